Source: an optimization exercise on an open RTL-to-GDS flow (aim: small area, a short achievable clock period and few clock cycles). Production flows keep margins and buffers that such runs may drop. Where RTL was checked, it was by simulation tests only, not by an equivalence proof against the original. Order is by start time. A run may have started before the one above it ended, and the first run may already hold edits. Some runs may be left out. An edit can pass the tests and still lose a function that they never use. For runs 5 to 7, 11 to 21, 23 to 31, 33 to 35, 41 and 42, only the layout was checked, not whether the RTL still works.

**flow/constraint.sdc**
```tcl
create_clock -name core_clock -period 5.0 [get_ports {clk}]
set_input_delay 1.0000 -clock core_clock [delete_from_list [all_inputs] [get_ports {clk}]]
set_output_delay 1.0000 -clock core_clock [all_outputs]
set_load 0.01 [all_outputs]
```
**flow/config.mk**
```make
export PLATFORM = sky130hd
export DESIGN_NAME = rawc_seq
export DESIGN_NICKNAME = rawc_seq
export VERILOG_FILES = /design/flow/design.v
export SDC_FILE = /design/flow/constraint.sdc
export NUM_CORES = 4
export LEC_CHECK = 0
export CAP_MARGIN = 20
export CORE_MARGIN = 2
export CORE_UTILIZATION = 40
export SLEW_MARGIN = 20
```
**flow/design.v**
```verilog
module rawc_seq (
    input  wire        clk,
    input  wire        rst,         
    input  wire        cmd_valid,
    output wire        cmd_ready,
    input  wire [31:0] cmd_word,
    input  wire        wr_valid,
    output wire        wr_ready,
    input  wire [7:0]  wr_byte,
    output reg         rd_valid,
    output reg  [7:0]  rd_byte,
    output reg         rsp_valid,
    input  wire        rsp_ready,
    output reg  [31:0] rsp_word,
    output reg         p_valid,
    input  wire        p_ready,
    output reg  [3:0]  p_kind,
    output reg  [5:0]  p_reg,
    output reg         p_word,
    output reg  [15:0] p_wdata,
    input  wire [31:0] p_rdata
);
    localparam K_RD    = 4'd1;    
    localparam K_WR    = 4'd2;    
    localparam K_ARD   = 4'd3;    
    localparam K_ARDB  = 4'd4;    
    localparam K_AWR   = 4'd5;    
    localparam K_AWRB  = 4'd6;    
    localparam K_EDIS  = 4'd7;    
    localparam K_EEN   = 4'd8;    
    localparam K_TMR   = 4'd9;    
    localparam K_DLY   = 4'd10;   
    localparam K_DIAG  = 4'd11;   
    localparam [5:0] R_INTR      = 6'd30;
    localparam [5:0] R_INTR2     = 6'd31;
    localparam [5:0] R_FIFO_MGMT = 6'd32;
    localparam [5:0] R_FIFO_DATA = 6'd33;
    localparam OP_INIT     = 4'h1;
    localparam OP_ALLOC_M  = 4'h2;
    localparam OP_ALLOC_D  = 4'h3;
    localparam OP_DEALL_M  = 4'h4;
    localparam OP_DEALL_D  = 4'h5;
    localparam OP_MOUNT_RX = 4'h6;
    localparam OP_SEND_M   = 4'h7;
    localparam OP_SET_IDX  = 4'h8;
    localparam OP_GET_IDX  = 4'h9;
    localparam OP_READ_B   = 4'hA;
    localparam OP_WRITE_B  = 4'hB;
    localparam OP_GET_ST   = 4'hC;
    localparam OP_SET_ST   = 4'hD;
    localparam OP_MOVE     = 4'hE;
    localparam OP_RDCSR    = 4'hF;
    localparam [31:0] T_INDEX = 32'd5;
    localparam [31:0] T_MOVE  = 32'd20;
    localparam S_IDLE     = 6'd0;
    localparam S_DECODE   = 6'd1;
    localparam S_RSP      = 6'd2;
    localparam SI_WRIDX   = 6'd3;
    localparam SI_T0      = 6'd4;
    localparam SI_RDSTAT  = 6'd5;
    localparam SI_RDTMR   = 6'd6;
    localparam SI_DIAG    = 6'd7;
    localparam GI_RD      = 6'd8;
    localparam X_DIAG     = 6'd9;
    localparam X_HDR      = 6'd10;
    localparam X_BYTE     = 6'd11;
    localparam AL_RDFIFO  = 6'd12;
    localparam MV_EDIS    = 6'd13;
    localparam MV_PRECLR  = 6'd14;
    localparam MV_WRCTL   = 6'd15;
    localparam MV_EEN     = 6'd16;
    localparam MV_T0      = 6'd17;
    localparam MV_RDINT   = 6'd18;
    localparam MV_CLR2    = 6'd19;
    localparam MV_CLR1    = 6'd20;
    localparam MV_RDTMR   = 6'd21;
    localparam MV_DIAG    = 6'd22;
    localparam MV_DELAY   = 6'd23;
    localparam MV_EREST   = 6'd24;
    localparam MV_RDBC    = 6'd25;
    localparam MV_RET     = 6'd26;
    localparam MR_DIAG    = 6'd27;
    reg [5:0]  state;
    reg [3:0]  c_op;
    reg        c_d;
    reg [2:0]  c_w;
    reg [2:0]  c_p;
    reg [15:0] c_imm;
    reg        c_err;
    reg [5:0]  oob;
    reg [1:0]  mnt;           
    reg [3:0]  diags;
    reg [2:0]  mv_w;
    reg [2:0]  mv_p;
    reg        mv_d;
    reg [11:0] mv_size;
    reg        mv_prior;
    reg [7:0]  mv_v;
    reg [15:0] mv_bc;
    reg        mv_second;     
    reg [31:0] t0;
    reg [15:0] xcnt;          
    function [5:0] reg_of;
        input [2:0] w;
        input [2:0] which;    
        begin
            reg_of = w * 6'd5 + {3'd0, which};
        end
    endfunction
    function [7:0] mask1;
        input [2:0] w;
        begin
            case (w)
                3'd0:    mask1 = 8'h02;
                3'd1:    mask1 = 8'h04;
                default: mask1 = 8'h01;
            endcase
        end
    endfunction
    function [15:0] mask2;
        input [2:0] w;
        begin
            case (w)
                3'd2:    mask2 = 16'h0010;
                3'd3:    mask2 = 16'h0020;
                3'd4:    mask2 = 16'h0004;
                default: mask2 = 16'h0008;
            endcase
        end
    endfunction
    function legal;
        input [31:0] x;
        reg [3:0] op;
        reg [2:0] w;
        reg [2:0] p;
        begin
            op = x[31:28];
            w  = x[26:24];
            p  = x[22:20];
            case (op)
                OP_INIT, OP_DEALL_M, OP_DEALL_D:
                    legal = (x[27:0] == 28'd0);
                OP_ALLOC_M, OP_ALLOC_D, OP_SEND_M:
                    legal = (x[27:16] == 12'd0) && (x[15:12] == 4'd0);
                OP_RDCSR:
                    legal = (x[27:16] == 12'd0) && (x[15:1] == 15'd0);
                OP_MOUNT_RX, OP_GET_IDX:
                    legal = !x[27] && (x[23:0] == 24'd0) && (w <= 3'd5);
                OP_GET_ST:
                    legal = !x[27] && (x[23:0] == 24'd0) && (w <= 3'd1);
                OP_SET_IDX, OP_READ_B, OP_WRITE_B:
                    legal = !x[27] && (x[23:16] == 8'd0) && (w <= 3'd5);
                OP_SET_ST:
                    legal = !x[27] && (x[23:1] == 23'd0) && (w <= 3'd1);
                OP_MOVE:
                    legal = !x[23] && (x[19:12] == 8'd0) && (w <= 3'd5) && (p <= 3'd4);
                default:
                    legal = 1'b0;
            endcase
        end
    endfunction
    wire [31:0] elapsed   = p_rdata - t0;
    assign cmd_ready = (state == S_IDLE);
    assign wr_ready  = (state == X_BYTE) && (c_op == OP_WRITE_B) && !p_valid;
    task issue;
        input [3:0]  kind;
        input [5:0]  r;
        input        word;
        input [15:0] data;
        begin
            p_valid <= 1'b1;
            p_kind  <= kind;
            p_reg   <= r;
            p_word  <= word;
            p_wdata <= data;
        end
    endtask
    task respond;
        input [15:0] value;
        begin
            rsp_valid <= 1'b1;
            rsp_word  <= {1'b0, 11'd0, diags, value};
            state     <= S_RSP;
        end
    endtask
    task start_move;
        input [2:0]  w;
        input [2:0]  p;
        input        d;
        input [11:0] size;
        input        second;
        begin
            mv_w      <= w;
            mv_p      <= p;
            mv_d      <= d;
            mv_size   <= size;
            mv_second <= second;
            state     <= MV_EDIS;
        end
    endtask
    always @(posedge clk) begin
        rd_valid <= 1'b0;
        if (rst) begin
            state     <= S_IDLE;
            oob       <= 6'd0;
            mnt       <= 2'd0;
            diags     <= 4'd0;
            p_valid   <= 1'b0;
            rsp_valid <= 1'b0;
            rd_valid  <= 1'b0;
        end else begin
            case (state)
                S_IDLE: begin
                    if (cmd_valid) begin
                        c_op  <= cmd_word[31:28];
                        c_d   <= cmd_word[27];
                        c_w   <= cmd_word[26:24];
                        c_p   <= cmd_word[22:20];
                        c_imm <= cmd_word[15:0];
                        c_err <= !legal(cmd_word);
                        diags <= 4'd0;
                        state <= S_DECODE;
                    end
                end
                S_DECODE: begin
                    if (c_err) begin
                        rsp_valid <= 1'b1;
                        rsp_word  <= 32'h8000_0000;
                        state     <= S_RSP;
                    end else begin
                        case (c_op)
                            OP_INIT:     start_move(3'd1, 3'd3, 1'b0, 12'd0, 1'b0);
                            OP_ALLOC_M,
                            OP_ALLOC_D:  state <= AL_RDFIFO;
                            OP_DEALL_M:  start_move(3'd2, 3'd1, 1'b0, 12'd0, 1'b0);
                            OP_DEALL_D: begin
                                mnt[0] <= 1'b0;
                                start_move(3'd0, 3'd2, 1'b0, 12'd0, 1'b0);
                            end
                            OP_MOUNT_RX: start_move(c_w, 3'd0, 1'b1, 12'd0, 1'b0);
                            OP_SEND_M:   start_move(3'd3, 3'd0, 1'b0, c_imm[11:0], 1'b0);
                            OP_SET_IDX:  state <= SI_WRIDX;
                            OP_GET_IDX:  state <= GI_RD;
                            OP_READ_B,
                            OP_WRITE_B: begin
                                xcnt <= c_imm;
                                if (oob[c_w]) state <= X_DIAG;
                                else          state <= X_HDR;
                            end
                            OP_GET_ST:   respond({15'd0, mnt[c_w[0]]});
                            OP_SET_ST: begin
                                mnt[c_w[0]] <= c_imm[0];
                                respond(16'd0);
                            end
                            OP_MOVE:     start_move(c_w, c_p, c_d, c_imm[11:0], 1'b0);
                            OP_RDCSR: begin
                                if (c_imm[0]) respond({14'd0, mnt});
                                else          respond({10'd0, oob});
                            end
                            default:     respond(16'd0);
                        endcase
                    end
                end
                S_RSP: begin
                    if (rsp_ready) begin
                        rsp_valid <= 1'b0;
                        state     <= S_IDLE;
                    end
                end
                SI_WRIDX: begin
                    if (!p_valid) issue(K_WR, reg_of(c_w, 3'd0), 1'b1, c_imm);
                    else if (p_ready) begin
                        p_valid <= 1'b0;
                        state   <= SI_T0;
                    end
                end
                SI_T0: begin
                    if (!p_valid) issue(K_TMR, 6'd0, 1'b0, 16'd0);
                    else if (p_ready) begin
                        p_valid <= 1'b0;
                        t0      <= p_rdata;
                        state   <= SI_RDSTAT;
                    end
                end
                SI_RDSTAT: begin
                    if (!p_valid) issue(K_RD, reg_of(c_w, 3'd1), 1'b1, 16'd0);
                    else if (p_ready) begin
                        p_valid <= 1'b0;
                        if (!p_rdata[0]) begin
                            oob[c_w] <= 1'b0;
                            respond(16'd0);
                        end else begin
                            state <= SI_RDTMR;
                        end
                    end
                end
                SI_RDTMR: begin
                    if (!p_valid) issue(K_TMR, 6'd0, 1'b0, 16'd0);
                    else if (p_ready) begin
                        p_valid <= 1'b0;
                        if (elapsed >= T_INDEX) begin
                            oob[c_w] <= 1'b1;
                            state    <= SI_DIAG;
                        end else begin
                            state <= SI_RDSTAT;
                        end
                    end
                end
                SI_DIAG: begin
                    if (!p_valid) issue(K_DIAG, {3'd1, c_w}, 1'b0, c_imm);
                    else if (p_ready) begin
                        p_valid <= 1'b0;
                        diags[0] <= 1'b1;
                        rsp_valid <= 1'b1;
                        rsp_word  <= {1'b0, 11'd0, diags | 4'b0001, 16'd0};
                        state     <= S_RSP;
                    end
                end
                GI_RD: begin
                    if (!p_valid) issue(K_RD, reg_of(c_w, 3'd0), 1'b1, 16'd0);
                    else if (p_ready) begin
                        p_valid <= 1'b0;
                        respond(p_rdata[15:0]);
                    end
                end
                X_DIAG: begin
                    if (!p_valid)
                        issue(K_DIAG, {3'd2, c_w}, 1'b0, {15'd0, c_op == OP_WRITE_B});
                    else if (p_ready) begin
                        p_valid  <= 1'b0;
                        diags[1] <= 1'b1;
                        state    <= X_HDR;
                    end
                end
                X_HDR: begin
                    if (!p_valid)
                        issue((c_op == OP_WRITE_B) ? K_AWR : K_ARD, reg_of(c_w, 3'd4), 1'b0, c_imm);
                    else if (p_ready) begin
                        p_valid <= 1'b0;
                        if (xcnt == 16'd0) respond(c_imm);
                        else               state <= X_BYTE;
                    end
                end
                X_BYTE: begin
                    if (!p_valid) begin
                        if (c_op == OP_WRITE_B) begin
                            if (wr_valid) issue(K_AWRB, reg_of(c_w, 3'd4), 1'b0, {8'd0, wr_byte});
                        end else begin
                            issue(K_ARDB, reg_of(c_w, 3'd4), 1'b0, 16'd0);
                        end
                    end else if (p_ready) begin
                        p_valid <= 1'b0;
                        if (c_op == OP_READ_B) begin
                            rd_valid <= 1'b1;
                            rd_byte  <= p_rdata[7:0];
                        end
                        xcnt <= xcnt - 16'd1;
                        if (xcnt == 16'd1) respond(c_imm);
                    end
                end
                AL_RDFIFO: begin
                    if (!p_valid)
                        issue(K_RD, (c_op == OP_ALLOC_M) ? R_FIFO_MGMT : R_FIFO_DATA, 1'b1, 16'd0);
                    else if (p_ready) begin
                        p_valid  <= 1'b0;
                        if (p_rdata[15:0] >= c_imm) begin
                            if (c_op == OP_ALLOC_M) start_move(3'd3, 3'd1, 1'b1, c_imm[11:0], 1'b0);
                            else                    start_move(3'd1, 3'd2, 1'b1, c_imm[11:0], 1'b0);
                        end else if (c_op == OP_ALLOC_M && p_rdata[15:0] != 16'd0) begin
                            start_move(3'd2, 3'd1, 1'b0, 12'd0, 1'b1);
                        end else begin
                            respond(16'd0);
                        end
                    end
                end
                MV_EDIS: begin
                    if (!p_valid) issue(K_EDIS, 6'd0, 1'b0, 16'd0);
                    else if (p_ready) begin
                        p_valid  <= 1'b0;
                        mv_prior <= p_rdata[0];
                        state    <= MV_PRECLR;
                    end
                end
                MV_PRECLR: begin
                    if (!p_valid) begin
                        if (mv_w <= 3'd1) issue(K_WR, R_INTR, 1'b0, {8'd0, mask1(mv_w)});
                        else              issue(K_WR, R_INTR2, 1'b1, mask2(mv_w));
                    end else if (p_ready) begin
                        p_valid <= 1'b0;
                        state   <= MV_WRCTL;
                    end
                end
                MV_WRCTL: begin
                    if (!p_valid)
                        issue(K_WR, reg_of(mv_w, 3'd2), 1'b1, {mv_d, mv_p, mv_size});
                    else if (p_ready) begin
                        p_valid <= 1'b0;
                        state   <= MV_EEN;
                    end
                end
                MV_EEN: begin
                    if (!p_valid) issue(K_EEN, 6'd0, 1'b0, 16'd0);
                    else if (p_ready) begin
                        p_valid <= 1'b0;
                        state   <= MV_T0;
                    end
                end
                MV_T0: begin
                    if (!p_valid) issue(K_TMR, 6'd0, 1'b0, 16'd0);
                    else if (p_ready) begin
                        p_valid <= 1'b0;
                        t0      <= p_rdata;
                        state   <= MV_RDINT;
                    end
                end
                MV_RDINT: begin
                    if (!p_valid) issue(K_RD, R_INTR, 1'b0, 16'd0);
                    else if (p_ready) begin
                        p_valid <= 1'b0;
                        mv_v    <= p_rdata[7:0];
                        if ((p_rdata[7:0] & mask1(mv_w)) != 8'd0) begin
                            if (mv_w >= 3'd2) state <= MV_CLR2;
                            else              state <= MV_CLR1;
                        end else begin
                            state <= MV_RDTMR;
                        end
                    end
                end
                MV_CLR2: begin
                    if (!p_valid) issue(K_WR, R_INTR2, 1'b1, 16'h003C);
                    else if (p_ready) begin
                        p_valid <= 1'b0;
                        state   <= MV_CLR1;
                    end
                end
                MV_CLR1: begin
                    if (!p_valid) issue(K_WR, R_INTR, 1'b0, {8'd0, mv_v & mask1(mv_w)});
                    else if (p_ready) begin
                        p_valid <= 1'b0;
                        state   <= mv_prior ? MV_RDBC : MV_EREST;
                    end
                end
                MV_RDTMR: begin
                    if (!p_valid) issue(K_TMR, 6'd0, 1'b0, 16'd0);
                    else if (p_ready) begin
                        p_valid <= 1'b0;
                        if (elapsed >= T_MOVE) state <= MV_DIAG;
                        else                   state <= MV_DELAY;
                    end
                end
                MV_DIAG: begin
                    if (!p_valid) issue(K_DIAG, {3'd3, mv_w}, 1'b0, 16'd0);
                    else if (p_ready) begin
                        p_valid  <= 1'b0;
                        diags[2] <= 1'b1;
                        state    <= mv_prior ? MV_RDBC : MV_EREST;
                    end
                end
                MV_DELAY: begin
                    if (!p_valid) issue(K_DLY, 6'd0, 1'b0, 16'd0);
                    else if (p_ready) begin
                        p_valid <= 1'b0;
                        state   <= MV_RDINT;
                    end
                end
                MV_EREST: begin
                    if (!p_valid) issue(K_EDIS, 6'd0, 1'b0, 16'd0);
                    else if (p_ready) begin
                        p_valid <= 1'b0;
                        state   <= MV_RDBC;
                    end
                end
                MV_RDBC: begin
                    if (!p_valid) issue(K_RD, reg_of(mv_w, 3'd3), 1'b1, 16'd0);
                    else if (p_ready) begin
                        p_valid <= 1'b0;
                        mv_bc   <= p_rdata[15:0];
                        state   <= MV_RET;
                    end
                end
                MV_RET: begin
                    case (c_op)
                        OP_INIT: begin
                            if (!mv_second) begin
                                start_move(3'd4, 3'd3, 1'b1, 12'd0, 1'b1);
                            end else begin
                                mnt <= 2'b00;
                                respond(16'd0);
                            end
                        end
                        OP_ALLOC_M: begin
                            if (mv_second || mv_bc == 16'd0) begin
                                respond(16'd0);
                            end else begin
                                oob[3] <= 1'b0;
                                respond(16'd1);
                            end
                        end
                        OP_ALLOC_D: begin
                            if (mv_bc == 16'd0) begin
                                respond(16'd0);
                            end else begin
                                oob[1] <= 1'b0;
                                mnt[1] <= 1'b1;
                                respond(16'd1);
                            end
                        end
                        OP_MOUNT_RX: begin
                            if (mv_bc == 16'd0) begin
                                state <= MR_DIAG;
                            end else begin
                                if (c_w == 3'd0) mnt[0] <= 1'b1;
                                respond(mv_bc);
                            end
                        end
                        OP_MOVE:  respond(mv_bc);
                        default:  respond(16'd0);
                    endcase
                end
                MR_DIAG: begin
                    if (!p_valid) issue(K_DIAG, {3'd4, c_w}, 1'b0, 16'd0);
                    else if (p_ready) begin
                        p_valid   <= 1'b0;
                        diags[3]  <= 1'b1;
                        if (c_w == 3'd0) mnt[0] <= 1'b1;
                        rsp_valid <= 1'b1;
                        rsp_word  <= {1'b0, 11'd0, diags | 4'b1000, 16'd0};
                        state     <= S_RSP;
                    end
                end
                default: state <= S_IDLE;
            endcase
        end
    end
endmodule
```
**flow/run.sh**
```bash
#!/bin/bash
# synth_recipe.tcl (not shown) runs the flow's synth.tcl, then flattens the netlist and writes it again
# the make line also repeats each setting of config.mk as NAME=value (left out here)
make -C /OpenROAD-flow-scripts/flow DESIGN_CONFIG=/design/flow/config.mk WORK_HOME=/design/flow/orfs CLKGATE_MAP_FILE= SYNTH_SCRIPT=/design/flow/synth_recipe.tcl finish
```
==> impl_metrics.json, run 1 <==
{
  "worst_pin_slew_ns": 0.835,
  "vias": 11900,
  "die_w_um": 183,
  "criticalPathCategory": "in2reg",
  "synthTopCellsByArea": "edfxtp_1 40%, ha_1 6.4%, nand2_1 4.1%",
  "synth.cell_area_um2": 12800,
  "finClkSkew_ns": 0.0165,
  "antenna_cells": 0,
  "dieArea_um2": 33500,
  "maxCapViolations": 0,
  "grt_pass1_wl_um": 64800,
  "wl_per_cell_um": 21.7,
  "htreeDepth": 4,
  "largest_reg_flops": 32,
  "max_stage_delay_ns": 0.63,
  "port_buffers": 138,
  "fillers": 3041,
  "hpwl_um": 32500,
  "dieHeight_um": 183,
  "clk_latency_ns": 0.47,
  "drc": 0,
  "grt_overflow": 0,
  "yosysTopAreaCell": "edfxtp_1",
  "ys_ff_latch": 192,
  "wl_um": 42200,
  "hold_path.class": "reg2reg",
  "clock.fmax_ghz": 0.225,
  "avgSynthCellArea_um2": 9.20,
  "core_area_um2": 31600,
  "synth_cell_type_count": 78,
  "syn_inst": 1393,
  "placementRows": 65,
  "crit_top_cell": "a21oi_1",
  "min_path_cells": 1,
  "grt_pass1_vias": 11400,
  "viasPerCell": 6.11,
  "grt_antenna_before_repair": 0,
  "cp.depth": 14,
  "period_share_pct": 89.0,
  "final.min_clock_period_ns": 4.45,
  "cts_buffer_depth": 2,
  "netlist.area_leader.share_pct": 40.3,
  "largest_register": "t0",
  "cts_root_buffer": "clkbuf_16",
  "crit_buf_inv": 4,
  "io_pins": 150,
  "ys_seq_area_share_pct": 43.4,
  "rsz0062_at_grt": "false",
  "start_kind": "input pin",
  "slowest_stage": "a21oi_1",
  "cts.sink_count": 192,
  "cts-resized-gates": 0,
  "drtIter0Drc": 1341,
  "biggestRegsByFlops": "t0 x32, rsp_word x21",
  "tritoncts": "done",
  "drive_above_1_share_pct": 7.27,
  "ant_nets": 0,
  "grt_max_degree": 48,
  "synth_edf_count": 172,
  "synthFlopType": "edfxtp_1",
  "outcome": "complete, no violations",
  "crit_required_ns": 5.16,
  "busiest_layer": "met2",
  "cts_hold_buf": 0,
  "critPathTopFamily": "compound AO/OA/AOI/OAI gates",
  "critical_path.cell_chain": "clkdlybuf4s50_1, inv_1, buf_4, ha_1, nand2b_1, a21o_1, a21o_1, a21oi_1, o21ai_0, a21oi_1, a21oi_1, nor3_1, and4_1, buf_12",
  "use_met3_pct": 4.23,
  "layout.nets": 1672,
  "synthArstFlopShare_pct": 0,
  "area.growth.synth_to_final_pct": 19.7,
  "cts_buffers": 17,
  "relSlewSlack_pct": 44.3,
  "globalRouteMet1Util_pct": 33.0,
  "dr.pass1.iters": 6,
  "ys_warn_count": 1,
  "track_usage_pct": 25.3,
  "r2r_cells": 11,
  "clk_pin_slew_ns": 0.07,
  "gp_congestion": 0.959,
  "path_max_fanout": 22,
  "post-cts-setup-buffer-count": 0,
  "initial_core_util_pct": 40.6,
  "fin_setup_tns_ns": 0,
  "use_met2_pct": 40.8,
  "arrival_ns": 4.61,
  "finalHoldViolCount": 0,
  "setup_viol": 0,
  "crit_path_end_kind": "register",
  "slew_violations": 0
}
-- path summary, 6_finish.rpt --
kind | from | to | slack, ns
min | rsp_valid | rsp_valid | 0.47
max | p_rdata[0] | rsp_word[15] | 0.55
min reg2reg | rsp_valid | rsp_valid | 0.47
max reg2reg | c_imm[0] | rsp_word[15] | 1.15
-- routing by layer --
metal / routed length (um) / vias up
li1: - / 5490
met1: 18100 / 5753
met2: 19300 / 516
met3: 2700 / 103
met4: 2110 / 0
met5: 0 / -
-- synth_stat cells, types with 15 or more instances --
library cell / n
a21oi_1: 102
a222oi_1: 20
and2_1: 23
buf_4: 16
clkbuf_1: 51
dfxtp_1: 20
edfxtp_1: 172
ha_1: 66
inv_1: 89
nand2_1: 141
nand2b_1: 27
nand3_1: 24
nand4_1: 24
nor2_1: 116
nor3_1: 42
nor4_1: 36
o21a_1: 15
o21ai_0: 104
xnor2_1: 19
-- per-stage QoR --
step | setup slack, ns | cells | utilization, % | hold slack (ns) | cell area (um^2)
floorplan | 1.04 | 1403 | - | 0.435 | 12900
global placement | 0.114 | 1909 | 46.8 | 0.451 | 14800
CTS | 0.588 | 1942 | 48.6 | 0.475 | 15300
finish | 0.551 | 1942 | 48.6 | 0.469 | 15300
global route | 0.303 | 1942 | 48.6 | 0.498 | 15300
detailed placement | 0.110 | 1910 | 46.8 | 0.457 | 14800
-- cells in the final DEF, fill, tap and decap left out, types with 8 or more instances in the layout --
cell type and instances:
edfxtp_1 172, nand2_1 141, clkdlybuf4s50_1 138, nor2_1 115, o21ai_0 104, a21oi_1 102, inv_1 89, ha_1 66
buf_4 52, nor3_1 41, nor4_1 33, nand2b_1 27, nand3_1 24, nand4_1 24, and2_1 23, a222oi_1 20
dfxtp_1 20, xnor2_1 19, clkbuf_16 17, o21a_1 15, nor2b_1 14, a21o_1 14, o211ai_1 13, xor2_1 13
o22ai_1 13, a211oi_1 12, a22oi_1 11, mux2i_1 11, conb_1 11, a22o_1 10, and3_1 10, a221o_1 9
or3_1 9, nand3b_1 8
-- final cells by class --
type | count | area (um^2) | share of cell area [%]
tap | 402 | 503 | 3.28
clock inverter | 13 | 123 | 0.800
timing repair buffer | 191 | 1790 | 11.7
inverter | 90 | 338 | 2.20
sequential | 192 | 5570 | 36.3
clock buffer | 19 | 433 | 2.82
multi-input combinational | 1035 | 6580 | 42.9
-- cell families (layout without fill, tap and decap cells) --
logic type / Yosys count / in the layout / share of synthesized area [%]
AOI/OAI and AO/OA: 414 / 414 / 21.6
xor gates and xnor gates: 32 / 32 / 2.19
adders and majority gates: 67 / 67 / 6.60
buffers and inverters: 176 / 313 / 5.81
DFF: 192 / 192 / 43.4
muxes: 13 / 13 / 1.12
other: 1 / 11 / 0.0293
and+or+nand+nor: 498 / 498 / 19.2
-- worst register-to-register path: stages, from the launching register on --
cell,delay [ns]
edfxtp_1,0.69
ha_1,0.33
nand2b_1,0.15
a21o_1,0.20
a21o_1,0.19
a21oi_1,0.16
o21ai_0,0.11
a21oi_1,0.63
a21oi_1,0.22
nor3_1,0.36
and4_1,0.29
buf_12,0.21
Testbench counts, summed over its fixed seeds: cycles 300,434.
Power of run 1 is not shown: the default activity estimate is doubtful for this run.
==> run 2: changes to the inputs <==
==> flow/design.v (replaced) <==
module rawc_seq (
    input  wire        clk,
    input  wire        rst,         
    input  wire        cmd_valid,
    output wire        cmd_ready,
    input  wire [31:0] cmd_word,
    input  wire        wr_valid,
    output wire        wr_ready,
    input  wire [7:0]  wr_byte,
    output wire        rd_valid,
    output wire [7:0]  rd_byte,
    output wire        rsp_valid,
    input  wire        rsp_ready,
    output wire [31:0] rsp_word,
    output wire        p_valid,
    input  wire        p_ready,
    output wire [3:0]  p_kind,
    output wire [5:0]  p_reg,
    output wire        p_word,
    output wire [15:0] p_wdata,
    input  wire [31:0] p_rdata
);
    localparam [3:0] K_RD    = 4'd1;    
    localparam [3:0] K_WR    = 4'd2;    
    localparam [3:0] K_ARD   = 4'd3;    
    localparam [3:0] K_ARDB  = 4'd4;    
    localparam [3:0] K_AWR   = 4'd5;    
    localparam [3:0] K_AWRB  = 4'd6;    
    localparam [3:0] K_EDIS  = 4'd7;    
    localparam [3:0] K_EEN   = 4'd8;    
    localparam [3:0] K_TMR   = 4'd9;    
    localparam [3:0] K_DLY   = 4'd10;   
    localparam [3:0] K_DIAG  = 4'd11;   
    localparam [3:0] OP_INIT     = 4'h1;
    localparam [3:0] OP_ALLOC_M  = 4'h2;
    localparam [3:0] OP_ALLOC_D  = 4'h3;
    localparam [3:0] OP_DEALL_M  = 4'h4;
    localparam [3:0] OP_DEALL_D  = 4'h5;
    localparam [3:0] OP_MOUNT_RX = 4'h6;
    localparam [3:0] OP_SEND_M   = 4'h7;
    localparam [3:0] OP_SET_IDX  = 4'h8;
    localparam [3:0] OP_GET_IDX  = 4'h9;
    localparam [3:0] OP_READ_B   = 4'hA;
    localparam [3:0] OP_WRITE_B  = 4'hB;
    localparam [3:0] OP_GET_ST   = 4'hC;
    localparam [3:0] OP_SET_ST   = 4'hD;
    localparam [3:0] OP_MOVE     = 4'hE;
    localparam [3:0] OP_RDCSR    = 4'hF;
    localparam [6:0] S_IDLE   = {3'd0, 4'd0};
    localparam [6:0] S_RSP    = {3'd1, 4'd0};
    localparam [6:0] S_RDINT  = {3'd0, K_RD};     
    localparam [6:0] S_RDBC   = {3'd1, K_RD};     
    localparam [6:0] S_FIFO   = {3'd2, K_RD};     
    localparam [6:0] S_STAT   = {3'd3, K_RD};     
    localparam [6:0] S_GIDX   = {3'd4, K_RD};     
    localparam [6:0] S_PRE    = {3'd0, K_WR};     
    localparam [6:0] S_CTL    = {3'd1, K_WR};     
    localparam [6:0] S_CLR2   = {3'd2, K_WR};     
    localparam [6:0] S_CLR1   = {3'd3, K_WR};     
    localparam [6:0] S_SIDX   = {3'd4, K_WR};     
    localparam [6:0] S_ARD    = {3'd0, K_ARD};
    localparam [6:0] S_ARDB   = {3'd0, K_ARDB};
    localparam [6:0] S_AWR    = {3'd0, K_AWR};
    localparam [6:0] S_AWRB   = {3'd0, K_AWRB};
    localparam [6:0] S_EDIS   = {3'd0, K_EDIS};   
    localparam [6:0] S_EREST  = {3'd1, K_EDIS};   
    localparam [6:0] S_EEN    = {3'd0, K_EEN};
    localparam [6:0] S_T0     = {3'd0, K_TMR};    
    localparam [6:0] S_TMR    = {3'd1, K_TMR};    
    localparam [6:0] S_DLY    = {3'd0, K_DLY};
    localparam [6:0] S_DGI    = {3'd1, K_DIAG};   
    localparam [6:0] S_DGX    = {3'd2, K_DIAG};   
    localparam [6:0] S_DGM    = {3'd3, K_DIAG};   
    localparam [6:0] S_DGZ    = {3'd4, K_DIAG};   
    reg [6:0]  st;
    reg        pv;            
    reg        rq;            
    reg [3:0]  op;
    reg        ill;           
    reg [15:0] imm;
    reg [2:0]  w;             
    reg [2:0]  mp;            
    reg        md;            
    reg        second;        
    reg [5:0]  oob;
    reg [1:0]  mnt;           
    reg [3:0]  diags;
    reg        prior;         
    reg [31:0] t0;
    function [5:0] reg_of;
        input [2:0] ww;
        input [2:0] which;    
        begin
            reg_of = ww * 6'd5 + {3'd0, which};
        end
    endfunction
    function [7:0] mask1;
        input [2:0] ww;
        begin
            case (ww)
                3'd0:    mask1 = 8'h02;
                3'd1:    mask1 = 8'h04;
                default: mask1 = 8'h01;
            endcase
        end
    endfunction
    function [15:0] mask2;
        input [2:0] ww;
        begin
            case (ww)
                3'd2:    mask2 = 16'h0010;
                3'd3:    mask2 = 16'h0020;
                3'd4:    mask2 = 16'h0004;
                default: mask2 = 16'h0008;
            endcase
        end
    endfunction
    function legal;
        input [31:0] x;
        reg [3:0] o;
        reg [2:0] xw;
        reg [2:0] xp;
        begin
            o  = x[31:28];
            xw = x[26:24];
            xp = x[22:20];
            case (o)
                OP_INIT, OP_DEALL_M, OP_DEALL_D:
                    legal = (x[27:0] == 28'd0);
                OP_ALLOC_M, OP_ALLOC_D, OP_SEND_M:
                    legal = (x[27:16] == 12'd0) && (x[15:12] == 4'd0);
                OP_RDCSR:
                    legal = (x[27:16] == 12'd0) && (x[15:1] == 15'd0);
                OP_MOUNT_RX, OP_GET_IDX:
                    legal = !x[27] && (x[23:0] == 24'd0) && (xw <= 3'd5);
                OP_GET_ST:
                    legal = !x[27] && (x[23:0] == 24'd0) && (xw <= 3'd1);
                OP_SET_IDX, OP_READ_B, OP_WRITE_B:
                    legal = !x[27] && (x[23:16] == 8'd0) && (xw <= 3'd5);
                OP_SET_ST:
                    legal = !x[27] && (x[23:1] == 23'd0) && (xw <= 3'd1);
                OP_MOVE:
                    legal = !x[23] && (x[19:12] == 8'd0) && (xw <= 3'd5) && (xp <= 3'd4);
                default:
                    legal = 1'b0;
            endcase
        end
    endfunction
    wire [3:0] kind = st[3:0];
    wire       hs   = pv && p_ready;
    assign p_valid = pv;
    assign p_kind  = kind;
    assign rd_valid = hs && (st == S_ARDB);
    assign rd_byte  = p_rdata[7:0];
    reg [5:0]  o_reg;
    reg        o_word;
    reg [15:0] o_wdata;
    always @(*) begin
        o_reg   = reg_of(w, 3'd4);
        o_word  = 1'b1;
        o_wdata = imm;
        case (st)
            S_RDINT: begin o_reg = 6'd30; o_word = 1'b0; end
            S_RDBC:  o_reg = reg_of(w, 3'd3);
            S_FIFO:  o_reg = (op == OP_ALLOC_M) ? 6'd32 : 6'd33;
            S_STAT:  o_reg = reg_of(w, 3'd1);
            S_GIDX:  o_reg = reg_of(w, 3'd0);
            S_PRE: begin
                if (w <= 3'd1) begin
                    o_reg = 6'd30; o_word = 1'b0; o_wdata = {8'd0, mask1(w)};
                end else begin
                    o_reg = 6'd31; o_wdata = mask2(w);
                end
            end
            S_CTL: begin
                o_reg   = reg_of(w, 3'd2);
                o_wdata = {md, mp, second ? 12'd0 : imm[11:0]};
            end
            S_CLR2:  begin o_reg = 6'd31; o_wdata = 16'h003C; end
            S_CLR1:  begin o_reg = 6'd30; o_word = 1'b0; o_wdata = {8'd0, mask1(w)}; end
            S_SIDX:  o_reg = reg_of(w, 3'd0);
            S_AWRB:  o_wdata = {8'd0, t0[23:16]};
            S_DGI:   o_reg = {3'd1, w};
            S_DGX: begin o_reg = {3'd2, w}; o_wdata = {15'd0, op == OP_WRITE_B}; end
            S_DGM: begin o_reg = {3'd3, w}; o_wdata = 16'd0; end
            S_DGZ: begin o_reg = {3'd4, w}; o_wdata = 16'd0; end
            default: ;
        endcase
    end
    assign p_reg   = o_reg;
    assign p_word  = o_word;
    assign p_wdata = o_wdata;
    assign rsp_valid = rq;
    assign rsp_word  = {ill, 11'd0, diags, t0[15:0]};
    wire [15:0] rd16    = p_rdata[15:0];
    wire        rd_nz   = (rd16 != 16'd0);
    wire [31:0] elapsed = p_rdata - t0;
    wire        tmo     = (op == OP_SET_IDX) ? (elapsed >= 32'd5) : (elapsed >= 32'd20);
    wire        hit     = (w == 3'd0) ? p_rdata[1] : (w == 3'd1) ? p_rdata[2] : p_rdata[0];
    wire        fifo_ok = (rd16 >= imm);
    wire        last_b  = (t0[15:0] == 16'd1);
    wire        zlen    = (imm == 16'd0);
    reg         fin;
    reg [15:0]  fval;
    always @(*) begin
        fin  = 1'b0;
        fval = 16'd0;
        case (st)
            S_RDBC: begin
                case (op)
                    OP_INIT:     fin = second;
                    OP_MOUNT_RX: fin = rd_nz;
                    default:     fin = 1'b1;
                endcase
                case (op)
                    OP_ALLOC_M:  fval = {15'd0, rd_nz && !second};
                    OP_ALLOC_D:  fval = {15'd0, rd_nz};
                    OP_MOUNT_RX,
                    OP_MOVE:     fval = rd16;
                    default:     fval = 16'd0;
                endcase
            end
            S_FIFO:  fin = !fifo_ok && !(op == OP_ALLOC_M && rd_nz);
            S_STAT:  fin = !p_rdata[0];
            S_GIDX: begin fin = 1'b1; fval = rd16; end
            S_ARD,
            S_AWR:   begin fin = zlen; fval = imm; end
            S_ARDB,
            S_AWRB:  begin fin = last_b; fval = imm; end
            S_DGI,
            S_DGZ:   fin = 1'b1;
            default: ;
        endcase
    end
    wire want_b = (st == S_AWR && !zlen) || (st == S_AWRB && !last_b);
    assign wr_ready = (hs && want_b) || (st == S_AWRB && !pv);
    wire take_b = wr_ready && wr_valid;
    assign cmd_ready = (st == S_IDLE) || (rq && rsp_ready);
    wire acc = cmd_valid && cmd_ready;
    wire [3:0] c_op = cmd_word[31:28];
    wire [2:0] c_w  = cmd_word[26:24];
    wire       c_ok = legal(cmd_word);
    always @(posedge clk) begin
        if (rst) begin
            st  <= S_IDLE;
            pv  <= 1'b0;
            rq  <= 1'b0;
            oob <= 6'd0;
            mnt <= 2'd0;
        end else begin
            if (rq && rsp_ready) begin
                rq <= 1'b0;
                st <= S_IDLE;
            end
            if (take_b) t0[23:16] <= wr_byte;
            if (st == S_AWRB && !pv && wr_valid) pv <= 1'b1;
            if (hs) begin
                case (st)
                    S_EDIS: begin
                        prior <= p_rdata[0];
                        st    <= S_PRE;
                    end
                    S_PRE:   st <= S_CTL;
                    S_CTL:   st <= S_EEN;
                    S_EEN:   st <= S_T0;
                    S_T0: begin
                        t0 <= p_rdata;
                        st <= (op == OP_SET_IDX) ? S_STAT : S_RDINT;
                    end
                    S_RDINT: begin
                        if (hit) st <= (w >= 3'd2) ? S_CLR2 : S_CLR1;
                        else     st <= S_TMR;
                    end
                    S_CLR2:  st <= S_CLR1;
                    S_CLR1:  st <= prior ? S_RDBC : S_EREST;
                    S_TMR: begin
                        if (op == OP_SET_IDX) begin
                            if (tmo) begin
                                oob[w]   <= 1'b1;
                                diags[0] <= 1'b1;
                                st       <= S_DGI;
                            end else begin
                                st <= S_STAT;
                            end
                        end else begin
                            if (tmo) begin
                                diags[2] <= 1'b1;
                                st       <= S_DGM;
                            end else begin
                                st <= S_DLY;
                            end
                        end
                    end
                    S_DGM:   st <= prior ? S_RDBC : S_EREST;
                    S_DLY:   st <= S_RDINT;
                    S_EREST: st <= S_RDBC;
                    S_RDBC: begin
                        case (op)
                            OP_INIT: begin
                                if (!second) begin
                                    second <= 1'b1;
                                    w      <= 3'd4;
                                    md     <= 1'b1;
                                    st     <= S_EDIS;
                                end else begin
                                    mnt <= 2'b00;
                                end
                            end
                            OP_ALLOC_M: begin
                                if (rd_nz && !second) oob[3] <= 1'b0;
                            end
                            OP_ALLOC_D: begin
                                if (rd_nz) begin
                                    oob[1] <= 1'b0;
                                    mnt[1] <= 1'b1;
                                end
                            end
                            OP_MOUNT_RX: begin
                                if (!rd_nz) begin
                                    diags[3] <= 1'b1;
                                    st       <= S_DGZ;
                                end else if (w == 3'd0) begin
                                    mnt[0] <= 1'b1;
                                end
                            end
                            default: ;
                        endcase
                    end
                    S_DGZ: begin
                        if (w == 3'd0) mnt[0] <= 1'b1;
                    end
                    S_FIFO: begin
                        if (fifo_ok) begin
                            st <= S_EDIS;
                        end else if (op == OP_ALLOC_M && rd_nz) begin
                            second <= 1'b1;
                            w      <= 3'd2;
                            md     <= 1'b0;
                            st     <= S_EDIS;
                        end
                    end
                    S_STAT: begin
                        if (p_rdata[0]) st <= S_TMR;
                        else            oob[w] <= 1'b0;
                    end
                    S_SIDX:  st <= S_T0;
                    S_DGX:   st <= (op == OP_WRITE_B) ? S_AWR : S_ARD;
                    S_ARD:   st <= S_ARDB;
                    S_AWR: begin
                        st <= S_AWRB;
                        pv <= wr_valid;
                    end
                    S_ARDB:  t0[15:0] <= t0[15:0] - 16'd1;
                    S_AWRB: begin
                        t0[15:0] <= t0[15:0] - 16'd1;
                        pv       <= wr_valid;
                    end
                    default: ;
                endcase
                if (fin) begin
                    pv       <= 1'b0;
                    rq       <= 1'b1;
                    t0[15:0] <= fval;
                    st       <= S_RSP;
                end
            end
            if (acc) begin
                op     <= c_op;
                ill    <= !c_ok;
                imm    <= cmd_word[15:0];
                t0[15:0] <= cmd_word[15:0];
                diags  <= 4'd0;
                second <= 1'b0;
                w      <= c_w;
                mp     <= cmd_word[22:20];
                md     <= cmd_word[27];
                pv     <= 1'b1;
                rq     <= 1'b0;
                if (!c_ok) begin
                    pv <= 1'b0;
                    rq <= 1'b1;
                    t0[15:0] <= 16'd0;
                    st <= S_RSP;
                end else begin
                    case (c_op)
                        OP_INIT:     begin w <= 3'd1; mp <= 3'd3; md <= 1'b0; st <= S_EDIS; end
                        OP_ALLOC_M:  begin w <= 3'd3; mp <= 3'd1; md <= 1'b1; st <= S_FIFO; end
                        OP_ALLOC_D:  begin w <= 3'd1; mp <= 3'd2; md <= 1'b1; st <= S_FIFO; end
                        OP_DEALL_M:  begin w <= 3'd2; mp <= 3'd1; md <= 1'b0; st <= S_EDIS; end
                        OP_DEALL_D:  begin w <= 3'd0; mp <= 3'd2; md <= 1'b0; st <= S_EDIS;
                                           mnt[0] <= 1'b0; end
                        OP_MOUNT_RX: begin mp <= 3'd0; md <= 1'b1; st <= S_EDIS; end
                        OP_SEND_M:   begin w <= 3'd3; mp <= 3'd0; md <= 1'b0; st <= S_EDIS; end
                        OP_SET_IDX:  st <= S_SIDX;
                        OP_GET_IDX:  st <= S_GIDX;
                        OP_READ_B:   st <= oob[c_w] ? S_DGX : S_ARD;
                        OP_WRITE_B:  st <= oob[c_w] ? S_DGX : S_AWR;
                        OP_MOVE:     st <= S_EDIS;
                        OP_GET_ST: begin
                            pv <= 1'b0;
                            rq <= 1'b1;
                            t0[15:0] <= {15'd0, mnt[c_w[0]]};
                            st <= S_RSP;
                        end
                        OP_SET_ST: begin
                            mnt[c_w[0]] <= cmd_word[0];
                            pv <= 1'b0;
                            rq <= 1'b1;
                            t0[15:0] <= 16'd0;
                            st <= S_RSP;
                        end
                        default: begin    
                            pv <= 1'b0;
                            rq <= 1'b1;
                            t0[15:0] <= cmd_word[0] ? {14'd0, mnt} : {10'd0, oob};
                            st <= S_RSP;
                        end
                    endcase
                    if ((c_op == OP_READ_B || c_op == OP_WRITE_B) && oob[c_w])
                        diags[1] <= 1'b1;
                end
            end
        end
    end
endmodule
==> impl_metrics.json, run 2 <==
{
  "outcome": "complete, no violations",
  "hpwl_um": 28400,
  "finalHoldViolCount": 0,
  "synthArstFlopShare_pct": 0,
  "rsz0062_at_grt": "false",
  "criticalPathCategory": "in2reg",
  "hold_path.class": "reg2reg",
  "ys_seq_area_share_pct": 25.0,
  "area.growth.synth_to_final_pct": 21.9,
  "cts_root_buffer": "clkbuf_16",
  "final.min_clock_period_ns": 4.76,
  "worst_pin_slew_ns": 0.945,
  "maxCapViolations": 0,
  "dieHeight_um": 156,
  "viasPerCell": 6.10,
  "largest_register": "t0",
  "relSlewSlack_pct": 36.8,
  "port_buffers": 138,
  "gp_congestion": 0.984,
  "drive_above_1_share_pct": 7.74,
  "setup_viol": 0,
  "cts-resized-gates": 0,
  "synth_common_cells": "137 x nand2_1, 101 x a21oi_1, 87 x nor2_1, 78 x o21ai_0",
  "grt_pass1_wl_um": 53700,
  "fin_setup_tns_ns": 0,
  "final_cell_mix": "138 x clkdlybuf4s50_1, 137 x nand2_1, 101 x a21oi_1",
  "layout.nets": 1482,
  "grt_pass1_vias": 9543,
  "tritoncts": "done",
  "multiInputGateArea_um2": 6190,
  "slew_violations": 0,
  "drc": 0,
  "arrival_ns": 5.05,
  "io_pins": 150,
  "final_common_cell": "clkdlybuf4s50_1",
  "period_share_pct": 95.2,
  "crit_top_cell": "buf_4",
  "cts_buffer_depth": 2,
  "synth.cell_area_um2": 9290,
  "synth_cell_type_count": 90,
  "biggestRegsByFlops": "t0 x32, imm x16, st x7",
  "cts_hold_buf": 0,
  "vias": 9941,
  "wl_um": 35200,
  "clock.fmax_ghz": 0.210,
  "cts_buffers": 9,
  "grt_max_degree": 32,
  "core_area_um2": 22700,
  "ys_ff_latch": 83,
  "utilization_pct": 49.8,
  "htreeDepth": 3,
  "yosysTopAreaCell": "edfxtp_1",
  "fillers": 2284,
  "dr.pass1.iters": 6,
  "synthTopCellsByArea": "edfxtp_1 21%, ha_1 8.5%, nand2_1 5.5%",
  "finClkSkew_ns": 0.0132,
  "placed_area_um2": 11000,
  "dieArea_um2": 24400,
  "crit_buf_inv": 5,
  "max_stage_delay_ns": 0.49,
  "critPathTopFamily": "compound AO/OA/AOI/OAI gates",
  "grt_overflow": 0,
  "avgSynthCellArea_um2": 7.62,
  "post-cts-setup-buffer-count": 0,
  "rr_startpoint": "t0[0]",
  "initial_core_util_pct": 40.9,
  "antenna_cells": 0,
  "grt_antenna_before_repair": 0,
  "die_w_um": 156,
  "clk_pin_slew_ns": 0.07,
  "crit_required_ns": 5.29,
  "clk_latency_ns": 0.36,
  "cts.sink_count": 83,
  "wl_per_cell_um": 21.6,
  "largest_reg_flops": 32,
  "track_usage_pct": 28.6,
  "crit_start": "p_rdata[0]",
  "ant_nets": 0,
  "critical_path.cell_chain": "clkdlybuf4s50_1, inv_1, ha_1, fa_1, and2b_1, o2111ai_4, a211oi_1, buf_4, o31a_1, a311oi_1, a2111oi_0, and4_1, nand3_1, buf_4, buf_4, o21ai_1, mux2i_1",
  "netlist.area_leader.share_pct": 21.3,
  "drtIter0Drc": 847,
  "path_max_fanout": 7,
  "finalInstanceArea_um2": 11300,
  "crit_path_end_kind": "register",
  "placementRows": 55,
  "synthFlopType": "edfxtp_1",
  "ys_warn_count": 1,
  "seq_area_um2": 2320,
  "syn_inst": 1218,
  "start_kind": "input pin",
  "synth_edf_count": 66,
  "slowest_stage": "clkdlybuf4s50_1",
  "yosys.cell_count.top_type": "nand2_1"
}
==> run 2: cell count changes after synthesis, sizes merged, moves of 8 or more <==
cell / previous run / this run
a22oi: 11 / 20
buf: 34 / 55
and2: 23 / 15
inv: 90 / 68
a211oi: 13 / 21
nand2b: 27 / 16
nor2: 116 / 87
a222oi: 20 / 2
edfxtp: 172 / 66
==> run 2: layout make-up <==
class                   instances  share of cell area (%)
multi-input cells             973                    54.7
flip-flops and latches         83                    20.5
repair buffers                203                    16.5
clock buffers                  11                    2.43
inverters                      69                    2.29
clock inverters                 5                   0.376
well taps                     285                    3.15
==> run 2: kinds of logic after synthesis <==
kind of cell / synth area share [%]
AO/OA/AOI/OAI: 27.7
XOR/XNOR: 3.30
adder cells (fa/ha/maj): 9.03
buffers and inverters: 8.73
flip-flops: 25.0
multiplexers: 1.55
other: 0.0404
AND/OR/NAND/NOR: 24.7
==> run 2: path summary, 6_finish.rpt <==
check	end	cells after the start	slack, ns
setup reg to reg	register	15	0.95
hold / removal	register	2	0.49
hold reg to reg	register	2	0.49
setup / recovery	register	17	0.24
==> run 2: worst min-delay path: stages, from the launching register on <==
cell and delay (ns):
dfxtp_1 0.32, nand2_1 0.06, mux2i_1 0.06
==> run 2: per-stage QoR <==
step / hold WS (ns) / setup slack, ns / cells
2_1_floorplan: 0.448 / 0.849 / 1228
3_3_place_gp: 0.473 / 0.0613 / 1613
3_5_place_dp: 0.480 / -0.0346 / 1613
4_1_cts: 0.491 / 0.320 / 1629
5_1_grt: 0.516 / 0.0481 / 1629
6_report: 0.488 / 0.238 / 1629
==> run 2: metal layers <==
metal	part of all wire, %	GRT usage [%]
met5	0	0
met4	4.7	13.8
met3	7.1	3.66
met2	45	45.2
met1	43	38.6
Testbench counts for the RTL of run 2, summed over its fixed seeds: cycles 146,720.
Power of run 2 is not shown: the default activity estimate is doubtful for this run.
==> run 3: changes to the inputs <==
--- a/flow/config.mk
+++ b/flow/config.mk
@@ -9,3 +9,4 @@
 export CORE_MARGIN = 2
 export CORE_UTILIZATION = 40
+export SETUP_SLACK_MARGIN = 1.5
 export SLEW_MARGIN = 20
==> impl_metrics.json, run 3 <==
{
  "outcome": "complete, no violations",
  "min_path_cells": 2,
  "hpwl_um": 28800,
  "setup_viol": 0,
  "crit_path_end_kind": "register",
  "start_kind": "input pin",
  "largest_register": "t0",
  "tritoncts": "done",
  "grt_max_degree": 33,
  "fin_setup_tns_ns": 0,
  "largest_reg_flops": 32,
  "cts.sink_count": 83,
  "cp.depth": 14,
  "yosys.cell_count.top_type": "nand2_1",
  "yosysTopAreaCell": "edfxtp_1",
  "relSlewSlack_pct": 34.7,
  "synth_common_cells": "137 x nand2_1, 101 x a21oi_1, 87 x nor2_1, 78 x o21ai_0",
  "synthArstFlopShare_pct": 0,
  "criticalPathCategory": "in2reg",
  "grt_pass1_vias": 9848,
  "grt_antenna_before_repair": 0,
  "slowest_stage": "or4_4",
  "busiest_layer": "met2",
  "max_stage_delay_ns": 0.51,
  "synthFlopType": "edfxtp_1",
  "use_met2_pct": 48.6,
  "synthTopCellsByArea": "edfxtp_1 21%, ha_1 8.5%, nand2_1 5.5%",
  "drc": 0,
  "viasPerCell": 6.19,
  "avgSynthCellArea_um2": 7.62,
  "layout.nets": 1563,
  "port_buffers": 138,
  "biggestRegsByFlops": "t0 x32, imm x16, st x7",
  "drtIter0Drc": 916,
  "clk_pin_slew_ns": 0.06,
  "placementRows": 55,
  "ys_ff_latch": 83,
  "clk_latency_ns": 0.36,
  "netlist.area_leader.share_pct": 21.3,
  "ys_warn_count": 1,
  "dieArea_um2": 24400,
  "finalHoldViolCount": 0,
  "cts_hold_buf": 0,
  "r2r_cells": 12,
  "die_w_um": 156,
  "core_area_um2": 22700,
  "worst_pin_slew_ns": 0.970,
  "path_max_fanout": 2,
  "globalRouteMet1Util_pct": 40.0,
  "crit_required_ns": 5.12,
  "use_met3_pct": 4.18,
  "dr.pass1.iters": 5,
  "final.min_clock_period_ns": 3.82,
  "critical_path.cell_chain": "buf_12, inv_12, ha_4, fa_2, and2b_2, o2111ai_4, a211o_1, a211oi_2, nor3_1, or4_4, nor4_4, nand3_2, or2_1, a31o_1",
  "critPathTopFamily": "simple AND/OR/NAND/NOR gates",
  "hold_path.class": "reg2reg",
  "ys_seq_area_share_pct": 25.0,
  "finClkSkew_ns": 0.00954,
  "drive_above_1_share_pct": 25.7,
  "syn_inst": 1218,
  "synth_cell_type_count": 90,
  "cts_buffers": 9,
  "vias": 10600,
  "period_share_pct": 76.4,
  "gp_congestion": 0.984,
  "cts_root_buffer": "clkbuf_16",
  "track_usage_pct": 30.1,
  "area.growth.synth_to_final_pct": 39.7,
  "grt_pass1_wl_um": 56600,
  "rsz0062_at_grt": "true",
  "ant_nets": 0,
  "fillers": 2153,
  "synth_edf_count": 66,
  "dieHeight_um": 156,
  "wl_per_cell_um": 22.1,
  "final_common_cell": "nand2_1",
  "cts_buffer_depth": 2,
  "grt_overflow": 0,
  "clock.fmax_ghz": 0.262,
  "htreeDepth": 3,
  "maxCapViolations": 0,
  "crit_buf_inv": 2,
  "initial_core_util_pct": 40.9,
  "antenna_cells": 0,
  "io_pins": 150,
  "slew_violations": 0,
  "arrival_ns": 3.94,
  "wl_um": 37800,
  "synth.cell_area_um2": 9290,
  "final_cell_mix": "128 x nand2_1, 116 x buf_4, 86 x a21oi_1"
}
==> run 3: final timing paths <==
path	slack (ns)	from	endpoint
setup / recovery	1.18	p_rdata[0]	diags[0]
hold / removal	0.50	register	register
setup reg to reg	1.31	t0[0]	diags[0]
hold reg to reg	0.50	register	register
==> run 3: layout make-up <==
cell class	instances	area, um^2	area share [%]
well taps	285	357	2.75
flip-flops and latches	83	2340	18.1
clock buffers	10	229	1.77
multi-input cells	974	7160	55.2
inverters	69	282	2.17
repair buffers	283	2530	19.5
clock inverters	6	63.8	0.492
==> run 3: metrics by stage <==
step           area (um^2)  cells  hold slack [ns]  utilization, %  setup slack (ns)
6_report             13000   1710            0.498            57.1              1.18
5_1_grt              13000   1710            0.517            57.1              1.05
4_1_cts              12400   1684            0.494            54.4              1.02
3_5_place_dp         11100   1611            0.479            48.7            0.0810
3_3_place_gp         11100   1611            0.474            48.7             0.122
2_1_floorplan         9410   1228            0.448               -              1.06
==> run 3: routing by layer <==
layer | up-vias | part of all wire, %
met5 | - | 0
met4 | 0 | 4.4
met3 | 105 | 7.4
met2 | 527 | 46
met1 | 5046 | 42
li1 | 4909 | -
==> run 3: what timing repair did <==
item | CTS | global route
gates resized for setup | 222 | 149
pin swaps | 50 | 51
endpoints found under the setup margin | 83 | 80
gates cloned | 2 | 0
setup buffers | 55 | 26
==> run 3: tightest hold or removal path: cells and delay by family (launching register included) <==
| family | cells | cell delay, ns |
|---|---|---|
| flip-flops | 1 | 0.33 |
| multiplexers | 1 | 0.05 |
| AND/OR/NAND/NOR | 1 | 0.06 |
==> run 3: cell families (layout without fill, tap and decap cells) <==
kind of cell	after synthesis	count (layout)	share of synthesized area [%]
simple gates	454	454	24.7
compound gates	394	395	27.7
buf+inv	172	368	8.73
flops	83	83	25.0
fa+ha+maj	66	66	9.03
xor+xnor	35	35	3.30
mux	13	13	1.55
other cells	1	11	0.0404
Power of run 3 is not shown: the default activity estimate is doubtful for this run.
==> run 4: changes to the inputs <==
--- a/flow/config.mk
+++ b/flow/config.mk
@@ -6,7 +6,8 @@
 export NUM_CORES = 4
 export LEC_CHECK = 0
+export ABC_CLOCK_PERIOD_IN_PS = 2800
 export CAP_MARGIN = 20
 export CORE_MARGIN = 2
 export CORE_UTILIZATION = 40
-export SETUP_SLACK_MARGIN = 1.5
+export SETUP_SLACK_MARGIN = 2.2
 export SLEW_MARGIN = 20
==> impl_metrics.json, run 4 <==
{
  "biggestRegsByFlops": "t0 x32, imm x16, st x7",
  "layout.nets": 1605,
  "clk_latency_ns": 0.36,
  "final_cell_mix": "115 x nand2_1, 109 x buf_4, 80 x a21oi_1",
  "synth_edf_count": 66,
  "io_pins": 150,
  "synth_cell_type_count": 90,
  "cts.sink_count": 83,
  "dieHeight_um": 156,
  "grt_max_degree": 33,
  "avgSynthCellArea_um2": 7.62,
  "cts_buffers": 9,
  "crit_path_end_kind": "register",
  "placementRows": 55,
  "rsz0062_at_grt": "true",
  "dr.pass1.iters": 5,
  "setup_viol": 0,
  "dieArea_um2": 24400,
  "track_usage_pct": 30.7,
  "path_max_fanout": 6,
  "yosys.cell_count.top_type": "nand2_1",
  "drive_above_1_share_pct": 34.4,
  "viasPerCell": 6.20,
  "synth_common_cells": "137 x nand2_1, 101 x a21oi_1, 87 x nor2_1, 78 x o21ai_0",
  "holdWs_ns": 0.493,
  "maxCapViolations": 0,
  "grt_pass1_wl_um": 57700,
  "core_area_um2": 22700,
  "slew_violations": 0,
  "arrival_ns": 4.23,
  "r2r_cells": 16,
  "tritoncts": "done",
  "synthArstFlopShare_pct": 0,
  "grt_pass1_vias": 10100,
  "relSlewSlack_pct": 13.3,
  "wl_per_cell_um": 22.4,
  "vias": 10900,
  "slowest_stage": "clkdlybuf4s50_1",
  "crit_required_ns": 5.28,
  "reg2reg_slack_ns": 1.27,
  "period_share_pct": 78.9,
  "largest_register": "t0",
  "die_w_um": 156,
  "ant_nets": 0,
  "criticalPathCategory": "in2reg",
  "port_buffers": 138,
  "syn_inst": 1218,
  "htreeDepth": 3,
  "start_kind": "input pin",
  "yosysTopAreaCell": "edfxtp_1",
  "hold_path.class": "reg2reg",
  "finalHoldViolCount": 0,
  "crit_top_cell": "buf_4",
  "ys_ff_latch": 83,
  "clk_pin_slew_ns": 0.07,
  "crit_buf_inv": 5,
  "synthTopCellsByArea": "edfxtp_1 21%, ha_1 8.5%, nand2_1 5.5%",
  "finClkSkew_ns": 0.00994,
  "max_stage_delay_ns": 0.57,
  "wl_um": 39300,
  "ys_warn_count": 1,
  "netlist.area_leader.share_pct": 21.3,
  "min_path_cells": 2,
  "worst_pin_slew_ns": 1.28,
  "drtIter0Drc": 1188,
  "cts_root_buffer": "clkbuf_16",
  "outcome": "complete, no violations",
  "grt_antenna_before_repair": 0,
  "fin_setup_tns_ns": 0,
  "ys_seq_area_share_pct": 25.0,
  "synth.cell_area_um2": 9290,
  "largest_reg_flops": 32,
  "hpwl_um": 28500,
  "fillers": 1986,
  "dp_slack_ns": 0.104,
  "setup_slack_ns": 1.06,
  "critPathTopFamily": "buffers and inverters",
  "drc": 0,
  "initial_core_util_pct": 40.9,
  "utilization_pct": 61.6,
  "grt_overflow": 0,
  "antenna_cells": 0,
  "final.min_clock_period_ns": 3.94,
  "synthFlopType": "edfxtp_1",
  "gp_congestion": 1.03,
  "clock.fmax_ghz": 0.254,
  "rr_startpoint": "t0[0]",
  "critical_path.cell_chain": "clkdlybuf4s50_1, ha_4, nand2_1, nor2_1, buf_4, o2111ai_1, a31oi_2, buf_4, a2111oi_1, a21oi_1, nor4_2, nand3_4, buf_6, clkbuf_16, o21ai_2, mux2i_1",
  "area.growth.synth_to_final_pct": 50.7,
  "cts_buffer_depth": 2,
  "final_common_cell": "nand2_1"
}
==> run 4: logic make-up (layout without fill, tap and decap cells) <==
kind of cell               Yosys count  after routing  share of synthesized area (%)
DFF                                 83             83                           25.0
muxes                               13             13                           1.55
and+or+nand+nor                    454            454                           24.7
adders and majority gates           66             66                           9.03
other                                1             11                         0.0404
AOI/OAI and AO/OA                  394            394                           27.7
buffers and inverters              172            411                           8.73
xor gates and xnor gates            35             35                           3.30
==> run 4: metrics by stage <==
| step | cell area (um^2) | instances |
|---|---|---|
| after floorplan | 9660 | 1228 |
| after global placement | 11200 | 1603 |
| after detailed placement | 11200 | 1603 |
| after CTS | 13000 | 1709 |
| after global routing | 14000 | 1752 |
| final | 14000 | 1752 |
==> run 4: how the worst max path moves through the flow <==
stage,start,endpoint,slack [ns],cells past startpoint
after floorplan,p_rdata[0],diags[0],1.06,13
after global placement,p_rdata[0],diags[0],0.12,15
after detailed placement,p_rdata[0],st[0],0.10,16
after CTS,p_rdata[0],diags[0],0.81,15
after global routing,p_rdata[22],register,0.94,13
final,p_rdata[20],register,1.06,16
==> run 4: tightest hold or removal path, stage by stage (launching register included) <==
cell     delay (ns)
dfxtp_1        0.33
nand2_1        0.06
mux2i_1        0.06
==> run 4: layer usage <==
layer / wire length [um] / GRT usage, % / vias up
li1: - / - / 4995
met5: 0 / 0 / -
met2: 18600 / 50.1 / 555
met1: 16300 / 41.0 / 5208
met4: 1720 / 13.1 / 0
met3: 2650 / 3.63 / 102
==> run 4: area by class of cell <==
type / instances / area (um^2) / share of cell area, %
multi-input combinational: 973 / 7670 / 54.8
timing repair buffer: 326 / 3070 / 21.9
sequential: 83 / 2340 / 16.7
tap: 285 / 357 / 2.55
inverter: 69 / 279 / 1.99
clock buffer: 10 / 229 / 1.64
clock inverter: 6 / 46.3 / 0.331
==> run 4: what timing repair did <==
| action | 4_1_cts | 5_1_grt |
|---|---|---|
| setup buffers | 87 | 41 |
| cloned | 3 | 2 |
| endpoints found under the setup margin | 131 | 121 |
| pin swaps | 90 | 80 |
| hold buffers | 0 | 0 |
| gates resized for setup | 433 | 194 |
Power of run 4 is not shown: the default activity estimate is doubtful for this run.
==> run 5: changes to the inputs <==
--- a/flow/design.v
+++ b/flow/design.v
@@ -92,5 +92,39 @@
         input [2:0] which;    
         begin
-            reg_of = ww * 6'd5 + {3'd0, which};
+            case (ww)
+                3'd0:    reg_of = 6'd0  + {3'd0, which};
+                3'd1:    reg_of = 6'd5  + {3'd0, which};
+                3'd2:    reg_of = 6'd10 + {3'd0, which};
+                3'd3:    reg_of = 6'd15 + {3'd0, which};
+                3'd4:    reg_of = 6'd20 + {3'd0, which};
+                default: reg_of = 6'd25 + {3'd0, which};
+            endcase
+        end
+    endfunction
+    function ge12;
+        input [11:0] a;
+        input [11:0] b;
+        integer i;
+        reg gt, eq;
+        begin
+            gt = 1'b0;
+            eq = 1'b1;
+            for (i = 11; i >= 0; i = i - 1) begin
+                gt = gt | (eq & a[i] & ~b[i]);
+                eq = eq & ~(a[i] ^ b[i]);
+            end
+            ge12 = gt | eq;
+        end
+    endfunction
+    function [15:0] dec16;
+        input [15:0] a;
+        integer i;
+        reg borrow;
+        begin
+            borrow = 1'b1;
+            for (i = 0; i < 16; i = i + 1) begin
+                dec16[i] = a[i] ^ borrow;
+                borrow   = borrow & ~a[i];
+            end
         end
     endfunction
@@ -133,13 +167,13 @@
                     legal = (x[27:16] == 12'd0) && (x[15:1] == 15'd0);
                 OP_MOUNT_RX, OP_GET_IDX:
-                    legal = !x[27] && (x[23:0] == 24'd0) && (xw <= 3'd5);
+                    legal = !x[27] && (x[23:0] == 24'd0) && !(xw[2] && xw[1]);
                 OP_GET_ST:
-                    legal = !x[27] && (x[23:0] == 24'd0) && (xw <= 3'd1);
+                    legal = !x[27] && (x[23:0] == 24'd0) && (xw[2:1] == 2'd0);
                 OP_SET_IDX, OP_READ_B, OP_WRITE_B:
-                    legal = !x[27] && (x[23:16] == 8'd0) && (xw <= 3'd5);
+                    legal = !x[27] && (x[23:16] == 8'd0) && !(xw[2] && xw[1]);
                 OP_SET_ST:
-                    legal = !x[27] && (x[23:1] == 23'd0) && (xw <= 3'd1);
+                    legal = !x[27] && (x[23:1] == 23'd0) && (xw[2:1] == 2'd0);
                 OP_MOVE:
-                    legal = !x[23] && (x[19:12] == 8'd0) && (xw <= 3'd5) && (xp <= 3'd4);
+                    legal = !x[23] && (x[19:12] == 8'd0) && !(xw[2] && xw[1]) && !(xp[2] && xp[1:0] != 2'd0);
                 default:
                     legal = 1'b0;
@@ -167,5 +201,5 @@
             S_GIDX:  o_reg = reg_of(w, 3'd0);
             S_PRE: begin
-                if (w <= 3'd1) begin
+                if (w[2:1] == 2'd0) begin
                     o_reg = 6'd30; o_word = 1'b0; o_wdata = {8'd0, mask1(w)};
                 end else begin
@@ -195,9 +229,20 @@
     wire [15:0] rd16    = p_rdata[15:0];
     wire        rd_nz   = (rd16 != 16'd0);
-    wire [31:0] elapsed = p_rdata - t0;
-    wire        tmo     = (op == OP_SET_IDX) ? (elapsed >= 32'd5) : (elapsed >= 32'd20);
+    wire [5:0]  dlo   = {1'b0, p_rdata[4:0]} - {1'b0, t0[4:0]};
+    wire        blo   = dlo[5];
+    wire [26:0] th    = p_rdata[31:5];
+    wire [26:0] t0h   = t0[31:5];
+    wire [26:0] xeq   = ~(th ^ t0h);                
+    wire [26:0] oc    = th | ~t0h;                  
+    wire        hi_eq0 = &xeq;                      
+    wire        hi_eq1 = !xeq[0] && (xeq[26:1] == oc[25:0]);    
+    wire        hi_z  = blo ? hi_eq1 : hi_eq0;
+    wire        lt5   = (dlo[4:3] == 2'd0) && !(dlo[2] && dlo[1:0] != 2'd0);
+    wire        lt20  = !dlo[4] || (dlo[3:2] == 2'd0);
+    wire        lo_lt = (op == OP_SET_IDX) ? lt5 : lt20;
+    wire        tmo   = !(hi_z && lo_lt);
     wire        hit     = (w == 3'd0) ? p_rdata[1] : (w == 3'd1) ? p_rdata[2] : p_rdata[0];
-    wire        fifo_ok = (rd16 >= imm);
-    wire        last_b  = (t0[15:0] == 16'd1);
+    wire        fifo_ok = (rd16[15:12] != 4'd0) || ge12(rd16[11:0], imm[11:0]);    
+    wire        last_b  = (imm == 16'd1);
     wire        zlen    = (imm == 16'd0);
     reg         fin;
@@ -225,7 +270,7 @@
             S_GIDX: begin fin = 1'b1; fval = rd16; end
             S_ARD,
-            S_AWR:   begin fin = zlen; fval = imm; end
+            S_AWR:   begin fin = zlen; fval = t0[15:0]; end
             S_ARDB,
-            S_AWRB:  begin fin = last_b; fval = imm; end
+            S_AWRB:  begin fin = last_b; fval = t0[15:0]; end
             S_DGI,
             S_DGZ:   fin = 1'b1;
@@ -236,5 +281,5 @@
     assign wr_ready = (hs && want_b) || (st == S_AWRB && !pv);
     wire take_b = wr_ready && wr_valid;
-    assign cmd_ready = (st == S_IDLE) || (rq && rsp_ready);
+    assign cmd_ready = (kind == 4'd0);
     wire acc = cmd_valid && cmd_ready;
     wire [3:0] c_op = cmd_word[31:28];
@@ -269,5 +314,5 @@
                     end
                     S_RDINT: begin
-                        if (hit) st <= (w >= 3'd2) ? S_CLR2 : S_CLR1;
+                        if (hit) st <= (w[2:1] != 2'd0) ? S_CLR2 : S_CLR1;
                         else     st <= S_TMR;
                     end
@@ -351,7 +396,7 @@
                         pv <= wr_valid;
                     end
-                    S_ARDB:  t0[15:0] <= t0[15:0] - 16'd1;
+                    S_ARDB:  imm <= dec16(imm);
                     S_AWRB: begin
-                        t0[15:0] <= t0[15:0] - 16'd1;
+                        imm <= dec16(imm);
                         pv       <= wr_valid;
                     end
--- a/flow/config.mk
+++ b/flow/config.mk
@@ -6,8 +6,7 @@
 export NUM_CORES = 4
 export LEC_CHECK = 0
-export ABC_CLOCK_PERIOD_IN_PS = 2800
 export CAP_MARGIN = 20
 export CORE_MARGIN = 2
 export CORE_UTILIZATION = 40
-export SETUP_SLACK_MARGIN = 2.2
+export SETUP_SLACK_MARGIN = 1.5
 export SLEW_MARGIN = 20
==> impl_metrics.json, run 5 <==
{
  "outcome": "complete, no violations",
  "fin_setup_tns_ns": 0,
  "drtIter0Drc": 791,
  "dp_slack_ns": 0.507,
  "synthSimpleGateAreaFrac_pct": 22.1,
  "arrival_ns": 3.75,
  "grt_antenna_before_repair": 1,
  "biggestRegsByFlops": "t0 x32, imm x16, st x7",
  "crit_required_ns": 5.24,
  "setup_slack_ns": 1.49,
  "cts.sink_count": 83,
  "placementRows": 51,
  "synth_comb_area_leader": "compound AO/OA/AOI/OAI gates",
  "track_usage_pct": 28.8,
  "cts_buffer_depth": 2,
  "worst_pin_slew_ns": 0.840,
  "ys_ff_latch": 83,
  "synthTopCellsByArea": "edfxtp_1 25%, ha_1 9.4%, a21oi_1 4.6%",
  "core_area_um2": 19400,
  "avgSynthCellArea_um2": 8.39,
  "synth-compound-area-share_pct": 22.5,
  "synth_common_cells": "80 x nor2_1, 73 x a21oi_1, 66 x edfxtp_1, 65 x nand2_1, 63 x inv_1",
  "initial_core_util_pct": 40.6,
  "antenna_cells": 0,
  "dieHeight_um": 144,
  "hold_path.class": "reg2reg",
  "layout.nets": 1251,
  "clock.fmax_ghz": 0.285,
  "largest_register": "t0",
  "dieArea_um2": 20900,
  "muxShareOfSynthArea_pct": 2.35,
  "maxCapViolations": 0,
  "ys_seq_area_share_pct": 29.5,
  "grt_pass1_vias": 7880,
  "finalHoldViolCount": 0,
  "area.growth.synth_to_final_pct": 40.1,
  "dr.pass1.iters": 5,
  "wl_per_cell_um": 22.4,
  "io_pins": 150,
  "synth.cell_area_um2": 7890,
  "final_common_cell": "buf_4",
  "synth-xor-area-share_pct": 3.78,
  "synthFlopType": "edfxtp_1",
  "drive_above_1_share_pct": 28.5,
  "cts_hold_buf": 0,
  "grt_max_degree": 34,
  "tritoncts": "done",
  "holdWs_ns": 0.529,
  "vias": 8450,
  "grt_overflow": 0,
  "die_w_um": 144,
  "drc": 0,
  "clk_latency_ns": 0.35,
  "final.min_clock_period_ns": 3.51,
  "netlist.area_leader.share_pct": 25.1,
  "ant_nets": 0,
  "syn_inst": 940,
  "synthArstFlopShare_pct": 0,
  "finClkSkew_ns": 0.00839,
  "yosys.cell_count.top_type": "nor2_1",
  "slew_violations": 0,
  "fillers": 1752,
  "cts_root_buffer": "clkbuf_16",
  "cts_buffers": 9,
  "viasPerCell": 6.11,
  "path_max_fanout": 2,
  "ys_warn_count": 1,
  "synth_cell_type_count": 91,
  "yosysTopAreaCell": "edfxtp_1",
  "setup_viol": 0,
  "wl_um": 30900,
  "grt_pass1_wl_um": 45600,
  "final_cell_mix": "87 x buf_4, 80 x clkdlybuf4s50_1, 74 x nor2_1",
  "synth_edf_count": 66,
  "largest_reg_flops": 32,
  "port_buffers": 138,
  "crit_path_end_kind": "register",
  "gp_congestion": 0.983,
  "criticalPathCategory": "in2reg",
  "relSlewSlack_pct": 43.8,
  "htreeDepth": 3,
  "synth_fa_ha_area_share_pct": 10.0,
  "rsz0062_at_grt": "true",
  "clk_pin_slew_ns": 0.07,
  "hpwl_um": 22100,
  "start_kind": "input pin",
  "period_share_pct": 70.2
}
## run 5: layout make-up
| class | count | area [um^2] | share of cell area [%] |
|---|---|---|---|
| Multi-Input combinational cell | 713 | 5710 | 51.6 |
| Sequential cell | 83 | 2340 | 21.2 |
| Timing Repair Buffer | 240 | 2080 | 18.9 |
| Tap cell | 265 | 332 | 3.00 |
| Inverter | 66 | 272 | 2.46 |
| Clock buffer | 9 | 225 | 2.04 |
| Clock inverter | 6 | 88.8 | 0.804 |
## run 5: layer usage
layer	share of wire, %	track usage [%]	up-vias
met1	41	39.2	4017
met3	10	6.09	81
met4	3.2	9.25	2
li1	-	-	3818
met5	0.042	0	-
met2	45	45.9	532
## run 5: cells by family (layout without fill, tap and decap cells)
family | count (synthesis) | count (layout)
flops | 83 | 83
fa+ha+maj | 63 | 63
simple gates | 327 | 327
buf+inv | 154 | 321
other cells | 1 | 11
mux | 17 | 17
compound gates | 261 | 261
xor+xnor | 34 | 34
## run 5: path summary, 6_finish.rpt
check,slack (ns),start,cells past startpoint,endpoint
worst max register to register,1.60,imm[1],17,imm[15]
worst min-delay path,0.53,oob[3],2,oob[3]
worst min register to register,0.53,oob[3],2,oob[3]
worst max-delay path,1.49,p_rdata[9],14,st[4]
## run 5: timing repair
action                                  in CTS  in global routing
pin swaps                                   28                 40
gates resized for setup                    207                156
cloned                                       1                  0
endpoints found under the setup margin      65                 76
setup buffers                               51                 20
## run 5: worst max-delay path, stage by stage
cell and delay [ns]:
buf_12 0.09, clkinv_8 0.04, ha_4 0.25, xnor2_4 0.15
nor4_4 0.29, nand4_1 0.19, o41ai_4 0.45, and3_4 0.27
ha_4 0.14, o31ai_4 0.05, a32oi_2 0.24, o2111ai_1 0.14
a21o_1 0.19, o31a_1 0.26
## run 5: through the flow
stage | instances | area [um^2] | util (%)
global route | 1382 | 11100 | 57.0
finish | 1382 | 11100 | 57.0
global placement | 1295 | 9340 | 48.1
CTS | 1362 | 10500 | 54.1
floorplan | 950 | 7920 | -
detailed placement | 1295 | 9340 | 48.1
Power of run 5 is not shown: the default activity estimate is doubtful for this run.
==> run 6: changes to the inputs <==
--- a/flow/config.mk
+++ b/flow/config.mk
@@ -9,4 +9,4 @@
 export CORE_MARGIN = 2
 export CORE_UTILIZATION = 40
-export SETUP_SLACK_MARGIN = 1.5
+export SETUP_SLACK_MARGIN = 2.0
 export SLEW_MARGIN = 20
==> impl_metrics.json, run 6 <==
{
  "synthFlopType": "edfxtp_1",
  "cts.sink_count": 83,
  "fillers": 1655,
  "placementRows": 51,
  "outcome": "complete, no violations",
  "initial_core_util_pct": 40.6,
  "criticalPathCategory": "reg2out",
  "utilization_pct": 62.4,
  "viasPerCell": 6.08,
  "cts_buffers": 9,
  "synthArstFlopShare_pct": 0,
  "yosysTopAreaCell": "edfxtp_1",
  "gp_congestion": 0.928,
  "slowest_stage": "edfxtp_1",
  "maxCapViolations": 0,
  "start_kind": "register",
  "setup_viol": 0,
  "avgSynthCellArea_um2": 8.39,
  "layout.nets": 1303,
  "synth_cell_type_count": 91,
  "finalInstanceArea_um2": 12100,
  "worst_pin_slew_ns": 0.996,
  "cts_hold_buf": 0,
  "track_usage_pct": 29.6,
  "cts_buffer_depth": 2,
  "final_common_cell": "buf_4",
  "dieArea_um2": 20900,
  "crit_buf_inv": 3,
  "grt_pass1_wl_um": 46200,
  "seq_area_um2": 2350,
  "synth_edf_count": 66,
  "ys_seq_area_share_pct": 29.5,
  "rsz0062_at_grt": "true",
  "arrival_ns": 2.40,
  "dr.pass1.iters": 5,
  "clock.fmax_ghz": 0.294,
  "grt_antenna_before_repair": 1,
  "path_max_fanout": 3,
  "wl_per_cell_um": 22.6,
  "largest_reg_flops": 32,
  "vias": 8736,
  "area.growth.synth_to_final_pct": 53.6,
  "multiInputGateArea_um2": 6270,
  "drive_above_1_share_pct": 40.2,
  "final_cell_mix": "119 x buf_4, 66 x edfxtp_1, 65 x nor2_1",
  "crit_required_ns": 4.00,
  "yosys.cell_count.top_type": "nor2_1",
  "clk_latency_ns": 0.36,
  "grt_max_degree": 29,
  "placed_area_um2": 9640,
  "htreeDepth": 3,
  "ant_nets": 0,
  "port_buffers": 138,
  "core_area_um2": 19400,
  "tritoncts": "done",
  "io_pins": 150,
  "wl_um": 32500,
  "max_stage_delay_ns": 0.51,
  "biggestRegsByFlops": "t0 x32, imm x16, st x7",
  "relSlewSlack_pct": 32.9,
  "dieHeight_um": 144,
  "die_w_um": 144,
  "fin_setup_tns_ns": 0,
  "critical_path.cell_chain": "inv_2, ha_4, buf_4, ha_2, a22oi_2, o21ai_1, a32oi_2, o21ai_4, buf_6",
  "largest_register": "t0",
  "syn_inst": 940,
  "holdWs_ns": 0.557,
  "crit_path_end_kind": "primary output",
  "synth_common_cells": "80 x nor2_1, 73 x a21oi_1, 66 x edfxtp_1, 65 x nand2_1, 63 x inv_1",
  "finClkSkew_ns": 0.0127,
  "hold_path.class": "reg2reg",
  "period_share_pct": 68.0,
  "slew_violations": 0,
  "critPathTopFamily": "compound AO/OA/AOI/OAI gates",
  "ys_ff_latch": 83,
  "hpwl_um": 22500,
  "synth.cell_area_um2": 7890,
  "drc": 0,
  "netlist.area_leader.share_pct": 25.1,
  "cts_root_buffer": "clkbuf_16",
  "clk_pin_slew_ns": 0.07,
  "grt_pass1_vias": 8117,
  "finalHoldViolCount": 0,
  "final.min_clock_period_ns": 3.40,
  "synthTopCellsByArea": "edfxtp_1 25%, ha_1 9.4%, a21oi_1 4.6%",
  "reg2reg_slack_ns": 1.87,
  "ys_warn_count": 1,
  "grt_overflow": 0,
  "drtIter0Drc": 954
}
[run 6: kinds of logic after synthesis]
group	share of synthesized area [%]
flops	29.5
mux	2.35
fa+ha+maj	10.0
compound gates	22.5
other cells	0.0476
xor+xnor	3.78
buf+inv	9.81
simple gates	22.1
[run 6: final cells by class]
class	count	area share, %
diodes	1	0.0207
clock buffers	9	1.86
clock inverters	7	0.806
inverters	66	2.45
multi-input cells	715	51.8
flip-flops and latches	83	19.4
well taps	265	2.74
repair buffers	290	21.0
[run 6: metal layers]
layer,vias to the layer above,track usage [%],wire (um)
li1,3928,-,-
met1,4185,39.1,13200
met2,522,46.6,14800
met3,101,7.81,3180
met4,0,10.7,1280
met5,-,0,0
[run 6: final timing paths]
kind | cells past startpoint | endpoint | from
worst max-delay path | 9 | p_wdata[2] | w[1]
worst max register to register | 12 | st[4] | t0[16]
worst min-delay path | 2 | oob[3] | oob[3]
worst min register to register | 2 | oob[3] | oob[3]
[run 6: metrics by stage]
| step | setup slack (ns) | std cells |
|---|---|---|
| final | 1.60 | 1436 |
| after global placement | 0.725 | 1290 |
| after global routing | 1.52 | 1436 |
| after detailed placement | 0.679 | 1290 |
| after floorplan | 1.66 | 950 |
| after CTS | 1.57 | 1395 |
[run 6: worst reg2reg max path, cell delays in order (launching register included)]
cell	delay, ns
edfxtp_1	0.50
ha_4	0.30
xnor2_2	0.12
nor4_1	0.26
nand4_1	0.16
o41ai_2	0.44
and3_4	0.28
ha_4	0.13
o31ai_2	0.05
a32oi_1	0.23
o2111ai_1	0.13
a21o_1	0.18
o31a_1	0.22
[run 6: timing repair]
| action | in CTS | in global routing |
|---|---|---|
| cloned | 3 | 1 |
| setup endpoints to repair | 98 | 95 |
| gates resized for setup | 395 | 162 |
| setup buffers | 86 | 39 |
| pin swaps | 74 | 69 |
Power of run 6 is not shown: the default activity estimate is doubtful for this run.
==> run 7: changes to the inputs <==
==> flow/flow/run.sh (new file) <==
#!/bin/bash
# Layout flow: the standard ORFS flow, unchanged, except that the port
# buffers inserted during placement use the smallest buffer cell.
set -euo pipefail
export BUFFER_PORTS_ARGS="-buffer_cell sky130_fd_sc_hd__buf_1"
bash standard.sh > standard_flow.log 2>&1
==> flow/standard.sh (new file) <==
#!/bin/bash
# synth_recipe.tcl (not shown) runs the flow's synth.tcl, then flattens the netlist and writes it again
# the make line also repeats each setting of config.mk as NAME=value (left out here)
make -C /OpenROAD-flow-scripts/flow DESIGN_CONFIG=/design/flow/config.mk WORK_HOME=/design/flow/orfs CLKGATE_MAP_FILE= SYNTH_SCRIPT=/design/flow/synth_recipe.tcl "${@:-finish}"
--- a/flow/config.mk
+++ b/flow/config.mk
@@ -9,4 +9,4 @@
 export CORE_MARGIN = 2
 export CORE_UTILIZATION = 40
-export SETUP_SLACK_MARGIN = 2.0
+export SETUP_SLACK_MARGIN = 1.5
 export SLEW_MARGIN = 20
removed: flow/run.sh
==> impl_metrics.json, run 7 <==
{
  "synthArstFlopShare_pct": 0,
  "layout.nets": 1202,
  "drc": 0,
  "yosys.cell_count.top_type": "nor2_1",
  "grt_antenna_before_repair": 0,
  "synth_common_cells": "80 x nor2_1, 73 x a21oi_1, 66 x edfxtp_1, 65 x nand2_1, 63 x inv_1",
  "maxCapViolations": 0,
  "htreeDepth": 3,
  "grt_overflow": 0,
  "cts.sink_count": 83,
  "hold_path.class": "reg2reg",
  "netlist.area_leader.share_pct": 25.1,
  "hpwl_um": 21100,
  "fin_setup_tns_ns": 0,
  "track_usage_pct": 26.2,
  "stdcell_count": 1334,
  "syn_inst": 940,
  "crit_path_end_kind": "register",
  "synth.cell_area_um2": 7890,
  "synth_cell_type_count": 91,
  "final_common_cell": "buf_1",
  "final.min_clock_period_ns": 3.53,
  "clock.fmax_ghz": 0.283,
  "arrival_ns": 3.76,
  "start_kind": "input pin",
  "path_max_fanout": 4,
  "tritoncts": "done",
  "grt_pass1_vias": 7340,
  "avgSynthCellArea_um2": 8.39,
  "drive_above_1_share_pct": 17.4,
  "cts_root_buffer": "clkbuf_16",
  "dieArea_um2": 20900,
  "worst_pin_slew_ns": 0.891,
  "io_pins": 150,
  "clk_pin_slew_ns": 0.06,
  "dieHeight_um": 144,
  "relSlewSlack_pct": 40.1,
  "synthTopCellsByArea": "edfxtp_1 25%, ha_1 9.4%, a21oi_1 4.6%",
  "cts_hold_buf": 0,
  "port_buffers": 138,
  "wl_um": 28300,
  "criticalPathCategory": "in2reg",
  "rsz0062_at_grt": "true",
  "area.growth.synth_to_final_pct": 21.0,
  "largest_register": "t0",
  "viasPerCell": 6.08,
  "setup_viol": 0,
  "finClkSkew_ns": 0.0104,
  "antenna_cells": 0,
  "dr.pass1.iters": 6,
  "biggestRegsByFlops": "t0 x32, imm x16, st x7",
  "synthFlopType": "edfxtp_1",
  "ant_nets": 0,
  "period_share_pct": 70.6,
  "drtIter0Drc": 1004,
  "vias": 8114,
  "outcome": "complete, no violations",
  "cts_buffer_depth": 2,
  "wl_per_cell_um": 21.2,
  "yosysTopAreaCell": "edfxtp_1",
  "dp.cells": 1289,
  "gp_congestion": 1.00,
  "slew_violations": 0,
  "ys_ff_latch": 83,
  "clk_latency_ns": 0.35,
  "largest_reg_flops": 32,
  "core_area_um2": 19400,
  "ys_warn_count": 1,
  "placementRows": 51,
  "ys_seq_area_share_pct": 29.5,
  "final_cell_mix": "123 x buf_1, 75 x nor2_1, 72 x a21oi_1",
  "finalHoldViolCount": 0,
  "synth_edf_count": 66,
  "initial_core_util_pct": 40.6,
  "cts_buffers": 9,
  "grt_pass1_wl_um": 41700,
  "die_w_um": 144,
  "grt_max_degree": 36,
  "crit_required_ns": 5.23
}
## run 7: cell counts after synthesis
Identical to the previous run, type by type.
## run 7: routing by layer
| metal | track usage (%) | vias to the layer above | share of wire (%) |
|---|---|---|---|
| met2 | 39.4 | 531 | 43 |
| met3 | 7.72 | 76 | 12 |
| met1 | 36.0 | 3785 | 42 |
| met4 | 8.74 | 0 | 3.1 |
| met5 | 0 | - | 0 |
| li1 | - | 3722 | - |
## run 7: worst paths after layout
check | start | end | slack (ns) | cells past startpoint
worst min register to register | oob[3] | oob[3] | 0.54 | 2
worst max-delay path | p_rdata[6] | st[4] | 1.47 | 14
worst min-delay path | oob[3] | oob[3] | 0.54 | 2
worst max register to register | imm[1] | imm[15] | 1.61 | 17
## run 7: cell type report
class,count,area [um^2]
clock buffers,9,225
clock inverters,7,75.1
fillers,1911,9860
inverters,66,251
multi-input cells,714,5340
flip-flops and latches,83,2340
well taps,265,332
repair buffers,190,976
## run 7: critical path, cell delays in order
cell       delay, ns
buf_2           0.13
inv_1           0.09
ha_1            0.20
xnor2_1         0.15
nor4_1          0.29
nand4_1         0.15
o41ai_2         0.46
and3_4          0.27
ha_4            0.13
o31ai_2         0.05
a32oi_1         0.26
o2111ai_1       0.14
a21o_1          0.18
o31a_1          0.27
## run 7: through the flow
step | hold WS [ns] | util [%] | setup WS, ns | area [um^2]
after CTS | 0.534 | 46.4 | 1.42 | 9000
after global routing | 0.553 | 49.2 | 1.38 | 9540
after detailed placement | 0.516 | 43.4 | 0.895 | 8430
after global placement | 0.526 | 43.4 | 0.976 | 8430
final | 0.540 | 49.2 | 1.47 | 9540
after floorplan | 0.456 | - | 1.50 | 7920
## run 7: logic make-up after synthesis
group           share of synthesized area (%)
simple gates                             22.1
xor+xnor                                 3.78
other cells                            0.0476
compound gates                           22.5
flops                                    29.5
mux                                      2.35
fa+ha+maj                                10.0
buf+inv                                  9.81
## run 7: repair_timing
action                                  in CTS  in global routing
endpoints found under the setup margin      38                 38
setup buffers                               12                 16
resized for setup                           46                 78
gates cloned                                 0                  1
pin swaps                                   11                 31
Power of run 7 is not shown: the default activity estimate is doubtful for this run.
==> run 8: changes to the inputs <==
--- a/flow/design.v
+++ b/flow/design.v
@@ -229,53 +229,83 @@
     wire [15:0] rd16    = p_rdata[15:0];
     wire        rd_nz   = (rd16 != 16'd0);
-    wire [5:0]  dlo   = {1'b0, p_rdata[4:0]} - {1'b0, t0[4:0]};
-    wire        blo   = dlo[5];
-    wire [26:0] th    = p_rdata[31:5];
-    wire [26:0] t0h   = t0[31:5];
-    wire [26:0] xeq   = ~(th ^ t0h);                
-    wire [26:0] oc    = th | ~t0h;                  
-    wire        hi_eq0 = &xeq;                      
-    wire        hi_eq1 = !xeq[0] && (xeq[26:1] == oc[25:0]);    
-    wire        hi_z  = blo ? hi_eq1 : hi_eq0;
-    wire        lt5   = (dlo[4:3] == 2'd0) && !(dlo[2] && dlo[1:0] != 2'd0);
-    wire        lt20  = !dlo[4] || (dlo[3:2] == 2'd0);
-    wire        lo_lt = (op == OP_SET_IDX) ? lt5 : lt20;
-    wire        tmo   = !(hi_z && lo_lt);
+    wire        rd0     = p_rdata[0];
+    wire [5:0]  dlo    = {1'b0, p_rdata[4:0]} - {1'b0, t0[4:0]};
+    wire        blo    = dlo[5];
+    wire [26:0] th     = p_rdata[31:5];
+    wire [26:0] t0h    = t0[31:5];
+    wire [26:0] xeq    = ~(th ^ t0h);                   
+    reg  [26:0] c1;
+    integer ci;
+    always @(*) begin
+        c1[0] = !xeq[0];
+        for (ci = 1; ci < 27; ci = ci + 1)
+            c1[ci] = t0h[ci-1] ? (xeq[ci] == th[ci-1]) : xeq[ci];
+    end
+    wire        hi_eq0 = &xeq;
+    wire        hi_eq1 = &c1;
+    wire        lt5    = (dlo[4:3] == 2'd0) && !(dlo[2] && dlo[1:0] != 2'd0);
+    wire        lt20   = !dlo[4] || (dlo[3:2] == 2'd0);
+    wire        is_si  = (op == OP_SET_IDX);
+    wire        lo_lt  = is_si ? lt5 : lt20;
+    wire        tmo    = !((blo ? hi_eq1 : hi_eq0) && lo_lt);
     wire        hit     = (w == 3'd0) ? p_rdata[1] : (w == 3'd1) ? p_rdata[2] : p_rdata[0];
     wire        fifo_ok = (rd16[15:12] != 4'd0) || ge12(rd16[11:0], imm[11:0]);    
+    wire        go_mv   = fifo_ok || (op == OP_ALLOC_M && rd_nz);
     wire        last_b  = (imm == 16'd1);
     wire        zlen    = (imm == 16'd0);
-    reg         fin;
-    reg [15:0]  fval;
+    reg [6:0] nA, nB;
+    reg       dsel_hit, dsel_tmo, dsel_nz, dsel_go, dsel_rd0;
     always @(*) begin
-        fin  = 1'b0;
-        fval = 16'd0;
+        nA = S_RSP;
+        nB = S_RSP;
+        dsel_hit = 1'b0;
+        dsel_tmo = 1'b0;
+        dsel_nz  = 1'b0;
+        dsel_go  = 1'b0;
+        dsel_rd0 = 1'b0;
         case (st)
+            S_EDIS:  begin nA = S_PRE; nB = S_PRE; end
+            S_PRE:   begin nA = S_CTL; nB = S_CTL; end
+            S_CTL:   begin nA = S_EEN; nB = S_EEN; end
+            S_EEN:   begin nA = S_T0;  nB = S_T0;  end
+            S_T0:    begin nA = is_si ? S_STAT : S_RDINT; nB = nA; end
+            S_RDINT: begin
+                dsel_hit = 1'b1;
+                nA = (w[2:1] != 2'd0) ? S_CLR2 : S_CLR1;
+                nB = S_TMR;
+            end
+            S_CLR2:  begin nA = S_CLR1; nB = S_CLR1; end
+            S_CLR1,
+            S_DGM:   begin nA = prior ? S_RDBC : S_EREST; nB = nA; end
+            S_TMR: begin
+                dsel_tmo = 1'b1;
+                nA = is_si ? S_DGI : S_DGM;
+                nB = is_si ? S_STAT : S_DLY;
+            end
+            S_DLY:   begin nA = S_RDINT; nB = S_RDINT; end
+            S_EREST: begin nA = S_RDBC;  nB = S_RDBC;  end
             S_RDBC: begin
-                case (op)
-                    OP_INIT:     fin = second;
-                    OP_MOUNT_RX: fin = rd_nz;
-                    default:     fin = 1'b1;
-                endcase
-                case (op)
-                    OP_ALLOC_M:  fval = {15'd0, rd_nz && !second};
-                    OP_ALLOC_D:  fval = {15'd0, rd_nz};
-                    OP_MOUNT_RX,
-                    OP_MOVE:     fval = rd16;
-                    default:     fval = 16'd0;
-                endcase
+                if (op == OP_INIT && !second) begin
+                    nA = S_EDIS; nB = S_EDIS;
+                end else if (op == OP_MOUNT_RX) begin
+                    dsel_nz = 1'b1;
+                    nA = S_RSP; nB = S_DGZ;
+                end
             end
-            S_FIFO:  fin = !fifo_ok && !(op == OP_ALLOC_M && rd_nz);
-            S_STAT:  fin = !p_rdata[0];
-            S_GIDX: begin fin = 1'b1; fval = rd16; end
+            S_FIFO:  begin dsel_go = 1'b1; nA = S_EDIS; nB = S_RSP; end
+            S_STAT:  begin dsel_rd0 = 1'b1; nA = S_TMR; nB = S_RSP; end
+            S_SIDX:  begin nA = S_T0; nB = S_T0; end
+            S_DGX:   begin nA = (op == OP_WRITE_B) ? S_AWR : S_ARD; nB = nA; end
             S_ARD,
-            S_AWR:   begin fin = zlen; fval = t0[15:0]; end
-            S_ARDB,
-            S_AWRB:  begin fin = last_b; fval = t0[15:0]; end
-            S_DGI,
-            S_DGZ:   fin = 1'b1;
+            S_ARDB:  begin nA = zlen || last_b && st == S_ARDB ? S_RSP : S_ARDB; nB = nA; end
+            S_AWR,
+            S_AWRB:  begin nA = zlen || last_b && st == S_AWRB ? S_RSP : S_AWRB; nB = nA; end
             default: ;
         endcase
     end
+    wire d = (dsel_hit && hit) || (dsel_tmo && tmo) || (dsel_nz && rd_nz) ||
+             (dsel_go && go_mv) || (dsel_rd0 && rd0);
+    wire [6:0] n_hs = d ? nA : nB;
+    wire       fin  = (n_hs == S_RSP);
     wire want_b = (st == S_AWR && !zlen) || (st == S_AWRB && !last_b);
     assign wr_ready = (hs && want_b) || (st == S_AWRB && !pv);
@@ -301,59 +331,35 @@
             if (st == S_AWRB && !pv && wr_valid) pv <= 1'b1;
             if (hs) begin
+                st <= n_hs;
+                rq <= fin;
+                pv <= !fin && !((n_hs == S_AWRB) && !wr_valid);
                 case (st)
-                    S_EDIS: begin
-                        prior <= p_rdata[0];
-                        st    <= S_PRE;
-                    end
-                    S_PRE:   st <= S_CTL;
-                    S_CTL:   st <= S_EEN;
-                    S_EEN:   st <= S_T0;
-                    S_T0: begin
-                        t0 <= p_rdata;
-                        st <= (op == OP_SET_IDX) ? S_STAT : S_RDINT;
-                    end
-                    S_RDINT: begin
-                        if (hit) st <= (w[2:1] != 2'd0) ? S_CLR2 : S_CLR1;
-                        else     st <= S_TMR;
-                    end
-                    S_CLR2:  st <= S_CLR1;
-                    S_CLR1:  st <= prior ? S_RDBC : S_EREST;
-                    S_TMR: begin
-                        if (op == OP_SET_IDX) begin
-                            if (tmo) begin
-                                oob[w]   <= 1'b1;
-                                diags[0] <= 1'b1;
-                                st       <= S_DGI;
-                            end else begin
-                                st <= S_STAT;
-                            end
-                        end else begin
-                            if (tmo) begin
-                                diags[2] <= 1'b1;
-                                st       <= S_DGM;
-                            end else begin
-                                st <= S_DLY;
-                            end
-                        end
+                    S_EDIS:  prior <= rd0;
+                    S_T0:    t0 <= p_rdata;
+                    S_DGI:   begin
+                        oob[w]   <= 1'b1;
+                        diags[0] <= 1'b1;
+                        t0[15:0] <= 16'd0;
+                    end
+                    S_DGX:   diags[1] <= 1'b1;
+                    S_DGM:   diags[2] <= 1'b1;
+                    S_DGZ:   begin
+                        diags[3] <= 1'b1;
+                        t0[15:0] <= 16'd0;
                     end
-                    S_DGM:   st <= prior ? S_RDBC : S_EREST;
-                    S_DLY:   st <= S_RDINT;
-                    S_EREST: st <= S_RDBC;
                     S_RDBC: begin
                         case (op)
                             OP_INIT: begin
-                                if (!second) begin
-                                    second <= 1'b1;
-                                    w      <= 3'd4;
-                                    md     <= 1'b1;
-                                    st     <= S_EDIS;
-                                end else begin
-                                    mnt <= 2'b00;
-                                end
+                                second <= 1'b1;
+                                w      <= 3'd4;
+                                md     <= 1'b1;
+                                t0[15:0] <= 16'd0;
                             end
                             OP_ALLOC_M: begin
+                                t0[15:0] <= {15'd0, rd_nz && !second};
                                 if (rd_nz && !second) oob[3] <= 1'b0;
                             end
                             OP_ALLOC_D: begin
+                                t0[15:0] <= {15'd0, rd_nz};
                                 if (rd_nz) begin
                                     oob[1] <= 1'b0;
@@ -361,52 +367,28 @@
                                 end
                             end
-                            OP_MOUNT_RX: begin
-                                if (!rd_nz) begin
-                                    diags[3] <= 1'b1;
-                                    st       <= S_DGZ;
-                                end else if (w == 3'd0) begin
-                                    mnt[0] <= 1'b1;
-                                end
-                            end
-                            default: ;
+                            OP_MOUNT_RX,
+                            OP_MOVE: t0[15:0] <= rd16;
+                            default: t0[15:0] <= 16'd0;
                         endcase
                     end
-                    S_DGZ: begin
-                        if (w == 3'd0) mnt[0] <= 1'b1;
-                    end
                     S_FIFO: begin
-                        if (fifo_ok) begin
-                            st <= S_EDIS;
-                        end else if (op == OP_ALLOC_M && rd_nz) begin
+                        t0[15:0] <= 16'd0;
+                        if (!fifo_ok) begin
                             second <= 1'b1;
                             w      <= 3'd2;
                             md     <= 1'b0;
-                            st     <= S_EDIS;
                         end
                     end
                     S_STAT: begin
-                        if (p_rdata[0]) st <= S_TMR;
-                        else            oob[w] <= 1'b0;
-                    end
-                    S_SIDX:  st <= S_T0;
-                    S_DGX:   st <= (op == OP_WRITE_B) ? S_AWR : S_ARD;
-                    S_ARD:   st <= S_ARDB;
-                    S_AWR: begin
-                        st <= S_AWRB;
-                        pv <= wr_valid;
-                    end
-                    S_ARDB:  imm <= dec16(imm);
-                    S_AWRB: begin
-                        imm <= dec16(imm);
-                        pv       <= wr_valid;
+                        if (!rd0) begin
+                            oob[w]   <= 1'b0;
+                            t0[15:0] <= 16'd0;
+                        end
                     end
+                    S_GIDX:  t0[15:0] <= rd16;
+                    S_ARDB,
+                    S_AWRB:  imm <= dec16(imm);
                     default: ;
                 endcase
-                if (fin) begin
-                    pv       <= 1'b0;
-                    rq       <= 1'b1;
-                    t0[15:0] <= fval;
-                    st       <= S_RSP;
-                end
             end
             if (acc) begin
@@ -429,5 +411,6 @@
                 end else begin
                     case (c_op)
-                        OP_INIT:     begin w <= 3'd1; mp <= 3'd3; md <= 1'b0; st <= S_EDIS; end
+                        OP_INIT:     begin w <= 3'd1; mp <= 3'd3; md <= 1'b0; st <= S_EDIS;
+                                           mnt <= 2'b00; end
                         OP_ALLOC_M:  begin w <= 3'd3; mp <= 3'd1; md <= 1'b1; st <= S_FIFO; end
                         OP_ALLOC_D:  begin w <= 3'd1; mp <= 3'd2; md <= 1'b1; st <= S_FIFO; end
@@ -435,5 +418,6 @@
                         OP_DEALL_D:  begin w <= 3'd0; mp <= 3'd2; md <= 1'b0; st <= S_EDIS;
                                            mnt[0] <= 1'b0; end
-                        OP_MOUNT_RX: begin mp <= 3'd0; md <= 1'b1; st <= S_EDIS; end
+                        OP_MOUNT_RX: begin mp <= 3'd0; md <= 1'b1; st <= S_EDIS;
+                                           if (c_w == 3'd0) mnt[0] <= 1'b1; end
                         OP_SEND_M:   begin w <= 3'd3; mp <= 3'd0; md <= 1'b0; st <= S_EDIS; end
                         OP_SET_IDX:  st <= S_SIDX;
@@ -462,6 +446,4 @@
                         end
                     endcase
-                    if ((c_op == OP_READ_B || c_op == OP_WRITE_B) && oob[c_w])
-                        diags[1] <= 1'b1;
                 end
             end
==> flow/run.sh (new file) <==
#!/bin/bash
# synth_recipe.tcl (not shown) runs the flow's synth.tcl, then flattens the netlist and writes it again
# the make line also repeats each setting of config.mk as NAME=value (left out here)
make -C /OpenROAD-flow-scripts/flow DESIGN_CONFIG=/design/flow/config.mk WORK_HOME=/design/flow/orfs CLKGATE_MAP_FILE= SYNTH_SCRIPT=/design/flow/synth_recipe.tcl finish
removed: flow/flow/run.sh
removed: flow/standard.sh
==> impl_metrics.json, run 8 <==
{
  "synthTopCellsByArea": "edfxtp_1 25%, ha_1 4.8%, a21oi_1 4.6%",
  "r2r_end": "imm[15]",
  "grt_overflow": 0,
  "outcome": "complete, no violations",
  "hold_path.class": "reg2reg",
  "rr_startpoint": "imm[0]",
  "r2r_cells": 17,
  "yosysTopAreaCell": "edfxtp_1",
  "cts_buffers": 9,
  "hpwl_um": 22100,
  "die_w_um": 144,
  "grt_pass1_vias": 7636,
  "cp-endpoint": "p_reg[2]",
  "core_area_um2": 19300,
  "utilization_pct": 54.4,
  "ys_seq_area_share_pct": 29.6,
  "wl_um": 29600,
  "cts_root_buffer": "clkbuf_16",
  "synth_common_cells": "94 x nor2_1, 74 x nand2_1, 72 x a21oi_1, 66 x edfxtp_1, 59 x o21ai_0",
  "area.growth.synth_to_final_pct": 33.9,
  "multiInputGateArea_um2": 5380,
  "setup_viol": 0,
  "largest_register": "t0",
  "finClkSkew_ns": 0.0119,
  "avgSynthCellArea_um2": 8.08,
  "drive_above_1_share_pct": 18.3,
  "reg2reg_slack_ns": 1.63,
  "stdcell_count": 1387,
  "dieHeight_um": 144,
  "grt_max_degree": 55,
  "drtIter0Drc": 716,
  "criticalPathCategory": "reg2out",
  "netlist.area_leader.share_pct": 25.2,
  "port_buffers": 138,
  "final.min_clock_period_ns": 3.53,
  "htreeDepth": 3,
  "finalHoldViolCount": 0,
  "cts_buffer_depth": 2,
  "dr.pass1.iters": 5,
  "clk_pin_slew_ns": 0.07,
  "placementRows": 51,
  "rsz0062_at_grt": "true",
  "placed_area_um2": 9320,
  "grt_antenna_before_repair": 0,
  "syn_inst": 972,
  "final_common_cell": "clkdlybuf4s50_1",
  "track_usage_pct": 27.7,
  "synth_cell_type_count": 82,
  "antenna_cells": 0,
  "crit_start": "st[2]",
  "fillers": 1863,
  "gp_congestion": 0.976,
  "seq_area_um2": 2350,
  "grt_pass1_wl_um": 43800,
  "tritoncts": "done",
  "synthArstFlopShare_pct": 0,
  "worst_pin_slew_ns": 0.789,
  "dieArea_um2": 20800,
  "wl_per_cell_um": 21.3,
  "vias": 8302,
  "path_max_fanout": 15,
  "crit_required_ns": 4.00,
  "drc": 0,
  "clk_latency_ns": 0.36,
  "io_pins": 150,
  "crit_path_end_kind": "primary output",
  "initial_core_util_pct": 40.6,
  "biggestRegsByFlops": "t0 x32, imm x16, st x7",
  "synth_edf_count": 66,
  "ys_ff_latch": 83,
  "clock.fmax_ghz": 0.283,
  "slew_violations": 0,
  "start_kind": "register",
  "relSlewSlack_pct": 47.2,
  "layout.nets": 1226,
  "fin_setup_tns_ns": 0,
  "finalInstanceArea_um2": 10500,
  "synth.cell_area_um2": 7850,
  "ant_nets": 0,
  "synthFlopType": "edfxtp_1",
  "yosys.cell_count.top_type": "nor2_1",
  "final_cell_mix": "107 x clkdlybuf4s50_1, 85 x nor2_1, 70 x a21oi_1",
  "cts.sink_count": 83,
  "largest_reg_flops": 32,
  "dp.cells": 1324,
  "period_share_pct": 70.5,
  "maxCapViolations": 0,
  "arrival_ns": 2.53,
  "ys_warn_count": 1,
  "viasPerCell": 5.99
}
## run 8: layout make-up
type                            instances  area share, %
Clock buffer                           10           2.18
Multi-Input combinational cell        767           51.2
Timing Repair Buffer                  213           18.7
Clock inverter                          6          0.928
Inverter                               43           1.53
Tap cell                              265           3.15
Sequential cell                        83           22.3
## run 8: logic make-up after synthesis
| logic type | after synthesis | synth area share [%] |
|---|---|---|
| AOI/OAI and AO/OA | 265 | 22.4 |
| xor gates and xnor gates | 40 | 4.46 |
| muxes | 24 | 3.27 |
| other | 1 | 0.0478 |
| DFF | 83 | 29.6 |
| and+or+nand+nor | 394 | 26.5 |
| buffers and inverters | 132 | 8.37 |
| adders and majority gates | 33 | 5.29 |
## run 8: metrics by stage
step	hold slack [ns]	setup WS [ns]
5_1_grt	0.559	1.36
3_3_place_gp	0.500	0.561
3_5_place_dp	0.502	0.558
2_1_floorplan	0.451	1.66
4_1_cts	0.516	1.31
6_report	0.511	1.47
## run 8: critical path: stages (launching register included)
cell	delay (ns)
dfxtp_4	0.40
or4b_4	0.60
nor2_4	0.24
a21oi_1	0.10
o22ai_1	0.30
nor4bb_4	0.09
nand3_1	0.09
a21oi_1	0.06
a21oi_1	0.12
clkbuf_2	0.15
## run 8: what timing repair did
action / 4_1_cts / 5_1_grt
setup endpoints to repair: 38 / 56
cloned: 0 / 0
pin swaps: 14 / 19
setup buffers: 20 / 27
hold buffers: 0 / 0
resized for setup: 95 / 78
## run 8: worst min-delay path by stage
stage	startpoint	to	cells past startpoint	slack, ns
2_1_floorplan	oob[3]	oob[3]	2	0.45
3_3_place_gp	rq	rq	2	0.50
3_5_place_dp	rq	rq	2	0.50
4_1_cts	rq	rq	2	0.52
5_1_grt	rq	rq	2	0.56
6_report	oob[3]	oob[3]	2	0.51
## run 8: routing by layer
metal | vias up | share of wire [%] | wire length (um) | global-route usage (%)
met3 | 65 | 8.3 | 2470 | 4.54
met1 | 3964 | 42 | 12500 | 37.4
met2 | 412 | 46 | 13700 | 44.2
met4 | 0 | 3.2 | 941 | 11.2
li1 | 3861 | - | - | -
met5 | - | 0 | 0 | 0
Testbench counts for the RTL of run 8, summed over its fixed seeds: cycles 146,720.
Power of run 8 is not shown: the default activity estimate is doubtful for this run.
==> run 9: changes to the inputs <==
==> flow/flow/run.sh (new file) <==
#!/bin/bash
# Layout flow: the standard ORFS flow, unchanged, except that the port
# buffers inserted during placement use the smallest buffer cell.
set -euo pipefail
export BUFFER_PORTS_ARGS="-buffer_cell sky130_fd_sc_hd__buf_1"
bash standard.sh > standard_flow.log 2>&1
==> flow/standard.sh (new file) <==
#!/bin/bash
# synth_recipe.tcl (not shown) runs the flow's synth.tcl, then flattens the netlist and writes it again
# the make line also repeats each setting of config.mk as NAME=value (left out here)
make -C /OpenROAD-flow-scripts/flow DESIGN_CONFIG=/design/flow/config.mk WORK_HOME=/design/flow/orfs CLKGATE_MAP_FILE= SYNTH_SCRIPT=/design/flow/synth_recipe.tcl "${@:-finish}"
removed: flow/run.sh
==> impl_metrics.json, run 9 <==
{
  "outcome": "complete, no violations",
  "worst_pin_slew_ns": 1.02,
  "antenna_cells": 0,
  "wl_um": 28400,
  "dr.pass1.iters": 5,
  "ant_nets": 0,
  "netlist.area_leader.share_pct": 25.2,
  "cts_buffer_depth": 2,
  "r2r_end": "imm[15]",
  "relSlewSlack_pct": 31.5,
  "grt_pass1_vias": 7610,
  "viasPerCell": 6.01,
  "avgSynthCellArea_um2": 8.08,
  "biggestRegsByFlops": "t0 x32, imm x16, st x7",
  "worstHoldStart": "oob[3]",
  "synth.cell_area_um2": 7850,
  "grt_overflow": 0,
  "grt_pass1_wl_um": 42400,
  "yosys.cell_count.top_type": "nor2_1",
  "die_w_um": 144,
  "htreeDepth": 3,
  "arrival_ns": 2.50,
  "hpwl_um": 21400,
  "cts_root_buffer": "clkbuf_16",
  "io_pins": 150,
  "crit_required_ns": 4.00,
  "criticalPathCategory": "reg2out",
  "drc": 0,
  "finalHoldViolCount": 0,
  "start_kind": "register",
  "area.growth.synth_to_final_pct": 17.4,
  "grt_max_degree": 54,
  "hold_end": "oob[3]",
  "initial_core_util_pct": 40.6,
  "syn_inst": 972,
  "synth_cell_type_count": 82,
  "slew_violations": 0,
  "fillers": 1955,
  "clock.fmax_ghz": 0.285,
  "synthFlopType": "edfxtp_1",
  "gp_congestion": 0.919,
  "tritoncts": "done",
  "synth_common_cells": "94 x nor2_1, 74 x nand2_1, 72 x a21oi_1, 66 x edfxtp_1, 59 x o21ai_0",
  "dieArea_um2": 20800,
  "grt_antenna_before_repair": 0,
  "max_stage_delay_ns": 0.56,
  "clk_pin_slew_ns": 0.07,
  "layout.nets": 1198,
  "cts_buffers": 9,
  "drtIter0Drc": 805,
  "period_share_pct": 70.1,
  "slowest_stage": "or4b_4",
  "placementRows": 51,
  "yosysTopAreaCell": "edfxtp_1",
  "final_cell_mix": "133 x buf_1, 89 x nor2_1, 72 x nand2_1",
  "critical_path.cell_chain": "buf_6, or4b_4, o211ai_1, nand2_2, nor4bb_4, nand3_1, a21oi_1, a21oi_1, buf_2",
  "r2r_cells": 17,
  "crit_top_cell": "a21oi_1",
  "final.min_clock_period_ns": 3.50,
  "reg2reg_slack_ns": 1.63,
  "finClkSkew_ns": 0.00683,
  "cts_hold_buf": 0,
  "vias": 8173,
  "track_usage_pct": 26.7,
  "hold_path.class": "reg2reg",
  "rr_startpoint": "imm[0]",
  "ys_warn_count": 1,
  "largest_register": "t0",
  "wl_per_cell_um": 20.9,
  "largest_reg_flops": 32,
  "cts.sink_count": 83,
  "fin_setup_tns_ns": 0,
  "rsz0062_at_grt": "true",
  "crit_path_end_kind": "primary output",
  "synthArstFlopShare_pct": 0,
  "core_area_um2": 19300,
  "synthTopCellsByArea": "edfxtp_1 25%, ha_1 4.8%, a21oi_1 4.6%",
  "path_max_fanout": 12,
  "synth_edf_count": 66,
  "final_common_cell": "buf_1",
  "maxCapViolations": 0,
  "port_buffers": 138,
  "min_path_cells": 2,
  "drive_above_1_share_pct": 12.7,
  "clk_latency_ns": 0.35,
  "dieHeight_um": 144,
  "setup_viol": 0,
  "ys_ff_latch": 83,
  "ys_seq_area_share_pct": 29.6,
  "crit_start": "st[1]"
}
run 9: logic make-up after synthesis:
group | Yosys count | synth area share (%)
simple gates | 394 | 26.5
compound gates | 265 | 22.4
other cells | 1 | 0.0478
fa+ha+maj | 33 | 5.29
mux | 24 | 3.27
flops | 83 | 29.6
xor+xnor | 40 | 4.46
buf+inv | 132 | 8.37
run 9: cell type report:
| type | instances | area (um^2) | area share [%] |
|---|---|---|---|
| inverters | 43 | 165 | 1.79 |
| repair buffers | 184 | 901 | 9.77 |
| multi-input cells | 768 | 5170 | 56.1 |
| flip-flops and latches | 83 | 2350 | 25.5 |
| well taps | 265 | 332 | 3.60 |
| clock buffers | 9 | 225 | 2.44 |
| clock inverters | 7 | 77.6 | 0.842 |
run 9: worst max-delay path: cells and delay by family, from the launching register on:
family,cells,cell delay (ns)
AND/OR/NAND/NOR,4,1.13
AO/OA/AOI/OAI,3,0.37
flip-flops,1,0.36
buffers and inverters,2,0.30
run 9: worst max path at each step:
stage                     to  slack (ns)
floorplan            imm[15]        1.66
global placement          pv        0.84
detailed placement        pv        0.82
CTS                 p_reg[2]        1.50
global route        p_reg[2]        1.38
finish              p_reg[2]        1.50
run 9: routing by layer:
| layer | part of all wire, % | track usage, % | up-vias |
|---|---|---|---|
| met2 | 47 | 44.2 | 408 |
| met4 | 2.7 | 10.0 | 0 |
| met5 | 0 | 0 | - |
| met1 | 42 | 34.6 | 3889 |
| met3 | 8.8 | 5.20 | 58 |
| li1 | - | - | 3818 |
run 9: timing repair:
item	CTS	global route
pin swaps	7	13
resized for setup	48	38
setup endpoints to repair	41	30
setup buffers	20	10
cloned	0	1
run 9: per-stage QoR:
stage | instance area [um^2] | hold WS [ns] | std cells | setup slack (ns) | util [%]
floorplan | 7890 | 0.451 | 982 | 1.66 | -
global placement | 8360 | 0.498 | 1312 | 0.835 | 43.2
detailed placement | 8360 | 0.503 | 1312 | 0.821 | 43.2
CTS | 8990 | 0.510 | 1348 | 1.50 | 46.5
global route | 9220 | 0.553 | 1359 | 1.38 | 47.7
finish | 9220 | 0.519 | 1359 | 1.50 | 47.7
Power of run 9 is not shown: the default activity estimate is doubtful for this run.
==> run 10: changes to the inputs <==
--- a/flow/config.mk
+++ b/flow/config.mk
@@ -9,4 +9,4 @@
 export CORE_MARGIN = 2
 export CORE_UTILIZATION = 40
-export SETUP_SLACK_MARGIN = 1.5
+export SETUP_SLACK_MARGIN = 2.0
 export SLEW_MARGIN = 20
==> impl_metrics.json, run 10 <==
{
  "grt_max_degree": 39,
  "r2r_end": "imm[15]",
  "finalHoldViolCount": 0,
  "hold_end": "oob[3]",
  "yosysTopAreaCell": "edfxtp_1",
  "worstHoldStart": "oob[3]",
  "final_cell_mix": "103 x buf_1, 88 x nor2_1, 80 x buf_4",
  "stdcell_count": 1411,
  "ys_ff_latch": 83,
  "viasPerCell": 5.98,
  "rsz0062_at_grt": "true",
  "drive_above_1_share_pct": 24.4,
  "seq_area_um2": 2350,
  "arrival_ns": 2.56,
  "worst_pin_slew_ns": 0.970,
  "clock.fmax_ghz": 0.281,
  "avgSynthCellArea_um2": 8.08,
  "finClkSkew_ns": 0.0112,
  "final_common_cell": "buf_1",
  "setup_viol": 0,
  "largest_register": "t0",
  "htreeDepth": 3,
  "synthTopCellsByArea": "edfxtp_1 25%, ha_1 4.8%, a21oi_1 4.6%",
  "tritoncts": "done",
  "r2r_cells": 17,
  "muxShareOfSynthArea_pct": 3.27,
  "dieArea_um2": 20800,
  "holdWs_ns": 0.497,
  "synthArstFlopShare_pct": 0,
  "dp.cells": 1306,
  "initial_core_util_pct": 40.6,
  "core_area_um2": 19300,
  "synth_fa_ha_area_share_pct": 5.29,
  "criticalPathCategory": "reg2out",
  "placementRows": 51,
  "synth-compound-area-share_pct": 22.4,
  "synthFlopType": "edfxtp_1",
  "ys_warn_count": 1,
  "track_usage_pct": 27.2,
  "drc": 0,
  "crit_required_ns": 4.00,
  "clk_pin_slew_ns": 0.07,
  "period_share_pct": 71.3,
  "cts_buffer_depth": 2,
  "clk_latency_ns": 0.35,
  "synth_cell_type_count": 82,
  "outcome": "complete, no violations",
  "port_buffers": 138,
  "biggestRegsByFlops": "t0 x32, imm x16, st x7",
  "use_met2_pct": 45.5,
  "fillers": 1858,
  "synth.cell_area_um2": 7850,
  "fin_setup_tns_ns": 0,
  "path_max_fanout": 9,
  "cts_buffers": 9,
  "dieHeight_um": 144,
  "largest_reg_flops": 32,
  "setup_slack_ns": 1.44,
  "ys_seq_area_share_pct": 29.6,
  "start_kind": "register",
  "synth-xor-area-share_pct": 4.46,
  "slew_violations": 0,
  "die_w_um": 144,
  "final.min_clock_period_ns": 3.56,
  "rr_startpoint": "imm[0]",
  "use_met3_pct": 5.13,
  "min_path_cells": 2,
  "maxCapViolations": 0,
  "yosys.cell_count.top_type": "nor2_1",
  "wl_per_cell_um": 20.8,
  "relSlewSlack_pct": 35.1,
  "gp_congestion": 0.939,
  "cts_root_buffer": "clkbuf_16",
  "hold_path.class": "reg2reg",
  "vias": 8439,
  "synth_edf_count": 66,
  "synthSimpleGateAreaFrac_pct": 26.5,
  "grt_overflow": 0,
  "cts.sink_count": 83,
  "grt_pass1_wl_um": 43000,
  "hpwl_um": 21200,
  "multiInputGateArea_um2": 5700,
  "grt_antenna_before_repair": 0,
  "dr.pass1.iters": 5,
  "io_pins": 150,
  "crit_path_end_kind": "primary output",
  "globalRouteMet1Util_pct": 35.4,
  "syn_inst": 972,
  "antenna_cells": 0,
  "cts_hold_buf": 0,
  "area.growth.synth_to_final_pct": 31.9,
  "busiest_layer": "met2",
  "drtIter0Drc": 738,
  "dp_slack_ns": 0.838,
  "synth_comb_area_leader": "simple AND/OR/NAND/NOR gates",
  "layout.nets": 1250,
  "synth_common_cells": "94 x nor2_1, 74 x nand2_1, 72 x a21oi_1, 66 x edfxtp_1, 59 x o21ai_0",
  "ant_nets": 0,
  "grt_pass1_vias": 7558,
  "wl_um": 29300,
  "reg2reg_slack_ns": 1.92,
  "netlist.area_leader.share_pct": 25.2
}
[run 10: kinds of logic after synthesis]
family                   after synthesis
other                                  1
flip-flops                            83
adder cells (fa/ha/maj)               33
AND/OR/NAND/NOR                      394
AO/OA/AOI/OAI                        265
XOR/XNOR                              40
multiplexers                          24
buffers and inverters                132
[run 10: final cells by class]
class	count	area share (%)
flip-flops and latches	83	22.7
inverters	43	1.70
multi-input cells	767	55.1
clock buffers	9	2.18
clock inverters	7	1.03
well taps	265	3.20
repair buffers	237	14.2
[run 10: worst max-delay path, stage by stage (launching register included)]
cell and delay, ns:
dfxtp_4 0.35, buf_12 0.12, or4b_4 0.59, buf_4 0.17, o21ai_2 0.05, a22oi_2 0.09, o21bai_4 0.21, buf_8 0.14
a221o_1 0.33, buf_1 0.14
[run 10: metrics by stage]
step	cell area, um^2	util, %
after floorplan	8190	-
after global placement	8610	44.5
after detailed placement	8610	44.5
after CTS	9780	50.6
after global routing	10400	53.5
final	10400	53.5
[run 10: timing repair]
item | in CTS | in global routing
pin swaps | 46 | 40
setup endpoints to repair | 99 | 66
gates cloned | 1 | 0
gates resized for setup | 107 | 91
setup buffers | 56 | 31
[run 10: worst max-delay path by stage]
stage,startpoint,slack [ns],end,cells after the start
finish,st[0],1.44,p_wdata[2],9
global route,w[0],1.40,p_reg[2],12
CTS,st[0],1.50,p_reg[2],9
detailed placement,p_rdata[0],0.84,pv,12
global placement,p_rdata[0],0.88,pv,12
floorplan,p_rdata[0],1.78,pv,11
[run 10: routing by layer]
layer | vias to the layer above | part of all wire, %
met1 | 3995 | 41
met2 | 462 | 47
met4 | 0 | 3.3
li1 | 3913 | -
met3 | 69 | 8.8
met5 | - | 0
Power of run 10 is not shown: the default activity estimate is doubtful for this run.
==> run 11: changes to the inputs <==
--- a/flow/design.v
+++ b/flow/design.v
@@ -226,5 +226,5 @@
     assign p_wdata = o_wdata;
     assign rsp_valid = rq;
-    assign rsp_word  = {ill, 11'd0, diags, t0[15:0]};
+    assign rsp_word  = {ill, 11'd0, diags, ill ? 16'd0 : t0[15:0]};
     wire [15:0] rd16    = p_rdata[15:0];
     wire        rd_nz   = (rd16 != 16'd0);
@@ -396,5 +396,4 @@
                 ill    <= !c_ok;
                 imm    <= cmd_word[15:0];
-                t0[15:0] <= cmd_word[15:0];
                 diags  <= 4'd0;
                 second <= 1'b0;
@@ -402,4 +401,20 @@
                 mp     <= cmd_word[22:20];
                 md     <= cmd_word[27];
+                case (c_op)
+                    OP_INIT:     begin w <= 3'd1; mp <= 3'd3; md <= 1'b0; end
+                    OP_ALLOC_M:  begin w <= 3'd3; mp <= 3'd1; md <= 1'b1; end
+                    OP_ALLOC_D:  begin w <= 3'd1; mp <= 3'd2; md <= 1'b1; end
+                    OP_DEALL_M:  begin w <= 3'd2; mp <= 3'd1; md <= 1'b0; end
+                    OP_DEALL_D:  begin w <= 3'd0; mp <= 3'd2; md <= 1'b0; end
+                    OP_MOUNT_RX: begin mp <= 3'd0; md <= 1'b1; end
+                    OP_SEND_M:   begin w <= 3'd3; mp <= 3'd0; md <= 1'b0; end
+                    default: ;
+                endcase
+                case (c_op)
+                    OP_GET_ST: t0[15:0] <= {15'd0, mnt[c_w[0]]};
+                    OP_SET_ST: t0[15:0] <= 16'd0;
+                    OP_RDCSR:  t0[15:0] <= cmd_word[0] ? {14'd0, mnt} : {10'd0, oob};
+                    default:   t0[15:0] <= cmd_word[15:0];
+                endcase
                 pv     <= 1'b1;
                 rq     <= 1'b0;
@@ -407,34 +422,23 @@
                     pv <= 1'b0;
                     rq <= 1'b1;
-                    t0[15:0] <= 16'd0;
                     st <= S_RSP;
                 end else begin
                     case (c_op)
-                        OP_INIT:     begin w <= 3'd1; mp <= 3'd3; md <= 1'b0; st <= S_EDIS;
-                                           mnt <= 2'b00; end
-                        OP_ALLOC_M:  begin w <= 3'd3; mp <= 3'd1; md <= 1'b1; st <= S_FIFO; end
-                        OP_ALLOC_D:  begin w <= 3'd1; mp <= 3'd2; md <= 1'b1; st <= S_FIFO; end
-                        OP_DEALL_M:  begin w <= 3'd2; mp <= 3'd1; md <= 1'b0; st <= S_EDIS; end
-                        OP_DEALL_D:  begin w <= 3'd0; mp <= 3'd2; md <= 1'b0; st <= S_EDIS;
-                                           mnt[0] <= 1'b0; end
-                        OP_MOUNT_RX: begin mp <= 3'd0; md <= 1'b1; st <= S_EDIS;
-                                           if (c_w == 3'd0) mnt[0] <= 1'b1; end
-                        OP_SEND_M:   begin w <= 3'd3; mp <= 3'd0; md <= 1'b0; st <= S_EDIS; end
+                        OP_INIT:     begin st <= S_EDIS; mnt <= 2'b00; end
+                        OP_ALLOC_M,
+                        OP_ALLOC_D:  st <= S_FIFO;
+                        OP_DEALL_D:  begin st <= S_EDIS; mnt[0] <= 1'b0; end
+                        OP_MOUNT_RX: begin st <= S_EDIS; if (c_w == 3'd0) mnt[0] <= 1'b1; end
+                        OP_DEALL_M,
+                        OP_SEND_M,
+                        OP_MOVE:     st <= S_EDIS;
                         OP_SET_IDX:  st <= S_SIDX;
                         OP_GET_IDX:  st <= S_GIDX;
                         OP_READ_B:   st <= oob[c_w] ? S_DGX : S_ARD;
                         OP_WRITE_B:  st <= oob[c_w] ? S_DGX : S_AWR;
-                        OP_MOVE:     st <= S_EDIS;
-                        OP_GET_ST: begin
-                            pv <= 1'b0;
-                            rq <= 1'b1;
-                            t0[15:0] <= {15'd0, mnt[c_w[0]]};
-                            st <= S_RSP;
-                        end
                         OP_SET_ST: begin
                             mnt[c_w[0]] <= cmd_word[0];
                             pv <= 1'b0;
                             rq <= 1'b1;
-                            t0[15:0] <= 16'd0;
                             st <= S_RSP;
                         end
@@ -442,5 +446,4 @@
                             pv <= 1'b0;
                             rq <= 1'b1;
-                            t0[15:0] <= cmd_word[0] ? {14'd0, mnt} : {10'd0, oob};
                             st <= S_RSP;
                         end
--- a/flow/config.mk
+++ b/flow/config.mk
@@ -8,5 +8,5 @@
 export CAP_MARGIN = 20
 export CORE_MARGIN = 2
-export CORE_UTILIZATION = 40
-export SETUP_SLACK_MARGIN = 2.0
+export CORE_UTILIZATION = 60
+export SETUP_SLACK_MARGIN = 1.5
 export SLEW_MARGIN = 20
==> impl_metrics.json, run 11 <==
{
  "cts_buffer_depth": 2,
  "placementRows": 41,
  "dieHeight_um": 116,
  "ant_nets": 0,
  "grt_overflow": 0,
  "grt_max_degree": 49,
  "io_pins": 150,
  "use_met2_pct": 57.9,
  "hpwl_um": 19200,
  "globalRouteMet1Util_pct": 54.7,
  "viasPerCell": 6.53,
  "cts.sink_count": 83,
  "vias": 8216,
  "crit_path_end_kind": "primary output",
  "cts_root_buffer": "clkbuf_16",
  "syn_inst": 920,
  "grt_pass1_vias": 7295,
  "ys_warn_count": 1,
  "largest_reg_flops": 32,
  "rsz0062_at_grt": "true",
  "cts_buffers": 9,
  "area.growth.synth_to_final_pct": 23.0,
  "seq_area_um2": 2330,
  "biggestRegsByFlops": "t0 x32, imm x16, st x7",
  "criticalPathCategory": "reg2out",
  "synthArstFlopShare_pct": 0,
  "htreeDepth": 3,
  "setup_viol": 0,
  "finalHoldViolCount": 0,
  "dr.pass1.iters": 7,
  "busiest_layer": "met2",
  "arrival_ns": 2.62,
  "layout.nets": 1190,
  "relSlewSlack_pct": 32.2,
  "synthFlopType": "edfxtp_1",
  "yosysTopAreaCell": "edfxtp_1",
  "path_max_fanout": 13,
  "gp_congestion": 1.02,
  "crit_start": "st[3]",
  "ys_ff_latch": 83,
  "cts_hold_buf": 0,
  "period_share_pct": 72.4,
  "slew_violations": 0,
  "rr_startpoint": "st[4]",
  "worst_pin_slew_ns": 1.01,
  "tritoncts": "done",
  "netlist.area_leader.share_pct": 26.1,
  "final.min_clock_period_ns": 3.62,
  "fin_setup_tns_ns": 0,
  "clock.fmax_ghz": 0.276,
  "wl_per_cell_um": 21.5,
  "ys_seq_area_share_pct": 30.6,
  "crit_required_ns": 4.00,
  "synthTopCellsByArea": "edfxtp_1 26%, ha_1 5.0%, nor2_1 4.9%",
  "outcome": "complete, no violations",
  "largest_register": "t0",
  "fillers": 1009,
  "worstHoldStart": "rq",
  "synth.cell_area_um2": 7580,
  "drc": 0,
  "start_kind": "register",
  "hold_path.class": "reg2reg",
  "yosys.cell_count.top_type": "nor2_1",
  "final_cell_mix": "126 x buf_1, 91 x nor2_1, 69 x nand2_1",
  "synth_edf_count": 66,
  "finClkSkew_ns": 0.00538,
  "core_area_um2": 12500,
  "grt_antenna_before_repair": 1,
  "drtIter0Drc": 1108,
  "track_usage_pct": 38.8,
  "maxCapViolations": 0,
  "synth_cell_type_count": 83,
  "drive_above_1_share_pct": 17.0,
  "avgSynthCellArea_um2": 8.24,
  "clk_pin_slew_ns": 0.06,
  "die_w_um": 116,
  "dieArea_um2": 13500,
  "multiInputGateArea_um2": 5170,
  "initial_core_util_pct": 60.8,
  "port_buffers": 138,
  "final_common_cell": "buf_1",
  "clk_latency_ns": 0.35,
  "wl_um": 27000,
  "grt_pass1_wl_um": 39900,
  "synth_common_cells": "98 x nor2_1, 70 x nand2_1, 66 x edfxtp_1, 63 x a21oi_1, 48 x o21ai_0",
  "use_met3_pct": 10.3
}
-- run 11: cell type report --
type / instances / share of cell area, %
clock inverters: 2 / 0.107
clock buffers: 14 / 2.95
repair buffers: 208 / 12.2
diodes: 1 / 0.0268
flip-flops and latches: 83 / 25.0
well taps: 172 / 2.31
inverters: 47 / 1.92
multi-input cells: 732 / 55.5
-- run 11: worst max-delay path, stage by stage (launching register included) --
cell and delay (ns):
dfxtp_1 0.32, buf_4 0.19, nor2_1 0.27, nand2_2 0.28, a21oi_2 0.26, nor3_4 0.08
buf_6 0.13, a21o_4 0.22, a221o_1 0.35, buf_2 0.15
-- run 11: timing repair --
| item | in CTS | in global routing |
|---|---|---|
| pin swaps | 18 | 24 |
| endpoints found under the setup margin | 28 | 34 |
| gates cloned | 0 | 0 |
| resized for setup | 59 | 73 |
| setup buffers | 36 | 13 |
| hold endpoints to repair | 0 | 0 |
-- run 11: stage by stage --
step / setup WS (ns) / cell area [um^2] / hold WS [ns] / instances / util [%]
finish: 1.38 / 9320 / 0.513 / 1259 / 74.8
global route: 1.31 / 9320 / 0.530 / 1259 / 74.8
CTS: 1.37 / 8930 / 0.511 / 1245 / 71.6
detailed placement: 0.793 / 8160 / 0.500 / 1193 / 65.4
global placement: 0.836 / 8160 / 0.498 / 1193 / 65.4
floorplan: 1.29 / 7620 / 0.487 / 930 / -
-- run 11: kinds of logic after synthesis --
logic type	share of synthesized area [%]
other cells	0.0495
xor+xnor	3.22
fa+ha+maj	5.48
compound gates	22.2
mux	4.87
buf+inv	6.98
flops	30.6
simple gates	26.5
-- run 11: per-layer routing --
metal	wire [um]	vias to the layer above	share of wire (%)
met5	0	-	0
met2	11800	574	44
met3	3170	75	12
met4	939	0	3.5
li1	-	3714	-
met1	11100	3853	41
-- run 11: worst paths after layout --
kind	to	slack [ns]	depth (start not counted)
hold / removal	rq	0.51	2
hold reg to reg	rq	0.51	2
setup reg to reg	st[2]	1.46	23
setup / recovery	p_wdata[1]	1.38	9
Power of run 11 is not shown: the default activity estimate is doubtful for this run.
==> run 12: changes to the inputs <==
--- a/flow/config.mk
+++ b/flow/config.mk
@@ -8,5 +8,5 @@
 export CAP_MARGIN = 20
 export CORE_MARGIN = 2
-export CORE_UTILIZATION = 60
+export CORE_UTILIZATION = 40
 export SETUP_SLACK_MARGIN = 1.5
 export SLEW_MARGIN = 20
==> impl_metrics.json, run 12 <==
{
  "synth.cell_area_um2": 7580,
  "ys_warn_count": 1,
  "crit_required_ns": 5.25,
  "busiest_layer": "met2",
  "start_kind": "input pin",
  "dr.pass1.iters": 8,
  "relSlewSlack_pct": 31.8,
  "final_common_cell": "buf_1",
  "max_stage_delay_ns": 0.56,
  "viasPerCell": 6.02,
  "dieHeight_um": 142,
  "cts_hold_buf": 0,
  "synth_cell_type_count": 83,
  "syn_inst": 920,
  "avgSynthCellArea_um2": 8.24,
  "drive_above_1_share_pct": 18.5,
  "placementRows": 50,
  "setup_slack_ns": 1.34,
  "rsz0062_at_grt": "true",
  "fin_setup_tns_ns": 0,
  "grt_antenna_before_repair": 0,
  "largest_register": "t0",
  "crit_path_end_kind": "register",
  "criticalPathCategory": "in2reg",
  "drc": 0,
  "use_met2_pct": 41.7,
  "die_w_um": 142,
  "clk_latency_ns": 0.35,
  "ys_ff_latch": 83,
  "antenna_cells": 0,
  "track_usage_pct": 27.7,
  "htreeDepth": 3,
  "finalHoldViolCount": 0,
  "slew_violations": 0,
  "critical_path.cell_chain": "buf_12, xnor2_4, or3b_4, or4_4, nor4_4, a31oi_4, a211oi_4, a22oi_2, or4_4, o41ai_2",
  "dp_slack_ns": 0.720,
  "cts_root_buffer": "clkbuf_16",
  "layout.nets": 1196,
  "synth_common_cells": "98 x nor2_1, 70 x nand2_1, 66 x edfxtp_1, 63 x a21oi_1, 48 x o21ai_0",
  "area.growth.synth_to_final_pct": 25.3,
  "globalRouteMet1Util_pct": 39.2,
  "wl_per_cell_um": 21.5,
  "setup_viol": 0,
  "grt_pass1_vias": 7388,
  "hold_path.class": "reg2reg",
  "ys_seq_area_share_pct": 30.6,
  "clk_pin_slew_ns": 0.06,
  "synthTopCellsByArea": "edfxtp_1 26%, ha_1 5.0%, nor2_1 4.9%",
  "wl_um": 28500,
  "grt_pass1_wl_um": 42700,
  "ant_nets": 0,
  "port_buffers": 138,
  "synth_edf_count": 66,
  "io_pins": 150,
  "tritoncts": "done",
  "worst_pin_slew_ns": 1.02,
  "use_met3_pct": 6.38,
  "initial_core_util_pct": 40.7,
  "outcome": "complete, no violations",
  "vias": 7983,
  "largest_reg_flops": 32,
  "arrival_ns": 3.91,
  "cts_buffers": 9,
  "cts_buffer_depth": 2,
  "finClkSkew_ns": 0.00940,
  "cts.sink_count": 83,
  "yosysTopAreaCell": "edfxtp_1",
  "synthArstFlopShare_pct": 0,
  "crit_top_cell": "or4_4",
  "slowest_stage": "or4_4",
  "core_area_um2": 18600,
  "hpwl_um": 21000,
  "final_cell_mix": "120 x buf_1, 91 x nor2_1, 66 x edfxtp_1",
  "path_max_fanout": 4,
  "period_share_pct": 73.2,
  "gp_congestion": 0.969,
  "grt_overflow": 0,
  "clock.fmax_ghz": 0.273,
  "biggestRegsByFlops": "t0 x32, imm x16, st x7",
  "dieArea_um2": 20100,
  "maxCapViolations": 0,
  "synthFlopType": "edfxtp_1",
  "drtIter0Drc": 963,
  "final.min_clock_period_ns": 3.66,
  "yosys.cell_count.top_type": "nor2_1",
  "grt_max_degree": 49,
  "netlist.area_leader.share_pct": 26.1
}
-- run 12: cell counts after synthesis --
No cell type changed its count.
-- run 12: layer usage --
| layer | wire, um | share of wire, % |
|---|---|---|
| met5 | 0 | 0 |
| met1 | 12200 | 43 |
| met4 | 777 | 2.7 |
| met3 | 2750 | 9.6 |
| met2 | 12800 | 45 |
-- run 12: kinds of logic (layout without fill, tap and decap cells) --
kind of cell             Yosys count  count (layout)  share of synthesized area [%]
AO/OA/AOI/OAI                    246             247                           22.2
XOR/XNOR                          27              27                           3.22
AND/OR/NAND/NOR                  380             380                           26.5
buffers and inverters            115             276                           6.98
flip-flops                        83              83                           30.6
adder cells (fa/ha/maj)           33              33                           5.48
other                              1              11                         0.0495
multiplexers                      35              35                           4.87
-- run 12: path summary, 6_finish.rpt --
path                                  start  endpoint  slack (ns)  cells past startpoint
worst max-delay path            p_rdata[10]        rq        1.34                     10
worst min-delay path                     rq        rq        0.53                      2
worst max register to register        st[3]        rq        1.51                     11
worst min register to register           rq        rq        0.53                      2
-- run 12: final cells by class --
| class | count | area (um^2) |
|---|---|---|
| sequential | 83 | 2330 |
| fill | 1813 | 9150 |
| multi-input combinational | 733 | 5190 |
| clock buffer | 9 | 225 |
| clock inverter | 7 | 75.1 |
| inverter | 47 | 176 |
| timing repair buffer | 213 | 1200 |
| tap | 234 | 293 |
-- run 12: metrics by stage --
stage | hold WS, ns | instance area (um^2) | cells | utilization, %
after global routing | 0.531 | 9490 | 1326 | 50.9
after detailed placement | 0.512 | 8270 | 1260 | 44.4
after floorplan | 0.487 | 7620 | 930 | -
after CTS | 0.525 | 9210 | 1314 | 49.4
after global placement | 0.513 | 8270 | 1260 | 44.4
final | 0.530 | 9490 | 1326 | 50.9
-- run 12: repair_timing --
action                                 4_1_cts  5_1_grt
pin swaps                                   31       22
gates resized for setup                     97       53
endpoints found under the hold margin        0        0
setup endpoints to repair                   30       35
gates cloned                                 1        0
setup buffers                               37       12
-- run 12: worst max-delay path: cells and delay by family --
kind                   cells  cell delay [ns]
AND/OR/NAND/NOR            4             1.84
AO/OA/AOI/OAI              4             0.85
XOR/XNOR                   1             0.12
buffers and inverters      1             0.11
Power of run 12 is not shown: the default activity estimate is doubtful for this run.
==> run 13: changes to the inputs <==
==> flow/flow/run.sh (replaced) <==
#!/bin/bash
# Layout flow: the standard ORFS flow (standard.sh), with two changes:
#  - the port buffers inserted during placement use the smallest buffer cell;
#  - synthesis leaves adders to ABC instead of extracting half/full adder
#    cells (ADDER_MAP_FILE empty), so carry chains are mapped as logic.
# The synthesis script and its register names are the standard ones.
set -euo pipefail
export BUFFER_PORTS_ARGS="-buffer_cell sky130_fd_sc_hd__buf_1"
export ADDER_MAP_FILE=
bash standard.sh > standard_flow.log 2>&1
--- a/flow/config.mk
+++ b/flow/config.mk
@@ -6,4 +6,5 @@
 export NUM_CORES = 4
 export LEC_CHECK = 0
+export ABC_CLOCK_PERIOD_IN_PS = 2500
 export CAP_MARGIN = 20
 export CORE_MARGIN = 2
==> impl_metrics.json, run 13 <==
{
  "criticalPathCategory": "reg2out",
  "ys_warn_count": 1,
  "finClkSkew_ns": 0.0119,
  "largest_register": "t0",
  "biggestRegsByFlops": "t0 x32, imm x16, st x7",
  "path_max_fanout": 12,
  "drive_above_1_share_pct": 12.0,
  "rr_startpoint": "w[1]",
  "final_cell_mix": "126 x buf_1, 97 x nor2_1, 91 x nand2_1",
  "htreeDepth": 3,
  "grt_pass1_wl_um": 41300,
  "r2r_cells": 10,
  "dr.pass1.iters": 6,
  "port_buffers": 138,
  "dp_slack_ns": 1.08,
  "worst_pin_slew_ns": 0.935,
  "ys_seq_area_share_pct": 30.8,
  "crit_required_ns": 4.00,
  "layout.nets": 1149,
  "setup_slack_ns": 1.59,
  "hold_end": "mnt[0]",
  "synth.cell_area_um2": 7540,
  "cts_buffers": 9,
  "synthArstFlopShare_pct": 0,
  "yosys.cell_count.top_type": "nor2_1",
  "hold_path.class": "reg2reg",
  "tritoncts": "done",
  "maxCapViolations": 0,
  "final_common_cell": "buf_1",
  "drc": 0,
  "yosysTopAreaCell": "edfxtp_1",
  "wl_um": 27600,
  "synth_common_cells": "100 x nor2_1, 93 x nand2_1, 67 x o21ai_0, 66 x a21oi_1, 66 x edfxtp_1",
  "synthFlopType": "edfxtp_1",
  "grt_pass1_vias": 7343,
  "rsz0062_at_grt": "true",
  "cts.sink_count": 83,
  "syn_inst": 957,
  "final.min_clock_period_ns": 3.41,
  "utilization_pct": 48.0,
  "initial_core_util_pct": 40.6,
  "drtIter0Drc": 828,
  "fin_setup_tns_ns": 0,
  "period_share_pct": 68.3,
  "largest_reg_flops": 32,
  "ys_ff_latch": 83,
  "placementRows": 50,
  "viasPerCell": 6.16,
  "cts_root_buffer": "clkbuf_16",
  "setup_viol": 0,
  "finalHoldViolCount": 0,
  "placed_area_um2": 8130,
  "synth_cell_type_count": 85,
  "io_pins": 150,
  "dieHeight_um": 141,
  "r2r_end": "pv",
  "finalInstanceArea_um2": 8910,
  "grt_overflow": 0,
  "core_area_um2": 18600,
  "hpwl_um": 20800,
  "relSlewSlack_pct": 37.5,
  "worstHoldStart": "mnt[0]",
  "die_w_um": 141,
  "ant_nets": 0,
  "netlist.area_leader.share_pct": 26.3,
  "arrival_ns": 2.41,
  "antenna_cells": 0,
  "grt_antenna_before_repair": 0,
  "slew_violations": 0,
  "reg2reg_slack_ns": 1.66,
  "gp_congestion": 0.991,
  "synth_edf_count": 66,
  "area.growth.synth_to_final_pct": 18.1,
  "clk_latency_ns": 0.35,
  "wl_per_cell_um": 21.1,
  "cts_buffer_depth": 2,
  "start_kind": "register",
  "avgSynthCellArea_um2": 7.88,
  "track_usage_pct": 26.6,
  "crit_path_end_kind": "primary output",
  "min_path_cells": 2,
  "vias": 8066,
  "outcome": "complete, no violations",
  "synthTopCellsByArea": "edfxtp_1 26%, xnor2_1 5.7%, nor2_1 5.0%",
  "clock.fmax_ghz": 0.293,
  "dieArea_um2": 20000,
  "clk_pin_slew_ns": 0.07,
  "grt_max_degree": 39
}
-- run 13: changes by cell type after synthesis, sizes merged, moves of 10 or more --
cell   change
ha        -30
inv       -28
xnor2     +27
nand2     +23
o21ai     +23
nand4     +10
-- run 13: how the worst max path moves through the flow --
stage / cells past startpoint / end / slack [ns] / start
3_3_place_gp: 11 / mnt[1] / 1.11 / cmd_word[29]
2_1_floorplan: 11 / pv / 1.69 / p_rdata[0]
4_1_cts: 7 / p_reg[0] / 1.50 / st[0]
3_5_place_dp: 11 / pv / 1.08 / p_rdata[10]
5_1_grt: 9 / p_reg[2] / 1.46 / st[2]
6_report: 6 / p_wdata[5] / 1.59 / st[6]
-- run 13: per-stage QoR --
stage | instances | hold WS, ns
global placement | 1277 | 0.495
detailed placement | 1277 | 0.488
CTS | 1296 | 0.507
finish | 1310 | 0.507
global route | 1310 | 0.534
floorplan | 967 | 0.457
-- run 13: area by class of cell --
cell class              count  area [um^2]
fillers                  1896         9670
repair buffers            174          816
clock inverters             2         38.8
inverters                  18         67.6
flip-flops and latches     83         2340
clock buffers              14          339
multi-input cells         785         5010
well taps                 234          293
-- run 13: kinds of logic after synthesis --
| kind of cell | share of synthesized area (%) |
|---|---|
| DFF | 30.8 |
| muxes | 3.10 |
| adders and majority gates | 0.431 |
| other | 0.0497 |
| and+or+nand+nor | 28.9 |
| AOI/OAI and AO/OA | 23.6 |
| xor gates and xnor gates | 6.93 |
| buffers and inverters | 6.22 |
-- run 13: per-layer routing --
layer  routed length (um)  up-vias  GRT usage (%)
met4                  886        0           10.1
met3                 2020       57           4.29
met1                12000     3865           36.5
met2                12700      395           42.3
met5                    0        -              0
li1                     -     3749              -
-- run 13: worst max-delay path: stages (launching register included) --
cell     delay [ns]
dfxtp_4        0.46
or3b_2         0.55
o22ai_2        0.26
o22ai_1        0.11
buf_4          0.20
a221o_1        0.33
buf_1          0.15
-- run 13: repair_timing --
action,4_1_cts,5_1_grt
hold buffers,0,0
gates resized for setup,34,33
setup buffers,3,14
setup endpoints to repair,24,26
pin swaps,2,3
Power of run 13 is not shown: the default activity estimate is doubtful for this run.
==> run 14: changes to the inputs <==
--- a/flow/config.mk
+++ b/flow/config.mk
@@ -6,5 +6,4 @@
 export NUM_CORES = 4
 export LEC_CHECK = 0
-export ABC_CLOCK_PERIOD_IN_PS = 2500
 export CAP_MARGIN = 20
 export CORE_MARGIN = 2
==> impl_metrics.json, run 14 <==
{
  "outcome": "complete, no violations",
  "wl_per_cell_um": 21.1,
  "io_pins": 150,
  "finClkSkew_ns": 0.0119,
  "synth_cell_type_count": 85,
  "cts_buffer_depth": 2,
  "synthArstFlopShare_pct": 0,
  "grt_pass1_vias": 7343,
  "finalInstanceArea_um2": 8910,
  "placementRows": 50,
  "synthTopCellsByArea": "edfxtp_1 26%, xnor2_1 5.7%, nor2_1 5.0%",
  "final.min_clock_period_ns": 3.41,
  "grt_pass1_wl_um": 41300,
  "worst_pin_slew_ns": 0.935,
  "arrival_ns": 2.41,
  "grt_overflow": 0,
  "antenna_cells": 0,
  "synth_edf_count": 66,
  "initial_core_util_pct": 40.6,
  "fillers": 1896,
  "gp_congestion": 0.991,
  "reg2reg_slack_ns": 1.66,
  "synthFlopType": "edfxtp_1",
  "hpwl_um": 20800,
  "utilization_pct": 48.0,
  "maxCapViolations": 0,
  "rsz0062_at_grt": "true",
  "cts_buffers": 9,
  "yosysTopAreaCell": "edfxtp_1",
  "syn_inst": 957,
  "crit_required_ns": 4.00,
  "avgSynthCellArea_um2": 7.88,
  "synth_common_cells": "100 x nor2_1, 93 x nand2_1, 67 x o21ai_0, 66 x a21oi_1, 66 x edfxtp_1",
  "tritoncts": "done",
  "ys_warn_count": 1,
  "cts_root_buffer": "clkbuf_16",
  "largest_reg_flops": 32,
  "seq_area_um2": 2340,
  "holdWs_ns": 0.507,
  "drtIter0Drc": 828,
  "fin_setup_tns_ns": 0,
  "placed_area_um2": 8130,
  "synth.cell_area_um2": 7540,
  "ys_ff_latch": 83,
  "clock.fmax_ghz": 0.293,
  "drive_above_1_share_pct": 12.0,
  "period_share_pct": 68.3,
  "clk_pin_slew_ns": 0.07,
  "start_kind": "register",
  "grt_antenna_before_repair": 0,
  "port_buffers": 138,
  "final_cell_mix": "126 x buf_1, 97 x nor2_1, 91 x nand2_1",
  "htreeDepth": 3,
  "cts.sink_count": 83,
  "core_area_um2": 18600,
  "drc": 0,
  "multiInputGateArea_um2": 5010,
  "yosys.cell_count.top_type": "nor2_1",
  "cts_hold_buf": 0,
  "biggestRegsByFlops": "t0 x32, imm x16, st x7",
  "track_usage_pct": 26.6,
  "criticalPathCategory": "reg2out",
  "wl_um": 27600,
  "viasPerCell": 6.16,
  "netlist.area_leader.share_pct": 26.3,
  "setup_viol": 0,
  "largest_register": "t0",
  "clk_latency_ns": 0.35,
  "relSlewSlack_pct": 37.5,
  "grt_max_degree": 39,
  "dieHeight_um": 141,
  "area.growth.synth_to_final_pct": 18.1,
  "hold_path.class": "reg2reg",
  "dieArea_um2": 20000,
  "slew_violations": 0,
  "layout.nets": 1149,
  "final_common_cell": "buf_1",
  "dr.pass1.iters": 6,
  "ant_nets": 0,
  "ys_seq_area_share_pct": 30.8,
  "vias": 8066,
  "path_max_fanout": 12,
  "crit_path_end_kind": "primary output",
  "finalHoldViolCount": 0,
  "die_w_um": 141
}
run 14: cell counts in the layout (fill, tap and decap cells not counted):
No cell type changed its count.
run 14: cells by family after synthesis:
kind of cell	after synthesis	synth area share [%]
other cells	1	0.0497
buf+inv	99	6.22
mux	22	3.10
xor+xnor	58	6.93
fa+ha+maj	3	0.431
simple gates	420	28.9
compound gates	271	23.6
flops	83	30.8
run 14: routing by layer:
metal / vias to the layer above / routed length (um) / global-route usage [%]
met4: 0 / 886 / 10.1
met2: 395 / 12700 / 42.3
met5: - / 0 / 0
met3: 57 / 2020 / 4.29
met1: 3865 / 12000 / 36.5
li1: 3749 / - / -
run 14: what timing repair did:
item,4_1_cts,5_1_grt
setup endpoints to repair,24,26
setup buffers,3,14
gates resized for setup,34,33
pin swaps,2,3
cloned,0,0
run 14: through the flow:
stage                     setup slack, ns  cells
after global routing                 1.46   1310
after CTS                            1.50   1296
after global placement               1.11   1277
after floorplan                      1.69    967
after detailed placement             1.08   1277
final                                1.59   1310
run 14: worst paths after layout:
kind / startpoint / end / cells after the start
worst max-delay path: st[6] / p_wdata[5] / 6
worst min-delay path: mnt[0] / mnt[0] / 2
worst max register to register: w[1] / pv / 10
worst min register to register: mnt[0] / mnt[0] / 2
run 14: final cells by class:
type	count	area share, %
flip-flops and latches	83	26.3
repair buffers	174	9.16
clock inverters	2	0.435
multi-input cells	785	56.3
clock buffers	14	3.81
inverters	18	0.758
well taps	234	3.29
run 14: critical path, stage by stage, from the launching register on:
cell and delay, ns:
dfxtp_4 0.46, or3b_2 0.55, o22ai_2 0.26, o22ai_1 0.11, buf_4 0.20, a221o_1 0.33
buf_1 0.15
Power of run 14 is not shown: the default activity estimate is doubtful for this run.
==> run 15: changes to the inputs <==
--- a/flow/config.mk
+++ b/flow/config.mk
@@ -9,4 +9,4 @@
 export CORE_MARGIN = 2
 export CORE_UTILIZATION = 40
-export SETUP_SLACK_MARGIN = 1.5
+export SETUP_SLACK_MARGIN = 2.5
 export SLEW_MARGIN = 20
==> impl_metrics.json, run 15 <==
{
  "clock.fmax_ghz": 0.304,
  "use_met3_pct": 5.20,
  "vias": 8736,
  "worst_pin_slew_ns": 0.657,
  "dieHeight_um": 141,
  "cts_buffer_depth": 2,
  "setup_viol": 0,
  "cts_root_buffer": "clkbuf_16",
  "hold_end": "rq",
  "slew_violations": 0,
  "synthFlopType": "edfxtp_1",
  "largest_reg_flops": 32,
  "drc": 0,
  "synthSimpleGateAreaFrac_pct": 28.9,
  "cts_buffers": 9,
  "clk_latency_ns": 0.36,
  "synth_fa_ha_area_share_pct": 0.431,
  "htreeDepth": 3,
  "dieArea_um2": 20000,
  "yosys.cell_count.top_type": "nor2_1",
  "clk_pin_slew_ns": 0.07,
  "synth-compound-area-share_pct": 23.6,
  "ys_warn_count": 1,
  "fin_setup_tns_ns": 0,
  "cts.sink_count": 83,
  "crit_top_cell": "nand4_1",
  "ys_ff_latch": 83,
  "use_met2_pct": 48.3,
  "gp_congestion": 1.01,
  "synth-xor-area-share_pct": 6.93,
  "finalHoldViolCount": 0,
  "maxCapViolations": 0,
  "holdWs_ns": 0.524,
  "initial_core_util_pct": 40.6,
  "grt_max_degree": 38,
  "port_buffers": 138,
  "viasPerCell": 6.12,
  "wl_um": 30700,
  "outcome": "complete, no violations",
  "final.min_clock_period_ns": 3.29,
  "period_share_pct": 65.8,
  "synthTopCellsByArea": "edfxtp_1 26%, xnor2_1 5.7%, nor2_1 5.0%",
  "finClkSkew_ns": 0.0128,
  "path_max_fanout": 3,
  "netlist.area_leader.share_pct": 26.3,
  "grt_pass1_vias": 8090,
  "synth.cell_area_um2": 7540,
  "avgSynthCellArea_um2": 7.88,
  "dr.pass1.iters": 6,
  "ant_nets": 0,
  "synth_edf_count": 66,
  "yosysTopAreaCell": "edfxtp_1",
  "fillers": 1605,
  "rsz0062_at_grt": "true",
  "cts_hold_buf": 0,
  "start_kind": "input pin",
  "grt_pass1_wl_um": 45800,
  "relSlewSlack_pct": 56.2,
  "critPathTopFamily": "simple AND/OR/NAND/NOR gates",
  "hold_path.class": "reg2reg",
  "tritoncts": "done",
  "r2r_end": "pv",
  "reg2reg_slack_ns": 1.82,
  "hpwl_um": 20800,
  "slowest_stage": "or4_4",
  "antenna_cells": 0,
  "ys_seq_area_share_pct": 30.8,
  "stdcell_count": 1428,
  "criticalPathCategory": "in2reg",
  "crit_path_end_kind": "register",
  "crit_buf_inv": 1,
  "arrival_ns": 3.55,
  "r2r_cells": 9,
  "synth_common_cells": "100 x nor2_1, 93 x nand2_1, 67 x o21ai_0, 66 x a21oi_1, 66 x edfxtp_1",
  "grt_antenna_before_repair": 0,
  "critical_path.cell_chain": "buf_8, xnor2_4, xnor2_1, nor4_1, nand4_1, a2111o_1, a21boi_4, or4_4, a31oi_4, nand4_1, o21a_1",
  "wl_per_cell_um": 21.5,
  "synth_comb_area_leader": "simple AND/OR/NAND/NOR gates",
  "syn_inst": 957,
  "muxShareOfSynthArea_pct": 3.10,
  "synthArstFlopShare_pct": 0,
  "largest_register": "t0",
  "rr_startpoint": "op[3]",
  "dp.cells": 1268,
  "placementRows": 50,
  "layout.nets": 1267,
  "final_cell_mix": "128 x buf_4, 81 x nor2_1, 78 x nand2_1, 78 x buf_1, 66 x edfxtp_1",
  "utilization_pct": 59.4,
  "crit_required_ns": 5.26,
  "area.growth.synth_to_final_pct": 46.3,
  "globalRouteMet1Util_pct": 39.3,
  "grt_overflow": 0,
  "io_pins": 150,
  "min_path_cells": 2,
  "core_area_um2": 18600,
  "biggestRegsByFlops": "t0 x32, imm x16, st x7",
  "drtIter0Drc": 879,
  "die_w_um": 141,
  "max_stage_delay_ns": 0.53,
  "busiest_layer": "met2",
  "worstHoldStart": "rq",
  "synth_cell_type_count": 85,
  "track_usage_pct": 29.3,
  "final_common_cell": "buf_4",
  "drive_above_1_share_pct": 34.9
}
==> run 15: cells by family after synthesis <==
| logic type | after synthesis |
|---|---|
| AND/OR/NAND/NOR | 420 |
| buffers and inverters | 99 |
| AO/OA/AOI/OAI | 271 |
| other | 1 |
| adder cells (fa/ha/maj) | 3 |
| XOR/XNOR | 58 |
| flip-flops | 83 |
| multiplexers | 22 |
==> run 15: area by class of cell <==
| cell class | instances | area (um^2) | area share, % |
|---|---|---|---|
| multi-input cells | 785 | 5890 | 53.4 |
| inverters | 18 | 70.1 | 0.635 |
| flip-flops and latches | 83 | 2350 | 21.3 |
| clock buffers | 11 | 243 | 2.20 |
| repair buffers | 292 | 2160 | 19.6 |
| well taps | 234 | 293 | 2.65 |
| clock inverters | 5 | 33.8 | 0.306 |
==> run 15: metrics by stage <==
step | instance area [um^2] | setup WS [ns]
2_1_floorplan | 8110 | 1.79
3_3_place_gp | 8460 | 1.17
3_5_place_dp | 8460 | 1.15
4_1_cts | 10200 | 1.75
5_1_grt | 11000 | 1.63
6_report | 11000 | 1.71
==> run 15: what timing repair did <==
action,CTS,global route
setup endpoints to repair,110,117
cloned,1,0
pin swaps,96,67
setup buffers,98,45
gates resized for setup,194,123
hold endpoints to repair,0,0
==> run 15: worst max path at each step <==
stage | from | endpoint | slack (ns) | cells after the start
finish | p_rdata[20] | pv | 1.71 | 11
floorplan | p_rdata[0] | pv | 1.79 | 11
detailed placement | p_rdata[10] | pv | 1.15 | 11
CTS | st[0] | p_wdata[0] | 1.75 | 8
global placement | p_rdata[10] | pv | 1.17 | 11
global route | st[0] | p_wdata[0] | 1.63 | 8
==> run 15: worst register-to-register path, stage by stage (launching register included) <==
cell and delay (ns):
edfxtp_1 0.55, nor3_1 0.28, nand3b_1 0.28, and3_1 0.34, a22oi_1 0.41, nand2_1 0.17, or4_4 0.52, a31oi_4 0.19
nand4_1 0.13, o21a_1 0.20
==> run 15: metal layers <==
metal,share of wire (%),up-vias,wire length [um]
li1,-,3979,-
met1,42,4184,12800
met2,47,481,14400
met3,8.0,92,2450
met4,3.2,0,986
met5,0,-,0
Power of run 15 is not shown: the default activity estimate is doubtful for this run.
==> run 16: changes to the inputs <==
--- a/flow/config.mk
+++ b/flow/config.mk
@@ -9,4 +9,4 @@
 export CORE_MARGIN = 2
 export CORE_UTILIZATION = 40
-export SETUP_SLACK_MARGIN = 2.5
+export SETUP_SLACK_MARGIN = 2.0
 export SLEW_MARGIN = 20
==> impl_metrics.json, run 16 <==
{
  "outcome": "complete, no violations",
  "syn_inst": 957,
  "arrival_ns": 2.31,
  "relSlewSlack_pct": 41.1,
  "setup_viol": 0,
  "synthFlopType": "edfxtp_1",
  "max_stage_delay_ns": 0.62,
  "placementRows": 50,
  "slowest_stage": "or4b_4",
  "netlist.area_leader.share_pct": 26.3,
  "grt_pass1_wl_um": 45600,
  "finalInstanceArea_um2": 10400,
  "htreeDepth": 3,
  "grt_overflow": 0,
  "crit_required_ns": 4.00,
  "cp.depth": 8,
  "crit_start": "st[2]",
  "grt_antenna_before_repair": 0,
  "drc": 0,
  "cts.sink_count": 83,
  "finClkSkew_ns": 0.0117,
  "vias": 8618,
  "hold_path.class": "reg2reg",
  "clock.fmax_ghz": 0.302,
  "ys_seq_area_share_pct": 30.8,
  "globalRouteMet1Util_pct": 37.9,
  "gp_congestion": 0.999,
  "grt_pass1_vias": 8051,
  "final_cell_mix": "114 x buf_4, 88 x buf_1, 86 x nor2_1",
  "slew_violations": 0,
  "synth.cell_area_um2": 7540,
  "antenna_cells": 0,
  "utilization_pct": 56.0,
  "synth_common_cells": "100 x nor2_1, 93 x nand2_1, 67 x o21ai_0, 66 x a21oi_1, 66 x edfxtp_1",
  "io_pins": 150,
  "rr_startpoint": "op[3]",
  "largest_register": "t0",
  "use_met3_pct": 7.36,
  "final_common_cell": "buf_4",
  "port_buffers": 138,
  "dp_slack_ns": 1.08,
  "start_kind": "register",
  "path_max_fanout": 8,
  "final.min_clock_period_ns": 3.31,
  "avgSynthCellArea_um2": 7.88,
  "criticalPathCategory": "reg2out",
  "critPathTopFamily": "simple AND/OR/NAND/NOR gates",
  "clk_pin_slew_ns": 0.07,
  "dieHeight_um": 141,
  "cp-endpoint": "p_reg[3]",
  "worst_pin_slew_ns": 0.880,
  "ant_nets": 0,
  "crit_top_cell": "buf_6",
  "dr.pass1.iters": 5,
  "r2r_cells": 9,
  "placed_area_um2": 8230,
  "largest_reg_flops": 32,
  "dieArea_um2": 20000,
  "grt_max_degree": 38,
  "tritoncts": "done",
  "hpwl_um": 21100,
  "critical_path.cell_chain": "or4b_4, buf_6, nor2_4, buf_4, buf_6, a21oi_1, o2111ai_1, buf_2",
  "track_usage_pct": 29.4,
  "ys_warn_count": 1,
  "setup_slack_ns": 1.69,
  "cts_buffer_depth": 2,
  "drtIter0Drc": 739,
  "viasPerCell": 6.13,
  "reg2reg_slack_ns": 1.90,
  "use_met2_pct": 48.1,
  "yosysTopAreaCell": "edfxtp_1",
  "crit_buf_inv": 4,
  "ys_ff_latch": 83,
  "rsz0062_at_grt": "true",
  "r2r_end": "pv",
  "crit_path_end_kind": "primary output",
  "busiest_layer": "met2",
  "drive_above_1_share_pct": 30.3,
  "layout.nets": 1244,
  "finalHoldViolCount": 0,
  "core_area_um2": 18600,
  "synthArstFlopShare_pct": 0,
  "die_w_um": 141,
  "cts_buffers": 9,
  "cts_hold_buf": 0,
  "biggestRegsByFlops": "t0 x32, imm x16, st x7",
  "fillers": 1715,
  "cts_root_buffer": "clkbuf_16",
  "period_share_pct": 66.1,
  "wl_um": 30400,
  "fin_setup_tns_ns": 0,
  "area.growth.synth_to_final_pct": 38.0,
  "synthTopCellsByArea": "edfxtp_1 26%, xnor2_1 5.7%, nor2_1 5.0%",
  "clk_latency_ns": 0.36,
  "synth_cell_type_count": 85,
  "maxCapViolations": 0,
  "synth_edf_count": 66,
  "yosys.cell_count.top_type": "nor2_1",
  "initial_core_util_pct": 40.6,
  "wl_per_cell_um": 21.6
}
[run 16: changes by cell type in the layout (fill, tap and decap cells not counted), moves of 3 or more]
cell,before,now
buf_1,78,88
buf_12,9,2
buf_2,18,27
buf_4,128,114
buf_6,43,24
inv_1,13,16
nand2_1,78,84
nand2_4,5,1
nor2_1,81,86
nor2_2,9,6
nor4_1,9,14
nor4_4,8,5
o21ai_0,52,59
o21ai_1,16,10
[run 16: timing repair]
item / 4_1_cts / 5_1_grt
endpoints found under the setup margin: 57 / 35
pin swaps: 37 / 52
gates resized for setup: 178 / 106
setup buffers: 81 / 31
gates cloned: 1 / 1
[run 16: cell type report]
cell class	instances	area (um^2)	area share, %
clock buffers	11	243	2.33
clock inverters	5	58.8	0.565
inverters	18	67.6	0.649
multi-input cells	785	5660	54.4
flip-flops and latches	83	2350	22.6
well taps	234	293	2.81
repair buffers	269	1740	16.7
[run 16: cells by family (layout without fill, tap and decap cells)]
| family | Yosys count | in the layout | synth area share (%) |
|---|---|---|---|
| xor+xnor | 58 | 58 | 6.93 |
| fa+ha+maj | 3 | 3 | 0.431 |
| flops | 83 | 83 | 30.8 |
| mux | 22 | 22 | 3.10 |
| other cells | 1 | 11 | 0.0497 |
| buf+inv | 99 | 303 | 6.22 |
| simple gates | 420 | 420 | 28.9 |
| compound gates | 271 | 271 | 23.6 |
[run 16: routing by layer]
layer / wire length [um] / part of all wire (%)
met1: 12300 / 41
met2: 14300 / 47
met4: 917 / 3.0
met3: 2820 / 9.3
met5: 0 / 0
[run 16: worst min path at each step]
stage | cells past startpoint | to | startpoint | slack [ns]
floorplan | 2 | mnt[0] | mnt[0] | 0.46
global placement | 2 | mnt[0] | mnt[0] | 0.50
detailed placement | 2 | rq | rq | 0.51
CTS | 2 | mnt[0] | mnt[0] | 0.52
global route | 2 | mnt[0] | mnt[0] | 0.53
finish | 2 | mnt[0] | mnt[0] | 0.52
[run 16: per-stage QoR]
| stage | hold WS (ns) | cells |
|---|---|---|
| 2_1_floorplan | 0.457 | 967 |
| 3_3_place_gp | 0.496 | 1275 |
| 6_report | 0.520 | 1405 |
| 5_1_grt | 0.533 | 1405 |
| 4_1_cts | 0.517 | 1373 |
| 3_5_place_dp | 0.506 | 1275 |
[run 16: worst register-to-register path: stages, from the launching register on]
cell      delay (ns)
edfxtp_1        0.54
nor3_1          0.28
nand3b_1        0.28
and3_1          0.33
a22oi_2         0.24
nand2_1         0.19
or4_4           0.58
a31oi_4         0.19
nand4_1         0.15
o21a_1          0.20
Power of run 16 is not shown: the default activity estimate is doubtful for this run.
==> run 17: changes to the inputs <==
--- a/flow/config.mk
+++ b/flow/config.mk
@@ -9,4 +9,4 @@
 export CORE_MARGIN = 2
 export CORE_UTILIZATION = 40
-export SETUP_SLACK_MARGIN = 2.0
+export SETUP_SLACK_MARGIN = 1.25
 export SLEW_MARGIN = 20
==> impl_metrics.json, run 17 <==
{
  "track_usage_pct": 26.3,
  "final.min_clock_period_ns": 3.66,
  "utilization_pct": 46.3,
  "crit_required_ns": 4.00,
  "cts.sink_count": 83,
  "slowest_stage": "dfxtp_2",
  "grt_pass1_wl_um": 40900,
  "dr.pass1.iters": 7,
  "ant_nets": 0,
  "highest_layer": "met4",
  "area.growth.synth_to_final_pct": 14.1,
  "yosys.cell_count.top_type": "nor2_1",
  "outcome": "complete, no violations",
  "finalHoldViolCount": 0,
  "avgSynthCellArea_um2": 7.88,
  "final_cell_mix": "137 x buf_1, 97 x nor2_1, 93 x nand2_1",
  "viasPerCell": 6.10,
  "ys_seq_area_share_pct": 30.8,
  "io_pins": 150,
  "grt_max_degree": 39,
  "setup_viol": 0,
  "final_common_cell": "buf_1",
  "syn_inst": 957,
  "synth.cell_area_um2": 7540,
  "setup_slack_ns": 1.34,
  "cts_root_buffer": "clkbuf_16",
  "path_max_fanout": 21,
  "wl_met2_um": 12200,
  "grt_overflow": 0,
  "clock.fmax_ghz": 0.273,
  "die_w_um": 141,
  "criticalPathCategory": "reg2out",
  "wl_per_cell_um": 21.0,
  "max_stage_delay_ns": 0.62,
  "r2r_cells": 10,
  "holdWs_ns": 0.508,
  "core_area_um2": 18600,
  "hold_path.class": "reg2reg",
  "crit_buf_inv": 2,
  "dieHeight_um": 141,
  "synthArstFlopShare_pct": 0,
  "fin_setup_tns_ns": 0,
  "rsz0062_at_grt": "true",
  "critPathTopFamily": "compound AO/OA/AOI/OAI gates",
  "antenna_cells": 0,
  "synth_edf_count": 66,
  "htreeDepth": 3,
  "synth_cell_type_count": 85,
  "largest_register": "t0",
  "min_path_cells": 2,
  "drive_above_1_share_pct": 7.84,
  "gp_congestion": 0.991,
  "grt_pass1_vias": 7259,
  "slew_violations": 0,
  "critical_path.cell_chain": "or3b_2, o22ai_2, o22ai_1, buf_4, a221o_1, buf_1",
  "tritoncts": "done",
  "ys_warn_count": 1,
  "ys_ff_latch": 83,
  "initial_core_util_pct": 40.6,
  "hpwl_um": 20800,
  "grt_antenna_before_repair": 0,
  "biggestRegsByFlops": "t0 x32, imm x16, st x7",
  "worst_pin_slew_ns": 0.958,
  "drtIter0Drc": 788,
  "cts_hold_buf": 0,
  "synth_common_cells": "100 x nor2_1, 93 x nand2_1, 67 x o21ai_0, 66 x a21oi_1, 66 x edfxtp_1",
  "cts_buffer_depth": 2,
  "largest_reg_flops": 32,
  "dieArea_um2": 20000,
  "placementRows": 50,
  "yosysTopAreaCell": "edfxtp_1",
  "arrival_ns": 2.66,
  "met1_length_um": 12100,
  "finClkSkew_ns": 0.0137,
  "crit_path_end_kind": "primary output",
  "start_kind": "register",
  "cts_buffers": 9,
  "maxCapViolations": 0,
  "port_buffers": 138,
  "dp_slack_ns": 1.08,
  "synthTopCellsByArea": "edfxtp_1 26%, xnor2_1 5.7%, nor2_1 5.0%",
  "clk_pin_slew_ns": 0.07,
  "synthFlopType": "edfxtp_1",
  "drc": 0,
  "dr_wl_met3_um": 1970,
  "clk_latency_ns": 0.35,
  "netlist.area_leader.share_pct": 26.3,
  "relSlewSlack_pct": 35.9,
  "period_share_pct": 73.2,
  "layout.nets": 1132,
  "cp.depth": 6,
  "vias": 7883,
  "wl_um": 27200
}
[run 17: final cells by class]
| cell class | count | area, um^2 |
|---|---|---|
| Clock buffer | 14 | 339 |
| Fill cell | 1928 | 9970 |
| Multi-Input combinational cell | 785 | 4870 |
| Inverter | 18 | 67.6 |
| Sequential cell | 83 | 2330 |
| Timing Repair Buffer | 157 | 662 |
| Clock inverter | 2 | 38.8 |
| Tap cell | 234 | 293 |
[run 17: repair_timing]
action | CTS | global route
resized for setup | 14 | 11
setup buffers | 0 | 0
endpoints found under the setup margin | 22 | 19
[run 17: logic make-up after synthesis]
family          synth area share (%)
simple gates                    28.9
compound gates                  23.6
buf+inv                         6.22
flops                           30.8
xor+xnor                        6.93
mux                             3.10
fa+ha+maj                      0.431
other cells                   0.0497
[run 17: per-layer routing]
layer,global-route usage [%],vias up
met2,41.4,377
li1,-,3699
met5,0,-
met3,4.45,59
met4,10.5,0
met1,36.1,3748
[run 17: worst min-delay path: stages (launching register included)]
cell and delay, ns:
dfxtp_1 0.34, nand2_1 0.07, a21oi_1 0.05
[run 17: path summary, 6_finish.rpt]
check                            start         end  slack, ns
worst min register to register  mnt[0]      mnt[0]       0.51
worst max register to register    w[1]          pv       1.56
worst max-delay path             st[6]  p_wdata[3]       1.34
worst min-delay path            mnt[0]      mnt[0]       0.51
[run 17: metrics by stage]
stage	cell area [um^2]	instances
final	8610	1293
after global routing	8610	1293
after CTS	8560	1293
after detailed placement	8130	1277
after global placement	8130	1277
after floorplan	7580	967
Power of run 17 is not shown: the default activity estimate is doubtful for this run.
==> run 18: changes to the inputs <==
--- a/flow/config.mk
+++ b/flow/config.mk
@@ -9,4 +9,4 @@
 export CORE_MARGIN = 2
 export CORE_UTILIZATION = 40
-export SETUP_SLACK_MARGIN = 1.25
+export SETUP_SLACK_MARGIN = 1.0
 export SLEW_MARGIN = 20
==> impl_metrics.json, run 18 <==
{
  "outcome": "complete, no violations",
  "yosys.cell_count.top_type": "nor2_1",
  "crit_required_ns": 4.00,
  "arrival_ns": 2.84,
  "crit_path_end_kind": "primary output",
  "synth_cell_type_count": 85,
  "grt_pass1_wl_um": 40800,
  "final.min_clock_period_ns": 3.84,
  "criticalPathCategory": "reg2out",
  "ys_ff_latch": 83,
  "htreeDepth": 3,
  "track_usage_pct": 26.3,
  "relSlewSlack_pct": 36.0,
  "clk_latency_ns": 0.35,
  "min_path_cells": 2,
  "viasPerCell": 6.14,
  "vias": 7937,
  "synth_edf_count": 66,
  "port_buffers": 138,
  "synthArstFlopShare_pct": 0,
  "netlist.area_leader.share_pct": 26.3,
  "io_pins": 150,
  "synth-compound-area-share_pct": 23.6,
  "maxCapViolations": 0,
  "cts_buffers": 9,
  "largest_register": "t0",
  "synth.cell_area_um2": 7540,
  "clock.fmax_ghz": 0.260,
  "start_kind": "register",
  "syn_inst": 957,
  "placementRows": 50,
  "dp.cells": 1277,
  "final_cell_mix": "138 x buf_1, 99 x nor2_1, 93 x nand2_1",
  "critPathTopFamily": "simple AND/OR/NAND/NOR gates",
  "rsz0062_at_grt": "false",
  "worstHoldStart": "mnt[0]",
  "ys_warn_count": 1,
  "fin_setup_tns_ns": 0,
  "synthTopCellsByArea": "edfxtp_1 26%, xnor2_1 5.7%, nor2_1 5.0%",
  "yosysTopAreaCell": "edfxtp_1",
  "final_common_cell": "buf_1",
  "drive_above_1_share_pct": 6.89,
  "area.growth.synth_to_final_pct": 13.3,
  "layout.nets": 1132,
  "crit_start": "st[4]",
  "ys_seq_area_share_pct": 30.8,
  "tritoncts": "done",
  "wl_per_cell_um": 21.1,
  "dr.pass1.iters": 5,
  "finClkSkew_ns": 0.0127,
  "largest_reg_flops": 32,
  "worst_pin_slew_ns": 0.957,
  "synth-xor-area-share_pct": 6.93,
  "cts_root_buffer": "clkbuf_16",
  "dieArea_um2": 20000,
  "cts_hold_buf": 0,
  "hpwl_um": 20800,
  "grt_pass1_vias": 7252,
  "muxShareOfSynthArea_pct": 3.10,
  "period_share_pct": 76.8,
  "slowest_stage": "dfxtp_1",
  "core_area_um2": 18600,
  "slew_violations": 0,
  "rr_startpoint": "w[1]",
  "synth_comb_area_leader": "simple AND/OR/NAND/NOR gates",
  "drc": 0,
  "gp_congestion": 0.991,
  "cp.depth": 9,
  "synth_fa_ha_area_share_pct": 0.431,
  "grt_antenna_before_repair": 0,
  "r2r_cells": 10,
  "synthFlopType": "edfxtp_1",
  "cts.sink_count": 83,
  "die_w_um": 141,
  "avgSynthCellArea_um2": 7.88,
  "synth_common_cells": "100 x nor2_1, 93 x nand2_1, 67 x o21ai_0, 66 x a21oi_1, 66 x edfxtp_1",
  "critical_path.cell_chain": "or3b_2, nor2_4, a221oi_1, nand2_1, o21ai_0, o2111ai_1, nor2_1, a21oi_1, buf_1",
  "dieHeight_um": 141,
  "path_max_fanout": 23,
  "biggestRegsByFlops": "t0 x32, imm x16, st x7",
  "stdcell_count": 1293,
  "fillers": 1932,
  "initial_core_util_pct": 40.6,
  "grt_max_degree": 39,
  "finalHoldViolCount": 0,
  "drtIter0Drc": 824,
  "antenna_cells": 0,
  "setup_viol": 0,
  "wl_um": 27200,
  "hold_path.class": "reg2reg",
  "crit_buf_inv": 1,
  "cts_buffer_depth": 2,
  "max_stage_delay_ns": 0.85,
  "synthSimpleGateAreaFrac_pct": 28.9,
  "clk_pin_slew_ns": 0.07,
  "ant_nets": 0,
  "grt_overflow": 0
}
run 18: cell counts after synthesis:
No cell type changed its count.
run 18: tightest hold or removal path: stages (launching register included):
cell	delay, ns
dfxtp_1	0.34
nand2_1	0.07
a21oi_1	0.05
run 18: what timing repair did:
action,4_1_cts,5_1_grt
setup buffers,0,0
hold endpoints to repair,0,0
setup endpoints to repair,3,19
gates resized for setup,3,7
run 18: final timing paths:
| check | end | slack, ns |
|---|---|---|
| max | p_reg[2] | 1.16 |
| max reg2reg | pv | 1.53 |
| min reg2reg | mnt[0] | 0.51 |
| min | mnt[0] | 0.51 |
run 18: metal layers:
| layer | routed length [um] | share of wire (%) | global-route usage, % | vias up |
|---|---|---|---|---|
| li1 | - | - | - | 3699 |
| met1 | 11900 | 44 | 36.2 | 3784 |
| met2 | 12400 | 46 | 41.4 | 397 |
| met3 | 2070 | 7.6 | 4.32 | 57 |
| met4 | 812 | 3.0 | 10.3 | 0 |
| met5 | 0 | 0 | 0 | - |
run 18: layout make-up:
type	instances	area [um^2]	share of cell area (%)
clock buffer	14	339	3.97
clock inverter	2	38.8	0.454
inverter	18	67.6	0.791
multi-input combinational	785	4820	56.4
sequential	83	2330	27.2
tap	234	293	3.43
timing repair buffer	157	661	7.73
run 18: logic make-up after synthesis:
logic type,count (synthesis)
AND/OR/NAND/NOR,420
AO/OA/AOI/OAI,271
buffers and inverters,99
flip-flops,83
XOR/XNOR,58
multiplexers,22
adder cells (fa/ha/maj),3
other,1
run 18: through the flow:
step | area [um^2] | util, % | hold slack [ns] | worst slack (ns)
after floorplan | 7580 | - | 0.457 | 1.69
after global placement | 8130 | 43.8 | 0.495 | 1.11
after detailed placement | 8130 | 43.8 | 0.488 | 1.08
after CTS | 8520 | 45.9 | 0.507 | 1.01
after global routing | 8550 | 46.0 | 0.534 | 1.00
final | 8550 | 46.0 | 0.507 | 1.16
Power of run 18 is not shown: the default activity estimate is doubtful for this run.
==> run 19: changes to the inputs <==
--- a/flow/design.v
+++ b/flow/design.v
@@ -306,6 +306,8 @@
     wire d = (dsel_hit && hit) || (dsel_tmo && tmo) || (dsel_nz && rd_nz) ||
              (dsel_go && go_mv) || (dsel_rd0 && rd0);
-    wire [6:0] n_hs = d ? nA : nB;
-    wire       fin  = (n_hs == S_RSP);
+    wire rqA = (nA == S_RSP);
+    wire rqB = (nB == S_RSP);
+    wire pvA = !rqA && !(nA == S_AWRB && !wr_valid);
+    wire pvB = !rqB && !(nB == S_AWRB && !wr_valid);
     wire want_b = (st == S_AWR && !zlen) || (st == S_AWRB && !last_b);
     assign wr_ready = (hs && want_b) || (st == S_AWRB && !pv);
@@ -316,22 +318,63 @@
     wire [2:0] c_w  = cmd_word[26:24];
     wire       c_ok = legal(cmd_word);
+    reg [6:0] st_acc;
+    reg       pv_acc;
+    always @(*) begin
+        pv_acc = 1'b1;
+        st_acc = S_RSP;
+        case (c_op)
+            OP_INIT, OP_DEALL_M, OP_DEALL_D, OP_MOUNT_RX,
+            OP_SEND_M, OP_MOVE:       st_acc = S_EDIS;
+            OP_ALLOC_M, OP_ALLOC_D:   st_acc = S_FIFO;
+            OP_SET_IDX:               st_acc = S_SIDX;
+            OP_GET_IDX:               st_acc = S_GIDX;
+            OP_READ_B:                st_acc = oob[c_w] ? S_DGX : S_ARD;
+            OP_WRITE_B:               st_acc = oob[c_w] ? S_DGX : S_AWR;
+            default:                  pv_acc = 1'b0;    
+        endcase
+        if (!c_ok) begin
+            st_acc = S_RSP;
+            pv_acc = 1'b0;
+        end
+    end
+    reg [6:0] st_o;
+    reg       pv_o, rq_o;
+    always @(*) begin
+        st_o = st;
+        pv_o = pv;
+        rq_o = rq;
+        if (rq && rsp_ready) begin
+            rq_o = 1'b0;
+            st_o = S_IDLE;
+        end
+        if (st == S_AWRB && !pv && wr_valid) pv_o = 1'b1;
+        if (acc) begin
+            st_o = st_acc;
+            pv_o = pv_acc;
+            rq_o = !pv_acc;
+        end
+    end
+    always @(posedge clk) begin
+        if (rst) begin
+            st <= S_IDLE;
+            pv <= 1'b0;
+            rq <= 1'b0;
+        end else if (hs) begin
+            st <= d ? nA  : nB;
+            pv <= d ? pvA : pvB;
+            rq <= d ? rqA : rqB;
+        end else begin
+            st <= st_o;
+            pv <= pv_o;
+            rq <= rq_o;
+        end
+    end
     always @(posedge clk) begin
         if (rst) begin
-            st  <= S_IDLE;
-            pv  <= 1'b0;
-            rq  <= 1'b0;
             oob <= 6'd0;
             mnt <= 2'd0;
         end else begin
-            if (rq && rsp_ready) begin
-                rq <= 1'b0;
-                st <= S_IDLE;
-            end
             if (take_b) t0[23:16] <= wr_byte;
-            if (st == S_AWRB && !pv && wr_valid) pv <= 1'b1;
             if (hs) begin
-                st <= n_hs;
-                rq <= fin;
-                pv <= !fin && !((n_hs == S_AWRB) && !wr_valid);
                 case (st)
                     S_EDIS:  prior <= rd0;
@@ -417,35 +460,11 @@
                     default:   t0[15:0] <= cmd_word[15:0];
                 endcase
-                pv     <= 1'b1;
-                rq     <= 1'b0;
-                if (!c_ok) begin
-                    pv <= 1'b0;
-                    rq <= 1'b1;
-                    st <= S_RSP;
-                end else begin
+                if (c_ok) begin
                     case (c_op)
-                        OP_INIT:     begin st <= S_EDIS; mnt <= 2'b00; end
-                        OP_ALLOC_M,
-                        OP_ALLOC_D:  st <= S_FIFO;
-                        OP_DEALL_D:  begin st <= S_EDIS; mnt[0] <= 1'b0; end
-                        OP_MOUNT_RX: begin st <= S_EDIS; if (c_w == 3'd0) mnt[0] <= 1'b1; end
-                        OP_DEALL_M,
-                        OP_SEND_M,
-                        OP_MOVE:     st <= S_EDIS;
-                        OP_SET_IDX:  st <= S_SIDX;
-                        OP_GET_IDX:  st <= S_GIDX;
-                        OP_READ_B:   st <= oob[c_w] ? S_DGX : S_ARD;
-                        OP_WRITE_B:  st <= oob[c_w] ? S_DGX : S_AWR;
-                        OP_SET_ST: begin
-                            mnt[c_w[0]] <= cmd_word[0];
-                            pv <= 1'b0;
-                            rq <= 1'b1;
-                            st <= S_RSP;
-                        end
-                        default: begin    
-                            pv <= 1'b0;
-                            rq <= 1'b1;
-                            st <= S_RSP;
-                        end
+                        OP_INIT:     mnt <= 2'b00;
+                        OP_DEALL_D:  mnt[0] <= 1'b0;
+                        OP_MOUNT_RX: if (c_w == 3'd0) mnt[0] <= 1'b1;
+                        OP_SET_ST:   mnt[c_w[0]] <= cmd_word[0];
+                        default: ;
                     endcase
                 end
--- a/flow/config.mk
+++ b/flow/config.mk
@@ -9,4 +9,4 @@
 export CORE_MARGIN = 2
 export CORE_UTILIZATION = 40
-export SETUP_SLACK_MARGIN = 1.0
+export SETUP_SLACK_MARGIN = 1.5
 export SLEW_MARGIN = 20
==> impl_metrics.json, run 19 <==
{
  "outcome": "complete, no violations",
  "rsz0062_at_grt": "true",
  "critical_path.cell_chain": "nand2b_2, or3_4, o211ai_1, nand2_2, nor2_1, o2111ai_1, o21ai_1, o311ai_0, buf_1",
  "crit_required_ns": 4.00,
  "die_w_um": 142,
  "drtIter0Drc": 1072,
  "area.growth.synth_to_final_pct": 18.0,
  "dr.pass1.iters": 6,
  "clock.fmax_ghz": 0.288,
  "path_max_fanout": 7,
  "final_common_cell": "buf_1",
  "io_pins": 150,
  "dieHeight_um": 142,
  "synthFlopType": "edfxtp_1",
  "gp_congestion": 0.947,
  "finClkSkew_ns": 0.00934,
  "netlist.area_leader.share_pct": 25.9,
  "grt_overflow": 0,
  "antenna_cells": 0,
  "vias": 8466,
  "setup_viol": 0,
  "grt_pass1_vias": 7414,
  "cts_buffers": 9,
  "synthTopCellsByArea": "edfxtp_1 26%, nor2_1 5.0%, xnor2_1 5.0%",
  "layout.nets": 1182,
  "drive_above_1_share_pct": 12.4,
  "crit_buf_inv": 1,
  "yosysTopAreaCell": "edfxtp_1",
  "cts_buffer_depth": 2,
  "synth_common_cells": "103 x nor2_1, 100 x nand2_1, 66 x edfxtp_1, 61 x o21ai_0, 54 x a21oi_1",
  "grt_antenna_before_repair": 0,
  "finalHoldViolCount": 0,
  "hpwl_um": 22100,
  "final.min_clock_period_ns": 3.47,
  "crit_path_end_kind": "primary output",
  "maxCapViolations": 0,
  "cts.sink_count": 83,
  "arrival_ns": 2.47,
  "synth_edf_count": 66,
  "synthArstFlopShare_pct": 0,
  "clk_latency_ns": 0.36,
  "biggestRegsByFlops": "t0 x32, imm x16, st x7",
  "dieArea_um2": 20300,
  "hold_path.class": "reg2reg",
  "synth_cell_type_count": 80,
  "yosys.cell_count.top_type": "nor2_1",
  "max_stage_delay_ns": 0.46,
  "cts_root_buffer": "clkbuf_16",
  "critPathTopFamily": "simple AND/OR/NAND/NOR gates",
  "criticalPathCategory": "reg2out",
  "ys_warn_count": 1,
  "largest_reg_flops": 32,
  "final_cell_mix": "133 x buf_1, 99 x nor2_1, 98 x nand2_1",
  "track_usage_pct": 28.3,
  "ys_seq_area_share_pct": 30.3,
  "largest_register": "t0",
  "ys_ff_latch": 83,
  "placementRows": 50,
  "grt_max_degree": 33,
  "syn_inst": 973,
  "wl_um": 30000,
  "tritoncts": "done",
  "worst_pin_slew_ns": 0.944,
  "relSlewSlack_pct": 37.1,
  "core_area_um2": 18800,
  "port_buffers": 138,
  "ant_nets": 0,
  "htreeDepth": 3,
  "slowest_stage": "or3_4",
  "grt_pass1_wl_um": 43900,
  "synth.cell_area_um2": 7660,
  "fin_setup_tns_ns": 0,
  "period_share_pct": 69.4,
  "clk_pin_slew_ns": 0.07,
  "drc": 0,
  "slew_violations": 0,
  "wl_per_cell_um": 22.4,
  "start_kind": "register",
  "viasPerCell": 6.30,
  "avgSynthCellArea_um2": 7.87,
  "initial_core_util_pct": 40.8
}
-- run 19: changes by cell type after synthesis, sizes merged, moves of 5 or more --
cell and change:
xnor2 -7, nor2b -8, a221oi +6, o21ai -8, nand4 -5, a21o +5, nand2b +8, o211ai +7
nor3 +6, a21oi -13, nand2 +7, inv +6
-- run 19: final timing paths --
| path | from | endpoint | slack (ns) | cells after the start |
|---|---|---|---|---|
| max | st[0] | p_reg[0] | 1.53 | 9 |
| min | register | register | 0.55 | 2 |
| max reg2reg | st[0] | t0[14] | 1.82 | 8 |
| min reg2reg | register | register | 0.55 | 2 |
-- run 19: area by class of cell --
cell class                      count  area, um^2
Multi-Input combinational cell    793        5070
Timing Repair Buffer              192         941
Fill cell                        1911        9730
Inverter                           25        97.6
Sequential cell                    83        2350
Clock buffer                        9         225
Tap cell                          234         293
Clock inverter                      7        60.1
-- run 19: worst register-to-register path, stage by stage, from the launching register on --
cell and delay (ns):
dfxtp_4 0.39, buf_8 0.17, nor4_1 0.33, and2_1 0.29, buf_4 0.42, clkinvlp_4 0.47, buf_4 0.34, and2_1 0.30
a22o_1 0.24
-- run 19: cell families after synthesis --
group | share of synthesized area [%]
DFF | 30.3
AOI/OAI and AO/OA | 24.1
muxes | 3.09
buffers and inverters | 6.65
and+or+nand+nor | 29.1
adders and majority gates | 0.654
other | 0.0490
xor gates and xnor gates | 5.95
-- run 19: through the flow --
stage                     cell area [um^2]  hold slack (ns)  std cells  utilization (%)  setup slack [ns]
final                                 9040            0.550       1343             48.2              1.53
after global routing                  9040            0.551       1343             48.2              1.39
after detailed placement              8280            0.536       1295             44.1             0.958
after floorplan                       7690            0.468        983                -              1.65
after CTS                             8680            0.544       1316             46.3              1.39
after global placement                8280            0.540       1295             44.1             0.986
-- run 19: repair_timing --
action | CTS | global route
hold buffers | 0 | 0
setup buffers | 5 | 25
resized for setup | 29 | 46
pin swaps | 0 | 5
cloned | 0 | 2
setup endpoints to repair | 51 | 44
-- run 19: per-layer routing --
metal  track usage (%)  up-vias  part of all wire (%)
met5                 0        -                     0
met4              9.90        0                   3.0
met3              4.54       66                   8.9
met2              41.8      517                    44
met1              41.7     4025                    44
li1                  -     3858                     -
Power of run 19 is not shown: the default activity estimate is doubtful for this run.
==> run 20: changes to the inputs <==
--- a/flow/config.mk
+++ b/flow/config.mk
@@ -9,4 +9,4 @@
 export CORE_MARGIN = 2
 export CORE_UTILIZATION = 40
-export SETUP_SLACK_MARGIN = 1.5
+export SETUP_SLACK_MARGIN = 1.75
 export SLEW_MARGIN = 20
==> impl_metrics.json, run 20 <==
{
  "reg2reg_slack_ns": 1.97,
  "drtIter0Drc": 1106,
  "multiInputGateArea_um2": 5330,
  "antenna_cells": 0,
  "area.growth.synth_to_final_pct": 25.2,
  "ys_warn_count": 1,
  "dr.pass1.iters": 5,
  "drc": 0,
  "hold_path.class": "reg2reg",
  "relSlewSlack_pct": 44.7,
  "r2r_end": "rq",
  "grt_max_degree": 36,
  "htreeDepth": 3,
  "worst_pin_slew_ns": 0.827,
  "layout.nets": 1202,
  "grt_overflow": 0,
  "maxCapViolations": 0,
  "viasPerCell": 6.36,
  "slew_violations": 0,
  "synthTopCellsByArea": "edfxtp_1 26%, nor2_1 5.0%, xnor2_1 5.0%",
  "clk_pin_slew_ns": 0.07,
  "r2r_cells": 12,
  "setup_slack_ns": 1.61,
  "fin_setup_tns_ns": 0,
  "clock.fmax_ghz": 0.295,
  "crit_path_end_kind": "primary output",
  "grt_pass1_wl_um": 46100,
  "track_usage_pct": 29.7,
  "worstHoldStart": "mnt[0]",
  "syn_inst": 973,
  "dp_slack_ns": 0.991,
  "initial_core_util_pct": 40.8,
  "yosysTopAreaCell": "edfxtp_1",
  "cts_buffer_depth": 2,
  "yosys.cell_count.top_type": "nor2_1",
  "seq_area_um2": 2350,
  "ys_seq_area_share_pct": 30.3,
  "hold_end": "mnt[0]",
  "io_pins": 150,
  "synth_common_cells": "103 x nor2_1, 100 x nand2_1, 66 x edfxtp_1, 61 x o21ai_0, 54 x a21oi_1",
  "synth.cell_area_um2": 7660,
  "path_max_fanout": 9,
  "criticalPathCategory": "reg2out",
  "start_kind": "register",
  "largest_register": "t0",
  "ys_ff_latch": 83,
  "clk_latency_ns": 0.36,
  "wl_um": 31300,
  "cts_root_buffer": "clkbuf_16",
  "port_buffers": 138,
  "crit_required_ns": 4.00,
  "grt_pass1_vias": 7776,
  "final_common_cell": "buf_1",
  "finClkSkew_ns": 0.0150,
  "hpwl_um": 22200,
  "synthFlopType": "edfxtp_1",
  "dieArea_um2": 20300,
  "core_area_um2": 18800,
  "outcome": "complete, no violations",
  "drive_above_1_share_pct": 18.1,
  "period_share_pct": 67.8,
  "tritoncts": "done",
  "synthArstFlopShare_pct": 0,
  "fillers": 1827,
  "arrival_ns": 2.39,
  "rr_startpoint": "st[1]",
  "finalHoldViolCount": 0,
  "synth_cell_type_count": 80,
  "rsz0062_at_grt": "true",
  "netlist.area_leader.share_pct": 25.9,
  "synth_edf_count": 66,
  "final_cell_mix": "113 x buf_1, 99 x nand2_1, 90 x nor2_1",
  "gp_congestion": 1.00,
  "avgSynthCellArea_um2": 7.87,
  "ant_nets": 0,
  "utilization_pct": 51.1,
  "largest_reg_flops": 32,
  "placementRows": 50,
  "cts.sink_count": 83,
  "wl_per_cell_um": 23.0,
  "biggestRegsByFlops": "t0 x32, imm x16, st x7",
  "grt_antenna_before_repair": 0,
  "final.min_clock_period_ns": 3.39,
  "vias": 8667,
  "min_path_cells": 2,
  "die_w_um": 142,
  "dieHeight_um": 142,
  "setup_viol": 0,
  "cts_buffers": 9
}
==> run 20: timing repair <==
action / 4_1_cts / 5_1_grt
gates resized for setup: 98 / 56
pin swaps: 21 / 29
endpoints found under the setup margin: 40 / 55
gates cloned: 3 / 0
hold buffers: 0 / 0
setup buffers: 37 / 15
==> run 20: logic make-up after synthesis <==
group	count (synthesis)	synth area share, %
XOR/XNOR	52	5.95
other	1	0.0490
AND/OR/NAND/NOR	432	29.1
buffers and inverters	109	6.65
adder cells (fa/ha/maj)	5	0.654
flip-flops	83	30.3
AO/OA/AOI/OAI	269	24.1
multiplexers	22	3.09
==> run 20: metal layers <==
layer | routed length [um] | global-route usage, % | part of all wire, % | vias up
li1 | - | - | - | 3902
met2 | 13600 | 44.6 | 43 | 582
met4 | 1200 | 11.0 | 3.8 | 0
met3 | 3040 | 4.07 | 9.7 | 94
met5 | 0 | 0 | 0 | -
met1 | 13500 | 43.6 | 43 | 4089
==> run 20: final cells by class <==
class                      instances  area share (%)
clock inverter                     6           0.666
tap                              234            3.05
clock buffer                      10            2.39
inverter                          25           0.979
multi-input combinational        792            55.6
timing repair buffer             213            12.8
sequential                        83            24.5
==> run 20: through the flow <==
step           hold slack (ns)  instance area, um^2  cells
6_report                 0.546                 9590   1363
5_1_grt                  0.577                 9590   1363
3_3_place_gp             0.534                 8260   1292
4_1_cts                  0.541                 9260   1348
2_1_floorplan            0.468                 7700    983
3_5_place_dp             0.535                 8260   1292
==> run 20: critical path, cell delays in order (launching register included) <==
cell and delay (ns):
dfxtp_4 0.41, buf_4 0.17, or3_4 0.46, o211ai_1 0.15, nand2_2 0.14, nor2_2 0.10, o2111ai_1 0.09, o21ai_1 0.20
o311ai_2 0.14, buf_2 0.17
==> run 20: worst max-delay path by stage <==
stage | end | slack, ns | from
floorplan | st[3] | 1.78 | cmd_word[21]
global placement | p_wdata[0] | 0.99 | st[2]
detailed placement | st[6] | 0.99 | p_rdata[12]
CTS | p_reg[0] | 1.67 | st[1]
global route | p_reg[0] | 1.51 | st[1]
finish | p_reg[0] | 1.61 | st[3]
Power of run 20 is not shown: the default activity estimate is doubtful for this run.
==> run 21: changes to the inputs <==
--- a/flow/design.v
+++ b/flow/design.v
@@ -49,17 +49,17 @@
     localparam [6:0] S_IDLE   = {3'd0, 4'd0};
     localparam [6:0] S_RSP    = {3'd1, 4'd0};
-    localparam [6:0] S_RDINT  = {3'd0, K_RD};     
-    localparam [6:0] S_RDBC   = {3'd1, K_RD};     
-    localparam [6:0] S_FIFO   = {3'd2, K_RD};     
-    localparam [6:0] S_STAT   = {3'd3, K_RD};     
-    localparam [6:0] S_GIDX   = {3'd4, K_RD};     
-    localparam [6:0] S_PRE    = {3'd0, K_WR};     
-    localparam [6:0] S_CTL    = {3'd1, K_WR};     
-    localparam [6:0] S_CLR2   = {3'd2, K_WR};     
-    localparam [6:0] S_CLR1   = {3'd3, K_WR};     
-    localparam [6:0] S_SIDX   = {3'd4, K_WR};     
-    localparam [6:0] S_ARD    = {3'd0, K_ARD};
+    localparam [6:0] S_RDINT  = {3'd6, K_RD};     
+    localparam [6:0] S_RDBC   = {3'd3, K_RD};     
+    localparam [6:0] S_FIFO   = {3'd7, K_RD};     
+    localparam [6:0] S_STAT   = {3'd1, K_RD};     
+    localparam [6:0] S_GIDX   = {3'd0, K_RD};     
+    localparam [6:0] S_PRE    = {3'd5, K_WR};     
+    localparam [6:0] S_CTL    = {3'd2, K_WR};     
+    localparam [6:0] S_CLR2   = {3'd7, K_WR};     
+    localparam [6:0] S_CLR1   = {3'd6, K_WR};     
+    localparam [6:0] S_SIDX   = {3'd0, K_WR};     
+    localparam [6:0] S_ARD    = {3'd4, K_ARD};
     localparam [6:0] S_ARDB   = {3'd0, K_ARDB};
-    localparam [6:0] S_AWR    = {3'd0, K_AWR};
+    localparam [6:0] S_AWR    = {3'd4, K_AWR};
     localparam [6:0] S_AWRB   = {3'd0, K_AWRB};
     localparam [6:0] S_EDIS   = {3'd0, K_EDIS};   
@@ -87,4 +87,5 @@
     reg [3:0]  diags;
     reg        prior;         
+    reg        rz;            
     reg [31:0] t0;
     function [5:0] reg_of;
@@ -187,44 +188,38 @@
     assign rd_valid = hs && (st == S_ARDB);
     assign rd_byte  = p_rdata[7:0];
-    reg [5:0]  o_reg;
-    reg        o_word;
-    reg [15:0] o_wdata;
+    wire [2:0] sub     = st[6:4];
+    wire       is_diag = kind[3] && kind[1];               
+    wire       fixed   = sub[2] && (sub[1] || sub[0]);     
+    wire       w_lo    = (w[2:1] == 2'd0);                 
+    wire [7:0] m1      = {5'd0, w == 3'd1, w == 3'd0, w_lo ? 1'b0 : 1'b1};
+    reg  [5:0] fix_reg;
     always @(*) begin
-        o_reg   = reg_of(w, 3'd4);
-        o_word  = 1'b1;
-        o_wdata = imm;
-        case (st)
-            S_RDINT: begin o_reg = 6'd30; o_word = 1'b0; end
-            S_RDBC:  o_reg = reg_of(w, 3'd3);
-            S_FIFO:  o_reg = (op == OP_ALLOC_M) ? 6'd32 : 6'd33;
-            S_STAT:  o_reg = reg_of(w, 3'd1);
-            S_GIDX:  o_reg = reg_of(w, 3'd0);
-            S_PRE: begin
-                if (w[2:1] == 2'd0) begin
-                    o_reg = 6'd30; o_word = 1'b0; o_wdata = {8'd0, mask1(w)};
-                end else begin
-                    o_reg = 6'd31; o_wdata = mask2(w);
-                end
-            end
-            S_CTL: begin
-                o_reg   = reg_of(w, 3'd2);
-                o_wdata = {md, mp, second ? 12'd0 : imm[11:0]};
-            end
-            S_CLR2:  begin o_reg = 6'd31; o_wdata = 16'h003C; end
-            S_CLR1:  begin o_reg = 6'd30; o_word = 1'b0; o_wdata = {8'd0, mask1(w)}; end
-            S_SIDX:  o_reg = reg_of(w, 3'd0);
-            S_AWRB:  o_wdata = {8'd0, t0[23:16]};
-            S_DGI:   o_reg = {3'd1, w};
-            S_DGX: begin o_reg = {3'd2, w}; o_wdata = {15'd0, op == OP_WRITE_B}; end
-            S_DGM: begin o_reg = {3'd3, w}; o_wdata = 16'd0; end
-            S_DGZ: begin o_reg = {3'd4, w}; o_wdata = 16'd0; end
-            default: ;
+        case (sub[1:0])
+            2'd1:    fix_reg = w_lo ? 6'd30 : 6'd31;             
+            2'd2:    fix_reg = 6'd30;                            
+            default: fix_reg = kind[0] ? ((op == OP_ALLOC_M) ? 6'd32 : 6'd33) : 6'd31;   
         endcase
     end
-    assign p_reg   = o_reg;
-    assign p_word  = o_word;
-    assign p_wdata = o_wdata;
+    assign p_reg  = is_diag ? {sub, w} : fixed ? fix_reg : reg_of(w, sub);
+    assign p_word = !(fixed && (sub[1:0] == 2'd2 || (sub[1:0] == 2'd1 && w_lo)));
+    wire        use_byte = kind[2] && kind[1];         
+    wire        use_fix  = fixed && !is_diag;          
+    wire        use_ctl  = (sub == 3'd2) && !is_diag;  
+    wire        use_dz   = is_diag && (sub != 3'd1);   
+    reg  [15:0] fix_data;
+    always @(*) begin
+        case (sub[1:0])
+            2'd1:    fix_data = w_lo ? {8'd0, m1} : mask2(w);    
+            2'd2:    fix_data = {8'd0, m1};                       
+            default: fix_data = 16'h003C;                         
+        endcase
+    end
+    assign p_wdata = use_byte ? {8'd0, t0[23:16]} :
+                     use_fix  ? fix_data :
+                     use_ctl  ? {md, mp, second ? 12'd0 : imm[11:0]} :
+                     use_dz   ? {15'd0, (sub == 3'd2) && (op == OP_WRITE_B)} :
+                     imm;
     assign rsp_valid = rq;
-    assign rsp_word  = {ill, 11'd0, diags, ill ? 16'd0 : t0[15:0]};
+    assign rsp_word  = {ill, 11'd0, diags, rz ? 16'd0 : t0[15:0]};
     wire [15:0] rd16    = p_rdata[15:0];
     wire        rd_nz   = (rd16 != 16'd0);
@@ -383,13 +378,15 @@
                         oob[w]   <= 1'b1;
                         diags[0] <= 1'b1;
-                        t0[15:0] <= 16'd0;
                     end
                     S_DGX:   diags[1] <= 1'b1;
                     S_DGM:   diags[2] <= 1'b1;
-                    S_DGZ:   begin
-                        diags[3] <= 1'b1;
-                        t0[15:0] <= 16'd0;
-                    end
+                    S_DGZ:   diags[3] <= 1'b1;
                     S_RDBC: begin
+                        if (op == OP_ALLOC_M || op == OP_ALLOC_D) begin
+                            t0[15:0] <= {15'd0, rd_nz};
+                            rz       <= second;
+                        end else begin
+                            t0[15:0] <= rd16;
+                        end
                         case (op)
                             OP_INIT: begin
@@ -397,12 +394,9 @@
                                 w      <= 3'd4;
                                 md     <= 1'b1;
-                                t0[15:0] <= 16'd0;
                             end
                             OP_ALLOC_M: begin
-                                t0[15:0] <= {15'd0, rd_nz && !second};
                                 if (rd_nz && !second) oob[3] <= 1'b0;
                             end
                             OP_ALLOC_D: begin
-                                t0[15:0] <= {15'd0, rd_nz};
                                 if (rd_nz) begin
                                     oob[1] <= 1'b0;
@@ -410,11 +404,9 @@
                                 end
                             end
-                            OP_MOUNT_RX,
-                            OP_MOVE: t0[15:0] <= rd16;
-                            default: t0[15:0] <= 16'd0;
+                            default: ;
                         endcase
                     end
                     S_FIFO: begin
-                        t0[15:0] <= 16'd0;
+                        rz <= 1'b1;
                         if (!fifo_ok) begin
                             second <= 1'b1;
@@ -424,8 +416,5 @@
                     end
                     S_STAT: begin
-                        if (!rd0) begin
-                            oob[w]   <= 1'b0;
-                            t0[15:0] <= 16'd0;
-                        end
+                        if (!rd0) oob[w] <= 1'b0;
                     end
                     S_GIDX:  t0[15:0] <= rd16;
@@ -456,8 +445,12 @@
                 case (c_op)
                     OP_GET_ST: t0[15:0] <= {15'd0, mnt[c_w[0]]};
-                    OP_SET_ST: t0[15:0] <= 16'd0;
                     OP_RDCSR:  t0[15:0] <= cmd_word[0] ? {14'd0, mnt} : {10'd0, oob};
                     default:   t0[15:0] <= cmd_word[15:0];
                 endcase
+                case (c_op)
+                    OP_INIT, OP_DEALL_M, OP_DEALL_D, OP_SEND_M,
+                    OP_SET_IDX, OP_SET_ST: rz <= 1'b1;
+                    default:               rz <= !c_ok;
+                endcase
                 if (c_ok) begin
                     case (c_op)
--- a/flow/config.mk
+++ b/flow/config.mk
@@ -8,5 +8,6 @@
 export CAP_MARGIN = 20
 export CORE_MARGIN = 2
-export CORE_UTILIZATION = 40
-export SETUP_SLACK_MARGIN = 1.75
+export CORE_UTILIZATION = 55
+export CTS_BUF_LIST = sky130_fd_sc_hd__clkbuf_4 sky130_fd_sc_hd__clkbuf_8
+export SETUP_SLACK_MARGIN = 1.5
 export SLEW_MARGIN = 20
==> impl_metrics.json, run 21 <==
{
  "path_max_fanout": 8,
  "avgSynthCellArea_um2": 7.80,
  "layout.nets": 1164,
  "slew_violations": 0,
  "crit_required_ns": 4.00,
  "ys_seq_area_share_pct": 30.1,
  "cts_root_buffer": "clkbuf_8",
  "start_kind": "register",
  "fin_setup_tns_ns": 0,
  "clk_latency_ns": 0.38,
  "yosys.cell_count.top_type": "nor2_1",
  "placementRows": 43,
  "drive_above_1_share_pct": 6.23,
  "critical_path.cell_chain": "nor2_1, nand2_1, nor2_4, a2bb2oi_1, o32ai_1, buf_1",
  "port_buffers": 138,
  "final_common_cell": "buf_1",
  "setup_viol": 0,
  "largest_register": "t0",
  "final_cell_mix": "135 x buf_1, 99 x nor2_1, 93 x nand2_1",
  "period_share_pct": 68.9,
  "clock.fmax_ghz": 0.290,
  "initial_core_util_pct": 56.2,
  "antenna_cells": 0,
  "netlist.area_leader.share_pct": 25.8,
  "ys_warn_count": 1,
  "synthArstFlopShare_pct": 0,
  "slowest_stage": "edfxtp_1",
  "synth_common_cells": "105 x nor2_1, 93 x nand2_1, 77 x a21oi_1, 67 x edfxtp_1, 60 x o21ai_0",
  "synth_cell_type_count": 86,
  "cts_buffers": 9,
  "synth_edf_count": 67,
  "cts.sink_count": 84,
  "rsz0062_at_grt": "true",
  "ys_ff_latch": 84,
  "use_met3_pct": 5.58,
  "synthFlopType": "edfxtp_1",
  "outcome": "complete, no violations",
  "max_stage_delay_ns": 0.57,
  "drtIter0Drc": 1042,
  "vias": 8201,
  "grt_max_degree": 40,
  "gp_congestion": 1.01,
  "globalRouteMet1Util_pct": 52.6,
  "clk_pin_slew_ns": 0.10,
  "dieHeight_um": 123,
  "grt_overflow": 0,
  "cts_buffer_depth": 2,
  "dieArea_um2": 15200,
  "relSlewSlack_pct": 41.5,
  "cts_hold_buf": 0,
  "finalHoldViolCount": 0,
  "drc": 0,
  "finClkSkew_ns": 0.0155,
  "fillers": 1362,
  "track_usage_pct": 34.8,
  "dr.pass1.iters": 5,
  "grt_pass1_wl_um": 40000,
  "busiest_layer": "met1",
  "ant_nets": 0,
  "hold_path.class": "reg2reg",
  "htreeDepth": 3,
  "hpwl_um": 19900,
  "grt_pass1_vias": 7156,
  "wl_um": 26300,
  "final.min_clock_period_ns": 3.44,
  "largest_reg_flops": 32,
  "arrival_ns": 2.44,
  "synth.cell_area_um2": 7800,
  "syn_inst": 1001,
  "criticalPathCategory": "reg2out",
  "worst_pin_slew_ns": 0.872,
  "synthTopCellsByArea": "edfxtp_1 26%, nor2_1 5.1%, a21oi_1 4.9%",
  "io_pins": 150,
  "crit_path_end_kind": "primary output",
  "core_area_um2": 13900,
  "grt_antenna_before_repair": 0,
  "area.growth.synth_to_final_pct": 9.56,
  "wl_per_cell_um": 20.7,
  "biggestRegsByFlops": "t0 x32, imm x16, st x7",
  "viasPerCell": 6.45,
  "die_w_um": 123,
  "use_met2_pct": 50.6,
  "tritoncts": "done",
  "yosysTopAreaCell": "edfxtp_1",
  "maxCapViolations": 0
}
==> run 21: critical path, delay by kind of cell (launching register included) <==
kind | cells | cell delay [ns]
AO/OA/AOI/OAI | 2 | 0.34
buffers and inverters | 1 | 0.14
flip-flops | 1 | 0.57
AND/OR/NAND/NOR | 3 | 1.00
==> run 21: cell type report <==
cell class	count	area (um^2)	area share, %
multi-input combinational	806	4980	58.3
sequential	84	2350	27.5
timing repair buffer	156	662	7.74
tap	180	225	2.63
clock buffer	10	131	1.54
inverter	29	109	1.27
clock inverter	6	86.3	1.01
==> run 21: path summary, 6_finish.rpt <==
kind                                 end  depth (start not counted)  slack, ns    from
worst max register to register   imm[15]                          9       1.87  imm[0]
worst min-delay path                  rq                          2       0.49      rq
worst max-delay path            wr_ready                          6       1.56  imm[0]
worst min register to register        rq                          2       0.49      rq
==> run 21: kinds of logic (layout without fill, tap and decap cells) <==
family,after synthesis,after routing,share of synthesized area (%)
AO/OA/AOI/OAI,276,276,23.5
XOR/XNOR,49,49,5.50
adder cells (fa/ha/maj),7,7,0.946
buffers and inverters,121,201,7.05
flip-flops,84,84,30.1
multiplexers,22,22,3.01
other,1,11,0.0481
AND/OR/NAND/NOR,441,441,29.8
==> run 21: stage by stage <==
stage	worst slack [ns]	cells	instance area [um^2]	utilization, %	hold WS (ns)
after detailed placement	1.17	1251	8250	59.4	0.473
after global routing	1.45	1271	8550	61.6	0.543
after CTS	1.56	1269	8500	61.2	0.497
after floorplan	1.86	1011	7840	-	0.456
after global placement	1.20	1251	8250	59.4	0.484
final	1.56	1271	8550	61.6	0.493
==> run 21: routing by layer <==
layer | up-vias | routed length (um)
li1 | 3832 | -
met5 | - | 0
met4 | 0 | 607
met3 | 49 | 2990
met2 | 509 | 11300
met1 | 3811 | 11500
==> run 21: what timing repair did <==
| item | in CTS | in global routing |
|---|---|---|
| gates resized for setup | 6 | 12 |
| endpoints found under the setup margin | 8 | 20 |
| pin swaps | 1 | 0 |
| setup buffers | 2 | 2 |
Power of run 21 is not shown: the default activity estimate is doubtful for this run.
==> run 22: changes to the inputs <==
--- a/flow/design.v
+++ b/flow/design.v
@@ -87,5 +87,4 @@
     reg [3:0]  diags;
     reg        prior;         
-    reg        rz;            
     reg [31:0] t0;
     function [5:0] reg_of;
@@ -221,5 +220,5 @@
                      imm;
     assign rsp_valid = rq;
-    assign rsp_word  = {ill, 11'd0, diags, rz ? 16'd0 : t0[15:0]};
+    assign rsp_word  = {ill, 11'd0, diags, ill ? 16'd0 : t0[15:0]};
     wire [15:0] rd16    = p_rdata[15:0];
     wire        rd_nz   = (rd16 != 16'd0);
@@ -313,4 +312,31 @@
     wire [2:0] c_w  = cmd_word[26:24];
     wire       c_ok = legal(cmd_word);
+    reg [5:0] oob_set, oob_clr;
+    always @(*) begin
+        oob_set = 6'd0;
+        oob_clr = 6'd0;
+        if (hs) begin
+            case (st)
+                S_DGI:  oob_set[w] = 1'b1;
+                S_STAT: oob_clr[w] = !rd0;
+                S_RDBC: begin
+                    oob_clr[3] = (op == OP_ALLOC_M) && rd_nz && !second;
+                    oob_clr[1] = (op == OP_ALLOC_D) && rd_nz;
+                end
+                default: ;
+            endcase
+        end
+    end
+    genvar gi;
+    generate
+        for (gi = 0; gi < 6; gi = gi + 1) begin : g_oob
+            always @(posedge clk) begin
+                if (rst)
+                    oob[gi] <= 1'b0;
+                else if (oob_set[gi] || oob_clr[gi])
+                    oob[gi] <= oob_set[gi];
+            end
+        end
+    endgenerate
     reg [6:0] st_acc;
     reg       pv_acc;
@@ -367,5 +393,4 @@
     always @(posedge clk) begin
         if (rst) begin
-            oob <= 6'd0;
             mnt <= 2'd0;
         end else begin
@@ -376,17 +401,14 @@
                     S_T0:    t0 <= p_rdata;
                     S_DGI:   begin
-                        oob[w]   <= 1'b1;
                         diags[0] <= 1'b1;
+                        t0[15:0] <= 16'd0;
                     end
                     S_DGX:   diags[1] <= 1'b1;
                     S_DGM:   diags[2] <= 1'b1;
-                    S_DGZ:   diags[3] <= 1'b1;
+                    S_DGZ:   begin
+                        diags[3] <= 1'b1;
+                        t0[15:0] <= 16'd0;
+                    end
                     S_RDBC: begin
-                        if (op == OP_ALLOC_M || op == OP_ALLOC_D) begin
-                            t0[15:0] <= {15'd0, rd_nz};
-                            rz       <= second;
-                        end else begin
-                            t0[15:0] <= rd16;
-                        end
                         case (op)
                             OP_INIT: begin
@@ -394,19 +416,20 @@
                                 w      <= 3'd4;
                                 md     <= 1'b1;
+                                t0[15:0] <= 16'd0;
                             end
                             OP_ALLOC_M: begin
-                                if (rd_nz && !second) oob[3] <= 1'b0;
+                                t0[15:0] <= {15'd0, rd_nz && !second};
                             end
                             OP_ALLOC_D: begin
-                                if (rd_nz) begin
-                                    oob[1] <= 1'b0;
-                                    mnt[1] <= 1'b1;
-                                end
+                                t0[15:0] <= {15'd0, rd_nz};
+                                if (rd_nz) mnt[1] <= 1'b1;
                             end
-                            default: ;
+                            OP_MOUNT_RX,
+                            OP_MOVE: t0[15:0] <= rd16;
+                            default: t0[15:0] <= 16'd0;
                         endcase
                     end
                     S_FIFO: begin
-                        rz <= 1'b1;
+                        t0[15:0] <= 16'd0;
                         if (!fifo_ok) begin
                             second <= 1'b1;
@@ -416,5 +439,5 @@
                     end
                     S_STAT: begin
-                        if (!rd0) oob[w] <= 1'b0;
+                        if (!rd0) t0[15:0] <= 16'd0;
                     end
                     S_GIDX:  t0[15:0] <= rd16;
@@ -445,12 +468,8 @@
                 case (c_op)
                     OP_GET_ST: t0[15:0] <= {15'd0, mnt[c_w[0]]};
+                    OP_SET_ST: t0[15:0] <= 16'd0;
                     OP_RDCSR:  t0[15:0] <= cmd_word[0] ? {14'd0, mnt} : {10'd0, oob};
                     default:   t0[15:0] <= cmd_word[15:0];
                 endcase
-                case (c_op)
-                    OP_INIT, OP_DEALL_M, OP_DEALL_D, OP_SEND_M,
-                    OP_SET_IDX, OP_SET_ST: rz <= 1'b1;
-                    default:               rz <= !c_ok;
-                endcase
                 if (c_ok) begin
                     case (c_op)
==> impl_metrics.json, run 22 <==
{
  "htreeDepth": 3,
  "synth_edf_count": 66,
  "synth-xor-area-share_pct": 6.33,
  "layout.nets": 1121,
  "worst_pin_slew_ns": 0.974,
  "biggestRegsByFlops": "t0 x32, imm x16, st x7",
  "rr_startpoint": "op[2]",
  "grt_pass1_vias": 7100,
  "final_cell_mix": "134 x buf_1, 108 x nor2_1, 75 x nand2_1",
  "r2r_end": "st[1]",
  "initial_core_util_pct": 56.4,
  "grt_antenna_before_repair": 0,
  "period_share_pct": 70.3,
  "tritoncts": "done",
  "grt_overflow": 0,
  "worstHoldStart": "oob[1]",
  "relSlewSlack_pct": 34.5,
  "yosysTopAreaCell": "edfxtp_1",
  "cts_buffers": 9,
  "synthSimpleGateAreaFrac_pct": 29.5,
  "synth.cell_area_um2": 7470,
  "finClkSkew_ns": 0.0118,
  "setup_viol": 0,
  "yosys.cell_count.top_type": "nor2_1",
  "slew_violations": 0,
  "track_usage_pct": 34.1,
  "crit_path_end_kind": "primary output",
  "wl_per_cell_um": 20.5,
  "hpwl_um": 18800,
  "port_buffers": 138,
  "maxCapViolations": 0,
  "synth_fa_ha_area_share_pct": 0.954,
  "die_w_um": 121,
  "avgSynthCellArea_um2": 7.88,
  "finalHoldViolCount": 0,
  "ys_ff_latch": 83,
  "gp_congestion": 1.04,
  "synth-compound-area-share_pct": 21.9,
  "antenna_cells": 0,
  "area.growth.synth_to_final_pct": 10.9,
  "largest_register": "t0",
  "dieArea_um2": 14500,
  "synthFlopType": "edfxtp_1",
  "core_area_um2": 13200,
  "dr.pass1.iters": 6,
  "ant_nets": 0,
  "placementRows": 42,
  "clk_latency_ns": 0.39,
  "synth_comb_area_leader": "simple AND/OR/NAND/NOR gates",
  "dieHeight_um": 121,
  "path_max_fanout": 23,
  "clock.fmax_ghz": 0.285,
  "synthArstFlopShare_pct": 0,
  "cts.sink_count": 83,
  "cts_root_buffer": "clkbuf_8",
  "largest_reg_flops": 32,
  "grt_pass1_wl_um": 38600,
  "ys_warn_count": 1,
  "crit_required_ns": 4.00,
  "outcome": "complete, no violations",
  "vias": 7827,
  "reg2reg_slack_ns": 1.79,
  "synthTopCellsByArea": "edfxtp_1 27%, nor2_1 5.6%, dfxtp_1 4.6%",
  "synth_common_cells": "112 x nor2_1, 76 x nand2_1, 66 x edfxtp_1, 64 x a21oi_1, 49 x o21ai_0",
  "clk_pin_slew_ns": 0.09,
  "arrival_ns": 2.51,
  "viasPerCell": 6.39,
  "io_pins": 150,
  "fin_setup_tns_ns": 0,
  "drive_above_1_share_pct": 7.06,
  "cts_buffer_depth": 2,
  "netlist.area_leader.share_pct": 26.5,
  "wl_um": 25000,
  "muxShareOfSynthArea_pct": 3.16,
  "hold_path.class": "reg2reg",
  "syn_inst": 948,
  "rsz0062_at_grt": "true",
  "final_common_cell": "buf_1",
  "synth_cell_type_count": 83,
  "r2r_cells": 10,
  "start_kind": "register",
  "criticalPathCategory": "reg2out",
  "drtIter0Drc": 1075,
  "hold_end": "oob[1]",
  "drc": 0,
  "fillers": 1257,
  "min_path_cells": 2,
  "grt_max_degree": 30,
  "final.min_clock_period_ns": 3.51,
  "ys_seq_area_share_pct": 31.1
}
-- run 22: changes by cell type in the layout (fill, tap and decap cells not counted), moves of 5 or more --
cell	delta
o21ai_1	+6
a21oi_1	-14
o21ai_0	-11
inv_1	-8
nor2_1	+9
nand4_1	-5
nand2_1	-18
nand3_1	+5
a211oi_1	-10
and2_1	-5
a22oi_1	+5
-- run 22: critical path, stage by stage (launching register included) --
cell and delay, ns:
dfxtp_4 0.49, nor3b_1 0.21, buf_4 0.19, nand2_1 0.10
a21oi_4 0.25, nor2b_1 0.08, a31oi_1 0.17, nor2_1 0.06
a31oi_1 0.25, a21oi_1 0.16, buf_1 0.16
-- run 22: cells by family after synthesis --
kind of cell | Yosys count
simple gates | 424
compound gates | 248
buf+inv | 109
flops | 83
xor+xnor | 54
mux | 22
fa+ha+maj | 7
other cells | 1
-- run 22: routing by layer --
layer | vias up | wire length (um) | part of all wire, % | GRT usage, %
met5 | - | 0 | 0 | 0
met4 | 0 | 666 | 2.7 | 12.4
met3 | 55 | 2260 | 9.0 | 3.96
met2 | 456 | 11700 | 47 | 55.7
met1 | 3668 | 10400 | 41 | 46.6
li1 | 3648 | - | - | -
-- run 22: timing repair --
action	4_1_cts	5_1_grt
setup endpoints to repair	20	27
pin swaps	0	3
hold buffers	0	0
gates resized for setup	8	12
setup buffers	0	10
-- run 22: final cells by class --
class,count,area (um^2),area share (%)
sequential,83,2330,28.1
clock inverter,7,120,1.45
timing repair buffer,160,701,8.45
tap,176,220,2.66
multi-input combinational,766,4710,56.8
inverter,23,86.3,1.04
clock buffer,9,124,1.49
-- run 22: worst max path at each step --
stage,slack (ns),from,depth (start not counted),end
after floorplan,1.63,p_rdata[0],10,st[0]
after global placement,1.06,cmd_word[31],10,st[6]
after detailed placement,1.00,cmd_word[31],10,st[6]
after CTS,1.43,st[5],10,p_wdata[0]
after global routing,1.42,st[5],10,p_wdata[0]
final,1.49,st[5],10,p_wdata[0]
-- run 22: through the flow --
stage                     utilization, %  hold slack, ns  std cells  cell area [um^2]  worst slack (ns)
after global placement              59.7           0.495       1198              7900              1.06
after CTS                           61.7           0.505       1214              8170              1.43
after global routing                62.6           0.546       1224              8290              1.42
after floorplan                        -           0.452        958              7510              1.63
final                               62.6           0.534       1224              8290              1.49
after detailed placement            59.7           0.492       1198              7900              1.00
Testbench counts for the RTL of run 22, summed over its fixed seeds: cycles 146,720.
Power of run 22 is not shown: the default activity estimate is doubtful for this run.
==> run 23: changes to the inputs <==
--- a/flow/design.v
+++ b/flow/design.v
@@ -87,4 +87,5 @@
     reg [3:0]  diags;
     reg        prior;         
+    reg        rz;            
     reg [31:0] t0;
     function [5:0] reg_of;
@@ -220,5 +221,5 @@
                      imm;
     assign rsp_valid = rq;
-    assign rsp_word  = {ill, 11'd0, diags, ill ? 16'd0 : t0[15:0]};
+    assign rsp_word  = {ill, 11'd0, diags, rz ? 16'd0 : t0[15:0]};
     wire [15:0] rd16    = p_rdata[15:0];
     wire        rd_nz   = (rd16 != 16'd0);
@@ -402,13 +403,15 @@
                     S_DGI:   begin
                         diags[0] <= 1'b1;
-                        t0[15:0] <= 16'd0;
                     end
                     S_DGX:   diags[1] <= 1'b1;
                     S_DGM:   diags[2] <= 1'b1;
-                    S_DGZ:   begin
-                        diags[3] <= 1'b1;
-                        t0[15:0] <= 16'd0;
-                    end
+                    S_DGZ:   diags[3] <= 1'b1;
                     S_RDBC: begin
+                        if (op == OP_ALLOC_M || op == OP_ALLOC_D) begin
+                            t0[15:0] <= {15'd0, rd_nz};
+                            rz       <= second;
+                        end else begin
+                            t0[15:0] <= rd16;
+                        end
                         case (op)
                             OP_INIT: begin
@@ -416,20 +419,15 @@
                                 w      <= 3'd4;
                                 md     <= 1'b1;
-                                t0[15:0] <= 16'd0;
                             end
                             OP_ALLOC_M: begin
-                                t0[15:0] <= {15'd0, rd_nz && !second};
                             end
                             OP_ALLOC_D: begin
-                                t0[15:0] <= {15'd0, rd_nz};
                                 if (rd_nz) mnt[1] <= 1'b1;
                             end
-                            OP_MOUNT_RX,
-                            OP_MOVE: t0[15:0] <= rd16;
-                            default: t0[15:0] <= 16'd0;
+                            default: ;
                         endcase
                     end
                     S_FIFO: begin
-                        t0[15:0] <= 16'd0;
+                        rz <= 1'b1;
                         if (!fifo_ok) begin
                             second <= 1'b1;
@@ -439,5 +437,4 @@
                     end
                     S_STAT: begin
-                        if (!rd0) t0[15:0] <= 16'd0;
                     end
                     S_GIDX:  t0[15:0] <= rd16;
@@ -468,8 +465,12 @@
                 case (c_op)
                     OP_GET_ST: t0[15:0] <= {15'd0, mnt[c_w[0]]};
-                    OP_SET_ST: t0[15:0] <= 16'd0;
                     OP_RDCSR:  t0[15:0] <= cmd_word[0] ? {14'd0, mnt} : {10'd0, oob};
                     default:   t0[15:0] <= cmd_word[15:0];
                 endcase
+                case (c_op)
+                    OP_INIT, OP_DEALL_M, OP_DEALL_D, OP_SEND_M,
+                    OP_SET_IDX, OP_SET_ST: rz <= 1'b1;
+                    default:               rz <= !c_ok;
+                endcase
                 if (c_ok) begin
                     case (c_op)
==> impl_metrics.json, run 23 <==
{
  "crit_top_cell": "nor2_1",
  "die_w_um": 123,
  "grt_overflow": 0,
  "grt_pass1_vias": 7104,
  "period_share_pct": 68.9,
  "start_kind": "register",
  "avgSynthCellArea_um2": 7.93,
  "synth_common_cells": "90 x nor2_1, 77 x a21oi_1, 67 x edfxtp_1, 67 x nand2_1, 67 x o21ai_0",
  "hold_path.class": "reg2reg",
  "cts_buffer_depth": 2,
  "rr_startpoint": "st[4]",
  "clk_latency_ns": 0.38,
  "synth_edf_count": 67,
  "drtIter0Drc": 830,
  "cp-endpoint": "p_wdata[2]",
  "rsz0062_at_grt": "true",
  "relSlewSlack_pct": 34.4,
  "seq_area_um2": 2350,
  "cts.sink_count": 84,
  "maxCapViolations": 0,
  "finClkSkew_ns": 0.0109,
  "max_stage_delay_ns": 0.62,
  "dp_slack_ns": 1.17,
  "critical_path.cell_chain": "or2_2, nor2_1, o21ai_0, nand4_1, a22oi_1, nor2_1, buf_1",
  "area.growth.synth_to_final_pct": 11.8,
  "synthFlopType": "edfxtp_1",
  "synth.cell_area_um2": 7810,
  "ys_warn_count": 1,
  "multiInputGateArea_um2": 5100,
  "ys_seq_area_share_pct": 30.1,
  "viasPerCell": 6.44,
  "synthSimpleGateAreaFrac_pct": 29.9,
  "slew_violations": 0,
  "cp.depth": 7,
  "placementRows": 43,
  "dp.cells": 1242,
  "clock.fmax_ghz": 0.290,
  "fin_setup_tns_ns": 0,
  "drive_above_1_share_pct": 7.69,
  "setup_slack_ns": 1.56,
  "syn_inst": 986,
  "layout.nets": 1166,
  "crit_start": "w[0]",
  "tritoncts": "done",
  "path_max_fanout": 12,
  "slowest_stage": "edfxtp_1",
  "muxShareOfSynthArea_pct": 2.48,
  "worst_pin_slew_ns": 0.985,
  "ys_ff_latch": 84,
  "dieArea_um2": 15200,
  "fillers": 1344,
  "final.min_clock_period_ns": 3.44,
  "track_usage_pct": 34.2,
  "antenna_cells": 0,
  "r2r_end": "rq",
  "gp_congestion": 0.948,
  "io_pins": 150,
  "wl_um": 26500,
  "synth_cell_type_count": 88,
  "r2r_cells": 9,
  "grt_antenna_before_repair": 0,
  "crit_buf_inv": 1,
  "synthArstFlopShare_pct": 0,
  "cts_root_buffer": "clkbuf_8",
  "largest_register": "t0",
  "ant_nets": 0,
  "synth-xor-area-share_pct": 6.39,
  "final_cell_mix": "137 x buf_1, 89 x nor2_1, 76 x a21oi_1",
  "hpwl_um": 20000,
  "crit_path_end_kind": "primary output",
  "yosys.cell_count.top_type": "nor2_1",
  "arrival_ns": 2.44,
  "final_common_cell": "buf_1",
  "port_buffers": 138,
  "dieHeight_um": 123,
  "clk_pin_slew_ns": 0.09,
  "dr.pass1.iters": 5,
  "biggestRegsByFlops": "t0 x32, imm x16, st x7",
  "cts_buffers": 9,
  "grt_max_degree": 35,
  "initial_core_util_pct": 56.3,
  "core_area_um2": 13900,
  "largest_reg_flops": 32,
  "grt_pass1_wl_um": 39300,
  "vias": 8203,
  "drc": 0,
  "finalHoldViolCount": 0,
  "setup_viol": 0,
  "outcome": "complete, no violations",
  "critPathTopFamily": "simple AND/OR/NAND/NOR gates",
  "stdcell_count": 1273,
  "wl_per_cell_um": 20.8,
  "crit_required_ns": 4.00,
  "netlist.area_leader.share_pct": 25.7,
  "synth_fa_ha_area_share_pct": 0.384,
  "yosysTopAreaCell": "edfxtp_1",
  "criticalPathCategory": "reg2out",
  "synth-compound-area-share_pct": 23.9,
  "synth_comb_area_leader": "simple AND/OR/NAND/NOR gates",
  "htreeDepth": 3,
  "reg2reg_slack_ns": 1.76,
  "synthTopCellsByArea": "edfxtp_1 26%, xnor2_1 5.8%, nor2b_1 5.2%"
}
run 23: cell count changes in the layout (fill, tap and decap cells not counted), moves of 7 or more:
| cell | change |
|---|---|
| nor2_1 | -19 |
| xnor2_1 | +19 |
| o21ai_0 | +18 |
| nor2b_1 | +17 |
| xor2_1 | -16 |
| nand4_1 | +14 |
| a21oi_1 | +13 |
| nand2_1 | -9 |
| nor3_1 | -8 |
| buf_4 | +7 |
run 23: worst min path at each step:
stage / depth (start not counted) / to / start / slack, ns
finish: 2 / oob[1] / oob[1] / 0.53
global route: 2 / oob[1] / oob[1] / 0.56
CTS: 2 / oob[1] / oob[1] / 0.53
detailed placement: 2 / oob[1] / oob[1] / 0.51
global placement: 2 / oob[1] / oob[1] / 0.51
floorplan: 2 / oob[1] / oob[1] / 0.47
run 23: through the flow:
| stage | utilization (%) | hold slack, ns | area, um^2 |
|---|---|---|---|
| CTS | 61.6 | 0.529 | 8550 |
| floorplan | - | 0.469 | 7850 |
| detailed placement | 59.5 | 0.511 | 8260 |
| global placement | 59.5 | 0.506 | 8260 |
| global route | 62.9 | 0.561 | 8740 |
| finish | 62.9 | 0.529 | 8740 |
run 23: layout make-up:
type                       count  area share (%)
clock inverter                 4           0.645
timing repair buffer         168            8.65
clock buffer                  12            1.82
sequential                    84            27.0
multi-input combinational    802            58.4
tap                          180            2.58
inverter                      23           0.988
run 23: logic make-up after synthesis:
kind of cell | count (synthesis)
flip-flops | 84
adder cells (fa/ha/maj) | 3
AND/OR/NAND/NOR | 429
AO/OA/AOI/OAI | 284
buffers and inverters | 110
multiplexers | 18
XOR/XNOR | 57
other | 1
run 23: timing repair:
action                     CTS  global route
pin swaps                    1             3
resized for setup           12            16
setup endpoints to repair   13            17
setup buffers                2            13
hold buffers                 0             0
run 23: metal layers:
metal  routed length, um  GRT usage (%)
met1               10900           44.6
met2               12200           54.6
met3                2260           6.78
met4                1070           15.8
met5                   0              0
run 23: worst reg2reg max path, cell delays in order, from the launching register on:
cell,delay [ns]
dfxtp_1,0.39
buf_4,0.23
nand2_1,0.35
or3_1,0.43
nor2_1,0.14
nor4_1,0.56
nand4_1,0.14
or3b_1,0.43
o311a_1,0.32
a211oi_2,0.19
Power of run 23 is not shown: the default activity estimate is doubtful for this run.
==> run 24: changes to the inputs <==
--- a/flow/design.v
+++ b/flow/design.v
@@ -80,7 +80,4 @@
     reg [15:0] imm;
     reg [2:0]  w;             
-    reg [2:0]  mp;            
-    reg        md;            
-    reg        second;        
     reg [5:0]  oob;
     reg [1:0]  mnt;           
@@ -205,5 +202,4 @@
     wire        use_byte = kind[2] && kind[1];         
     wire        use_fix  = fixed && !is_diag;          
-    wire        use_ctl  = (sub == 3'd2) && !is_diag;  
     wire        use_dz   = is_diag && (sub != 3'd1);   
     reg  [15:0] fix_data;
@@ -217,9 +213,9 @@
     assign p_wdata = use_byte ? {8'd0, t0[23:16]} :
                      use_fix  ? fix_data :
-                     use_ctl  ? {md, mp, second ? 12'd0 : imm[11:0]} :
                      use_dz   ? {15'd0, (sub == 3'd2) && (op == OP_WRITE_B)} :
                      imm;
     assign rsp_valid = rq;
     assign rsp_word  = {ill, 11'd0, diags, rz ? 16'd0 : t0[15:0]};
+    wire        second  = (op == OP_INIT && w == 3'd4) || (op == OP_ALLOC_M && w == 3'd2);
     wire [15:0] rd16    = p_rdata[15:0];
     wire        rd_nz   = (rd16 != 16'd0);
@@ -416,7 +412,6 @@
                         case (op)
                             OP_INIT: begin
-                                second <= 1'b1;
-                                w      <= 3'd4;
-                                md     <= 1'b1;
+                                w   <= 3'd4;
+                                imm <= {1'b1, 3'd3, 12'd0};
                             end
                             OP_ALLOC_M: begin
@@ -431,7 +426,6 @@
                         rz <= 1'b1;
                         if (!fifo_ok) begin
-                            second <= 1'b1;
-                            w      <= 3'd2;
-                            md     <= 1'b0;
+                            w   <= 3'd2;
+                            imm <= {1'b0, 3'd1, 12'd0};
                         end
                     end
@@ -449,16 +443,14 @@
                 imm    <= cmd_word[15:0];
                 diags  <= 4'd0;
-                second <= 1'b0;
                 w      <= c_w;
-                mp     <= cmd_word[22:20];
-                md     <= cmd_word[27];
                 case (c_op)
-                    OP_INIT:     begin w <= 3'd1; mp <= 3'd3; md <= 1'b0; end
-                    OP_ALLOC_M:  begin w <= 3'd3; mp <= 3'd1; md <= 1'b1; end
-                    OP_ALLOC_D:  begin w <= 3'd1; mp <= 3'd2; md <= 1'b1; end
-                    OP_DEALL_M:  begin w <= 3'd2; mp <= 3'd1; md <= 1'b0; end
-                    OP_DEALL_D:  begin w <= 3'd0; mp <= 3'd2; md <= 1'b0; end
-                    OP_MOUNT_RX: begin mp <= 3'd0; md <= 1'b1; end
-                    OP_SEND_M:   begin w <= 3'd3; mp <= 3'd0; md <= 1'b0; end
+                    OP_INIT:     begin w <= 3'd1; imm[15:12] <= {1'b0, 3'd3}; end
+                    OP_ALLOC_M:  begin w <= 3'd3; imm[15:12] <= {1'b1, 3'd1}; end
+                    OP_ALLOC_D:  begin w <= 3'd1; imm[15:12] <= {1'b1, 3'd2}; end
+                    OP_DEALL_M:  begin w <= 3'd2; imm[15:12] <= {1'b0, 3'd1}; end
+                    OP_DEALL_D:  begin w <= 3'd0; imm[15:12] <= {1'b0, 3'd2}; end
+                    OP_MOUNT_RX: imm[15:12] <= {1'b1, 3'd0};
+                    OP_SEND_M:   begin w <= 3'd3; imm[15:12] <= {1'b0, 3'd0}; end
+                    OP_MOVE:     imm[15:12] <= {cmd_word[27], cmd_word[22:20]};
                     default: ;
                 endcase
==> impl_metrics.json, run 24 <==
{
  "yosysTopAreaCell": "edfxtp_1",
  "drtIter0Drc": 959,
  "min_path_cells": 2,
  "cts_root_buffer": "clkbuf_8",
  "hpwl_um": 20000,
  "start_kind": "register",
  "layout.nets": 1147,
  "wl_per_cell_um": 21.4,
  "initial_core_util_pct": 55.9,
  "dr.pass1.iters": 6,
  "critical_path.cell_chain": "or4_4, nor4b_4, and3_4, nand3_4, o2111a_2, or2_1, buf_2",
  "worst_pin_slew_ns": 1.07,
  "path_max_fanout": 2,
  "ys_ff_latch": 79,
  "port_buffers": 138,
  "grt_antenna_before_repair": 0,
  "final_common_cell": "buf_1",
  "maxCapViolations": 0,
  "grt_max_degree": 38,
  "vias": 8196,
  "drive_above_1_share_pct": 8.19,
  "clk_latency_ns": 0.39,
  "viasPerCell": 6.54,
  "core_area_um2": 13800,
  "synthTopCellsByArea": "edfxtp_1 24%, xnor2_1 5.9%, dfxtp_1 4.4%",
  "synth-compound-area-share_pct": 23.5,
  "gp_congestion": 0.965,
  "synth_comb_area_leader": "simple AND/OR/NAND/NOR gates",
  "synthSimpleGateAreaFrac_pct": 29.2,
  "grt_overflow": 0,
  "placementRows": 43,
  "synth_common_cells": "82 x nor2_1, 77 x nand2_1, 62 x edfxtp_1, 60 x a21oi_1, 52 x xnor2_1",
  "final_cell_mix": "136 x buf_1, 81 x nor2_1, 76 x nand2_1",
  "relSlewSlack_pct": 28.1,
  "crit_buf_inv": 1,
  "drc": 0,
  "synth-xor-area-share_pct": 7.25,
  "htreeDepth": 3,
  "crit_path_end_kind": "primary output",
  "criticalPathCategory": "reg2out",
  "synth_edf_count": 62,
  "largest_reg_flops": 32,
  "max_stage_delay_ns": 0.58,
  "period_share_pct": 72.4,
  "final.min_clock_period_ns": 3.62,
  "biggestRegsByFlops": "t0 x32, imm x16, st x7",
  "avgSynthCellArea_um2": 7.98,
  "synth_fa_ha_area_share_pct": 0.648,
  "hold_path.class": "reg2reg",
  "netlist.area_leader.share_pct": 24.1,
  "grt_pass1_wl_um": 40100,
  "clock.fmax_ghz": 0.276,
  "finClkSkew_ns": 0.0198,
  "io_pins": 150,
  "largest_register": "t0",
  "arrival_ns": 2.62,
  "setup_viol": 0,
  "slew_violations": 0,
  "cts_buffers": 9,
  "clk_pin_slew_ns": 0.10,
  "ant_nets": 0,
  "slowest_stage": "or4_4",
  "ys_seq_area_share_pct": 28.5,
  "antenna_cells": 0,
  "die_w_um": 123,
  "outcome": "complete, no violations",
  "dieHeight_um": 123,
  "grt_pass1_vias": 7269,
  "syn_inst": 968,
  "fin_setup_tns_ns": 0,
  "rsz0062_at_grt": "true",
  "cts_buffer_depth": 2,
  "finalHoldViolCount": 0,
  "synth.cell_area_um2": 7730,
  "synthArstFlopShare_pct": 0,
  "reg2reg_slack_ns": 1.78,
  "track_usage_pct": 34.9,
  "r2r_cells": 9,
  "area.growth.synth_to_final_pct": 9.80,
  "critPathTopFamily": "simple AND/OR/NAND/NOR gates",
  "wl_um": 26800,
  "synthFlopType": "edfxtp_1",
  "yosys.cell_count.top_type": "nor2_1",
  "muxShareOfSynthArea_pct": 2.66,
  "cts.sink_count": 79,
  "synth_cell_type_count": 91,
  "ys_warn_count": 1,
  "cp.depth": 7,
  "tritoncts": "done",
  "crit_required_ns": 4.00,
  "dieArea_um2": 15000
}
## run 24: changes by cell type after synthesis, moves of 9 or more
cell | before | now
nand2_1 | 67 | 77
nor2b_1 | 65 | 50
buf_2 | 11 | 2
a31oi_1 | 18 | 9
o21ai_0 | 67 | 48
a21oi_1 | 77 | 60
o22ai_1 | 6 | 16
## run 24: per-stage QoR
stage / area, um^2 / hold slack, ns / worst slack (ns) / cells / util, %
after floorplan: 7760 / 0.483 / 1.63 / 978 / -
after global placement: 8120 / 0.528 / 1.25 / 1219 / 58.7
after detailed placement: 8120 / 0.546 / 1.13 / 1219 / 58.7
after CTS: 8390 / 0.560 / 1.32 / 1245 / 60.7
after global routing: 8480 / 0.593 / 1.33 / 1254 / 61.4
final: 8480 / 0.563 / 1.38 / 1254 / 61.4
## run 24: what timing repair did
| action | CTS | global route |
|---|---|---|
| endpoints found under the setup margin | 18 | 18 |
| setup buffers | 10 | 9 |
| resized for setup | 10 | 6 |
| hold buffers | 0 | 0 |
| pin swaps | 6 | 5 |
## run 24: final cells by class
type | instances | area (um^2)
Fill cell | 1385 | 5340
Tap cell | 180 | 225
Timing Repair Buffer | 174 | 796
Inverter | 28 | 105
Sequential cell | 79 | 2210
Multi-Input combinational cell | 777 | 4970
Clock inverter | 7 | 52.6
Clock buffer | 9 | 124
## run 24: final timing paths
path	from	to
max	imm[1]	wr_ready
min	oob[1]	oob[1]
max reg2reg	imm[11]	pv
min reg2reg	oob[1]	oob[1]
## run 24: worst register-to-register path, cell delays in order (launching register included)
cell,delay (ns)
edfxtp_1,0.52
nor4_1,0.41
nand4_1,0.17
buf_4,0.21
o2111ai_1,0.35
nand2_1,0.19
or4b_1,0.59
o41ai_1,0.43
or3_1,0.17
nand3_1,0.07
## run 24: kinds of logic (layout without fill, tap and decap cells)
logic type	after synthesis	count (layout)
mux	19	19
other cells	1	11
flops	79	79
buf+inv	122	218
simple gates	416	416
xor+xnor	64	64
fa+ha+maj	5	5
compound gates	262	262
## run 24: routing by layer
layer / track usage [%] / wire (um) / vias to the layer above
li1: - / - / 3805
met1: 45.2 / 10800 / 3858
met2: 58.5 / 12800 / 469
met3: 5.25 / 2290 / 64
met4: 13.7 / 874 / 0
met5: 0 / 0 / -
Power of run 24 is not shown: the default activity estimate is doubtful for this run.
==> run 25: changes to the inputs <==
--- a/flow/design.v
+++ b/flow/design.v
@@ -301,5 +301,5 @@
     wire pvA = !rqA && !(nA == S_AWRB && !wr_valid);
     wire pvB = !rqB && !(nB == S_AWRB && !wr_valid);
-    wire want_b = (st == S_AWR && !zlen) || (st == S_AWRB && !last_b);
+    wire want_b = (st == S_AWR) || (st == S_AWRB);
     assign wr_ready = (hs && want_b) || (st == S_AWRB && !pv);
     wire take_b = wr_ready && wr_valid;
==> impl_metrics.json, run 25 <==
{
  "outcome": "complete, no violations",
  "max_stage_delay_ns": 0.69,
  "criticalPathCategory": "reg2out",
  "setup_viol": 0,
  "hold_path.class": "reg2reg",
  "critPathTopFamily": "compound AO/OA/AOI/OAI gates",
  "dieArea_um2": 15000,
  "slowest_stage": "edfxtp_1",
  "drc": 0,
  "track_usage_pct": 34.9,
  "relSlewSlack_pct": 32.8,
  "cts_hold_buf": 0,
  "gp_congestion": 0.959,
  "largest_reg_flops": 32,
  "stdcell_count": 1262,
  "dieHeight_um": 122,
  "viasPerCell": 6.51,
  "crit_start": "w[0]",
  "reg2reg_slack_ns": 1.84,
  "ys_warn_count": 1,
  "rr_startpoint": "st[2]",
  "drtIter0Drc": 842,
  "syn_inst": 987,
  "synth_common_cells": "111 x nor2_1, 77 x nand2_1, 70 x a21oi_1, 62 x edfxtp_1, 55 x o21ai_0",
  "clock.fmax_ghz": 0.287,
  "initial_core_util_pct": 55.9,
  "final_cell_mix": "137 x buf_1, 111 x nor2_1, 76 x nand2_1",
  "dr.pass1.iters": 5,
  "grt_pass1_vias": 7348,
  "synth.cell_area_um2": 7700,
  "layout.nets": 1155,
  "core_area_um2": 13800,
  "final.min_clock_period_ns": 3.49,
  "final_common_cell": "buf_1",
  "start_kind": "register",
  "crit_buf_inv": 1,
  "use_met2_pct": 56.6,
  "slew_violations": 0,
  "r2r_end": "st[3]",
  "critical_path.cell_chain": "or2_2, a311o_1, o21ai_0, o21ai_0, nand2_1, buf_1",
  "area.growth.synth_to_final_pct": 10.0,
  "crit_required_ns": 4.00,
  "fin_setup_tns_ns": 0,
  "drive_above_1_share_pct": 6.93,
  "ant_nets": 0,
  "finalHoldViolCount": 0,
  "busiest_layer": "met2",
  "rsz0062_at_grt": "true",
  "globalRouteMet1Util_pct": 46.9,
  "holdWs_ns": 0.506,
  "cts_root_buffer": "clkbuf_8",
  "synthTopCellsByArea": "edfxtp_1 24%, nor2_1 5.4%, a21oi_1 4.6%",
  "synth_cell_type_count": 87,
  "cts.sink_count": 79,
  "clk_latency_ns": 0.38,
  "grt_overflow": 0,
  "cts_buffers": 9,
  "biggestRegsByFlops": "t0 x32, imm x16, st x7",
  "r2r_cells": 9,
  "grt_pass1_wl_um": 40200,
  "largest_register": "t0",
  "finClkSkew_ns": 0.0135,
  "grt_antenna_before_repair": 0,
  "synthArstFlopShare_pct": 0,
  "period_share_pct": 69.8,
  "ys_seq_area_share_pct": 28.6,
  "io_pins": 150,
  "synthFlopType": "edfxtp_1",
  "worstHoldStart": "rq",
  "cts_buffer_depth": 2,
  "cp.depth": 6,
  "placementRows": 43,
  "path_max_fanout": 21,
  "cp-endpoint": "p_reg[1]",
  "maxCapViolations": 0,
  "netlist.area_leader.share_pct": 24.2,
  "port_buffers": 138,
  "hpwl_um": 19800,
  "worst_pin_slew_ns": 1.00,
  "yosysTopAreaCell": "edfxtp_1",
  "dp.cells": 1237,
  "crit_path_end_kind": "primary output",
  "antenna_cells": 0,
  "tritoncts": "done",
  "synth_edf_count": 62,
  "die_w_um": 122,
  "htreeDepth": 3,
  "vias": 8210,
  "avgSynthCellArea_um2": 7.80,
  "use_met3_pct": 4.60,
  "yosys.cell_count.top_type": "nor2_1",
  "arrival_ns": 2.49,
  "ys_ff_latch": 79,
  "grt_max_degree": 29,
  "clk_pin_slew_ns": 0.09,
  "wl_per_cell_um": 21.0,
  "utilization_pct": 61.5,
  "wl_um": 26500,
  "crit_top_cell": "o21ai_0"
}
[run 25: area by class of cell]
| class | count | area [um^2] |
|---|---|---|
| Clock buffer | 11 | 139 |
| Clock inverter | 5 | 106 |
| Fill cell | 1313 | 5300 |
| Inverter | 29 | 109 |
| Multi-Input combinational cell | 797 | 4990 |
| Sequential cell | 79 | 2210 |
| Tap cell | 180 | 225 |
| Timing Repair Buffer | 161 | 692 |
[run 25: kinds of logic (layout without fill, tap and decap cells)]
kind of cell,Yosys count,in the layout,share of synthesized area [%]
XOR/XNOR,45,45,5.12
adder cells (fa/ha/maj),3,3,0.390
AO/OA/AOI/OAI,277,277,24.6
buffers and inverters,121,206,7.35
AND/OR/NAND/NOR,436,436,30.5
other,1,11,0.0487
flip-flops,79,79,28.6
multiplexers,25,25,3.46
[run 25: how the worst min path moves through the flow]
| stage | end | slack (ns) | depth (start not counted) |
|---|---|---|---|
| finish | rq | 0.51 | 2 |
| global route | rq | 0.54 | 2 |
| detailed placement | rq | 0.49 | 2 |
| floorplan | oob[0] | 0.45 | 2 |
| CTS | rq | 0.51 | 2 |
| global placement | rq | 0.49 | 2 |
[run 25: through the flow]
step                setup slack (ns)  instance area [um^2]
global route                    1.41                  8470
detailed placement              1.21                  8140
floorplan                       1.83                  7740
CTS                             1.50                  8390
global placement                1.28                  8140
finish                          1.51                  8470
[run 25: layer usage]
metal / up-vias / wire length, um
met4: 0 / 903
met5: - / 0
met3: 74 / 2150
met1: 3873 / 10900
li1: 3814 / -
met2: 449 / 12600
[run 25: repair_timing]
| item | in CTS | in global routing |
|---|---|---|
| resized for setup | 4 | 6 |
| setup endpoints to repair | 19 | 24 |
| cloned | 0 | 0 |
| setup buffers | 0 | 8 |
| pin swaps | 0 | 2 |
[run 25: worst reg2reg max path, delay by kind of cell (launching register included)]
family	cells	cell delay [ns]
muxes	1	0.33
AOI/OAI and AO/OA	4	1.09
DFF	1	0.78
and+or+nand+nor	3	0.78
buffers and inverters	1	0.10
Power of run 25 is not shown: the default activity estimate is doubtful for this run.
==> run 26: changes to the inputs <==
--- a/flow/config.mk
+++ b/flow/config.mk
@@ -6,8 +6,8 @@
 export NUM_CORES = 4
 export LEC_CHECK = 0
-export CAP_MARGIN = 20
+export CAP_MARGIN = 10
 export CORE_MARGIN = 2
 export CORE_UTILIZATION = 55
 export CTS_BUF_LIST = sky130_fd_sc_hd__clkbuf_4 sky130_fd_sc_hd__clkbuf_8
-export SETUP_SLACK_MARGIN = 1.5
-export SLEW_MARGIN = 20
+export SETUP_SLACK_MARGIN = 1.6
+export SLEW_MARGIN = 10
==> impl_metrics.json, run 26 <==
{
  "wl_per_cell_um": 21.2,
  "arrival_ns": 2.41,
  "cts.sink_count": 79,
  "grt_overflow": 0,
  "yosysTopAreaCell": "edfxtp_1",
  "netlist.area_leader.share_pct": 24.2,
  "outcome": "complete, no violations",
  "dieHeight_um": 122,
  "ys_ff_latch": 79,
  "finClkSkew_ns": 0.0180,
  "io_pins": 150,
  "grt_pass1_vias": 7377,
  "drc": 0,
  "area.growth.synth_to_final_pct": 10.4,
  "clock.fmax_ghz": 0.293,
  "drtIter0Drc": 894,
  "synth-xor-area-share_pct": 5.12,
  "port_buffers": 138,
  "cts_root_buffer": "clkbuf_8",
  "synthArstFlopShare_pct": 0,
  "worst_pin_slew_ns": 1.12,
  "grt_max_degree": 29,
  "hpwl_um": 19800,
  "initial_core_util_pct": 55.9,
  "yosys.cell_count.top_type": "nor2_1",
  "setup_viol": 0,
  "synth_fa_ha_area_share_pct": 0.390,
  "muxShareOfSynthArea_pct": 3.46,
  "slowest_stage": "edfxtp_1",
  "cts_buffers": 9,
  "dieArea_um2": 15000,
  "max_stage_delay_ns": 0.58,
  "biggestRegsByFlops": "t0 x32, imm x16, st x7",
  "largest_register": "t0",
  "grt_pass1_wl_um": 40400,
  "final_common_cell": "buf_1",
  "tritoncts": "done",
  "synthFlopType": "edfxtp_1",
  "synth_comb_area_leader": "simple AND/OR/NAND/NOR gates",
  "synth_common_cells": "111 x nor2_1, 77 x nand2_1, 70 x a21oi_1, 62 x edfxtp_1, 55 x o21ai_0",
  "path_max_fanout": 12,
  "cts_buffer_depth": 2,
  "synth.cell_area_um2": 7700,
  "dr.pass1.iters": 7,
  "vias": 8210,
  "finalHoldViolCount": 0,
  "die_w_um": 122,
  "placementRows": 43,
  "wl_um": 26700,
  "synth_cell_type_count": 87,
  "clk_pin_slew_ns": 0.09,
  "final_cell_mix": "137 x buf_1, 111 x nor2_1, 76 x nand2_1",
  "crit_required_ns": 4.00,
  "viasPerCell": 6.50,
  "synthSimpleGateAreaFrac_pct": 30.5,
  "slew_violations": 0,
  "relSlewSlack_pct": 25.2,
  "hold_path.class": "reg2reg",
  "period_share_pct": 68.3,
  "critical_path.cell_chain": "nand4b_1, o31ai_1, a22oi_1, nor2_1, a31oi_1, o221ai_1, o21a_1, buf_1",
  "synth-compound-area-share_pct": 24.6,
  "synth_edf_count": 62,
  "htreeDepth": 3,
  "synthTopCellsByArea": "edfxtp_1 24%, nor2_1 5.4%, a21oi_1 4.6%",
  "final.min_clock_period_ns": 3.41,
  "avgSynthCellArea_um2": 7.80,
  "fin_setup_tns_ns": 0,
  "track_usage_pct": 35.1,
  "antenna_cells": 0,
  "grt_antenna_before_repair": 0,
  "maxCapViolations": 0,
  "clk_latency_ns": 0.38,
  "criticalPathCategory": "reg2out",
  "gp_congestion": 0.959,
  "ys_warn_count": 1,
  "crit_path_end_kind": "primary output",
  "syn_inst": 987,
  "drive_above_1_share_pct": 7.38,
  "core_area_um2": 13800,
  "layout.nets": 1157,
  "ant_nets": 0,
  "start_kind": "register",
  "ys_seq_area_share_pct": 28.6,
  "rsz0062_at_grt": "true",
  "largest_reg_flops": 32
}
run 26: layout make-up:
cell class	count	area [um^2]
inverters	29	109
fillers	1308	5280
multi-input cells	797	5000
repair buffers	163	707
well taps	180	225
clock inverters	5	106
clock buffers	11	139
flip-flops and latches	79	2210
run 26: kinds of logic after synthesis:
logic type               after synthesis
AND/OR/NAND/NOR                      436
AO/OA/AOI/OAI                        277
buffers and inverters                121
flip-flops                            79
XOR/XNOR                              45
multiplexers                          25
adder cells (fa/ha/maj)                3
other                                  1
run 26: repair_timing:
item / CTS / global route
hold buffers: 0 / 0
pin swaps: 0 / 2
endpoints found under the setup margin: 21 / 32
setup buffers: 3 / 8
gates cloned: 0 / 0
resized for setup: 4 / 10
hold endpoints to repair: 0 / 0
run 26: path summary, 6_finish.rpt:
kind | startpoint | slack, ns | to | cells after the start
max reg2reg | st[0] | 1.86 | t0[29] | 6
min reg2reg | rq | 0.51 | rq | 2
min | rq | 0.51 | rq | 2
max | op[0] | 1.59 | p_wdata[0] | 8
run 26: per-stage QoR:
stage	hold WS (ns)	setup WS, ns	instance area, um^2	utilization [%]	cells
2_1_floorplan	0.454	1.83	7740	-	997
3_3_place_gp	0.492	1.28	8140	59.1	1237
3_5_place_dp	0.491	1.21	8140	59.1	1237
4_1_cts	0.510	1.60	8410	61.1	1256
5_1_grt	0.541	1.45	8500	61.7	1264
6_report	0.507	1.59	8500	61.7	1264
run 26: critical path: cells and delay by family, from the launching register on:
kind	cells	cell delay [ns]
AOI/OAI and AO/OA	5	0.85
and+or+nand+nor	2	0.47
DFF	1	0.58
buffers and inverters	1	0.14
run 26: layer usage:
metal / wire, um / up-vias / share of wire, % / GRT usage, %
li1: - / 3822 / - / -
met1: 11100 / 3878 / 41 / 47.2
met2: 12700 / 433 / 48 / 56.9
met3: 2030 / 77 / 7.6 / 4.60
met4: 882 / 0 / 3.3 / 14.4
met5: 0 / - / 0 / 0
Power of run 26 is not shown: the default activity estimate is doubtful for this run.
==> run 27: changes to the inputs <==
--- a/flow/design.v
+++ b/flow/design.v
@@ -395,5 +395,13 @@
             if (hs) begin
                 case (st)
-                    S_EDIS:  prior <= rd0;
+                    S_EDIS: begin
+                        prior <= rd0;
+                        case (op)
+                            OP_INIT:     mnt <= 2'b00;
+                            OP_DEALL_D:  mnt[0] <= 1'b0;
+                            OP_MOUNT_RX: if (w == 3'd0) mnt[0] <= 1'b1;
+                            default: ;
+                        endcase
+                    end
                     S_T0:    t0 <= p_rdata;
                     S_DGI:   begin
@@ -465,13 +473,7 @@
                     default:               rz <= !c_ok;
                 endcase
-                if (c_ok) begin
-                    case (c_op)
-                        OP_INIT:     mnt <= 2'b00;
-                        OP_DEALL_D:  mnt[0] <= 1'b0;
-                        OP_MOUNT_RX: if (c_w == 3'd0) mnt[0] <= 1'b1;
-                        OP_SET_ST:   mnt[c_w[0]] <= cmd_word[0];
-                        default: ;
-                    endcase
-                end
+                if (c_op == OP_SET_ST && !cmd_word[27] && cmd_word[26:25] == 2'd0 &&
+                    cmd_word[23:1] == 23'd0)
+                    mnt[c_w[0]] <= cmd_word[0];
             end
         end
--- a/flow/config.mk
+++ b/flow/config.mk
@@ -6,8 +6,8 @@
 export NUM_CORES = 4
 export LEC_CHECK = 0
-export CAP_MARGIN = 10
+export CAP_MARGIN = 20
 export CORE_MARGIN = 2
 export CORE_UTILIZATION = 55
 export CTS_BUF_LIST = sky130_fd_sc_hd__clkbuf_4 sky130_fd_sc_hd__clkbuf_8
-export SETUP_SLACK_MARGIN = 1.6
-export SLEW_MARGIN = 10
+export SETUP_SLACK_MARGIN = 1.5
+export SLEW_MARGIN = 20
==> impl_metrics.json, run 27 <==
{
  "ys_seq_area_share_pct": 29.1,
  "use_met2_pct": 54.6,
  "cts.sink_count": 79,
  "htreeDepth": 3,
  "crit_required_ns": 5.29,
  "hold_path.class": "reg2reg",
  "drtIter0Drc": 926,
  "dieArea_um2": 14700,
  "fin_setup_tns_ns": 0,
  "synth_cell_type_count": 85,
  "crit_start": "p_rdata[9]",
  "track_usage_pct": 34.6,
  "gp_congestion": 0.967,
  "worstHoldStart": "mnt[1]",
  "maxCapViolations": 0,
  "busiest_layer": "met2",
  "cts_hold_buf": 0,
  "die_w_um": 121,
  "synthTopCellsByArea": "edfxtp_1 25%, xnor2_1 5.0%, dfxtp_1 4.5%",
  "setup_viol": 0,
  "clk_latency_ns": 0.38,
  "path_max_fanout": 7,
  "grt_antenna_before_repair": 0,
  "start_kind": "input pin",
  "period_share_pct": 70.0,
  "final_cell_mix": "130 x buf_1, 77 x nor2_1, 74 x nand2_1",
  "grt_overflow": 0,
  "rsz0062_at_grt": "true",
  "wl_per_cell_um": 21.0,
  "r2r_end": "st[4]",
  "crit_path_end_kind": "register",
  "criticalPathCategory": "in2reg",
  "netlist.area_leader.share_pct": 24.6,
  "arrival_ns": 3.79,
  "synth.cell_area_um2": 7570,
  "final.min_clock_period_ns": 3.50,
  "clock.fmax_ghz": 0.286,
  "hold_end": "mnt[1]",
  "wl_um": 25900,
  "grt_pass1_wl_um": 39400,
  "layout.nets": 1135,
  "dieHeight_um": 121,
  "drive_above_1_share_pct": 9.13,
  "rr_startpoint": "t0[9]",
  "clk_pin_slew_ns": 0.08,
  "avgSynthCellArea_um2": 7.99,
  "yosys.cell_count.top_type": "nor2_1",
  "initial_core_util_pct": 56.7,
  "grt_max_degree": 31,
  "finClkSkew_ns": 0.0146,
  "placementRows": 42,
  "relSlewSlack_pct": 30.3,
  "viasPerCell": 6.57,
  "outcome": "complete, no violations",
  "dp_slack_ns": 0.957,
  "largest_register": "t0",
  "use_met3_pct": 4.09,
  "biggestRegsByFlops": "t0 x32, imm x16, st x7",
  "setup_slack_ns": 1.50,
  "worst_pin_slew_ns": 1.05,
  "synth_edf_count": 62,
  "area.growth.synth_to_final_pct": 12.5,
  "hpwl_um": 19200,
  "synthFlopType": "edfxtp_1",
  "largest_reg_flops": 32,
  "grt_pass1_vias": 7197,
  "min_path_cells": 2,
  "slew_violations": 0,
  "final_common_cell": "buf_1",
  "r2r_cells": 9,
  "globalRouteMet1Util_pct": 48.4,
  "cts_buffer_depth": 2,
  "reg2reg_slack_ns": 1.72,
  "port_buffers": 138,
  "holdWs_ns": 0.522,
  "synthArstFlopShare_pct": 0,
  "dr.pass1.iters": 7,
  "ys_warn_count": 1,
  "core_area_um2": 13300,
  "syn_inst": 948,
  "antenna_cells": 0,
  "synth_common_cells": "77 x nor2_1, 75 x nand2_1, 62 x edfxtp_1, 55 x o21ai_0, 54 x a21oi_1",
  "ant_nets": 0,
  "drc": 0,
  "cts_root_buffer": "clkbuf_8",
  "cts_buffers": 9,
  "io_pins": 150,
  "yosysTopAreaCell": "edfxtp_1",
  "tritoncts": "done",
  "finalHoldViolCount": 0,
  "vias": 8139,
  "ys_ff_latch": 79
}
[run 27: cell types whose count changed after synthesis, sizes merged, moves of 5 or more]
cell and delta:
nor2 -35, nor3 -6, and3 +7, xor2 -22
nand2b -11, o211ai +7, nor3b +5, xnor2 +32
a21oi -16, buf -6, nand4 +5, nand3 +12
[run 27: stage by stage]
step,utilization [%],cells,area (um^2)
floorplan,-,958,7610
global placement,60.2,1205,8030
detailed placement,60.2,1205,8030
CTS,62.7,1231,8370
global route,63.9,1238,8520
finish,63.9,1238,8520
[run 27: metal layers]
layer | vias up | share of wire [%]
met4 | 0 | 3.6
met1 | 3819 | 42
met3 | 67 | 8.8
met5 | - | 0
met2 | 476 | 45
li1 | 3777 | -
[run 27: layout make-up]
type	instances	area, um^2
clock buffers	11	139
clock inverters	5	81.3
fillers	1256	4820
inverters	32	124
multi-input cells	765	4960
flip-flops and latches	79	2210
well taps	176	220
repair buffers	170	788
[run 27: worst max-delay path: stages]
cell      delay (ns)
buf_6           0.11
xor2_2          0.15
or3b_1          0.35
and3_4          0.18
or4_4           0.47
or4_4           0.56
o211ai_4        0.27
nand3_4         0.17
mux2_4          0.34
a311oi_2        0.18
[run 27: kinds of logic after synthesis]
group                      Yosys count  share of synthesized area [%]
AOI/OAI and AO/OA                  265                           24.2
xor gates and xnor gates            55                           6.36
adders and majority gates            6                          0.793
buffers and inverters              114                           7.25
DFF                                 79                           29.1
muxes                               22                           3.22
other                                1                         0.0495
and+or+nand+nor                    406                           29.1
[run 27: worst max path at each step]
stage	to	slack, ns
2_1_floorplan	st[4]	1.51
3_3_place_gp	st[3]	1.03
3_5_place_dp	st[6]	0.96
4_1_cts	st[4]	1.52
5_1_grt	st[4]	1.46
6_report	st[4]	1.50
[run 27: what timing repair did]
action / in CTS / in global routing
endpoints found under the hold margin: 0 / 0
endpoints found under the setup margin: 24 / 31
pin swaps: 2 / 10
setup buffers: 10 / 7
resized for setup: 13 / 30
Power of run 27 is not shown: the default activity estimate is doubtful for this run.
==> run 28: changes to the inputs <==
--- a/flow/config.mk
+++ b/flow/config.mk
@@ -6,8 +6,8 @@
 export NUM_CORES = 4
 export LEC_CHECK = 0
-export CAP_MARGIN = 20
+export CAP_MARGIN = 10
 export CORE_MARGIN = 2
 export CORE_UTILIZATION = 55
 export CTS_BUF_LIST = sky130_fd_sc_hd__clkbuf_4 sky130_fd_sc_hd__clkbuf_8
-export SETUP_SLACK_MARGIN = 1.5
-export SLEW_MARGIN = 20
+export SETUP_SLACK_MARGIN = 1.6
+export SLEW_MARGIN = 10
==> impl_metrics.json, run 28 <==
{
  "outcome": "complete, no violations",
  "tritoncts": "done",
  "final_common_cell": "buf_1",
  "htreeDepth": 3,
  "ys_ff_latch": 79,
  "netlist.area_leader.share_pct": 24.6,
  "setup_viol": 0,
  "viasPerCell": 6.50,
  "dieArea_um2": 14700,
  "crit_buf_inv": 1,
  "rsz0062_at_grt": "true",
  "finClkSkew_ns": 0.0102,
  "final.min_clock_period_ns": 3.40,
  "synthFlopType": "edfxtp_1",
  "crit_required_ns": 4.00,
  "clk_latency_ns": 0.38,
  "yosysTopAreaCell": "edfxtp_1",
  "finalInstanceArea_um2": 8530,
  "synth_cell_type_count": 85,
  "drc": 0,
  "synthTopCellsByArea": "edfxtp_1 25%, xnor2_1 5.0%, dfxtp_1 4.5%",
  "finalHoldViolCount": 0,
  "hold_path.class": "reg2reg",
  "synth_edf_count": 62,
  "grt_antenna_before_repair": 0,
  "io_pins": 150,
  "cts.sink_count": 79,
  "gp_congestion": 0.966,
  "fin_setup_tns_ns": 0,
  "hpwl_um": 19200,
  "path_max_fanout": 16,
  "clk_pin_slew_ns": 0.09,
  "cts_buffers": 9,
  "grt_pass1_vias": 7263,
  "final_cell_mix": "131 x buf_1, 76 x nor2_1, 74 x nand2_1",
  "maxCapViolations": 0,
  "cts_root_buffer": "clkbuf_8",
  "crit_path_end_kind": "primary output",
  "dr.pass1.iters": 8,
  "initial_core_util_pct": 56.7,
  "ys_seq_area_share_pct": 29.1,
  "critical_path.cell_chain": "and2_1, mux2_2, o22ai_2, and2_1, a221o_1, buf_1",
  "relSlewSlack_pct": 33.1,
  "cts_hold_buf": 0,
  "yosys.cell_count.top_type": "nor2_1",
  "clock.fmax_ghz": 0.294,
  "vias": 8026,
  "wl_um": 26100,
  "core_area_um2": 13300,
  "worst_pin_slew_ns": 1.00,
  "crit_top_cell": "and2_1",
  "ant_nets": 0,
  "largest_register": "t0",
  "criticalPathCategory": "reg2out",
  "grt_pass1_wl_um": 39900,
  "dieHeight_um": 121,
  "port_buffers": 138,
  "cts_buffer_depth": 2,
  "dp.cells": 1205,
  "synth_common_cells": "77 x nor2_1, 75 x nand2_1, 62 x edfxtp_1, 55 x o21ai_0, 54 x a21oi_1",
  "antenna_cells": 0,
  "period_share_pct": 68.1,
  "arrival_ns": 2.40,
  "biggestRegsByFlops": "t0 x32, imm x16, st x7",
  "slew_violations": 0,
  "synthArstFlopShare_pct": 0,
  "area.growth.synth_to_final_pct": 12.6,
  "die_w_um": 121,
  "drtIter0Drc": 1049,
  "start_kind": "register",
  "layout.nets": 1132,
  "track_usage_pct": 35.0,
  "grt_overflow": 0,
  "synth.cell_area_um2": 7570,
  "ys_warn_count": 1,
  "largest_reg_flops": 32,
  "drive_above_1_share_pct": 9.16,
  "syn_inst": 948,
  "grt_max_degree": 28,
  "wl_per_cell_um": 21.1,
  "critPathTopFamily": "compound AO/OA/AOI/OAI gates",
  "placementRows": 42,
  "placed_area_um2": 8040,
  "stdcell_count": 1235,
  "avgSynthCellArea_um2": 7.99,
  "slowest_stage": "dfxtp_2",
  "max_stage_delay_ns": 0.43
}
## run 28: cell counts after synthesis
No cell type changed its count.
## run 28: logic make-up (layout without fill, tap and decap cells)
group / count (synthesis) / count (layout) / synth area share (%)
AOI/OAI and AO/OA: 265 / 265 / 24.2
xor gates and xnor gates: 55 / 55 / 6.36
adders and majority gates: 6 / 6 / 0.793
buffers and inverters: 114 / 215 / 7.25
DFF: 79 / 79 / 29.1
muxes: 22 / 22 / 3.22
other: 1 / 11 / 0.0495
and+or+nand+nor: 406 / 406 / 29.1
## run 28: area by class of cell
cell class                      instances  area [um^2]
Fill cell                            1231         4820
Multi-Input combinational cell        765         5010
Inverter                               32          124
Clock buffer                            9          124
Clock inverter                          7         78.8
Tap cell                              176          220
Timing Repair Buffer                  167          754
Sequential cell                        79         2220
## run 28: worst min-delay path: cells and delay by family (launching register included)
kind | cells | cell delay (ns)
flip-flops | 1 | 0.35
AO/OA/AOI/OAI | 2 | 0.12
## run 28: repair_timing
item | in CTS | in global routing
setup endpoints to repair | 29 | 38
pin swaps | 3 | 3
setup buffers | 9 | 5
gates resized for setup | 18 | 31
## run 28: layer usage
layer | share of wire (%) | routed length [um] | vias up | track usage [%]
li1 | - | - | 3755 | -
met1 | 42 | 10900 | 3736 | 47.9
met2 | 45 | 11900 | 463 | 55.4
met3 | 8.6 | 2250 | 72 | 4.28
met4 | 4.3 | 1120 | 0 | 15.9
met5 | 0 | 0 | - | 0
## run 28: worst paths after layout
path | from | end | slack [ns] | cells after the start
setup / recovery | st[3] | p_wdata[5] | 1.60 | 6
hold / removal | oob[2] | oob[2] | 0.52 | 2
setup reg to reg | st[6] | pv | 1.65 | 10
hold reg to reg | oob[2] | oob[2] | 0.52 | 2
## run 28: per-stage QoR
step                      util (%)  setup slack (ns)  hold WS (ns)
after floorplan                  -              1.62         0.456
after global placement        60.2              1.05         0.502
after detailed placement      60.2             0.992         0.504
after CTS                     62.6              1.60         0.520
after global routing          63.9              1.47         0.552
final                         63.9              1.60         0.518
Power of run 28 is not shown: the default activity estimate is doubtful for this run.
==> run 29: changes to the inputs <==
==> flow/flow/run.sh (replaced) <==
#!/bin/bash
# Layout flow: the standard ORFS flow (standard.sh), with these changes:
#  - the port buffers inserted during placement use the smallest buffer cell;
#  - synthesis leaves adders to ABC instead of extracting half/full adder
#    cells (ADDER_MAP_FILE empty), so carry chains are mapped as logic; the
#    synthesis script and its register names are the standard ones;
#  - clock tree synthesis uses clkbuf_4/clkbuf_8 and adds no dummy loads.
set -euo pipefail
export BUFFER_PORTS_ARGS="-buffer_cell sky130_fd_sc_hd__buf_1"
export ADDER_MAP_FILE=
export CTS_ARGS="-sink_clustering_enable -repair_clock_nets -buf_list {sky130_fd_sc_hd__clkbuf_4 sky130_fd_sc_hd__clkbuf_8} -dont_use_dummy_load"
bash standard.sh > standard_flow.log 2>&1
==> flow/config.mk (replaced) <==
export PLATFORM = sky130hd
export DESIGN_NAME = rawc_seq
export DESIGN_NICKNAME = rawc_seq
export VERILOG_FILES = /design/flow/design.v
export SDC_FILE = /design/flow/constraint.sdc
export NUM_CORES = 4
export LEC_CHECK = 0
export CAP_MARGIN = 20
export CORE_MARGIN = 2
export CORE_UTILIZATION = 55
export SETUP_SLACK_MARGIN = 1.5
export SLEW_MARGIN = 20
==> impl_metrics.json, run 29 <==
{
  "tritoncts": "done",
  "clock.fmax_ghz": 0.285,
  "avgSynthCellArea_um2": 7.99,
  "die_w_um": 121,
  "htreeDepth": 3,
  "fillers": 1257,
  "area.growth.synth_to_final_pct": 12.3,
  "io_pins": 150,
  "dieHeight_um": 121,
  "hold_path.class": "reg2reg",
  "clk_pin_slew_ns": 0.07,
  "final.min_clock_period_ns": 3.51,
  "worst_pin_slew_ns": 1.03,
  "clk_latency_ns": 0.38,
  "netlist.area_leader.share_pct": 24.6,
  "core_area_um2": 13300,
  "crit_path_end_kind": "register",
  "dr.pass1.iters": 6,
  "yosys.cell_count.top_type": "nor2_1",
  "final_cell_mix": "130 x buf_1, 77 x nor2_1, 74 x nand2_1",
  "cts_buffers": 9,
  "relSlewSlack_pct": 31.4,
  "synth.cell_area_um2": 7570,
  "vias": 8096,
  "drive_above_1_share_pct": 9.18,
  "cts_buffer_depth": 2,
  "period_share_pct": 70.2,
  "criticalPathCategory": "in2reg",
  "crit_required_ns": 5.27,
  "synthFlopType": "edfxtp_1",
  "antenna_cells": 0,
  "finalInstanceArea_um2": 8510,
  "ys_warn_count": 1,
  "start_kind": "input pin",
  "cts_root_buffer": "clkbuf_8",
  "syn_inst": 948,
  "fin_setup_tns_ns": 0,
  "initial_core_util_pct": 56.7,
  "rsz0062_at_grt": "true",
  "synth_common_cells": "77 x nor2_1, 75 x nand2_1, 62 x edfxtp_1, 55 x o21ai_0, 54 x a21oi_1",
  "synth_cell_type_count": 85,
  "setup_viol": 0,
  "maxCapViolations": 0,
  "final_common_cell": "buf_1",
  "dieArea_um2": 14700,
  "grt_pass1_wl_um": 39300,
  "yosysTopAreaCell": "edfxtp_1",
  "port_buffers": 138,
  "grt_max_degree": 31,
  "cts.sink_count": 79,
  "synthArstFlopShare_pct": 0,
  "grt_antenna_before_repair": 0,
  "utilization_pct": 63.7,
  "viasPerCell": 6.57,
  "gp_congestion": 0.967,
  "wl_per_cell_um": 21.1,
  "arrival_ns": 3.79,
  "synthTopCellsByArea": "edfxtp_1 25%, xnor2_1 5.0%, dfxtp_1 4.5%",
  "largest_register": "t0",
  "finalHoldViolCount": 0,
  "path_max_fanout": 7,
  "ys_ff_latch": 79,
  "placed_area_um2": 8030,
  "grt_pass1_vias": 7180,
  "largest_reg_flops": 32,
  "finClkSkew_ns": 0.0221,
  "slew_violations": 0,
  "layout.nets": 1137,
  "drtIter0Drc": 982,
  "placementRows": 42,
  "hpwl_um": 19200,
  "track_usage_pct": 34.6,
  "biggestRegsByFlops": "t0 x32, imm x16, st x7",
  "ys_seq_area_share_pct": 29.1,
  "ant_nets": 0,
  "outcome": "complete, no violations",
  "drc": 0,
  "synth_edf_count": 62,
  "grt_overflow": 0,
  "wl_um": 26000
}
[run 29: cell counts after synthesis]
No cell type changed its count.
[run 29: routing by layer]
metal | wire [um] | vias up | track usage, %
li1 | - | 3764 | -
met1 | 11100 | 3822 | 48.3
met2 | 11800 | 445 | 54.0
met3 | 2170 | 65 | 4.56
met4 | 930 | 0 | 14.4
met5 | 0 | - | 0
[run 29: timing repair]
item / in CTS / in global routing
setup endpoints to repair: 24 / 29
setup buffers: 11 / 8
pin swaps: 3 / 12
hold buffers: 0 / 0
gates resized for setup: 13 / 41
[run 29: per-stage QoR]
step,hold WS (ns),setup WS (ns),instances
final,0.517,1.49,1233
after global routing,0.531,1.42,1233
after CTS,0.516,1.50,1225
after detailed placement,0.503,0.957,1205
after global placement,0.503,1.03,1205
after floorplan,0.456,1.51,958
[run 29: path summary, 6_finish.rpt]
| check | cells past startpoint | slack (ns) | from | end |
|---|---|---|---|---|
| worst max register to register | 9 | 1.64 | t0[9] | st[4] |
| worst min-delay path | 2 | 0.52 | oob[2] | oob[2] |
| worst min register to register | 2 | 0.52 | oob[2] | oob[2] |
| worst max-delay path | 10 | 1.49 | p_rdata[9] | st[4] |
[run 29: worst max-delay path, cell delays in order]
cell,delay [ns]
buf_12,0.11
xor2_4,0.15
or3b_1,0.36
and3_4,0.18
or4_4,0.47
or4_4,0.56
o211ai_4,0.27
nand3_4,0.17
mux2_4,0.34
a311oi_2,0.19
[run 29: area by class of cell]
class | count | area, um^2 | share of cell area [%]
Sequential cell | 79 | 2210 | 26.0
Timing Repair Buffer | 172 | 816 | 9.59
Tap cell | 176 | 220 | 2.59
Clock buffer | 9 | 124 | 1.46
Inverter | 32 | 124 | 1.46
Multi-Input combinational cell | 765 | 5010 | 58.9
[run 29: kinds of logic after synthesis]
kind of cell,after synthesis,share of synthesized area [%]
buffers and inverters,114,7.25
flip-flops,79,29.1
AO/OA/AOI/OAI,265,24.2
XOR/XNOR,55,6.36
other,1,0.0495
adder cells (fa/ha/maj),6,0.793
AND/OR/NAND/NOR,406,29.1
multiplexers,22,3.22
Power of run 29 is not shown: the default activity estimate is doubtful for this run.
==> run 30: changes to the inputs <==
--- a/flow/flow/run.sh
+++ b/flow/flow/run.sh
@@ -9,4 +9,4 @@
 export BUFFER_PORTS_ARGS="-buffer_cell sky130_fd_sc_hd__buf_1"
 export ADDER_MAP_FILE=
-export CTS_ARGS="-sink_clustering_enable -repair_clock_nets -buf_list {sky130_fd_sc_hd__clkbuf_4 sky130_fd_sc_hd__clkbuf_8} -dont_use_dummy_load"
+export CTS_ARGS="-sink_clustering_enable -repair_clock_nets -buf_list {sky130_fd_sc_hd__clkbuf_4 sky130_fd_sc_hd__clkbuf_8} -dont_use_dummy_load -sink_clustering_size 30 -sink_clustering_max_diameter 80"
 bash standard.sh > standard_flow.log 2>&1
--- a/flow/config.mk
+++ b/flow/config.mk
@@ -6,7 +6,7 @@
 export NUM_CORES = 4
 export LEC_CHECK = 0
-export CAP_MARGIN = 20
+export CAP_MARGIN = 10
 export CORE_MARGIN = 2
 export CORE_UTILIZATION = 55
-export SETUP_SLACK_MARGIN = 1.5
-export SLEW_MARGIN = 20
+export SETUP_SLACK_MARGIN = 1.6
+export SLEW_MARGIN = 10
==> impl_metrics.json, run 30 <==
{
  "synth.cell_area_um2": 7570,
  "initial_core_util_pct": 56.7,
  "period_share_pct": 68.5,
  "ys_ff_latch": 79,
  "stdcell_count": 1224,
  "path_max_fanout": 7,
  "utilization_pct": 63.4,
  "finalHoldViolCount": 0,
  "wl_met2_um": 11800,
  "io_pins": 150,
  "drtIter0Drc": 984,
  "reg2reg_slack_ns": 1.61,
  "ys_warn_count": 1,
  "track_usage_pct": 34.7,
  "grt_max_degree": 28,
  "synth_cell_type_count": 85,
  "rsz0062_at_grt": "true",
  "fin_setup_tns_ns": 0,
  "met1_length_um": 10900,
  "biggestRegsByFlops": "t0 x32, imm x16, st x7",
  "drc": 0,
  "crit_path_end_kind": "register",
  "hold_end": "oob[2]",
  "finClkSkew_ns": 0.0257,
  "wl_um": 25900,
  "grt_pass1_vias": 7227,
  "htreeDepth": 3,
  "largest_register": "t0",
  "core_area_um2": 13300,
  "synth_edf_count": 62,
  "start_kind": "input pin",
  "clk_pin_slew_ns": 0.07,
  "final_cell_mix": "130 x buf_1, 76 x nor2_1, 74 x nand2_1",
  "antenna_cells": 0,
  "crit_required_ns": 5.27,
  "synthTopCellsByArea": "edfxtp_1 25%, xnor2_1 5.0%, dfxtp_1 4.5%",
  "dr.pass1.iters": 8,
  "tritoncts": "done",
  "grt_antenna_before_repair": 0,
  "dr_wl_met3_um": 2160,
  "ant_nets": 0,
  "hpwl_um": 19200,
  "avgSynthCellArea_um2": 7.99,
  "cts_buffers": 9,
  "min_path_cells": 2,
  "layout.nets": 1128,
  "dp.cells": 1205,
  "r2r_cells": 10,
  "synthFlopType": "edfxtp_1",
  "final_common_cell": "buf_1",
  "ys_seq_area_share_pct": 29.1,
  "die_w_um": 121,
  "viasPerCell": 6.59,
  "final.min_clock_period_ns": 3.42,
  "arrival_ns": 3.69,
  "rr_startpoint": "st[6]",
  "yosys.cell_count.top_type": "nor2_1",
  "port_buffers": 138,
  "placementRows": 42,
  "area.growth.synth_to_final_pct": 11.7,
  "cts_buffer_depth": 2,
  "highest_layer": "met4",
  "wl_per_cell_um": 21.2,
  "maxCapViolations": 0,
  "grt_pass1_wl_um": 39500,
  "dieHeight_um": 121,
  "worstHoldStart": "oob[2]",
  "synth_common_cells": "77 x nor2_1, 75 x nand2_1, 62 x edfxtp_1, 55 x o21ai_0, 54 x a21oi_1",
  "clk_latency_ns": 0.39,
  "synthArstFlopShare_pct": 0,
  "drive_above_1_share_pct": 8.78,
  "cts.sink_count": 79,
  "outcome": "complete, no violations",
  "netlist.area_leader.share_pct": 24.6,
  "yosysTopAreaCell": "edfxtp_1",
  "syn_inst": 948,
  "hold_path.class": "reg2reg",
  "worst_pin_slew_ns": 1.00,
  "r2r_end": "pv",
  "criticalPathCategory": "in2reg",
  "slew_violations": 0,
  "dieArea_um2": 14700,
  "gp_congestion": 0.966,
  "setup_viol": 0,
  "grt_overflow": 0,
  "vias": 8072,
  "relSlewSlack_pct": 32.9,
  "largest_reg_flops": 32,
  "cts_root_buffer": "clkbuf_8",
  "clock.fmax_ghz": 0.292
}
-- run 30: cell type report --
type	count	area, um^2
Fill cell	1234	4890
Timing Repair Buffer	163	733
Tap cell	176	220
Multi-Input combinational cell	765	5040
Sequential cell	79	2220
Clock buffer	9	124
Inverter	32	124
-- run 30: cell families after synthesis --
logic type               share of synthesized area (%)
other                                           0.0495
flip-flops                                        29.1
buffers and inverters                             7.25
AND/OR/NAND/NOR                                   29.1
multiplexers                                      3.22
adder cells (fa/ha/maj)                          0.793
AO/OA/AOI/OAI                                     24.2
XOR/XNOR                                          6.36
-- run 30: how the worst max path moves through the flow --
stage | cells past startpoint | startpoint | slack [ns] | endpoint
2_1_floorplan | 9 | p_rdata[11] | 1.62 | st[4]
3_3_place_gp | 10 | cmd_word[31] | 1.05 | st[6]
3_5_place_dp | 10 | cmd_word[31] | 0.99 | st[3]
4_1_cts | 10 | p_rdata[11] | 1.60 | st[4]
5_1_grt | 10 | st[6] | 1.47 | pv
6_report | 9 | p_rdata[8] | 1.58 | st[4]
-- run 30: metal layers --
metal  vias up  global-route usage [%]
met5         -                       0
met4         0                    15.4
met3        80                    4.56
met2       484                    54.5
met1      3768                    47.8
li1       3740                       -
-- run 30: stage by stage --
| stage | setup slack, ns | hold slack, ns | area, um^2 |
|---|---|---|---|
| 2_1_floorplan | 1.62 | 0.456 | 7630 |
| 3_3_place_gp | 1.05 | 0.502 | 8040 |
| 3_5_place_dp | 0.992 | 0.504 | 8040 |
| 4_1_cts | 1.60 | 0.515 | 8270 |
| 5_1_grt | 1.47 | 0.549 | 8460 |
| 6_report | 1.58 | 0.512 | 8460 |
-- run 30: timing repair --
item	CTS	global route
hold buffers	0	0
setup buffers	9	1
gates resized for setup	16	42
endpoints found under the hold margin	0	0
pin swaps	3	4
setup endpoints to repair	30	40
gates cloned	0	0
-- run 30: worst max-delay path: stages --
cell      delay, ns
buf_1          0.34
or3b_1         0.38
and3_1         0.18
or4_1          0.40
or4_4          0.44
o211ai_4       0.27
nand3_4        0.16
mux2_4         0.33
a311oi_2       0.19
Power of run 30 is not shown: the default activity estimate is doubtful for this run.
==> run 31: changes to the inputs <==
--- a/flow/flow/run.sh
+++ b/flow/flow/run.sh
@@ -9,4 +9,4 @@
 export BUFFER_PORTS_ARGS="-buffer_cell sky130_fd_sc_hd__buf_1"
 export ADDER_MAP_FILE=
-export CTS_ARGS="-sink_clustering_enable -repair_clock_nets -buf_list {sky130_fd_sc_hd__clkbuf_4 sky130_fd_sc_hd__clkbuf_8} -dont_use_dummy_load -sink_clustering_size 30 -sink_clustering_max_diameter 80"
+export CTS_ARGS="-sink_clustering_enable -repair_clock_nets -buf_list {sky130_fd_sc_hd__clkbuf_4 sky130_fd_sc_hd__clkbuf_8} -dont_use_dummy_load"
 bash standard.sh > standard_flow.log 2>&1
==> impl_metrics.json, run 31 <==
{
  "dieHeight_um": 121,
  "wl_um": 25900,
  "fillers": 1234,
  "multiInputGateArea_um2": 5040,
  "clk_pin_slew_ns": 0.07,
  "die_w_um": 121,
  "cts_buffers": 9,
  "arrival_ns": 3.69,
  "dr.pass1.iters": 8,
  "gp_congestion": 0.966,
  "relSlewSlack_pct": 32.9,
  "ys_ff_latch": 79,
  "final_common_cell": "buf_1",
  "dieArea_um2": 14700,
  "cts.sink_count": 79,
  "busiest_layer": "met2",
  "biggestRegsByFlops": "t0 x32, imm x16, st x7",
  "largest_register": "t0",
  "seq_area_um2": 2220,
  "hpwl_um": 19200,
  "finalHoldViolCount": 0,
  "grt_pass1_wl_um": 39500,
  "globalRouteMet1Util_pct": 47.8,
  "maxCapViolations": 0,
  "synthTopCellsByArea": "edfxtp_1 25%, xnor2_1 5.0%, dfxtp_1 4.5%",
  "ys_warn_count": 1,
  "placed_area_um2": 8040,
  "final_cell_mix": "130 x buf_1, 76 x nor2_1, 74 x nand2_1",
  "io_pins": 150,
  "synth_cell_type_count": 85,
  "synth_edf_count": 62,
  "syn_inst": 948,
  "placementRows": 42,
  "cts_hold_buf": 0,
  "grt_overflow": 0,
  "outcome": "complete, no violations",
  "clk_latency_ns": 0.39,
  "final.min_clock_period_ns": 3.42,
  "slew_violations": 0,
  "grt_pass1_vias": 7227,
  "hold_path.class": "reg2reg",
  "use_met2_pct": 54.5,
  "ys_seq_area_share_pct": 29.1,
  "synth_common_cells": "77 x nor2_1, 75 x nand2_1, 62 x edfxtp_1, 55 x o21ai_0, 54 x a21oi_1",
  "wl_per_cell_um": 21.2,
  "synth.cell_area_um2": 7570,
  "setup_viol": 0,
  "path_max_fanout": 7,
  "synthFlopType": "edfxtp_1",
  "yosysTopAreaCell": "edfxtp_1",
  "drc": 0,
  "finalInstanceArea_um2": 8460,
  "area.growth.synth_to_final_pct": 11.7,
  "rsz0062_at_grt": "true",
  "finClkSkew_ns": 0.0257,
  "initial_core_util_pct": 56.7,
  "tritoncts": "done",
  "worst_pin_slew_ns": 1.00,
  "avgSynthCellArea_um2": 7.99,
  "use_met3_pct": 4.56,
  "viasPerCell": 6.59,
  "largest_reg_flops": 32,
  "cts_root_buffer": "clkbuf_8",
  "grt_antenna_before_repair": 0,
  "vias": 8072,
  "ant_nets": 0,
  "port_buffers": 138,
  "antenna_cells": 0,
  "track_usage_pct": 34.7,
  "crit_path_end_kind": "register",
  "start_kind": "input pin",
  "period_share_pct": 68.5,
  "netlist.area_leader.share_pct": 24.6,
  "yosys.cell_count.top_type": "nor2_1",
  "fin_setup_tns_ns": 0,
  "synthArstFlopShare_pct": 0,
  "core_area_um2": 13300,
  "utilization_pct": 63.4,
  "layout.nets": 1128,
  "drive_above_1_share_pct": 8.78,
  "htreeDepth": 3,
  "cts_buffer_depth": 2,
  "crit_required_ns": 5.27,
  "criticalPathCategory": "in2reg",
  "clock.fmax_ghz": 0.292,
  "grt_max_degree": 28,
  "drtIter0Drc": 984
}
-- run 31: cell counts in the layout (fill, tap and decap cells not counted) --
No cell type changed its count.
-- run 31: what timing repair did --
item / CTS / global route
pin swaps: 3 / 4
endpoints found under the setup margin: 30 / 40
gates resized for setup: 16 / 42
setup buffers: 9 / 1
-- run 31: per-stage QoR --
step / cells / setup WS (ns) / hold WS, ns
2_1_floorplan: 958 / 1.62 / 0.456
3_3_place_gp: 1205 / 1.05 / 0.502
3_5_place_dp: 1205 / 0.992 / 0.504
4_1_cts: 1223 / 1.60 / 0.515
5_1_grt: 1224 / 1.47 / 0.549
6_report: 1224 / 1.58 / 0.512
-- run 31: layer usage --
layer	up-vias	share of wire, %
met5	-	0
li1	3740	-
met2	484	46
met1	3768	42
met4	0	4.1
met3	80	8.3
-- run 31: area by class of cell --
class | instances | share of cell area [%]
Clock buffer | 9 | 1.46
Inverter | 32 | 1.46
Multi-Input combinational cell | 765 | 59.6
Sequential cell | 79 | 26.2
Tap cell | 176 | 2.60
Timing Repair Buffer | 163 | 8.67
-- run 31: path summary, 6_finish.rpt --
kind / startpoint / to / cells past startpoint / slack, ns
hold reg to reg: oob[2] / oob[2] / 2 / 0.51
hold / removal: oob[2] / oob[2] / 2 / 0.51
setup reg to reg: st[6] / pv / 10 / 1.61
setup / recovery: p_rdata[8] / st[4] / 9 / 1.58
-- run 31: cell families (layout without fill, tap and decap cells) --
family | after synthesis | after routing | share of synthesized area (%)
multiplexers | 22 | 22 | 3.22
AND/OR/NAND/NOR | 406 | 406 | 29.1
buffers and inverters | 114 | 204 | 7.25
adder cells (fa/ha/maj) | 6 | 6 | 0.793
other | 1 | 11 | 0.0495
flip-flops | 79 | 79 | 29.1
AO/OA/AOI/OAI | 265 | 265 | 24.2
XOR/XNOR | 55 | 55 | 6.36
-- run 31: worst max-delay path, cell delays in order --
cell and delay (ns):
buf_1 0.34, or3b_1 0.38, and3_1 0.18, or4_1 0.40, or4_4 0.44, o211ai_4 0.27
nand3_4 0.16, mux2_4 0.33, a311oi_2 0.19
Power of run 31 is not shown: the default activity estimate is doubtful for this run.
==> run 32: changes to the inputs <==
==> flow/design.v: back to that of run 22 <==
--- a/flow/config.mk
+++ b/flow/config.mk
@@ -6,7 +6,7 @@
 export NUM_CORES = 4
 export LEC_CHECK = 0
-export CAP_MARGIN = 10
+export CAP_MARGIN = 20
 export CORE_MARGIN = 2
 export CORE_UTILIZATION = 55
-export SETUP_SLACK_MARGIN = 1.6
-export SLEW_MARGIN = 10
+export SETUP_SLACK_MARGIN = 1.5
+export SLEW_MARGIN = 20
==> impl_metrics.json, run 32 <==
{
  "biggestRegsByFlops": "t0 x32, imm x16, st x7",
  "synth_edf_count": 66,
  "grt_antenna_before_repair": 0,
  "largest_reg_flops": 32,
  "core_area_um2": 13200,
  "wl_met2_um": 11700,
  "netlist.area_leader.share_pct": 26.5,
  "dr_wl_met3_um": 2140,
  "syn_inst": 948,
  "hold_path.class": "reg2reg",
  "min_path_cells": 2,
  "vias": 7775,
  "wl_per_cell_um": 20.5,
  "die_w_um": 121,
  "cts_root_buffer": "clkbuf_8",
  "slew_violations": 0,
  "largest_register": "t0",
  "cts_buffers": 9,
  "setup_viol": 0,
  "finalHoldViolCount": 0,
  "viasPerCell": 6.39,
  "r2r_cells": 10,
  "maxCapViolations": 0,
  "clk_latency_ns": 0.38,
  "track_usage_pct": 33.9,
  "crit_required_ns": 4.00,
  "rsz0062_at_grt": "true",
  "clock.fmax_ghz": 0.284,
  "port_buffers": 138,
  "path_max_fanout": 23,
  "placementRows": 42,
  "final.min_clock_period_ns": 3.52,
  "crit_path_end_kind": "primary output",
  "hpwl_um": 18800,
  "synth.cell_area_um2": 7470,
  "htreeDepth": 3,
  "criticalPathCategory": "reg2out",
  "synthArstFlopShare_pct": 0,
  "initial_core_util_pct": 56.4,
  "synthTopCellsByArea": "edfxtp_1 27%, nor2_1 5.6%, dfxtp_1 4.6%",
  "finClkSkew_ns": 0.0272,
  "layout.nets": 1121,
  "worst_pin_slew_ns": 1.06,
  "grt_pass1_vias": 7078,
  "relSlewSlack_pct": 28.9,
  "cts_buffer_depth": 2,
  "drive_above_1_share_pct": 6.44,
  "area.growth.synth_to_final_pct": 9.29,
  "dieHeight_um": 121,
  "cts.sink_count": 83,
  "seq_area_um2": 2330,
  "grt_max_degree": 30,
  "dr.pass1.iters": 6,
  "clk_pin_slew_ns": 0.08,
  "synth_cell_type_count": 83,
  "reg2reg_slack_ns": 1.73,
  "synth_common_cells": "112 x nor2_1, 76 x nand2_1, 66 x edfxtp_1, 64 x a21oi_1, 49 x o21ai_0",
  "antenna_cells": 0,
  "io_pins": 150,
  "ant_nets": 0,
  "drtIter0Drc": 1033,
  "yosysTopAreaCell": "edfxtp_1",
  "ys_ff_latch": 83,
  "grt_overflow": 0,
  "ys_warn_count": 1,
  "final_common_cell": "buf_1",
  "avgSynthCellArea_um2": 7.88,
  "multiInputGateArea_um2": 4710,
  "arrival_ns": 2.52,
  "fillers": 1273,
  "drc": 0,
  "ys_seq_area_share_pct": 31.1,
  "dieArea_um2": 14500,
  "tritoncts": "done",
  "yosys.cell_count.top_type": "nor2_1",
  "highest_layer": "met4",
  "wl_um": 25000,
  "outcome": "complete, no violations",
  "gp_congestion": 1.04,
  "period_share_pct": 70.3,
  "final_cell_mix": "134 x buf_1, 109 x nor2_1, 75 x nand2_1",
  "fin_setup_tns_ns": 0,
  "start_kind": "register",
  "grt_pass1_wl_um": 38300,
  "met1_length_um": 10500,
  "synthFlopType": "edfxtp_1"
}
[run 32: changes by cell type after synthesis, sizes merged, moves of 6 or more]
cell    delta
and3       -8
xor2       +9
nor2      +35
a31oi      +9
xnor2     -10
a21oi     +10
o211ai     -8
o22ai      -7
a211oi     -6
nand4      -8
inv        -7
nor3       +7
[run 32: cells by family after synthesis]
| group | Yosys count | synth area share, % |
|---|---|---|
| AO/OA/AOI/OAI | 248 | 21.9 |
| AND/OR/NAND/NOR | 424 | 29.5 |
| flip-flops | 83 | 31.1 |
| XOR/XNOR | 54 | 6.33 |
| adder cells (fa/ha/maj) | 7 | 0.954 |
| other | 1 | 0.0502 |
| buffers and inverters | 109 | 7.05 |
| multiplexers | 22 | 3.16 |
[run 32: final timing paths]
path,endpoint,start
setup / recovery,p_wdata[0],st[5]
hold / removal,oob[1],oob[1]
hold reg to reg,oob[1],oob[1]
setup reg to reg,st[1],st[0]
[run 32: area by class of cell]
class                           count  share of cell area, %
Tap cell                          176                   2.70
Multi-Input combinational cell    766                   57.6
Inverter                           23                   1.06
Sequential cell                    83                   28.5
Clock buffer                        9                   1.52
Timing Repair Buffer              160                   8.58
[run 32: critical path, stage by stage, from the launching register on]
cell,delay [ns]
dfxtp_4,0.48
nor3b_1,0.22
buf_4,0.19
nand2_1,0.07
a21oi_2,0.31
nor2b_1,0.09
a31oi_1,0.19
nor2_1,0.06
a31oi_1,0.24
a21oi_1,0.16
buf_1,0.16
[run 32: routing by layer]
layer / vias to the layer above / GRT usage, %
met5: - / 0
met4: 0 / 12.2
met3: 51 / 4.10
met2: 437 / 55.5
met1: 3646 / 46.2
li1: 3641 / -
[run 32: timing repair]
item | in CTS | in global routing
cloned | 0 | 0
setup buffers | 0 | 10
gates resized for setup | 9 | 10
pin swaps | 0 | 3
endpoints found under the setup margin | 20 | 26
hold buffers | 0 | 0
[run 32: stage by stage]
step           worst slack (ns)  hold slack, ns  instance area, um^2  instances  utilization (%)
4_1_cts                    1.44           0.502                 8050       1207             60.8
3_3_place_gp               1.06           0.495                 7900       1198             59.7
2_1_floorplan              1.63           0.452                 7510        958                -
6_report                   1.48           0.531                 8170       1217             61.7
3_5_place_dp               1.00           0.492                 7900       1198             59.7
5_1_grt                    1.41           0.542                 8170       1217             61.7
Testbench counts for the RTL of run 32, summed over its fixed seeds: cycles 146,720.
Power of run 32 is not shown: the default activity estimate is doubtful for this run.
==> run 33: changes to the inputs <==
--- a/flow/design.v
+++ b/flow/design.v
@@ -80,7 +80,4 @@
     reg [15:0] imm;
     reg [2:0]  w;             
-    reg [2:0]  mp;            
-    reg        md;            
-    reg        second;        
     reg [5:0]  oob;
     reg [1:0]  mnt;           
@@ -204,5 +201,4 @@
     wire        use_byte = kind[2] && kind[1];         
     wire        use_fix  = fixed && !is_diag;          
-    wire        use_ctl  = (sub == 3'd2) && !is_diag;  
     wire        use_dz   = is_diag && (sub != 3'd1);   
     reg  [15:0] fix_data;
@@ -216,9 +212,9 @@
     assign p_wdata = use_byte ? {8'd0, t0[23:16]} :
                      use_fix  ? fix_data :
-                     use_ctl  ? {md, mp, second ? 12'd0 : imm[11:0]} :
                      use_dz   ? {15'd0, (sub == 3'd2) && (op == OP_WRITE_B)} :
                      imm;
     assign rsp_valid = rq;
     assign rsp_word  = {ill, 11'd0, diags, ill ? 16'd0 : t0[15:0]};
+    wire        second  = (op == OP_INIT && w == 3'd4) || (op == OP_ALLOC_M && w == 3'd2);
     wire [15:0] rd16    = p_rdata[15:0];
     wire        rd_nz   = (rd16 != 16'd0);
@@ -304,5 +300,5 @@
     wire pvA = !rqA && !(nA == S_AWRB && !wr_valid);
     wire pvB = !rqB && !(nB == S_AWRB && !wr_valid);
-    wire want_b = (st == S_AWR && !zlen) || (st == S_AWRB && !last_b);
+    wire want_b = (st == S_AWR) || (st == S_AWRB);
     assign wr_ready = (hs && want_b) || (st == S_AWRB && !pv);
     wire take_b = wr_ready && wr_valid;
@@ -398,5 +394,13 @@
             if (hs) begin
                 case (st)
-                    S_EDIS:  prior <= rd0;
+                    S_EDIS: begin
+                        prior <= rd0;
+                        case (op)
+                            OP_INIT:     mnt <= 2'b00;
+                            OP_DEALL_D:  mnt[0] <= 1'b0;
+                            OP_MOUNT_RX: if (w == 3'd0) mnt[0] <= 1'b1;
+                            default: ;
+                        endcase
+                    end
                     S_T0:    t0 <= p_rdata;
                     S_DGI:   begin
@@ -413,7 +417,6 @@
                         case (op)
                             OP_INIT: begin
-                                second <= 1'b1;
-                                w      <= 3'd4;
-                                md     <= 1'b1;
+                                w   <= 3'd4;
+                                imm <= {1'b1, 3'd3, 12'd0};
                                 t0[15:0] <= 16'd0;
                             end
@@ -433,7 +436,6 @@
                         t0[15:0] <= 16'd0;
                         if (!fifo_ok) begin
-                            second <= 1'b1;
-                            w      <= 3'd2;
-                            md     <= 1'b0;
+                            w   <= 3'd2;
+                            imm <= {1'b0, 3'd1, 12'd0};
                         end
                     end
@@ -452,16 +454,14 @@
                 imm    <= cmd_word[15:0];
                 diags  <= 4'd0;
-                second <= 1'b0;
                 w      <= c_w;
-                mp     <= cmd_word[22:20];
-                md     <= cmd_word[27];
                 case (c_op)
-                    OP_INIT:     begin w <= 3'd1; mp <= 3'd3; md <= 1'b0; end
-                    OP_ALLOC_M:  begin w <= 3'd3; mp <= 3'd1; md <= 1'b1; end
-                    OP_ALLOC_D:  begin w <= 3'd1; mp <= 3'd2; md <= 1'b1; end
-                    OP_DEALL_M:  begin w <= 3'd2; mp <= 3'd1; md <= 1'b0; end
-                    OP_DEALL_D:  begin w <= 3'd0; mp <= 3'd2; md <= 1'b0; end
-                    OP_MOUNT_RX: begin mp <= 3'd0; md <= 1'b1; end
-                    OP_SEND_M:   begin w <= 3'd3; mp <= 3'd0; md <= 1'b0; end
+                    OP_INIT:     begin w <= 3'd1; imm[15:12] <= {1'b0, 3'd3}; end
+                    OP_ALLOC_M:  begin w <= 3'd3; imm[15:12] <= {1'b1, 3'd1}; end
+                    OP_ALLOC_D:  begin w <= 3'd1; imm[15:12] <= {1'b1, 3'd2}; end
+                    OP_DEALL_M:  begin w <= 3'd2; imm[15:12] <= {1'b0, 3'd1}; end
+                    OP_DEALL_D:  begin w <= 3'd0; imm[15:12] <= {1'b0, 3'd2}; end
+                    OP_MOUNT_RX: imm[15:12] <= {1'b1, 3'd0};
+                    OP_SEND_M:   begin w <= 3'd3; imm[15:12] <= {1'b0, 3'd0}; end
+                    OP_MOVE:     imm[15:12] <= {cmd_word[27], cmd_word[22:20]};
                     default: ;
                 endcase
@@ -472,13 +472,7 @@
                     default:   t0[15:0] <= cmd_word[15:0];
                 endcase
-                if (c_ok) begin
-                    case (c_op)
-                        OP_INIT:     mnt <= 2'b00;
-                        OP_DEALL_D:  mnt[0] <= 1'b0;
-                        OP_MOUNT_RX: if (c_w == 3'd0) mnt[0] <= 1'b1;
-                        OP_SET_ST:   mnt[c_w[0]] <= cmd_word[0];
-                        default: ;
-                    endcase
-                end
+                if (c_op == OP_SET_ST && !cmd_word[27] && cmd_word[26:25] == 2'd0 &&
+                    cmd_word[23:1] == 23'd0)
+                    mnt[c_w[0]] <= cmd_word[0];
             end
         end
==> impl_metrics.json, run 33 <==
{
  "synth_common_cells": "93 x nor2_1, 85 x nand2_1, 65 x a21oi_1, 61 x edfxtp_1, 57 x o21ai_0",
  "fin_setup_tns_ns": 0,
  "crit_path_end_kind": "register",
  "antenna_cells": 0,
  "finalHoldViolCount": 0,
  "ys_seq_area_share_pct": 28.9,
  "yosysTopAreaCell": "edfxtp_1",
  "crit_required_ns": 5.29,
  "dr_wl_met3_um": 2530,
  "cts.sink_count": 78,
  "hold_path.class": "reg2reg",
  "cts_buffer_depth": 2,
  "reg2reg_slack_ns": 1.69,
  "wl_per_cell_um": 21.5,
  "die_w_um": 121,
  "clk_pin_slew_ns": 0.08,
  "core_area_um2": 13300,
  "dr.pass1.iters": 8,
  "syn_inst": 970,
  "cts_buffers": 9,
  "area.growth.synth_to_final_pct": 11.3,
  "clk_latency_ns": 0.39,
  "highest_layer": "met4",
  "grt_overflow": 0,
  "final.min_clock_period_ns": 3.43,
  "final_common_cell": "buf_1",
  "hpwl_um": 20000,
  "synth_edf_count": 61,
  "finClkSkew_ns": 0.0236,
  "layout.nets": 1152,
  "placed_area_um2": 7980,
  "setup_viol": 0,
  "cts_root_buffer": "clkbuf_8",
  "placementRows": 42,
  "track_usage_pct": 35.9,
  "drive_above_1_share_pct": 7.93,
  "synth_cell_type_count": 86,
  "largest_register": "t0",
  "synthFlopType": "edfxtp_1",
  "grt_max_degree": 34,
  "wl_um": 26900,
  "worst_pin_slew_ns": 1.06,
  "synthArstFlopShare_pct": 0,
  "ys_ff_latch": 78,
  "htreeDepth": 3,
  "dieHeight_um": 121,
  "path_max_fanout": 20,
  "grt_pass1_wl_um": 40500,
  "drc": 0,
  "largest_reg_flops": 32,
  "slew_violations": 0,
  "initial_core_util_pct": 56.5,
  "port_buffers": 138,
  "viasPerCell": 6.65,
  "vias": 8293,
  "drtIter0Drc": 992,
  "period_share_pct": 68.6,
  "clock.fmax_ghz": 0.292,
  "synth.cell_area_um2": 7510,
  "netlist.area_leader.share_pct": 24.4,
  "dieArea_um2": 14600,
  "io_pins": 150,
  "gp_congestion": 0.998,
  "final_cell_mix": "132 x buf_1, 90 x nor2_1, 85 x nand2_1",
  "finalInstanceArea_um2": 8360,
  "biggestRegsByFlops": "t0 x32, imm x16, st x7",
  "ys_warn_count": 1,
  "grt_pass1_vias": 7232,
  "relSlewSlack_pct": 28.2,
  "tritoncts": "done",
  "dp_slack_ns": 1.04,
  "avgSynthCellArea_um2": 7.74,
  "setup_slack_ns": 1.57,
  "yosys.cell_count.top_type": "nor2_1",
  "ant_nets": 0,
  "met1_length_um": 10900,
  "start_kind": "input pin",
  "grt_antenna_before_repair": 0,
  "rsz0062_at_grt": "true",
  "wl_met2_um": 12500,
  "criticalPathCategory": "in2reg",
  "arrival_ns": 3.72,
  "synthTopCellsByArea": "edfxtp_1 24%, nor2_1 4.6%, dfxtp_1 4.5%",
  "outcome": "complete, no violations",
  "maxCapViolations": 0
}
-- run 33: repair_timing --
| item | in CTS | in global routing |
|---|---|---|
| gates resized for setup | 10 | 24 |
| cloned | 0 | 0 |
| hold buffers | 0 | 0 |
| pin swaps | 2 | 1 |
| setup buffers | 7 | 10 |
| setup endpoints to repair | 41 | 21 |
-- run 33: cells by family after synthesis --
family / synth area share (%)
flip-flops: 28.9
multiplexers: 3.65
adder cells (fa/ha/maj): 0.666
AND/OR/NAND/NOR: 29.5
AO/OA/AOI/OAI: 23.6
other: 0.0499
buffers and inverters: 7.51
XOR/XNOR: 6.05
-- run 33: routing by layer --
| layer | up-vias | global-route usage (%) |
|---|---|---|
| li1 | 3788 | - |
| met1 | 3905 | 48.8 |
| met2 | 522 | 58.1 |
| met3 | 78 | 3.99 |
| met4 | 0 | 15.2 |
| met5 | - | 0 |
-- run 33: layout make-up --
type                            count  area [um^2]
Tap cell                          176          220
Clock buffer                        9          124
Inverter                           35          143
Sequential cell                    78         2170
Multi-Input combinational cell    780         4910
Fill cell                        1231         4940
Timing Repair Buffer              170          790
-- run 33: stage by stage --
stage / hold WS [ns] / instances / util (%)
5_1_grt: 0.518 / 1248 / 62.9
2_1_floorplan: 0.448 / 980 / -
4_1_cts: 0.494 / 1238 / 61.7
3_3_place_gp: 0.480 / 1222 / 60.0
3_5_place_dp: 0.477 / 1222 / 60.0
6_report: 0.499 / 1248 / 62.9
-- run 33: path summary, 6_finish.rpt --
check / start / end / cells past startpoint
max reg2reg: st[1] / t0[5] / 9
min reg2reg: oob[0] / oob[0] / 2
min: oob[0] / oob[0] / 2
max: cmd_word[28] / st[4] / 10
-- run 33: worst max-delay path, stage by stage --
cell and delay, ns:
buf_1 0.63, inv_1 0.25, nor2_1 0.22, o31ai_1 0.11
nor4b_1 0.18, a2111oi_0 0.59, o21ai_0 0.35, o211ai_1 0.23
a32oi_1 0.08, o31ai_1 0.09
Power of run 33 is not shown: the default activity estimate is doubtful for this run.
==> run 34: changes to the inputs <==
--- a/flow/config.mk
+++ b/flow/config.mk
@@ -6,7 +6,7 @@
 export NUM_CORES = 4
 export LEC_CHECK = 0
-export CAP_MARGIN = 20
+export CAP_MARGIN = 10
 export CORE_MARGIN = 2
 export CORE_UTILIZATION = 55
-export SETUP_SLACK_MARGIN = 1.5
-export SLEW_MARGIN = 20
+export SETUP_SLACK_MARGIN = 1.6
+export SLEW_MARGIN = 10
==> impl_metrics.json, run 34 <==
{
  "outcome": "complete, no violations",
  "track_usage_pct": 36.3,
  "rsz0062_at_grt": "true",
  "grt_pass1_vias": 7309,
  "grt_pass1_wl_um": 41000,
  "synth_common_cells": "93 x nor2_1, 85 x nand2_1, 65 x a21oi_1, 61 x edfxtp_1, 57 x o21ai_0",
  "final_cell_mix": "129 x buf_1, 89 x nor2_1, 85 x nand2_1",
  "dieArea_um2": 14600,
  "drive_above_1_share_pct": 9.50,
  "grt_overflow": 0,
  "worstHoldStart": "oob[0]",
  "die_w_um": 121,
  "area.growth.synth_to_final_pct": 13.1,
  "start_kind": "register",
  "antenna_cells": 0,
  "ys_seq_area_share_pct": 28.9,
  "placementRows": 42,
  "tritoncts": "done",
  "vias": 8324,
  "fillers": 1214,
  "clk_pin_slew_ns": 0.08,
  "ant_nets": 0,
  "syn_inst": 970,
  "drtIter0Drc": 1094,
  "arrival_ns": 2.37,
  "clk_latency_ns": 0.39,
  "final.min_clock_period_ns": 3.37,
  "final_common_cell": "buf_1",
  "hold_end": "oob[0]",
  "wl_per_cell_um": 21.8,
  "wl_um": 27200,
  "ys_ff_latch": 78,
  "layout.nets": 1154,
  "maxCapViolations": 0,
  "initial_core_util_pct": 56.5,
  "largest_reg_flops": 32,
  "dp_slack_ns": 1.04,
  "htreeDepth": 3,
  "setup_viol": 0,
  "min_path_cells": 2,
  "synthFlopType": "edfxtp_1",
  "largest_register": "t0",
  "synth_cell_type_count": 86,
  "grt_antenna_before_repair": 0,
  "fin_setup_tns_ns": 0,
  "cts_hold_buf": 0,
  "r2r_cells": 9,
  "hold_path.class": "reg2reg",
  "ys_warn_count": 1,
  "clock.fmax_ghz": 0.296,
  "drc": 0,
  "critical_path.cell_chain": "nor3b_1, buf_4, o21ai_0, a2111oi_1, a221o_1, buf_1",
  "cts.sink_count": 78,
  "finalHoldViolCount": 0,
  "biggestRegsByFlops": "t0 x32, imm x16, st x7",
  "cts_root_buffer": "clkbuf_8",
  "synth_edf_count": 61,
  "reg2reg_slack_ns": 1.75,
  "path_max_fanout": 7,
  "finClkSkew_ns": 0.0194,
  "cts_buffer_depth": 2,
  "setup_slack_ns": 1.63,
  "avgSynthCellArea_um2": 7.74,
  "dieHeight_um": 121,
  "period_share_pct": 67.5,
  "slew_violations": 0,
  "worst_pin_slew_ns": 1.11,
  "grt_max_degree": 34,
  "port_buffers": 138,
  "yosys.cell_count.top_type": "nor2_1",
  "rr_startpoint": "st[1]",
  "placed_area_um2": 7980,
  "cts_buffers": 9,
  "multiInputGateArea_um2": 5010,
  "synth.cell_area_um2": 7510,
  "crit_path_end_kind": "primary output",
  "criticalPathCategory": "reg2out",
  "core_area_um2": 13300,
  "slowest_stage": "edfxtp_1",
  "yosysTopAreaCell": "edfxtp_1",
  "hpwl_um": 20000,
  "gp_congestion": 0.998,
  "viasPerCell": 6.66,
  "finalInstanceArea_um2": 8500,
  "r2r_end": "t0[4]",
  "max_stage_delay_ns": 0.60,
  "dr.pass1.iters": 5,
  "netlist.area_leader.share_pct": 24.4,
  "utilization_pct": 63.9,
  "synthTopCellsByArea": "edfxtp_1 24%, nor2_1 4.6%, dfxtp_1 4.5%",
  "relSlewSlack_pct": 25.0,
  "io_pins": 150,
  "crit_required_ns": 4.00,
  "synthArstFlopShare_pct": 0,
  "seq_area_um2": 2180
}
## run 34: changes by cell type in the layout (fill, tap and decap cells not counted), moves of 2 or more
| cell | before | now |
|---|---|---|
| xor2_1 | 17 | 15 |
| nor4_1 | 19 | 17 |
| nor4_4 | 1 | 4 |
| buf_2 | 0 | 2 |
| buf_6 | 1 | 3 |
| xor2_2 | 0 | 2 |
| buf_4 | 29 | 27 |
| buf_1 | 132 | 129 |
| dfxtp_4 | 0 | 2 |
| dfxtp_2 | 2 | 0 |
## run 34: final cells by class
type	instances	area share, %
Timing Repair Buffer	171	9.66
Inverter	35	1.68
Tap cell	176	2.59
Sequential cell	78	25.6
Clock buffer	9	1.46
Multi-Input combinational cell	781	59.0
## run 34: stage by stage
| step | hold WS, ns | instances |
|---|---|---|
| detailed placement | 0.477 | 1222 |
| finish | 0.504 | 1250 |
| floorplan | 0.448 | 980 |
| CTS | 0.494 | 1244 |
| global placement | 0.480 | 1222 |
| global route | 0.517 | 1250 |
## run 34: what timing repair did
item	in CTS	in global routing
cloned	1	0
gates resized for setup	17	45
endpoints found under the setup margin	47	22
setup buffers	12	6
pin swaps	2	6
## run 34: worst max-delay path by stage
stage,start,end,slack (ns),cells past startpoint
6_report,w[2],p_wdata[2],1.63,6
5_1_grt,cmd_word[12],st[4],1.54,10
4_1_cts,st[1],p_wdata[5],1.56,9
3_5_place_dp,p_rdata[0],imm[4],1.04,9
3_3_place_gp,p_rdata[0],imm[8],1.07,9
2_1_floorplan,p_rdata[8],imm[0],1.67,8
## run 34: cell families after synthesis
kind of cell    Yosys count  synth area share (%)
mux                      26                  3.65
compound gates          266                  23.6
flops                    78                  28.9
simple gates            421                  29.5
buf+inv                 122                  7.51
xor+xnor                 51                  6.05
other cells               1                0.0499
fa+ha+maj                 5                 0.666
## run 34: routing by layer
layer / vias up / share of wire [%] / track usage, %
li1: 3793 / - / -
met1: 3860 / 40 / 49.3
met2: 579 / 46 / 58.5
met3: 92 / 10 / 4.04
met4: 0 / 3.8 / 16.1
met5: - / 0 / 0
## run 34: worst max-delay path, delay by kind of cell, from the launching register on
| kind | cells | cell delay (ns) |
|---|---|---|
| buffers and inverters | 2 | 0.34 |
| flip-flops | 1 | 0.60 |
| AO/OA/AOI/OAI | 3 | 0.82 |
| AND/OR/NAND/NOR | 1 | 0.24 |
Power of run 34 is not shown: the default activity estimate is doubtful for this run.
==> run 35: changes to the inputs <==
--- a/flow/design.v
+++ b/flow/design.v
@@ -199,7 +199,19 @@
     assign p_reg  = is_diag ? {sub, w} : fixed ? fix_reg : reg_of(w, sub);
     assign p_word = !(fixed && (sub[1:0] == 2'd2 || (sub[1:0] == 2'd1 && w_lo)));
-    wire        use_byte = kind[2] && kind[1];         
-    wire        use_fix  = fixed && !is_diag;          
-    wire        use_dz   = is_diag && (sub != 3'd1);   
+    function [1:0] wsel;
+        input [6:0] s;
+        begin
+            case (s)
+                S_PRE, S_CLR1, S_CLR2: wsel = 2'd1;
+                S_AWRB:                wsel = 2'd2;
+                S_DGX, S_DGM, S_DGZ:   wsel = 2'd3;
+                default:               wsel = 2'd0;
+            endcase
+        end
+    endfunction
+    reg  [1:0]  osel;
+    wire        use_byte = (osel == 2'd2);
+    wire        use_fix  = (osel == 2'd1);
+    wire        use_dz   = (osel == 2'd3);
     reg  [15:0] fix_data;
     always @(*) begin
@@ -294,4 +306,18 @@
         endcase
     end
+    reg [6:0] nX;
+    always @(*) begin
+        case (st)
+            S_TMR:   nX = is_si ? S_DGI : S_DGM;
+            S_RDBC:  nX = S_DGZ;
+            default: nX = nA;
+        endcase
+    end
+    always @(posedge clk) begin
+        if (acc)
+            osel <= ((c_op == OP_READ_B || c_op == OP_WRITE_B) && oob[c_w]) ? 2'd3 : 2'd0;
+        else if (hs)
+            osel <= wsel(nX);
+    end
     wire d = (dsel_hit && hit) || (dsel_tmo && tmo) || (dsel_nz && rd_nz) ||
              (dsel_go && go_mv) || (dsel_rd0 && rd0);
--- a/flow/config.mk
+++ b/flow/config.mk
@@ -6,7 +6,7 @@
 export NUM_CORES = 4
 export LEC_CHECK = 0
-export CAP_MARGIN = 10
+export CAP_MARGIN = 20
 export CORE_MARGIN = 2
 export CORE_UTILIZATION = 55
-export SETUP_SLACK_MARGIN = 1.6
-export SLEW_MARGIN = 10
+export SETUP_SLACK_MARGIN = 1.5
+export SLEW_MARGIN = 20
==> impl_metrics.json, run 35 <==
{
  "fin_setup_tns_ns": 0,
  "r2r_end": "st[3]",
  "dr_wl_met3_um": 2410,
  "synthArstFlopShare_pct": 0,
  "die_w_um": 124,
  "hold_end": "oob[0]",
  "period_share_pct": 67.5,
  "finalHoldViolCount": 0,
  "grt_overflow": 0,
  "drtIter0Drc": 860,
  "finClkSkew_ns": 0.0298,
  "gp_congestion": 0.986,
  "synth_cell_type_count": 97,
  "tritoncts": "done",
  "cts_buffers": 9,
  "cts_root_buffer": "clkbuf_8",
  "path_max_fanout": 15,
  "viasPerCell": 6.58,
  "final_cell_mix": "135 x buf_1, 87 x nand2_1, 78 x nor2_1",
  "io_pins": 150,
  "final.min_clock_period_ns": 3.37,
  "start_kind": "register",
  "track_usage_pct": 35.9,
  "yosysTopAreaCell": "edfxtp_1",
  "grt_antenna_before_repair": 0,
  "dieArea_um2": 15300,
  "clk_latency_ns": 0.38,
  "slowest_stage": "edfxtp_1",
  "met1_length_um": 11100,
  "layout.nets": 1163,
  "crit_required_ns": 4.00,
  "max_stage_delay_ns": 0.60,
  "setup_viol": 0,
  "crit_start": "w[2]",
  "largest_reg_flops": 32,
  "dr.pass1.iters": 8,
  "crit_path_end_kind": "primary output",
  "slew_violations": 0,
  "outcome": "complete, no violations",
  "cts.sink_count": 80,
  "biggestRegsByFlops": "t0 x32, imm x16, st x7",
  "ys_seq_area_share_pct": 28.4,
  "worst_pin_slew_ns": 1.11,
  "grt_pass1_vias": 7360,
  "worstHoldStart": "oob[0]",
  "drc": 0,
  "highest_layer": "met4",
  "grt_max_degree": 27,
  "grt_pass1_wl_um": 41200,
  "final_common_cell": "buf_1",
  "wl_met2_um": 12800,
  "min_path_cells": 2,
  "seq_area_um2": 2240,
  "ant_nets": 0,
  "maxCapViolations": 0,
  "vias": 8310,
  "relSlewSlack_pct": 25.6,
  "syn_inst": 990,
  "synthTopCellsByArea": "edfxtp_1 24%, xnor2_1 4.9%, a21oi_1 4.5%",
  "ys_ff_latch": 80,
  "synth_edf_count": 63,
  "placementRows": 43,
  "cts_hold_buf": 0,
  "critical_path.cell_chain": "or2_2, nor2_1, nand3_1, o21ai_0, buf_1",
  "hpwl_um": 21000,
  "port_buffers": 138,
  "reg2reg_slack_ns": 1.68,
  "hold_path.class": "reg2reg",
  "fillers": 1354,
  "critPathTopFamily": "simple AND/OR/NAND/NOR gates",
  "avgSynthCellArea_um2": 7.95,
  "dieHeight_um": 124,
  "rr_startpoint": "st[2]",
  "area.growth.synth_to_final_pct": 9.02,
  "synth.cell_area_um2": 7870,
  "clk_pin_slew_ns": 0.07,
  "synthFlopType": "edfxtp_1",
  "arrival_ns": 2.37,
  "drive_above_1_share_pct": 8.31,
  "clock.fmax_ghz": 0.297,
  "crit_buf_inv": 1,
  "core_area_um2": 13900,
  "wl_per_cell_um": 21.8,
  "htreeDepth": 3,
  "initial_core_util_pct": 56.5,
  "r2r_cells": 10,
  "netlist.area_leader.share_pct": 24.0,
  "largest_register": "t0",
  "yosys.cell_count.top_type": "nand2_1",
  "multiInputGateArea_um2": 5170,
  "antenna_cells": 0,
  "rsz0062_at_grt": "false",
  "ys_warn_count": 1,
  "criticalPathCategory": "reg2out",
  "synth_common_cells": "88 x nand2_1, 79 x nor2_1, 70 x a21oi_1, 63 x edfxtp_1, 62 x o21ai_0",
  "cts_buffer_depth": 2,
  "wl_um": 27600
}
[run 35: what timing repair did]
item,4_1_cts,5_1_grt
endpoints found under the setup margin,2,27
gates resized for setup,5,16
pin swaps,0,1
setup buffers,0,6
[run 35: worst reg2reg max path: stages, from the launching register on]
cell and delay [ns]:
dfxtp_1 0.45, buf_4 0.26, or2_1 0.32, nor4_2 0.71
o211a_1 0.33, a21oi_1 0.05, o21ai_0 0.09, buf_4 0.16
a311o_1 0.33, a2111oi_0 0.11, a2111oi_0 0.39
[run 35: kinds of logic after synthesis]
| kind of cell | Yosys count | share of synthesized area (%) |
|---|---|---|
| simple gates | 431 | 30.6 |
| flops | 80 | 28.4 |
| xor+xnor | 55 | 6.12 |
| mux | 26 | 3.51 |
| buf+inv | 118 | 7.41 |
| fa+ha+maj | 5 | 0.668 |
| other cells | 1 | 0.0477 |
| compound gates | 274 | 23.3 |
[run 35: layer usage]
layer | global-route usage [%] | up-vias
met5 | 0 | -
met4 | 17.1 | 0
met3 | 6.73 | 88
met2 | 58.4 | 470
met1 | 46.0 | 3917
li1 | - | 3835
[run 35: worst max path at each step]
stage	to	slack, ns	cells past startpoint
finish	p_wdata[1]	1.63	5
global route	p_reg[1]	1.50	8
CTS	wr_ready	1.47	6
detailed placement	imm[11]	1.15	9
global placement	imm[11]	0.84	9
floorplan	imm[0]	1.50	8
[run 35: per-stage QoR]
stage	hold slack (ns)	setup WS (ns)	cell area (um^2)	util (%)	std cells
2_1_floorplan	0.454	1.50	7910	-	1000
3_3_place_gp	0.490	0.845	8320	59.7	1248
3_5_place_dp	0.499	1.15	8320	59.7	1248
4_1_cts	0.511	1.47	8470	60.8	1257
5_1_grt	0.541	1.50	8580	61.6	1263
6_report	0.512	1.63	8580	61.6	1263
[run 35: area by class of cell]
class,count,share of cell area [%]
Multi-Input combinational cell,802,60.3
Sequential cell,80,26.1
Timing Repair Buffer,163,8.27
Tap cell,180,2.63
Clock buffer,9,1.44
Inverter,29,1.27
Power of run 35 is not shown: the default activity estimate is doubtful for this run.
==> run 36: changes to the inputs <==
==> flow/design.v: back to that of run 22 <==
--- a/flow/config.mk
+++ b/flow/config.mk
@@ -6,7 +6,7 @@
 export NUM_CORES = 4
 export LEC_CHECK = 0
-export CAP_MARGIN = 20
+export CAP_MARGIN = 10
 export CORE_MARGIN = 2
 export CORE_UTILIZATION = 55
-export SETUP_SLACK_MARGIN = 1.5
-export SLEW_MARGIN = 20
+export SETUP_SLACK_MARGIN = 1.75
+export SLEW_MARGIN = 10
==> impl_metrics.json, run 36 <==
{
  "cts.sink_count": 83,
  "start_kind": "register",
  "cp.depth": 9,
  "fin_setup_tns_ns": 0,
  "grt_overflow": 0,
  "finalHoldViolCount": 0,
  "final.min_clock_period_ns": 3.26,
  "antenna_cells": 0,
  "slew_violations": 0,
  "syn_inst": 948,
  "tritoncts": "done",
  "ys_ff_latch": 83,
  "maxCapViolations": 0,
  "gp_congestion": 0.989,
  "synthArstFlopShare_pct": 0,
  "wl_um": 25200,
  "relSlewSlack_pct": 35.5,
  "fillers": 1278,
  "placed_area_um2": 7930,
  "finalInstanceArea_um2": 8440,
  "core_area_um2": 13200,
  "drtIter0Drc": 960,
  "ys_seq_area_share_pct": 31.1,
  "grt_pass1_vias": 7053,
  "crit_path_end_kind": "primary output",
  "ant_nets": 0,
  "drive_above_1_share_pct": 10.6,
  "synthFlopType": "edfxtp_1",
  "r2r_cells": 7,
  "viasPerCell": 6.39,
  "avgSynthCellArea_um2": 7.88,
  "die_w_um": 121,
  "rsz0062_at_grt": "true",
  "period_share_pct": 65.2,
  "crit_required_ns": 4.00,
  "critPathTopFamily": "simple AND/OR/NAND/NOR gates",
  "layout.nets": 1140,
  "dieHeight_um": 121,
  "worst_pin_slew_ns": 0.943,
  "dr.pass1.iters": 5,
  "synth_edf_count": 66,
  "drc": 0,
  "min_path_cells": 2,
  "grt_antenna_before_repair": 0,
  "final_common_cell": "buf_1",
  "port_buffers": 138,
  "grt_pass1_wl_um": 38800,
  "netlist.area_leader.share_pct": 26.5,
  "final_cell_mix": "130 x buf_1, 104 x nor2_1, 73 x nand2_1",
  "ys_warn_count": 1,
  "clk_pin_slew_ns": 0.07,
  "biggestRegsByFlops": "t0 x32, imm x16, st x7",
  "hpwl_um": 18900,
  "crit_top_cell": "a31oi_1",
  "area.growth.synth_to_final_pct": 13.0,
  "hold_path.class": "reg2reg",
  "vias": 7902,
  "criticalPathCategory": "reg2out",
  "yosys.cell_count.top_type": "nor2_1",
  "grt_max_degree": 31,
  "synth_common_cells": "112 x nor2_1, 76 x nand2_1, 66 x edfxtp_1, 64 x a21oi_1, 49 x o21ai_0",
  "synth_cell_type_count": 83,
  "critical_path.cell_chain": "nand2b_1, nor2_4, a21oi_4, nor2b_1, a31oi_1, nor2_1, a31oi_1, a21oi_1, buf_1",
  "finClkSkew_ns": 0.0278,
  "clk_latency_ns": 0.39,
  "synth.cell_area_um2": 7470,
  "htreeDepth": 3,
  "largest_register": "t0",
  "io_pins": 150,
  "synthTopCellsByArea": "edfxtp_1 27%, nor2_1 5.6%, dfxtp_1 4.6%",
  "initial_core_util_pct": 56.4,
  "cts_hold_buf": 0,
  "arrival_ns": 2.26,
  "max_stage_delay_ns": 0.55,
  "placementRows": 42,
  "largest_reg_flops": 32,
  "outcome": "complete, no violations",
  "slowest_stage": "dfxtp_4",
  "wl_per_cell_um": 20.4,
  "dieArea_um2": 14500,
  "setup_viol": 0,
  "clock.fmax_ghz": 0.307,
  "crit_buf_inv": 1,
  "yosysTopAreaCell": "edfxtp_1",
  "track_usage_pct": 34.4,
  "path_max_fanout": 29,
  "cts_buffers": 9,
  "cts_root_buffer": "clkbuf_8",
  "cts_buffer_depth": 2
}
run 36: cell count changes after synthesis, moves of 10 or more:
cell,change
a211oi_1,-10
nor2_1,+33
o21ai_0,-13
xnor2_1,-11
nand4_1,-10
clkbuf_1,+12
xor2_1,+10
nand2_1,-12
buf_2,-11
run 36: cells by family (layout without fill, tap and decap cells):
family,count (synthesis),count (layout),share of synthesized area [%]
multiplexers,22,22,3.16
AO/OA/AOI/OAI,248,248,21.9
buffers and inverters,109,211,7.05
adder cells (fa/ha/maj),7,7,0.954
other,1,11,0.0502
AND/OR/NAND/NOR,424,424,29.5
flip-flops,83,83,31.1
XOR/XNOR,54,54,6.33
run 36: per-stage QoR:
stage               setup WS [ns]  instances  utilization [%]  hold WS [ns]
floorplan                    1.65        958                -         0.452
global placement             1.26       1199             59.9         0.489
detailed placement           1.23       1199             59.9         0.496
CTS                          1.68       1215             61.8         0.502
global route                 1.64       1236             63.8         0.545
finish                       1.74       1236             63.8         0.522
run 36: worst register-to-register path: stages, from the launching register on:
cell and delay, ns:
dfxtp_1 0.30, buf_4 0.20, or2_1 0.37, nor3_1 0.26
and2_1 0.37, buf_4 0.34, a31oi_1 0.07, nor3_1 0.76
run 36: path summary, 6_finish.rpt:
kind | slack (ns) | to | from
worst max-delay path | 1.74 | p_wdata[0] | st[4]
worst min-delay path | 0.52 | mnt[0] | mnt[0]
worst max register to register | 1.95 | md | st[3]
worst min register to register | 0.52 | mnt[0] | mnt[0]
run 36: area by class of cell:
cell class,count,area [um^2],share of cell area [%]
Tap cell,176,220,2.61
Clock buffer,9,124,1.47
Timing Repair Buffer,179,852,10.1
Sequential cell,83,2340,27.7
Multi-Input combinational cell,766,4820,57.1
Inverter,23,86.3,1.02
run 36: metal layers:
metal  share of wire [%]  vias to the layer above  GRT usage (%)  wire length, um
li1                    -                     3684              -                -
met5                   0                        -              0                0
met4                 4.0                        0           14.5             1010
met1                  42                     3675           46.7            10500
met2                  46                      464           55.2            11500
met3                 8.7                       79           4.48             2200
run 36: what timing repair did:
item                       4_1_cts  5_1_grt
setup buffers                    7       21
pin swaps                        2        6
resized for setup               26       23
setup endpoints to repair       38       36
Testbench counts for the RTL of run 36, summed over its fixed seeds: cycles 146,720.
Power of run 36 is not shown: the default activity estimate is doubtful for this run.
==> run 37: changes to the inputs <==
--- a/flow/config.mk
+++ b/flow/config.mk
@@ -9,4 +9,4 @@
 export CORE_MARGIN = 2
 export CORE_UTILIZATION = 55
-export SETUP_SLACK_MARGIN = 1.75
+export SETUP_SLACK_MARGIN = 1.6
 export SLEW_MARGIN = 10
==> impl_metrics.json, run 37 <==
{
  "reg2reg_slack_ns": 1.79,
  "yosys.cell_count.top_type": "nor2_1",
  "seq_area_um2": 2340,
  "die_w_um": 121,
  "wl_um": 25100,
  "start_kind": "register",
  "ys_seq_area_share_pct": 31.1,
  "crit_buf_inv": 1,
  "cts_hold_buf": 0,
  "slowest_stage": "edfxtp_1",
  "min_path_cells": 2,
  "crit_top_cell": "nor2_1",
  "clk_pin_slew_ns": 0.08,
  "final_common_cell": "buf_1",
  "worst_pin_slew_ns": 1.09,
  "cts_buffers": 9,
  "dp.cells": 1198,
  "r2r_cells": 10,
  "holdWs_ns": 0.532,
  "area.growth.synth_to_final_pct": 10.8,
  "placed_area_um2": 7900,
  "dieHeight_um": 121,
  "critical_path.cell_chain": "nor2_1, and2_1, nor2_1, o21ai_0, a22oi_1, a21oi_1, buf_1",
  "grt_pass1_wl_um": 38500,
  "ys_warn_count": 1,
  "cts_root_buffer": "clkbuf_8",
  "grt_overflow": 0,
  "maxCapViolations": 0,
  "track_usage_pct": 34.1,
  "path_max_fanout": 10,
  "drtIter0Drc": 1027,
  "synth_common_cells": "112 x nor2_1, 76 x nand2_1, 66 x edfxtp_1, 64 x a21oi_1, 49 x o21ai_0",
  "synthTopCellsByArea": "edfxtp_1 27%, nor2_1 5.6%, dfxtp_1 4.6%",
  "setup_viol": 0,
  "wl_per_cell_um": 20.5,
  "antenna_cells": 0,
  "yosysTopAreaCell": "edfxtp_1",
  "ant_nets": 0,
  "period_share_pct": 66.1,
  "fillers": 1248,
  "final_cell_mix": "134 x buf_1, 108 x nor2_1, 74 x nand2_1",
  "synth_edf_count": 66,
  "syn_inst": 948,
  "finalHoldViolCount": 0,
  "drive_above_1_share_pct": 8.01,
  "worstHoldStart": "oob[1]",
  "hold_end": "oob[1]",
  "avgSynthCellArea_um2": 7.88,
  "biggestRegsByFlops": "t0 x32, imm x16, st x7",
  "drc": 0,
  "io_pins": 150,
  "multiInputGateArea_um2": 4750,
  "grt_pass1_vias": 7115,
  "critPathTopFamily": "compound AO/OA/AOI/OAI gates",
  "outcome": "complete, no violations",
  "netlist.area_leader.share_pct": 26.5,
  "initial_core_util_pct": 56.4,
  "fin_setup_tns_ns": 0,
  "layout.nets": 1129,
  "cts_buffer_depth": 2,
  "hpwl_um": 18800,
  "finalInstanceArea_um2": 8280,
  "core_area_um2": 13200,
  "rsz0062_at_grt": "false",
  "tritoncts": "done",
  "crit_required_ns": 4.00,
  "relSlewSlack_pct": 27.3,
  "dr.pass1.iters": 6,
  "largest_register": "t0",
  "rr_startpoint": "op[2]",
  "crit_path_end_kind": "primary output",
  "synth_cell_type_count": 83,
  "slew_violations": 0,
  "final.min_clock_period_ns": 3.31,
  "clock.fmax_ghz": 0.302,
  "grt_max_degree": 30,
  "max_stage_delay_ns": 0.53,
  "gp_congestion": 1.04,
  "dieArea_um2": 14500,
  "r2r_end": "st[1]",
  "largest_reg_flops": 32,
  "synth.cell_area_um2": 7470,
  "htreeDepth": 3,
  "placementRows": 42,
  "grt_antenna_before_repair": 0,
  "criticalPathCategory": "reg2out",
  "finClkSkew_ns": 0.0259,
  "vias": 7815,
  "port_buffers": 138,
  "stdcell_count": 1225,
  "hold_path.class": "reg2reg",
  "cts.sink_count": 83,
  "arrival_ns": 2.31,
  "clk_latency_ns": 0.38,
  "ys_ff_latch": 83,
  "synthFlopType": "edfxtp_1",
  "viasPerCell": 6.38,
  "synthArstFlopShare_pct": 0
}
[run 37: cell counts after synthesis]
Identical to the previous run, type by type.
[run 37: per-layer routing]
metal,wire (um),vias to the layer above,GRT usage [%],share of wire [%]
met5,0,-,0,0
met4,710,0,12.5,2.8
met3,2340,56,4.10,9.3
met2,11700,465,56.0,47
met1,10300,3647,46.3,41
li1,-,3647,-,-
[run 37: worst max path at each step]
stage | cells past startpoint | slack (ns) | start | end
finish | 7 | 1.69 | w[0] | p_wdata[2]
CTS | 10 | 1.54 | st[5] | p_wdata[0]
floorplan | 10 | 1.63 | p_rdata[0] | st[0]
global placement | 10 | 1.06 | cmd_word[31] | st[6]
detailed placement | 10 | 1.00 | cmd_word[31] | st[6]
global route | 7 | 1.59 | st[4] | wr_ready
[run 37: timing repair]
item	CTS	global route
setup endpoints to repair	36	31
pin swaps	1	4
gates resized for setup	11	21
gates cloned	0	0
setup buffers	5	13
[run 37: layout make-up]
type,instances,area share (%)
clock buffer,9,1.50
tap,176,2.66
inverter,23,1.04
multi-input combinational,766,57.4
sequential,83,28.2
timing repair buffer,168,9.19
[run 37: logic make-up (layout without fill, tap and decap cells)]
family / count (synthesis) / in the layout / synth area share, %
simple gates: 424 / 424 / 29.5
compound gates: 248 / 248 / 21.9
buf+inv: 109 / 200 / 7.05
flops: 83 / 83 / 31.1
xor+xnor: 54 / 54 / 6.33
mux: 22 / 22 / 3.16
fa+ha+maj: 7 / 7 / 0.954
other cells: 1 / 11 / 0.0502
[run 37: worst min-delay path, stage by stage, from the launching register on]
cell and delay [ns]:
dfxtp_1 0.35, o221ai_1 0.08, a21oi_1 0.06
[run 37: per-stage QoR]
| stage | worst slack, ns | util, % |
|---|---|---|
| 2_1_floorplan | 1.63 | - |
| 3_3_place_gp | 1.06 | 59.7 |
| 3_5_place_dp | 1.00 | 59.7 |
| 4_1_cts | 1.54 | 61.1 |
| 5_1_grt | 1.59 | 62.5 |
| 6_report | 1.69 | 62.5 |
Power of run 37 is not shown: the default activity estimate is doubtful for this run.
==> run 38: changes to the inputs <==
--- a/flow/config.mk
+++ b/flow/config.mk
@@ -9,4 +9,4 @@
 export CORE_MARGIN = 2
 export CORE_UTILIZATION = 55
-export SETUP_SLACK_MARGIN = 1.6
+export SETUP_SLACK_MARGIN = 1.9
 export SLEW_MARGIN = 10
==> impl_metrics.json, run 38 <==
{
  "synth_common_cells": "112 x nor2_1, 76 x nand2_1, 66 x edfxtp_1, 64 x a21oi_1, 49 x o21ai_0",
  "finClkSkew_ns": 0.0265,
  "clock.fmax_ghz": 0.306,
  "critPathTopFamily": "simple AND/OR/NAND/NOR gates",
  "ys_ff_latch": 83,
  "track_usage_pct": 35.5,
  "rsz0062_at_grt": "true",
  "setup_slack_ns": 1.74,
  "cts_buffers": 9,
  "cts_buffer_depth": 2,
  "grt_overflow": 0,
  "yosys.cell_count.top_type": "nor2_1",
  "io_pins": 150,
  "critical_path.cell_chain": "buf_6, or4_4, or4b_4, o21ai_2, o311ai_2, a211oi_2, buf_4, buf_4, o311ai_2, a32oi_1, o22ai_1",
  "start_kind": "input pin",
  "maxCapViolations": 0,
  "gp_congestion": 1.02,
  "drtIter0Drc": 923,
  "avgSynthCellArea_um2": 7.88,
  "seq_area_um2": 2340,
  "cts.sink_count": 83,
  "arrival_ns": 3.51,
  "synth.cell_area_um2": 7470,
  "wl_um": 26100,
  "ys_warn_count": 1,
  "crit_buf_inv": 3,
  "syn_inst": 948,
  "viasPerCell": 6.42,
  "stdcell_count": 1251,
  "outcome": "complete, no violations",
  "drc": 0,
  "crit_path_end_kind": "register",
  "vias": 8032,
  "final_cell_mix": "123 x buf_1, 102 x nor2_1, 69 x nand2_1",
  "ys_seq_area_share_pct": 31.1,
  "criticalPathCategory": "in2reg",
  "netlist.area_leader.share_pct": 26.5,
  "finalHoldViolCount": 0,
  "path_max_fanout": 4,
  "initial_core_util_pct": 56.4,
  "relSlewSlack_pct": 34.0,
  "port_buffers": 138,
  "synthSimpleGateAreaFrac_pct": 29.5,
  "grt_max_degree": 31,
  "die_w_um": 121,
  "synth_edf_count": 66,
  "slowest_stage": "or4_4",
  "yosysTopAreaCell": "edfxtp_1",
  "largest_reg_flops": 32,
  "fin_setup_tns_ns": 0,
  "multiInputGateArea_um2": 5050,
  "core_area_um2": 13200,
  "clk_latency_ns": 0.39,
  "synthFlopType": "edfxtp_1",
  "fillers": 1203,
  "crit_required_ns": 5.24,
  "dr.pass1.iters": 7,
  "biggestRegsByFlops": "t0 x32, imm x16, st x7",
  "dieArea_um2": 14500,
  "synth-compound-area-share_pct": 21.9,
  "hold_path.class": "reg2reg",
  "synthTopCellsByArea": "edfxtp_1 27%, nor2_1 5.6%, dfxtp_1 4.6%",
  "synth_comb_area_leader": "simple AND/OR/NAND/NOR gates",
  "worst_pin_slew_ns": 0.965,
  "holdWs_ns": 0.530,
  "dp.cells": 1197,
  "synthArstFlopShare_pct": 0,
  "grt_antenna_before_repair": 0,
  "wl_per_cell_um": 20.8,
  "synth-xor-area-share_pct": 6.33,
  "period_share_pct": 65.3,
  "synth_fa_ha_area_share_pct": 0.954,
  "htreeDepth": 3,
  "tritoncts": "done",
  "clk_pin_slew_ns": 0.08,
  "layout.nets": 1155,
  "antenna_cells": 0,
  "synth_cell_type_count": 83,
  "dieHeight_um": 121,
  "cts_root_buffer": "clkbuf_8",
  "ant_nets": 0,
  "largest_register": "t0",
  "slew_violations": 0,
  "grt_pass1_vias": 7254,
  "drive_above_1_share_pct": 15.3,
  "grt_pass1_wl_um": 40100,
  "dp_slack_ns": 0.975,
  "final.min_clock_period_ns": 3.26,
  "area.growth.synth_to_final_pct": 17.7,
  "setup_viol": 0,
  "hpwl_um": 18700,
  "placementRows": 42,
  "max_stage_delay_ns": 0.57,
  "muxShareOfSynthArea_pct": 3.16,
  "cts_hold_buf": 0,
  "final_common_cell": "buf_1"
}
-- run 38: changes by cell type in the layout (fill, tap and decap cells not counted), sizes merged --
cell    before  now
buf        167  187
clkbuf      10   15
nor3        36   37
-- run 38: worst paths after layout --
path                 from      to  slack (ns)  cells after the start
max          cmd_word[14]   st[4]        1.74                     11
min                oob[0]  oob[0]        0.53                      2
min reg2reg        oob[0]  oob[0]        0.53                      2
max reg2reg         st[0]   st[1]        1.82                     10
-- run 38: logic make-up after synthesis --
family | after synthesis
flip-flops | 83
adder cells (fa/ha/maj) | 7
AND/OR/NAND/NOR | 424
buffers and inverters | 109
AO/OA/AOI/OAI | 248
XOR/XNOR | 54
other | 1
multiplexers | 22
-- run 38: cell type report --
type	instances	share of cell area [%]
multi-input combinational	767	57.4
sequential	83	26.6
timing repair buffer	193	11.1
tap	176	2.50
clock buffer	9	1.41
inverter	23	0.981
-- run 38: tightest hold or removal path, cell delays in order, from the launching register on --
cell	delay, ns
dfxtp_1	0.35
o31ai_1	0.08
a21oi_1	0.06
-- run 38: routing by layer --
metal	global-route usage (%)	share of wire (%)
met4	15.0	3.5
met2	58.0	47
met5	0	0
met1	47.4	40
met3	4.91	9.3
-- run 38: stage by stage --
stage,util (%),instance area [um^2]
5_1_grt,66.4,8800
3_3_place_gp,59.8,7930
4_1_cts,64.6,8550
2_1_floorplan,-,7550
6_report,66.4,8800
3_5_place_dp,59.8,7930
-- run 38: timing repair --
| action | CTS | global route |
|---|---|---|
| pin swaps | 14 | 12 |
| setup endpoints to repair | 93 | 53 |
| cloned | 1 | 0 |
| setup buffers | 34 | 10 |
| gates resized for setup | 62 | 47 |
Power of run 38 is not shown: the default activity estimate is doubtful for this run.
==> run 39: changes to the inputs <==
--- a/flow/config.mk
+++ b/flow/config.mk
@@ -8,5 +8,5 @@
 export CAP_MARGIN = 10
 export CORE_MARGIN = 2
-export CORE_UTILIZATION = 55
-export SETUP_SLACK_MARGIN = 1.9
+export CORE_UTILIZATION = 65
+export SETUP_SLACK_MARGIN = 1.6
 export SLEW_MARGIN = 10
==> impl_metrics.json, run 39 <==
{
  "outcome": "complete, no violations",
  "final_common_cell": "buf_1",
  "final.min_clock_period_ns": 3.39,
  "synthArstFlopShare_pct": 0,
  "layout.nets": 1126,
  "port_buffers": 138,
  "htreeDepth": 3,
  "synth.cell_area_um2": 7470,
  "drive_above_1_share_pct": 7.55,
  "synth_cell_type_count": 83,
  "synth-xor-area-share_pct": 6.33,
  "yosysTopAreaCell": "edfxtp_1",
  "synth-compound-area-share_pct": 21.9,
  "fillers": 962,
  "synth_edf_count": 66,
  "fin_setup_tns_ns": 0,
  "yosys.cell_count.top_type": "nor2_1",
  "initial_core_util_pct": 66.0,
  "grt_pass1_vias": 7191,
  "grt_overflow": 0,
  "clk_pin_slew_ns": 0.07,
  "final_cell_mix": "135 x buf_1, 108 x nor2_1, 75 x nand2_1",
  "slowest_stage": "dfxtp_4",
  "tritoncts": "done",
  "viasPerCell": 6.74,
  "dieHeight_um": 111,
  "start_kind": "register",
  "synthTopCellsByArea": "edfxtp_1 27%, nor2_1 5.6%, dfxtp_1 4.6%",
  "track_usage_pct": 38.6,
  "worst_pin_slew_ns": 0.982,
  "globalRouteMet1Util_pct": 51.9,
  "cts.sink_count": 83,
  "ys_seq_area_share_pct": 31.1,
  "ys_ff_latch": 83,
  "largest_register": "t0",
  "placementRows": 39,
  "slew_violations": 0,
  "finalHoldViolCount": 0,
  "antenna_cells": 0,
  "cts_buffer_depth": 2,
  "clock.fmax_ghz": 0.295,
  "critical_path.cell_chain": "nor3b_2, nand2_1, a21oi_4, nor2b_1, a31oi_1, nor2_1, a31oi_1, a21oi_1, buf_1",
  "wl_per_cell_um": 20.7,
  "drtIter0Drc": 1202,
  "avgSynthCellArea_um2": 7.88,
  "crit_required_ns": 4.00,
  "grt_antenna_before_repair": 0,
  "hpwl_um": 18200,
  "grt_pass1_wl_um": 38300,
  "ant_nets": 0,
  "dieArea_um2": 12400,
  "synthSimpleGateAreaFrac_pct": 29.5,
  "period_share_pct": 67.7,
  "dr.pass1.iters": 7,
  "crit_top_cell": "a31oi_1",
  "grt_max_degree": 31,
  "setup_viol": 0,
  "gp_congestion": 1.01,
  "synthFlopType": "edfxtp_1",
  "busiest_layer": "met2",
  "clk_latency_ns": 0.38,
  "synth_fa_ha_area_share_pct": 0.954,
  "use_met3_pct": 5.63,
  "max_stage_delay_ns": 0.49,
  "area.growth.synth_to_final_pct": 9.94,
  "hold_path.class": "reg2reg",
  "die_w_um": 111,
  "drc": 0,
  "rsz0062_at_grt": "true",
  "biggestRegsByFlops": "t0 x32, imm x16, st x7",
  "muxShareOfSynthArea_pct": 3.16,
  "wl_um": 24600,
  "syn_inst": 948,
  "arrival_ns": 2.39,
  "vias": 8015,
  "netlist.area_leader.share_pct": 26.5,
  "synth_common_cells": "112 x nor2_1, 76 x nand2_1, 66 x edfxtp_1, 64 x a21oi_1, 49 x o21ai_0",
  "maxCapViolations": 0,
  "cts_buffers": 9,
  "core_area_um2": 11300,
  "cts_root_buffer": "clkbuf_8",
  "synth_comb_area_leader": "simple AND/OR/NAND/NOR gates",
  "relSlewSlack_pct": 34.3,
  "crit_path_end_kind": "primary output",
  "largest_reg_flops": 32,
  "ys_warn_count": 1,
  "finClkSkew_ns": 0.0168,
  "criticalPathCategory": "reg2out",
  "io_pins": 150,
  "use_met2_pct": 63.0,
  "path_max_fanout": 23
}
## run 39: cell count changes in the layout (fill, tap and decap cells not counted), moves of 5 or more
| cell | previous run | this run |
|---|---|---|
| buf_4 | 53 | 25 |
| buf_1 | 123 | 135 |
| a21oi_1 | 55 | 62 |
| nand2_1 | 69 | 75 |
| nor2_1 | 102 | 108 |
| buf_2 | 7 | 2 |
| clkbuf_2 | 6 | 1 |
## run 39: cell families after synthesis
| kind of cell | after synthesis |
|---|---|
| flops | 83 |
| simple gates | 424 |
| fa+ha+maj | 7 |
| mux | 22 |
| other cells | 1 |
| xor+xnor | 54 |
| compound gates | 248 |
| buf+inv | 109 |
## run 39: timing repair
item | in CTS | in global routing
endpoints found under the setup margin | 35 | 30
hold buffers | 0 | 0
pin swaps | 2 | 4
resized for setup | 14 | 18
setup buffers | 2 | 13
## run 39: layer usage
metal / up-vias / wire (um)
met5: - / 0
met4: 0 / 954
met3: 89 / 2560
met2: 585 / 11500
met1: 3694 / 9640
li1: 3647 / -
## run 39: path summary, 6_finish.rpt
path / slack (ns) / end / start / cells past startpoint
min reg2reg: 0.51 / oob[0] / oob[0] / 2
min: 0.51 / oob[0] / oob[0] / 2
max: 1.61 / p_wdata[0] / st[5] / 9
max reg2reg: 1.77 / st[1] / st[6] / 11
## run 39: final cells by class
cell class,instances,area [um^2],share of cell area [%]
Inverter,23,86.3,1.05
Tap cell,143,179,2.18
Sequential cell,83,2340,28.4
Timing Repair Buffer,165,741,9.01
Multi-Input combinational cell,766,4750,57.8
Clock buffer,9,124,1.51
## run 39: through the flow
step	instances	utilization [%]	setup slack, ns	cell area, um^2	hold WS, ns
final	1189	72.6	1.61	8220	0.509
after global routing	1189	72.6	1.57	8220	0.532
after CTS	1176	71.0	1.60	8040	0.504
after detailed placement	1165	69.4	0.980	7860	0.494
after global placement	1165	69.4	1.11	7860	0.495
after floorplan	958	-	1.63	7510	0.452
## run 39: critical path, delay by kind of cell, from the launching register on
kind / cells / cell delay, ns
DFF: 1 / 0.49
and+or+nand+nor: 4 / 0.54
buffers and inverters: 1 / 0.15
AOI/OAI and AO/OA: 4 / 0.84
Power of run 39 is not shown: the default activity estimate is doubtful for this run.
==> run 40: changes to the inputs <==
--- a/flow/config.mk
+++ b/flow/config.mk
@@ -6,7 +6,7 @@
 export NUM_CORES = 4
 export LEC_CHECK = 0
-export CAP_MARGIN = 10
+export CAP_MARGIN = 0
 export CORE_MARGIN = 2
-export CORE_UTILIZATION = 65
+export CORE_UTILIZATION = 55
 export SETUP_SLACK_MARGIN = 1.6
-export SLEW_MARGIN = 10
+export SLEW_MARGIN = 0
==> impl_metrics.json, run 40 <==
{
  "rr_startpoint": "op[2]",
  "hold_path.class": "reg2reg",
  "outcome": "complete, no violations",
  "criticalPathCategory": "reg2out",
  "vias": 7815,
  "synth_fa_ha_area_share_pct": 0.954,
  "synthSimpleGateAreaFrac_pct": 29.5,
  "start_kind": "register",
  "min_path_cells": 2,
  "grt_overflow": 0,
  "ys_ff_latch": 83,
  "fillers": 1248,
  "wl_um": 25100,
  "clk_pin_slew_ns": 0.08,
  "crit_start": "w[0]",
  "area.growth.synth_to_final_pct": 10.8,
  "grt_pass1_vias": 7115,
  "setup_viol": 0,
  "largest_reg_flops": 32,
  "crit_required_ns": 4.00,
  "finalHoldViolCount": 0,
  "final_common_cell": "buf_1",
  "synth_common_cells": "112 x nor2_1, 76 x nand2_1, 66 x edfxtp_1, 64 x a21oi_1, 49 x o21ai_0",
  "r2r_cells": 10,
  "drc": 0,
  "avgSynthCellArea_um2": 7.88,
  "cts_root_buffer": "clkbuf_8",
  "htreeDepth": 3,
  "largest_register": "t0",
  "grt_pass1_wl_um": 38500,
  "reg2reg_slack_ns": 1.79,
  "synthTopCellsByArea": "edfxtp_1 27%, nor2_1 5.6%, dfxtp_1 4.6%",
  "path_max_fanout": 10,
  "dr.pass1.iters": 6,
  "synth-xor-area-share_pct": 6.33,
  "relSlewSlack_pct": 27.3,
  "antenna_cells": 0,
  "track_usage_pct": 34.1,
  "layout.nets": 1129,
  "syn_inst": 948,
  "grt_antenna_before_repair": 0,
  "yosysTopAreaCell": "edfxtp_1",
  "drtIter0Drc": 1027,
  "arrival_ns": 2.31,
  "io_pins": 150,
  "fin_setup_tns_ns": 0,
  "period_share_pct": 66.1,
  "clk_latency_ns": 0.38,
  "netlist.area_leader.share_pct": 26.5,
  "cts_buffer_depth": 2,
  "final_cell_mix": "134 x buf_1, 108 x nor2_1, 74 x nand2_1",
  "slew_violations": 0,
  "rsz0062_at_grt": "false",
  "finClkSkew_ns": 0.0259,
  "r2r_end": "st[1]",
  "worst_pin_slew_ns": 1.09,
  "cts.sink_count": 83,
  "seq_area_um2": 2340,
  "multiInputGateArea_um2": 4750,
  "hpwl_um": 18800,
  "synth.cell_area_um2": 7470,
  "ant_nets": 0,
  "clock.fmax_ghz": 0.302,
  "grt_max_degree": 30,
  "worstHoldStart": "oob[1]",
  "synth_edf_count": 66,
  "synthFlopType": "edfxtp_1",
  "ys_warn_count": 1,
  "cts_buffers": 9,
  "final.min_clock_period_ns": 3.31,
  "wl_per_cell_um": 20.5,
  "drive_above_1_share_pct": 8.01,
  "maxCapViolations": 0,
  "hold_end": "oob[1]",
  "yosys.cell_count.top_type": "nor2_1",
  "muxShareOfSynthArea_pct": 3.16,
  "placementRows": 42,
  "tritoncts": "done",
  "ys_seq_area_share_pct": 31.1,
  "dieHeight_um": 121,
  "die_w_um": 121,
  "biggestRegsByFlops": "t0 x32, imm x16, st x7",
  "initial_core_util_pct": 56.4,
  "synth_comb_area_leader": "simple AND/OR/NAND/NOR gates",
  "gp_congestion": 1.04,
  "synthArstFlopShare_pct": 0,
  "synth-compound-area-share_pct": 21.9,
  "synth_cell_type_count": 83,
  "crit_path_end_kind": "primary output",
  "dieArea_um2": 14500,
  "core_area_um2": 13200,
  "port_buffers": 138,
  "viasPerCell": 6.38
}
==> run 40: cell types whose count changed in the layout (fill, tap and decap cells not counted), sizes merged <==
cell,previous run,this run
buf,164,167
==> run 40: critical path, cell delays in order, from the launching register on <==
cell      delay (ns)
edfxtp_1        0.53
nor2_1          0.25
and2_1          0.24
nor2_1          0.07
o21ai_0         0.26
a22oi_1         0.16
a21oi_1         0.25
buf_1           0.18
==> run 40: layout make-up <==
class                           instances  area share, %
Timing Repair Buffer                  168           9.19
Multi-Input combinational cell        766           57.4
Inverter                               23           1.04
Tap cell                              176           2.66
Sequential cell                        83           28.2
Clock buffer                            9           1.50
==> run 40: repair_timing <==
item | 4_1_cts | 5_1_grt
setup buffers | 5 | 13
pin swaps | 1 | 4
endpoints found under the setup margin | 36 | 31
hold buffers | 0 | 0
gates resized for setup | 11 | 21
==> run 40: per-stage QoR <==
step	setup slack, ns	area, um^2	hold WS (ns)	cells	utilization [%]
final	1.69	8280	0.532	1225	62.5
after global routing	1.59	8280	0.542	1225	62.5
after CTS	1.54	8090	0.502	1212	61.1
after detailed placement	1.00	7900	0.492	1198	59.7
after global placement	1.06	7900	0.495	1198	59.7
after floorplan	1.63	7510	0.452	958	-
==> run 40: worst max path at each step <==
stage                             to  slack [ns]
after global routing        wr_ready        1.59
final                     p_wdata[2]        1.69
after detailed placement       st[6]        1.00
after global placement         st[6]        1.06
after floorplan                st[0]        1.63
after CTS                 p_wdata[0]        1.54
==> run 40: kinds of logic (layout without fill, tap and decap cells) <==
group                      after synthesis  in the layout
AOI/OAI and AO/OA                      248            248
xor gates and xnor gates                54             54
adders and majority gates                7              7
buffers and inverters                  109            200
DFF                                     83             83
muxes                                   22             22
other                                    1             11
and+or+nand+nor                        424            424
==> run 40: metal layers <==
metal,wire length (um),share of wire (%),up-vias,GRT usage [%]
met5,0,0,-,0
met4,710,2.8,0,12.5
met3,2340,9.3,56,4.10
met2,11700,47,465,56.0
met1,10300,41,3647,46.3
li1,-,-,3647,-
Power of run 40 is not shown: the default activity estimate is doubtful for this run.
==> run 41: changes to the inputs <==
--- a/flow/design.v
+++ b/flow/design.v
@@ -304,5 +304,5 @@
     wire pvA = !rqA && !(nA == S_AWRB && !wr_valid);
     wire pvB = !rqB && !(nB == S_AWRB && !wr_valid);
-    wire want_b = (st == S_AWR && !zlen) || (st == S_AWRB && !last_b);
+    wire want_b = (st == S_AWR) || (st == S_AWRB);
     assign wr_ready = (hs && want_b) || (st == S_AWRB && !pv);
     wire take_b = wr_ready && wr_valid;
--- a/flow/config.mk
+++ b/flow/config.mk
@@ -6,7 +6,7 @@
 export NUM_CORES = 4
 export LEC_CHECK = 0
-export CAP_MARGIN = 0
+export CAP_MARGIN = 10
 export CORE_MARGIN = 2
 export CORE_UTILIZATION = 55
 export SETUP_SLACK_MARGIN = 1.6
-export SLEW_MARGIN = 0
+export SLEW_MARGIN = 10
==> impl_metrics.json, run 41 <==
{
  "slowest_stage": "a222oi_1",
  "core_area_um2": 13300,
  "slew_violations": 0,
  "arrival_ns": 3.50,
  "tritoncts": "done",
  "grt_max_degree": 32,
  "clk_pin_slew_ns": 0.08,
  "worst_pin_slew_ns": 1.12,
  "fillers": 1302,
  "drc": 0,
  "yosysTopAreaCell": "edfxtp_1",
  "vias": 7973,
  "hold_path.class": "reg2reg",
  "synth.cell_area_um2": 7580,
  "avgSynthCellArea_um2": 7.75,
  "cts_buffer_depth": 2,
  "outcome": "complete, no violations",
  "crit_path_end_kind": "register",
  "dr.pass1.iters": 5,
  "maxCapViolations": 0,
  "finalHoldViolCount": 0,
  "htreeDepth": 3,
  "grt_pass1_vias": 7013,
  "clk_latency_ns": 0.40,
  "synthFlopType": "edfxtp_1",
  "crit_required_ns": 5.12,
  "ant_nets": 0,
  "largest_reg_flops": 32,
  "wl_per_cell_um": 20.0,
  "criticalPathCategory": "reg2reg",
  "gp_congestion": 0.964,
  "relSlewSlack_pct": 24.6,
  "viasPerCell": 6.36,
  "initial_core_util_pct": 56.8,
  "io_pins": 150,
  "clock.fmax_ghz": 0.296,
  "synth_edf_count": 66,
  "final.min_clock_period_ns": 3.38,
  "cts_root_buffer": "clkbuf_8",
  "drtIter0Drc": 660,
  "synth_common_cells": "110 x nor2_1, 93 x nand2_1, 66 x edfxtp_1, 65 x a21oi_1, 52 x clkbuf_1",
  "drive_above_1_share_pct": 10.0,
  "ys_seq_area_share_pct": 30.6,
  "cts_hold_buf": 0,
  "grt_pass1_wl_um": 38200,
  "start_kind": "register",
  "ys_warn_count": 1,
  "critical_path.cell_chain": "buf_4, nand2_1, nor3_2, a221oi_1, o31ai_2, nor2_1, a21oi_1, nor2_1, a222oi_1, inv_1",
  "track_usage_pct": 33.7,
  "dieHeight_um": 121,
  "hpwl_um": 18900,
  "port_buffers": 138,
  "layout.nets": 1158,
  "placementRows": 42,
  "dieArea_um2": 14700,
  "rsz0062_at_grt": "true",
  "wl_um": 25100,
  "cts_buffers": 9,
  "grt_antenna_before_repair": 0,
  "synth_cell_type_count": 80,
  "largest_register": "t0",
  "area.growth.synth_to_final_pct": 11.9,
  "final_cell_mix": "128 x buf_1, 106 x nor2_1, 90 x nand2_1",
  "cts.sink_count": 83,
  "ys_ff_latch": 83,
  "antenna_cells": 0,
  "grt_overflow": 0,
  "reg2reg_slack_ns": 1.62,
  "synthArstFlopShare_pct": 0,
  "biggestRegsByFlops": "t0 x32, imm x16, st x7",
  "setup_viol": 0,
  "max_stage_delay_ns": 0.46,
  "period_share_pct": 67.6,
  "path_max_fanout": 24,
  "fin_setup_tns_ns": 0,
  "syn_inst": 978,
  "finClkSkew_ns": 0.0270,
  "synthTopCellsByArea": "edfxtp_1 26%, nor2_1 5.4%, nand2_1 4.6%",
  "final_common_cell": "buf_1",
  "crit_top_cell": "nor2_1",
  "netlist.area_leader.share_pct": 26.2,
  "die_w_um": 121,
  "yosys.cell_count.top_type": "nor2_1"
}
## run 41: cell types whose count changed after synthesis, moves of 7 or more
cell     change
inv_1       +13
nand2_1     +17
xnor2_1      -9
nor2b_1      -7
and2_1       +8
## run 41: repair_timing
item | CTS | global route
resized for setup | 21 | 34
setup buffers | 1 | 18
pin swaps | 1 | 10
endpoints found under the setup margin | 40 | 37
## run 41: logic make-up after synthesis
| family | Yosys count | share of synthesized area, % |
|---|---|---|
| xor+xnor | 43 | 4.97 |
| simple gates | 434 | 28.8 |
| buf+inv | 125 | 7.53 |
| fa+ha+maj | 6 | 0.809 |
| flops | 83 | 30.6 |
| compound gates | 257 | 23.0 |
| mux | 29 | 4.23 |
| other cells | 1 | 0.0495 |
## run 41: layout make-up
type / instances / area, um^2 / area share, %
tap: 176 / 220 / 2.60
clock buffer: 9 / 124 / 1.46
sequential: 83 / 2340 / 27.5
multi-input combinational: 780 / 4890 / 57.6
timing repair buffer: 171 / 782 / 9.22
inverter: 35 / 131 / 1.55
## run 41: path summary, 6_finish.rpt
kind / start / end / depth (start not counted)
worst max-delay path: st[1] / t0[5] / 10
worst min-delay path: oob[1] / oob[1] / 2
worst max register to register: st[1] / t0[5] / 10
worst min register to register: oob[1] / oob[1] / 2
## run 41: routing by layer
metal	vias to the layer above	track usage [%]	wire, um
met5	-	0	0
met4	0	13.1	815
met3	67	5.40	2290
met2	431	53.9	11700
met1	3713	45.8	10300
li1	3762	-	-
## run 41: critical path, delay by kind of cell (launching register included)
family          cells  cell delay [ns]
flops               1             0.41
buf+inv             2             0.41
compound gates      4             1.35
simple gates        4             0.95
## run 41: per-stage QoR
stage	std cells	setup slack [ns]	instance area, um^2	hold slack, ns	utilization (%)
4_1_cts	1236	1.59	8200	0.527	61.4
5_1_grt	1254	1.56	8480	0.542	63.5
2_1_floorplan	988	1.66	7610	0.454	-
3_5_place_dp	1226	1.06	8020	0.515	60.1
6_report	1254	1.62	8480	0.535	63.5
3_3_place_gp	1226	1.10	8020	0.493	60.1
Power of run 41 is not shown: the default activity estimate is doubtful for this run.
==> run 42: changes to the inputs <==
--- a/flow/design.v
+++ b/flow/design.v
@@ -304,5 +304,5 @@
     wire pvA = !rqA && !(nA == S_AWRB && !wr_valid);
     wire pvB = !rqB && !(nB == S_AWRB && !wr_valid);
-    wire want_b = (st == S_AWR) || (st == S_AWRB);
+    wire want_b = (st == S_AWR && !zlen) || (st == S_AWRB && !last_b);
     assign wr_ready = (hs && want_b) || (st == S_AWRB && !pv);
     wire take_b = wr_ready && wr_valid;
@@ -398,5 +398,13 @@
             if (hs) begin
                 case (st)
-                    S_EDIS:  prior <= rd0;
+                    S_EDIS: begin
+                        prior <= rd0;
+                        case (op)
+                            OP_INIT:     mnt <= 2'b00;
+                            OP_DEALL_D:  mnt[0] <= 1'b0;
+                            OP_MOUNT_RX: if (w == 3'd0) mnt[0] <= 1'b1;
+                            default: ;
+                        endcase
+                    end
                     S_T0:    t0 <= p_rdata;
                     S_DGI:   begin
@@ -472,13 +480,7 @@
                     default:   t0[15:0] <= cmd_word[15:0];
                 endcase
-                if (c_ok) begin
-                    case (c_op)
-                        OP_INIT:     mnt <= 2'b00;
-                        OP_DEALL_D:  mnt[0] <= 1'b0;
-                        OP_MOUNT_RX: if (c_w == 3'd0) mnt[0] <= 1'b1;
-                        OP_SET_ST:   mnt[c_w[0]] <= cmd_word[0];
-                        default: ;
-                    endcase
-                end
+                if (c_op == OP_SET_ST && !cmd_word[27] && cmd_word[26:25] == 2'd0 &&
+                    cmd_word[23:1] == 23'd0)
+                    mnt[c_w[0]] <= cmd_word[0];
             end
         end
==> impl_metrics.json, run 42 <==
{
  "wl_per_cell_um": 22.2,
  "synth_common_cells": "104 x nor2_1, 66 x edfxtp_1, 63 x a21oi_1, 63 x nand2_1, 57 x o21ai_0",
  "setup_slack_ns": 1.62,
  "io_pins": 150,
  "cts.sink_count": 83,
  "finClkSkew_ns": 0.0275,
  "drc": 0,
  "dp_slack_ns": 1.31,
  "crit_start": "st[5]",
  "yosysTopAreaCell": "edfxtp_1",
  "path_max_fanout": 17,
  "vias": 8354,
  "clk_latency_ns": 0.39,
  "ys_warn_count": 1,
  "multiInputGateArea_um2": 5090,
  "synth.cell_area_um2": 7750,
  "synth_edf_count": 66,
  "area.growth.synth_to_final_pct": 11.2,
  "grt_overflow": 0,
  "biggestRegsByFlops": "t0 x32, imm x16, st x7",
  "hold_path.class": "reg2reg",
  "dp.cells": 1231,
  "cts_buffer_depth": 2,
  "hpwl_um": 20700,
  "dieHeight_um": 123,
  "core_area_um2": 13800,
  "yosys.cell_count.top_type": "nor2_1",
  "layout.nets": 1153,
  "track_usage_pct": 36.3,
  "seq_area_um2": 2330,
  "placementRows": 43,
  "grt_max_degree": 31,
  "arrival_ns": 2.38,
  "wl_um": 27800,
  "finalHoldViolCount": 0,
  "outcome": "complete, no violations",
  "slew_violations": 0,
  "initial_core_util_pct": 56.1,
  "rsz0062_at_grt": "true",
  "start_kind": "register",
  "synth_cell_type_count": 92,
  "ys_ff_latch": 83,
  "dieArea_um2": 15100,
  "largest_reg_flops": 32,
  "grt_antenna_before_repair": 0,
  "synthFlopType": "edfxtp_1",
  "cts_root_buffer": "clkbuf_8",
  "drive_above_1_share_pct": 9.32,
  "synthArstFlopShare_pct": 0,
  "clk_pin_slew_ns": 0.07,
  "avgSynthCellArea_um2": 7.97,
  "fillers": 1299,
  "period_share_pct": 67.6,
  "fin_setup_tns_ns": 0,
  "largest_register": "t0",
  "final_cell_mix": "136 x buf_1, 98 x nor2_1, 66 x edfxtp_1",
  "die_w_um": 123,
  "setup_viol": 0,
  "crit_required_ns": 4.00,
  "worstHoldStart": "oob[0]",
  "worst_pin_slew_ns": 0.897,
  "relSlewSlack_pct": 39.7,
  "cts_buffers": 9,
  "viasPerCell": 6.67,
  "stdcell_count": 1253,
  "final.min_clock_period_ns": 3.38,
  "gp_congestion": 1.00,
  "reg2reg_slack_ns": 1.85,
  "crit_path_end_kind": "primary output",
  "ant_nets": 0,
  "syn_inst": 973,
  "antenna_cells": 0,
  "tritoncts": "done",
  "synthTopCellsByArea": "edfxtp_1 26%, nor2_1 5.0%, dfxtp_1 4.4%",
  "grt_pass1_wl_um": 41400,
  "final_common_cell": "buf_1",
  "drtIter0Drc": 1082,
  "criticalPathCategory": "reg2out",
  "dr.pass1.iters": 6,
  "clock.fmax_ghz": 0.296,
  "ys_seq_area_share_pct": 29.9,
  "port_buffers": 138,
  "htreeDepth": 3,
  "netlist.area_leader.share_pct": 25.6,
  "maxCapViolations": 0,
  "grt_pass1_vias": 7199,
  "rr_startpoint": "st[2]"
}
[run 42: repair_timing]
action,in CTS,in global routing
cloned,0,1
setup buffers,10,2
endpoints found under the setup margin,20,30
hold buffers,0,0
pin swaps,1,2
gates resized for setup,22,21
[run 42: worst max-delay path: stages, from the launching register on]
cell     delay, ns
dfxtp_2       0.47
buf_4         0.27
or2_4         0.22
nand3_4       0.17
nor2_2        0.20
o21ai_0       0.16
a31oi_1       0.31
buf_1         0.19
[run 42: cell families (layout without fill, tap and decap cells)]
kind of cell    Yosys count  in the layout  synth area share (%)
other cells               1             11                0.0484
xor+xnor                 46             46                  5.20
fa+ha+maj                 7              7                 0.920
flops                    83             83                  29.9
compound gates          273            273                  23.7
simple gates            430            430                  30.3
buf+inv                 110            200                  6.65
mux                      23             23                  3.23
[run 42: worst paths after layout]
check / to / cells after the start
max: p_wdata[5] / 7
min: oob[0] / 2
max reg2reg: pv / 8
min reg2reg: oob[0] / 2
[run 42: layout make-up]
cell class / count / area share [%]
Multi-Input combinational cell: 790 / 59.1
Sequential cell: 83 / 27.0
Timing Repair Buffer: 168 / 8.78
Tap cell: 180 / 2.61
Clock buffer: 9 / 1.44
Inverter: 22 / 1.00
Timing Repair inverter: 1 / 0.0580
[run 42: metal layers]
| metal | GRT usage, % | vias up | wire length, um |
|---|---|---|---|
| met4 | 9.99 | 0 | 850 |
| met3 | 8.04 | 81 | 3000 |
| met2 | 54.6 | 539 | 12300 |
| met5 | 0 | - | 0 |
| met1 | 52.3 | 3940 | 11700 |
| li1 | - | 3794 | - |
[run 42: metrics by stage]
step	cell area [um^2]	hold slack (ns)	util [%]
after floorplan	7790	0.457	-
after global placement	8240	0.496	59.6
after detailed placement	8240	0.506	59.6
after CTS	8510	0.518	61.5
after global routing	8620	0.542	62.4
final	8620	0.527	62.4
Power of run 42 is not shown: the default activity estimate is doubtful for this run.
==> run 43: changes to the inputs <==
--- a/flow/design.v
+++ b/flow/design.v
@@ -398,13 +398,5 @@
             if (hs) begin
                 case (st)
-                    S_EDIS: begin
-                        prior <= rd0;
-                        case (op)
-                            OP_INIT:     mnt <= 2'b00;
-                            OP_DEALL_D:  mnt[0] <= 1'b0;
-                            OP_MOUNT_RX: if (w == 3'd0) mnt[0] <= 1'b1;
-                            default: ;
-                        endcase
-                    end
+                    S_EDIS:  prior <= rd0;
                     S_T0:    t0 <= p_rdata;
                     S_DGI:   begin
@@ -480,7 +472,13 @@
                     default:   t0[15:0] <= cmd_word[15:0];
                 endcase
-                if (c_op == OP_SET_ST && !cmd_word[27] && cmd_word[26:25] == 2'd0 &&
-                    cmd_word[23:1] == 23'd0)
-                    mnt[c_w[0]] <= cmd_word[0];
+                if (c_ok) begin
+                    case (c_op)
+                        OP_INIT:     mnt <= 2'b00;
+                        OP_DEALL_D:  mnt[0] <= 1'b0;
+                        OP_MOUNT_RX: if (c_w == 3'd0) mnt[0] <= 1'b1;
+                        OP_SET_ST:   mnt[c_w[0]] <= cmd_word[0];
+                        default: ;
+                    endcase
+                end
             end
         end
--- a/flow/config.mk
+++ b/flow/config.mk
@@ -6,4 +6,5 @@
 export NUM_CORES = 4
 export LEC_CHECK = 0
+export ABC_AREA = 1
 export CAP_MARGIN = 10
 export CORE_MARGIN = 2
==> impl_metrics.json, run 43 <==
{
  "ys_warn_count": 1,
  "crit_path_end_kind": "primary output",
  "tritoncts": "done",
  "final_cell_mix": "366 x nand2_1, 216 x inv_1, 164 x nor2_1",
  "dr.pass1.iters": 6,
  "dieHeight_um": 125,
  "period_share_pct": 66.3,
  "finalInstanceArea_um2": 8750,
  "drc": 0,
  "grt_antenna_before_repair": 1,
  "final_common_cell": "nand2_1",
  "wl_per_cell_um": 17.7,
  "drive_above_1_share_pct": 5.77,
  "synthTopCellsByArea": "edfxtp_1 25%, nand2_1 17%, inv_1 10%",
  "fillers": 1493,
  "die_w_um": 125,
  "arrival_ns": 2.32,
  "dp.cells": 1611,
  "yosysTopAreaCell": "edfxtp_1",
  "cts_root_buffer": "clkbuf_8",
  "rsz0062_at_grt": "true",
  "grt_pass1_vias": 8477,
  "relSlewSlack_pct": 37.1,
  "initial_core_util_pct": 56.1,
  "synthArstFlopShare_pct": 0,
  "layout.nets": 1518,
  "path_max_fanout": 7,
  "synth_cell_type_count": 56,
  "finalHoldViolCount": 0,
  "rr_startpoint": "st[2]",
  "setup_viol": 0,
  "ant_nets": 0,
  "largest_register": "t0",
  "start_kind": "register",
  "placed_area_um2": 8560,
  "antenna_cells": 0,
  "area.growth.synth_to_final_pct": 8.19,
  "htreeDepth": 3,
  "worstHoldStart": "mnt[0]",
  "biggestRegsByFlops": "t0 x32, imm x16, st x7",
  "wl_um": 28700,
  "maxCapViolations": 0,
  "core_area_um2": 14400,
  "worst_pin_slew_ns": 0.941,
  "synth.cell_area_um2": 8090,
  "avgSynthCellArea_um2": 6.09,
  "port_buffers": 138,
  "dieArea_um2": 15700,
  "clk_latency_ns": 0.39,
  "clock.fmax_ghz": 0.302,
  "outcome": "complete, no violations",
  "viasPerCell": 5.79,
  "synthFlopType": "edfxtp_1",
  "track_usage_pct": 35.6,
  "clk_pin_slew_ns": 0.09,
  "cts_buffer_depth": 2,
  "synth_edf_count": 66,
  "cts.sink_count": 83,
  "syn_inst": 1328,
  "ys_ff_latch": 83,
  "finClkSkew_ns": 0.0254,
  "placementRows": 44,
  "cts_buffers": 9,
  "drtIter0Drc": 1048,
  "slew_violations": 0,
  "largest_reg_flops": 32,
  "yosys.cell_count.top_type": "nand2_1",
  "cts_hold_buf": 0,
  "grt_max_degree": 30,
  "grt_pass1_wl_um": 44200,
  "reg2reg_slack_ns": 1.79,
  "r2r_end": "imm[15]",
  "hpwl_um": 22900,
  "crit_required_ns": 4.00,
  "hold_end": "mnt[0]",
  "grt_overflow": 0,
  "gp_congestion": 0.993,
  "ys_seq_area_share_pct": 28.7,
  "synth_common_cells": "369 x nand2_1, 217 x inv_1, 166 x nor2_1, 104 x nand3_1, 66 x edfxtp_1",
  "stdcell_count": 1622,
  "criticalPathCategory": "reg2out",
  "io_pins": 150,
  "hold_path.class": "reg2reg",
  "netlist.area_leader.share_pct": 24.5,
  "vias": 9396,
  "min_path_cells": 2,
  "r2r_cells": 8,
  "fin_setup_tns_ns": 0,
  "final.min_clock_period_ns": 3.32
}
## run 43: cell count changes in the layout (fill, tap and decap cells not counted), sizes merged, moves of 32 or more
cell	previous run	this run
nor2b	51	0
inv	20	233
nand2b	38	0
nor2	104	181
nand2	65	380
nand3	40	105
xnor2	32	0
## run 43: final cells by class
class | count | area, um^2 | area share [%]
multi-input combinational | 966 | 4610 | 52.7
sequential | 83 | 2330 | 26.6
inverter | 236 | 890 | 10.2
timing repair buffer | 144 | 563 | 6.44
tap | 184 | 230 | 2.63
clock buffer | 9 | 124 | 1.42
## run 43: worst max-delay path by stage
| stage | from | endpoint | slack [ns] | cells after the start |
|---|---|---|---|---|
| final | w[2] | p_reg[0] | 1.68 | 8 |
| after global routing | w[2] | p_reg[2] | 1.53 | 8 |
| after global placement | st[6] | p_wdata[0] | 1.59 | 10 |
| after detailed placement | st[6] | p_wdata[0] | 1.56 | 10 |
| after floorplan | rst | t0[0] | 2.29 | 6 |
| after CTS | st[1] | p_wdata[0] | 1.59 | 8 |
## run 43: logic make-up (layout without fill, tap and decap cells)
logic type / Yosys count / after routing / share of synthesized area (%)
AO/OA/AOI/OAI: 209 / 209 / 15.7
XOR/XNOR: 2 / 2 / 0.217
buffers and inverters: 289 / 389 / 15.2
flip-flops: 83 / 83 / 28.7
other: 1 / 11 / 0.0464
AND/OR/NAND/NOR: 744 / 744 / 40.1
## run 43: metal layers
layer / part of all wire, % / track usage [%] / routed length, um
met4: 5.2 / 19.0 / 1480
met3: 9.0 / 4.32 / 2580
met5: 0.038 / 0 / 11
met2: 47 / 59.6 / 13600
met1: 38 / 45.2 / 11000
## run 43: through the flow
step | setup slack, ns | utilization, % | hold slack (ns)
4_1_cts | 1.59 | 60.3 | 0.502
2_1_floorplan | 2.29 | - | 0.457
5_1_grt | 1.53 | 60.7 | 0.533
6_report | 1.68 | 60.7 | 0.508
3_5_place_dp | 1.56 | 59.4 | 0.489
3_3_place_gp | 1.59 | 59.4 | 0.475
## run 43: timing repair
item | CTS | global route
setup buffers | 0 | 2
cloned | 0 | 0
gates resized for setup | 9 | 9
endpoints found under the setup margin | 16 | 8
pin swaps | 0 | 1
## run 43: critical path: stages (launching register included)
cell      delay [ns]
edfxtp_1        0.59
inv_1           0.18
nor2_1          0.35
nor2_1          0.10
xor2_1          0.17
o21ai_0         0.14
o21ai_0         0.10
o21ai_0         0.12
buf_1           0.18
Testbench counts for the RTL of run 43, summed over its fixed seeds: cycles 146,720.
Power of run 43 is not shown: the default activity estimate is doubtful for this run.
==> run 44: changes to the inputs <==
--- a/flow/config.mk
+++ b/flow/config.mk
@@ -6,5 +6,4 @@
 export NUM_CORES = 4
 export LEC_CHECK = 0
-export ABC_AREA = 1
 export CAP_MARGIN = 10
 export CORE_MARGIN = 2
@@ -12,2 +11,3 @@
 export SETUP_SLACK_MARGIN = 1.6
 export SLEW_MARGIN = 10
+export TNS_END_PERCENT = 20
==> impl_metrics.json, run 44 <==
{
  "final.min_clock_period_ns": 3.49,
  "clk_latency_ns": 0.38,
  "slew_violations": 0,
  "synth_common_cells": "112 x nor2_1, 76 x nand2_1, 66 x edfxtp_1, 64 x a21oi_1, 49 x o21ai_0",
  "fin_setup_tns_ns": 0,
  "gp_congestion": 1.04,
  "arrival_ns": 2.49,
  "critPathTopFamily": "compound AO/OA/AOI/OAI gates",
  "synth.cell_area_um2": 7470,
  "dieHeight_um": 121,
  "dieArea_um2": 14500,
  "start_kind": "register",
  "cts_buffer_depth": 2,
  "die_w_um": 121,
  "synthTopCellsByArea": "edfxtp_1 27%, nor2_1 5.6%, dfxtp_1 4.6%",
  "crit_buf_inv": 2,
  "yosysTopAreaCell": "edfxtp_1",
  "cp-endpoint": "p_wdata[0]",
  "final_common_cell": "buf_1",
  "placed_area_um2": 7900,
  "slowest_stage": "dfxtp_4",
  "synthArstFlopShare_pct": 0,
  "reg2reg_slack_ns": 1.74,
  "placementRows": 42,
  "tritoncts": "done",
  "wl_per_cell_um": 20.5,
  "viasPerCell": 6.41,
  "initial_core_util_pct": 56.4,
  "synth_edf_count": 66,
  "critical_path.cell_chain": "nor3b_1, buf_4, nand2_1, a21oi_4, nor2b_1, a31oi_1, nor2_1, a31oi_1, a21oi_1, buf_1",
  "layout.nets": 1116,
  "grt_overflow": 0,
  "finalInstanceArea_um2": 8130,
  "largest_register": "t0",
  "cp.depth": 10,
  "setup_slack_ns": 1.51,
  "port_buffers": 138,
  "drtIter0Drc": 987,
  "area.growth.synth_to_final_pct": 8.80,
  "r2r_end": "st[1]",
  "clock.fmax_ghz": 0.286,
  "period_share_pct": 69.9,
  "max_stage_delay_ns": 0.49,
  "ys_warn_count": 1,
  "htreeDepth": 3,
  "grt_antenna_before_repair": 0,
  "holdWs_ns": 0.502,
  "netlist.area_leader.share_pct": 26.5,
  "vias": 7764,
  "ys_ff_latch": 83,
  "crit_start": "st[5]",
  "criticalPathCategory": "reg2out",
  "cts_hold_buf": 0,
  "finalHoldViolCount": 0,
  "largest_reg_flops": 32,
  "wl_um": 24800,
  "synthFlopType": "edfxtp_1",
  "antenna_cells": 0,
  "clk_pin_slew_ns": 0.07,
  "finClkSkew_ns": 0.0245,
  "drc": 0,
  "hpwl_um": 18800,
  "worst_pin_slew_ns": 1.07,
  "cts_root_buffer": "clkbuf_8",
  "core_area_um2": 13200,
  "biggestRegsByFlops": "t0 x32, imm x16, st x7",
  "drive_above_1_share_pct": 5.69,
  "cts.sink_count": 83,
  "crit_required_ns": 4.00,
  "ant_nets": 0,
  "rr_startpoint": "op[2]",
  "crit_top_cell": "a31oi_1",
  "r2r_cells": 10,
  "avgSynthCellArea_um2": 7.88,
  "cts_buffers": 9,
  "grt_max_degree": 30,
  "synth_cell_type_count": 83,
  "hold_path.class": "reg2reg",
  "setup_viol": 0,
  "rsz0062_at_grt": "true",
  "maxCapViolations": 0,
  "dp_slack_ns": 1.00,
  "grt_pass1_wl_um": 38400,
  "grt_pass1_vias": 7099,
  "ys_seq_area_share_pct": 31.1,
  "path_max_fanout": 23,
  "final_cell_mix": "136 x buf_1, 110 x nor2_1, 75 x nand2_1",
  "dr.pass1.iters": 5,
  "crit_path_end_kind": "primary output",
  "outcome": "complete, no violations",
  "yosys.cell_count.top_type": "nor2_1",
  "io_pins": 150,
  "syn_inst": 948,
  "relSlewSlack_pct": 28.0,
  "track_usage_pct": 34.0
}
run 44: cell types whose count changed after synthesis, sizes merged, moves of 29 or more:
cell,before,now
nand2,380,76
inv,233,23
nand3,105,27
nor2,181,112
nor2b,0,48
clkbuf,13,48
xnor2,0,33
nand2b,0,29
run 44: final cells by class:
type	instances	area, um^2
sequential	83	2330
tap	176	220
clock buffer	9	124
timing repair buffer	155	661
inverter	23	86.3
fill	1273	5110
multi-input combinational	766	4710
run 44: how the worst min path moves through the flow:
stage          startpoint     end  slack (ns)  cells after the start
2_1_floorplan      oob[0]  oob[0]        0.45                      2
3_3_place_gp       oob[0]  oob[0]        0.50                      2
3_5_place_dp       oob[0]  oob[0]        0.49                      2
4_1_cts            oob[0]  oob[0]        0.50                      2
5_1_grt            oob[0]  oob[0]        0.53                      2
6_report           oob[0]  oob[0]        0.50                      2
run 44: cell families (layout without fill, tap and decap cells):
group                      Yosys count  count (layout)  synth area share, %
xor gates and xnor gates            54              54                 6.33
buffers and inverters              109             187                 7.05
adders and majority gates            7               7                0.954
and+or+nand+nor                    424             424                 29.5
AOI/OAI and AO/OA                  248             248                 21.9
muxes                               22              22                 3.16
other                                1              11               0.0502
DFF                                 83              83                 31.1
run 44: timing repair:
action                                  CTS  global route
gates resized for setup                  11             6
endpoints found under the setup margin   36            31
pin swaps                                 1             2
setup buffers                             3             2
run 44: worst reg2reg max path, stage by stage (launching register included):
cell	delay (ns)
edfxtp_1	0.46
nand2b_1	0.20
nor3_1	0.83
nand3_1	0.34
or3_1	0.44
a31o_1	0.20
o311ai_2	0.10
nor3_4	0.09
buf_12	0.15
nor3b_1	0.20
o32ai_1	0.11
run 44: stage by stage:
step	cells	utilization [%]
2_1_floorplan	958	-
3_3_place_gp	1198	59.7
3_5_place_dp	1198	59.7
4_1_cts	1210	61.0
5_1_grt	1212	61.4
6_report	1212	61.4
run 44: routing by layer:
| metal | part of all wire, % | GRT usage [%] | up-vias | wire length (um) |
|---|---|---|---|---|
| li1 | - | - | 3626 | - |
| met5 | 0 | 0 | - | 0 |
| met1 | 42 | 46.2 | 3617 | 10400 |
| met4 | 3.2 | 12.4 | 0 | 797 |
| met2 | 46 | 55.7 | 459 | 11500 |
| met3 | 8.6 | 4.10 | 62 | 2130 |
Power of run 44 is not shown: the default activity estimate is doubtful for this run.
==> run 45: changes to the inputs <==
--- a/flow/config.mk
+++ b/flow/config.mk
@@ -9,5 +9,5 @@
 export CORE_MARGIN = 2
 export CORE_UTILIZATION = 55
-export SETUP_SLACK_MARGIN = 1.6
+export SETUP_SLACK_MARGIN = 1.8
 export SLEW_MARGIN = 10
 export TNS_END_PERCENT = 20
==> impl_metrics.json, run 45 <==
{
  "dieHeight_um": 121,
  "synth_comb_area_leader": "simple AND/OR/NAND/NOR gates",
  "utilization_pct": 63.0,
  "hold_path.class": "reg2reg",
  "antenna_cells": 0,
  "htreeDepth": 3,
  "final_cell_mix": "130 x buf_1, 107 x nor2_1, 73 x nand2_1",
  "avgSynthCellArea_um2": 7.88,
  "fin_setup_tns_ns": 0,
  "yosys.cell_count.top_type": "nor2_1",
  "cts_hold_buf": 0,
  "synth_cell_type_count": 83,
  "synth-xor-area-share_pct": 6.33,
  "viasPerCell": 6.41,
  "grt_antenna_before_repair": 0,
  "drc": 0,
  "relSlewSlack_pct": 32.1,
  "vias": 7881,
  "path_max_fanout": 17,
  "arrival_ns": 2.31,
  "drtIter0Drc": 1069,
  "grt_pass1_wl_um": 39500,
  "crit_path_end_kind": "primary output",
  "rr_startpoint": "st[5]",
  "initial_core_util_pct": 56.4,
  "synthFlopType": "edfxtp_1",
  "synth-compound-area-share_pct": 21.9,
  "grt_pass1_vias": 7064,
  "yosysTopAreaCell": "edfxtp_1",
  "period_share_pct": 66.3,
  "final.min_clock_period_ns": 3.31,
  "start_kind": "register",
  "biggestRegsByFlops": "t0 x32, imm x16, st x7",
  "muxShareOfSynthArea_pct": 3.16,
  "layout.nets": 1133,
  "criticalPathCategory": "reg2out",
  "placed_area_um2": 7920,
  "largest_reg_flops": 32,
  "holdWs_ns": 0.514,
  "port_buffers": 138,
  "clock.fmax_ghz": 0.302,
  "synth.cell_area_um2": 7470,
  "dr.pass1.iters": 6,
  "finalHoldViolCount": 0,
  "reg2reg_slack_ns": 1.79,
  "ys_warn_count": 1,
  "crit_start": "st[1]",
  "cts_buffer_depth": 2,
  "syn_inst": 948,
  "ys_ff_latch": 83,
  "synth_common_cells": "112 x nor2_1, 76 x nand2_1, 66 x edfxtp_1, 64 x a21oi_1, 49 x o21ai_0",
  "synthSimpleGateAreaFrac_pct": 29.5,
  "outcome": "complete, no violations",
  "gp_congestion": 1.00,
  "grt_max_degree": 23,
  "die_w_um": 121,
  "drive_above_1_share_pct": 9.02,
  "wl_um": 25600,
  "clk_pin_slew_ns": 0.08,
  "worst_pin_slew_ns": 0.992,
  "slew_violations": 0,
  "tritoncts": "done",
  "largest_register": "t0",
  "maxCapViolations": 0,
  "synth_fa_ha_area_share_pct": 0.954,
  "cts_buffers": 9,
  "grt_overflow": 0,
  "rsz0062_at_grt": "true",
  "synth_edf_count": 66,
  "clk_latency_ns": 0.39,
  "io_pins": 150,
  "ant_nets": 0,
  "finalInstanceArea_um2": 8340,
  "placementRows": 42,
  "final_common_cell": "buf_1",
  "setup_viol": 0,
  "netlist.area_leader.share_pct": 26.5,
  "synthTopCellsByArea": "edfxtp_1 27%, nor2_1 5.6%, dfxtp_1 4.6%",
  "crit_required_ns": 4.00,
  "ys_seq_area_share_pct": 31.1,
  "area.growth.synth_to_final_pct": 11.5,
  "hpwl_um": 18900,
  "dieArea_um2": 14500,
  "wl_per_cell_um": 20.8,
  "worstHoldStart": "oob[0]",
  "fillers": 1285,
  "track_usage_pct": 35.2,
  "core_area_um2": 13200,
  "synthArstFlopShare_pct": 0,
  "cts.sink_count": 83,
  "finClkSkew_ns": 0.0242,
  "cts_root_buffer": "clkbuf_8"
}
==> run 45: worst paths after layout <==
kind | endpoint | depth (start not counted)
hold / removal | oob[0] | 2
setup / recovery | p_wdata[2] | 6
hold reg to reg | oob[0] | 2
setup reg to reg | st[0] | 12
==> run 45: worst max-delay path, cell delays in order (launching register included) <==
cell and delay [ns]:
dfxtp_1 0.53, nand2_4 0.22, o21ai_0 0.32, o22ai_1 0.25
a22oi_1 0.32, a21oi_1 0.15, buf_1 0.15
==> run 45: cell type report <==
type	instances	area [um^2]	share of cell area, %
clock buffer	9	124	1.49
inverter	23	86.3	1.04
multi-input combinational	766	4770	57.2
sequential	83	2340	28.1
tap	176	220	2.64
timing repair buffer	172	796	9.55
==> run 45: metal layers <==
layer	track usage [%]	vias to the layer above	share of wire [%]
met5	0	-	0
met1	47.5	3632	41
met3	6.04	76	10
li1	-	3665	-
met4	13.8	0	3.7
met2	56.2	508	46
==> run 45: cell families (layout without fill, tap and decap cells) <==
family                     Yosys count  in the layout
AOI/OAI and AO/OA                  248            248
xor gates and xnor gates            54             54
adders and majority gates            7              7
muxes                               22             22
DFF                                 83             83
other                                1             11
and+or+nand+nor                    424            424
buffers and inverters              109            204
==> run 45: repair_timing <==
action                                  in CTS  in global routing
resized for setup                           23                 20
pin swaps                                    1                  7
endpoints found under the setup margin      49                 60
setup buffers                               15                  6
==> run 45: through the flow <==
step	cells	setup slack (ns)
2_1_floorplan	958	1.65
4_1_cts	1223	1.69
3_5_place_dp	1199	1.20
6_report	1229	1.69
5_1_grt	1229	1.60
3_3_place_gp	1199	1.27
Power of run 45 is not shown: the default activity estimate is doubtful for this run.
==> run 46: changes to the inputs <==
--- a/flow/config.mk
+++ b/flow/config.mk
@@ -9,5 +9,5 @@
 export CORE_MARGIN = 2
 export CORE_UTILIZATION = 55
-export SETUP_SLACK_MARGIN = 1.8
+export GPL_ROUTABILITY_DRIVEN = 0
+export SETUP_SLACK_MARGIN = 1.6
 export SLEW_MARGIN = 10
-export TNS_END_PERCENT = 20
==> impl_metrics.json, run 46 <==
{
  "outcome": "complete, no violations",
  "cts.sink_count": 83,
  "slew_violations": 0,
  "critical_path.cell_chain": "buf_1, or4_4, or4b_4, o21ai_2, o311ai_1, a211oi_2, and3_2, a32oi_1, a21o_1, a31oi_1",
  "synth.cell_area_um2": 7470,
  "arrival_ns": 3.67,
  "drc": 0,
  "grt_max_degree": 30,
  "relSlewSlack_pct": 29.4,
  "max_stage_delay_ns": 0.58,
  "die_w_um": 121,
  "drive_above_1_share_pct": 8.03,
  "start_kind": "input pin",
  "grt_pass1_wl_um": 37500,
  "dieArea_um2": 14500,
  "crit_required_ns": 5.28,
  "ys_seq_area_share_pct": 31.1,
  "placementRows": 42,
  "syn_inst": 948,
  "period_share_pct": 67.7,
  "final_common_cell": "buf_1",
  "synthTopCellsByArea": "edfxtp_1 27%, nor2_1 5.6%, dfxtp_1 4.6%",
  "wl_per_cell_um": 20.3,
  "final.min_clock_period_ns": 3.39,
  "netlist.area_leader.share_pct": 26.5,
  "io_pins": 150,
  "worst_pin_slew_ns": 1.06,
  "largest_reg_flops": 32,
  "clock.fmax_ghz": 0.295,
  "hpwl_um": 18300,
  "largest_register": "t0",
  "grt_antenna_before_repair": 0,
  "track_usage_pct": 33.4,
  "finalHoldViolCount": 0,
  "path_max_fanout": 6,
  "clk_pin_slew_ns": 0.06,
  "biggestRegsByFlops": "t0 x32, imm x16, st x7",
  "fin_setup_tns_ns": 0,
  "synth_edf_count": 66,
  "yosysTopAreaCell": "edfxtp_1",
  "ys_ff_latch": 83,
  "synth_cell_type_count": 83,
  "vias": 7835,
  "core_area_um2": 13200,
  "initial_core_util_pct": 56.4,
  "dr.pass1.iters": 6,
  "cts_buffers": 9,
  "tritoncts": "done",
  "drtIter0Drc": 1124,
  "crit_path_end_kind": "register",
  "cts_buffer_depth": 2,
  "clk_latency_ns": 0.39,
  "ant_nets": 0,
  "area.growth.synth_to_final_pct": 10.6,
  "setup_viol": 0,
  "port_buffers": 138,
  "yosys.cell_count.top_type": "nor2_1",
  "rsz0062_at_grt": "true",
  "critPathTopFamily": "simple AND/OR/NAND/NOR gates",
  "antenna_cells": 0,
  "avgSynthCellArea_um2": 7.88,
  "cts_root_buffer": "clkbuf_8",
  "hold_path.class": "reg2reg",
  "synthArstFlopShare_pct": 0,
  "htreeDepth": 3,
  "finClkSkew_ns": 0.0318,
  "synthFlopType": "edfxtp_1",
  "maxCapViolations": 0,
  "viasPerCell": 6.41,
  "criticalPathCategory": "in2reg",
  "ys_warn_count": 1,
  "dieHeight_um": 121,
  "crit_buf_inv": 1,
  "grt_overflow": 0,
  "final_cell_mix": "133 x buf_1, 107 x nor2_1, 74 x nand2_1",
  "wl_um": 24800,
  "slowest_stage": "or4_4",
  "grt_pass1_vias": 6828,
  "layout.nets": 1126,
  "synth_common_cells": "112 x nor2_1, 76 x nand2_1, 66 x edfxtp_1, 64 x a21oi_1, 49 x o21ai_0"
}
==> run 46: cell counts after synthesis <==
Identical to the previous run, type by type.
==> run 46: cell type report <==
type,count,area (um^2)
Fill cell,1284,4970
Multi-Input combinational cell,766,4770
Sequential cell,83,2340
Timing Repair Buffer,165,737
Tap cell,176,220
Clock buffer,9,124
Inverter,23,86.3
==> run 46: per-stage QoR <==
stage	cells	hold WS [ns]	setup WS [ns]	utilization [%]	cell area, um^2
finish	1222	0.518	1.61	62.5	8270
global route	1222	0.549	1.56	62.5	8270
CTS	1209	0.515	1.59	61.0	8080
detailed placement	1196	0.506	1.04	59.5	7890
global placement	1196	0.504	1.11	59.5	7890
floorplan	958	0.452	1.63	-	7510
==> run 46: repair_timing <==
item | 4_1_cts | 5_1_grt
pin swaps | 2 | 5
gates resized for setup | 14 | 21
hold buffers | 0 | 0
setup buffers | 4 | 13
endpoints found under the setup margin | 28 | 32
==> run 46: worst paths after layout <==
kind	cells past startpoint	slack, ns	to	start
max	10	1.61	st[6]	cmd_word[14]
min	2	0.52	oob[0]	oob[0]
max reg2reg	8	1.78	t0[4]	st[3]
min reg2reg	2	0.52	oob[0]	oob[0]
==> run 46: kinds of logic after synthesis <==
group           after synthesis  share of synthesized area, %
fa+ha+maj                     7                         0.954
compound gates              248                          21.9
other cells                   1                        0.0502
simple gates                424                          29.5
buf+inv                     109                          7.05
mux                          22                          3.16
xor+xnor                     54                          6.33
flops                        83                          31.1
==> run 46: tightest hold or removal path, delay by kind of cell, from the launching register on <==
kind	cells	cell delay [ns]
flops	1	0.34
compound gates	2	0.13
==> run 46: layer usage <==
layer | part of all wire [%] | track usage (%) | vias to the layer above | wire length (um)
met5 | 0 | 0 | - | 0
met4 | 3.6 | 13.7 | 0 | 901
met3 | 8.9 | 5.66 | 66 | 2210
met2 | 45 | 52.6 | 482 | 11200
met1 | 42 | 45.4 | 3620 | 10400
li1 | - | - | 3667 | -
Power of run 46 is not shown: the default activity estimate is doubtful for this run.

-- separate check: timing with driven ports --
The flow's constraints put no driver on any port. The routed layouts listed below were extracted and timed again, unchanged, in two steps. Step 1 sets driving cells, clkbuf_16 on the clock port and buf_2 on the other inputs (assumed; they add their load-dependent delay and slew). Step 2 moves the port delays by t, midway between the first and last clock arrival at a register: inputs arrive t later, outputs are due t later. That takes back most of the time a late clock gives input paths. Slacks: no drivers / after step 1 / after step 2; pairs: no drivers / after step 1.
run	t, ns	slack for setup (ns)	clock arrival spread, ns	worst data-port slew with drivers (ns)
run 1	0.510	0.551 / 0.575 / 0.066	0.017 / 0.017	0.04
run 2	0.401	0.238 / 0.264 / -0.137	0.013 / 0.014	0.04
run 3	0.400	1.181 / 1.166 / 0.766	0.010 / 0.010	0.06
run 4	0.400	1.055 / 1.066 / 0.666	0.010 / 0.010	0.05
run 5	0.391	1.492 / 1.470 / 1.079	0.008 / 0.009	0.06
run 6	0.405	1.600 / 1.551 / 1.241	0.012 / 0.013	0.08
run 7	0.387	1.471 / 1.433 / 1.082	0.012 / 0.012	0.06
run 8	0.398	1.473 / 1.430 / 1.206	0.012 / 0.011	0.07
run 9	0.395	1.495 / 1.452 / 1.157	0.007 / 0.007	0.07
run 10	0.394	1.436 / 1.391 / 1.409	0.012 / 0.011	0.08
run 11	0.393	1.381 / 1.339 / 0.990	0.005 / 0.005	0.06
run 12	0.396	1.342 / 1.336 / 0.941	0.010 / 0.009	0.07
run 13	0.391	1.587 / 1.545 / 1.226	0.012 / 0.011	0.04
run 14	0.391	1.587 / 1.545 / 1.226	0.012 / 0.011	0.04
run 15	0.393	1.712 / 1.682 / 1.317	0.013 / 0.013	0.06
run 16	0.394	1.693 / 1.649 / 1.379	0.011 / 0.011	0.06
run 17	0.390	1.341 / 1.299 / 1.045	0.014 / 0.013	0.04
run 18	0.390	1.159 / 1.116 / 1.052	0.013 / 0.013	0.04
run 19	0.402	1.529 / 1.481 / 1.267	0.010 / 0.009	0.04
run 20	0.398	1.609 / 1.565 / 1.370	0.016 / 0.015	0.05
run 21	0.413	1.556 / 1.515 / 1.303	0.016 / 0.016	0.04
run 22	0.423	1.486 / 1.445 / 1.247	0.012 / 0.012	0.04
run 23	0.414	1.556 / 1.519 / 1.282	0.011 / 0.011	0.04
run 24	0.422	1.380 / 1.341 / 1.077	0.019 / 0.020	0.04
run 25	0.414	1.512 / 1.472 / 1.333	0.014 / 0.014	0.05
run 26	0.415	1.587 / 1.546 / 1.368	0.019 / 0.018	0.05
run 27	0.412	1.498 / 1.499 / 1.087	0.015 / 0.014	0.04
run 28	0.413	1.597 / 1.561 / 1.201	0.010 / 0.011	0.04
run 29	0.406	1.488 / 1.474 / 1.068	0.022 / 0.022	0.07
run 30	0.409	1.576 / 1.585 / 1.176	0.026 / 0.026	0.04
run 31	0.409	1.576 / 1.585 / 1.176	0.026 / 0.026	0.04
run 32	0.411	1.484 / 1.444 / 1.232	0.027 / 0.027	0.04
run 33	0.417	1.570 / 1.531 / 1.165	0.024 / 0.024	0.04
run 34	0.417	1.626 / 1.587 / 1.225	0.019 / 0.019	0.04
run 35	0.407	1.628 / 1.589 / 1.278	0.030 / 0.030	0.04
run 36	0.417	1.742 / 1.702 / 1.407	0.028 / 0.028	0.04
run 37	0.408	1.693 / 1.653 / 1.317	0.026 / 0.026	0.04
run 38	0.421	1.737 / 1.747 / 1.326	0.026 / 0.026	0.05
run 39	0.407	1.615 / 1.579 / 1.321	0.017 / 0.016	0.04
run 40	0.408	1.693 / 1.653 / 1.317	0.026 / 0.026	0.04
run 41	0.416	1.620 / 1.620 / 1.288	0.036 / 0.036	0.04
run 42	0.417	1.622 / 1.584 / 1.353	0.028 / 0.027	0.04
run 43	0.412	1.685 / 1.646 / 1.588	0.025 / 0.025	0.06
run 44	0.408	1.505 / 1.465 / 1.202	0.025 / 0.024	0.04
run 45	0.420	1.687 / 1.647 / 1.332	0.024 / 0.024	0.04
run 46	0.407	1.614 / 1.627 / 1.220	0.032 / 0.032	0.05
With both steps, setup timing fails in run 2, where it was met with ideal ports. For run 1, which loses most, drivers alone change the setup slack by +0.024 ns; drivers and shift together by -0.485 ns.
